Context: an optimization exercise on an open-source flow, tuned for small area, a short achievable clock period and few clock cycles. The choices shown serve that exercise and are no tape-out recipe. At most, simulation tests tie the RTL to the original design; equivalence was not proved. Runs are listed by start time; runs that overlapped did not see each other's results, and the first one shown may already differ from the original design. The series may have gaps, and a smaller design here may also do less where the tests do not look. Function not checked in runs 5 to 7, 11 to 16, 21 to 23, 25 and 28 to 30: the RTL went through the layout flow alone. The clock port is modelled as an ideal driver; clocking choices that lean on that would not hold on a real chip.

File: flow/design.v
module prb_link #(
    parameter PANEL_W     = 240,
    parameter PANEL_H     = 240,
    parameter LINE_W      = 160,
    parameter SRC_H       = 144,
    parameter MADCTL_INIT = 8'h00,
    parameter COLMOD_16BPP = 8'h55,
    parameter MS_CYCLES   = 8
) (
    input             clk,
    input             rst,
    input             cmd_valid,
    output            cmd_ready,
    input      [12:0] cmd_addr,
    input      [31:0] cmd_data,
    output reg        rsp_valid,
    output reg [7:0]  rsp_code,
    output reg [15:0] rsp_off,
    output reg        sck,
    output reg        mosi,
    output reg        dc,
    output reg        csn,
    output reg        rstn,
    output reg        bl
);
    localparam X0 = (PANEL_W - LINE_W) / 2;
    localparam Y0 = (PANEL_H - SRC_H) / 2;
    localparam [7:0] F_NONE        = 8'h00;
    localparam [7:0] F_BAD_ACCESS  = 8'h01;
    localparam [7:0] F_BAD_REG     = 8'h02;
    localparam [7:0] F_NOT_OPEN    = 8'h06;
    localparam [7:0] F_OPEN        = 8'h07;
    localparam [7:0] F_INVERTED    = 8'h08;
    localparam [7:0] F_RANGE       = 8'h09;
    localparam [7:0] F_UNINIT      = 8'h0A;
    localparam [7:0] F_PAL_INDEX   = 8'h0B;
    localparam [7:0] F_ROW_RANGE   = 8'h0E;
    localparam [12:0] A_INIT      = 13'h0040;
    localparam [12:0] A_WIN_COL   = 13'h0044;
    localparam [12:0] A_WIN_ROW   = 13'h0048;
    localparam [12:0] A_WIN_APPLY = 13'h004C;
    localparam [12:0] A_SET_ADDR  = 13'h0050;
    localparam [12:0] A_SBEGIN    = 13'h0054;
    localparam [12:0] A_PIXEL     = 13'h0058;
    localparam [12:0] A_SEND      = 13'h005C;
    localparam [12:0] A_FCOLOR    = 13'h0060;
    localparam [12:0] A_FXY       = 13'h0064;
    localparam [12:0] A_FWH       = 13'h0068;
    localparam [12:0] A_FGO       = 13'h006C;
    localparam [12:0] A_INVERT    = 13'h0070;
    localparam [12:0] A_POWER     = 13'h0074;
    localparam [12:0] A_BACKLIGHT = 13'h0078;
    localparam [12:0] A_IDLE      = 13'h007C;
    localparam [12:0] A_DRAW      = 13'h0080;
    localparam [3:0] OP_INIT   = 4'd0;
    localparam [3:0] OP_WIN    = 4'd1;
    localparam [3:0] OP_SBEGIN = 4'd2;
    localparam [3:0] OP_PIXEL  = 4'd3;
    localparam [3:0] OP_SEND   = 4'd4;
    localparam [3:0] OP_FILL   = 4'd5;
    localparam [3:0] OP_INV    = 4'd6;
    localparam [3:0] OP_POWER  = 4'd7;
    localparam [3:0] OP_BL     = 4'd8;
    localparam [3:0] OP_IDLE   = 4'd9;
    localparam [3:0] OP_DRAW   = 4'd10;
    localparam [3:0] EV_END  = 4'd0;
    localparam [3:0] EV_CS0  = 4'd1;
    localparam [3:0] EV_CS1  = 4'd2;
    localparam [3:0] EV_RST0 = 4'd3;
    localparam [3:0] EV_RST1 = 4'd4;
    localparam [3:0] EV_BL   = 4'd5;
    localparam [3:0] EV_CMD  = 4'd6;
    localparam [3:0] EV_DAT  = 4'd7;
    localparam [3:0] EV_WAIT = 4'd8;
    localparam [2:0] S_IDLE  = 3'd0;
    localparam [2:0] S_CHECK = 3'd1;
    localparam [2:0] S_MAP   = 3'd2;
    localparam [2:0] S_EV    = 3'd3;
    localparam [2:0] S_BYTE  = 3'd4;
    localparam [2:0] S_WAIT  = 3'd5;
    localparam [2:0] S_NEXT  = 3'd6;
    reg [7:0]         linebuf [0:LINE_W-1];
    reg [LINE_W-1:0]  lb_valid;
    reg [15:0]        palette [0:15];
    reg [15:0]        pal_valid;
    reg [31:0] win_col;
    reg [31:0] win_row;
    reg [15:0] fill_color;
    reg [31:0] fill_xy;
    reg [31:0] fill_wh;
    reg        stream_open;
    reg [2:0]  state;
    reg [12:0] op_addr;
    reg [31:0] op_data;
    reg [3:0]  op;
    reg [5:0]  step;
    reg        half;         
    reg [15:0] pix_col;
    reg [15:0] pix_row;
    reg [15:0] lim_col;
    reg [15:0] lim_row;
    reg [7:0]  map_idx;
    reg [7:0]  shreg;
    reg [2:0]  bitcnt;
    reg [15:0] wait_cnt;
    assign cmd_ready = (state == S_IDLE);
    wire        is_misaligned = (op_addr[1:0] != 2'b00);
    wire        is_op_reg     = (op_addr >= A_INIT) && (op_addr <= A_DRAW);
    wire        is_pal        = (op_addr[12:6] == 7'b0000100);
    wire [3:0]  pal_k         = op_addr[5:2];
    wire        is_lb         = (op_addr[12:10] == 3'b100) && (op_addr[9:2] < LINE_W);
    wire [7:0]  lb_i          = op_addr[9:2];
    wire [15:0] wc_s = win_col[15:0];
    wire [15:0] wc_e = win_col[31:16];
    wire [15:0] wr_s = win_row[15:0];
    wire [15:0] wr_e = win_row[31:16];
    wire [15:0] sa_x = op_data[15:0];
    wire [15:0] sa_y = op_data[31:16];
    wire [15:0] f_x  = fill_xy[15:0];
    wire [15:0] f_y  = fill_xy[31:16];
    wire [15:0] f_w  = fill_wh[15:0];
    wire [15:0] f_h  = fill_wh[31:16];
    wire [16:0] f_ce = {1'b0, f_x} + {1'b0, f_w} - 17'd1;
    wire [16:0] f_re = {1'b0, f_y} + {1'b0, f_h} - 17'd1;
    wire [15:0] draw_row = op_data[15:0];
    wire [7:0]  map_elem = linebuf[map_idx];
    wire [3:0]  map_k    = map_elem[3:0];
    reg [3:0]  ev_kind;
    reg [7:0]  ev_byte;
    reg [15:0] ev_wait_ms;
    wire [7:0]  draw_elem = linebuf[pix_col[7:0]];
    wire [15:0] draw_color = palette[draw_elem[3:0]];
    reg  [15:0] pix_color;
    always @(*) begin
        case (op)
            OP_FILL:  pix_color = fill_color;
            OP_DRAW:  pix_color = draw_color;
            default:  pix_color = op_data[15:0];
        endcase
    end
    task automatic win_event(input [4:0] w, output [3:0] k, output [7:0] b);
        begin
            k = EV_DAT;
            b = 8'h00;
            case (w)
                5'd0:  k = EV_CS0;
                5'd1:  begin k = EV_CMD; b = 8'h2A; end
                5'd2:  b = wc_s[15:8];
                5'd3:  b = wc_s[7:0];
                5'd4:  b = wc_e[15:8];
                5'd5:  b = wc_e[7:0];
                5'd6:  k = EV_CS1;
                5'd7:  k = EV_CS0;
                5'd8:  begin k = EV_CMD; b = 8'h2B; end
                5'd9:  b = wr_s[15:8];
                5'd10: b = wr_s[7:0];
                5'd11: b = wr_e[15:8];
                5'd12: b = wr_e[7:0];
                5'd13: k = EV_CS1;
                5'd14: k = EV_CS0;
                5'd15: begin k = EV_CMD; b = 8'h2C; end
                default: k = EV_CS1;
            endcase
        end
    endtask
    always @(*) begin
        ev_kind    = EV_END;
        ev_byte    = 8'h00;
        ev_wait_ms = 16'd0;
        case (op)
            OP_INIT: begin
                if (step >= 6'd20 && step <= 6'd36) begin
                    win_event(step[4:0] - 5'd20, ev_kind, ev_byte);
                end else begin
                    case (step)
                        6'd0:  ev_kind = EV_RST0;
                        6'd1:  begin ev_kind = EV_WAIT; ev_wait_ms = 16'd100; end
                        6'd2:  ev_kind = EV_RST1;
                        6'd3:  begin ev_kind = EV_WAIT; ev_wait_ms = 16'd100; end
                        6'd4:  ev_kind = EV_CS0;
                        6'd5:  begin ev_kind = EV_CMD; ev_byte = 8'h01; end
                        6'd6:  ev_kind = EV_CS1;
                        6'd7:  begin ev_kind = EV_WAIT; ev_wait_ms = 16'd150; end
                        6'd8:  ev_kind = EV_CS0;
                        6'd9:  begin ev_kind = EV_CMD; ev_byte = 8'h11; end
                        6'd10: ev_kind = EV_CS1;
                        6'd11: begin ev_kind = EV_WAIT; ev_wait_ms = 16'd120; end
                        6'd12: ev_kind = EV_CS0;
                        6'd13: begin ev_kind = EV_CMD; ev_byte = 8'h3A; end
                        6'd14: begin ev_kind = EV_DAT; ev_byte = COLMOD_16BPP; end
                        6'd15: ev_kind = EV_CS1;
                        6'd16: ev_kind = EV_CS0;
                        6'd17: begin ev_kind = EV_CMD; ev_byte = 8'h36; end
                        6'd18: begin ev_kind = EV_DAT; ev_byte = MADCTL_INIT; end
                        6'd19: ev_kind = EV_CS1;
                        6'd37: ev_kind = EV_CS0;
                        6'd38: begin ev_kind = EV_CMD; ev_byte = 8'h13; end
                        6'd39: ev_kind = EV_CS1;
                        6'd40: ev_kind = EV_CS0;
                        6'd41: begin ev_kind = EV_CMD; ev_byte = 8'h29; end
                        6'd42: ev_kind = EV_CS1;
                        6'd43: begin ev_kind = EV_WAIT; ev_wait_ms = 16'd120; end
                        default: ev_kind = EV_END;
                    endcase
                end
            end
            OP_WIN: begin
                if (step <= 6'd16) win_event(step[4:0], ev_kind, ev_byte);
                else ev_kind = EV_END;
            end
            OP_SBEGIN: begin
                if (step == 6'd0) ev_kind = EV_CS0;
            end
            OP_PIXEL: begin
                if (step == 6'd0) begin ev_kind = EV_DAT; ev_byte = op_data[15:8]; end
                else if (step == 6'd1) begin ev_kind = EV_DAT; ev_byte = op_data[7:0]; end
            end
            OP_SEND: begin
                if (step == 6'd0) ev_kind = EV_CS1;
            end
            OP_FILL, OP_DRAW: begin
                if (step <= 6'd16) win_event(step[4:0], ev_kind, ev_byte);
                else if (step == 6'd17) ev_kind = EV_CS0;
                else if (step == 6'd18) begin
                    ev_kind = EV_DAT;
                    ev_byte = half ? pix_color[7:0] : pix_color[15:8];
                end
                else if (step == 6'd19) ev_kind = EV_CS1;
            end
            OP_INV, OP_IDLE, OP_POWER: begin
                case (step)
                    6'd0: ev_kind = EV_CS0;
                    6'd1: begin
                        ev_kind = EV_CMD;
                        if (op == OP_INV)       ev_byte = {7'b0010000, op_data[0]};
                        else if (op == OP_IDLE) ev_byte = {7'b0011100, op_data[0]};
                        else                    ev_byte = op_data[0] ? 8'h10 : 8'h11;
                    end
                    6'd2: ev_kind = EV_CS1;
                    6'd3: begin
                        if (op == OP_POWER && !op_data[0]) begin
                            ev_kind = EV_WAIT;
                            ev_wait_ms = 16'd120;
                        end
                    end
                    default: ev_kind = EV_END;
                endcase
            end
            OP_BL: begin
                if (step == 6'd0) ev_kind = EV_BL;
            end
            default: ev_kind = EV_END;
        endcase
    end
    integer n;
    always @(posedge clk) begin
        if (rst) begin
            state       <= S_IDLE;
            rsp_valid   <= 1'b0;
            rsp_code    <= 8'h00;
            rsp_off     <= 16'h0000;
            sck         <= 1'b0;
            mosi        <= 1'b0;
            dc          <= 1'b1;
            csn         <= 1'b1;
            rstn        <= 1'b1;
            bl          <= 1'b0;
            lb_valid    <= {LINE_W{1'b0}};
            pal_valid   <= 16'h0000;
            win_col     <= 32'h0;
            win_row     <= 32'h0;
            fill_color  <= 16'h0;
            fill_xy     <= 32'h0;
            fill_wh     <= 32'h0;
            stream_open <= 1'b0;
            op_addr     <= 13'h0;
            op_data     <= 32'h0;
            op          <= OP_INIT;
            step        <= 6'd0;
            half        <= 1'b0;
            pix_col     <= 16'h0;
            pix_row     <= 16'h0;
            lim_col     <= 16'h0;
            lim_row     <= 16'h0;
            map_idx     <= 8'h0;
            shreg       <= 8'h0;
            bitcnt      <= 3'd0;
            wait_cnt    <= 16'h0;
        end else begin
            rsp_valid <= 1'b0;
            case (state)
                S_IDLE: begin
                    if (cmd_valid) begin
                        op_addr <= cmd_addr;
                        op_data <= cmd_data;
                        state   <= S_CHECK;
                    end
                end
                S_CHECK: begin
                    rsp_code <= F_NONE;
                    rsp_off  <= 16'h0000;
                    step     <= 6'd0;
                    half     <= 1'b0;
                    pix_col  <= 16'h0;
                    pix_row  <= 16'h0;
                    state    <= S_IDLE;
                    rsp_valid <= 1'b1;
                    if (is_misaligned) begin
                        rsp_code <= F_BAD_ACCESS;
                        rsp_off  <= {3'b000, op_addr};
                    end else if (is_pal) begin
                        palette[pal_k]   <= op_data[15:0];
                        pal_valid[pal_k] <= 1'b1;
                    end else if (is_lb) begin
                        linebuf[lb_i]  <= op_data[7:0];
                        lb_valid[lb_i] <= 1'b1;
                    end else if (!is_op_reg) begin
                        rsp_code <= F_BAD_REG;
                        rsp_off  <= {3'b000, op_addr};
                    end else begin
                        case (op_addr)
                            A_INIT: begin
                                if (stream_open) begin
                                    rsp_code <= F_OPEN;
                                    rsp_off  <= {3'b000, op_addr};
                                end else begin
                                    win_col <= {PANEL_W[15:0] - 16'd1, 16'd0};
                                    win_row <= {PANEL_H[15:0] - 16'd1, 16'd0};
                                    op <= OP_INIT;
                                    rsp_valid <= 1'b0;
                                    state <= S_EV;
                                end
                            end
                            A_WIN_COL: win_col <= op_data;
                            A_WIN_ROW: win_row <= op_data;
                            A_WIN_APPLY: begin
                                rsp_off <= {3'b000, op_addr};
                                if (stream_open)
                                    rsp_code <= F_OPEN;
                                else if (wc_s > wc_e || wr_s > wr_e)
                                    rsp_code <= F_INVERTED;
                                else if (wc_e >= PANEL_W || wr_e >= PANEL_H)
                                    rsp_code <= F_RANGE;
                                else begin
                                    rsp_off <= 16'h0000;
                                    op <= OP_WIN;
                                    rsp_valid <= 1'b0;
                                    state <= S_EV;
                                end
                            end
                            A_SET_ADDR: begin
                                rsp_off <= {3'b000, op_addr};
                                if (stream_open)
                                    rsp_code <= F_OPEN;
                                else if (sa_x >= PANEL_W || sa_y >= PANEL_H)
                                    rsp_code <= F_RANGE;
                                else begin
                                    rsp_off <= 16'h0000;
                                    win_col <= {sa_x, sa_x};
                                    win_row <= {sa_y, sa_y};
                                    op <= OP_WIN;
                                    rsp_valid <= 1'b0;
                                    state <= S_EV;
                                end
                            end
                            A_SBEGIN: begin
                                if (stream_open) begin
                                    rsp_code <= F_OPEN;
                                    rsp_off  <= {3'b000, op_addr};
                                end else begin
                                    stream_open <= 1'b1;
                                    op <= OP_SBEGIN;
                                    rsp_valid <= 1'b0;
                                    state <= S_EV;
                                end
                            end
                            A_PIXEL: begin
                                if (!stream_open) begin
                                    rsp_code <= F_NOT_OPEN;
                                    rsp_off  <= {3'b000, op_addr};
                                end else begin
                                    op <= OP_PIXEL;
                                    rsp_valid <= 1'b0;
                                    state <= S_EV;
                                end
                            end
                            A_SEND: begin
                                if (!stream_open) begin
                                    rsp_code <= F_NOT_OPEN;
                                    rsp_off  <= {3'b000, op_addr};
                                end else begin
                                    stream_open <= 1'b0;
                                    op <= OP_SEND;
                                    rsp_valid <= 1'b0;
                                    state <= S_EV;
                                end
                            end
                            A_FCOLOR: fill_color <= op_data[15:0];
                            A_FXY:    fill_xy <= op_data;
                            A_FWH:    fill_wh <= op_data;
                            A_FGO: begin
                                rsp_off <= {3'b000, op_addr};
                                if (stream_open)
                                    rsp_code <= F_OPEN;
                                else if (f_w == 16'd0 || f_h == 16'd0)
                                    rsp_code <= F_INVERTED;
                                else if (f_ce >= PANEL_W || f_re >= PANEL_H)
                                    rsp_code <= F_RANGE;
                                else begin
                                    rsp_off <= 16'h0000;
                                    win_col <= {f_ce[15:0], f_x};
                                    win_row <= {f_re[15:0], f_y};
                                    lim_col <= f_w - 16'd1;
                                    lim_row <= f_h - 16'd1;
                                    op <= OP_FILL;
                                    rsp_valid <= 1'b0;
                                    state <= S_EV;
                                end
                            end
                            A_INVERT, A_POWER, A_IDLE: begin
                                if (stream_open) begin
                                    rsp_code <= F_OPEN;
                                    rsp_off  <= {3'b000, op_addr};
                                end else begin
                                    op <= (op_addr == A_INVERT) ? OP_INV :
                                          (op_addr == A_POWER)  ? OP_POWER : OP_IDLE;
                                    rsp_valid <= 1'b0;
                                    state <= S_EV;
                                end
                            end
                            A_BACKLIGHT: begin
                                op <= OP_BL;
                                rsp_valid <= 1'b0;
                                state <= S_EV;
                            end
                            A_DRAW: begin
                                rsp_off <= {3'b000, op_addr};
                                if (stream_open)
                                    rsp_code <= F_OPEN;
                                else if (draw_row >= SRC_H)
                                    rsp_code <= F_ROW_RANGE;
                                else begin
                                    rsp_off <= 16'h0000;
                                    map_idx <= 8'd0;
                                    rsp_valid <= 1'b0;
                                    state <= S_MAP;
                                end
                            end
                            default: begin
                                rsp_code <= F_BAD_REG;
                                rsp_off  <= {3'b000, op_addr};
                            end
                        endcase
                    end
                end
                S_MAP: begin
                    if (!lb_valid[map_idx]) begin
                        rsp_code  <= F_UNINIT;
                        rsp_off   <= 16'h1000 + {6'd0, map_idx, 2'b00};
                        rsp_valid <= 1'b1;
                        state     <= S_IDLE;
                    end else if (map_elem[7:4] != 4'h0) begin
                        rsp_code  <= F_PAL_INDEX;
                        rsp_off   <= 16'h1000 + {6'd0, map_idx, 2'b00};
                        rsp_valid <= 1'b1;
                        state     <= S_IDLE;
                    end else if (!pal_valid[map_k]) begin
                        rsp_code  <= F_UNINIT;
                        rsp_off   <= 16'h0100 + {10'd0, map_k, 2'b00};
                        rsp_valid <= 1'b1;
                        state     <= S_IDLE;
                    end else if (map_idx == LINE_W - 1) begin
                        win_col <= {X0[15:0] + LINE_W[15:0] - 16'd1, X0[15:0]};
                        win_row <= {Y0[15:0] + draw_row, Y0[15:0] + draw_row};
                        lim_col <= LINE_W[15:0] - 16'd1;
                        lim_row <= 16'd0;
                        op      <= OP_DRAW;
                        state   <= S_EV;
                    end else begin
                        map_idx <= map_idx + 8'd1;
                    end
                end
                S_EV: begin
                    case (ev_kind)
                        EV_END: begin
                            rsp_code  <= F_NONE;
                            rsp_off   <= 16'h0000;
                            rsp_valid <= 1'b1;
                            state     <= S_IDLE;
                        end
                        EV_CS0:  begin csn  <= 1'b0; state <= S_NEXT; end
                        EV_CS1:  begin csn  <= 1'b1; state <= S_NEXT; end
                        EV_RST0: begin rstn <= 1'b0; state <= S_NEXT; end
                        EV_RST1: begin rstn <= 1'b1; state <= S_NEXT; end
                        EV_BL:   begin bl   <= op_data[0]; state <= S_NEXT; end
                        EV_CMD, EV_DAT: begin
                            dc     <= (ev_kind == EV_DAT);
                            mosi   <= ev_byte[7];
                            sck    <= 1'b0;
                            shreg  <= ev_byte;
                            bitcnt <= 3'd0;
                            state  <= S_BYTE;
                        end
                        EV_WAIT: begin
                            wait_cnt <= ev_wait_ms * MS_CYCLES[15:0] - 16'd1;
                            state    <= S_WAIT;
                        end
                        default: state <= S_NEXT;
                    endcase
                end
                S_BYTE: begin
                    if (!sck) begin
                        sck <= 1'b1;
                    end else begin
                        sck <= 1'b0;
                        if (bitcnt == 3'd7) begin
                            state <= S_NEXT;
                        end else begin
                            bitcnt <= bitcnt + 3'd1;
                            mosi   <= shreg[6];
                            shreg  <= {shreg[6:0], 1'b0};
                        end
                    end
                end
                S_WAIT: begin
                    if (wait_cnt == 16'd0)
                        state <= S_NEXT;
                    else
                        wait_cnt <= wait_cnt - 16'd1;
                end
                S_NEXT: begin
                    state <= S_EV;
                    if ((op == OP_FILL || op == OP_DRAW) && step == 6'd18) begin
                        if (!half) begin
                            half <= 1'b1;
                        end else begin
                            half <= 1'b0;
                            if (pix_col == lim_col) begin
                                pix_col <= 16'd0;
                                if (pix_row == lim_row)
                                    step <= step + 6'd1;
                                else
                                    pix_row <= pix_row + 16'd1;
                            end else begin
                                pix_col <= pix_col + 16'd1;
                            end
                        end
                    end else begin
                        step <= step + 6'd1;
                    end
                end
                default: state <= S_IDLE;
            endcase
        end
    end
endmodule
File: flow/run.sh
#!/bin/bash
# synth_recipe.tcl (not shown) runs the flow's synth.tcl, then flattens the netlist and writes it again
# the make line also repeats each setting of config.mk as NAME=value (left out here)
make -C /OpenROAD-flow-scripts/flow DESIGN_CONFIG=/design/flow/config.mk WORK_HOME=/design/flow/orfs CLKGATE_MAP_FILE= SYNTH_SCRIPT=/design/flow/synth_recipe.tcl finish
File: flow/config.mk
export PLATFORM = sky130hd
export DESIGN_NAME = prb_link
export DESIGN_NICKNAME = prb_link
export VERILOG_FILES = /design/flow/design.v
export SDC_FILE = /design/flow/constraint.sdc
export NUM_CORES = 4
export LEC_CHECK = 0
export CAP_MARGIN = 20
export CORE_MARGIN = 2
export CORE_UTILIZATION = 40
export PLACE_DENSITY = 0.6
export SLEW_MARGIN = 20
File: flow/constraint.sdc
create_clock -name core_clock -period 8.0 [get_ports {clk}]
set_input_delay 1.6000 -clock core_clock [delete_from_list [all_inputs] [get_ports {clk}]]
set_output_delay 1.6000 -clock core_clock [all_outputs]
set_load 0.01 [all_outputs]
==> impl_metrics.env, run 1 <==
export IMPL_htree_levels=4
export IMPL_finalClockSkew_ns=0.06425
export IMPL_ys_types=97
export IMPL_cts_path_max_buffers=3
export IMPL_fin_setup_tns_ns=0
export IMPL_relSlewSlack_pct=20.62
export IMPL_required_ns=8.76
export IMPL_cp_slowest_stage_delay_ns=0.86
export IMPL_grt_first_pass_wirelength_microns=423500
export IMPL_crit_fanout=44
export IMPL_ys_seq_area_share_pct=61.56
export IMPL_hold_viol_final=0
export IMPL_period_minus_slack_ns=6.447
export IMPL_dp_hpwl_microns=196500
export IMPL_holdWs_ns=0.4567
export IMPL_worst_pin_slew_ns=1.186
export IMPL_synth_cells=7056
export IMPL_crit_top_cell="o221ai_1"
export IMPL_fin_crit_sh_pct=80.59
export IMPL_antenna_found_initial=12
export IMPL_yosys_warnings=1
export IMPL_dpl_cell_area_sq_um=96340
export IMPL_drc=0
export IMPL_routabilityCongestion=0.9399
export IMPL_area_delta_synth_final_pct=11.85
export IMPL_final_cell_mix="edfxtp_1 (1536), nor2_1 (694), nand2_1 (582)"
export IMPL_detail_route_first_pass_iterations=7
export IMPL_grt_total_usage_pct=24.31
export IMPL_cts_tree="built"
export IMPL_avgSynthCellArea_sq_um=13.08
export IMPL_cts_buffers_inserted=205
export IMPL_dp_slack_ns=1.659
export IMPL_initial_core_util_pct=40.19
export IMPL_cts_resized=0
export IMPL_synth_top_flop_cell="edfxtp_1"
export IMPL_dieArea_sq_um=234600
export IMPL_cts_root_buf="clkbuf_16"
export IMPL_io_buffers=72
export IMPL_worstPathCellList="buf_12, mux4_2, o221ai_1, o221ai_1, a2111oi_0, buf_4, a311o_1, nor2_4, and2_1, a221oi_1, a31oi_1, nor3_1, nor2_1, nor4_1"
export IMPL_routed_wl_microns=291200
export IMPL_arrival_ns=7.21
export IMPL_synth_async_reset_ratio_pct=0
export IMPL_wl_per_cell_microns=28.38
export IMPL_critPathKind="reg2reg"
export IMPL_drtAntennaViolNets=0
export IMPL_slowest_stage="dfxtp_4"
export IMPL_final_max_slew_violation_count=0
export IMPL_status="timing/DRC/antenna clean"
export IMPL_ioPinCount=80
export IMPL_startpoint_type="flop"
export IMPL_drtIter0Drc=8261
export IMPL_hold_class="reg2reg"
export IMPL_drv_cap=0
export IMPL_core_sq_um=229700
export IMPL_die_h_microns=484.4
export IMPL_fmax_mhz=155.1
export IMPL_final_common_cell="edfxtp_1"
export IMPL_final_area_sq_um=103200
export IMPL_top_register="linebuf"
export IMPL_worstSkewPairLatency_ns=0.88
export IMPL_grt_max_degree=216
export IMPL_path_delay_family="compound AO/OA/AOI/OAI gates"
export IMPL_dieWidth_microns=484.4
export IMPL_path_clk_slew_ns=0.06
export IMPL_drive_above_1_share_pct=14.03
export IMPL_synth_edf_count=1536
export IMPL_cts_hold_buf=0
export IMPL_cts_sinks=2070
export IMPL_endpoint_kind="flop"
export IMPL_via_count=62535
export IMPL_vias_per_cell=6.096
export IMPL_fin_nets=7218
export IMPL_path_buf_inv=2
export IMPL_grt_pass1_vias=60071
export IMPL_ys_ff_latch=2070
export IMPL_rsz0062_at_grt="false"
export IMPL_setup_violations=0
export IMPL_layout_setup_ws_ns=1.553
export IMPL_top_regs="linebuf x1280, palette x256, lb_valid x160"
export IMPL_rows=176
export IMPL_largest_reg_flops=1280
export IMPL_post_cts_buffers=0
export IMPL_grt_remaining_overflow=0
export IMPL_synth_area_sq_um=92300
export IMPL_fillCellCount=20324
## Yosys cell counts (90+ instances only)
cell type  number  area share [%]
a21oi_1       520             2.8
a22oi_1       133             1.1
clkbuf_1      318             1.3
dfxtp_1       534              12
edfxtp_1     1536              50
ha_1          120             1.6
inv_1         214            0.87
mux2i_1       224             2.4
mux4_2        419              10
nand2_1       584             2.4
nand3_1       150            0.81
nor2_1        715             2.9
nor3_1        139            0.75
nor4_1        126            0.85
o21ai_0       178            0.97
xnor2_1        90            0.85
## metal layers
layer	vias up	track usage (%)	share of wire [%]
met5	-	0	0.026
met4	12	10.55	4.7
met3	671	4.652	9.3
met2	3316	37.18	45
met1	31423	33.79	41
li1	27113	-	-
## worst register-to-register path: stages (launching register included)
cell       delay [ns]
dfxtp_4          0.86
buf_12           0.42
mux4_2           0.62
o221ai_1         0.46
o221ai_1         0.22
a2111oi_0        0.86
buf_4            0.27
a311o_1          0.34
nor2_4           0.24
and2_1           0.44
a221oi_1         0.74
a31oi_1          0.34
nor3_1           0.26
nor2_1           0.07
nor4_1           0.24
## final cells by class
cell class / count / area, sq um / share of cell area [%]
flip-flops and latches: 2070 / 56870 / 55.09
clock buffers: 264 / 5485 / 5.313
repair buffers: 242 / 2097 / 2.031
inverters: 219 / 823.3 / 0.7975
well taps: 3026 / 3786 / 3.667
multi-input cells: 4310 / 32840 / 31.81
clock inverters: 120 / 1309 / 1.268
diodes: 8 / 20.02 / 0.01939
## stage by stage
stage	instances	util, %
5_1_grt	10252	44.94
3_5_place_dp	9864	41.94
6_report	10259	44.95
4_1_cts	10248	44.90
2_1_floorplan	7062	-
3_3_place_gp	9863	41.93
## path summary, 6_finish.rpt
kind                             startpoint          end  slack, ns  depth (start not counted)
worst min-delay path            fill_wh[31]  fill_wh[31]       0.46                          2
worst max register to register         flop         mosi       1.55                         14
worst max-delay path                   flop         mosi       1.55                         14
worst min register to register  fill_wh[31]  fill_wh[31]       0.46                          2
## cells by family (layout without fill, tap and decap cells)
kind of cell               Yosys count  after routing  synth area share [%]
muxes                              660            660                 12.86
DFF                               2070           2070                 61.56
and+or+nand+nor                   2049           2049                 10.19
AOI/OAI and AO/OA                 1355           1355                 9.481
adders and majority gates          122            122                 1.670
buffers and inverters              682            845                 3.127
xor gates and xnor gates           117            117                 1.110
other                                1             15              0.004063
Testbench counts, summed over its fixed seeds: cycles 196,820.
Power of run 1 is not shown: the default activity estimate is doubtful for this run.
==> run 2: changes to the inputs <==
==> flow/design.v (replaced) <==
module prb_link #(
    parameter PANEL_W     = 240,
    parameter PANEL_H     = 240,
    parameter LINE_W      = 160,
    parameter SRC_H       = 144,
    parameter MADCTL_INIT = 8'h00,
    parameter COLMOD_16BPP = 8'h55,
    parameter MS_CYCLES   = 8
) (
    input             clk,
    input             rst,
    input             cmd_valid,
    output            cmd_ready,
    input      [12:0] cmd_addr,
    input      [31:0] cmd_data,
    output reg        rsp_valid,
    output     [7:0]  rsp_code,
    output     [15:0] rsp_off,
    output reg        sck,
    output reg        mosi,
    output reg        dc,
    output reg        csn,
    output reg        rstn,
    output reg        bl
);
    localparam X0 = (PANEL_W - LINE_W) / 2;
    localparam Y0 = (PANEL_H - SRC_H) / 2;
    localparam [3:0] F_NONE        = 4'h0;
    localparam [3:0] F_BAD_ACCESS  = 4'h1;
    localparam [3:0] F_BAD_REG     = 4'h2;
    localparam [3:0] F_NOT_OPEN    = 4'h6;
    localparam [3:0] F_OPEN        = 4'h7;
    localparam [3:0] F_INVERTED    = 4'h8;
    localparam [3:0] F_RANGE       = 4'h9;
    localparam [3:0] F_UNINIT      = 4'hA;
    localparam [3:0] F_PAL_INDEX   = 4'hB;
    localparam [3:0] F_ROW_RANGE   = 4'hE;
    localparam [2:0] S_IDLE = 3'd0;
    localparam [2:0] S_SCAN = 3'd1;
    localparam [2:0] S_NEXT = 3'd2;
    localparam [2:0] S_BYTE = 3'd3;
    localparam [2:0] S_WAIT = 3'd4;
    localparam [2:0] OP_INIT  = 3'd0;
    localparam [2:0] OP_WIN   = 3'd1;
    localparam [2:0] OP_FILL  = 3'd2;
    localparam [2:0] OP_DRAW  = 3'd3;
    localparam [2:0] OP_FRAME = 3'd4;
    localparam [2:0] OP_PIXEL = 3'd5;
    localparam [1:0] IT_BYTE = 2'd0;
    localparam [1:0] IT_RST0 = 2'd1;
    localparam [1:0] IT_RST1 = 2'd2;
    localparam [1:0] IT_END  = 2'd3;
    localparam [4:0] LB_INVALID = 5'h10;
    localparam [4:0] LB_BADHI   = 5'h11;
    reg [4:0]  lb  [0:LINE_W-1];
    reg [15:0] pal [0:15];
    reg [15:0] pal_v;
    reg [7:0]  w_cs, w_ce, w_rs, w_re;
    reg        c_inv, c_rng, r_inv, r_rng;
    reg [15:0] f_col;
    reg [7:0]  f_x, f_y, f_w, f_h;
    reg        f_xb, f_yb, f_wb, f_hb;
    reg        sopen;
    reg        rdy;
    reg [2:0]  st;
    reg [2:0]  op;
    reg [4:0]  step;
    reg [15:0] pd;
    reg [7:0]  col, row;
    reg        half;
    reg [4:0]  lbq;
    reg        scv;
    reg [7:0]  sh;
    reg [2:0]  bc;
    reg        pfe;
    reg [1:0]  pw;
    reg [10:0] wcnt;
    reg [3:0]  rcode;
    reg [12:0] roff;
    assign cmd_ready = rdy;
    assign rsp_code  = {4'h0, rcode};
    assign rsp_off   = {3'b000, roff};
    wire [12:0] a = cmd_addr;
    wire [31:0] d = cmd_data;
    wire        acc = cmd_valid & rdy & ~rst;
    wire        mis    = (a[1:0] != 2'b00);
    wire        is_reg = (a[12:7] == 6'd0) & a[6];           
    wire        is_drw = (a[12:2] == 11'h020);               
    wire        is_pal = (a[12:6] == 7'b0000100);
    wire        is_lb  = (a[12:10] == 3'b100) & (a[9:2] < LINE_W);
    wire [4:0]  rsel   = a[6:2];
    wire [7:0]  lb_i   = a[9:2];
    wire [3:0]  pal_k  = a[5:2];
    wire        lb_we  = acc & ~mis & is_lb;
    wire        pal_we = acc & ~mis & is_pal;
    wire [4:0]  lb_code = (d[7:4] != 4'h0) ? LB_BADHI : {1'b0, d[3:0]};
    wire [15:0] d_lo = d[15:0];
    wire [15:0] d_hi = d[31:16];
    wire        f_wz   = ~f_wb & (f_w == 8'd0);
    wire        f_hz   = ~f_hb & (f_h == 8'd0);
    wire [8:0]  f_xe   = {1'b0, f_x} + {1'b0, f_w};         
    wire [8:0]  f_ye   = {1'b0, f_y} + {1'b0, f_h};
    wire        f_orng = f_xb | f_wb | f_yb | f_hb |
                         (f_xe > PANEL_W) | (f_ye > PANEL_H);
    wire [7:0]  f_ce   = f_x + f_w - 8'd1;
    wire [7:0]  f_re   = f_y + f_h - 8'd1;
    wire [15:0] pcol    = (op == OP_FILL) ? f_col : pal[lbq[3:0]];
    wire [7:0]  pbyte   = half ? pcol[7:0] : pcol[15:8];
    wire        lastc   = (op == OP_DRAW) ? (col == LINE_W - 1) : (col == f_w - 8'd1);
    wire        lastr   = (op == OP_DRAW) | (row == f_h - 8'd1);
    wire        pix     = (op == OP_FILL) | (op == OP_DRAW);
    reg [1:0]  it_k;
    reg [7:0]  it_v;
    reg        it_dc;     
    reg        it_fe;     
    reg [1:0]  it_pw;     
    always @(*) begin
        it_k  = IT_BYTE;
        it_v  = 8'h00;
        it_dc = 1'b1;
        it_fe = 1'b0;
        it_pw = 2'd0;
        case (step)
            5'd0:  it_k = IT_RST0;
            5'd1:  it_k = IT_RST1;
            5'd2:  begin it_v = 8'h01; it_dc = 1'b0; it_fe = 1'b1; it_pw = 2'd1; end
            5'd3:  begin it_v = 8'h11; it_dc = 1'b0; it_fe = 1'b1; it_pw = 2'd2; end
            5'd4:  begin it_v = 8'h3A; it_dc = 1'b0; end
            5'd5:  begin it_v = COLMOD_16BPP; it_fe = 1'b1; end
            5'd6:  begin it_v = 8'h36; it_dc = 1'b0; end
            5'd7:  begin it_v = MADCTL_INIT; it_fe = 1'b1; end
            5'd8:  begin it_v = 8'h2A; it_dc = 1'b0; end
            5'd10: it_v = w_cs;
            5'd12: begin it_v = w_ce; it_fe = 1'b1; end
            5'd13: begin it_v = 8'h2B; it_dc = 1'b0; end
            5'd15: it_v = w_rs;
            5'd17: begin it_v = w_re; it_fe = 1'b1; end
            5'd18: begin it_v = 8'h2C; it_dc = 1'b0; it_fe = 1'b1; end
            5'd19: begin
                if (op == OP_INIT) begin
                    it_v = 8'h13; it_dc = 1'b0; it_fe = 1'b1;
                end else if (pix) begin
                    it_v = pbyte; it_fe = half & lastc & lastr;
                end else
                    it_k = IT_END;
            end
            5'd20: begin
                if (op == OP_INIT) begin
                    it_v = 8'h29; it_dc = 1'b0; it_fe = 1'b1; it_pw = 2'd3;
                end else
                    it_k = IT_END;
            end
            5'd22: begin
                it_v = pd[7:0]; it_dc = 1'b0; it_fe = 1'b1;
                it_pw = (pd[7:0] == 8'h11) ? 2'd3 : 2'd0;
            end
            5'd24: it_v = pd[15:8];
            5'd25: it_v = pd[7:0];
            5'd9, 5'd11, 5'd14, 5'd16: it_v = 8'h00;
            default: it_k = IT_END;
        endcase
    end
    wire need = (st == S_NEXT) |
                ((st == S_BYTE) & sck & (bc == 3'd7) & (pw == 2'd0)) |
                ((st == S_WAIT) & (wcnt == 11'd0));
    integer i;
    always @(posedge clk) begin
        for (i = 0; i < LINE_W; i = i + 1)
            if (rst | (lb_we & (lb_i == i)))
                lb[i] <= rst ? LB_INVALID : lb_code;
    end
    always @(posedge clk) begin
        if (pal_we)
            pal[pal_k] <= d_lo;
        if (rst)
            pal_v <= 16'h0000;
        else if (pal_we)
            pal_v[pal_k] <= 1'b1;
    end
    always @(posedge clk) begin
        lbq <= (col < LINE_W) ? lb[col] : 5'd0;
    end
    always @(posedge clk) begin
        if (rst) begin
            rdy       <= 1'b1;
            st        <= S_IDLE;
            op        <= OP_INIT;
            step      <= 5'd0;
            rsp_valid <= 1'b0;
            rcode     <= 4'h0;
            roff      <= 13'h0;
            sck       <= 1'b0;
            mosi      <= 1'b0;
            dc        <= 1'b1;
            csn       <= 1'b1;
            rstn      <= 1'b1;
            bl        <= 1'b0;
            w_cs <= 8'd0; w_ce <= 8'd0; w_rs <= 8'd0; w_re <= 8'd0;
            c_inv <= 1'b0; c_rng <= 1'b0; r_inv <= 1'b0; r_rng <= 1'b0;
            f_col <= 16'h0;
            f_x <= 8'd0; f_y <= 8'd0; f_w <= 8'd0; f_h <= 8'd0;
            f_xb <= 1'b0; f_yb <= 1'b0; f_wb <= 1'b0; f_hb <= 1'b0;
            sopen     <= 1'b0;
            pfe       <= 1'b0;
            pw        <= 2'd0;
            scv       <= 1'b0;
            half      <= 1'b0;
            col       <= 8'd0;
            row       <= 8'd0;
        end else begin
            rsp_valid <= 1'b0;
            if (acc) begin
                rsp_valid <= 1'b1;
                rcode     <= F_NONE;
                roff      <= 13'h0;
                if (mis) begin
                    rcode <= F_BAD_ACCESS;
                    roff  <= a;
                end else if (is_pal | is_lb) begin
                end else if (is_drw) begin
                    if (sopen) begin
                        rcode <= F_OPEN; roff <= a;
                    end else if (d_lo >= SRC_H) begin
                        rcode <= F_ROW_RANGE; roff <= a;
                    end else begin
                        rsp_valid <= 1'b0;
                        rdy  <= 1'b0;
                        pd   <= d_lo;
                        op   <= OP_DRAW;
                        st   <= S_SCAN;
                        col  <= 8'd0;
                        scv  <= 1'b0;
                    end
                end else if (is_reg) begin
                    case (rsel)
                        5'h10: begin  
                            if (sopen) begin
                                rcode <= F_OPEN; roff <= a;
                            end else begin
                                w_cs <= 8'd0; w_ce <= PANEL_W - 1;
                                w_rs <= 8'd0; w_re <= PANEL_H - 1;
                                c_inv <= 1'b0; c_rng <= 1'b0; r_inv <= 1'b0; r_rng <= 1'b0;
                                rsp_valid <= 1'b0;
                                rdy  <= 1'b0;
                                op   <= OP_INIT;
                                step <= 5'd0;
                                st   <= S_NEXT;
                            end
                        end
                        5'h11: begin  
                            w_cs  <= d[7:0];
                            w_ce  <= d[23:16];
                            c_inv <= (d_lo > d_hi);
                            c_rng <= (d_hi >= PANEL_W);
                        end
                        5'h12: begin  
                            w_rs  <= d[7:0];
                            w_re  <= d[23:16];
                            r_inv <= (d_lo > d_hi);
                            r_rng <= (d_hi >= PANEL_H);
                        end
                        5'h13: begin  
                            if (sopen) begin
                                rcode <= F_OPEN; roff <= a;
                            end else if (c_inv | r_inv) begin
                                rcode <= F_INVERTED; roff <= a;
                            end else if (c_rng | r_rng) begin
                                rcode <= F_RANGE; roff <= a;
                            end else begin
                                rsp_valid <= 1'b0;
                                rdy  <= 1'b0;
                                op   <= OP_WIN;
                                step <= 5'd8;
                                st   <= S_NEXT;
                            end
                        end
                        5'h14: begin  
                            if (sopen) begin
                                rcode <= F_OPEN; roff <= a;
                            end else if (d_lo >= PANEL_W || d_hi >= PANEL_H) begin
                                rcode <= F_RANGE; roff <= a;
                            end else begin
                                w_cs <= d[7:0];   w_ce <= d[7:0];
                                w_rs <= d[23:16]; w_re <= d[23:16];
                                c_inv <= 1'b0; c_rng <= 1'b0; r_inv <= 1'b0; r_rng <= 1'b0;
                                rsp_valid <= 1'b0;
                                rdy  <= 1'b0;
                                op   <= OP_WIN;
                                step <= 5'd8;
                                st   <= S_NEXT;
                            end
                        end
                        5'h15: begin  
                            if (sopen) begin
                                rcode <= F_OPEN; roff <= a;
                            end else begin
                                sopen <= 1'b1;
                                csn   <= 1'b0;
                            end
                        end
                        5'h16: begin  
                            if (!sopen) begin
                                rcode <= F_NOT_OPEN; roff <= a;
                            end else begin
                                rsp_valid <= 1'b0;
                                rdy  <= 1'b0;
                                pd   <= d_lo;
                                op   <= OP_PIXEL;
                                step <= 5'd24;
                                st   <= S_NEXT;
                            end
                        end
                        5'h17: begin  
                            if (!sopen) begin
                                rcode <= F_NOT_OPEN; roff <= a;
                            end else begin
                                sopen <= 1'b0;
                                csn   <= 1'b1;
                            end
                        end
                        5'h18: f_col <= d_lo;
                        5'h19: begin
                            f_x <= d[7:0];   f_xb <= (d[15:8] != 8'd0);
                            f_y <= d[23:16]; f_yb <= (d[31:24] != 8'd0);
                        end
                        5'h1A: begin
                            f_w <= d[7:0];   f_wb <= (d[15:8] != 8'd0);
                            f_h <= d[23:16]; f_hb <= (d[31:24] != 8'd0);
                        end
                        5'h1B: begin  
                            if (sopen) begin
                                rcode <= F_OPEN; roff <= a;
                            end else if (f_wz | f_hz) begin
                                rcode <= F_INVERTED; roff <= a;
                            end else if (f_orng) begin
                                rcode <= F_RANGE; roff <= a;
                            end else begin
                                w_cs <= f_x; w_ce <= f_ce;
                                w_rs <= f_y; w_re <= f_re;
                                c_inv <= 1'b0; c_rng <= 1'b0; r_inv <= 1'b0; r_rng <= 1'b0;
                                rsp_valid <= 1'b0;
                                rdy  <= 1'b0;
                                op   <= OP_FILL;
                                step <= 5'd8;
                                col  <= 8'd0;
                                row  <= 8'd0;
                                half <= 1'b0;
                                st   <= S_NEXT;
                            end
                        end
                        5'h1E: bl <= d[0];  
                        default: begin  
                            if (sopen) begin
                                rcode <= F_OPEN; roff <= a;
                            end else begin
                                rsp_valid <= 1'b0;
                                rdy  <= 1'b0;
                                pd[7:0] <= (rsel == 5'h1C) ? {7'b0010000, d[0]} :
                                           (rsel == 5'h1F) ? {7'b0011100, d[0]} :
                                           {7'b0001000, ~d[0]};
                                op   <= OP_FRAME;
                                step <= 5'd22;
                                st   <= S_NEXT;
                            end
                        end
                    endcase
                end else begin
                    rcode <= F_BAD_REG;
                    roff  <= a;
                end
            end
            if (st == S_SCAN) begin
                col  <= col + 8'd1;
                roff <= {1'b1, 2'b00, col, 2'b00};
                scv  <= 1'b1;
                if (scv) begin
                    if (lbq[4]) begin
                        rcode     <= lbq[0] ? F_PAL_INDEX : F_UNINIT;
                        roff      <= roff;
                        rsp_valid <= 1'b1;
                        rdy       <= 1'b1;
                        st        <= S_IDLE;
                    end else if (!pal_v[lbq[3:0]]) begin
                        rcode     <= F_UNINIT;
                        roff      <= {5'b00001, 2'b00, lbq[3:0], 2'b00};
                        rsp_valid <= 1'b1;
                        rdy       <= 1'b1;
                        st        <= S_IDLE;
                    end else if (col == LINE_W) begin
                        w_cs <= X0;
                        w_ce <= X0 + LINE_W - 1;
                        w_rs <= Y0 + pd[7:0];
                        w_re <= Y0 + pd[7:0];
                        c_inv <= 1'b0; c_rng <= 1'b0; r_inv <= 1'b0; r_rng <= 1'b0;
                        step <= 5'd8;
                        col  <= 8'd0;
                        row  <= 8'd0;
                        half <= 1'b0;
                        st   <= S_NEXT;
                    end
                end
            end
            if (st == S_BYTE) begin
                if (!sck) begin
                    sck <= 1'b1;
                    csn <= 1'b0;
                end else if (bc != 3'd7) begin
                    sck  <= 1'b0;
                    mosi <= sh[6];
                    sh   <= {sh[6:0], 1'b0};
                    bc   <= bc + 3'd1;
                end else begin
                    sck <= 1'b0;
                    if (pw != 2'd0) begin
                        csn  <= 1'b1;
                        pfe  <= 1'b0;
                        pw   <= 2'd0;
                        wcnt <= (pw == 2'd1) ? 11'd1198 :
                                (pw == 2'd2) ? 11'd958 : 11'd959;
                        st   <= S_WAIT;
                    end
                end
            end
            if (st == S_WAIT)
                wcnt <= wcnt - 11'd1;
            if (need) begin
                if (pfe)
                    csn <= 1'b1;
                pfe <= 1'b0;
                step <= step + 5'd1;
                case (it_k)
                    IT_BYTE: begin
                        sh   <= it_v;
                        mosi <= it_v[7];
                        dc   <= it_dc;
                        bc   <= 3'd0;
                        pfe  <= it_fe;
                        pw   <= it_pw;
                        st   <= S_BYTE;
                        if (step == 5'd19 && pix) begin
                            step <= step;
                            if (!half) begin
                                half <= 1'b1;
                            end else begin
                                half <= 1'b0;
                                if (lastc) begin
                                    col <= 8'd0;
                                    if (lastr) step <= 5'd20;
                                    else row <= row + 8'd1;
                                end else
                                    col <= col + 8'd1;
                            end
                        end
                    end
                    IT_RST0: begin
                        rstn <= 1'b0;
                        wcnt <= 11'd799;
                        st   <= S_WAIT;
                    end
                    IT_RST1: begin
                        rstn <= 1'b1;
                        wcnt <= 11'd798;
                        st   <= S_WAIT;
                    end
                    default: begin
                        rsp_valid <= 1'b1;
                        rcode     <= F_NONE;
                        roff      <= 13'h0;
                        rdy       <= 1'b1;
                        st        <= S_IDLE;
                    end
                endcase
            end
        end
    end
endmodule
==> impl_metrics.env, run 2 <==
export IMPL_drtIter0Drc=7600
export IMPL_synth_async_reset_ratio_pct=0
export IMPL_cp_slowest_stage_delay_ns=0.79
export IMPL_dp_hpwl_microns=144100
export IMPL_largest_reg_flops=800
export IMPL_final_max_slew_violation_count=0
export IMPL_worstPathCellList="clkinv_1, ha_1, or3_1, nor4b_1, o2111ai_1, and2_1, o31a_1, ha_1, nand2_1, nor2_1, and2_1, and3_1, inv_1, nand2_1, a311oi_1"
export IMPL_endpoint_kind="flop"
export IMPL_holdWs_ns=0.4552
export IMPL_grt_max_degree=161
export IMPL_synth_top_area_share_pct=59.60
export IMPL_synth_commonest_cells="edfxtp_1 (1093), nand2_1 (281), o21ai_0 (264)"
export IMPL_slowest_stage="dfxtp_1"
export IMPL_cts_resized=0
export IMPL_period_minus_slack_ns=5.434
export IMPL_synth_edf_count=1093
export IMPL_synth_cells=4154
export IMPL_crit_fanout=18
export IMPL_synth_top_flop_cell="edfxtp_1"
export IMPL_rsz0062_at_grt="false"
export IMPL_required_ns=8.67
export IMPL_dieWidth_microns=375.0
export IMPL_top_regs="lb x800, pal x256"
export IMPL_fmax_mhz=184.0
export IMPL_ys_ff_latch=1260
export IMPL_ys_seq_area_share_pct=65.67
export IMPL_drc=0
export IMPL_fillCellCount=12089
export IMPL_routed_wl_microns=219500
export IMPL_synth_area_leader_cell="edfxtp_1"
export IMPL_detail_route_first_pass_iterations=9
export IMPL_dpl_cell_area_sq_um=58440
export IMPL_worst_pin_slew_ns=1.276
export IMPL_core_sq_um=137000
export IMPL_final_cell_mix="edfxtp_1 (1093), nand2_1 (280), nor2_1 (223)"
export IMPL_cts_buffers_inserted=132
export IMPL_fin_crit_sh_pct=67.92
export IMPL_grt_total_usage_pct=30.52
export IMPL_cts_root_buf="clkbuf_16"
export IMPL_ioPinCount=80
export IMPL_area_delta_synth_final_pct=14.02
export IMPL_drtAntennaViolNets=0
export IMPL_synth_most_common_cell="edfxtp_1"
export IMPL_finalClockSkew_ns=0.06368
export IMPL_top_register="lb"
export IMPL_fin_setup_tns_ns=0
export IMPL_via_count=41319
export IMPL_drv_cap=0
export IMPL_routabilityCongestion=1.036
export IMPL_htree_levels=4
export IMPL_fin_nets=4372
export IMPL_dieArea_sq_um=140700
export IMPL_hold_viol_final=0
export IMPL_wl_per_cell_microns=35.77
export IMPL_relSlewSlack_pct=14.73
export IMPL_cts_tree="built"
export IMPL_synth_area_sq_um=55070
export IMPL_cts_path_max_buffers=3
export IMPL_cts_hold_buf=0
export IMPL_synth_area_leaders="edfxtp_1 (60%), dfxtp_1 (6.1%), mux4_2 (3.8%)"
export IMPL_grt_remaining_overflow=0
export IMPL_drive_above_1_share_pct=12.93
export IMPL_io_buffers=72
export IMPL_avgSynthCellArea_sq_um=13.26
export IMPL_setup_violations=0
export IMPL_grt_pass1_vias=38603
export IMPL_grt_first_pass_wirelength_microns=302900
export IMPL_path_clk_slew_ns=0.06
export IMPL_startpoint_type="flop"
export IMPL_final_area_sq_um=62790
export IMPL_yosys_warnings=2
export IMPL_antenna_found_initial=12
export IMPL_vias_per_cell=6.732
export IMPL_post_cts_buffers=0
export IMPL_status="timing/DRC/antenna clean"
export IMPL_arrival_ns=6.11
export IMPL_rows=136
export IMPL_final_common_cell="edfxtp_1"
export IMPL_ys_types=99
export IMPL_hold_class="reg2reg"
export IMPL_initial_core_util_pct=40.20
export IMPL_worstSkewPairLatency_ns=0.79
export IMPL_die_h_microns=375.0
export IMPL_cts_sinks=1260
export IMPL_critPathKind="reg2reg"
-- run 2: worst max-delay path: cells and delay by family (launching register included) --
| kind | cells | cell delay (ns) |
|---|---|---|
| AND/OR/NAND/NOR | 8 | 2.39 |
| buffers and inverters | 2 | 0.71 |
| AO/OA/AOI/OAI | 3 | 0.69 |
| adder cells (fa/ha/maj) | 2 | 0.73 |
| flip-flops | 1 | 0.79 |
-- run 2: cells by family after synthesis --
group | Yosys count | share of synthesized area (%)
fa+ha+maj | 89 | 2.077
buf+inv | 414 | 2.942
mux | 118 | 4.265
xor+xnor | 45 | 0.7157
flops | 1260 | 65.67
other cells | 1 | 0.006810
compound gates | 1227 | 15.43
simple gates | 1000 | 8.891
-- run 2: final timing paths --
| kind | start | endpoint | slack, ns | cells past startpoint |
|---|---|---|---|---|
| hold / removal | f_col[9] | f_col[9] | 0.46 | 2 |
| setup / recovery | step[4] | row[3] | 2.57 | 15 |
| setup reg to reg | step[4] | row[3] | 2.57 | 15 |
| hold reg to reg | f_col[9] | f_col[9] | 0.46 | 2 |
-- run 2: area by class of cell --
| cell class | count | area, sq um | area share [%] |
|---|---|---|---|
| Inverter | 104 | 399.1 | 0.6357 |
| Timing Repair Buffer | 251 | 2127 | 3.388 |
| Tap cell | 1794 | 2245 | 3.575 |
| Antenna cell | 5 | 12.51 | 0.01993 |
| Sequential cell | 1260 | 36170 | 57.61 |
| Clock buffer | 171 | 3615 | 5.757 |
| Clock inverter | 67 | 676.9 | 1.078 |
| Multi-Input combinational cell | 2486 | 17540 | 27.94 |
-- run 2: metal layers --
| layer | up-vias | routed length, microns | global-route usage, % | share of wire [%] |
|---|---|---|---|---|
| li1 | 16719 | - | - | - |
| met1 | 20459 | 78970 | 39.24 | 36 |
| met2 | 3375 | 95240 | 45.33 | 43 |
| met3 | 743 | 29790 | 9.465 | 14 |
| met4 | 23 | 15350 | 18.20 | 7.0 |
| met5 | - | 174 | 0 | 0.079 |
-- run 2: through the flow --
step                      setup WS (ns)  utilization (%)  instances
after floorplan                  0.9563                -       4160
after global placement            1.868            42.64       5892
after detailed placement          1.980            42.67       5893
after CTS                         2.741            45.80       6131
after global routing              2.329            45.83       6133
final                             2.566            45.84       6138
Testbench counts for the RTL of run 2, summed over its fixed seeds: cycles 173,588.
Power of run 2 is not shown: the default activity estimate is doubtful for this run.
==> run 3: changes to the inputs <==
--- a/flow/design.v
+++ b/flow/design.v
@@ -26,4 +26,5 @@
     localparam X0 = (PANEL_W - LINE_W) / 2;
     localparam Y0 = (PANEL_H - SRC_H) / 2;
+    localparam NRING = LINE_W / 16;
     localparam [3:0] F_NONE        = 4'h0;
     localparam [3:0] F_BAD_ACCESS  = 4'h1;
@@ -53,7 +54,13 @@
     localparam [4:0] LB_INVALID = 5'h10;
     localparam [4:0] LB_BADHI   = 5'h11;
-    reg [4:0]  lb  [0:LINE_W-1];
-    reg [15:0] pal [0:15];
-    reg [15:0] pal_v;
+    reg [5*LINE_W-1:0] lbr;      
+    reg [255:0] palr;            
+    reg [15:0]  pal_v;
+    reg [3:0]   ph;
+    reg         sweep;
+    reg         wb_v, wb_p;      
+    reg [7:0]   wb_i;
+    reg [15:0]  wb_d;
+    reg [7:0]   lb_ok;
     reg [7:0]  w_cs, w_ce, w_rs, w_re;
     reg        c_inv, c_rng, r_inv, r_rng;
@@ -71,4 +78,8 @@
     reg [4:0]  lbq;
     reg        scv;
+    reg [3:0]  nidx;
+    reg        ni_v;
+    reg [15:0] pcol;
+    reg        pc_v;
     reg [7:0]  sh;
     reg [2:0]  bc;
@@ -81,4 +92,15 @@
     assign rsp_code  = {4'h0, rcode};
     assign rsp_off   = {3'b000, roff};
+    wire [3:0]  ph_n   = ph + 4'd1;
+    wire        ret    = wb_v & (wb_i[3:0] == ph);
+    wire [15:0] pal_port = palr[15:0];
+    reg  [4:0]  lbp;      
+    integer k;
+    always @(*) begin
+        lbp = 5'd0;
+        for (k = 0; k < NRING; k = k + 1)
+            if (col[7:4] == k)
+                lbp = lbr[16*k*5 +: 5];
+    end
     wire [12:0] a = cmd_addr;
     wire [31:0] d = cmd_data;
@@ -92,9 +114,10 @@
     wire [7:0]  lb_i   = a[9:2];
     wire [3:0]  pal_k  = a[5:2];
-    wire        lb_we  = acc & ~mis & is_lb;
-    wire        pal_we = acc & ~mis & is_pal;
-    wire [4:0]  lb_code = (d[7:4] != 4'h0) ? LB_BADHI : {1'b0, d[3:0]};
     wire [15:0] d_lo = d[15:0];
     wire [15:0] d_hi = d[31:16];
+    wire        wr      = acc & ~mis & (is_lb | is_pal);
+    wire [7:0]  wr_i    = is_pal ? {4'h0, pal_k} : lb_i;
+    wire [4:0]  lb_code = (d[7:4] != 4'h0) ? LB_BADHI : {1'b0, d[3:0]};
+    wire        lb_kg   = (d[7:4] == 4'h0) & pal_v[d[3:0]];
     wire        f_wz   = ~f_wb & (f_w == 8'd0);
     wire        f_hz   = ~f_hb & (f_h == 8'd0);
@@ -105,9 +128,17 @@
     wire [7:0]  f_ce   = f_x + f_w - 8'd1;
     wire [7:0]  f_re   = f_y + f_h - 8'd1;
-    wire [15:0] pcol    = (op == OP_FILL) ? f_col : pal[lbq[3:0]];
-    wire [7:0]  pbyte   = half ? pcol[7:0] : pcol[15:8];
-    wire        lastc   = (op == OP_DRAW) ? (col == LINE_W - 1) : (col == f_w - 8'd1);
-    wire        lastr   = (op == OP_DRAW) | (row == f_h - 8'd1);
-    wire        pix     = (op == OP_FILL) | (op == OP_DRAW);
+    wire g_init  = is_reg & (rsel == 5'h10) & ~sopen;
+    wire g_wapp  = is_reg & (rsel == 5'h13) & ~sopen & ~(c_inv | r_inv) & ~(c_rng | r_rng);
+    wire g_sadr  = is_reg & (rsel == 5'h14) & ~sopen & (d_lo < PANEL_W) & (d_hi < PANEL_H);
+    wire g_pixel = is_reg & (rsel == 5'h16) & sopen;
+    wire g_fgo   = is_reg & (rsel == 5'h1B) & ~sopen & ~f_wz & ~f_hz & ~f_orng;
+    wire g_frame = is_reg & ((rsel == 5'h1C) | (rsel == 5'h1D) | (rsel == 5'h1F)) & ~sopen;
+    wire g_draw  = is_drw & ~sopen & (d_lo < SRC_H);
+    wire op_go   = acc & ~mis & (g_init | g_wapp | g_sadr | g_pixel | g_fgo | g_frame | g_draw);
+    wire [15:0] pc     = (op == OP_FILL) ? f_col : pcol;
+    wire [7:0]  pbyte  = half ? pc[7:0] : pc[15:8];
+    wire        pix    = (op == OP_FILL) | (op == OP_DRAW);
+    wire        lastc  = (op == OP_DRAW) ? (row == LINE_W - 1) : (col == f_w - 8'd1);
+    wire        lastr  = (op == OP_DRAW) | (row == f_h - 8'd1);
     reg [1:0]  it_k;
     reg [7:0]  it_v;
@@ -161,27 +192,73 @@
         endcase
     end
-    wire need = (st == S_NEXT) |
-                ((st == S_BYTE) & sck & (bc == 3'd7) & (pw == 2'd0)) |
-                ((st == S_WAIT) & (wcnt == 11'd0));
-    integer i;
+    wire byte_end = (st == S_BYTE) & sck & (bc == 3'd7);
+    wire need  = (st == S_NEXT) | (byte_end & (pw == 2'd0)) |
+                 ((st == S_WAIT) & (wcnt == 11'd0));
+    wire stall = (step == 5'd19) & (op == OP_DRAW) & ~half & ~pc_v;
+    wire ld    = need & ~stall;
+    wire lo_ld = ld & (step == 5'd19) & pix & half;
+    wire fetch  = (op == OP_DRAW) & (st != S_SCAN) & (st != S_IDLE);
+    wire pal_cap = fetch & ni_v & (~pc_v | lo_ld) & (nidx == ph);
+    wire lb_cap  = fetch & (~ni_v | pal_cap) & (col[3:0] == ph) & (col < LINE_W);
+    wire scan_al  = (col[3:0] == ph);
+    wire scan_bad = (st == S_SCAN) & scv & (lbq[4] | ~pal_v[lbq[3:0]]);
+    wire scan_ok  = (st == S_SCAN) & scv & ~scan_bad & (col == LINE_W);
+    wire op_end    = (ld & (it_k == IT_END)) | scan_bad;
+    wire idle_n    = ((st == S_IDLE) & ~op_go) | op_end;
+    wire nb_v      = wr | (wb_v & ~ret);
+    wire [3:0] nb_i = wr ? wr_i[3:0] : wb_i[3:0];
+    wire buf_ok_n  = ~nb_v | (nb_i == ph_n);
+    wire sweep_n   = sweep & (ph != 4'd15);
+    integer r, s;
     always @(posedge clk) begin
-        for (i = 0; i < LINE_W; i = i + 1)
-            if (rst | (lb_we & (lb_i == i)))
-                lb[i] <= rst ? LB_INVALID : lb_code;
+        for (r = 0; r < NRING; r = r + 1) begin
+            for (s = 0; s < 15; s = s + 1)
+                lbr[(16*r+s)*5 +: 5] <= lbr[(16*r+s+1)*5 +: 5];
+            if (sweep)
+                lbr[(16*r+15)*5 +: 5] <= LB_INVALID;
+            else if (ret & ~wb_p & (wb_i[7:4] == r))
+                lbr[(16*r+15)*5 +: 5] <= wb_d[4:0];
+            else
+                lbr[(16*r+15)*5 +: 5] <= lbr[(16*r)*5 +: 5];
+        end
+        for (s = 0; s < 15; s = s + 1)
+            palr[16*s +: 16] <= palr[16*(s+1) +: 16];
+        palr[16*15 +: 16] <= (ret & wb_p) ? wb_d : pal_port;
     end
     always @(posedge clk) begin
-        if (pal_we)
-            pal[pal_k] <= d_lo;
-        if (rst)
+        lbq <= lbp;
+        if (rst) begin
+            ph    <= 4'd0;
+            sweep <= 1'b1;
+            wb_v  <= 1'b0;
             pal_v <= 16'h0000;
-        else if (pal_we)
-            pal_v[pal_k] <= 1'b1;
-    end
-    always @(posedge clk) begin
-        lbq <= (col < LINE_W) ? lb[col] : 5'd0;
+            lb_ok <= 8'd0;
+        end else begin
+            ph    <= ph_n;
+            sweep <= sweep_n;
+            if (wr) begin
+                wb_v <= 1'b1;
+                wb_p <= is_pal;
+                wb_i <= wr_i;
+                wb_d <= is_pal ? d_lo : {11'd0, lb_code};
+            end else if (ret)
+                wb_v <= 1'b0;
+            if (wr & is_pal)
+                pal_v[pal_k] <= 1'b1;
+            if (wr & is_lb) begin
+                if (lb_i == lb_ok && lb_kg)
+                    lb_ok <= lb_ok + 8'd1;
+                else if (lb_i < lb_ok && !lb_kg)
+                    lb_ok <= lb_i;
+            end
+            if (scan_bad)
+                lb_ok <= roff[9:2];
+            if (scan_ok)
+                lb_ok <= LINE_W;
+        end
     end
     always @(posedge clk) begin
         if (rst) begin
-            rdy       <= 1'b1;
+            rdy       <= 1'b0;
             st        <= S_IDLE;
             op        <= OP_INIT;
@@ -208,8 +285,11 @@
             col       <= 8'd0;
             row       <= 8'd0;
+            ni_v      <= 1'b0;
+            pc_v      <= 1'b0;
         end else begin
             rsp_valid <= 1'b0;
+            rdy       <= idle_n & ~sweep_n & buf_ok_n;
             if (acc) begin
-                rsp_valid <= 1'b1;
+                rsp_valid <= ~op_go;
                 rcode     <= F_NONE;
                 roff      <= 13'h0;
@@ -221,14 +301,26 @@
                     if (sopen) begin
                         rcode <= F_OPEN; roff <= a;
-                    end else if (d_lo >= SRC_H) begin
+                    end else if (!g_draw) begin
                         rcode <= F_ROW_RANGE; roff <= a;
                     end else begin
-                        rsp_valid <= 1'b0;
-                        rdy  <= 1'b0;
                         pd   <= d_lo;
                         op   <= OP_DRAW;
-                        st   <= S_SCAN;
-                        col  <= 8'd0;
+                        col  <= lb_ok;
                         scv  <= 1'b0;
+                        st   <= S_SCAN;
+                        if (lb_ok == LINE_W) begin
+                            w_cs <= X0;
+                            w_ce <= X0 + LINE_W - 1;
+                            w_rs <= Y0 + d[7:0];
+                            w_re <= Y0 + d[7:0];
+                            c_inv <= 1'b0; c_rng <= 1'b0; r_inv <= 1'b0; r_rng <= 1'b0;
+                            step <= 5'd8;
+                            col  <= 8'd0;
+                            row  <= 8'd0;
+                            half <= 1'b0;
+                            ni_v <= 1'b0;
+                            pc_v <= 1'b0;
+                            st   <= S_NEXT;
+                        end
                     end
                 end else if (is_reg) begin
@@ -241,6 +333,4 @@
                                 w_rs <= 8'd0; w_re <= PANEL_H - 1;
                                 c_inv <= 1'b0; c_rng <= 1'b0; r_inv <= 1'b0; r_rng <= 1'b0;
-                                rsp_valid <= 1'b0;
-                                rdy  <= 1'b0;
                                 op   <= OP_INIT;
                                 step <= 5'd0;
@@ -268,6 +358,4 @@
                                 rcode <= F_RANGE; roff <= a;
                             end else begin
-                                rsp_valid <= 1'b0;
-                                rdy  <= 1'b0;
                                 op   <= OP_WIN;
                                 step <= 5'd8;
@@ -278,5 +366,5 @@
                             if (sopen) begin
                                 rcode <= F_OPEN; roff <= a;
-                            end else if (d_lo >= PANEL_W || d_hi >= PANEL_H) begin
+                            end else if (!g_sadr) begin
                                 rcode <= F_RANGE; roff <= a;
                             end else begin
@@ -284,6 +372,4 @@
                                 w_rs <= d[23:16]; w_re <= d[23:16];
                                 c_inv <= 1'b0; c_rng <= 1'b0; r_inv <= 1'b0; r_rng <= 1'b0;
-                                rsp_valid <= 1'b0;
-                                rdy  <= 1'b0;
                                 op   <= OP_WIN;
                                 step <= 5'd8;
@@ -303,6 +389,4 @@
                                 rcode <= F_NOT_OPEN; roff <= a;
                             end else begin
-                                rsp_valid <= 1'b0;
-                                rdy  <= 1'b0;
                                 pd   <= d_lo;
                                 op   <= OP_PIXEL;
@@ -339,6 +423,4 @@
                                 w_rs <= f_y; w_re <= f_re;
                                 c_inv <= 1'b0; c_rng <= 1'b0; r_inv <= 1'b0; r_rng <= 1'b0;
-                                rsp_valid <= 1'b0;
-                                rdy  <= 1'b0;
                                 op   <= OP_FILL;
                                 step <= 5'd8;
@@ -354,6 +436,4 @@
                                 rcode <= F_OPEN; roff <= a;
                             end else begin
-                                rsp_valid <= 1'b0;
-                                rdy  <= 1'b0;
                                 pd[7:0] <= (rsel == 5'h1C) ? {7'b0010000, d[0]} :
                                            (rsel == 5'h1F) ? {7'b0011100, d[0]} :
@@ -371,34 +451,45 @@
             end
             if (st == S_SCAN) begin
-                col  <= col + 8'd1;
-                roff <= {1'b1, 2'b00, col, 2'b00};
-                scv  <= 1'b1;
-                if (scv) begin
+                scv <= scan_al;
+                if (scan_al) begin
+                    col  <= col + 8'd1;
+                    roff <= {1'b1, 2'b00, col, 2'b00};
+                end
+                if (scan_bad) begin
                     if (lbq[4]) begin
-                        rcode     <= lbq[0] ? F_PAL_INDEX : F_UNINIT;
-                        roff      <= roff;
-                        rsp_valid <= 1'b1;
-                        rdy       <= 1'b1;
-                        st        <= S_IDLE;
-                    end else if (!pal_v[lbq[3:0]]) begin
-                        rcode     <= F_UNINIT;
-                        roff      <= {5'b00001, 2'b00, lbq[3:0], 2'b00};
-                        rsp_valid <= 1'b1;
-                        rdy       <= 1'b1;
-                        st        <= S_IDLE;
-                    end else if (col == LINE_W) begin
-                        w_cs <= X0;
-                        w_ce <= X0 + LINE_W - 1;
-                        w_rs <= Y0 + pd[7:0];
-                        w_re <= Y0 + pd[7:0];
-                        c_inv <= 1'b0; c_rng <= 1'b0; r_inv <= 1'b0; r_rng <= 1'b0;
-                        step <= 5'd8;
-                        col  <= 8'd0;
-                        row  <= 8'd0;
-                        half <= 1'b0;
-                        st   <= S_NEXT;
+                        rcode <= lbq[0] ? F_PAL_INDEX : F_UNINIT;
+                        roff  <= roff;
+                    end else begin
+                        rcode <= F_UNINIT;
+                        roff  <= {5'b00001, 2'b00, lbq[3:0], 2'b00};
                     end
+                    rsp_valid <= 1'b1;
+                    st        <= S_IDLE;
+                end else if (scan_ok) begin
+                    w_cs <= X0;
+                    w_ce <= X0 + LINE_W - 1;
+                    w_rs <= Y0 + pd[7:0];
+                    w_re <= Y0 + pd[7:0];
+                    c_inv <= 1'b0; c_rng <= 1'b0; r_inv <= 1'b0; r_rng <= 1'b0;
+                    step <= 5'd8;
+                    col  <= 8'd0;
+                    row  <= 8'd0;
+                    half <= 1'b0;
+                    ni_v <= 1'b0;
+                    pc_v <= 1'b0;
+                    st   <= S_NEXT;
                 end
             end
+            if (lb_cap) begin
+                nidx <= lbp[3:0];
+                ni_v <= 1'b1;
+                col  <= col + 8'd1;
+            end else if (pal_cap)
+                ni_v <= 1'b0;
+            if (pal_cap) begin
+                pcol <= pal_port;
+                pc_v <= 1'b1;
+            end else if (lo_ld)
+                pc_v <= 1'b0;
             if (st == S_BYTE) begin
                 if (!sck) begin
@@ -424,5 +515,7 @@
             if (st == S_WAIT)
                 wcnt <= wcnt - 11'd1;
-            if (need) begin
+            if (need & stall)
+                st <= S_NEXT;
+            if (ld) begin
                 if (pfe)
                     csn <= 1'b1;
@@ -444,5 +537,8 @@
                             end else begin
                                 half <= 1'b0;
-                                if (lastc) begin
+                                if (op == OP_DRAW) begin
+                                    if (lastc) step <= 5'd20;
+                                    else row <= row + 8'd1;
+                                end else if (lastc) begin
                                     col <= 8'd0;
                                     if (lastr) step <= 5'd20;
@@ -467,5 +563,4 @@
                         rcode     <= F_NONE;
                         roff      <= 13'h0;
-                        rdy       <= 1'b1;
                         st        <= S_IDLE;
                     end
==> impl_metrics.env, run 3 <==
export IMPL_path_clk_slew_ns=0.06
export IMPL_cts_sinks=1321
export IMPL_cts_tree="built"
export IMPL_finalClockSkew_ns=0.06896
export IMPL_final_common_cell="dfxtp_1"
export IMPL_drc=0
export IMPL_yosys_warnings=1
export IMPL_final_max_slew_violation_count=0
export IMPL_drive_above_1_share_pct=9.935
export IMPL_hold_viol_final=0
export IMPL_path_delay_family="simple AND/OR/NAND/NOR gates"
export IMPL_avgSynthCellArea_sq_um=11.66
export IMPL_cts_buffers_inserted=121
export IMPL_hold_class="reg2reg"
export IMPL_startpoint_type="input port"
export IMPL_synth_top_area_share_pct=60.74
export IMPL_slowest_stage="or4_4"
export IMPL_largest_reg_flops=800
export IMPL_grt_remaining_overflow=0
export IMPL_critPathKind="in2reg"
export IMPL_antenna_cells=0
export IMPL_synth_most_common_cell="dfxtp_1"
export IMPL_synth_area_leaders="dfxtp_1 (61%), edfxtp_1 (6.0%), ha_1 (3.0%)"
export IMPL_worstPathCellList="clkdlybuf4s50_1, inv_1, ha_1, or3b_1, or4_4, nor3_4, o21ai_0, or3_1, nor2_1"
export IMPL_synth_area_leader_cell="dfxtp_1"
export IMPL_grt_total_usage_pct=21.34
export IMPL_stdcell_count=5062
export IMPL_required_ns=8.29
export IMPL_area_delta_synth_final_pct=16.48
export IMPL_dieWidth_microns=323.5
export IMPL_cts_root_buf="clkbuf_16"
export IMPL_ys_ff_latch=1321
export IMPL_via_count=26663
export IMPL_routabilityCongestion=0.9944
export IMPL_period_minus_slack_ns=5.662
export IMPL_fin_crit_sh_pct=70.77
export IMPL_dp_cells=4834
export IMPL_initial_core_util_pct=40.25
export IMPL_ioPinCount=80
export IMPL_cts_path_max_buffers=3
export IMPL_synth_edf_count=82
export IMPL_rows=117
export IMPL_worst_pin_slew_ns=1.145
export IMPL_ys_seq_area_share_pct=66.77
export IMPL_endpoint_kind="flop"
export IMPL_dp_hpwl_microns=78910
export IMPL_setup_violations=0
export IMPL_final_cell_mix="dfxtp_1 (1237), nand2_1 (288), a21oi_1 (212)"
export IMPL_antenna_found_initial=11
export IMPL_io_buffers=72
export IMPL_synth_cells=3501
export IMPL_drv_cap=0
export IMPL_rsz0062_at_grt="false"
export IMPL_grt_max_degree=63
export IMPL_post_cts_buffers=0
export IMPL_synth_commonest_cells="dfxtp_1 (1239), nand2_1 (288), a21oi_1 (212)"
export IMPL_worstSkewPairLatency_ns=0.72
export IMPL_synth_async_reset_ratio_pct=0
export IMPL_top_register="lbr"
export IMPL_holdWs_ns=0.2898
export IMPL_drtIter0Drc=2587
export IMPL_die_h_microns=323.5
export IMPL_fin_nets=3738
export IMPL_dieArea_sq_um=104700
export IMPL_vias_per_cell=5.267
export IMPL_fmax_mhz=176.6
export IMPL_fin_setup_tns_ns=0
export IMPL_ys_types=95
export IMPL_path_buf_inv=2
export IMPL_cts_resized=0
export IMPL_cp_slowest_stage_delay_ns=0.68
export IMPL_detail_route_first_pass_iterations=6
export IMPL_wl_per_cell_microns=22.18
export IMPL_relSlewSlack_pct=23.05
export IMPL_crit_fanout=17
export IMPL_status="timing/DRC/antenna clean"
export IMPL_core_sq_um=101400
export IMPL_arrival_ns=5.95
export IMPL_synth_area_sq_um=40840
export IMPL_grt_first_pass_wirelength_microns=166000
export IMPL_cts_hold_buf=0
export IMPL_top_regs="lbr x800, palr x256"
export IMPL_synth_top_flop_cell="dfxtp_1"
export IMPL_dp_slack_ns=1.717
export IMPL_routed_wl_microns=112300
export IMPL_htree_levels=3
export IMPL_drtAntennaViolNets=0
export IMPL_layout_setup_ws_ns=2.338
export IMPL_grt_pass1_vias=25272
## run 3: layout make-up
cell class / count / area [sq um]
clock buffer: 157 / 3467
clock inverter: 71 / 1042
fill: 9102 / 53890
inverter: 124 / 465.4
multi-input combinational: 1895 / 12480
sequential: 1321 / 27270
tap: 1368 / 1712
timing repair buffer: 126 / 1124
## run 3: worst paths after layout
kind                    start        to  slack, ns  cells after the start
setup reg to reg      step[2]    col[5]       2.99                     15
hold reg to reg      palr[52]  palr[36]       0.29                      0
hold / removal       palr[52]  palr[36]       0.29                      0
setup / recovery  cmd_addr[2]     pd[5]       2.34                      9
## run 3: cells by family (layout without fill, tap and decap cells)
family / after synthesis / in the layout / share of synthesized area (%)
flops: 1321 / 1321 / 66.77
fa+ha+maj: 101 / 101 / 3.168
other cells: 1 / 7 / 0.009183
xor+xnor: 79 / 79 / 1.694
simple gates: 917 / 917 / 10.94
buf+inv: 291 / 478 / 2.807
mux: 112 / 112 / 3.539
compound gates: 679 / 679 / 11.07
## run 3: layer usage
metal	vias up	track usage, %	wire length (microns)
li1	12501	-	-
met1	12846	29.00	49380
met2	1021	31.81	47730
met3	285	4.707	8595
met4	10	11.17	6493
met5	-	0	65
## run 3: worst register-to-register path, delay by kind of cell (launching register included)
| family | cells | cell delay (ns) |
|---|---|---|
| AND/OR/NAND/NOR | 7 | 2.10 |
| AO/OA/AOI/OAI | 5 | 1.41 |
| flip-flops | 1 | 0.92 |
| adder cells (fa/ha/maj) | 1 | 0.29 |
| buffers and inverters | 2 | 0.20 |
## run 3: metrics by stage
stage	cell area [sq um]	util, %
after detailed placement	43050	42.43
after floorplan	40860	-
after global routing	47560	46.88
after CTS	47560	46.88
after global placement	43050	42.43
final	47560	46.88
Testbench counts for the RTL of run 3, summed over its fixed seeds: cycles 170,124.
Power of run 3 is not shown: the default activity estimate is doubtful for this run.
==> run 4: changes to the inputs <==
--- a/flow/config.mk
+++ b/flow/config.mk
@@ -10,3 +10,4 @@
 export CORE_UTILIZATION = 40
 export PLACE_DENSITY = 0.6
+export SETUP_SLACK_MARGIN = 4.5
 export SLEW_MARGIN = 20
==> impl_metrics.env, run 4 <==
export IMPL_fin_nets=3893
export IMPL_synth_most_common_cell="dfxtp_1"
export IMPL_synth_edf_count=82
export IMPL_io_buffers=72
export IMPL_cts_path_max_buffers=3
export IMPL_vias_per_cell=5.387
export IMPL_synth_area_sq_um=40840
export IMPL_via_count=28065
export IMPL_endpoint="row[0]"
export IMPL_drive_above_1_share_pct=19.24
export IMPL_area_delta_synth_final_pct=23.85
export IMPL_critPathKind="in2reg"
export IMPL_routabilityCongestion=1.048
export IMPL_holdWs_ns=0.2809
export IMPL_cts_buffers_inserted=120
export IMPL_synth_compound_area_share_pct=11.07
export IMPL_cts_hold_buf=0
export IMPL_ys_ff_latch=1321
export IMPL_grt_remaining_overflow=0
export IMPL_crit_fanout=14
export IMPL_synth_top_area_share_pct=60.74
export IMPL_crit_cells=13
export IMPL_dp_slack_ns=2.120
export IMPL_fmax_mhz=274.7
export IMPL_final_cell_mix="dfxtp_1 (1220), nand2_1 (261), a21oi_1 (198)"
export IMPL_slowest_stage="or4b_2"
export IMPL_relSlewSlack_pct=15.87
export IMPL_reg2reg_from="step[1]"
export IMPL_synthMuxAreaShare_pct=3.539
export IMPL_hold_viol_final=0
export IMPL_yosys_area_share_simple_pct=10.94
export IMPL_dieWidth_microns=323.5
export IMPL_arrival_ns=4.22
export IMPL_worst_pin_slew_ns=1.249
export IMPL_cts_root_buf="clkbuf_16"
export IMPL_rows=117
export IMPL_layout_setup_ws_ns=4.360
export IMPL_period_minus_slack_ns=3.640
export IMPL_drv_cap=0
export IMPL_cts_sinks=1321
export IMPL_dpl_cell_area_sq_um=43270
export IMPL_finalClockSkew_ns=0.05798
export IMPL_wl_per_cell_microns=22.54
export IMPL_synth_cells=3501
export IMPL_timing_rr_end="col[1]"
export IMPL_worstPathCellList="clkdlybuf4s50_1, buf_6, nor2b_1, o211ai_1, buf_4, buf_4, nor3_4, buf_6, nand3_4, buf_12, nand2_2, or4b_2, o31ai_1"
export IMPL_htree_levels=3
export IMPL_drc=0
export IMPL_detail_route_first_pass_iterations=8
export IMPL_path_delay_family="buffers and inverters"
export IMPL_synth_area_leaders="dfxtp_1 (61%), edfxtp_1 (6.0%), ha_1 (3.0%)"
export IMPL_initial_core_util_pct=40.25
export IMPL_rrSetupSlack_ns=4.38
export IMPL_yosys_warnings=1
export IMPL_largest_reg_flops=800
export IMPL_fin_setup_tns_ns=0
export IMPL_cp_slowest_stage_delay_ns=0.63
export IMPL_top_regs="lbr x800, palr x256"
export IMPL_startpoint_type="input port"
export IMPL_worstSkewPairLatency_ns=0.73
export IMPL_synth_top_flop_cell="dfxtp_1"
export IMPL_synth_async_reset_ratio_pct=0
export IMPL_antenna_found_initial=2
export IMPL_ys_types=95
export IMPL_synth_xor_area_share_pct=1.694
export IMPL_grt_first_pass_wirelength_microns=169000
export IMPL_synth_comb_area_leader="compound AO/OA/AOI/OAI gates"
export IMPL_grt_total_usage_pct=21.68
export IMPL_drtIter0Drc=3070
export IMPL_rsz0062_at_grt="true"
export IMPL_die_h_microns=323.5
export IMPL_fin_crit_sh_pct=45.50
export IMPL_ioPinCount=80
export IMPL_routed_wl_microns=117400
export IMPL_cts_tree="built"
export IMPL_synth_area_leader_cell="dfxtp_1"
export IMPL_status="timing/DRC/antenna clean"
export IMPL_setup_violations=0
export IMPL_top_register="lbr"
export IMPL_ys_seq_area_share_pct=66.77
export IMPL_dp_hpwl_microns=76790
export IMPL_dieArea_sq_um=104700
export IMPL_crit_start="cmd_data[6]"
export IMPL_grt_pass1_vias=26186
export IMPL_endpoint_kind="flop"
export IMPL_grt_max_degree=74
export IMPL_drtAntennaViolNets=0
export IMPL_worstRegToRegCells=17
export IMPL_core_sq_um=101400
export IMPL_final_area_sq_um=50570
export IMPL_synth_commonest_cells="dfxtp_1 (1239), nand2_1 (288), a21oi_1 (212)"
export IMPL_hold_class="reg2reg"
export IMPL_path_buf_inv=6
export IMPL_synthAdderAreaFrac_pct=3.168
export IMPL_avgSynthCellArea_sq_um=11.66
export IMPL_path_clk_slew_ns=0.06
export IMPL_final_common_cell="dfxtp_1"
export IMPL_final_max_slew_violation_count=0
export IMPL_required_ns=8.58
## run 4: worst register-to-register path, stage by stage (launching register included)
cell and delay (ns):
dfxtp_4 0.39, clkinvlp_4 0.16, ha_4 0.22, mux2i_1 0.17, nor3_2 0.09, or3_4 0.42
nor4_4 0.23, inv_1 0.08, o21a_1 0.21, nand2_2 0.11, inv_2 0.06, ha_4 0.19
and2_4 0.18, nand3_4 0.12, a211oi_4 0.07, or3_4 0.44, and3_4 0.18, a31o_4 0.19
## run 4: what timing repair did
action / CTS / global route
setup buffers: 68 / 85
pin swaps: 47 / 84
resized for setup: 301 / 180
gates cloned: 5 / 6
setup endpoints to repair: 270 / 178
## run 4: logic make-up after synthesis
logic type | after synthesis
AO/OA/AOI/OAI | 679
XOR/XNOR | 79
adder cells (fa/ha/maj) | 101
buffers and inverters | 291
flip-flops | 1321
multiplexers | 112
other | 1
AND/OR/NAND/NOR | 917
## run 4: layer usage
layer / vias to the layer above / global-route usage (%) / routed length, microns
met1: 13453 / 29.16 / 50380
met4: 0 / 12.35 / 6965
met5: - / 0 / 0
li1: 12814 / - / -
met3: 379 / 5.894 / 11240
met2: 1419 / 31.36 / 48860
## run 4: worst min path at each step
stage,startpoint,end,cells after the start
floorplan,lbr[5],lbr[0],0
global placement,lbr[444],lbr[439],0
detailed placement,lbr[187],lbr[182],0
CTS,lbr[736],lbr[731],0
global route,lbr[736],lbr[731],0
finish,lbr[736],lbr[731],0
## run 4: final cells by class
cell class | count | area (sq um)
Inverter | 124 | 508.0
Antenna cell | 2 | 5.005
Tap cell | 1368 | 1712
Sequential cell | 1321 | 27300
Timing Repair Buffer | 280 | 2839
Fill cell | 8853 | 50870
Multi-Input combinational cell | 1897 | 14060
Clock buffer | 170 | 3421
Clock inverter | 48 | 726.9
## run 4: through the flow
step | std cells | utilization [%]
2_1_floorplan | 3507 | -
3_3_place_gp | 4826 | 42.65
3_5_place_dp | 4826 | 42.65
4_1_cts | 5117 | 48.40
5_1_grt | 5208 | 49.85
6_report | 5210 | 49.85
Power of run 4 is not shown: the default activity estimate is doubtful for this run.
==> run 5: changes to the inputs <==
--- a/flow/design.v
+++ b/flow/design.v
@@ -37,15 +37,12 @@
     localparam [3:0] F_PAL_INDEX   = 4'hB;
     localparam [3:0] F_ROW_RANGE   = 4'hE;
-    localparam [2:0] S_IDLE = 3'd0;
-    localparam [2:0] S_SCAN = 3'd1;
-    localparam [2:0] S_NEXT = 3'd2;
-    localparam [2:0] S_BYTE = 3'd3;
-    localparam [2:0] S_WAIT = 3'd4;
     localparam [2:0] OP_INIT  = 3'd0;
     localparam [2:0] OP_WIN   = 3'd1;
     localparam [2:0] OP_FILL  = 3'd2;
     localparam [2:0] OP_DRAW  = 3'd3;
-    localparam [2:0] OP_FRAME = 3'd4;
-    localparam [2:0] OP_PIXEL = 3'd5;
+    localparam [2:0] OP_PIXEL = 3'd4;
+    localparam [2:0] OP_INV   = 3'd5;
+    localparam [2:0] OP_IDLE  = 3'd6;
+    localparam [2:0] OP_POWER = 3'd7;
     localparam [1:0] IT_BYTE = 2'd0;
     localparam [1:0] IT_RST0 = 2'd1;
@@ -61,5 +58,5 @@
     reg         wb_v, wb_p;      
     reg [7:0]   wb_i;
-    reg [15:0]  wb_d;
+    reg [15:0]  wb_d;            
     reg [7:0]   lb_ok;
     reg [7:0]  w_cs, w_ce, w_rs, w_re;
@@ -70,8 +67,7 @@
     reg        sopen;
     reg        rdy;
-    reg [2:0]  st;
+    reg        s_idle, s_scan, s_pre, s_next, s_byte, s_wait;
     reg [2:0]  op;
     reg [4:0]  step;
-    reg [15:0] pd;
     reg [7:0]  col, row;
     reg        half;
@@ -84,9 +80,15 @@
     reg [7:0]  sh;
     reg [2:0]  bc;
+    reg        blast;            
     reg        pfe;
     reg [1:0]  pw;
     reg [10:0] wcnt;
+    reg        wz;               
     reg [3:0]  rcode;
     reg [12:0] roff;
+    reg [1:0]  ik;
+    reg [7:0]  iv;
+    reg        idc, ife, ipix;
+    reg [1:0]  ipw;
     assign cmd_ready = rdy;
     assign rsp_code  = {4'h0, rcode};
@@ -95,4 +97,5 @@
     wire        ret    = wb_v & (wb_i[3:0] == ph);
     wire [15:0] pal_port = palr[15:0];
+    wire [4:0]  wb_code = (wb_d[7:4] != 4'h0) ? LB_BADHI : {1'b0, wb_d[3:0]};
     reg  [4:0]  lbp;      
     integer k;
@@ -118,5 +121,4 @@
     wire        wr      = acc & ~mis & (is_lb | is_pal);
     wire [7:0]  wr_i    = is_pal ? {4'h0, pal_k} : lb_i;
-    wire [4:0]  lb_code = (d[7:4] != 4'h0) ? LB_BADHI : {1'b0, d[3:0]};
     wire        lb_kg   = (d[7:4] == 4'h0) & pal_v[d[3:0]];
     wire        f_wz   = ~f_wb & (f_w == 8'd0);
@@ -136,6 +138,4 @@
     wire g_draw  = is_drw & ~sopen & (d_lo < SRC_H);
     wire op_go   = acc & ~mis & (g_init | g_wapp | g_sadr | g_pixel | g_fgo | g_frame | g_draw);
-    wire [15:0] pc     = (op == OP_FILL) ? f_col : pcol;
-    wire [7:0]  pbyte  = half ? pc[7:0] : pc[15:8];
     wire        pix    = (op == OP_FILL) | (op == OP_DRAW);
     wire        lastc  = (op == OP_DRAW) ? (row == LINE_W - 1) : (col == f_w - 8'd1);
@@ -145,11 +145,13 @@
     reg        it_dc;     
     reg        it_fe;     
+    reg        it_pix;    
     reg [1:0]  it_pw;     
     always @(*) begin
-        it_k  = IT_BYTE;
-        it_v  = 8'h00;
-        it_dc = 1'b1;
-        it_fe = 1'b0;
-        it_pw = 2'd0;
+        it_k   = IT_BYTE;
+        it_v   = 8'h00;
+        it_dc  = 1'b1;
+        it_fe  = 1'b0;
+        it_pix = 1'b0;
+        it_pw  = 2'd0;
         case (step)
             5'd0:  it_k = IT_RST0;
@@ -172,5 +174,5 @@
                     it_v = 8'h13; it_dc = 1'b0; it_fe = 1'b1;
                 end else if (pix) begin
-                    it_v = pbyte; it_fe = half & lastc & lastr;
+                    it_pix = 1'b1; it_fe = half & lastc & lastr;
                 end else
                     it_k = IT_END;
@@ -183,27 +185,34 @@
             end
             5'd22: begin
-                it_v = pd[7:0]; it_dc = 1'b0; it_fe = 1'b1;
-                it_pw = (pd[7:0] == 8'h11) ? 2'd3 : 2'd0;
+                it_dc = 1'b0; it_fe = 1'b1;
+                case (op)
+                    OP_INV:  it_v = {7'b0010000, wb_d[0]};
+                    OP_IDLE: it_v = {7'b0011100, wb_d[0]};
+                    default: begin
+                        it_v  = {7'b0001000, ~wb_d[0]};
+                        it_pw = wb_d[0] ? 2'd0 : 2'd3;
+                    end
+                endcase
             end
-            5'd24: it_v = pd[15:8];
-            5'd25: it_v = pd[7:0];
+            5'd24: it_v = wb_d[15:8];
+            5'd25: it_v = wb_d[7:0];
             5'd9, 5'd11, 5'd14, 5'd16: it_v = 8'h00;
             default: it_k = IT_END;
         endcase
     end
-    wire byte_end = (st == S_BYTE) & sck & (bc == 3'd7);
-    wire need  = (st == S_NEXT) | (byte_end & (pw == 2'd0)) |
-                 ((st == S_WAIT) & (wcnt == 11'd0));
-    wire stall = (step == 5'd19) & (op == OP_DRAW) & ~half & ~pc_v;
+    wire [15:0] pc    = (op == OP_FILL) ? f_col : pcol;
+    wire [7:0]  pbyte = half ? pc[7:0] : pc[15:8];
+    wire need  = s_next | (blast & (pw == 2'd0)) | (s_wait & wz);
+    wire stall = ipix & (op == OP_DRAW) & ~half & ~pc_v;
     wire ld    = need & ~stall;
-    wire lo_ld = ld & (step == 5'd19) & pix & half;
-    wire fetch  = (op == OP_DRAW) & (st != S_SCAN) & (st != S_IDLE);
-    wire pal_cap = fetch & ni_v & (~pc_v | lo_ld) & (nidx == ph);
-    wire lb_cap  = fetch & (~ni_v | pal_cap) & (col[3:0] == ph) & (col < LINE_W);
+    wire lo_ld = ld & ipix & half;
+    wire fetch   = (op == OP_DRAW) & ~s_idle & ~s_scan;
+    wire lb_cap  = fetch & ~ni_v & (col[3:0] == ph) & (col < LINE_W);
+    wire pal_cap = fetch & ni_v & (nidx == ph) & (~pc_v | lo_ld);
     wire scan_al  = (col[3:0] == ph);
-    wire scan_bad = (st == S_SCAN) & scv & (lbq[4] | ~pal_v[lbq[3:0]]);
-    wire scan_ok  = (st == S_SCAN) & scv & ~scan_bad & (col == LINE_W);
-    wire op_end    = (ld & (it_k == IT_END)) | scan_bad;
-    wire idle_n    = ((st == S_IDLE) & ~op_go) | op_end;
+    wire scan_bad = s_scan & scv & (lbq[4] | ~pal_v[lbq[3:0]]);
+    wire scan_ok  = s_scan & scv & ~scan_bad & (col == LINE_W);
+    wire op_end    = (ld & (ik == IT_END)) | scan_bad;
+    wire idle_n    = (s_idle & ~op_go) | op_end;
     wire nb_v      = wr | (wb_v & ~ret);
     wire [3:0] nb_i = wr ? wr_i[3:0] : wb_i[3:0];
@@ -218,5 +227,5 @@
                 lbr[(16*r+15)*5 +: 5] <= LB_INVALID;
             else if (ret & ~wb_p & (wb_i[7:4] == r))
-                lbr[(16*r+15)*5 +: 5] <= wb_d[4:0];
+                lbr[(16*r+15)*5 +: 5] <= wb_code;
             else
                 lbr[(16*r+15)*5 +: 5] <= lbr[(16*r)*5 +: 5];
@@ -228,4 +237,15 @@
     always @(posedge clk) begin
         lbq <= lbp;
+        ik   <= it_k;
+        iv   <= it_v;
+        idc  <= it_dc;
+        ife  <= it_fe;
+        ipix <= it_pix;
+        ipw  <= it_pw;
+        if (acc) begin
+            wb_p <= is_pal;
+            wb_i <= wr_i;
+            wb_d <= d_lo;
+        end
         if (rst) begin
             ph    <= 4'd0;
@@ -237,10 +257,7 @@
             ph    <= ph_n;
             sweep <= sweep_n;
-            if (wr) begin
+            if (wr)
                 wb_v <= 1'b1;
-                wb_p <= is_pal;
-                wb_i <= wr_i;
-                wb_d <= is_pal ? d_lo : {11'd0, lb_code};
-            end else if (ret)
+            else if (ret)
                 wb_v <= 1'b0;
             if (wr & is_pal)
@@ -261,5 +278,10 @@
         if (rst) begin
             rdy       <= 1'b0;
-            st        <= S_IDLE;
+            s_idle    <= 1'b1;
+            s_scan    <= 1'b0;
+            s_pre     <= 1'b0;
+            s_next    <= 1'b0;
+            s_byte    <= 1'b0;
+            s_wait    <= 1'b0;
             op        <= OP_INIT;
             step      <= 5'd0;
@@ -281,4 +303,6 @@
             pfe       <= 1'b0;
             pw        <= 2'd0;
+            blast     <= 1'b0;
+            wz        <= 1'b0;
             scv       <= 1'b0;
             half      <= 1'b0;
@@ -290,8 +314,15 @@
             rsp_valid <= 1'b0;
             rdy       <= idle_n & ~sweep_n & buf_ok_n;
+            s_pre     <= 1'b0;
+            if (s_pre)
+                s_next <= 1'b1;
             if (acc) begin
                 rsp_valid <= ~op_go;
                 rcode     <= F_NONE;
                 roff      <= 13'h0;
+                if (op_go) begin
+                    s_idle <= 1'b0;
+                    s_pre  <= 1'b1;
+                end
                 if (mis) begin
                     rcode <= F_BAD_ACCESS;
@@ -304,9 +335,7 @@
                         rcode <= F_ROW_RANGE; roff <= a;
                     end else begin
-                        pd   <= d_lo;
                         op   <= OP_DRAW;
                         col  <= lb_ok;
                         scv  <= 1'b0;
-                        st   <= S_SCAN;
                         if (lb_ok == LINE_W) begin
                             w_cs <= X0;
@@ -321,5 +350,7 @@
                             ni_v <= 1'b0;
                             pc_v <= 1'b0;
-                            st   <= S_NEXT;
+                        end else begin
+                            s_pre  <= 1'b0;
+                            s_scan <= 1'b1;
                         end
                     end
@@ -335,5 +366,4 @@
                                 op   <= OP_INIT;
                                 step <= 5'd0;
-                                st   <= S_NEXT;
                             end
                         end
@@ -360,5 +390,4 @@
                                 op   <= OP_WIN;
                                 step <= 5'd8;
-                                st   <= S_NEXT;
                             end
                         end
@@ -374,5 +403,4 @@
                                 op   <= OP_WIN;
                                 step <= 5'd8;
-                                st   <= S_NEXT;
                             end
                         end
@@ -389,8 +417,6 @@
                                 rcode <= F_NOT_OPEN; roff <= a;
                             end else begin
-                                pd   <= d_lo;
                                 op   <= OP_PIXEL;
                                 step <= 5'd24;
-                                st   <= S_NEXT;
                             end
                         end
@@ -428,5 +454,4 @@
                                 row  <= 8'd0;
                                 half <= 1'b0;
-                                st   <= S_NEXT;
                             end
                         end
@@ -436,10 +461,7 @@
                                 rcode <= F_OPEN; roff <= a;
                             end else begin
-                                pd[7:0] <= (rsel == 5'h1C) ? {7'b0010000, d[0]} :
-                                           (rsel == 5'h1F) ? {7'b0011100, d[0]} :
-                                           {7'b0001000, ~d[0]};
-                                op   <= OP_FRAME;
+                                op   <= (rsel == 5'h1C) ? OP_INV :
+                                        (rsel == 5'h1F) ? OP_IDLE : OP_POWER;
                                 step <= 5'd22;
-                                st   <= S_NEXT;
                             end
                         end
@@ -450,5 +472,5 @@
                 end
             end
-            if (st == S_SCAN) begin
+            if (s_scan) begin
                 scv <= scan_al;
                 if (scan_al) begin
@@ -465,10 +487,11 @@
                     end
                     rsp_valid <= 1'b1;
-                    st        <= S_IDLE;
+                    s_scan    <= 1'b0;
+                    s_idle    <= 1'b1;
                 end else if (scan_ok) begin
                     w_cs <= X0;
                     w_ce <= X0 + LINE_W - 1;
-                    w_rs <= Y0 + pd[7:0];
-                    w_re <= Y0 + pd[7:0];
+                    w_rs <= Y0 + wb_d[7:0];
+                    w_re <= Y0 + wb_d[7:0];
                     c_inv <= 1'b0; c_rng <= 1'b0; r_inv <= 1'b0; r_rng <= 1'b0;
                     step <= 5'd8;
@@ -478,5 +501,6 @@
                     ni_v <= 1'b0;
                     pc_v <= 1'b0;
-                    st   <= S_NEXT;
+                    s_scan <= 1'b0;
+                    s_pre  <= 1'b1;
                 end
             end
@@ -485,16 +509,17 @@
                 ni_v <= 1'b1;
                 col  <= col + 8'd1;
-            end else if (pal_cap)
-                ni_v <= 1'b0;
+            end
             if (pal_cap) begin
+                ni_v <= 1'b0;
                 pcol <= pal_port;
                 pc_v <= 1'b1;
             end else if (lo_ld)
                 pc_v <= 1'b0;
-            if (st == S_BYTE) begin
+            if (s_byte) begin
                 if (!sck) begin
-                    sck <= 1'b1;
-                    csn <= 1'b0;
-                end else if (bc != 3'd7) begin
+                    sck   <= 1'b1;
+                    csn   <= 1'b0;
+                    blast <= (bc == 3'd7);
+                end else if (!blast) begin
                     sck  <= 1'b0;
                     mosi <= sh[6];
@@ -502,34 +527,47 @@
                     bc   <= bc + 3'd1;
                 end else begin
-                    sck <= 1'b0;
+                    sck   <= 1'b0;
+                    blast <= 1'b0;
                     if (pw != 2'd0) begin
-                        csn  <= 1'b1;
-                        pfe  <= 1'b0;
-                        pw   <= 2'd0;
-                        wcnt <= (pw == 2'd1) ? 11'd1198 :
-                                (pw == 2'd2) ? 11'd958 : 11'd959;
-                        st   <= S_WAIT;
+                        csn    <= 1'b1;
+                        pfe    <= 1'b0;
+                        pw     <= 2'd0;
+                        wcnt   <= (pw == 2'd1) ? 11'd1198 :
+                                  (pw == 2'd2) ? 11'd958 : 11'd959;
+                        wz     <= 1'b0;
+                        s_byte <= 1'b0;
+                        s_wait <= 1'b1;
+                    end else if (stall) begin
+                        s_byte <= 1'b0;
+                        s_next <= 1'b1;
                     end
                 end
             end
-            if (st == S_WAIT)
+            if (s_wait) begin
                 wcnt <= wcnt - 11'd1;
-            if (need & stall)
-                st <= S_NEXT;
+                wz   <= (wcnt == 11'd1);
+                if (wz & stall) begin
+                    s_wait <= 1'b0;
+                    s_next <= 1'b1;
+                end
+            end
             if (ld) begin
                 if (pfe)
                     csn <= 1'b1;
-                pfe <= 1'b0;
-                step <= step + 5'd1;
-                case (it_k)
+                pfe    <= 1'b0;
+                step   <= step + 5'd1;
+                s_next <= 1'b0;
+                s_byte <= 1'b0;
+                s_wait <= 1'b0;
+                case (ik)
                     IT_BYTE: begin
-                        sh   <= it_v;
-                        mosi <= it_v[7];
-                        dc   <= it_dc;
-                        bc   <= 3'd0;
-                        pfe  <= it_fe;
-                        pw   <= it_pw;
-                        st   <= S_BYTE;
-                        if (step == 5'd19 && pix) begin
+                        sh     <= ipix ? pbyte : iv;
+                        mosi   <= ipix ? pbyte[7] : iv[7];
+                        dc     <= idc;
+                        bc     <= 3'd0;
+                        pfe    <= ife;
+                        pw     <= ipw;
+                        s_byte <= 1'b1;
+                        if (ipix) begin
                             step <= step;
                             if (!half) begin
@@ -550,12 +588,14 @@
                     end
                     IT_RST0: begin
-                        rstn <= 1'b0;
-                        wcnt <= 11'd799;
-                        st   <= S_WAIT;
+                        rstn   <= 1'b0;
+                        wcnt   <= 11'd799;
+                        wz     <= 1'b0;
+                        s_wait <= 1'b1;
                     end
                     IT_RST1: begin
-                        rstn <= 1'b1;
-                        wcnt <= 11'd798;
-                        st   <= S_WAIT;
+                        rstn   <= 1'b1;
+                        wcnt   <= 11'd798;
+                        wz     <= 1'b0;
+                        s_wait <= 1'b1;
                     end
                     default: begin
@@ -563,5 +603,5 @@
                         rcode     <= F_NONE;
                         roff      <= 13'h0;
-                        st        <= S_IDLE;
+                        s_idle    <= 1'b1;
                     end
                 endcase
==> impl_metrics.env, run 5 <==
export IMPL_status="timing/DRC/antenna clean"
export IMPL_required_ns=8.61
export IMPL_grt_remaining_overflow=0
export IMPL_startpoint_type="input port"
export IMPL_path_delay_family="simple AND/OR/NAND/NOR gates"
export IMPL_setup_violations=0
export IMPL_synth_most_common_cell="dfxtp_1"
export IMPL_ys_types=96
export IMPL_cts_path_max_buffers=3
export IMPL_critPathKind="in2reg"
export IMPL_ys_ff_latch=1325
export IMPL_synth_async_reset_ratio_pct=0
export IMPL_worstSkewPairLatency_ns=0.73
export IMPL_synth_top_area_share_pct=62.01
export IMPL_rows=116
export IMPL_final_max_slew_violation_count=0
export IMPL_avgSynthCellArea_sq_um=11.71
export IMPL_worstPathCellList="clkdlybuf4s15_1, nand4_1, nand4_1, buf_4, nor4_4, buf_6, or2_4, a221oi_1, or4_1, a31oi_1"
export IMPL_drtAntennaViolNets=0
export IMPL_top_regs="lbr x800, palr x256"
export IMPL_synth_area_leader_cell="dfxtp_1"
export IMPL_final_cell_mix="dfxtp_1 (1241), nand2_1 (242), nor2_1 (233)"
export IMPL_crit_fanout=7
export IMPL_worstRegToRegCells=8
export IMPL_cts_tree="built"
export IMPL_synth_commonest_cells="dfxtp_1 (1259), nand2_1 (255), nor2_1 (248)"
export IMPL_yosys_warnings=1
export IMPL_vias_per_cell=5.260
export IMPL_grt_pass1_vias=25249
export IMPL_endpoint_kind="flop"
export IMPL_routabilityCongestion=0.9935
export IMPL_crit_top_cell="nand4_1"
export IMPL_top_register="lbr"
export IMPL_synth_area_sq_um=40650
export IMPL_fin_setup_tns_ns=0
export IMPL_die_h_microns=322.8
export IMPL_drc=0
export IMPL_arrival_ns=4.19
export IMPL_path_clk_slew_ns=0.06
export IMPL_dp_hpwl_microns=75310
export IMPL_relSlewSlack_pct=26.72
export IMPL_final_common_cell="dfxtp_1"
export IMPL_rrSetupSlack_ns=4.55
export IMPL_grt_first_pass_wirelength_microns=162200
export IMPL_synth_top_flop_cell="dfxtp_1"
export IMPL_cts_hold_buf=0
export IMPL_ys_seq_area_share_pct=66.88
export IMPL_period_minus_slack_ns=3.578
export IMPL_cp_slowest_stage_delay_ns=0.49
export IMPL_drv_cap=0
export IMPL_cts_buffers_inserted=120
export IMPL_fmax_mhz=279.5
export IMPL_path_buf_inv=3
export IMPL_detail_route_first_pass_iterations=7
export IMPL_area_delta_synth_final_pct=20.38
export IMPL_htree_levels=3
export IMPL_cts_sinks=1325
export IMPL_rsz0062_at_grt="true"
export IMPL_io_buffers=72
export IMPL_fin_crit_sh_pct=44.73
export IMPL_hold_viol_final=0
export IMPL_crit_start="cmd_data[20]"
export IMPL_fin_nets=3821
export IMPL_core_sq_um=100400
export IMPL_worst_pin_slew_ns=1.099
export IMPL_synth_cells=3472
export IMPL_endpoint="w_re[3]"
export IMPL_crit_cells=10
export IMPL_dieWidth_microns=322.8
export IMPL_antenna_found_initial=2
export IMPL_reg2reg_from="lbq[0]"
export IMPL_synth_area_leaders="dfxtp_1 (62%), edfxtp_1 (4.9%), ha_1 (3.0%)"
export IMPL_grt_max_degree=81
export IMPL_dieArea_sq_um=104200
export IMPL_slowest_stage="or4_1"
export IMPL_grt_total_usage_pct=20.85
export IMPL_drtIter0Drc=2649
export IMPL_hold_depth=0
export IMPL_hold_class="reg2reg"
export IMPL_routed_wl_microns=110500
export IMPL_drive_above_1_share_pct=16.10
export IMPL_initial_core_util_pct=40.47
export IMPL_wl_per_cell_microns=21.51
export IMPL_largest_reg_flops=800
export IMPL_cts_root_buf="clkbuf_16"
export IMPL_timing_rr_end="col[7]"
export IMPL_finalClockSkew_ns=0.05128
export IMPL_via_count=27017
export IMPL_synth_edf_count=66
export IMPL_ioPinCount=80
[run 5: cell types whose count changed in the layout (fill, tap and decap cells not counted), sizes merged, moves of 14 or more]
cell	previous run	this run
a221o	9	24
nor2	209	248
a211oi	25	39
edfxtp	82	66
dfxtp	1239	1259
buf	212	161
clkbuf	181	196
nand2	288	257
[run 5: cell type report]
cell class                 instances  area [sq um]
fill                            9024         51500
sequential                      1325         27220
multi-input combinational       1876         13250
clock buffer                     183          3660
timing repair buffer             226          2027
tap                             1357          1698
clock inverter                    46         605.6
inverter                         121         464.2
antenna                            2         5.005
[run 5: worst min-delay path by stage]
stage	startpoint	end	slack, ns
final	palr[68]	palr[52]	0.30
after global routing	palr[244]	palr[228]	0.30
after CTS	palr[148]	palr[132]	0.29
after detailed placement	lbr[639]	lbr[634]	0.31
after global placement	palr[251]	palr[235]	0.31
after floorplan	lbr[5]	lbr[0]	0.31
[run 5: cells by family (layout without fill, tap and decap cells)]
kind of cell,count (synthesis),after routing,synth area share (%)
mux,94,94,2.986
flops,1325,1325,66.88
compound gates,688,688,11.46
xor+xnor,77,77,1.659
simple gates,905,907,11.01
buf+inv,279,576,2.743
other cells,1,9,0.009226
fa+ha+maj,103,103,3.244
[run 5: metal layers]
layer  vias to the layer above  global-route usage, %  part of all wire, %
met5                         -                      0                0.050
met4                         4                  10.49                  5.5
met3                       321                  4.803                  8.7
met2                      1199                  30.41                   41
met1                     12919                  28.89                   44
li1                      12574                      -                    -
[run 5: repair_timing]
action / in CTS / in global routing
pin swaps: 40 / 41
endpoints found under the setup margin: 164 / 111
gates cloned: 3 / 1
setup buffers: 75 / 38
gates resized for setup: 195 / 108
[run 5: through the flow]
| stage | cells | util (%) | hold slack (ns) | setup slack (ns) | area [sq um] |
|---|---|---|---|---|---|
| 4_1_cts | 5095 | 48.15 | 0.2937 | 4.478 | 48360 |
| 5_1_grt | 5134 | 48.71 | 0.3023 | 4.444 | 48930 |
| 2_1_floorplan | 3478 | - | 0.3096 | 4.097 | 41010 |
| 3_3_place_gp | 4788 | 42.80 | 0.3095 | 2.390 | 42990 |
| 6_report | 5136 | 48.72 | 0.2984 | 4.422 | 48930 |
| 3_5_place_dp | 4788 | 42.80 | 0.3121 | 2.363 | 42990 |
Power of run 5 is not shown: the default activity estimate is doubtful for this run.
==> run 6: changes to the inputs <==
--- a/flow/design.v
+++ b/flow/design.v
@@ -56,7 +56,8 @@
     reg [3:0]   ph;
     reg         sweep;
-    reg         wb_v, wb_p;      
-    reg [7:0]   wb_i;
-    reg [15:0]  wb_d;            
+    reg         xv;              
+    reg         xr;              
+    reg [12:0]  xa;
+    reg [31:0]  xd;
     reg [7:0]   lb_ok;
     reg [7:0]  w_cs, w_ce, w_rs, w_re;
@@ -94,8 +95,21 @@
     assign rsp_code  = {4'h0, rcode};
     assign rsp_off   = {3'b000, roff};
+    wire        x_mis  = (xa[1:0] != 2'b00);
+    wire        x_reg  = (xa[12:7] == 6'd0) & xa[6];         
+    wire        x_drw  = (xa[12:2] == 11'h020);              
+    wire        x_pal  = (xa[12:6] == 7'b0000100);
+    wire        x_lb   = (xa[12:10] == 3'b100) & (xa[9:2] < LINE_W);
+    wire [4:0]  rsel   = xa[6:2];
+    wire [7:0]  lb_i   = xa[9:2];
+    wire [3:0]  pal_k  = xa[5:2];
+    wire [15:0] d_lo   = xd[15:0];
+    wire [15:0] d_hi   = xd[31:16];
+    wire        x_new  = xv & ~xr;                           
+    wire        x_wr   = ~x_mis & (x_lb | x_pal);
+    wire        lb_kg  = (xd[7:4] == 4'h0) & pal_v[xd[3:0]];
     wire [3:0]  ph_n   = ph + 4'd1;
-    wire        ret    = wb_v & (wb_i[3:0] == ph);
+    wire        ret    = x_new & x_wr & (pal_k == ph);       
     wire [15:0] pal_port = palr[15:0];
-    wire [4:0]  wb_code = (wb_d[7:4] != 4'h0) ? LB_BADHI : {1'b0, wb_d[3:0]};
+    wire [4:0]  x_code = (xd[7:4] != 4'h0) ? LB_BADHI : {1'b0, xd[3:0]};
     reg  [4:0]  lbp;      
     integer k;
@@ -106,20 +120,4 @@
                 lbp = lbr[16*k*5 +: 5];
     end
-    wire [12:0] a = cmd_addr;
-    wire [31:0] d = cmd_data;
-    wire        acc = cmd_valid & rdy & ~rst;
-    wire        mis    = (a[1:0] != 2'b00);
-    wire        is_reg = (a[12:7] == 6'd0) & a[6];           
-    wire        is_drw = (a[12:2] == 11'h020);               
-    wire        is_pal = (a[12:6] == 7'b0000100);
-    wire        is_lb  = (a[12:10] == 3'b100) & (a[9:2] < LINE_W);
-    wire [4:0]  rsel   = a[6:2];
-    wire [7:0]  lb_i   = a[9:2];
-    wire [3:0]  pal_k  = a[5:2];
-    wire [15:0] d_lo = d[15:0];
-    wire [15:0] d_hi = d[31:16];
-    wire        wr      = acc & ~mis & (is_lb | is_pal);
-    wire [7:0]  wr_i    = is_pal ? {4'h0, pal_k} : lb_i;
-    wire        lb_kg   = (d[7:4] == 4'h0) & pal_v[d[3:0]];
     wire        f_wz   = ~f_wb & (f_w == 8'd0);
     wire        f_hz   = ~f_hb & (f_h == 8'd0);
@@ -130,12 +128,22 @@
     wire [7:0]  f_ce   = f_x + f_w - 8'd1;
     wire [7:0]  f_re   = f_y + f_h - 8'd1;
-    wire g_init  = is_reg & (rsel == 5'h10) & ~sopen;
-    wire g_wapp  = is_reg & (rsel == 5'h13) & ~sopen & ~(c_inv | r_inv) & ~(c_rng | r_rng);
-    wire g_sadr  = is_reg & (rsel == 5'h14) & ~sopen & (d_lo < PANEL_W) & (d_hi < PANEL_H);
-    wire g_pixel = is_reg & (rsel == 5'h16) & sopen;
-    wire g_fgo   = is_reg & (rsel == 5'h1B) & ~sopen & ~f_wz & ~f_hz & ~f_orng;
-    wire g_frame = is_reg & ((rsel == 5'h1C) | (rsel == 5'h1D) | (rsel == 5'h1F)) & ~sopen;
-    wire g_draw  = is_drw & ~sopen & (d_lo < SRC_H);
-    wire op_go   = acc & ~mis & (g_init | g_wapp | g_sadr | g_pixel | g_fgo | g_frame | g_draw);
+    wire g_init  = x_reg & (rsel == 5'h10) & ~sopen;
+    wire g_wapp  = x_reg & (rsel == 5'h13) & ~sopen & ~(c_inv | r_inv) & ~(c_rng | r_rng);
+    wire g_sadr  = x_reg & (rsel == 5'h14) & ~sopen & (d_lo < PANEL_W) & (d_hi < PANEL_H);
+    wire g_pixel = x_reg & (rsel == 5'h16) & sopen;
+    wire g_fgo   = x_reg & (rsel == 5'h1B) & ~sopen & ~f_wz & ~f_hz & ~f_orng;
+    wire g_frame = x_reg & ((rsel == 5'h1C) | (rsel == 5'h1D) | (rsel == 5'h1F)) & ~sopen;
+    wire g_draw  = x_drw & ~sopen & (d_lo < SRC_H);
+    wire op_go   = x_new & ~x_mis & (g_init | g_wapp | g_sadr | g_pixel | g_fgo | g_frame | g_draw);
+    wire [12:0] a      = cmd_addr;
+    wire        acc    = cmd_valid & rdy;
+    wire        a_mis  = (a[1:0] != 2'b00);
+    wire        a_wr   = ~a_mis & (((a[12:10] == 3'b100) & (a[9:2] < LINE_W)) |
+                                   (a[12:6] == 7'b0000100));
+    wire        a_op   = ~a_mis & ((((a[12:7] == 6'd0) & a[6]) &
+                                    ((a[6:2] == 5'h10) | (a[6:2] == 5'h13) | (a[6:2] == 5'h14) |
+                                     (a[6:2] == 5'h16) | ((a[6:2] >= 5'h1B) & (a[6:2] != 5'h1E)))) |
+                                   (a[12:2] == 11'h020));
+    wire        a_next = ~a_op & (~a_wr | (a[5:2] == ph_n));
     wire        pix    = (op == OP_FILL) | (op == OP_DRAW);
     wire        lastc  = (op == OP_DRAW) ? (row == LINE_W - 1) : (col == f_w - 8'd1);
@@ -187,14 +195,14 @@
                 it_dc = 1'b0; it_fe = 1'b1;
                 case (op)
-                    OP_INV:  it_v = {7'b0010000, wb_d[0]};
-                    OP_IDLE: it_v = {7'b0011100, wb_d[0]};
+                    OP_INV:  it_v = {7'b0010000, xd[0]};
+                    OP_IDLE: it_v = {7'b0011100, xd[0]};
                     default: begin
-                        it_v  = {7'b0001000, ~wb_d[0]};
-                        it_pw = wb_d[0] ? 2'd0 : 2'd3;
+                        it_v  = {7'b0001000, ~xd[0]};
+                        it_pw = xd[0] ? 2'd0 : 2'd3;
                     end
                 endcase
             end
-            5'd24: it_v = wb_d[15:8];
-            5'd25: it_v = wb_d[7:0];
+            5'd24: it_v = xd[15:8];
+            5'd25: it_v = xd[7:0];
             5'd9, 5'd11, 5'd14, 5'd16: it_v = 8'h00;
             default: it_k = IT_END;
@@ -214,8 +222,7 @@
     wire scan_ok  = s_scan & scv & ~scan_bad & (col == LINE_W);
     wire op_end    = (ld & (ik == IT_END)) | scan_bad;
-    wire idle_n    = (s_idle & ~op_go) | op_end;
-    wire nb_v      = wr | (wb_v & ~ret);
-    wire [3:0] nb_i = wr ? wr_i[3:0] : wb_i[3:0];
-    wire buf_ok_n  = ~nb_v | (nb_i == ph_n);
+    wire x_cons    = (x_new & ~op_go & (~x_wr | ret)) | (xr & op_end);
+    wire xv_n      = acc | (xv & ~x_cons);
+    wire done_n    = acc ? a_next : (x_new & x_wr & (pal_k == ph_n));
     wire sweep_n   = sweep & (ph != 4'd15);
     integer r, s;
@@ -226,6 +233,6 @@
             if (sweep)
                 lbr[(16*r+15)*5 +: 5] <= LB_INVALID;
-            else if (ret & ~wb_p & (wb_i[7:4] == r))
-                lbr[(16*r+15)*5 +: 5] <= wb_code;
+            else if (ret & x_lb & (lb_i[7:4] == r))
+                lbr[(16*r+15)*5 +: 5] <= x_code;
             else
                 lbr[(16*r+15)*5 +: 5] <= lbr[(16*r)*5 +: 5];
@@ -233,5 +240,5 @@
         for (s = 0; s < 15; s = s + 1)
             palr[16*s +: 16] <= palr[16*(s+1) +: 16];
-        palr[16*15 +: 16] <= (ret & wb_p) ? wb_d : pal_port;
+        palr[16*15 +: 16] <= (ret & x_pal) ? d_lo : pal_port;
     end
     always @(posedge clk) begin
@@ -243,13 +250,11 @@
         ipix <= it_pix;
         ipw  <= it_pw;
-        if (acc) begin
-            wb_p <= is_pal;
-            wb_i <= wr_i;
-            wb_d <= d_lo;
+        if (rdy) begin
+            xa <= cmd_addr;
+            xd <= cmd_data;
         end
         if (rst) begin
             ph    <= 4'd0;
             sweep <= 1'b1;
-            wb_v  <= 1'b0;
             pal_v <= 16'h0000;
             lb_ok <= 8'd0;
@@ -257,11 +262,7 @@
             ph    <= ph_n;
             sweep <= sweep_n;
-            if (wr)
-                wb_v <= 1'b1;
-            else if (ret)
-                wb_v <= 1'b0;
-            if (wr & is_pal)
+            if (ret & x_pal)
                 pal_v[pal_k] <= 1'b1;
-            if (wr & is_lb) begin
+            if (ret & x_lb) begin
                 if (lb_i == lb_ok && lb_kg)
                     lb_ok <= lb_ok + 8'd1;
@@ -278,4 +279,6 @@
         if (rst) begin
             rdy       <= 1'b0;
+            xv        <= 1'b0;
+            xr        <= 1'b0;
             s_idle    <= 1'b1;
             s_scan    <= 1'b0;
@@ -313,9 +316,14 @@
         end else begin
             rsp_valid <= 1'b0;
-            rdy       <= idle_n & ~sweep_n & buf_ok_n;
+            rdy       <= ~sweep_n & (~xv_n | done_n);
+            xv        <= xv_n;
+            if (op_go)
+                xr <= 1'b1;
+            if (xr & op_end)
+                xr <= 1'b0;
             s_pre     <= 1'b0;
             if (s_pre)
                 s_next <= 1'b1;
-            if (acc) begin
+            if (x_new & (~x_wr | ret)) begin
                 rsp_valid <= ~op_go;
                 rcode     <= F_NONE;
@@ -325,13 +333,13 @@
                     s_pre  <= 1'b1;
                 end
-                if (mis) begin
+                if (x_mis) begin
                     rcode <= F_BAD_ACCESS;
-                    roff  <= a;
-                end else if (is_pal | is_lb) begin
-                end else if (is_drw) begin
+                    roff  <= xa;
+                end else if (x_pal | x_lb) begin
+                end else if (x_drw) begin
                     if (sopen) begin
-                        rcode <= F_OPEN; roff <= a;
+                        rcode <= F_OPEN; roff <= xa;
                     end else if (!g_draw) begin
-                        rcode <= F_ROW_RANGE; roff <= a;
+                        rcode <= F_ROW_RANGE; roff <= xa;
                     end else begin
                         op   <= OP_DRAW;
@@ -341,6 +349,6 @@
                             w_cs <= X0;
                             w_ce <= X0 + LINE_W - 1;
-                            w_rs <= Y0 + d[7:0];
-                            w_re <= Y0 + d[7:0];
+                            w_rs <= Y0 + xd[7:0];
+                            w_re <= Y0 + xd[7:0];
                             c_inv <= 1'b0; c_rng <= 1'b0; r_inv <= 1'b0; r_rng <= 1'b0;
                             step <= 5'd8;
@@ -355,9 +363,9 @@
                         end
                     end
-                end else if (is_reg) begin
+                end else if (x_reg) begin
                     case (rsel)
                         5'h10: begin  
                             if (sopen) begin
-                                rcode <= F_OPEN; roff <= a;
+                                rcode <= F_OPEN; roff <= xa;
                             end else begin
                                 w_cs <= 8'd0; w_ce <= PANEL_W - 1;
@@ -369,12 +377,12 @@
                         end
                         5'h11: begin  
-                            w_cs  <= d[7:0];
-                            w_ce  <= d[23:16];
+                            w_cs  <= xd[7:0];
+                            w_ce  <= xd[23:16];
                             c_inv <= (d_lo > d_hi);
                             c_rng <= (d_hi >= PANEL_W);
                         end
                         5'h12: begin  
-                            w_rs  <= d[7:0];
-                            w_re  <= d[23:16];
+                            w_rs  <= xd[7:0];
+                            w_re  <= xd[23:16];
                             r_inv <= (d_lo > d_hi);
                             r_rng <= (d_hi >= PANEL_H);
@@ -382,9 +390,9 @@
                         5'h13: begin  
                             if (sopen) begin
-                                rcode <= F_OPEN; roff <= a;
+                                rcode <= F_OPEN; roff <= xa;
                             end else if (c_inv | r_inv) begin
-                                rcode <= F_INVERTED; roff <= a;
+                                rcode <= F_INVERTED; roff <= xa;
                             end else if (c_rng | r_rng) begin
-                                rcode <= F_RANGE; roff <= a;
+                                rcode <= F_RANGE; roff <= xa;
                             end else begin
                                 op   <= OP_WIN;
@@ -394,10 +402,10 @@
                         5'h14: begin  
                             if (sopen) begin
-                                rcode <= F_OPEN; roff <= a;
+                                rcode <= F_OPEN; roff <= xa;
                             end else if (!g_sadr) begin
-                                rcode <= F_RANGE; roff <= a;
+                                rcode <= F_RANGE; roff <= xa;
                             end else begin
-                                w_cs <= d[7:0];   w_ce <= d[7:0];
-                                w_rs <= d[23:16]; w_re <= d[23:16];
+                                w_cs <= xd[7:0];   w_ce <= xd[7:0];
+                                w_rs <= xd[23:16]; w_re <= xd[23:16];
                                 c_inv <= 1'b0; c_rng <= 1'b0; r_inv <= 1'b0; r_rng <= 1'b0;
                                 op   <= OP_WIN;
@@ -407,5 +415,5 @@
                         5'h15: begin  
                             if (sopen) begin
-                                rcode <= F_OPEN; roff <= a;
+                                rcode <= F_OPEN; roff <= xa;
                             end else begin
                                 sopen <= 1'b1;
@@ -415,5 +423,5 @@
                         5'h16: begin  
                             if (!sopen) begin
-                                rcode <= F_NOT_OPEN; roff <= a;
+                                rcode <= F_NOT_OPEN; roff <= xa;
                             end else begin
                                 op   <= OP_PIXEL;
@@ -423,5 +431,5 @@
                         5'h17: begin  
                             if (!sopen) begin
-                                rcode <= F_NOT_OPEN; roff <= a;
+                                rcode <= F_NOT_OPEN; roff <= xa;
                             end else begin
                                 sopen <= 1'b0;
@@ -431,18 +439,18 @@
                         5'h18: f_col <= d_lo;
                         5'h19: begin
-                            f_x <= d[7:0];   f_xb <= (d[15:8] != 8'd0);
-                            f_y <= d[23:16]; f_yb <= (d[31:24] != 8'd0);
+                            f_x <= xd[7:0];   f_xb <= (xd[15:8] != 8'd0);
+                            f_y <= xd[23:16]; f_yb <= (xd[31:24] != 8'd0);
                         end
                         5'h1A: begin
-                            f_w <= d[7:0];   f_wb <= (d[15:8] != 8'd0);
-                            f_h <= d[23:16]; f_hb <= (d[31:24] != 8'd0);
+                            f_w <= xd[7:0];   f_wb <= (xd[15:8] != 8'd0);
+                            f_h <= xd[23:16]; f_hb <= (xd[31:24] != 8'd0);
                         end
                         5'h1B: begin  
                             if (sopen) begin
-                                rcode <= F_OPEN; roff <= a;
+                                rcode <= F_OPEN; roff <= xa;
                             end else if (f_wz | f_hz) begin
-                                rcode <= F_INVERTED; roff <= a;
+                                rcode <= F_INVERTED; roff <= xa;
                             end else if (f_orng) begin
-                                rcode <= F_RANGE; roff <= a;
+                                rcode <= F_RANGE; roff <= xa;
                             end else begin
                                 w_cs <= f_x; w_ce <= f_ce;
@@ -456,8 +464,8 @@
                             end
                         end
-                        5'h1E: bl <= d[0];  
+                        5'h1E: bl <= xd[0];  
                         default: begin  
                             if (sopen) begin
-                                rcode <= F_OPEN; roff <= a;
+                                rcode <= F_OPEN; roff <= xa;
                             end else begin
                                 op   <= (rsel == 5'h1C) ? OP_INV :
@@ -469,5 +477,5 @@
                 end else begin
                     rcode <= F_BAD_REG;
-                    roff  <= a;
+                    roff  <= xa;
                 end
             end
@@ -492,6 +500,6 @@
                     w_cs <= X0;
                     w_ce <= X0 + LINE_W - 1;
-                    w_rs <= Y0 + wb_d[7:0];
-                    w_re <= Y0 + wb_d[7:0];
+                    w_rs <= Y0 + xd[7:0];
+                    w_re <= Y0 + xd[7:0];
                     c_inv <= 1'b0; c_rng <= 1'b0; r_inv <= 1'b0; r_rng <= 1'b0;
                     step <= 5'd8;
==> flow/flow/run.sh (new file) <==
#!/bin/bash
# The standard layout (standard.sh), with the port buffers made of
# buf_4 cells instead of the slow delay buffers buffer_ports picks by default,
# and gate sizing not limited to cells of the same footprint.
set -euo pipefail
bash standard.sh BUFFER_PORTS_ARGS="-buffer_cell sky130_fd_sc_hd__buf_4" MATCH_CELL_FOOTPRINT=0 finish > standard.log 2>&1
==> flow/standard.sh (new file) <==
#!/bin/bash
# synth_recipe.tcl (not shown) runs the flow's synth.tcl, then flattens the netlist and writes it again
# the make line also repeats each setting of config.mk as NAME=value (left out here)
make -C /OpenROAD-flow-scripts/flow DESIGN_CONFIG=/design/flow/config.mk WORK_HOME=/design/flow/orfs CLKGATE_MAP_FILE= SYNTH_SCRIPT=/design/flow/synth_recipe.tcl "${@:-finish}"
removed: flow/run.sh
==> impl_metrics.env, run 6 <==
export IMPL_status="timing/DRC/antenna clean"
export IMPL_largest_reg_flops=800
export IMPL_grt_max_degree=64
export IMPL_final_common_cell="dfxtp_1"
export IMPL_htree_levels=4
export IMPL_crit_fanout=21
export IMPL_synth_most_common_cell="dfxtp_1"
export IMPL_io_buffers=72
export IMPL_synth_top_flop_cell="dfxtp_1"
export IMPL_cts_buffers_inserted=131
export IMPL_wl_per_cell_microns=20.06
export IMPL_rows=117
export IMPL_cts_root_buf="clkbuf_16"
export IMPL_fin_crit_sh_pct=44.08
export IMPL_avgSynthCellArea_sq_um=11.61
export IMPL_dieArea_sq_um=105600
export IMPL_drc=0
export IMPL_critPathKind="reg2reg"
export IMPL_grt_pass1_vias=25243
export IMPL_grt_use_met1_pct=25.14
export IMPL_grt_total_usage_pct=19.07
export IMPL_final_cell_mix="dfxtp_1 (1248), nand2_1 (295), nor2_1 (247)"
export IMPL_fmax_mhz=283.6
export IMPL_top_usage_layer="met2"
export IMPL_cts_sinks=1346
export IMPL_routed_wl_microns=103100
export IMPL_synth_area_leader_cell="dfxtp_1"
export IMPL_ioPinCount=80
export IMPL_antenna_found_initial=3
export IMPL_dieWidth_microns=324.9
export IMPL_cts_tree="built"
export IMPL_top_regs="lbr x800, palr x256, xd x32"
export IMPL_slowest_stage="or3b_4"
export IMPL_worstSkewPairLatency_ns=0.74
export IMPL_detail_route_first_pass_iterations=6
export IMPL_hold_class="reg2reg"
export IMPL_startpoint_type="flop"
export IMPL_required_ns=8.61
export IMPL_via_count=26513
export IMPL_synth_cells=3549
export IMPL_cts_path_max_buffers=3
export IMPL_synth_commonest_cells="dfxtp_1 (1260), nand2_1 (301), nor2_1 (251)"
export IMPL_drive_above_1_share_pct=13.39
export IMPL_drtAntennaViolNets=0
export IMPL_dp_hpwl_microns=70070
export IMPL_path_clk_slew_ns=0.06
export IMPL_met3_usage_pct=4.762
export IMPL_use_met2_pct=29.43
export IMPL_fin_setup_tns_ns=0
export IMPL_period_minus_slack_ns=3.527
export IMPL_die_h_microns=324.9
export IMPL_drtIter0Drc=2372
export IMPL_vias_per_cell=5.157
export IMPL_grt_first_pass_wirelength_microns=154200
export IMPL_worstPathCellList="inv_1, ha_4, or3b_4, nor4_4, buf_6, and2_1, nand2_2, o31a_1, o2111a_2, a21o_1, a22o_1"
export IMPL_final_max_slew_violation_count=0
export IMPL_top_register="lbr"
export IMPL_fin_nets=3821
export IMPL_drv_cap=0
export IMPL_synth_area_sq_um=41190
export IMPL_ys_types=99
export IMPL_ys_ff_latch=1346
export IMPL_cp_slowest_stage_delay_ns=0.46
export IMPL_routabilityCongestion=0.9409
export IMPL_grt_remaining_overflow=0
export IMPL_synth_area_leaders="dfxtp_1 (61%), edfxtp_1 (6.3%), ha_1 (3.0%)"
export IMPL_initial_core_util_pct=40.42
export IMPL_finalClockSkew_ns=0.04260
export IMPL_arrival_ns=4.14
export IMPL_synth_async_reset_ratio_pct=0
export IMPL_yosys_warnings=1
export IMPL_endpoint_kind="flop"
export IMPL_core_sq_um=101900
export IMPL_relSlewSlack_pct=32.37
export IMPL_synth_edf_count=86
export IMPL_path_buf_inv=2
export IMPL_setup_violations=0
export IMPL_rsz0062_at_grt="true"
export IMPL_synth_top_area_share_pct=61.24
export IMPL_ys_seq_area_share_pct=67.51
export IMPL_worst_pin_slew_ns=1.011
export IMPL_path_delay_family="simple AND/OR/NAND/NOR gates"
export IMPL_hold_viol_final=0
export IMPL_area_delta_synth_final_pct=16.97
-- run 6: cell types whose count changed in the layout (fill, tap and decap cells not counted), sizes merged, moves of 10 or more --
cell / previous run / this run
o21ai: 106 / 127
edfxtp: 66 / 86
nand2: 257 / 303
buf: 161 / 150
nand2b: 30 / 19
clkdlybuf4s50: 30 / 0
dlygate4sd2: 10 / 0
a221o: 24 / 12
o211ai: 38 / 18
mux2i: 56 / 36
xnor2: 35 / 46
a21oi: 209 / 244
-- run 6: per-stage QoR --
step	area [sq um]	hold slack [ns]	util [%]	cells	setup WS (ns)
after floorplan	41210	0.3096	-	3555	4.833
after global placement	43070	0.3095	42.27	4867	3.782
after detailed placement	43070	0.3121	42.27	4867	3.801
after CTS	47860	0.2868	46.97	5123	4.445
after global routing	48170	0.2928	47.28	5139	4.390
final	48180	0.3003	47.28	5141	4.473
-- run 6: path summary, 6_finish.rpt --
path | depth (start not counted) | start | slack (ns) | endpoint
worst min register to register | 0 | palr[216] | 0.30 | palr[200]
worst min-delay path | 0 | palr[216] | 0.30 | palr[200]
worst max-delay path | 11 | xa[2] | 4.47 | row[7]
worst max register to register | 11 | xa[2] | 4.47 | row[7]
-- run 6: timing repair --
action / 4_1_cts / 5_1_grt
hold buffers: 0 / 0
setup buffers: 21 / 15
cloned: 1 / 0
pin swaps: 6 / 17
gates resized for setup: 34 / 41
setup endpoints to repair: 168 / 100
-- run 6: kinds of logic (layout without fill, tap and decap cells) --
kind of cell / after synthesis / in the layout / synth area share, %
DFF: 1346 / 1346 / 67.51
AOI/OAI and AO/OA: 722 / 722 / 11.51
muxes: 78 / 78 / 2.543
other: 1 / 9 / 0.009105
buffers and inverters: 291 / 506 / 2.904
and+or+nand+nor: 923 / 924 / 10.51
xor gates and xnor gates: 85 / 85 / 1.808
adders and majority gates: 103 / 103 / 3.202
-- run 6: cell type report --
type,count,area [sq um]
clock buffers,187,3784
well taps,1368,1712
inverters,121,454.2
fillers,9231,53710
clock inverters,47,721.9
repair buffers,151,1175
diodes,2,5.005
multi-input cells,1919,12500
flip-flops and latches,1346,27830
-- run 6: layer usage --
metal / part of all wire [%] / wire, microns / vias to the layer above
li1: - / - / 12534
met1: 44 / 45230 / 12672
met2: 44 / 45380 / 1005
met3: 7.4 / 7650 / 300
met4: 4.7 / 4862 / 2
met5: 0.0078 / 8 / -
Power of run 6 is not shown: the default activity estimate is doubtful for this run.
==> run 7: changes to the inputs <==
==> flow/flow/run.sh (replaced) <==
#!/bin/bash
# The standard layout (standard.sh), with the port buffers made of
# buf_4 cells instead of the slow delay buffers buffer_ports picks by default.
set -euo pipefail
bash standard.sh BUFFER_PORTS_ARGS="-buffer_cell sky130_fd_sc_hd__buf_4" finish > standard.log 2>&1
==> impl_metrics.env, run 7 <==
export IMPL_status="timing/DRC/antenna clean"
export IMPL_synth_area_leaders="dfxtp_1 (61%), edfxtp_1 (6.3%), ha_1 (3.0%)"
export IMPL_synth_area_leader_cell="dfxtp_1"
export IMPL_setup_violations=0
export IMPL_hold_viol_final=0
export IMPL_ys_ff_latch=1346
export IMPL_worstPathCellList="inv_1, ha_4, or3b_4, nor4_4, buf_6, and2_1, nand2_2, o31a_1, o2111a_2, a21o_1, a22o_1"
export IMPL_fillCellCount=9231
export IMPL_cp_slowest_stage_delay_ns=0.46
export IMPL_fin_nets=3821
export IMPL_cts_buffers_inserted=131
export IMPL_synth_most_common_cell="dfxtp_1"
export IMPL_grt_use_met1_pct=25.14
export IMPL_detail_route_first_pass_iterations=6
export IMPL_drive_above_1_share_pct=13.39
export IMPL_relSlewSlack_pct=32.37
export IMPL_wl_per_cell_microns=20.06
export IMPL_dieArea_sq_um=105600
export IMPL_path_clk_slew_ns=0.06
export IMPL_largest_reg_flops=800
export IMPL_cts_path_max_buffers=3
export IMPL_period_minus_slack_ns=3.527
export IMPL_initial_core_util_pct=40.42
export IMPL_grt_remaining_overflow=0
export IMPL_cts_tree="built"
export IMPL_required_ns=8.61
export IMPL_final_max_slew_violation_count=0
export IMPL_io_buffers=72
export IMPL_finalClockSkew_ns=0.04260
export IMPL_area_delta_synth_final_pct=16.97
export IMPL_dieWidth_microns=324.9
export IMPL_worstSkewPairLatency_ns=0.74
export IMPL_critPathKind="reg2reg"
export IMPL_synth_commonest_cells="dfxtp_1 (1260), nand2_1 (301), nor2_1 (251)"
export IMPL_grt_first_pass_wirelength_microns=154200
export IMPL_drtAntennaViolNets=0
export IMPL_fmax_mhz=283.6
export IMPL_hold_class="reg2reg"
export IMPL_synth_cells=3549
export IMPL_drtIter0Drc=2372
export IMPL_rsz0062_at_grt="true"
export IMPL_ys_seq_area_share_pct=67.51
export IMPL_vias_per_cell=5.157
export IMPL_top_usage_layer="met2"
export IMPL_grt_total_usage_pct=19.07
export IMPL_via_count=26513
export IMPL_ioPinCount=80
export IMPL_final_common_cell="dfxtp_1"
export IMPL_top_regs="lbr x800, palr x256, xd x32"
export IMPL_grt_max_degree=64
export IMPL_final_seq_area_sq_um=27830
export IMPL_arrival_ns=4.14
export IMPL_core_sq_um=101900
export IMPL_die_h_microns=324.9
export IMPL_synth_top_area_share_pct=61.24
export IMPL_multiInputGateArea_sq_um=12500
export IMPL_synth_area_sq_um=41190
export IMPL_antenna_found_initial=3
export IMPL_startpoint_type="flop"
export IMPL_rows=117
export IMPL_fin_setup_tns_ns=0
export IMPL_slowest_stage="or3b_4"
export IMPL_fin_crit_sh_pct=44.08
export IMPL_worst_pin_slew_ns=1.011
export IMPL_dp_hpwl_microns=70070
export IMPL_routabilityCongestion=0.9409
export IMPL_synth_top_flop_cell="dfxtp_1"
export IMPL_grt_pass1_vias=25243
export IMPL_met3_usage_pct=4.762
export IMPL_htree_levels=4
export IMPL_top_register="lbr"
export IMPL_crit_fanout=21
export IMPL_routed_wl_microns=103100
export IMPL_avgSynthCellArea_sq_um=11.61
export IMPL_drc=0
export IMPL_synth_async_reset_ratio_pct=0
export IMPL_synth_edf_count=86
export IMPL_use_met2_pct=29.43
export IMPL_yosys_warnings=1
export IMPL_final_cell_mix="dfxtp_1 (1248), nand2_1 (295), nor2_1 (247)"
export IMPL_drv_cap=0
export IMPL_cts_root_buf="clkbuf_16"
export IMPL_ys_types=99
export IMPL_endpoint_kind="flop"
export IMPL_cts_sinks=1346
run 7: metrics by stage:
stage | util [%] | instances | cell area [sq um] | hold WS (ns) | worst slack, ns
floorplan | - | 3555 | 41210 | 0.3096 | 4.833
global placement | 42.27 | 4867 | 43070 | 0.3095 | 3.782
detailed placement | 42.27 | 4867 | 43070 | 0.3121 | 3.801
CTS | 46.97 | 5123 | 47860 | 0.2868 | 4.445
global route | 47.28 | 5139 | 48170 | 0.2928 | 4.390
finish | 47.28 | 5141 | 48180 | 0.3003 | 4.473
run 7: repair_timing:
item | 4_1_cts | 5_1_grt
pin swaps | 6 | 17
hold buffers | 0 | 0
gates resized for setup | 34 | 41
gates cloned | 1 | 0
setup buffers | 21 | 15
setup endpoints to repair | 168 | 100
endpoints found under the hold margin | 0 | 0
run 7: critical path: cells and delay by family (launching register included):
| kind | cells | cell delay, ns |
|---|---|---|
| buffers and inverters | 2 | 0.51 |
| and+or+nand+nor | 4 | 1.22 |
| adders and majority gates | 1 | 0.29 |
| DFF | 1 | 0.43 |
| AOI/OAI and AO/OA | 4 | 0.95 |
run 7: layout make-up:
class	instances	area share (%)
Multi-Input combinational cell	1919	25.94
Timing Repair Buffer	151	2.439
Clock buffer	187	7.854
Antenna cell	2	0.01039
Sequential cell	1346	57.77
Clock inverter	47	1.499
Tap cell	1368	3.553
Inverter	121	0.9428
run 7: metal layers:
layer,wire length [microns],vias up
met5,8,-
met4,4862,2
met3,7650,300
met2,45380,1005
met1,45230,12672
li1,-,12534
run 7: cell families after synthesis:
logic type / count (synthesis) / synth area share, %
AOI/OAI and AO/OA: 722 / 11.51
xor gates and xnor gates: 85 / 1.808
adders and majority gates: 103 / 3.202
buffers and inverters: 291 / 2.904
DFF: 1346 / 67.51
muxes: 78 / 2.543
other: 1 / 0.009105
and+or+nand+nor: 923 / 10.51
run 7: final timing paths:
check	slack [ns]	start	to	cells after the start
worst max-delay path	4.47	xa[2]	row[7]	11
worst min-delay path	0.30	palr[216]	palr[200]	0
worst max register to register	4.47	xa[2]	row[7]	11
worst min register to register	0.30	palr[216]	palr[200]	0
Power of run 7 is not shown: the default activity estimate is doubtful for this run.
==> run 8: changes to the inputs <==
--- a/flow/design.v
+++ b/flow/design.v
@@ -57,7 +57,12 @@
     reg         sweep;
     reg         xv;              
+    reg         xc;              
     reg         xr;              
     reg [12:0]  xa;
     reg [31:0]  xd;
+    reg         xk_mis, xk_lb, xk_pal, xk_reg, xk_drw, xk_op;
+    reg         xg;              
+    reg [3:0]   xf;              
+    reg         ret;             
     reg [7:0]   lb_ok;
     reg [7:0]  w_cs, w_ce, w_rs, w_re;
@@ -70,7 +75,9 @@
     reg        s_idle, s_scan, s_pre, s_next, s_byte, s_wait;
     reg [2:0]  op;
+    reg        o_draw, o_fill;
     reg [4:0]  step;
     reg [7:0]  col, row;
     reg        half;
+    reg        lc_r, lr_r;       
     reg [4:0]  lbq;
     reg        scv;
@@ -95,9 +102,4 @@
     assign rsp_code  = {4'h0, rcode};
     assign rsp_off   = {3'b000, roff};
-    wire        x_mis  = (xa[1:0] != 2'b00);
-    wire        x_reg  = (xa[12:7] == 6'd0) & xa[6];         
-    wire        x_drw  = (xa[12:2] == 11'h020);              
-    wire        x_pal  = (xa[12:6] == 7'b0000100);
-    wire        x_lb   = (xa[12:10] == 3'b100) & (xa[9:2] < LINE_W);
     wire [4:0]  rsel   = xa[6:2];
     wire [7:0]  lb_i   = xa[9:2];
@@ -105,19 +107,9 @@
     wire [15:0] d_lo   = xd[15:0];
     wire [15:0] d_hi   = xd[31:16];
-    wire        x_new  = xv & ~xr;                           
-    wire        x_wr   = ~x_mis & (x_lb | x_pal);
+    wire        xk_wr  = xk_lb | xk_pal;
+    wire        x_new  = xv & ~xc & ~xr;                     
+    wire        x_run  = x_new & ~xk_op & ~xk_wr;            
+    wire        x_go   = xc & xg;                            
     wire        lb_kg  = (xd[7:4] == 4'h0) & pal_v[xd[3:0]];
-    wire [3:0]  ph_n   = ph + 4'd1;
-    wire        ret    = x_new & x_wr & (pal_k == ph);       
-    wire [15:0] pal_port = palr[15:0];
-    wire [4:0]  x_code = (xd[7:4] != 4'h0) ? LB_BADHI : {1'b0, xd[3:0]};
-    reg  [4:0]  lbp;      
-    integer k;
-    always @(*) begin
-        lbp = 5'd0;
-        for (k = 0; k < NRING; k = k + 1)
-            if (col[7:4] == k)
-                lbp = lbr[16*k*5 +: 5];
-    end
     wire        f_wz   = ~f_wb & (f_w == 8'd0);
     wire        f_hz   = ~f_hb & (f_h == 8'd0);
@@ -128,25 +120,62 @@
     wire [7:0]  f_ce   = f_x + f_w - 8'd1;
     wire [7:0]  f_re   = f_y + f_h - 8'd1;
-    wire g_init  = x_reg & (rsel == 5'h10) & ~sopen;
-    wire g_wapp  = x_reg & (rsel == 5'h13) & ~sopen & ~(c_inv | r_inv) & ~(c_rng | r_rng);
-    wire g_sadr  = x_reg & (rsel == 5'h14) & ~sopen & (d_lo < PANEL_W) & (d_hi < PANEL_H);
-    wire g_pixel = x_reg & (rsel == 5'h16) & sopen;
-    wire g_fgo   = x_reg & (rsel == 5'h1B) & ~sopen & ~f_wz & ~f_hz & ~f_orng;
-    wire g_frame = x_reg & ((rsel == 5'h1C) | (rsel == 5'h1D) | (rsel == 5'h1F)) & ~sopen;
-    wire g_draw  = x_drw & ~sopen & (d_lo < SRC_H);
-    wire op_go   = x_new & ~x_mis & (g_init | g_wapp | g_sadr | g_pixel | g_fgo | g_frame | g_draw);
+    reg [3:0] chk;
+    always @(*) begin
+        chk = F_NONE;
+        if (xk_drw) begin
+            if (sopen)              chk = F_OPEN;
+            else if (d_lo >= SRC_H) chk = F_ROW_RANGE;
+        end else begin
+            case (rsel)
+                5'h13: begin  
+                    if (sopen)                chk = F_OPEN;
+                    else if (c_inv | r_inv)   chk = F_INVERTED;
+                    else if (c_rng | r_rng)   chk = F_RANGE;
+                end
+                5'h14: begin  
+                    if (sopen)                chk = F_OPEN;
+                    else if (d_lo >= PANEL_W || d_hi >= PANEL_H)
+                                              chk = F_RANGE;
+                end
+                5'h16: begin  
+                    if (!sopen)               chk = F_NOT_OPEN;
+                end
+                5'h1B: begin  
+                    if (sopen)                chk = F_OPEN;
+                    else if (f_wz | f_hz)     chk = F_INVERTED;
+                    else if (f_orng)          chk = F_RANGE;
+                end
+                default: begin  
+                    if (sopen)                chk = F_OPEN;
+                end
+            endcase
+        end
+    end
     wire [12:0] a      = cmd_addr;
     wire        acc    = cmd_valid & rdy;
     wire        a_mis  = (a[1:0] != 2'b00);
-    wire        a_wr   = ~a_mis & (((a[12:10] == 3'b100) & (a[9:2] < LINE_W)) |
-                                   (a[12:6] == 7'b0000100));
-    wire        a_op   = ~a_mis & ((((a[12:7] == 6'd0) & a[6]) &
-                                    ((a[6:2] == 5'h10) | (a[6:2] == 5'h13) | (a[6:2] == 5'h14) |
-                                     (a[6:2] == 5'h16) | ((a[6:2] >= 5'h1B) & (a[6:2] != 5'h1E)))) |
-                                   (a[12:2] == 11'h020));
-    wire        a_next = ~a_op & (~a_wr | (a[5:2] == ph_n));
-    wire        pix    = (op == OP_FILL) | (op == OP_DRAW);
-    wire        lastc  = (op == OP_DRAW) ? (row == LINE_W - 1) : (col == f_w - 8'd1);
-    wire        lastr  = (op == OP_DRAW) | (row == f_h - 8'd1);
+    wire        a_lb   = ~a_mis & (a[12:10] == 3'b100) & (a[9:2] < LINE_W);
+    wire        a_pal  = ~a_mis & (a[12:6] == 7'b0000100);
+    wire        a_reg  = ~a_mis & (a[12:7] == 6'd0) & a[6];
+    wire        a_drw  = ~a_mis & (a[12:2] == 11'h020);
+    wire        a_op   = a_drw | (a_reg &
+                         ((a[6:2] == 5'h10) | (a[6:2] == 5'h13) | (a[6:2] == 5'h14) |
+                          (a[6:2] == 5'h16) | ((a[6:2] >= 5'h1B) & (a[6:2] != 5'h1E))));
+    wire        a_al   = (a[5:2] == ph_n);
+    wire        a_next = ~a_op & (~(a_lb | a_pal) | a_al);
+    wire [3:0]  ph_n   = ph + 4'd1;
+    wire [15:0] pal_port = palr[15:0];
+    wire [4:0]  x_code = (xd[7:4] != 4'h0) ? LB_BADHI : {1'b0, xd[3:0]};
+    reg  [4:0]  lbp;      
+    integer k;
+    always @(*) begin
+        lbp = 5'd0;
+        for (k = 0; k < NRING; k = k + 1)
+            if (col[7:4] == k)
+                lbp = lbr[16*k*5 +: 5];
+    end
+    wire        pix    = o_fill | o_draw;
+    wire        lastc  = o_draw ? (row == LINE_W - 1) : (col == f_w - 8'd1);
+    wire        lastr  = o_draw | (row == f_h - 8'd1);
     reg [1:0]  it_k;
     reg [7:0]  it_v;
@@ -209,11 +238,11 @@
         endcase
     end
-    wire [15:0] pc    = (op == OP_FILL) ? f_col : pcol;
+    wire [15:0] pc    = o_fill ? f_col : pcol;
     wire [7:0]  pbyte = half ? pc[7:0] : pc[15:8];
     wire need  = s_next | (blast & (pw == 2'd0)) | (s_wait & wz);
-    wire stall = ipix & (op == OP_DRAW) & ~half & ~pc_v;
+    wire stall = ipix & o_draw & ~half & ~pc_v;
     wire ld    = need & ~stall;
     wire lo_ld = ld & ipix & half;
-    wire fetch   = (op == OP_DRAW) & ~s_idle & ~s_scan;
+    wire fetch   = o_draw & ~s_idle & ~s_scan;
     wire lb_cap  = fetch & ~ni_v & (col[3:0] == ph) & (col < LINE_W);
     wire pal_cap = fetch & ni_v & (nidx == ph) & (~pc_v | lo_ld);
@@ -221,9 +250,11 @@
     wire scan_bad = s_scan & scv & (lbq[4] | ~pal_v[lbq[3:0]]);
     wire scan_ok  = s_scan & scv & ~scan_bad & (col == LINE_W);
-    wire op_end    = (ld & (ik == IT_END)) | scan_bad;
-    wire x_cons    = (x_new & ~op_go & (~x_wr | ret)) | (xr & op_end);
-    wire xv_n      = acc | (xv & ~x_cons);
-    wire done_n    = acc ? a_next : (x_new & x_wr & (pal_k == ph_n));
-    wire sweep_n   = sweep & (ph != 4'd15);
+    wire op_end  = (ld & (ik == IT_END)) | scan_bad;
+    wire x_cons  = ret | x_run | (xc & ~xg) | (xr & op_end);
+    wire xv_n    = acc | (xv & ~x_cons);
+    wire ret_n   = acc ? ((a_lb | a_pal) & a_al)
+                       : (xv & ~x_cons & xk_wr & (pal_k == ph_n));
+    wire done_n  = acc ? a_next : ret_n;
+    wire sweep_n = sweep & (ph != 4'd15);
     integer r, s;
     always @(posedge clk) begin
@@ -233,5 +264,5 @@
             if (sweep)
                 lbr[(16*r+15)*5 +: 5] <= LB_INVALID;
-            else if (ret & x_lb & (lb_i[7:4] == r))
+            else if (ret & xk_lb & (lb_i[7:4] == r))
                 lbr[(16*r+15)*5 +: 5] <= x_code;
             else
@@ -240,8 +271,8 @@
         for (s = 0; s < 15; s = s + 1)
             palr[16*s +: 16] <= palr[16*(s+1) +: 16];
-        palr[16*15 +: 16] <= (ret & x_pal) ? d_lo : pal_port;
+        palr[16*15 +: 16] <= (ret & xk_pal) ? d_lo : pal_port;
     end
     always @(posedge clk) begin
-        lbq <= lbp;
+        lbq  <= lbp;
         ik   <= it_k;
         iv   <= it_v;
@@ -250,8 +281,26 @@
         ipix <= it_pix;
         ipw  <= it_pw;
+        lc_r <= lastc;
+        lr_r <= lastr;
         if (rdy) begin
-            xa <= cmd_addr;
-            xd <= cmd_data;
+            xa     <= cmd_addr;
+            xd     <= cmd_data;
+            xk_mis <= a_mis;
+            xk_lb  <= a_lb;
+            xk_pal <= a_pal;
+            xk_reg <= a_reg;
+            xk_drw <= a_drw;
+            xk_op  <= a_op;
+        end
+        if (x_new) begin
+            xg <= (chk == F_NONE);
+            xf <= chk;
         end
+        if (lb_cap)
+            nidx <= lbp[3:0];
+        if (pal_cap)
+            pcol <= pal_port;
+    end
+    always @(posedge clk) begin
         if (rst) begin
             ph    <= 4'd0;
@@ -262,7 +311,7 @@
             ph    <= ph_n;
             sweep <= sweep_n;
-            if (ret & x_pal)
+            if (ret & xk_pal)
                 pal_v[pal_k] <= 1'b1;
-            if (ret & x_lb) begin
+            if (ret & xk_lb) begin
                 if (lb_i == lb_ok && lb_kg)
                     lb_ok <= lb_ok + 8'd1;
@@ -280,5 +329,7 @@
             rdy       <= 1'b0;
             xv        <= 1'b0;
+            xc        <= 1'b0;
             xr        <= 1'b0;
+            ret       <= 1'b0;
             s_idle    <= 1'b1;
             s_scan    <= 1'b0;
@@ -288,4 +339,6 @@
             s_wait    <= 1'b0;
             op        <= OP_INIT;
+            o_draw    <= 1'b0;
+            o_fill    <= 1'b0;
             step      <= 5'd0;
             rsp_valid <= 1'b0;
@@ -318,5 +371,7 @@
             rdy       <= ~sweep_n & (~xv_n | done_n);
             xv        <= xv_n;
-            if (op_go)
+            ret       <= ret_n;
+            xc        <= x_new & xk_op;
+            if (x_go)
                 xr <= 1'b1;
             if (xr & op_end)
@@ -325,55 +380,21 @@
             if (s_pre)
                 s_next <= 1'b1;
-            if (x_new & (~x_wr | ret)) begin
-                rsp_valid <= ~op_go;
+            if (ret) begin
+                rsp_valid <= 1'b1;
                 rcode     <= F_NONE;
                 roff      <= 13'h0;
-                if (op_go) begin
-                    s_idle <= 1'b0;
-                    s_pre  <= 1'b1;
-                end
-                if (x_mis) begin
+            end
+            if (x_run) begin
+                rsp_valid <= 1'b1;
+                rcode     <= F_NONE;
+                roff      <= 13'h0;
+                if (xk_mis) begin
                     rcode <= F_BAD_ACCESS;
                     roff  <= xa;
-                end else if (x_pal | x_lb) begin
-                end else if (x_drw) begin
-                    if (sopen) begin
-                        rcode <= F_OPEN; roff <= xa;
-                    end else if (!g_draw) begin
-                        rcode <= F_ROW_RANGE; roff <= xa;
-                    end else begin
-                        op   <= OP_DRAW;
-                        col  <= lb_ok;
-                        scv  <= 1'b0;
-                        if (lb_ok == LINE_W) begin
-                            w_cs <= X0;
-                            w_ce <= X0 + LINE_W - 1;
-                            w_rs <= Y0 + xd[7:0];
-                            w_re <= Y0 + xd[7:0];
-                            c_inv <= 1'b0; c_rng <= 1'b0; r_inv <= 1'b0; r_rng <= 1'b0;
-                            step <= 5'd8;
-                            col  <= 8'd0;
-                            row  <= 8'd0;
-                            half <= 1'b0;
-                            ni_v <= 1'b0;
-                            pc_v <= 1'b0;
-                        end else begin
-                            s_pre  <= 1'b0;
-                            s_scan <= 1'b1;
-                        end
-                    end
-                end else if (x_reg) begin
+                end else if (!xk_reg) begin
+                    rcode <= F_BAD_REG;
+                    roff  <= xa;
+                end else begin
                     case (rsel)
-                        5'h10: begin  
-                            if (sopen) begin
-                                rcode <= F_OPEN; roff <= xa;
-                            end else begin
-                                w_cs <= 8'd0; w_ce <= PANEL_W - 1;
-                                w_rs <= 8'd0; w_re <= PANEL_H - 1;
-                                c_inv <= 1'b0; c_rng <= 1'b0; r_inv <= 1'b0; r_rng <= 1'b0;
-                                op   <= OP_INIT;
-                                step <= 5'd0;
-                            end
-                        end
                         5'h11: begin  
                             w_cs  <= xd[7:0];
@@ -388,29 +409,4 @@
                             r_rng <= (d_hi >= PANEL_H);
                         end
-                        5'h13: begin  
-                            if (sopen) begin
-                                rcode <= F_OPEN; roff <= xa;
-                            end else if (c_inv | r_inv) begin
-                                rcode <= F_INVERTED; roff <= xa;
-                            end else if (c_rng | r_rng) begin
-                                rcode <= F_RANGE; roff <= xa;
-                            end else begin
-                                op   <= OP_WIN;
-                                step <= 5'd8;
-                            end
-                        end
-                        5'h14: begin  
-                            if (sopen) begin
-                                rcode <= F_OPEN; roff <= xa;
-                            end else if (!g_sadr) begin
-                                rcode <= F_RANGE; roff <= xa;
-                            end else begin
-                                w_cs <= xd[7:0];   w_ce <= xd[7:0];
-                                w_rs <= xd[23:16]; w_re <= xd[23:16];
-                                c_inv <= 1'b0; c_rng <= 1'b0; r_inv <= 1'b0; r_rng <= 1'b0;
-                                op   <= OP_WIN;
-                                step <= 5'd8;
-                            end
-                        end
                         5'h15: begin  
                             if (sopen) begin
@@ -421,12 +417,4 @@
                             end
                         end
-                        5'h16: begin  
-                            if (!sopen) begin
-                                rcode <= F_NOT_OPEN; roff <= xa;
-                            end else begin
-                                op   <= OP_PIXEL;
-                                step <= 5'd24;
-                            end
-                        end
                         5'h17: begin  
                             if (!sopen) begin
@@ -446,36 +434,80 @@
                             f_h <= xd[23:16]; f_hb <= (xd[31:24] != 8'd0);
                         end
+                        default: bl <= xd[0];  
+                    endcase
+                end
+            end
+            if (xc & ~xg) begin
+                rsp_valid <= 1'b1;
+                rcode     <= xf;
+                roff      <= xa;
+            end
+            if (x_go) begin
+                s_idle <= 1'b0;
+                s_pre  <= 1'b1;
+                o_draw <= 1'b0;
+                o_fill <= 1'b0;
+                if (xk_drw) begin
+                    op     <= OP_DRAW;
+                    o_draw <= 1'b1;
+                    col    <= lb_ok;
+                    scv    <= 1'b0;
+                    if (lb_ok == LINE_W) begin
+                        w_cs <= X0;
+                        w_ce <= X0 + LINE_W - 1;
+                        w_rs <= Y0 + xd[7:0];
+                        w_re <= Y0 + xd[7:0];
+                        c_inv <= 1'b0; c_rng <= 1'b0; r_inv <= 1'b0; r_rng <= 1'b0;
+                        step <= 5'd8;
+                        col  <= 8'd0;
+                        row  <= 8'd0;
+                        half <= 1'b0;
+                        ni_v <= 1'b0;
+                        pc_v <= 1'b0;
+                    end else begin
+                        s_pre  <= 1'b0;
+                        s_scan <= 1'b1;
+                    end
+                end else begin
+                    case (rsel)
+                        5'h10: begin  
+                            w_cs <= 8'd0; w_ce <= PANEL_W - 1;
+                            w_rs <= 8'd0; w_re <= PANEL_H - 1;
+                            c_inv <= 1'b0; c_rng <= 1'b0; r_inv <= 1'b0; r_rng <= 1'b0;
+                            op   <= OP_INIT;
+                            step <= 5'd0;
+                        end
+                        5'h13: begin  
+                            op   <= OP_WIN;
+                            step <= 5'd8;
+                        end
+                        5'h14: begin  
+                            w_cs <= xd[7:0];   w_ce <= xd[7:0];
+                            w_rs <= xd[23:16]; w_re <= xd[23:16];
+                            c_inv <= 1'b0; c_rng <= 1'b0; r_inv <= 1'b0; r_rng <= 1'b0;
+                            op   <= OP_WIN;
+                            step <= 5'd8;
+                        end
+                        5'h16: begin  
+                            op   <= OP_PIXEL;
+                            step <= 5'd24;
+                        end
                         5'h1B: begin  
-                            if (sopen) begin
-                                rcode <= F_OPEN; roff <= xa;
-                            end else if (f_wz | f_hz) begin
-                                rcode <= F_INVERTED; roff <= xa;
-                            end else if (f_orng) begin
-                                rcode <= F_RANGE; roff <= xa;
-                            end else begin
-                                w_cs <= f_x; w_ce <= f_ce;
-                                w_rs <= f_y; w_re <= f_re;
-                                c_inv <= 1'b0; c_rng <= 1'b0; r_inv <= 1'b0; r_rng <= 1'b0;
-                                op   <= OP_FILL;
-                                step <= 5'd8;
-                                col  <= 8'd0;
-                                row  <= 8'd0;
-                                half <= 1'b0;
-                            end
+                            w_cs <= f_x; w_ce <= f_ce;
+                            w_rs <= f_y; w_re <= f_re;
+                            c_inv <= 1'b0; c_rng <= 1'b0; r_inv <= 1'b0; r_rng <= 1'b0;
+                            op     <= OP_FILL;
+                            o_fill <= 1'b1;
+                            step   <= 5'd8;
+                            col    <= 8'd0;
+                            row    <= 8'd0;
+                            half   <= 1'b0;
                         end
-                        5'h1E: bl <= xd[0];  
                         default: begin  
-                            if (sopen) begin
-                                rcode <= F_OPEN; roff <= xa;
-                            end else begin
-                                op   <= (rsel == 5'h1C) ? OP_INV :
-                                        (rsel == 5'h1F) ? OP_IDLE : OP_POWER;
-                                step <= 5'd22;
-                            end
+                            op   <= (rsel == 5'h1C) ? OP_INV :
+                                    (rsel == 5'h1F) ? OP_IDLE : OP_POWER;
+                            step <= 5'd22;
                         end
                     endcase
-                end else begin
-                    rcode <= F_BAD_REG;
-                    roff  <= xa;
                 end
             end
@@ -514,5 +546,4 @@
             end
             if (lb_cap) begin
-                nidx <= lbp[3:0];
                 ni_v <= 1'b1;
                 col  <= col + 8'd1;
@@ -520,5 +551,4 @@
             if (pal_cap) begin
                 ni_v <= 1'b0;
-                pcol <= pal_port;
                 pc_v <= 1'b1;
             end else if (lo_ld)
@@ -583,10 +613,10 @@
                             end else begin
                                 half <= 1'b0;
-                                if (op == OP_DRAW) begin
-                                    if (lastc) step <= 5'd20;
+                                if (o_draw) begin
+                                    if (lc_r) step <= 5'd20;
                                     else row <= row + 8'd1;
-                                end else if (lastc) begin
+                                end else if (lc_r) begin
                                     col <= 8'd0;
-                                    if (lastr) step <= 5'd20;
+                                    if (lr_r) step <= 5'd20;
                                     else row <= row + 8'd1;
                                 end else
==> impl_metrics.env, run 8 <==
export IMPL_setup_violations=0
export IMPL_synth_area_leader_cell="dfxtp_1"
export IMPL_area_delta_synth_final_pct=15.51
export IMPL_synth_commonest_cells="dfxtp_1 (1266), nand2_1 (292), nor2_1 (200)"
export IMPL_drv_cap=0
export IMPL_reg2reg_from="lbq[0]"
export IMPL_grt_total_usage_pct=17.81
export IMPL_dieWidth_microns=321.1
export IMPL_fin_setup_tns_ns=0
export IMPL_antenna_found_initial=2
export IMPL_avgSynthCellArea_sq_um=12.13
export IMPL_die_h_microns=321.1
export IMPL_ys_types=85
export IMPL_worst_pin_slew_ns=1.213
export IMPL_cts_path_max_buffers=3
export IMPL_htree_levels=3
export IMPL_arrival_ns=4.05
export IMPL_cts_tree="built"
export IMPL_routabilityCongestion=0.9420
export IMPL_cp_slowest_stage_delay_ns=0.90
export IMPL_slowest_stage="and4_1"
export IMPL_path_clk_slew_ns=0.07
export IMPL_drive_above_1_share_pct=11.41
export IMPL_cts_sinks=1362
export IMPL_cts_buffers_inserted=121
export IMPL_grt_first_pass_wirelength_microns=141000
export IMPL_status="timing/DRC/antenna clean"
export IMPL_ys_ff_latch=1362
export IMPL_grt_remaining_overflow=0
export IMPL_critPathKind="reg2reg"
export IMPL_synth_edf_count=96
export IMPL_crit_fanout=22
export IMPL_drtIter0Drc=2160
export IMPL_crit_start="lbq[0]"
export IMPL_hold_class="reg2reg"
export IMPL_drc=0
export IMPL_largest_reg_flops=800
export IMPL_fin_crit_sh_pct=42.77
export IMPL_required_ns=8.63
export IMPL_final_cell_mix="dfxtp_1 (1264), nand2_1 (291), nor2_1 (199)"
export IMPL_period_minus_slack_ns=3.421
export IMPL_via_count=24271
export IMPL_synth_area_leaders="dfxtp_1 (63%), edfxtp_1 (7.2%), ha_1 (3.1%)"
export IMPL_post_cts_buffers=0
export IMPL_worstPathCellList="mux4_2, o211ai_1, and4_1, o21ai_0, o211a_1, a21oi_1"
export IMPL_ioPinCount=80
export IMPL_grt_max_degree=58
export IMPL_worstSkewPairLatency_ns=0.73
export IMPL_drtAntennaViolNets=0
export IMPL_dp_hpwl_microns=63760
export IMPL_synth_async_reset_ratio_pct=0
export IMPL_cts_hold_buf=0
export IMPL_synth_cells=3317
export IMPL_initial_core_util_pct=40.28
export IMPL_fin_nets=3549
export IMPL_synth_top_area_share_pct=63.01
export IMPL_yosys_warnings=1
export IMPL_dieArea_sq_um=103100
export IMPL_finalClockSkew_ns=0.07882
export IMPL_ys_seq_area_share_pct=70.18
export IMPL_grt_pass1_vias=23268
export IMPL_cts_root_buf="clkbuf_16"
export IMPL_core_sq_um=99860
export IMPL_final_common_cell="dfxtp_1"
export IMPL_startpoint_type="flop"
export IMPL_rows=116
export IMPL_top_register="lbr"
export IMPL_synth_top_flop_cell="dfxtp_1"
export IMPL_rsz0062_at_grt="true"
export IMPL_synth_most_common_cell="dfxtp_1"
export IMPL_top_regs="lbr x800, palr x256, xd x32"
export IMPL_routed_wl_microns=92860
export IMPL_final_max_slew_violation_count=0
export IMPL_vias_per_cell=5.050
export IMPL_hold_viol_final=0
export IMPL_relSlewSlack_pct=18.93
export IMPL_wl_per_cell_microns=19.32
export IMPL_detail_route_first_pass_iterations=5
export IMPL_io_buffers=72
export IMPL_endpoint_kind="flop"
export IMPL_synth_area_sq_um=40220
export IMPL_fmax_mhz=292.3
export IMPL_min_from="lbr[181]"
-- run 8: cell count changes after synthesis, moves of 20 or more --
cell     before  now
nand3_1      90   62
mux2i_1      36   61
nor2_1      251  200
o21ai_0     120   86
buf_2        26    6
a21oi_1     243  199
-- run 8: through the flow --
step	std cells	cell area (sq um)	setup WS, ns	hold WS, ns	utilization (%)
2_1_floorplan	3323	40240	4.817	0.3096	-
5_1_grt	4805	46460	4.445	0.2670	46.52
6_report	4806	46460	4.579	0.2770	46.53
3_5_place_dp	4572	42060	4.078	0.3121	42.12
3_3_place_gp	4572	42060	4.093	0.3096	42.12
4_1_cts	4804	46430	4.535	0.2579	46.50
-- run 8: path summary, 6_finish.rpt --
check             endpoint  slack [ns]  depth (start not counted)
setup / recovery       rdy        4.58                          6
hold reg to reg   lbr[176]        0.28                          0
hold / removal    lbr[176]        0.28                          0
setup reg to reg       rdy        4.58                          6
-- run 8: critical path, delay by kind of cell, from the launching register on --
| kind | cells | cell delay (ns) |
|---|---|---|
| compound gates | 4 | 1.26 |
| flops | 1 | 0.63 |
| mux | 1 | 0.56 |
| simple gates | 1 | 0.90 |
-- run 8: cells by family (layout without fill, tap and decap cells) --
logic type | Yosys count | count (layout) | share of synthesized area [%]
xor gates and xnor gates | 76 | 76 | 1.655
DFF | 1362 | 1362 | 70.18
other | 1 | 8 | 0.009323
and+or+nand+nor | 793 | 794 | 9.192
AOI/OAI and AO/OA | 611 | 611 | 9.973
buffers and inverters | 272 | 455 | 2.641
muxes | 98 | 98 | 3.049
adders and majority gates | 104 | 104 | 3.304
-- run 8: layout make-up --
cell class / count / area (sq um)
Antenna cell: 1 / 2.502
Clock buffer: 155 / 3432
Clock inverter: 77 / 935.9
Fill cell: 9012 / 53400
Inverter: 121 / 454.2
Multi-Input combinational cell: 1690 / 11020
Sequential cell: 1362 / 28230
Tap cell: 1298 / 1624
Timing Repair Buffer: 102 / 765.7
-- run 8: repair_timing --
item,in CTS,in global routing
gates cloned,0,1
gates resized for setup,2,4
endpoints found under the setup margin,11,39
pin swaps,0,1
-- run 8: per-layer routing --
| layer | vias to the layer above | global-route usage (%) | wire, microns |
|---|---|---|---|
| met5 | - | 0 | 12 |
| met4 | 2 | 6.833 | 3392 |
| met3 | 216 | 3.696 | 6040 |
| met2 | 776 | 27.21 | 40350 |
| met1 | 11653 | 24.77 | 43060 |
| li1 | 11624 | - | - |
Testbench counts for the RTL of run 8, summed over its fixed seeds: cycles 170,644.
Power of run 8 is not shown: the default activity estimate is doubtful for this run.
==> run 9: changes to the inputs <==
--- a/flow/config.mk
+++ b/flow/config.mk
@@ -10,4 +10,4 @@
 export CORE_UTILIZATION = 40
 export PLACE_DENSITY = 0.6
-export SETUP_SLACK_MARGIN = 4.5
+export SETUP_SLACK_MARGIN = 5
 export SLEW_MARGIN = 20
==> impl_metrics.env, run 9 <==
export IMPL_status="timing/DRC/antenna clean"
export IMPL_synth_cells=3317
export IMPL_cts_path_max_buffers=3
export IMPL_utilization_pct=46.68
export IMPL_antenna_cells=0
export IMPL_rows=116
export IMPL_grt_first_pass_wirelength_microns=141000
export IMPL_ioPinCount=80
export IMPL_final_common_cell="dfxtp_1"
export IMPL_dp_hpwl_microns=64450
export IMPL_startpoint_type="flop"
export IMPL_holdPathEnd="lbr[414]"
export IMPL_ys_seq_area_share_pct=70.18
export IMPL_via_count=24439
export IMPL_reg2reg_from="lbq[0]"
export IMPL_routabilityCongestion=0.9543
export IMPL_dieWidth_microns=321.1
export IMPL_relSlewSlack_pct=23.66
export IMPL_drive_above_1_share_pct=12.53
export IMPL_grt_total_usage_pct=17.90
export IMPL_rsz0062_at_grt="true"
export IMPL_critPathKind="reg2out"
export IMPL_min_from="lbr[419]"
export IMPL_drtAntennaViolNets=0
export IMPL_wl_per_cell_microns=19.59
export IMPL_dieArea_sq_um=103100
export IMPL_largest_reg_flops=800
export IMPL_core_sq_um=99860
export IMPL_vias_per_cell=5.073
export IMPL_ys_types=85
export IMPL_worstSkewPairLatency_ns=0.72
export IMPL_endpoint_kind="output port"
export IMPL_top_regs="lbr x800, palr x256, xd x32"
export IMPL_arrival_ns=1.35
export IMPL_dpl_cell_area_sq_um=42050
export IMPL_synth_edf_count=96
export IMPL_required_ns=6.40
export IMPL_drtIter0Drc=2049
export IMPL_detail_route_first_pass_iterations=5
export IMPL_synth_async_reset_ratio_pct=0
export IMPL_slowest_stage="dfxtp_1"
export IMPL_synth_commonest_cells="dfxtp_1 (1266), nand2_1 (292), nor2_1 (200)"
export IMPL_worstPathCellList="buf_4"
export IMPL_crit_fanout=4
export IMPL_synth_area_sq_um=40220
export IMPL_setup_violations=0
export IMPL_period_minus_slack_ns=2.945
export IMPL_synth_area_leader_cell="dfxtp_1"
export IMPL_path_delay_family="flip-flops"
export IMPL_final_cell_mix="dfxtp_1 (1244), nand2_1 (290), nor2_1 (198)"
export IMPL_hold_depth=0
export IMPL_synth_area_leaders="dfxtp_1 (63%), edfxtp_1 (7.2%), ha_1 (3.1%)"
export IMPL_io_buffers=72
export IMPL_cts_buffers_inserted=120
export IMPL_routed_wl_microns=94350
export IMPL_drc=0
export IMPL_drv_cap=0
export IMPL_die_h_microns=321.1
export IMPL_cp_slowest_stage_delay_ns=0.44
export IMPL_avgSynthCellArea_sq_um=12.13
export IMPL_grt_remaining_overflow=0
export IMPL_hold_viol_final=0
export IMPL_fmax_mhz=339.5
export IMPL_final_max_slew_violation_count=0
export IMPL_path_clk_slew_ns=0.07
export IMPL_final_area_sq_um=46610
export IMPL_htree_levels=3
export IMPL_cts_root_buf="clkbuf_16"
export IMPL_stdcell_count=4817
export IMPL_fin_crit_sh_pct=36.82
export IMPL_rrSetupSlack_ns=5.09
export IMPL_cts_sinks=1362
export IMPL_fin_setup_tns_ns=0
export IMPL_synth_top_area_share_pct=63.01
export IMPL_cts_hold_buf=0
export IMPL_grt_max_degree=66
export IMPL_antenna_found_initial=3
export IMPL_finalClockSkew_ns=0.06426
export IMPL_fin_nets=3565
export IMPL_yosys_warnings=1
export IMPL_synth_most_common_cell="dfxtp_1"
export IMPL_hold_class="reg2reg"
export IMPL_area_delta_synth_final_pct=15.89
export IMPL_timing_rr_end="w_rs[3]"
export IMPL_cts_tree="built"
export IMPL_path_buf_inv=1
export IMPL_grt_pass1_vias=22940
export IMPL_synth_top_flop_cell="dfxtp_1"
export IMPL_top_register="lbr"
export IMPL_initial_core_util_pct=40.28
export IMPL_ys_ff_latch=1362
export IMPL_worstRegToRegCells=8
export IMPL_dp_cells=4570
export IMPL_worst_pin_slew_ns=1.136
==> run 9: cell counts after synthesis <==
Identical to the previous run, type by type.
==> run 9: repair_timing <==
action,4_1_cts,5_1_grt
pin swaps,4,6
setup buffers,3,14
setup endpoints to repair,112,52
gates resized for setup,33,25
gates cloned,2,1
==> run 9: area by class of cell <==
type,count,area [sq um]
Sequential cell,1362,28260
Timing Repair Buffer,117,889.6
Clock inverter,55,679.4
Inverter,121,454.2
Clock buffer,172,3555
Fill cell,9063,53240
Tap cell,1298,1624
Multi-Input combinational cell,1692,11160
==> run 9: cells by family (layout without fill, tap and decap cells) <==
group                      after synthesis  count (layout)  synth area share [%]
DFF                                   1362            1362                 70.18
and+or+nand+nor                        793             796                 9.192
AOI/OAI and AO/OA                      611             611                 9.973
buffers and inverters                  272             465                 2.641
adders and majority gates              104             104                 3.304
muxes                                   98              98                 3.049
xor gates and xnor gates                76              76                 1.655
other                                    1               7              0.009323
==> run 9: per-layer routing <==
metal / track usage [%] / wire [microns] / share of wire, % / vias to the layer above
li1: - / - / - / 11653
met1: 25.13 / 44010 / 47 / 11872
met2: 27.31 / 41200 / 44 / 736
met3: 3.029 / 5460 / 5.8 / 178
met4: 7.466 / 3684 / 3.9 / 0
met5: 0 / 0 / 0 / -
==> run 9: how the worst max path moves through the flow <==
stage	from	end	cells past startpoint
after floorplan	xd[4]	lb_ok[6]	9
after global placement	rst	w_rs[2]	6
after detailed placement	rst	w_rs[2]	6
after CTS	xa[2]	xg	8
after global routing	xa[3]	col[4]	9
final	roff[8]	rsp_off[8]	1
==> run 9: metrics by stage <==
stage,worst slack (ns),hold slack [ns]
after detailed placement,3.948,0.3121
after global routing,4.943,0.2965
after global placement,3.903,0.3096
final,5.055,0.2979
after CTS,5.000,0.2877
after floorplan,5.032,0.3096
Power of run 9 is not shown: the default activity estimate is doubtful for this run.
==> run 10: changes to the inputs <==
==> flow/flow/run.sh (replaced) <==
#!/bin/bash
# The standard layout (standard.sh), with the port buffers made of
# buf_4 cells instead of the slow delay buffers buffer_ports picks by default,
# and timing repair aiming at a larger setup slack.
set -euo pipefail
bash standard.sh BUFFER_PORTS_ARGS="-buffer_cell sky130_fd_sc_hd__buf_4" SETUP_SLACK_MARGIN=5.6 finish > standard.log 2>&1
--- a/flow/config.mk
+++ b/flow/config.mk
@@ -10,4 +10,3 @@
 export CORE_UTILIZATION = 40
 export PLACE_DENSITY = 0.6
-export SETUP_SLACK_MARGIN = 5
 export SLEW_MARGIN = 20
==> impl_metrics.env, run 10 <==
export IMPL_antenna_found_initial=0
export IMPL_grt_max_degree=64
export IMPL_synth_async_reset_ratio_pct=0
export IMPL_grt_remaining_overflow=0
export IMPL_drtAntennaViolNets=0
export IMPL_final_common_cell="dfxtp_1"
export IMPL_routabilityCongestion=0.9330
export IMPL_initial_core_util_pct=40.28
export IMPL_cts_buffers_inserted=130
export IMPL_fin_setup_tns_ns=0
export IMPL_drive_above_1_share_pct=21.37
export IMPL_worstPathCellList="buf_6"
export IMPL_via_count=25422
export IMPL_routed_wl_microns=98340
export IMPL_period_minus_slack_ns=2.863
export IMPL_synth_area_leaders="dfxtp_1 (63%), edfxtp_1 (7.2%), ha_1 (3.1%)"
export IMPL_die_h_microns=321.1
export IMPL_worstRegToRegCells=6
export IMPL_endpoint_kind="output port"
export IMPL_wl_per_cell_microns=19.79
export IMPL_timing_rr_end="xf[3]"
export IMPL_fmax_mhz=349.2
export IMPL_fillCellCount=8747
export IMPL_holdPathEnd="lbr[563]"
export IMPL_min_from="lbr[568]"
export IMPL_cts_root_buf="clkbuf_16"
export IMPL_grt_pass1_vias=24507
export IMPL_reg2reg_from="xd[15]"
export IMPL_hold_depth=0
export IMPL_utilization_pct=49.59
export IMPL_worst_pin_slew_ns=1.039
export IMPL_ioPinCount=80
export IMPL_grt_first_pass_wirelength_microns=147900
export IMPL_cts_path_max_buffers=3
export IMPL_synth_edf_count=96
export IMPL_crit_cells=1
export IMPL_status="timing/DRC/antenna clean"
export IMPL_path_buf_inv=1
export IMPL_synth_cells=3317
export IMPL_htree_levels=4
export IMPL_ys_seq_area_share_pct=70.18
export IMPL_crit_start="roff[2]"
export IMPL_ys_ff_latch=1362
export IMPL_synth_commonest_cells="dfxtp_1 (1266), nand2_1 (292), nor2_1 (200)"
export IMPL_largest_reg_flops=800
export IMPL_path_clk_slew_ns=0.07
export IMPL_fin_crit_sh_pct=35.79
export IMPL_dieWidth_microns=321.1
export IMPL_synth_top_flop_cell="dfxtp_1"
export IMPL_top_register="lbr"
export IMPL_vias_per_cell=5.117
export IMPL_finalClockSkew_ns=0.05496
export IMPL_synth_area_leader_cell="dfxtp_1"
export IMPL_synth_top_area_share_pct=63.01
export IMPL_rows=116
export IMPL_arrival_ns=1.26
export IMPL_cts_sinks=1362
export IMPL_cts_tree="built"
export IMPL_required_ns=6.40
export IMPL_dieArea_sq_um=103100
export IMPL_relSlewSlack_pct=30.72
export IMPL_io_buffers=72
export IMPL_rsz0062_at_grt="true"
export IMPL_grt_total_usage_pct=18.91
export IMPL_drc=0
export IMPL_area_delta_synth_final_pct=23.12
export IMPL_rrSetupSlack_ns=5.25
export IMPL_path_delay_family="flip-flops"
export IMPL_startpoint_type="flop"
export IMPL_worstSkewPairLatency_ns=0.73
export IMPL_top_regs="lbr x800, palr x256, xd x32"
export IMPL_ys_types=85
export IMPL_synth_area_sq_um=40220
export IMPL_hold_class="reg2reg"
export IMPL_drtIter0Drc=2112
export IMPL_core_sq_um=99860
export IMPL_final_max_slew_violation_count=0
export IMPL_critPathKind="reg2out"
export IMPL_hold_viol_final=0
export IMPL_fin_nets=3717
export IMPL_synth_most_common_cell="dfxtp_1"
export IMPL_avgSynthCellArea_sq_um=12.13
export IMPL_crit_fanout=4
export IMPL_final_cell_mix="dfxtp_1 (1203), nand2_1 (280), buf_4 (190)"
export IMPL_drv_cap=0
export IMPL_cp_slowest_stage_delay_ns=0.39
export IMPL_dp_hpwl_microns=63660
export IMPL_slowest_stage="dfxtp_4"
export IMPL_detail_route_first_pass_iterations=6
export IMPL_setup_violations=0
export IMPL_yosys_warnings=1
run 10: cell counts after synthesis:
No cell type changed its count.
run 10: how the worst max path moves through the flow:
stage	to
floorplan	rdy
global placement	row[2]
detailed placement	w_rs[1]
CTS	rsp_code[0]
global route	rsp_code[2]
finish	rsp_off[2]
run 10: final cells by class:
class,count,area [sq um],share of cell area [%]
Clock buffer,188,3766,7.605
Timing Repair Buffer,252,2257,4.558
Inverter,121,490.5,0.9904
Tap cell,1298,1624,3.280
Antenna cell,2,5.005,0.01011
Multi-Input combinational cell,1699,12370,24.97
Clock inverter,46,613.1,1.238
Sequential cell,1362,28400,57.35
run 10: metrics by stage:
stage                     worst slack (ns)  hold slack (ns)  cells  area, sq um
after global placement               4.499           0.3096   4569        42260
final                                5.137           0.3138   4968        49520
after detailed placement             4.491           0.3121   4569        42260
after global routing                 5.097           0.3213   4966        49520
after floorplan                      5.197           0.3096   3323        40590
after CTS                            5.118           0.3136   4919        48640
run 10: kinds of logic after synthesis:
| logic type | Yosys count | synth area share, % |
|---|---|---|
| adder cells (fa/ha/maj) | 104 | 3.304 |
| flip-flops | 1362 | 70.18 |
| AO/OA/AOI/OAI | 611 | 9.973 |
| buffers and inverters | 272 | 2.641 |
| multiplexers | 98 | 3.049 |
| other | 1 | 0.009323 |
| AND/OR/NAND/NOR | 793 | 9.192 |
| XOR/XNOR | 76 | 1.655 |
run 10: metal layers:
layer / part of all wire, % / GRT usage (%) / up-vias
li1: - / - / 11974
met1: 44 / 25.47 / 12241
met2: 43 / 28.42 / 929
met3: 7.7 / 4.408 / 278
met4: 5.0 / 9.616 / 0
met5: 0 / 0 / -
run 10: what timing repair did:
item	4_1_cts	5_1_grt
pin swaps	62	69
resized for setup	284	115
cloned	8	4
endpoints found under the setup margin	244	146
setup buffers	108	42
hold buffers	0	0
endpoints found under the hold margin	0	0
Power of run 10 is not shown: the default activity estimate is doubtful for this run.
==> run 11: changes to the inputs <==
--- a/flow/design.v
+++ b/flow/design.v
@@ -69,6 +69,7 @@
     reg        c_inv, c_rng, r_inv, r_rng;
     reg [15:0] f_col;
-    reg [7:0]  f_x, f_y, f_w, f_h;
+    reg [7:0]  f_x, f_y, f_w, f_h;   
     reg        f_xb, f_yb, f_wb, f_hb;
+    reg        f_wz, f_hz;
     reg        sopen;
     reg        rdy;
@@ -112,12 +113,8 @@
     wire        x_go   = xc & xg;                            
     wire        lb_kg  = (xd[7:4] == 4'h0) & pal_v[xd[3:0]];
-    wire        f_wz   = ~f_wb & (f_w == 8'd0);
-    wire        f_hz   = ~f_hb & (f_h == 8'd0);
     wire [8:0]  f_xe   = {1'b0, f_x} + {1'b0, f_w};         
     wire [8:0]  f_ye   = {1'b0, f_y} + {1'b0, f_h};
     wire        f_orng = f_xb | f_wb | f_yb | f_hb |
-                         (f_xe > PANEL_W) | (f_ye > PANEL_H);
-    wire [7:0]  f_ce   = f_x + f_w - 8'd1;
-    wire [7:0]  f_re   = f_y + f_h - 8'd1;
+                         (f_xe >= PANEL_W) | (f_ye >= PANEL_H);
     reg [3:0] chk;
     always @(*) begin
@@ -176,6 +173,6 @@
     end
     wire        pix    = o_fill | o_draw;
-    wire        lastc  = o_draw ? (row == LINE_W - 1) : (col == f_w - 8'd1);
-    wire        lastr  = o_draw | (row == f_h - 8'd1);
+    wire        lastc  = o_draw ? (row == LINE_W - 1) : (col == f_w);
+    wire        lastr  = o_draw | (row == f_h);
     reg [1:0]  it_k;
     reg [7:0]  it_v;
@@ -356,4 +353,5 @@
             f_x <= 8'd0; f_y <= 8'd0; f_w <= 8'd0; f_h <= 8'd0;
             f_xb <= 1'b0; f_yb <= 1'b0; f_wb <= 1'b0; f_hb <= 1'b0;
+            f_wz <= 1'b1; f_hz <= 1'b1;
             sopen     <= 1'b0;
             pfe       <= 1'b0;
@@ -431,6 +429,8 @@
                         end
                         5'h1A: begin
-                            f_w <= xd[7:0];   f_wb <= (xd[15:8] != 8'd0);
-                            f_h <= xd[23:16]; f_hb <= (xd[31:24] != 8'd0);
+                            f_w <= xd[7:0] - 8'd1;   f_wb <= (xd[15:8] != 8'd0);
+                            f_h <= xd[23:16] - 8'd1; f_hb <= (xd[31:24] != 8'd0);
+                            f_wz <= (xd[15:0] == 16'd0);
+                            f_hz <= (xd[31:16] == 16'd0);
                         end
                         default: bl <= xd[0];  
@@ -494,6 +494,6 @@
                         end
                         5'h1B: begin  
-                            w_cs <= f_x; w_ce <= f_ce;
-                            w_rs <= f_y; w_re <= f_re;
+                            w_cs <= f_x; w_ce <= f_xe[7:0];
+                            w_rs <= f_y; w_re <= f_ye[7:0];
                             c_inv <= 1'b0; c_rng <= 1'b0; r_inv <= 1'b0; r_rng <= 1'b0;
                             op     <= OP_FILL;
==> flow/flow/run.sh (replaced) <==
#!/bin/bash
# The standard layout (standard.sh) with: port buffers of buf_4 cells
# instead of the slow delay buffers buffer_ports picks by default; timing
# repair aiming at 5 ns of setup slack; larger clock-tree sink clusters and
# no dummy clock loads.
set -euo pipefail
bash standard.sh \
  BUFFER_PORTS_ARGS="-buffer_cell sky130_fd_sc_hd__buf_4" \
  SETUP_SLACK_MARGIN=5 \
  CTS_ARGS="-sink_clustering_enable -repair_clock_nets -sink_clustering_size 30 -sink_clustering_max_diameter 120 -dont_use_dummy_load" \
  finish > standard.log 2>&1
--- a/flow/config.mk
+++ b/flow/config.mk
@@ -8,5 +8,5 @@
 export CAP_MARGIN = 20
 export CORE_MARGIN = 2
-export CORE_UTILIZATION = 40
-export PLACE_DENSITY = 0.6
+export CORE_UTILIZATION = 55
+export PLACE_DENSITY = 0.7
 export SLEW_MARGIN = 20
==> impl_metrics.env, run 11 <==
export IMPL_critPathKind="reg2out"
export IMPL_crit_fanout=8
export IMPL_top_register="lbr"
export IMPL_fmax_mhz=344.5
export IMPL_cp_slowest_stage_delay_ns=0.50
export IMPL_final_seq_area_sq_um=28280
export IMPL_synth_area_sq_um=39470
export IMPL_grt_max_degree=93
export IMPL_endpoint_kind="output port"
export IMPL_startpoint_type="flop"
export IMPL_detail_route_first_pass_iterations=8
export IMPL_synth_area_leader_cell="dfxtp_1"
export IMPL_finalClockSkew_ns=0.03542
export IMPL_routabilityCongestion=0.9326
export IMPL_die_h_microns=271.9
export IMPL_cts_path_max_buffers=3
export IMPL_synth_top_area_share_pct=64.31
export IMPL_synth_area_leaders="dfxtp_1 (64%), edfxtp_1 (7.3%), mux2i_1 (2.7%)"
export IMPL_path_clk_slew_ns=0.12
export IMPL_worstSkewPairLatency_ns=0.64
export IMPL_final_max_slew_violation_count=0
export IMPL_drtIter0Drc=1843
export IMPL_fin_nets=3270
export IMPL_hold_class="reg2reg"
export IMPL_multiInputGateArea_sq_um=10500
export IMPL_drive_above_1_share_pct=8.900
export IMPL_period_minus_slack_ns=2.903
export IMPL_dieWidth_microns=271.9
export IMPL_required_ns=6.40
export IMPL_cts_tree="built"
export IMPL_ys_seq_area_share_pct=71.62
export IMPL_ioPinCount=80
export IMPL_grt_total_usage_pct=23.57
export IMPL_worstPathCellList="buf_4"
export IMPL_avgSynthCellArea_sq_um=12.66
export IMPL_antenna_found_initial=0
export IMPL_arrival_ns=1.30
export IMPL_path_buf_inv=1
export IMPL_vias_per_cell=5.558
export IMPL_synth_edf_count=96
export IMPL_setup_violations=0
export IMPL_area_delta_synth_final_pct=7.636
export IMPL_hold_viol_final=0
export IMPL_cts_sinks=1364
export IMPL_grt_first_pass_wirelength_microns=134100
export IMPL_cts_root_buf="clkbuf_16"
export IMPL_slowest_stage="dfxtp_1"
export IMPL_drv_cap=0
export IMPL_top_regs="lbr x800, palr x256, xd x32"
export IMPL_synth_top_flop_cell="dfxtp_1"
export IMPL_cts_buffers_inserted=51
export IMPL_ys_types=97
export IMPL_ys_ff_latch=1364
export IMPL_largest_reg_flops=800
export IMPL_initial_core_util_pct=55.40
export IMPL_synth_most_common_cell="dfxtp_1"
export IMPL_synth_commonest_cells="dfxtp_1 (1268), nor2_1 (252), nand2_1 (168)"
export IMPL_dieArea_sq_um=73920
export IMPL_yosys_warnings=1
export IMPL_relSlewSlack_pct=26.36
export IMPL_synth_cells=3117
export IMPL_fillCellCount=5579
export IMPL_io_buffers=72
export IMPL_rows=98
export IMPL_grt_remaining_overflow=0
export IMPL_synth_async_reset_ratio_pct=0
export IMPL_drtAntennaViolNets=0
export IMPL_fin_setup_tns_ns=0
export IMPL_final_common_cell="dfxtp_1"
export IMPL_core_sq_um=71240
export IMPL_htree_levels=2
export IMPL_grt_pass1_vias=22374
export IMPL_wl_per_cell_microns=21.41
export IMPL_drc=0
export IMPL_status="timing/DRC/antenna clean"
export IMPL_worst_pin_slew_ns=1.105
export IMPL_path_delay_family="flip-flops"
export IMPL_via_count=22772
export IMPL_rsz0062_at_grt="true"
export IMPL_fin_crit_sh_pct=36.28
export IMPL_dp_hpwl_microns=59450
export IMPL_routed_wl_microns=87700
export IMPL_final_cell_mix="dfxtp_1 (1263), nor2_1 (246), nand2_1 (167)"
-- run 11: cell count changes in the layout (fill, tap and decap cells not counted), moves of 21 or more --
cell / change
a211oi_1: +21
a21oi_1: -50
buf_4: -72
buf_6: -42
clkbuf_1: -33
clkbuf_16: -83
clkbuf_8: -21
dfxtp_1: +60
dfxtp_2: -23
dfxtp_4: -35
inv_1: -39
mux2i_1: +46
nand2_1: -113
nor2_1: +60
-- run 11: path summary, 6_finish.rpt --
path         endpoint  startpoint  cells past startpoint  slack, ns
max reg2reg   w_rs[5]       xa[3]                     11       5.12
min          lbr[284]    lbr[289]                      0       0.29
max               sck         sck                      1       5.10
min reg2reg  lbr[284]    lbr[289]                      0       0.29
-- run 11: stage by stage --
stage | util, % | hold slack (ns) | setup slack [ns] | area, sq um | std cells
4_1_cts | 59.48 | 0.3025 | 4.992 | 42380 | 4087
3_3_place_gp | 57.30 | 0.3095 | 4.219 | 40820 | 4018
6_report | 59.64 | 0.2942 | 5.097 | 42480 | 4097
5_1_grt | 59.63 | 0.3039 | 4.973 | 42480 | 4096
2_1_floorplan | - | 0.3096 | 5.168 | 39500 | 3123
3_5_place_dp | 57.30 | 0.3121 | 4.164 | 40820 | 4018
-- run 11: layout make-up --
cell class                 count  area share, %
sequential                  1364          66.56
tap                          950          2.798
clock buffer                  51          3.004
inverter                      64         0.5772
multi-input combinational   1543          24.70
timing repair buffer         124          2.350
antenna                        1       0.005890
-- run 11: worst reg2reg max path: cells and delay by family, from the launching register on --
kind	cells	cell delay, ns
adders and majority gates	1	0.36
AOI/OAI and AO/OA	4	0.58
DFF	1	0.44
buffers and inverters	3	0.66
and+or+nand+nor	3	0.72
-- run 11: what timing repair did --
item | in CTS | in global routing
pin swaps | 3 | 1
resized for setup | 24 | 11
cloned | 3 | 0
setup buffers | 15 | 8
setup endpoints to repair | 72 | 32
hold buffers | 0 | 0
-- run 11: cells by family after synthesis --
family,count (synthesis),synth area share (%)
AND/OR/NAND/NOR,697,8.340
flip-flops,1364,71.62
XOR/XNOR,80,1.775
buffers and inverters,217,2.244
adder cells (fa/ha/maj),75,2.409
multiplexers,150,4.460
AO/OA/AOI/OAI,533,9.145
other,1,0.009501
-- run 11: metal layers --
metal  routed length, microns  GRT usage, %  vias to the layer above
li1                         -             -                    10768
met1                    38920         32.23                    11204
met2                    41620         39.23                      656
met3                     4097         2.751                      144
met4                     3060         7.909                        0
met5                        0             0                        -
Power of run 11 is not shown: the default activity estimate is doubtful for this run.
==> run 12: changes to the inputs <==
--- a/flow/flow/run.sh
+++ b/flow/flow/run.sh
@@ -8,4 +8,4 @@
   BUFFER_PORTS_ARGS="-buffer_cell sky130_fd_sc_hd__buf_4" \
   SETUP_SLACK_MARGIN=5 \
-  CTS_ARGS="-sink_clustering_enable -repair_clock_nets -sink_clustering_size 30 -sink_clustering_max_diameter 120 -dont_use_dummy_load" \
+  CTS_ARGS="-sink_clustering_enable -repair_clock_nets -sink_clustering_size 30 -sink_clustering_max_diameter 80 -dont_use_dummy_load" \
   finish > standard.log 2>&1
--- a/flow/config.mk
+++ b/flow/config.mk
@@ -8,5 +8,5 @@
 export CAP_MARGIN = 20
 export CORE_MARGIN = 2
-export CORE_UTILIZATION = 55
-export PLACE_DENSITY = 0.7
+export CORE_UTILIZATION = 65
+export PLACE_DENSITY = 0.75
 export SLEW_MARGIN = 20
==> impl_metrics.env, run 12 <==
export IMPL_status="timing/DRC/antenna clean"
export IMPL_yosys_warnings=1
export IMPL_fin_setup_tns_ns=0
export IMPL_cts_sinks=1364
export IMPL_synth_top_area_share_pct=64.31
export IMPL_largest_reg_flops=800
export IMPL_top_regs="lbr x800, palr x256, xd x32"
export IMPL_routabilityCongestion=0.9312
export IMPL_worstRegToRegCells=9
export IMPL_ioPinCount=80
export IMPL_required_ns=8.47
export IMPL_timing_rr_end="lb_ok[7]"
export IMPL_vias_per_cell=5.952
export IMPL_endpoint_kind="flop"
export IMPL_synth_cells=3117
export IMPL_ys_ff_latch=1364
export IMPL_area_delta_synth_final_pct=7.272
export IMPL_avgSynthCellArea_sq_um=12.66
export IMPL_synth_commonest_cells="dfxtp_1 (1268), nor2_1 (252), nand2_1 (168)"
export IMPL_period_minus_slack_ns=2.924
export IMPL_top_register="lbr"
export IMPL_finalClockSkew_ns=0.08984
export IMPL_grt_max_degree=82
export IMPL_holdPathEnd="palr[181]"
export IMPL_drtAntennaViolNets=0
export IMPL_grt_remaining_overflow=0
export IMPL_grt_total_usage_pct=30.21
export IMPL_fmax_mhz=342.0
export IMPL_detail_route_first_pass_iterations=6
export IMPL_final_max_slew_violation_count=0
export IMPL_setup_violations=0
export IMPL_cts_path_max_buffers=3
export IMPL_synth_async_reset_ratio_pct=0
export IMPL_arrival_ns=3.39
export IMPL_hold_viol_final=0
export IMPL_cts_tree="built"
export IMPL_dieArea_sq_um=62710
export IMPL_synth_area_sq_um=39470
export IMPL_synth_area_leaders="dfxtp_1 (64%), edfxtp_1 (7.3%), mux2i_1 (2.7%)"
export IMPL_htree_levels=2
export IMPL_min_from="palr[197]"
export IMPL_via_count=23356
export IMPL_startpoint_type="input port"
export IMPL_routed_wl_microns=95230
export IMPL_drc=0
export IMPL_rrSetupSlack_ns=5.08
export IMPL_fillCellCount=3804
export IMPL_synth_top_flop_cell="dfxtp_1"
export IMPL_worstSkewPairLatency_ns=0.66
export IMPL_ys_types=97
export IMPL_grt_pass1_vias=23362
export IMPL_rsz0062_at_grt="true"
export IMPL_antenna_found_initial=1
export IMPL_drive_above_1_share_pct=8.848
export IMPL_dieWidth_microns=250.4
export IMPL_path_clk_slew_ns=0.11
export IMPL_worst_pin_slew_ns=1.053
export IMPL_crit_fanout=81
export IMPL_cts_root_buf="clkbuf_16"
export IMPL_final_cell_mix="dfxtp_1 (1264), nor2_1 (247), nand2_1 (165)"
export IMPL_initial_core_util_pct=65.52
export IMPL_die_h_microns=250.4
export IMPL_final_seq_area_sq_um=28280
export IMPL_io_buffers=72
export IMPL_wl_per_cell_microns=24.27
export IMPL_rows=90
export IMPL_multiInputGateArea_sq_um=10490
export IMPL_critPathKind="in2reg"
export IMPL_final_common_cell="dfxtp_1"
export IMPL_relSlewSlack_pct=29.12
export IMPL_synth_edf_count=96
export IMPL_drv_cap=0
export IMPL_fin_nets=3266
export IMPL_fin_crit_sh_pct=36.55
export IMPL_drtIter0Drc=2045
export IMPL_dp_hpwl_microns=61470
export IMPL_synth_most_common_cell="dfxtp_1"
export IMPL_cts_buffers_inserted=55
export IMPL_synth_area_leader_cell="dfxtp_1"
export IMPL_core_sq_um=60250
export IMPL_hold_depth=0
export IMPL_ys_seq_area_share_pct=71.62
export IMPL_grt_first_pass_wirelength_microns=144100
export IMPL_hold_class="reg2reg"
export IMPL_antenna_cells=0
export IMPL_reg2reg_from="xd[7]"
[run 12: cells by family (layout without fill, tap and decap cells)]
family                   after synthesis  count (layout)  share of synthesized area (%)
other                                  1               7                       0.009501
buffers and inverters                217             236                          2.244
adder cells (fa/ha/maj)               75              75                          2.409
AND/OR/NAND/NOR                      697             697                          8.340
flip-flops                          1364            1364                          71.62
XOR/XNOR                              80              80                          1.775
multiplexers                         150             150                          4.460
AO/OA/AOI/OAI                        533             533                          9.145
[run 12: routing by layer]
metal / part of all wire (%) / global-route usage (%)
met1: 42 / 40.00
met2: 48 / 51.37
met3: 5.7 / 3.523
met4: 4.0 / 11.43
met5: 0 / 0
[run 12: repair_timing]
action | CTS | global route
hold buffers | 0 | 0
setup buffers | 8 | 6
setup endpoints to repair | 75 | 23
pin swaps | 3 | 2
gates resized for setup | 29 | 13
gates cloned | 2 | 0
[run 12: metrics by stage]
stage,setup slack (ns),instance area (sq um),util [%],hold slack (ns),std cells
final,5.076,42340,70.28,0.2984,3924
after global routing,4.993,42340,70.28,0.3151,3924
after global placement,3.992,40630,67.44,0.3096,3853
after detailed placement,3.845,40630,67.44,0.3121,3853
after floorplan,5.168,39500,-,0.3096,3123
after CTS,5.027,42250,70.13,0.2932,3918
[run 12: layout make-up]
class | instances | area share, %
Multi-Input combinational cell | 1542 | 24.78
Inverter | 64 | 0.5792
Sequential cell | 1364 | 66.78
Timing Repair Buffer | 117 | 2.296
Clock buffer | 55 | 3.251
Tap cell | 782 | 2.311
[run 12: how the worst max path moves through the flow]
stage | start | slack, ns | end | depth (start not counted)
after detailed placement | xd[5] | 3.85 | lb_ok[1] | 10
after global routing | s_wait | 4.99 | row[5] | 5
final | rst | 5.08 | col[7] | 4
after CTS | lbq[0] | 5.03 | roff[1] | 8
after global placement | xd[5] | 3.99 | lb_ok[1] | 10
after floorplan | cmd_addr[1] | 5.17 | rdy | 6
[run 12: critical path, cell delays in order]
cell and delay (ns):
buf_4 0.50, buf_4 0.80, or2_4 0.28, o22ai_1 0.08
Power of run 12 is not shown: the default activity estimate is doubtful for this run.
==> run 13: changes to the inputs <==
--- a/flow/flow/run.sh
+++ b/flow/flow/run.sh
@@ -8,4 +8,4 @@
   BUFFER_PORTS_ARGS="-buffer_cell sky130_fd_sc_hd__buf_4" \
   SETUP_SLACK_MARGIN=5 \
-  CTS_ARGS="-sink_clustering_enable -repair_clock_nets -sink_clustering_size 30 -sink_clustering_max_diameter 80 -dont_use_dummy_load" \
+  CTS_ARGS="-sink_clustering_enable -repair_clock_nets -sink_clustering_size 22 -sink_clustering_max_diameter 100 -dont_use_dummy_load" \
   finish > standard.log 2>&1
--- a/flow/config.mk
+++ b/flow/config.mk
@@ -8,5 +8,5 @@
 export CAP_MARGIN = 20
 export CORE_MARGIN = 2
-export CORE_UTILIZATION = 65
-export PLACE_DENSITY = 0.75
+export CORE_UTILIZATION = 55
+export PLACE_DENSITY = 0.7
 export SLEW_MARGIN = 20
==> impl_metrics.env, run 13 <==
export IMPL_crit_fanout=18
export IMPL_antenna_found_initial=1
export IMPL_fin_setup_tns_ns=0
export IMPL_synth_edf_count=96
export IMPL_synthAdderAreaFrac_pct=2.409
export IMPL_relSlewSlack_pct=23.64
export IMPL_initial_core_util_pct=55.40
export IMPL_fin_nets=3287
export IMPL_drv_cap=0
export IMPL_cts_sinks=1364
export IMPL_ioPinCount=80
export IMPL_avgSynthCellArea_sq_um=12.66
export IMPL_grt_first_pass_wirelength_microns=136400
export IMPL_via_count=23030
export IMPL_ys_seq_area_share_pct=71.62
export IMPL_detail_route_first_pass_iterations=5
export IMPL_synth_area_leaders="dfxtp_1 (64%), edfxtp_1 (7.3%), mux2i_1 (2.7%)"
export IMPL_cts_root_buf="clkbuf_16"
export IMPL_hold_viol_final=0
export IMPL_synthMuxAreaShare_pct=4.460
export IMPL_core_sq_um=71240
export IMPL_synth_xor_area_share_pct=1.775
export IMPL_worst_pin_slew_ns=1.145
export IMPL_finalClockSkew_ns=0.05641
export IMPL_synth_area_sq_um=39470
export IMPL_cts_buffers_inserted=73
export IMPL_endpoint_kind="flop"
export IMPL_dieArea_sq_um=73920
export IMPL_cts_path_max_buffers=3
export IMPL_status="timing/DRC/antenna clean"
export IMPL_synth_top_area_share_pct=64.31
export IMPL_drive_above_1_share_pct=9.453
export IMPL_synth_most_common_cell="dfxtp_1"
export IMPL_setup_violations=0
export IMPL_top_regs="lbr x800, palr x256, xd x32"
export IMPL_largest_reg_flops=800
export IMPL_critPathKind="reg2reg"
export IMPL_synth_comb_area_leader="compound AO/OA/AOI/OAI gates"
export IMPL_fin_crit_sh_pct=36.76
export IMPL_synth_commonest_cells="dfxtp_1 (1268), nor2_1 (252), nand2_1 (168)"
export IMPL_wl_per_cell_microns=21.68
export IMPL_dp_hpwl_microns=59450
export IMPL_vias_per_cell=5.598
export IMPL_io_buffers=72
export IMPL_synth_top_flop_cell="dfxtp_1"
export IMPL_routed_wl_microns=89180
export IMPL_cts_hold_buf=0
export IMPL_rsz0062_at_grt="true"
export IMPL_synth_cells=3117
export IMPL_drc=0
export IMPL_hold_class="reg2reg"
export IMPL_required_ns=8.55
export IMPL_final_cell_mix="dfxtp_1 (1263), nor2_1 (246), nand2_1 (166)"
export IMPL_yosys_warnings=1
export IMPL_drtIter0Drc=1965
export IMPL_synth_area_leader_cell="dfxtp_1"
export IMPL_worstSkewPairLatency_ns=0.63
export IMPL_area_delta_synth_final_pct=8.958
export IMPL_fmax_mhz=340.1
export IMPL_ys_types=97
export IMPL_rows=98
export IMPL_die_h_microns=271.9
export IMPL_synth_compound_area_share_pct=9.145
export IMPL_grt_max_degree=93
export IMPL_holdWs_ns=0.2755
export IMPL_routabilityCongestion=0.9326
export IMPL_final_max_slew_violation_count=0
export IMPL_period_minus_slack_ns=2.940
export IMPL_arrival_ns=3.49
export IMPL_cts_tree="built"
export IMPL_drtAntennaViolNets=0
export IMPL_startpoint_type="flop"
export IMPL_synth_async_reset_ratio_pct=0
export IMPL_final_common_cell="dfxtp_1"
export IMPL_ys_ff_latch=1364
export IMPL_grt_remaining_overflow=0
export IMPL_grt_total_usage_pct=24.05
export IMPL_yosys_area_share_simple_pct=8.340
export IMPL_htree_levels=3
export IMPL_dieWidth_microns=271.9
export IMPL_top_register="lbr"
export IMPL_grt_pass1_vias=22819
export IMPL_path_clk_slew_ns=0.10
-- run 13: timing repair --
item | CTS | global route
gates cloned | 3 | 0
setup buffers | 18 | 0
gates resized for setup | 24 | 14
pin swaps | 3 | 0
setup endpoints to repair | 73 | 43
-- run 13: kinds of logic after synthesis --
group                      Yosys count
other                                1
adders and majority gates           75
and+or+nand+nor                    697
xor gates and xnor gates            80
buffers and inverters              217
muxes                              150
DFF                               1364
AOI/OAI and AO/OA                  533
-- run 13: cell type report --
class                           count  area, sq um
Inverter                           64        245.2
Fill cell                        5516        28230
Tap cell                          950         1189
Sequential cell                  1364        28280
Multi-Input combinational cell   1543        10500
Clock buffer                       73         1827
Antenna cell                        1        2.502
Timing Repair Buffer              119        960.9
-- run 13: path summary, 6_finish.rpt --
kind	start	end	slack, ns	depth (start not counted)
worst max-delay path	lbq[0]	w_rs[5]	5.06	6
worst min-delay path	lbr[150]	lbr[145]	0.28	0
worst max register to register	lbq[0]	w_rs[5]	5.06	6
worst min register to register	lbr[150]	lbr[145]	0.28	0
-- run 13: worst max-delay path, cell delays in order (launching register included) --
cell and delay, ns:
dfxtp_2 0.47, mux4_2 0.53, mux4_2 0.63, a31oi_2 0.59, nand2b_4 0.31, o32a_1 0.24
o21ai_1 0.07
-- run 13: layer usage --
| metal | global-route usage [%] | share of wire [%] | vias to the layer above |
|---|---|---|---|
| met5 | 0 | 0 | - |
| met4 | 8.372 | 3.2 | 0 |
| met3 | 3.615 | 5.4 | 160 |
| met2 | 39.65 | 47 | 657 |
| met1 | 32.53 | 44 | 11392 |
| li1 | - | - | 10821 |
-- run 13: through the flow --
stage	cell area [sq um]	util, %	worst slack, ns	std cells
global route	43000	60.36	4.989	4113
finish	43010	60.37	5.060	4114
global placement	40820	57.30	4.219	4018
detailed placement	40820	57.30	4.164	4018
CTS	42940	60.28	4.999	4112
floorplan	39500	-	5.168	3123
Power of run 13 is not shown: the default activity estimate is doubtful for this run.
==> run 14: changes to the inputs <==
--- a/flow/flow/run.sh
+++ b/flow/flow/run.sh
@@ -7,5 +7,5 @@
 bash standard.sh \
   BUFFER_PORTS_ARGS="-buffer_cell sky130_fd_sc_hd__buf_4" \
-  SETUP_SLACK_MARGIN=5 \
-  CTS_ARGS="-sink_clustering_enable -repair_clock_nets -sink_clustering_size 22 -sink_clustering_max_diameter 100 -dont_use_dummy_load" \
+  SETUP_SLACK_MARGIN=5.3 \
+  CTS_ARGS="-sink_clustering_enable -repair_clock_nets -sink_clustering_size 30 -sink_clustering_max_diameter 80 -dont_use_dummy_load" \
   finish > standard.log 2>&1
--- a/flow/config.mk
+++ b/flow/config.mk
@@ -8,5 +8,5 @@
 export CAP_MARGIN = 20
 export CORE_MARGIN = 2
-export CORE_UTILIZATION = 55
-export PLACE_DENSITY = 0.7
+export CORE_UTILIZATION = 65
+export PLACE_DENSITY = 0.75
 export SLEW_MARGIN = 20
==> impl_metrics.env, run 14 <==
export IMPL_relSlewSlack_pct=19.16
export IMPL_routabilityCongestion=0.9746
export IMPL_grt_total_usage_pct=30.51
export IMPL_required_ns=6.40
export IMPL_dp_hpwl_microns=60480
export IMPL_startpoint_type="flop"
export IMPL_avgSynthCellArea_sq_um=12.66
export IMPL_drv_cap=0
export IMPL_htree_levels=2
export IMPL_vias_per_cell=5.922
export IMPL_synth_cells=3117
export IMPL_fillCellCount=3800
export IMPL_synth_top_flop_cell="dfxtp_1"
export IMPL_fin_nets=3326
export IMPL_area_delta_synth_final_pct=9.874
export IMPL_final_common_cell="dfxtp_1"
export IMPL_status="timing/DRC/antenna clean"
export IMPL_hold_class="reg2reg"
export IMPL_synth_area_sq_um=39470
export IMPL_detail_route_first_pass_iterations=7
export IMPL_die_h_microns=250.4
export IMPL_synth_edf_count=96
export IMPL_dieWidth_microns=250.4
export IMPL_initial_core_util_pct=65.52
export IMPL_final_cell_mix="dfxtp_1 (1230), nor2_1 (244), nand2_1 (166)"
export IMPL_dieArea_sq_um=62710
export IMPL_drc=0
export IMPL_fin_setup_tns_ns=0
export IMPL_cts_buffers_inserted=55
export IMPL_critPathKind="reg2out"
export IMPL_hold_viol_final=0
export IMPL_drtAntennaViolNets=0
export IMPL_top_register="lbr"
export IMPL_crit_fanout=2
export IMPL_grt_remaining_overflow=0
export IMPL_drive_above_1_share_pct=12.77
export IMPL_cts_tree="built"
export IMPL_ioPinCount=80
export IMPL_ys_seq_area_share_pct=71.62
export IMPL_rsz0062_at_grt="true"
export IMPL_cts_sinks=1364
export IMPL_grt_pass1_vias=23748
export IMPL_largest_reg_flops=800
export IMPL_dpl_cell_area_sq_um=40630
export IMPL_cts_root_buf="clkbuf_16"
export IMPL_cts_path_max_buffers=3
export IMPL_synth_commonest_cells="dfxtp_1 (1268), nor2_1 (252), nand2_1 (168)"
export IMPL_cts_hold_buf=0
export IMPL_endpoint_kind="output port"
export IMPL_period_minus_slack_ns=2.803
export IMPL_routed_wl_microns=95820
export IMPL_ys_types=97
export IMPL_final_area_sq_um=43370
export IMPL_arrival_ns=1.20
export IMPL_path_clk_slew_ns=0.11
export IMPL_antenna_cells=0
export IMPL_finalClockSkew_ns=0.09329
export IMPL_rows=90
export IMPL_synth_async_reset_ratio_pct=0
export IMPL_synth_area_leaders="dfxtp_1 (64%), edfxtp_1 (7.3%), mux2i_1 (2.7%)"
export IMPL_synth_most_common_cell="dfxtp_1"
export IMPL_fmax_mhz=356.7
export IMPL_grt_max_degree=76
export IMPL_antenna_found_initial=3
export IMPL_yosys_warnings=1
export IMPL_grt_first_pass_wirelength_microns=145300
export IMPL_setup_violations=0
export IMPL_top_regs="lbr x800, palr x256, xd x32"
export IMPL_final_max_slew_violation_count=0
export IMPL_synth_top_area_share_pct=64.31
export IMPL_core_sq_um=60250
export IMPL_ys_ff_latch=1364
export IMPL_synth_area_leader_cell="dfxtp_1"
export IMPL_io_buffers=72
export IMPL_wl_per_cell_microns=24.05
export IMPL_fin_crit_sh_pct=35.04
export IMPL_worst_pin_slew_ns=1.200
export IMPL_drtIter0Drc=2141
export IMPL_via_count=23593
export IMPL_worstSkewPairLatency_ns=0.70
-- run 14: through the flow --
stage                     util, %  hold WS (ns)  setup WS [ns]  std cells
final                       71.99        0.2990          5.197       3984
after global routing        71.99        0.2991          5.172       3984
after CTS                   71.04        0.2940          5.182       3950
after detailed placement    67.44        0.3121          4.145       3849
after global placement      67.44        0.3096          4.281       3849
after floorplan                 -        0.3096          5.265       3123
-- run 14: kinds of logic (layout without fill, tap and decap cells) --
logic type / Yosys count / count (layout) / share of synthesized area [%]
adders and majority gates: 75 / 75 / 2.409
muxes: 150 / 150 / 4.460
buffers and inverters: 217 / 295 / 2.244
DFF: 1364 / 1364 / 71.62
AOI/OAI and AO/OA: 533 / 534 / 9.145
xor gates and xnor gates: 80 / 80 / 1.775
and+or+nand+nor: 697 / 697 / 8.340
other: 1 / 7 / 0.009501
-- run 14: worst paths after layout --
path,end,cells after the start,from,slack (ns)
worst max register to register,xf[0],8,xa[4],5.32
worst min-delay path,lbr[509],0,lbr[514],0.30
worst max-delay path,cmd_ready,2,rdy,5.20
worst min register to register,lbr[509],0,lbr[514],0.30
-- run 14: layer usage --
layer | GRT usage (%) | wire, microns | vias to the layer above
met1 | 40.62 | 40280 | 11517
met4 | 12.18 | 4179 | 0
met2 | 51.25 | 46000 | 913
met3 | 3.668 | 5355 | 249
li1 | - | - | 10914
met5 | 0 | 0 | -
-- run 14: cell type report --
class,count,area (sq um),area share (%)
clock buffers,55,1376,3.174
well taps,782,978.4,2.256
repair buffers,176,1580,3.644
flip-flops and latches,1364,28340,65.35
inverters,64,255.2,0.5886
multi-input cells,1543,10840,24.98
-- run 14: critical path, cell delays in order, from the launching register on --
cell and delay (ns):
dfxtp_4 0.36, buf_12 0.12, buf_6 0.11
-- run 14: repair_timing --
item,4_1_cts,5_1_grt
setup endpoints to repair,146,101
resized for setup,99,66
setup buffers,43,34
pin swaps,9,23
gates cloned,3,0
Power of run 14 is not shown: the default activity estimate is doubtful for this run.
==> run 15: changes to the inputs <==
--- a/flow/flow/run.sh
+++ b/flow/flow/run.sh
@@ -7,5 +7,5 @@
 bash standard.sh \
   BUFFER_PORTS_ARGS="-buffer_cell sky130_fd_sc_hd__buf_4" \
-  SETUP_SLACK_MARGIN=5.3 \
+  SETUP_SLACK_MARGIN=5 \
   CTS_ARGS="-sink_clustering_enable -repair_clock_nets -sink_clustering_size 30 -sink_clustering_max_diameter 80 -dont_use_dummy_load" \
   finish > standard.log 2>&1
--- a/flow/config.mk
+++ b/flow/config.mk
@@ -6,4 +6,5 @@
 export NUM_CORES = 4
 export LEC_CHECK = 0
+export ABC_AREA = 1
 export CAP_MARGIN = 20
 export CORE_MARGIN = 2
==> impl_metrics.env, run 15 <==
export IMPL_status="timing/DRC/antenna clean"
export IMPL_synth_area_sq_um=39960
export IMPL_routed_wl_microns=116600
export IMPL_final_common_cell="dfxtp_1"
export IMPL_fin_setup_tns_ns=0
export IMPL_synth_commonest_cells="dfxtp_1 (1268), nand2_1 (519), inv_1 (335)"
export IMPL_arrival_ns=3.33
export IMPL_stdcell_count=4510
export IMPL_via_count=27289
export IMPL_startpoint_type="flop"
export IMPL_synth_most_common_cell="dfxtp_1"
export IMPL_core_sq_um=60580
export IMPL_period_minus_slack_ns=2.998
export IMPL_synth_cells=3655
export IMPL_dp_cells=4439
export IMPL_fmax_mhz=333.6
export IMPL_worst_pin_slew_ns=1.156
export IMPL_antenna_found_initial=5
export IMPL_rows=90
export IMPL_worstSkewPairLatency_ns=0.68
export IMPL_synth_area_leader_cell="dfxtp_1"
export IMPL_synth_async_reset_ratio_pct=0
export IMPL_largest_reg_flops=800
export IMPL_rrSetupSlack_ns=5.00
export IMPL_relSlewSlack_pct=21.95
export IMPL_hold_class="reg2reg"
export IMPL_crit_fanout=4
export IMPL_io_buffers=72
export IMPL_drv_cap=0
export IMPL_final_cell_mix="dfxtp_1 (1265), nand2_1 (516), inv_1 (328)"
export IMPL_cts_root_buf="clkbuf_16"
export IMPL_cts_hold_buf=0
export IMPL_finalClockSkew_ns=0.08829
export IMPL_grt_first_pass_wirelength_microns=172700
export IMPL_fin_crit_sh_pct=37.47
export IMPL_drive_above_1_share_pct=7.566
export IMPL_fin_nets=3851
export IMPL_top_register="lbr"
export IMPL_rsz0062_at_grt="true"
export IMPL_dieWidth_microns=251.9
export IMPL_ys_types=74
export IMPL_synth_top_area_share_pct=63.53
export IMPL_yosys_warnings=1
export IMPL_dieArea_sq_um=63470
export IMPL_drc=0
export IMPL_routabilityCongestion=0.9802
export IMPL_synth_area_leaders="dfxtp_1 (64%), edfxtp_1 (7.2%), nand2_1 (4.9%)"
export IMPL_utilization_pct=70.63
export IMPL_avgSynthCellArea_sq_um=10.93
export IMPL_path_clk_slew_ns=0.11
export IMPL_holdPathEnd="palr[207]"
export IMPL_grt_total_usage_pct=36.50
export IMPL_vias_per_cell=6.051
export IMPL_ys_ff_latch=1364
export IMPL_cts_path_max_buffers=3
export IMPL_htree_levels=2
export IMPL_grt_remaining_overflow=0
export IMPL_drtAntennaViolNets=0
export IMPL_cts_buffers_inserted=57
export IMPL_drtIter0Drc=3417
export IMPL_detail_route_first_pass_iterations=6
export IMPL_endpoint_kind="flop"
export IMPL_synth_top_flop_cell="dfxtp_1"
export IMPL_final_max_slew_violation_count=0
export IMPL_ys_seq_area_share_pct=70.75
export IMPL_worstRegToRegCells=12
export IMPL_die_h_microns=251.9
export IMPL_top_regs="lbr x800, palr x256, xd x32"
export IMPL_initial_core_util_pct=65.95
export IMPL_reg2reg_from="f_h[0]"
export IMPL_synth_edf_count=96
export IMPL_cts_tree="built"
export IMPL_hold_viol_final=0
export IMPL_setup_violations=0
export IMPL_hold_depth=0
export IMPL_grt_max_degree=91
export IMPL_timing_rr_end="xf[3]"
export IMPL_ioPinCount=80
export IMPL_min_from="palr[223]"
export IMPL_wl_per_cell_microns=25.86
export IMPL_area_delta_synth_final_pct=7.093
export IMPL_grt_pass1_vias=27458
export IMPL_required_ns=8.33
export IMPL_critPathKind="reg2reg"
export IMPL_dp_hpwl_microns=76380
export IMPL_cts_sinks=1364
run 15: cells by family after synthesis:
logic type	count (synthesis)	synth area share [%]
muxes	7	0.1910
buffers and inverters	465	4.766
xor gates and xnor gates	47	1.030
DFF	1364	70.75
AOI/OAI and AO/OA	654	9.360
adders and majority gates	74	2.355
other	1	0.009385
and+or+nand+nor	1043	11.54
run 15: area by class of cell:
class	count	area, sq um
Sequential cell	1364	28270
Fill cell	3849	17790
Multi-Input combinational cell	1833	9894
Inverter	375	1456
Clock buffer	57	1426
Tap cell	782	978.4
Timing Repair Buffer	98	760.7
Antenna cell	1	2.502
run 15: what timing repair did:
action | in CTS | in global routing
gates cloned | 0 | 1
gates resized for setup | 15 | 25
setup endpoints to repair | 80 | 80
hold endpoints to repair | 0 | 0
setup buffers | 2 | 10
pin swaps | 0 | 2
run 15: critical path: stages, from the launching register on:
cell and delay, ns:
dfxtp_1 0.41, ha_1 0.31, fa_2 0.42, nand3_1 0.11, nand3_1 0.15, xnor2_1 0.39
nor2_1 0.09, nand2_1 0.17, nand4_1 0.28, nand2_1 0.14, nand2_1 0.07, nand2_1 0.06
nand2_1 0.09
run 15: worst max-delay path by stage:
| stage | startpoint | to | slack [ns] | cells past startpoint |
|---|---|---|---|---|
| after floorplan | cmd_addr[1] | rdy | 5.18 | 9 |
| after global placement | rst | row[0] | 4.03 | 7 |
| after detailed placement | rst | row[5] | 3.83 | 7 |
| after CTS | col[7] | row[0] | 5.01 | 9 |
| after global routing | xd[4] | lbr[797] | 4.99 | 12 |
| final | f_h[0] | xf[3] | 5.00 | 12 |
run 15: stage by stage:
stage | setup slack (ns) | hold slack, ns | cell area (sq um)
after CTS | 5.012 | 0.2546 | 42620
final | 5.002 | 0.2463 | 42790
after global routing | 4.994 | 0.2459 | 42790
after detailed placement | 3.831 | 0.3121 | 41120
after floorplan | 5.179 | 0.3096 | 39980
after global placement | 4.032 | 0.3095 | 41120
run 15: layer usage:
metal / part of all wire (%) / global-route usage (%) / wire length [microns] / up-vias
met2: 46 / 58.29 / 53450 / 1769
met3: 9.0 / 6.097 / 10520 / 491
li1: - / - / - / 12065
met4: 6.5 / 20.74 / 7531 / 2
met5: 0.0094 / 0 / 11 / -
met1: 39 / 47.49 / 45110 / 12962
Power of run 15 is not shown: the default activity estimate is doubtful for this run.
==> run 16: changes to the inputs <==
--- a/flow/flow/run.sh
+++ b/flow/flow/run.sh
@@ -7,5 +7,5 @@
 bash standard.sh \
   BUFFER_PORTS_ARGS="-buffer_cell sky130_fd_sc_hd__buf_4" \
-  SETUP_SLACK_MARGIN=5 \
+  SETUP_SLACK_MARGIN=5.6 \
   CTS_ARGS="-sink_clustering_enable -repair_clock_nets -sink_clustering_size 30 -sink_clustering_max_diameter 80 -dont_use_dummy_load" \
   finish > standard.log 2>&1
--- a/flow/config.mk
+++ b/flow/config.mk
@@ -6,5 +6,4 @@
 export NUM_CORES = 4
 export LEC_CHECK = 0
-export ABC_AREA = 1
 export CAP_MARGIN = 20
 export CORE_MARGIN = 2
==> impl_metrics.env, run 16 <==
export IMPL_cts_sinks=1364
export IMPL_layout_setup_ws_ns=5.299
export IMPL_io_buffers=72
export IMPL_vias_per_cell=6.042
export IMPL_synth_area_sq_um=39470
export IMPL_core_sq_um=60250
export IMPL_dp_slack_ns=4.372
export IMPL_synth_async_reset_ratio_pct=0
export IMPL_drtIter0Drc=2192
export IMPL_avgSynthCellArea_sq_um=12.66
export IMPL_area_delta_synth_final_pct=15.37
export IMPL_drive_above_1_share_pct=19.52
export IMPL_cts_path_max_buffers=3
export IMPL_synth_area_leaders="dfxtp_1 (64%), edfxtp_1 (7.3%), mux2i_1 (2.7%)"
export IMPL_status="timing/DRC/antenna clean"
export IMPL_endpoint_kind="output port"
export IMPL_fin_nets=3413
export IMPL_required_ns=6.40
export IMPL_ioPinCount=80
export IMPL_drtAntennaViolNets=0
export IMPL_path_delay_family="flip-flops"
export IMPL_synth_top_flop_cell="dfxtp_1"
export IMPL_path_buf_inv=1
export IMPL_top_regs="lbr x800, palr x256, xd x32"
export IMPL_hold_viol_final=0
export IMPL_setup_violations=0
export IMPL_grt_max_degree=80
export IMPL_synth_cells=3117
export IMPL_synth_edf_count=96
export IMPL_worst_pin_slew_ns=0.8090
export IMPL_hold_class="reg2reg"
export IMPL_routabilityCongestion=0.9472
export IMPL_cts_buffers_inserted=56
export IMPL_initial_core_util_pct=65.52
export IMPL_period_minus_slack_ns=2.701
export IMPL_grt_pass1_vias=24680
export IMPL_synth_area_leader_cell="dfxtp_1"
export IMPL_drv_cap=0
export IMPL_grt_remaining_overflow=0
export IMPL_antenna_cells=0
export IMPL_ys_ff_latch=1364
export IMPL_ys_seq_area_share_pct=71.62
export IMPL_antenna_found_initial=2
export IMPL_rrSetupSlack_ns=5.32
export IMPL_yosys_warnings=1
export IMPL_relSlewSlack_pct=45.57
export IMPL_routed_wl_microns=102200
export IMPL_via_count=24595
export IMPL_ys_types=97
export IMPL_synth_commonest_cells="dfxtp_1 (1268), nor2_1 (252), nand2_1 (168)"
export IMPL_synth_top_area_share_pct=64.31
export IMPL_dp_hpwl_microns=61140
export IMPL_path_clk_slew_ns=0.11
export IMPL_grt_total_usage_pct=32.02
export IMPL_top_register="lbr"
export IMPL_cp_slowest_stage_delay_ns=0.38
export IMPL_dieWidth_microns=250.4
export IMPL_dieArea_sq_um=62710
export IMPL_die_h_microns=250.4
export IMPL_finalClockSkew_ns=0.1015
export IMPL_final_common_cell="dfxtp_1"
export IMPL_cts_tree="built"
export IMPL_final_cell_mix="dfxtp_1 (1226), nor2_1 (231), buf_4 (161)"
export IMPL_worstSkewPairLatency_ns=0.67
export IMPL_worstPathCellList="buf_6"
export IMPL_dpl_cell_area_sq_um=40780
export IMPL_slowest_stage="dfxtp_4"
export IMPL_wl_per_cell_microns=25.11
export IMPL_fmax_mhz=370.2
export IMPL_crit_fanout=2
export IMPL_detail_route_first_pass_iterations=6
export IMPL_final_max_slew_violation_count=0
export IMPL_rsz0062_at_grt="true"
export IMPL_rows=90
export IMPL_arrival_ns=1.10
export IMPL_startpoint_type="flop"
export IMPL_critPathKind="reg2out"
export IMPL_largest_reg_flops=800
export IMPL_fin_crit_sh_pct=33.76
export IMPL_drc=0
export IMPL_synth_most_common_cell="dfxtp_1"
export IMPL_htree_levels=2
export IMPL_final_area_sq_um=45540
export IMPL_grt_first_pass_wirelength_microns=152100
export IMPL_fin_setup_tns_ns=0
export IMPL_cts_root_buf="clkbuf_16"
export IMPL_cts_hold_buf=0
-- run 16: final cells by class --
class	count	area, sq um
clock buffers	56	1401
fillers	3520	14710
inverters	64	271.5
multi-input cells	1548	11860
flip-flops and latches	1364	28350
well taps	782	978.4
repair buffers	257	2679
-- run 16: cell families after synthesis --
kind of cell,synth area share (%)
other,0.009501
buffers and inverters,2.244
multiplexers,4.460
XOR/XNOR,1.775
AND/OR/NAND/NOR,8.340
adder cells (fa/ha/maj),2.409
flip-flops,71.62
AO/OA/AOI/OAI,9.145
-- run 16: final timing paths --
check            from  cells after the start         to
min          lbr[663]                      0   lbr[658]
max reg2reg     xa[6]                     10   lb_ok[7]
min reg2reg  lbr[663]                      0   lbr[658]
max               rdy                      1  cmd_ready
-- run 16: repair_timing --
item                                    in CTS  in global routing
pin swaps                                   94                 54
endpoints found under the setup margin     256                205
setup buffers                              110                 36
gates resized for setup                    297                128
cloned                                      15                  3
-- run 16: through the flow --
stage | hold WS, ns | util (%) | cells
after global routing | 0.2779 | 75.59 | 4071
after detailed placement | 0.3121 | 67.70 | 3851
after floorplan | 0.3096 | - | 3123
final | 0.2910 | 75.59 | 4071
after global placement | 0.3095 | 67.68 | 3851
after CTS | 0.2910 | 74.06 | 4032
-- run 16: metal layers --
metal | global-route usage [%] | up-vias | share of wire, %
li1 | - | 11096 | -
met1 | 41.90 | 12055 | 40
met2 | 53.68 | 1149 | 48
met3 | 4.365 | 293 | 6.8
met4 | 13.86 | 2 | 4.7
met5 | 0 | - | 0.011
Power of run 16 is not shown: the default activity estimate is doubtful for this run.
==> run 17: changes to the inputs <==
--- a/flow/design.v
+++ b/flow/design.v
@@ -88,4 +88,5 @@
     reg        pc_v;
     reg [7:0]  sh;
+    reg        hi;               
     reg [2:0]  bc;
     reg        blast;            
@@ -280,5 +281,5 @@
         lc_r <= lastc;
         lr_r <= lastr;
-        if (rdy) begin
+        if (rdy | ~xv) begin
             xa     <= cmd_addr;
             xd     <= cmd_data;
@@ -298,4 +299,8 @@
         if (pal_cap)
             pcol <= pal_port;
+        if (ld & (ik == IT_BYTE))
+            hi <= 1'b0;
+        else if (s_byte)
+            hi <= ~hi;
     end
     always @(posedge clk) begin
@@ -313,9 +318,7 @@
                 if (lb_i == lb_ok && lb_kg)
                     lb_ok <= lb_ok + 8'd1;
-                else if (lb_i < lb_ok && !lb_kg)
-                    lb_ok <= lb_i;
+                else if (!lb_kg)
+                    lb_ok <= 8'd0;
             end
-            if (scan_bad)
-                lb_ok <= roff[9:2];
             if (scan_ok)
                 lb_ok <= LINE_W;
@@ -555,5 +558,5 @@
                 pc_v <= 1'b0;
             if (s_byte) begin
-                if (!sck) begin
+                if (!hi) begin
                     sck   <= 1'b1;
                     csn   <= 1'b0;
==> impl_metrics.env, run 17 <==
export IMPL_die_h_microns=249.9
export IMPL_final_cell_mix="dfxtp_1 (1213), nor2_1 (253), buf_4 (187)"
export IMPL_synth_top_area_share_pct=64.65
export IMPL_fin_crit_sh_pct=33.74
export IMPL_antenna_found_initial=1
export IMPL_drc=0
export IMPL_synth_async_reset_ratio_pct=0
export IMPL_grt_max_degree=52
export IMPL_synth_area_leader_cell="dfxtp_1"
export IMPL_cts_root_buf="clkbuf_16"
export IMPL_final_common_cell="dfxtp_1"
export IMPL_synth_commonest_cells="dfxtp_1 (1269), nor2_1 (268), nand2_1 (174)"
export IMPL_worstRegToRegCells=9
export IMPL_path_delay_family="flip-flops"
export IMPL_routabilityCongestion=0.9347
export IMPL_worst_pin_slew_ns=1.093
export IMPL_synth_cells=3111
export IMPL_synth_most_common_cell="dfxtp_1"
export IMPL_ys_seq_area_share_pct=71.99
export IMPL_worstSkewPairLatency_ns=0.65
export IMPL_grt_first_pass_wirelength_microns=143800
export IMPL_status="timing/DRC/antenna clean"
export IMPL_synth_area_leaders="dfxtp_1 (65%), edfxtp_1 (7.3%), nor2_1 (2.6%)"
export IMPL_startpoint_type="flop"
export IMPL_antenna_cells=0
export IMPL_synth_edf_count=96
export IMPL_via_count=23763
export IMPL_wl_per_cell_microns=24.04
export IMPL_crit_cells=1
export IMPL_largest_reg_flops=800
export IMPL_cp_slowest_stage_delay_ns=0.34
export IMPL_cts_buffers_inserted=56
export IMPL_relSlewSlack_pct=27.13
export IMPL_fmax_mhz=370.4
export IMPL_required_ns=6.40
export IMPL_top_register="lbr"
export IMPL_final_max_slew_violation_count=0
export IMPL_slowest_stage="dfxtp_2"
export IMPL_setup_violations=0
export IMPL_initial_core_util_pct=65.47
export IMPL_vias_per_cell=5.882
export IMPL_drv_cap=0
export IMPL_cts_sinks=1365
export IMPL_worstPathCellList="buf_6"
export IMPL_grt_total_usage_pct=30.27
export IMPL_cts_tree="built"
export IMPL_hold_depth=0
export IMPL_endpoint_kind="output port"
export IMPL_hold_viol_final=0
export IMPL_dieWidth_microns=249.9
export IMPL_dp_hpwl_microns=59210
export IMPL_detail_route_first_pass_iterations=9
export IMPL_finalClockSkew_ns=0.09386
export IMPL_fin_setup_tns_ns=0
export IMPL_rsz0062_at_grt="true"
export IMPL_cts_path_max_buffers=3
export IMPL_synth_top_flop_cell="dfxtp_1"
export IMPL_dieArea_sq_um=62440
export IMPL_ys_ff_latch=1365
export IMPL_fin_nets=3374
export IMPL_yosys_warnings=1
export IMPL_path_clk_slew_ns=0.11
export IMPL_htree_levels=2
export IMPL_area_delta_synth_final_pct=12.64
export IMPL_ys_types=91
export IMPL_hold_class="reg2reg"
export IMPL_path_buf_inv=1
export IMPL_period_minus_slack_ns=2.700
export IMPL_core_sq_um=60020
export IMPL_fillCellCount=3668
export IMPL_grt_remaining_overflow=0
export IMPL_ioPinCount=80
export IMPL_critPathKind="reg2out"
export IMPL_io_buffers=72
export IMPL_crit_fanout=2
export IMPL_grt_pass1_vias=23471
export IMPL_drive_above_1_share_pct=16.76
export IMPL_synth_area_sq_um=39290
export IMPL_avgSynthCellArea_sq_um=12.63
export IMPL_arrival_ns=1.10
export IMPL_top_regs="lbr x800, palr x256, xd x32"
export IMPL_drtAntennaViolNets=0
export IMPL_routed_wl_microns=97120
export IMPL_rows=90
export IMPL_drtIter0Drc=1944
-- run 17: layout make-up --
cell class | instances | area [sq um] | area share (%)
Clock buffer | 56 | 1401 | 3.166
Inverter | 55 | 222.7 | 0.5032
Multi-Input combinational cell | 1541 | 11030 | 24.92
Sequential cell | 1365 | 28380 | 64.13
Tap cell | 782 | 978.4 | 2.211
Timing Repair Buffer | 241 | 2242 | 5.066
-- run 17: logic make-up after synthesis --
| family | count (synthesis) | share of synthesized area (%) |
|---|---|---|
| flip-flops | 1365 | 71.99 |
| AND/OR/NAND/NOR | 744 | 9.021 |
| AO/OA/AOI/OAI | 508 | 8.753 |
| buffers and inverters | 212 | 2.203 |
| multiplexers | 126 | 3.897 |
| XOR/XNOR | 88 | 1.961 |
| adder cells (fa/ha/maj) | 67 | 2.165 |
| other | 1 | 0.009543 |
-- run 17: path summary, 6_finish.rpt --
path | end | startpoint | slack, ns
min | lbr[539] | lbr[544] | 0.27
max | mosi | mosi | 5.30
min reg2reg | lbr[539] | lbr[544] | 0.27
max reg2reg | xf[3] | f_w[0] | 5.39
-- run 17: metal layers --
metal | up-vias | track usage (%) | routed length (microns)
met4 | 2 | 10.50 | 4016
met5 | - | 0 | 14
met2 | 914 | 50.94 | 46560
li1 | 10965 | - | -
met3 | 217 | 3.849 | 5717
met1 | 11665 | 40.69 | 40810
-- run 17: repair_timing --
action,CTS,global route
endpoints found under the setup margin,269,131
gates cloned,5,1
hold buffers,0,0
setup buffers,77,57
pin swaps,38,54
gates resized for setup,190,93
endpoints found under the hold margin,0,0
-- run 17: stage by stage --
stage / hold slack (ns) / worst slack, ns / utilization [%] / cell area, sq um / std cells
2_1_floorplan: 0.3096 / 5.197 / - / 39440 / 3117
3_3_place_gp: 0.3096 / 4.210 / 67.48 / 40500 / 3844
3_5_place_dp: 0.3121 / 4.205 / 67.49 / 40510 / 3844
4_1_cts: 0.2580 / 5.265 / 72.24 / 43360 / 3982
5_1_grt: 0.2631 / 5.261 / 73.74 / 44260 / 4040
6_report: 0.2684 / 5.300 / 73.74 / 44260 / 4040
Testbench counts for the RTL of run 17, summed over its fixed seeds: cycles 170,644.
Power of run 17 is not shown: the default activity estimate is doubtful for this run.
==> run 18: changes to the inputs <==
--- a/flow/flow/run.sh
+++ b/flow/flow/run.sh
@@ -7,5 +7,5 @@
 bash standard.sh \
   BUFFER_PORTS_ARGS="-buffer_cell sky130_fd_sc_hd__buf_4" \
-  SETUP_SLACK_MARGIN=5.6 \
+  SETUP_SLACK_MARGIN=5.45 \
   CTS_ARGS="-sink_clustering_enable -repair_clock_nets -sink_clustering_size 30 -sink_clustering_max_diameter 80 -dont_use_dummy_load" \
   finish > standard.log 2>&1
==> impl_metrics.env, run 18 <==
export IMPL_period_minus_slack_ns=2.763
export IMPL_synth_cells=3111
export IMPL_dieWidth_microns=249.9
export IMPL_routed_wl_microns=98780
export IMPL_met3_usage_pct=3.880
export IMPL_synth_top_area_share_pct=64.65
export IMPL_synth_edf_count=96
export IMPL_avgSynthCellArea_sq_um=12.63
export IMPL_arrival_ns=1.16
export IMPL_antenna_found_initial=5
export IMPL_antenna_cells=0
export IMPL_crit_start="roff[4]"
export IMPL_dp_slack_ns=3.476
export IMPL_yosys_warnings=1
export IMPL_path_clk_slew_ns=0.11
export IMPL_routabilityCongestion=0.9082
export IMPL_status="timing/DRC/antenna clean"
export IMPL_worstPathCellList="buf_6"
export IMPL_synth_async_reset_ratio_pct=0
export IMPL_hold_viol_final=0
export IMPL_min_from="palr[33]"
export IMPL_largest_reg_flops=800
export IMPL_final_max_slew_violation_count=0
export IMPL_cts_sinks=1365
export IMPL_setup_violations=0
export IMPL_ioPinCount=80
export IMPL_required_ns=6.40
export IMPL_use_met2_pct=51.54
export IMPL_ys_ff_latch=1365
export IMPL_ys_seq_area_share_pct=71.99
export IMPL_synth_commonest_cells="dfxtp_1 (1269), nor2_1 (268), nand2_1 (174)"
export IMPL_cts_buffers_inserted=57
export IMPL_top_regs="lbr x800, palr x256, xd x32"
export IMPL_final_cell_mix="dfxtp_1 (1231), nor2_1 (256), nand2_1 (166)"
export IMPL_path_buf_inv=1
export IMPL_rows=90
export IMPL_initial_core_util_pct=65.47
export IMPL_synth_area_sq_um=39290
export IMPL_die_h_microns=249.9
export IMPL_synth_area_leader_cell="dfxtp_1"
export IMPL_synth_most_common_cell="dfxtp_1"
export IMPL_slowest_stage="dfxtp_4"
export IMPL_drtIter0Drc=2040
export IMPL_io_buffers=72
export IMPL_finalClockSkew_ns=0.08953
export IMPL_endpoint_kind="output port"
export IMPL_hold_depth=0
export IMPL_relSlewSlack_pct=25.12
export IMPL_cp_slowest_stage_delay_ns=0.38
export IMPL_dieArea_sq_um=62440
export IMPL_grt_use_met1_pct=41.27
export IMPL_area_delta_synth_final_pct=10.15
export IMPL_worst_pin_slew_ns=1.123
export IMPL_ys_types=91
export IMPL_detail_route_first_pass_iterations=6
export IMPL_fmax_mhz=361.9
export IMPL_drc=0
export IMPL_fin_setup_tns_ns=0
export IMPL_worstSkewPairLatency_ns=0.67
export IMPL_reg2reg_from="xa[3]"
export IMPL_startpoint_type="flop"
export IMPL_fin_nets=3312
export IMPL_vias_per_cell=5.943
export IMPL_grt_pass1_vias=23848
export IMPL_cts_tree="built"
export IMPL_synth_area_leaders="dfxtp_1 (65%), edfxtp_1 (7.3%), nor2_1 (2.6%)"
export IMPL_drtAntennaViolNets=0
export IMPL_core_sq_um=60020
export IMPL_grt_max_degree=72
export IMPL_cts_path_max_buffers=3
export IMPL_holdWs_ns=0.2869
export IMPL_grt_remaining_overflow=0
export IMPL_crit_fanout=3
export IMPL_hold_class="reg2reg"
export IMPL_htree_levels=2
export IMPL_rsz0062_at_grt="true"
export IMPL_fin_crit_sh_pct=34.54
export IMPL_synth_top_flop_cell="dfxtp_1"
export IMPL_crit_cells=1
export IMPL_dp_hpwl_microns=59710
export IMPL_drive_above_1_share_pct=13.39
export IMPL_worstRegToRegCells=11
export IMPL_wl_per_cell_microns=24.83
export IMPL_top_register="lbr"
export IMPL_final_area_sq_um=43280
export IMPL_critPathKind="reg2out"
export IMPL_via_count=23642
export IMPL_final_common_cell="dfxtp_1"
export IMPL_grt_first_pass_wirelength_microns=146500
export IMPL_grt_total_usage_pct=30.84
export IMPL_top_usage_layer="met2"
export IMPL_cts_root_buf="clkbuf_16"
export IMPL_path_delay_family="flip-flops"
export IMPL_dpl_cell_area_sq_um=40490
export IMPL_drv_cap=0
export IMPL_layout_setup_ws_ns=5.237
==> run 18: cell counts after synthesis <==
No cell type changed its count.
==> run 18: final timing paths <==
path | to | slack, ns
max | rsp_off[4] | 5.24
min reg2reg | palr[17] | 0.29
max reg2reg | xg | 5.37
min | palr[17] | 0.29
==> run 18: what timing repair did <==
| action | CTS | global route |
|---|---|---|
| gates cloned | 2 | 1 |
| setup buffers | 52 | 19 |
| gates resized for setup | 149 | 52 |
| hold buffers | 0 | 0 |
| endpoints found under the setup margin | 255 | 106 |
| pin swaps | 23 | 18 |
==> run 18: cells by family after synthesis <==
| logic type | after synthesis | share of synthesized area (%) |
|---|---|---|
| fa+ha+maj | 67 | 2.165 |
| xor+xnor | 88 | 1.961 |
| buf+inv | 212 | 2.203 |
| other cells | 1 | 0.009543 |
| flops | 1365 | 71.99 |
| simple gates | 744 | 9.021 |
| mux | 126 | 3.897 |
| compound gates | 508 | 8.753 |
==> run 18: cell type report <==
class / instances / area (sq um)
inverter: 55 / 226.5
clock buffer: 57 / 1426
tap: 782 / 978.4
multi-input combinational: 1541 / 10720
fill: 3719 / 16740
sequential: 1365 / 28350
timing repair buffer: 178 / 1585
==> run 18: per-layer routing <==
layer / wire, microns / up-vias
li1: - / 10843
met1: 40990 / 11582
met2: 47740 / 972
met3: 5778 / 239
met4: 4238 / 6
met5: 28 / -
==> run 18: stage by stage <==
stage	std cells	utilization, %
2_1_floorplan	3117	-
6_report	3978	72.11
4_1_cts	3958	71.49
3_3_place_gp	3846	67.44
5_1_grt	3978	72.11
3_5_place_dp	3847	67.46
Power of run 18 is not shown: the default activity estimate is doubtful for this run.
==> run 19: changes to the inputs <==
--- a/flow/flow/run.sh
+++ b/flow/flow/run.sh
@@ -7,5 +7,5 @@
 bash standard.sh \
   BUFFER_PORTS_ARGS="-buffer_cell sky130_fd_sc_hd__buf_4" \
-  SETUP_SLACK_MARGIN=5.45 \
+  SETUP_SLACK_MARGIN=5.3 \
   CTS_ARGS="-sink_clustering_enable -repair_clock_nets -sink_clustering_size 30 -sink_clustering_max_diameter 80 -dont_use_dummy_load" \
   finish > standard.log 2>&1
==> impl_metrics.env, run 19 <==
export IMPL_top_regs="lbr x800, palr x256, xd x32"
export IMPL_synth_edf_count=96
export IMPL_path_clk_slew_ns=0.11
export IMPL_yosys_warnings=1
export IMPL_grt_pass1_vias=23533
export IMPL_vias_per_cell=5.920
export IMPL_avgSynthCellArea_sq_um=12.63
export IMPL_final_max_slew_violation_count=0
export IMPL_hold_class="reg2reg"
export IMPL_cts_sinks=1365
export IMPL_dieArea_sq_um=62440
export IMPL_final_cell_mix="dfxtp_1 (1232), nor2_1 (257), nand2_1 (169)"
export IMPL_drtAntennaViolNets=0
export IMPL_drive_above_1_share_pct=12.46
export IMPL_fin_nets=3301
export IMPL_required_ns=8.43
export IMPL_area_delta_synth_final_pct=9.314
export IMPL_synth_area_leaders="dfxtp_1 (65%), edfxtp_1 (7.3%), nor2_1 (2.6%)"
export IMPL_grt_max_degree=90
export IMPL_synth_area_sq_um=39290
export IMPL_final_seq_area_sq_um=28340
export IMPL_io_buffers=72
export IMPL_synth_top_flop_cell="dfxtp_1"
export IMPL_largest_reg_flops=800
export IMPL_worstSkewPairLatency_ns=0.67
export IMPL_ioPinCount=80
export IMPL_via_count=23490
export IMPL_routed_wl_microns=96160
export IMPL_period_minus_slack_ns=2.727
export IMPL_ys_seq_area_share_pct=71.99
export IMPL_rsz0062_at_grt="true"
export IMPL_ys_ff_latch=1365
export IMPL_routabilityCongestion=0.9092
export IMPL_finalClockSkew_ns=0.08937
export IMPL_grt_first_pass_wirelength_microns=144500
export IMPL_critPathKind="reg2reg"
export IMPL_endpoint_kind="flop"
export IMPL_grt_total_usage_pct=30.50
export IMPL_final_common_cell="dfxtp_1"
export IMPL_dp_hpwl_microns=60900
export IMPL_cts_tree="built"
export IMPL_multiInputGateArea_sq_um=10630
export IMPL_core_sq_um=60020
export IMPL_fin_crit_sh_pct=34.08
export IMPL_htree_levels=2
export IMPL_fmax_mhz=366.8
export IMPL_startpoint_type="flop"
export IMPL_cts_root_buf="clkbuf_16"
export IMPL_initial_core_util_pct=65.47
export IMPL_die_h_microns=249.9
export IMPL_top_register="lbr"
export IMPL_cts_buffers_inserted=55
export IMPL_setup_violations=0
export IMPL_cts_hold_buf=0
export IMPL_worst_pin_slew_ns=0.8362
export IMPL_synth_commonest_cells="dfxtp_1 (1269), nor2_1 (268), nand2_1 (174)"
export IMPL_drc=0
export IMPL_fin_setup_tns_ns=0
export IMPL_cts_path_max_buffers=3
export IMPL_detail_route_first_pass_iterations=7
export IMPL_ys_types=91
export IMPL_synth_async_reset_ratio_pct=0
export IMPL_synth_cells=3111
export IMPL_fillCellCount=3723
export IMPL_dieWidth_microns=249.9
export IMPL_antenna_found_initial=4
export IMPL_synth_area_leader_cell="dfxtp_1"
export IMPL_rows=90
export IMPL_grt_remaining_overflow=0
export IMPL_relSlewSlack_pct=44.04
export IMPL_synth_top_area_share_pct=64.65
export IMPL_crit_fanout=3
export IMPL_drtIter0Drc=2087
export IMPL_arrival_ns=3.15
export IMPL_synth_most_common_cell="dfxtp_1"
export IMPL_hold_viol_final=0
export IMPL_status="timing/DRC/antenna clean"
export IMPL_drv_cap=0
export IMPL_wl_per_cell_microns=24.23
[run 19: routing by layer]
metal | track usage (%) | up-vias | wire, microns
met5 | 0 | - | 13
met1 | 40.28 | 11574 | 40060
li1 | - | 10805 | -
met4 | 11.98 | 2 | 3768
met3 | 4.266 | 233 | 5782
met2 | 51.20 | 876 | 46530
[run 19: path summary, 6_finish.rpt]
check,startpoint,end,slack (ns),cells after the start
worst max-delay path,f_x[0],xg,5.27,9
worst min-delay path,palr[189],palr[173],0.29,0
worst max register to register,f_x[0],xg,5.27,9
worst min register to register,palr[189],palr[173],0.29,0
[run 19: metrics by stage]
step	util [%]	area, sq um	setup WS (ns)	hold slack (ns)	cells
after floorplan	-	39360	5.196	0.3096	3117
after global placement	67.46	40490	3.813	0.3099	3847
after detailed placement	67.46	40490	3.746	0.3121	3847
after CTS	70.98	42600	5.220	0.2878	3947
after global routing	71.56	42950	5.195	0.2876	3967
final	71.57	42950	5.273	0.2854	3968
[run 19: area by class of cell]
| cell class | count | share of cell area, % |
|---|---|---|
| repair buffers | 169 | 3.306 |
| flip-flops and latches | 1365 | 65.97 |
| diodes | 1 | 0.005826 |
| clock buffers | 55 | 3.204 |
| multi-input cells | 1541 | 24.74 |
| inverters | 55 | 0.5010 |
| well taps | 782 | 2.278 |
[run 19: logic make-up (layout without fill, tap and decap cells)]
group	after synthesis	in the layout	synth area share, %
fa+ha+maj	67	67	2.165
simple gates	744	745	9.021
other cells	1	8	0.009543
buf+inv	212	279	2.203
xor+xnor	88	88	1.961
compound gates	508	508	8.753
mux	126	126	3.897
flops	1365	1365	71.99
[run 19: timing repair]
action / in CTS / in global routing
pin swaps: 15 / 9
resized for setup: 106 / 38
setup endpoints to repair: 193 / 93
setup buffers: 45 / 19
cloned: 0 / 1
[run 19: critical path, stage by stage, from the launching register on]
cell and delay (ns):
dfxtp_2 0.35, ha_4 0.17, fa_2 0.42, a211oi_4 0.23
nor2_1 0.06, o211ai_1 0.34, o2111ai_2 0.28, a211oi_2 0.31
a31oi_2 0.18, nor3_1 0.17
Power of run 19 is not shown: the default activity estimate is doubtful for this run.
==> run 20: changes to the inputs <==
--- a/flow/flow/run.sh
+++ b/flow/flow/run.sh
@@ -2,5 +2,6 @@
 # The standard layout (standard.sh) with: port buffers of buf_4 cells
 # instead of the slow delay buffers buffer_ports picks by default; timing
-# repair aiming at 5 ns of setup slack; larger clock-tree sink clusters and
+# repair aiming at 5.3 ns of setup slack (a 2.7 ns period); larger clock-tree
+# sink clusters and
 # no dummy clock loads.
 set -euo pipefail
==> impl_metrics.env, run 20 <==
export IMPL_synth_commonest_cells="dfxtp_1 (1269), nor2_1 (268), nand2_1 (174)"
export IMPL_worst_pin_slew_ns=0.8362
export IMPL_top_usage_layer="met2"
export IMPL_status="timing/DRC/antenna clean"
export IMPL_fin_crit_sh_pct=34.08
export IMPL_holdPathEnd="palr[173]"
export IMPL_fmax_mhz=366.8
export IMPL_cts_hold_buf=0
export IMPL_grt_pass1_vias=23533
export IMPL_drtIter0Drc=2087
export IMPL_core_sq_um=60020
export IMPL_final_seq_area_sq_um=28340
export IMPL_slowest_stage="fa_2"
export IMPL_synth_edf_count=96
export IMPL_period_minus_slack_ns=2.727
export IMPL_io_buffers=72
export IMPL_reg2reg_from="f_x[0]"
export IMPL_routabilityCongestion=0.9092
export IMPL_wl_per_cell_microns=24.23
export IMPL_synth_top_area_share_pct=64.65
export IMPL_initial_core_util_pct=65.47
export IMPL_final_max_slew_violation_count=0
export IMPL_drv_cap=0
export IMPL_top_register="lbr"
export IMPL_path_clk_slew_ns=0.11
export IMPL_worstRegToRegCells=9
export IMPL_startpoint_type="flop"
export IMPL_rsz0062_at_grt="true"
export IMPL_timing_rr_end="xg"
export IMPL_drc=0
export IMPL_grt_total_usage_pct=30.50
export IMPL_finalClockSkew_ns=0.08937
export IMPL_ys_ff_latch=1365
export IMPL_grt_use_met1_pct=40.28
export IMPL_avgSynthCellArea_sq_um=12.63
export IMPL_critPathKind="reg2reg"
export IMPL_arrival_ns=3.15
export IMPL_final_common_cell="dfxtp_1"
export IMPL_dp_hpwl_microns=60900
export IMPL_detail_route_first_pass_iterations=7
export IMPL_synth_area_leader_cell="dfxtp_1"
export IMPL_endpoint_kind="flop"
export IMPL_required_ns=8.43
export IMPL_final_cell_mix="dfxtp_1 (1232), nor2_1 (257), nand2_1 (169)"
export IMPL_crit_fanout=3
export IMPL_use_met2_pct=51.20
export IMPL_synth_area_leaders="dfxtp_1 (65%), edfxtp_1 (7.3%), nor2_1 (2.6%)"
export IMPL_stdcell_count=3968
export IMPL_worstSkewPairLatency_ns=0.67
export IMPL_fin_nets=3301
export IMPL_cts_root_buf="clkbuf_16"
export IMPL_cts_sinks=1365
export IMPL_worstPathCellList="ha_4, fa_2, a211oi_4, nor2_1, o211ai_1, o2111ai_2, a211oi_2, a31oi_2, nor3_1"
export IMPL_largest_reg_flops=800
export IMPL_yosys_warnings=1
export IMPL_cts_tree="built"
export IMPL_min_from="palr[189]"
export IMPL_grt_remaining_overflow=0
export IMPL_cp_slowest_stage_delay_ns=0.42
export IMPL_grt_first_pass_wirelength_microns=144500
export IMPL_hold_viol_final=0
export IMPL_drtAntennaViolNets=0
export IMPL_top_regs="lbr x800, palr x256, xd x32"
export IMPL_multiInputGateArea_sq_um=10630
export IMPL_dp_cells=3847
export IMPL_ys_seq_area_share_pct=71.99
export IMPL_routed_wl_microns=96160
export IMPL_dieArea_sq_um=62440
export IMPL_synth_async_reset_ratio_pct=0
export IMPL_rrSetupSlack_ns=5.27
export IMPL_die_h_microns=249.9
export IMPL_rows=90
export IMPL_synth_cells=3111
export IMPL_dieWidth_microns=249.9
export IMPL_ioPinCount=80
export IMPL_synth_area_sq_um=39290
export IMPL_setup_violations=0
export IMPL_fillCellCount=3723
export IMPL_fin_setup_tns_ns=0
export IMPL_path_delay_family="compound AO/OA/AOI/OAI gates"
export IMPL_htree_levels=2
export IMPL_hold_depth=0
export IMPL_synth_most_common_cell="dfxtp_1"
export IMPL_via_count=23490
export IMPL_path_buf_inv=0
export IMPL_hold_class="reg2reg"
export IMPL_met3_usage_pct=4.266
export IMPL_vias_per_cell=5.920
export IMPL_cts_path_max_buffers=3
export IMPL_cts_buffers_inserted=55
export IMPL_ys_types=91
export IMPL_grt_max_degree=90
export IMPL_antenna_found_initial=4
export IMPL_area_delta_synth_final_pct=9.314
export IMPL_relSlewSlack_pct=44.04
export IMPL_synth_top_flop_cell="dfxtp_1"
export IMPL_drive_above_1_share_pct=12.46
## run 20: cell counts after synthesis
Identical to the previous run, type by type.
## run 20: worst max path at each step
stage | from | to | slack, ns | cells after the start
after global routing | f_h[0] | xg | 5.19 | 9
after global placement | rst | roff[0] | 3.81 | 6
after detailed placement | rst | roff[10] | 3.75 | 6
after CTS | f_h[3] | xg | 5.22 | 8
final | f_x[0] | xg | 5.27 | 9
after floorplan | cmd_addr[10] | rdy | 5.20 | 7
## run 20: per-stage QoR
step / hold WS, ns / cell area [sq um] / utilization [%] / worst slack, ns
after global placement: 0.3099 / 40490 / 67.46 / 3.813
after detailed placement: 0.3121 / 40490 / 67.46 / 3.746
after global routing: 0.2876 / 42950 / 71.56 / 5.195
final: 0.2854 / 42950 / 71.57 / 5.273
after CTS: 0.2878 / 42600 / 70.98 / 5.220
after floorplan: 0.3096 / 39360 / - / 5.196
## run 20: per-layer routing
layer / part of all wire [%] / routed length [microns]
met1: 42 / 40060
met2: 48 / 46530
met3: 6.0 / 5782
met4: 3.9 / 3768
met5: 0.014 / 13
## run 20: kinds of logic after synthesis
logic type | share of synthesized area (%)
flip-flops | 71.99
buffers and inverters | 2.203
multiplexers | 3.897
XOR/XNOR | 1.961
adder cells (fa/ha/maj) | 2.165
AO/OA/AOI/OAI | 8.753
AND/OR/NAND/NOR | 9.021
other | 0.009543
## run 20: area by class of cell
type	instances	area share (%)
Timing Repair Buffer	169	3.306
Tap cell	782	2.278
Clock buffer	55	3.204
Sequential cell	1365	65.97
Multi-Input combinational cell	1541	24.74
Inverter	55	0.5010
Antenna cell	1	0.005826
## run 20: worst reg2reg max path, delay by kind of cell (launching register included)
| kind | cells | cell delay [ns] |
|---|---|---|
| AO/OA/AOI/OAI | 5 | 1.34 |
| adder cells (fa/ha/maj) | 2 | 0.59 |
| flip-flops | 1 | 0.35 |
| AND/OR/NAND/NOR | 2 | 0.23 |
## run 20: timing repair
item                                   4_1_cts  5_1_grt
endpoints found under the hold margin        0        0
resized for setup                          106       38
setup endpoints to repair                  193       93
gates cloned                                 0        1
pin swaps                                   15        9
setup buffers                               45       19
Power of run 20 is not shown: the default activity estimate is doubtful for this run.
==> run 21: changes to the inputs <==
--- a/flow/design.v
+++ b/flow/design.v
@@ -74,5 +74,5 @@
     reg        sopen;
     reg        rdy;
-    reg        s_idle, s_scan, s_pre, s_next, s_byte, s_wait;
+    reg        s_idle, s_scan, s_next, s_byte, s_wait;
     reg [2:0]  op;
     reg        o_draw, o_fill;
@@ -97,8 +97,4 @@
     reg [3:0]  rcode;
     reg [12:0] roff;
-    reg [1:0]  ik;
-    reg [7:0]  iv;
-    reg        idc, ife, ipix;
-    reg [1:0]  ipw;
     assign cmd_ready = rdy;
     assign rsp_code  = {4'h0, rcode};
@@ -239,7 +235,7 @@
     wire [7:0]  pbyte = half ? pc[7:0] : pc[15:8];
     wire need  = s_next | (blast & (pw == 2'd0)) | (s_wait & wz);
-    wire stall = ipix & o_draw & ~half & ~pc_v;
+    wire stall = it_pix & o_draw & ~half & ~pc_v;
     wire ld    = need & ~stall;
-    wire lo_ld = ld & ipix & half;
+    wire lo_ld = ld & it_pix & half;
     wire fetch   = o_draw & ~s_idle & ~s_scan;
     wire lb_cap  = fetch & ~ni_v & (col[3:0] == ph) & (col < LINE_W);
@@ -248,5 +244,5 @@
     wire scan_bad = s_scan & scv & (lbq[4] | ~pal_v[lbq[3:0]]);
     wire scan_ok  = s_scan & scv & ~scan_bad & (col == LINE_W);
-    wire op_end  = (ld & (ik == IT_END)) | scan_bad;
+    wire op_end  = (ld & (it_k == IT_END)) | scan_bad;
     wire x_cons  = ret | x_run | (xc & ~xg) | (xr & op_end);
     wire xv_n    = acc | (xv & ~x_cons);
@@ -273,10 +269,4 @@
     always @(posedge clk) begin
         lbq  <= lbp;
-        ik   <= it_k;
-        iv   <= it_v;
-        idc  <= it_dc;
-        ife  <= it_fe;
-        ipix <= it_pix;
-        ipw  <= it_pw;
         lc_r <= lastc;
         lr_r <= lastr;
@@ -299,5 +289,5 @@
         if (pal_cap)
             pcol <= pal_port;
-        if (ld & (ik == IT_BYTE))
+        if (ld & (it_k == IT_BYTE))
             hi <= 1'b0;
         else if (s_byte)
@@ -334,5 +324,4 @@
             s_idle    <= 1'b1;
             s_scan    <= 1'b0;
-            s_pre     <= 1'b0;
             s_next    <= 1'b0;
             s_byte    <= 1'b0;
@@ -378,7 +367,4 @@
             if (xr & op_end)
                 xr <= 1'b0;
-            s_pre     <= 1'b0;
-            if (s_pre)
-                s_next <= 1'b1;
             if (ret) begin
                 rsp_valid <= 1'b1;
@@ -448,5 +434,5 @@
             if (x_go) begin
                 s_idle <= 1'b0;
-                s_pre  <= 1'b1;
+                s_next <= 1'b1;
                 o_draw <= 1'b0;
                 o_fill <= 1'b0;
@@ -469,5 +455,5 @@
                         pc_v <= 1'b0;
                     end else begin
-                        s_pre  <= 1'b0;
+                        s_next <= 1'b0;
                         s_scan <= 1'b1;
                     end
@@ -545,5 +531,5 @@
                     pc_v <= 1'b0;
                     s_scan <= 1'b0;
-                    s_pre  <= 1'b1;
+                    s_next <= 1'b1;
                 end
             end
@@ -601,14 +587,14 @@
                 s_byte <= 1'b0;
                 s_wait <= 1'b0;
-                case (ik)
+                case (it_k)
                     IT_BYTE: begin
-                        sh     <= ipix ? pbyte : iv;
-                        mosi   <= ipix ? pbyte[7] : iv[7];
-                        dc     <= idc;
+                        sh     <= it_pix ? pbyte : it_v;
+                        mosi   <= it_pix ? pbyte[7] : it_v[7];
+                        dc     <= it_dc;
                         bc     <= 3'd0;
-                        pfe    <= ife;
-                        pw     <= ipw;
+                        pfe    <= it_fe;
+                        pw     <= it_pw;
                         s_byte <= 1'b1;
-                        if (ipix) begin
+                        if (it_pix) begin
                             step <= step;
                             if (!half) begin
==> flow/flow/run.sh (replaced) <==
#!/bin/bash
# The standard layout (standard.sh) with:
# - port buffers of buf_4 cells instead of the slow delay buffers that
#   buffer_ports picks by default;
# - timing repair aiming at 5.3 ns of setup slack (about a 2.7 ns period);
# - larger clock-tree sink clusters and no dummy clock loads.
set -euo pipefail
bash standard.sh \
  BUFFER_PORTS_ARGS="-buffer_cell sky130_fd_sc_hd__buf_4" \
  SETUP_SLACK_MARGIN=5.3 \
  CTS_ARGS="-sink_clustering_enable -repair_clock_nets -sink_clustering_size 24 -sink_clustering_max_diameter 80 -dont_use_dummy_load" \
  finish > standard.log 2>&1
==> impl_metrics.env, run 21 <==
export IMPL_fin_setup_tns_ns=0
export IMPL_dp_hpwl_microns=56840
export IMPL_cts_sinks=1349
export IMPL_finalClockSkew_ns=0.05278
export IMPL_antenna_cells=0
export IMPL_cts_buffers_inserted=67
export IMPL_crit_fanout=6
export IMPL_grt_total_usage_pct=29.90
export IMPL_rrSetupSlack_ns=5.12
export IMPL_initial_core_util_pct=65.72
export IMPL_endpoint_kind="flop"
export IMPL_worst_pin_slew_ns=1.054
export IMPL_reg2reg_from="step[0]"
export IMPL_die_h_microns=248.0
export IMPL_htree_levels=3
export IMPL_fin_crit_sh_pct=36.06
export IMPL_synth_area_leaders="dfxtp_1 (65%), edfxtp_1 (7.4%), nor2_1 (2.2%)"
export IMPL_routabilityCongestion=0.9333
export IMPL_crit_start="step[0]"
export IMPL_core_sq_um=58910
export IMPL_synth_cells=3084
export IMPL_top_regs="lbr x800, palr x256, xd x32"
export IMPL_rows=89
export IMPL_hold_viol_final=0
export IMPL_min_from="lbr[314]"
export IMPL_cts_hold_buf=0
export IMPL_synth_top_area_share_pct=64.80
export IMPL_routed_wl_microns=92340
export IMPL_antenna_found_initial=1
export IMPL_final_cell_mix="dfxtp_1 (1208), nor2_1 (221), nand2_1 (215)"
export IMPL_drtAntennaViolNets=0
export IMPL_drtIter0Drc=2052
export IMPL_top_usage_layer="met2"
export IMPL_detail_route_first_pass_iterations=6
export IMPL_cts_path_max_buffers=3
export IMPL_grt_max_degree=87
export IMPL_ioPinCount=80
export IMPL_dieWidth_microns=248.0
export IMPL_synth_top_flop_cell="dfxtp_1"
export IMPL_synth_edf_count=96
export IMPL_dpl_cell_area_sq_um=39920
export IMPL_met3_usage_pct=4.579
export IMPL_wl_per_cell_microns=23.25
export IMPL_ys_seq_area_share_pct=72.24
export IMPL_area_delta_synth_final_pct=11.87
export IMPL_critPathKind="reg2reg"
export IMPL_io_buffers=72
export IMPL_worstRegToRegCells=18
export IMPL_grt_pass1_vias=23438
export IMPL_cts_tree="built"
export IMPL_hold_class="reg2reg"
export IMPL_period_minus_slack_ns=2.885
export IMPL_rsz0062_at_grt="true"
export IMPL_grt_remaining_overflow=0
export IMPL_synth_area_leader_cell="dfxtp_1"
export IMPL_grt_first_pass_wirelength_microns=139000
export IMPL_largest_reg_flops=800
export IMPL_setup_violations=0
export IMPL_grt_use_met1_pct=39.15
export IMPL_holdPathEnd="lbr[309]"
export IMPL_relSlewSlack_pct=29.73
export IMPL_arrival_ns=3.42
export IMPL_synth_most_common_cell="dfxtp_1"
export IMPL_status="timing/DRC/antenna clean"
export IMPL_yosys_warnings=1
export IMPL_via_count=23302
export IMPL_cts_root_buf="clkbuf_16"
export IMPL_startpoint_type="flop"
export IMPL_vias_per_cell=5.868
export IMPL_final_area_sq_um=43310
export IMPL_fmax_mhz=346.6
export IMPL_ys_types=83
export IMPL_fillCellCount=3649
export IMPL_required_ns=8.53
export IMPL_worstSkewPairLatency_ns=0.64
export IMPL_final_max_slew_violation_count=0
export IMPL_synth_area_sq_um=38710
export IMPL_drv_cap=0
export IMPL_synth_async_reset_ratio_pct=0
export IMPL_ys_ff_latch=1349
export IMPL_top_register="lbr"
export IMPL_final_common_cell="dfxtp_1"
export IMPL_drc=0
export IMPL_use_met2_pct=49.85
export IMPL_hold_depth=0
export IMPL_dieArea_sq_um=61530
export IMPL_avgSynthCellArea_sq_um=12.55
export IMPL_drive_above_1_share_pct=15.88
export IMPL_synth_commonest_cells="dfxtp_1 (1253), nor2_1 (232), nand2_1 (226)"
export IMPL_timing_rr_end="col[1]"
export IMPL_path_clk_slew_ns=0.10
export IMPL_fin_nets=3313
## run 21: cell count changes after synthesis, moves of 11 or more
cell      change
nor2_1       -36
xor2_1       +19
o22ai_1      +15
dfxtp_1      -16
mux2i_1      -25
xnor2_1      -17
nand2_1      +52
a31oi_1      -15
nand3_1      -11
a221oi_1     +12
a21oi_1      +34
## run 21: worst max-delay path: stages (launching register included)
cell     delay [ns]
dfxtp_4        0.39
inv_4          0.05
ha_4           0.16
nor2b_4        0.13
o21ai_2        0.14
a21oi_2        0.09
nor4_4         0.36
a31oi_4        0.17
o31ai_4        0.10
inv_2          0.09
ha_4           0.18
nand4_1        0.08
buf_6          0.17
nand2_4        0.08
o22ai_4        0.12
nand2_2        0.10
buf_6          0.13
buf_6          0.12
o22ai_2        0.14
## run 21: area by class of cell
| class | instances | area, sq um | share of cell area, % |
|---|---|---|---|
| sequential | 1349 | 28060 | 64.79 |
| multi-input combinational | 1537 | 10770 | 24.87 |
| clock buffer | 67 | 1677 | 3.871 |
| timing repair buffer | 190 | 1607 | 3.710 |
| tap | 773 | 967.2 | 2.233 |
| inverter | 55 | 226.5 | 0.5229 |
## run 21: per-layer routing
layer | share of wire (%) | vias to the layer above
met5 | 0 | -
met4 | 4.5 | 0
met3 | 6.2 | 264
met2 | 48 | 921
met1 | 41 | 11334
li1 | - | 10783
## run 21: timing repair
action                     4_1_cts  5_1_grt
setup endpoints to repair      201      109
cloned                           1        2
setup buffers                   56       33
pin swaps                       20       37
gates resized for setup        143      104
## run 21: worst max-delay path by stage
stage,end,cells past startpoint
3_3_place_gp,c_inv,7
4_1_cts,col[6],17
6_report,col[1],18
5_1_grt,col[6],17
2_1_floorplan,rdy,7
3_5_place_dp,c_inv,7
## run 21: cells by family after synthesis
| kind of cell | synth area share, % |
|---|---|
| muxes | 3.484 |
| AOI/OAI and AO/OA | 8.895 |
| xor gates and xnor gates | 2.036 |
| DFF | 72.24 |
| other | 0.009687 |
| and+or+nand+nor | 9.037 |
| buffers and inverters | 2.130 |
| adders and majority gates | 2.165 |
## run 21: stage by stage
stage	setup WS, ns	utilization [%]	cells	hold WS, ns
global placement	4.182	67.76	3812	0.3095
finish	5.115	73.52	3971	0.3015
detailed placement	4.142	67.77	3812	0.3121
floorplan	5.005	-	3090	0.3096
CTS	5.247	72.28	3936	0.2984
global route	4.997	73.52	3971	0.3037
Power of run 21 is not shown: the default activity estimate is doubtful for this run.
==> run 22: changes to the inputs <==
--- a/flow/design.v
+++ b/flow/design.v
@@ -74,5 +74,5 @@
     reg        sopen;
     reg        rdy;
-    reg        s_idle, s_scan, s_next, s_byte, s_wait;
+    reg        s_idle, s_scan, s_pre, s_next, s_byte, s_wait;
     reg [2:0]  op;
     reg        o_draw, o_fill;
@@ -97,4 +97,8 @@
     reg [3:0]  rcode;
     reg [12:0] roff;
+    reg [1:0]  ik;
+    reg [7:0]  iv;
+    reg        idc, ife, ipix;
+    reg [1:0]  ipw;
     assign cmd_ready = rdy;
     assign rsp_code  = {4'h0, rcode};
@@ -235,7 +239,7 @@
     wire [7:0]  pbyte = half ? pc[7:0] : pc[15:8];
     wire need  = s_next | (blast & (pw == 2'd0)) | (s_wait & wz);
-    wire stall = it_pix & o_draw & ~half & ~pc_v;
+    wire stall = ipix & o_draw & ~half & ~pc_v;
     wire ld    = need & ~stall;
-    wire lo_ld = ld & it_pix & half;
+    wire lo_ld = ld & ipix & half;
     wire fetch   = o_draw & ~s_idle & ~s_scan;
     wire lb_cap  = fetch & ~ni_v & (col[3:0] == ph) & (col < LINE_W);
@@ -244,5 +248,5 @@
     wire scan_bad = s_scan & scv & (lbq[4] | ~pal_v[lbq[3:0]]);
     wire scan_ok  = s_scan & scv & ~scan_bad & (col == LINE_W);
-    wire op_end  = (ld & (it_k == IT_END)) | scan_bad;
+    wire op_end  = (ld & (ik == IT_END)) | scan_bad;
     wire x_cons  = ret | x_run | (xc & ~xg) | (xr & op_end);
     wire xv_n    = acc | (xv & ~x_cons);
@@ -269,13 +273,22 @@
     always @(posedge clk) begin
         lbq  <= lbp;
+        ik   <= it_k;
+        iv   <= it_v;
+        idc  <= it_dc;
+        ife  <= it_fe;
+        ipix <= it_pix;
+        ipw  <= it_pw;
         lc_r <= lastc;
         lr_r <= lastr;
+        xa[12:10]  <= cmd_addr[12:10];
+        xa[1:0]    <= cmd_addr[1:0];
+        xd[31:16]  <= cmd_data[31:16];
+        xk_mis     <= a_mis;
+        xk_reg     <= a_reg;
         if (rdy | ~xv) begin
-            xa     <= cmd_addr;
-            xd     <= cmd_data;
-            xk_mis <= a_mis;
+            xa[9:2]    <= cmd_addr[9:2];
+            xd[15:0]   <= cmd_data[15:0];
             xk_lb  <= a_lb;
             xk_pal <= a_pal;
-            xk_reg <= a_reg;
             xk_drw <= a_drw;
             xk_op  <= a_op;
@@ -289,5 +302,5 @@
         if (pal_cap)
             pcol <= pal_port;
-        if (ld & (it_k == IT_BYTE))
+        if (ld & (ik == IT_BYTE))
             hi <= 1'b0;
         else if (s_byte)
@@ -324,4 +337,5 @@
             s_idle    <= 1'b1;
             s_scan    <= 1'b0;
+            s_pre     <= 1'b0;
             s_next    <= 1'b0;
             s_byte    <= 1'b0;
@@ -367,4 +381,7 @@
             if (xr & op_end)
                 xr <= 1'b0;
+            s_pre     <= 1'b0;
+            if (s_pre)
+                s_next <= 1'b1;
             if (ret) begin
                 rsp_valid <= 1'b1;
@@ -427,12 +444,19 @@
                 end
             end
+            if (x_new & xk_op) begin
+                roff <= xa;
+                if (~xk_drw & (rsel == 5'h14) & (chk == F_NONE)) begin
+                    w_cs <= xd[7:0];   w_ce <= xd[7:0];
+                    w_rs <= xd[23:16]; w_re <= xd[23:16];
+                    c_inv <= 1'b0; c_rng <= 1'b0; r_inv <= 1'b0; r_rng <= 1'b0;
+                end
+            end
             if (xc & ~xg) begin
                 rsp_valid <= 1'b1;
                 rcode     <= xf;
-                roff      <= xa;
             end
             if (x_go) begin
                 s_idle <= 1'b0;
-                s_next <= 1'b1;
+                s_pre  <= 1'b1;
                 o_draw <= 1'b0;
                 o_fill <= 1'b0;
@@ -455,5 +479,5 @@
                         pc_v <= 1'b0;
                     end else begin
-                        s_next <= 1'b0;
+                        s_pre  <= 1'b0;
                         s_scan <= 1'b1;
                     end
@@ -472,7 +496,4 @@
                         end
                         5'h14: begin  
-                            w_cs <= xd[7:0];   w_ce <= xd[7:0];
-                            w_rs <= xd[23:16]; w_re <= xd[23:16];
-                            c_inv <= 1'b0; c_rng <= 1'b0; r_inv <= 1'b0; r_rng <= 1'b0;
                             op   <= OP_WIN;
                             step <= 5'd8;
@@ -531,5 +552,5 @@
                     pc_v <= 1'b0;
                     s_scan <= 1'b0;
-                    s_next <= 1'b1;
+                    s_pre  <= 1'b1;
                 end
             end
@@ -587,14 +608,14 @@
                 s_byte <= 1'b0;
                 s_wait <= 1'b0;
-                case (it_k)
+                case (ik)
                     IT_BYTE: begin
-                        sh     <= it_pix ? pbyte : it_v;
-                        mosi   <= it_pix ? pbyte[7] : it_v[7];
-                        dc     <= it_dc;
+                        sh     <= ipix ? pbyte : iv;
+                        mosi   <= ipix ? pbyte[7] : iv[7];
+                        dc     <= idc;
                         bc     <= 3'd0;
-                        pfe    <= it_fe;
-                        pw     <= it_pw;
+                        pfe    <= ife;
+                        pw     <= ipw;
                         s_byte <= 1'b1;
-                        if (it_pix) begin
+                        if (ipix) begin
                             step <= step;
                             if (!half) begin
==> impl_metrics.env, run 22 <==
export IMPL_synth_most_common_cell="dfxtp_1"
export IMPL_synth_comb_area_leader="simple AND/OR/NAND/NOR gates"
export IMPL_routabilityCongestion=0.8984
export IMPL_holdWs_ns=0.3065
export IMPL_top_regs="lbr x800, palr x256, xd x32"
export IMPL_synth_cells=3147
export IMPL_crit_fanout=3
export IMPL_drtAntennaViolNets=0
export IMPL_cts_sinks=1365
export IMPL_critPathKind="reg2reg"
export IMPL_synth_async_reset_ratio_pct=0
export IMPL_dp_slack_ns=3.879
export IMPL_drtIter0Drc=2271
export IMPL_layout_setup_ws_ns=5.248
export IMPL_largest_reg_flops=800
export IMPL_ioPinCount=80
export IMPL_cts_path_max_buffers=3
export IMPL_drv_cap=0
export IMPL_drc=0
export IMPL_slowest_stage="or3b_1"
export IMPL_io_buffers=72
export IMPL_multiInputGateArea_sq_um=10750
export IMPL_dieWidth_microns=249.1
export IMPL_via_count=24156
export IMPL_ys_types=92
export IMPL_grt_pass1_vias=24093
export IMPL_fillCellCount=3678
export IMPL_fin_nets=3368
export IMPL_dieArea_sq_um=62060
export IMPL_endpoint_kind="flop"
export IMPL_synthAdderAreaFrac_pct=2.179
export IMPL_setup_violations=0
export IMPL_grt_remaining_overflow=0
export IMPL_required_ns=8.33
export IMPL_synth_xor_area_share_pct=2.019
export IMPL_final_cell_mix="dfxtp_1 (1261), nor2_1 (238), nand2_1 (233)"
export IMPL_top_register="lbr"
export IMPL_period_minus_slack_ns=2.752
export IMPL_synth_area_sq_um=39050
export IMPL_final_common_cell="dfxtp_1"
export IMPL_worstPathCellList="ha_1, fa_1, a21oi_1, o21bai_1, xnor2_1, or3b_1, o21ai_0, o21a_2, nor2_1"
export IMPL_dp_cells=3882
export IMPL_fmax_mhz=363.4
export IMPL_synth_edf_count=73
export IMPL_routed_wl_microns=98710
export IMPL_stdcell_count=4025
export IMPL_fin_setup_tns_ns=0
export IMPL_core_sq_um=59240
export IMPL_synth_area_leaders="dfxtp_1 (66%), edfxtp_1 (5.6%), nor2_1 (2.3%)"
export IMPL_ys_seq_area_share_pct=71.85
export IMPL_final_seq_area_sq_um=28110
export IMPL_wl_per_cell_microns=24.52
export IMPL_antenna_found_initial=2
export IMPL_cts_buffers_inserted=70
export IMPL_ys_ff_latch=1365
export IMPL_dp_hpwl_microns=60010
export IMPL_area_delta_synth_final_pct=10.52
export IMPL_drive_above_1_share_pct=12.88
export IMPL_synth_compound_area_share_pct=8.257
export IMPL_synth_top_flop_cell="dfxtp_1"
export IMPL_grt_first_pass_wirelength_microns=146800
export IMPL_grt_total_usage_pct=30.80
export IMPL_cp_slowest_stage_delay_ns=0.43
export IMPL_arrival_ns=3.08
export IMPL_rows=89
export IMPL_hold_class="reg2reg"
export IMPL_yosys_area_share_simple_pct=10.12
export IMPL_cts_root_buf="clkbuf_16"
export IMPL_startpoint_type="flop"
export IMPL_rsz0062_at_grt="true"
export IMPL_relSlewSlack_pct=21.31
export IMPL_grt_max_degree=68
export IMPL_antenna_cells=0
export IMPL_path_clk_slew_ns=0.09
export IMPL_synth_top_area_share_pct=66.23
export IMPL_synthMuxAreaShare_pct=3.550
export IMPL_finalClockSkew_ns=0.09217
export IMPL_htree_levels=3
export IMPL_detail_route_first_pass_iterations=7
export IMPL_avgSynthCellArea_sq_um=12.41
export IMPL_synth_area_leader_cell="dfxtp_1"
export IMPL_vias_per_cell=6.001
export IMPL_final_max_slew_violation_count=0
export IMPL_fin_crit_sh_pct=34.40
export IMPL_die_h_microns=249.1
export IMPL_status="timing/DRC/antenna clean"
export IMPL_worstSkewPairLatency_ns=0.67
export IMPL_cts_tree="built"
export IMPL_yosys_warnings=1
export IMPL_worst_pin_slew_ns=1.164
export IMPL_initial_core_util_pct=65.92
export IMPL_synth_commonest_cells="dfxtp_1 (1292), nor2_1 (244), nand2_1 (239)"
export IMPL_hold_viol_final=0
-- run 22: stage by stage --
step	instance area (sq um)	util, %
after floorplan	39140	-
after global placement	40240	67.93
after detailed placement	40240	67.93
after CTS	42590	71.90
after global routing	43160	72.85
final	43160	72.85
-- run 22: per-layer routing --
layer | up-vias | share of wire, % | track usage, %
met1 | 11878 | 42 | 41.78
met3 | 265 | 6.6 | 4.389
met2 | 1079 | 48 | 50.93
met4 | 2 | 4.1 | 11.10
met5 | - | 0.013 | 0
li1 | 10932 | - | -
-- run 22: layout make-up --
class | instances | share of cell area (%)
inverters | 48 | 0.4436
well taps | 773 | 2.241
clock buffers | 70 | 4.059
flip-flops and latches | 1365 | 65.12
multi-input cells | 1598 | 24.90
repair buffers | 171 | 3.232
-- run 22: critical path: cells and delay by family, from the launching register on --
kind,cells,cell delay [ns]
adder cells (fa/ha/maj),2,0.67
XOR/XNOR,1,0.20
AND/OR/NAND/NOR,2,0.48
AO/OA/AOI/OAI,4,0.78
flip-flops,1,0.36
-- run 22: what timing repair did --
item	in CTS	in global routing
hold buffers	0	0
setup endpoints to repair	191	116
pin swaps	10	16
setup buffers	37	34
gates cloned	0	2
gates resized for setup	84	69
-- run 22: cell families (layout without fill, tap and decap cells) --
kind of cell / after synthesis / count (layout)
simple gates: 829 / 830
mux: 113 / 113
fa+ha+maj: 67 / 67
xor+xnor: 90 / 90
compound gates: 491 / 491
buf+inv: 191 / 289
flops: 1365 / 1365
other cells: 1 / 7
-- run 22: path summary, 6_finish.rpt --
| path | startpoint | end | slack (ns) | cells past startpoint |
|---|---|---|---|---|
| worst min-delay path | palr[211] | palr[195] | 0.31 | 0 |
| worst max register to register | f_x[0] | xg | 5.25 | 9 |
| worst max-delay path | f_x[0] | xg | 5.25 | 9 |
| worst min register to register | palr[211] | palr[195] | 0.31 | 0 |
Power of run 22 is not shown: the default activity estimate is doubtful for this run.
==> run 23: changes to the inputs <==
--- a/flow/design.v
+++ b/flow/design.v
@@ -65,4 +65,6 @@
     reg [3:0]   xf;              
     reg         ret;             
+    reg [7:0]   pend;            
+    reg         pb;              
     reg [7:0]   lb_ok;
     reg [7:0]  w_cs, w_ce, w_rs, w_re;
@@ -110,7 +112,13 @@
     wire [15:0] d_hi   = xd[31:16];
     wire        xk_wr  = xk_lb | xk_pal;
+    wire        pz     = (pend == 8'd0);
     wire        x_new  = xv & ~xc & ~xr;                     
-    wire        x_run  = x_new & ~xk_op & ~xk_wr;            
+    wire        x_run  = x_new & ~xk_op & ~xk_wr & s_idle & pz;  
+    wire        x_scan = xk_drw & (lb_ok != LINE_W);         
+    wire        x_op1  = x_new & xk_op & s_idle & (pz | (xk_drw & ~x_scan));  
     wire        x_go   = xc & xg;                            
+    wire        x_flt  = xc & ~xg & pz;                      
+    wire        x_hold = x_scan | (~xk_drw & ((rsel == 5'h16) | (rsel == 5'h1C) |
+                                              (rsel == 5'h1D) | (rsel == 5'h1F)));
     wire        lb_kg  = (xd[7:4] == 4'h0) & pal_v[xd[3:0]];
     wire [8:0]  f_xe   = {1'b0, f_x} + {1'b0, f_w};         
@@ -239,5 +247,5 @@
     wire [7:0]  pbyte = half ? pc[7:0] : pc[15:8];
     wire need  = s_next | (blast & (pw == 2'd0)) | (s_wait & wz);
-    wire stall = ipix & o_draw & ~half & ~pc_v;
+    wire stall = (ipix & o_draw & ~half & ~pc_v) | ((ik == IT_END) & pb);
     wire ld    = need & ~stall;
     wire lo_ld = ld & ipix & half;
@@ -249,9 +257,23 @@
     wire scan_ok  = s_scan & scv & ~scan_bad & (col == LINE_W);
     wire op_end  = (ld & (ik == IT_END)) | scan_bad;
-    wire x_cons  = ret | x_run | (xc & ~xg) | (xr & op_end);
+    wire inc     = ret & ~s_idle;
+    wire dec     = ~pz & (pb | s_idle);
+    wire [7:0] pend_n = pend + {7'd0, inc} - {7'd0, dec};
+    wire pz_n    = (pz & ~inc) | ((pend == 8'd1) & dec & ~inc);
+    wire idle_n  = (s_idle & ~x_go) | op_end;
+    wire pb_n    = (x_go | pb) & ~pz_n;
+    wire drw_n   = x_go ? xk_drw : o_draw;
+    wire x_cons  = ret | x_run | x_flt | (x_go & ~x_hold) | (xr & op_end);
     wire xv_n    = acc | (xv & ~x_cons);
-    wire ret_n   = acc ? ((a_lb | a_pal) & a_al)
-                       : (xv & ~x_cons & xk_wr & (pal_k == ph_n));
-    wire done_n  = acc ? a_next : ret_n;
+    wire room_n  = ~(pend_n[7] & pend_n[6]);                 
+    wire ok_a    = (idle_n & pz_n) |
+                   (~idle_n & ~pb_n & room_n & (~drw_n | (a_lb & ~x_go & (a[9:2] < col))));
+    wire ok_x    = (idle_n & pz_n) |
+                   (~idle_n & ~pb_n & room_n & (~drw_n | (xk_lb & ~x_go & (lb_i < col))));
+    wire ret_n   = acc ? ((a_lb | a_pal) & a_al & ok_a)
+                       : (xv & ~x_cons & xk_wr & (pal_k == ph_n) & ok_x);
+    wire run_n   = acc ? (~a_op & ~a_lb & ~a_pal & idle_n & pz_n)
+                       : (xv & ~x_cons & ~xk_op & ~xk_wr & idle_n & pz_n);
+    wire done_n  = ret_n | run_n;
     wire sweep_n = sweep & (ph != 4'd15);
     integer r, s;
@@ -281,14 +303,11 @@
         lc_r <= lastc;
         lr_r <= lastr;
-        xa[12:10]  <= cmd_addr[12:10];
-        xa[1:0]    <= cmd_addr[1:0];
-        xd[31:16]  <= cmd_data[31:16];
-        xk_mis     <= a_mis;
-        xk_reg     <= a_reg;
         if (rdy | ~xv) begin
-            xa[9:2]    <= cmd_addr[9:2];
-            xd[15:0]   <= cmd_data[15:0];
+            xa     <= cmd_addr;
+            xd     <= cmd_data;
+            xk_mis <= a_mis;
             xk_lb  <= a_lb;
             xk_pal <= a_pal;
+            xk_reg <= a_reg;
             xk_drw <= a_drw;
             xk_op  <= a_op;
@@ -335,4 +354,6 @@
             xr        <= 1'b0;
             ret       <= 1'b0;
+            pend      <= 8'd0;
+            pb        <= 1'b0;
             s_idle    <= 1'b1;
             s_scan    <= 1'b0;
@@ -376,6 +397,8 @@
             xv        <= xv_n;
             ret       <= ret_n;
-            xc        <= x_new & xk_op;
-            if (x_go)
+            pend      <= pend_n;
+            pb        <= pb_n;
+            xc        <= x_op1 | (xc & ~xg & ~pz);
+            if (x_go & x_hold)
                 xr <= 1'b1;
             if (xr & op_end)
@@ -384,5 +407,5 @@
             if (s_pre)
                 s_next <= 1'b1;
-            if (ret) begin
+            if ((ret & s_idle) | dec) begin
                 rsp_valid <= 1'b1;
                 rcode     <= F_NONE;
@@ -444,15 +467,8 @@
                 end
             end
-            if (x_new & xk_op) begin
-                roff <= xa;
-                if (~xk_drw & (rsel == 5'h14) & (chk == F_NONE)) begin
-                    w_cs <= xd[7:0];   w_ce <= xd[7:0];
-                    w_rs <= xd[23:16]; w_re <= xd[23:16];
-                    c_inv <= 1'b0; c_rng <= 1'b0; r_inv <= 1'b0; r_rng <= 1'b0;
-                end
-            end
-            if (xc & ~xg) begin
+            if (x_flt) begin
                 rsp_valid <= 1'b1;
                 rcode     <= xf;
+                roff      <= xa;
             end
             if (x_go) begin
@@ -496,4 +512,7 @@
                         end
                         5'h14: begin  
+                            w_cs <= xd[7:0];   w_ce <= xd[7:0];
+                            w_rs <= xd[23:16]; w_re <= xd[23:16];
+                            c_inv <= 1'b0; c_rng <= 1'b0; r_inv <= 1'b0; r_rng <= 1'b0;
                             op   <= OP_WIN;
                             step <= 5'd8;
==> impl_metrics.env, run 23 <==
export IMPL_cts_buffers_inserted=70
export IMPL_initial_core_util_pct=65.42
export IMPL_final_cell_mix="dfxtp_1 (1241), nand2_1 (249), nor2_1 (242)"
export IMPL_fin_crit_sh_pct=36.38
export IMPL_area_delta_synth_final_pct=10.56
export IMPL_synth_top_flop_cell="dfxtp_1"
export IMPL_via_count=24953
export IMPL_grt_first_pass_wirelength_microns=153900
export IMPL_startpoint_type="input port"
export IMPL_synth_top_area_share_pct=63.72
export IMPL_synth_area_sq_um=40150
export IMPL_antenna_found_initial=1
export IMPL_holdWs_ns=0.2872
export IMPL_synth_commonest_cells="dfxtp_1 (1278), nand2_1 (256), nor2_1 (255)"
export IMPL_grt_max_degree=82
export IMPL_drv_cap=0
export IMPL_drc=0
export IMPL_wl_per_cell_microns=24.49
export IMPL_fin_nets=3521
export IMPL_cp_slowest_stage_delay_ns=0.36
export IMPL_dieArea_sq_um=63770
export IMPL_antenna_cells=0
export IMPL_final_common_cell="dfxtp_1"
export IMPL_drtAntennaViolNets=0
export IMPL_arrival_ns=3.39
export IMPL_grt_remaining_overflow=0
export IMPL_cts_path_max_buffers=3
export IMPL_drtIter0Drc=2295
export IMPL_cts_hold_buf=0
export IMPL_grt_pass1_vias=25157
export IMPL_slowest_stage="or3_4"
export IMPL_top_register="lbr"
export IMPL_htree_levels=3
export IMPL_cts_root_buf="clkbuf_16"
export IMPL_fmax_mhz=343.6
export IMPL_period_minus_slack_ns=2.911
export IMPL_crit_fanout=3
export IMPL_ys_ff_latch=1374
export IMPL_utilization_pct=72.33
export IMPL_fin_setup_tns_ns=0
export IMPL_worstPathCellList="buf_4, or2_1, or3_4, or3_4, nor4b_4, a21o_1, o31ai_1, a22oi_1, a21oi_1"
export IMPL_setup_violations=0
export IMPL_dp_cells=4026
export IMPL_routed_wl_microns=102100
export IMPL_core_sq_um=61370
export IMPL_cts_sinks=1374
export IMPL_worst_pin_slew_ns=1.152
export IMPL_crit_top_cell="or3_4"
export IMPL_endpoint_kind="flop"
export IMPL_synth_edf_count=96
export IMPL_ys_seq_area_share_pct=70.90
export IMPL_avgSynthCellArea_sq_um=12.24
export IMPL_cts_tree="built"
export IMPL_ioPinCount=80
export IMPL_dieWidth_microns=252.5
export IMPL_top_regs="lbr x800, palr x256, xd x32"
export IMPL_stdcell_count=4170
export IMPL_synth_area_leaders="dfxtp_1 (64%), edfxtp_1 (7.2%), ha_1 (2.7%)"
export IMPL_drive_above_1_share_pct=13.02
export IMPL_ys_types=87
export IMPL_vias_per_cell=5.984
export IMPL_grt_total_usage_pct=31.94
export IMPL_hold_class="reg2reg"
export IMPL_dp_hpwl_microns=62320
export IMPL_relSlewSlack_pct=23.21
export IMPL_io_buffers=72
export IMPL_detail_route_first_pass_iterations=8
export IMPL_rows=91
export IMPL_largest_reg_flops=800
export IMPL_critPathKind="in2reg"
export IMPL_synth_area_leader_cell="dfxtp_1"
export IMPL_finalClockSkew_ns=0.1012
export IMPL_die_h_microns=252.5
export IMPL_worstSkewPairLatency_ns=0.66
export IMPL_synth_cells=3280
export IMPL_synth_async_reset_ratio_pct=0
export IMPL_status="timing/DRC/antenna clean"
export IMPL_routabilityCongestion=0.9480
export IMPL_hold_viol_final=0
export IMPL_final_max_slew_violation_count=0
export IMPL_synth_most_common_cell="dfxtp_1"
export IMPL_yosys_warnings=1
export IMPL_rsz0062_at_grt="true"
export IMPL_required_ns=8.48
export IMPL_path_clk_slew_ns=0.09
## run 23: metrics by stage
step / worst slack (ns) / instance area (sq um)
global placement: 4.197 / 41340
finish: 5.089 / 44390
floorplan: 4.708 / 40190
global route: 4.980 / 44390
CTS: 5.067 / 43800
detailed placement: 4.068 / 41340
## run 23: final cells by class
| cell class | count | area [sq um] |
|---|---|---|
| multi-input cells | 1687 | 11370 |
| fillers | 3864 | 16980 |
| repair buffers | 175 | 1455 |
| well taps | 790 | 988.4 |
| flip-flops and latches | 1374 | 28540 |
| clock buffers | 70 | 1752 |
| inverters | 74 | 284.0 |
## run 23: worst paths after layout
path / start / to / slack (ns) / cells past startpoint
setup / recovery: cmd_addr[1] / rdy / 5.09 / 9
hold / removal: palr[160] / palr[144] / 0.29 / 0
setup reg to reg: pend[2] / rdy / 5.11 / 17
hold reg to reg: palr[160] / palr[144] / 0.29 / 0
## run 23: metal layers
layer | vias up | global-route usage [%] | wire, microns | part of all wire (%)
li1 | 11418 | - | - | -
met1 | 12256 | 42.28 | 42480 | 42
met2 | 1018 | 53.32 | 49010 | 48
met3 | 259 | 4.871 | 6539 | 6.4
met4 | 2 | 12.07 | 4089 | 4.0
met5 | - | 0 | 13 | 0.013
## run 23: kinds of logic after synthesis
| kind of cell | share of synthesized area [%] |
|---|---|
| flops | 70.90 |
| simple gates | 9.349 |
| compound gates | 9.321 |
| buf+inv | 2.222 |
| xor+xnor | 2.181 |
| mux | 3.123 |
| fa+ha+maj | 2.892 |
| other cells | 0.009340 |
## run 23: timing repair
action / in CTS / in global routing
gates resized for setup: 122 / 80
cloned: 1 / 0
pin swaps: 24 / 31
setup buffers: 38 / 35
setup endpoints to repair: 253 / 179
hold endpoints to repair: 0 / 0
## run 23: critical path: cells and delay by family
kind / cells / cell delay, ns
AOI/OAI and AO/OA: 4 / 0.47
buffers and inverters: 1 / 0.11
and+or+nand+nor: 4 / 1.21
Power of run 23 is not shown: the default activity estimate is doubtful for this run.
==> run 24: changes to the inputs <==
==> flow/design.v: back to that of run 17 <==
==> impl_metrics.env, run 24 <==
export IMPL_final_cell_mix="dfxtp_1 (1238), nor2_1 (255), nand2_1 (170)"
export IMPL_stdcell_count=3969
export IMPL_required_ns=8.48
export IMPL_final_common_cell="dfxtp_1"
export IMPL_drv_cap=0
export IMPL_via_count=23475
export IMPL_fin_crit_sh_pct=34.14
export IMPL_detail_route_first_pass_iterations=7
export IMPL_holdPathEnd="lbr[573]"
export IMPL_worstSkewPairLatency_ns=0.65
export IMPL_rrSetupSlack_ns=5.27
export IMPL_routed_wl_microns=97830
export IMPL_initial_core_util_pct=65.47
export IMPL_timing_rr_end="lbr[555]"
export IMPL_final_seq_area_sq_um=28330
export IMPL_min_from="lbr[578]"
export IMPL_ys_types=91
export IMPL_grt_pass1_vias=23837
export IMPL_finalClockSkew_ns=0.08221
export IMPL_vias_per_cell=5.915
export IMPL_fin_setup_tns_ns=0
export IMPL_rows=90
export IMPL_largest_reg_flops=800
export IMPL_antenna_found_initial=3
export IMPL_critPathKind="reg2reg"
export IMPL_drive_above_1_share_pct=12.36
export IMPL_die_h_microns=249.9
export IMPL_dp_hpwl_microns=60900
export IMPL_grt_remaining_overflow=0
export IMPL_dp_cells=3847
export IMPL_top_regs="lbr x800, palr x256, xd x32"
export IMPL_drtIter0Drc=1940
export IMPL_arrival_ns=3.21
export IMPL_cts_buffers_inserted=69
export IMPL_final_max_slew_violation_count=0
export IMPL_area_delta_synth_final_pct=9.728
export IMPL_cts_sinks=1365
export IMPL_io_buffers=72
export IMPL_synth_area_leader_cell="dfxtp_1"
export IMPL_relSlewSlack_pct=38.63
export IMPL_drtAntennaViolNets=0
export IMPL_synth_most_common_cell="dfxtp_1"
export IMPL_cp_slowest_stage_delay_ns=0.61
export IMPL_holdWs_ns=0.3031
export IMPL_period_minus_slack_ns=2.731
export IMPL_dieWidth_microns=249.9
export IMPL_fin_nets=3303
export IMPL_routabilityCongestion=0.9092
export IMPL_top_usage_layer="met2"
export IMPL_synth_async_reset_ratio_pct=0
export IMPL_rsz0062_at_grt="true"
export IMPL_synth_area_leaders="dfxtp_1 (65%), edfxtp_1 (7.3%), nor2_1 (2.6%)"
export IMPL_grt_first_pass_wirelength_microns=146900
export IMPL_ioPinCount=80
export IMPL_drc=0
export IMPL_fmax_mhz=366.1
export IMPL_fillCellCount=3713
export IMPL_dieArea_sq_um=62440
export IMPL_hold_class="reg2reg"
export IMPL_top_register="lbr"
export IMPL_cts_tree="built"
export IMPL_hold_viol_final=0
export IMPL_ys_ff_latch=1365
export IMPL_core_sq_um=60020
export IMPL_yosys_warnings=1
export IMPL_worstRegToRegCells=5
export IMPL_grt_use_met1_pct=41.00
export IMPL_synth_cells=3111
export IMPL_worstPathCellList="nand2_1, nor3b_2, and3b_1, nor2_1, a211oi_1"
export IMPL_setup_violations=0
export IMPL_crit_fanout=7
export IMPL_slowest_stage="and3b_1"
export IMPL_grt_max_degree=90
export IMPL_status="timing/DRC/antenna clean"
export IMPL_endpoint_kind="flop"
export IMPL_path_clk_slew_ns=0.09
export IMPL_hold_depth=0
export IMPL_cts_root_buf="clkbuf_16"
export IMPL_synth_area_sq_um=39290
export IMPL_antenna_cells=0
export IMPL_wl_per_cell_microns=24.65
export IMPL_ys_seq_area_share_pct=71.99
export IMPL_avgSynthCellArea_sq_um=12.63
export IMPL_startpoint_type="flop"
export IMPL_grt_total_usage_pct=31.09
export IMPL_worst_pin_slew_ns=0.9171
export IMPL_multiInputGateArea_sq_um=10600
export IMPL_use_met2_pct=52.57
export IMPL_met3_usage_pct=4.266
export IMPL_synth_top_area_share_pct=64.65
export IMPL_synth_edf_count=96
export IMPL_reg2reg_from="ret"
export IMPL_synth_commonest_cells="dfxtp_1 (1269), nor2_1 (268), nand2_1 (174)"
export IMPL_synth_top_flop_cell="dfxtp_1"
export IMPL_htree_levels=3
export IMPL_cts_path_max_buffers=3
==> run 24: changes by cell type after synthesis, sizes merged, moves of 14 or more <==
cell / change
ha: -24
nor2: +14
nand2: -82
o21ai: -32
inv: -21
mux2i: +21
a21oi: -51
==> run 24: layout make-up <==
class                      instances  share of cell area, %
timing repair buffer             157                  2.934
sequential                      1365                  65.70
tap                              782                  2.269
multi-input combinational       1541                  24.59
clock buffer                      69                  4.005
inverter                          55                 0.4991
==> run 24: metal layers <==
metal | share of wire, % | up-vias
met5 | 0.016 | -
met4 | 3.8 | 2
met3 | 5.8 | 234
met2 | 49 | 917
met1 | 42 | 11501
li1 | - | 10821
==> run 24: logic make-up (layout without fill, tap and decap cells) <==
kind of cell / Yosys count / in the layout / share of synthesized area (%)
xor+xnor: 88 / 88 / 1.961
simple gates: 744 / 745 / 9.021
fa+ha+maj: 67 / 67 / 2.165
buf+inv: 212 / 281 / 2.203
flops: 1365 / 1365 / 71.99
compound gates: 508 / 508 / 8.753
other cells: 1 / 7 / 0.009543
mux: 126 / 126 / 3.897
==> run 24: critical path, delay by kind of cell (launching register included) <==
| kind | cells | cell delay [ns] |
|---|---|---|
| and+or+nand+nor | 4 | 1.73 |
| AOI/OAI and AO/OA | 1 | 0.34 |
| DFF | 1 | 0.54 |
==> run 24: how the worst max path moves through the flow <==
stage	startpoint	endpoint	cells past startpoint
after floorplan	cmd_addr[10]	rdy	7
after global placement	rst	roff[0]	6
after detailed placement	rst	roff[10]	6
after CTS	xd[8]	xg	7
after global routing	f_h[3]	xg	8
final	ret	lbr[555]	5
==> run 24: repair_timing <==
action	4_1_cts	5_1_grt
cloned	0	1
pin swaps	12	15
endpoints found under the setup margin	197	76
setup buffers	29	23
gates resized for setup	76	45
hold buffers	0	0
==> run 24: per-stage QoR <==
stage / instance area (sq um) / utilization [%] / setup slack [ns]
2_1_floorplan: 39360 / - / 5.196
3_3_place_gp: 40490 / 67.46 / 3.813
3_5_place_dp: 40490 / 67.46 / 3.746
4_1_cts: 42740 / 71.22 / 5.232
5_1_grt: 43120 / 71.84 / 5.203
6_report: 43120 / 71.84 / 5.269
Testbench counts for the RTL of run 24, summed over its fixed seeds: cycles 170,644.
Power of run 24 is not shown: the default activity estimate is doubtful for this run.
==> run 25: changes to the inputs <==
--- a/flow/design.v
+++ b/flow/design.v
@@ -65,4 +65,6 @@
     reg [3:0]   xf;              
     reg         ret;             
+    reg [7:0]   pend;            
+    reg         pb;              
     reg [7:0]   lb_ok;
     reg [7:0]  w_cs, w_ce, w_rs, w_re;
@@ -110,7 +112,13 @@
     wire [15:0] d_hi   = xd[31:16];
     wire        xk_wr  = xk_lb | xk_pal;
+    wire        pz     = (pend == 8'd0);
     wire        x_new  = xv & ~xc & ~xr;                     
-    wire        x_run  = x_new & ~xk_op & ~xk_wr;            
+    wire        x_run  = x_new & ~xk_op & ~xk_wr & s_idle & pz;  
+    wire        x_scan = xk_drw & (lb_ok != LINE_W);         
+    wire        x_op1  = x_new & xk_op & s_idle & (pz | (xk_drw & ~x_scan));  
     wire        x_go   = xc & xg;                            
+    wire        x_flt  = xc & ~xg & pz;                      
+    wire        x_hold = x_scan | (~xk_drw & ((rsel == 5'h16) | (rsel == 5'h1C) |
+                                              (rsel == 5'h1D) | (rsel == 5'h1F)));
     wire        lb_kg  = (xd[7:4] == 4'h0) & pal_v[xd[3:0]];
     wire [8:0]  f_xe   = {1'b0, f_x} + {1'b0, f_w};         
@@ -239,5 +247,5 @@
     wire [7:0]  pbyte = half ? pc[7:0] : pc[15:8];
     wire need  = s_next | (blast & (pw == 2'd0)) | (s_wait & wz);
-    wire stall = ipix & o_draw & ~half & ~pc_v;
+    wire stall = (ipix & o_draw & ~half & ~pc_v) | ((ik == IT_END) & pb);
     wire ld    = need & ~stall;
     wire lo_ld = ld & ipix & half;
@@ -249,9 +257,23 @@
     wire scan_ok  = s_scan & scv & ~scan_bad & (col == LINE_W);
     wire op_end  = (ld & (ik == IT_END)) | scan_bad;
-    wire x_cons  = ret | x_run | (xc & ~xg) | (xr & op_end);
+    wire inc     = ret & ~s_idle;
+    wire dec     = ~pz & (pb | s_idle);
+    wire [7:0] pend_n = pend + {7'd0, inc} - {7'd0, dec};
+    wire pz_n    = (pz & ~inc) | ((pend == 8'd1) & dec & ~inc);
+    wire idle_n  = (s_idle & ~x_go) | op_end;
+    wire pb_n    = (x_go | pb) & ~pz_n;
+    wire drw_n   = x_go ? xk_drw : o_draw;
+    wire x_cons  = ret | x_run | x_flt | (x_go & ~x_hold) | (xr & op_end);
     wire xv_n    = acc | (xv & ~x_cons);
-    wire ret_n   = acc ? ((a_lb | a_pal) & a_al)
-                       : (xv & ~x_cons & xk_wr & (pal_k == ph_n));
-    wire done_n  = acc ? a_next : ret_n;
+    wire room_n  = (pend < 8'd190);                          
+    wire ok_a    = (idle_n & pz_n) |
+                   (~idle_n & ~pb_n & room_n & (~drw_n | (a_lb & ~x_go & (a[9:2] < col))));
+    wire ok_x    = (idle_n & pz_n) |
+                   (~idle_n & ~pb_n & room_n & (~drw_n | (xk_lb & ~x_go & (lb_i < col))));
+    wire ret_n   = acc ? ((a_lb | a_pal) & a_al & ok_a)
+                       : (xv & ~x_cons & xk_wr & (pal_k == ph_n) & ok_x);
+    wire run_n   = acc ? (~a_op & ~a_lb & ~a_pal & idle_n & pz_n)
+                       : (xv & ~x_cons & ~xk_op & ~xk_wr & idle_n & pz_n);
+    wire done_n  = ret_n | run_n;
     wire sweep_n = sweep & (ph != 4'd15);
     integer r, s;
@@ -332,4 +354,6 @@
             xr        <= 1'b0;
             ret       <= 1'b0;
+            pend      <= 8'd0;
+            pb        <= 1'b0;
             s_idle    <= 1'b1;
             s_scan    <= 1'b0;
@@ -373,6 +397,8 @@
             xv        <= xv_n;
             ret       <= ret_n;
-            xc        <= x_new & xk_op;
-            if (x_go)
+            pend      <= pend_n;
+            pb        <= pb_n;
+            xc        <= x_op1 | (xc & ~xg & ~pz);
+            if (x_go & x_hold)
                 xr <= 1'b1;
             if (xr & op_end)
@@ -381,5 +407,5 @@
             if (s_pre)
                 s_next <= 1'b1;
-            if (ret) begin
+            if ((ret & s_idle) | dec) begin
                 rsp_valid <= 1'b1;
                 rcode     <= F_NONE;
@@ -441,5 +467,5 @@
                 end
             end
-            if (xc & ~xg) begin
+            if (x_flt) begin
                 rsp_valid <= 1'b1;
                 rcode     <= xf;
==> impl_metrics.env, run 25 <==
export IMPL_status="timing/DRC/antenna clean"
export IMPL_synth_edf_count=96
export IMPL_area_delta_synth_final_pct=10.55
export IMPL_grt_total_usage_pct=31.18
export IMPL_rrSetupSlack_ns=5.21
export IMPL_final_common_cell="dfxtp_1"
export IMPL_dp_hpwl_microns=62320
export IMPL_synth_top_flop_cell="dfxtp_1"
export IMPL_synth_area_leaders="dfxtp_1 (64%), edfxtp_1 (7.2%), nor2_1 (3.0%)"
export IMPL_cts_root_buf="clkbuf_16"
export IMPL_cts_sinks=1374
export IMPL_synth_async_reset_ratio_pct=0
export IMPL_worstSkewPairLatency_ns=0.64
export IMPL_synth_most_common_cell="dfxtp_1"
export IMPL_crit_fanout=4
export IMPL_synth_area_sq_um=40190
export IMPL_fin_nets=3522
export IMPL_antenna_cells=0
export IMPL_fillCellCount=3876
export IMPL_rows=91
export IMPL_arrival_ns=3.40
export IMPL_dpl_cell_area_sq_um=41410
export IMPL_final_seq_area_sq_um=28530
export IMPL_timing_rr_end="xg"
export IMPL_top_register="lbr"
export IMPL_final_area_sq_um=44430
export IMPL_detail_route_first_pass_iterations=6
export IMPL_hold_depth=0
export IMPL_endpoint_kind="flop"
export IMPL_cts_buffers_inserted=69
export IMPL_worst_pin_slew_ns=1.135
export IMPL_vias_per_cell=5.994
export IMPL_dieWidth_microns=252.7
export IMPL_fin_crit_sh_pct=35.99
export IMPL_grt_first_pass_wirelength_microns=150500
export IMPL_multiInputGateArea_sq_um=11440
export IMPL_fmax_mhz=347.3
export IMPL_grt_remaining_overflow=0
export IMPL_rsz0062_at_grt="true"
export IMPL_hold_viol_final=0
export IMPL_cts_tree="built"
export IMPL_ys_types=89
export IMPL_grt_pass1_vias=24770
export IMPL_drc=0
export IMPL_setup_violations=0
export IMPL_ioPinCount=80
export IMPL_stdcell_count=4166
export IMPL_holdPathEnd="palr[204]"
export IMPL_ys_ff_latch=1374
export IMPL_avgSynthCellArea_sq_um=12.31
export IMPL_cts_hold_buf=0
export IMPL_yosys_warnings=1
export IMPL_top_regs="lbr x800, palr x256, xd x32"
export IMPL_drtIter0Drc=2402
export IMPL_critPathKind="in2reg"
export IMPL_reg2reg_from="xd[0]"
export IMPL_initial_core_util_pct=65.49
export IMPL_hold_class="reg2reg"
export IMPL_relSlewSlack_pct=24.30
export IMPL_grt_max_degree=76
export IMPL_synth_commonest_cells="dfxtp_1 (1278), nor2_1 (324), a21oi_1 (170)"
export IMPL_required_ns=8.52
export IMPL_antenna_found_initial=3
export IMPL_period_minus_slack_ns=2.879
export IMPL_cts_path_max_buffers=3
export IMPL_finalClockSkew_ns=0.07002
export IMPL_ys_seq_area_share_pct=70.83
export IMPL_dieArea_sq_um=63840
export IMPL_die_h_microns=252.7
export IMPL_dp_cells=4016
export IMPL_routed_wl_microns=100000
export IMPL_drv_cap=0
export IMPL_synth_top_area_share_pct=63.66
export IMPL_synth_cells=3264
export IMPL_wl_per_cell_microns=24.01
export IMPL_worstRegToRegCells=12
export IMPL_drtAntennaViolNets=0
export IMPL_startpoint_type="input port"
export IMPL_path_clk_slew_ns=0.10
export IMPL_drive_above_1_share_pct=12.97
export IMPL_io_buffers=72
export IMPL_htree_levels=3
export IMPL_min_from="palr[220]"
export IMPL_fin_setup_tns_ns=0
export IMPL_via_count=24972
export IMPL_core_sq_um=61370
export IMPL_final_max_slew_violation_count=0
export IMPL_final_cell_mix="dfxtp_1 (1238), nor2_1 (308), a21oi_1 (162)"
export IMPL_synth_area_leader_cell="dfxtp_1"
export IMPL_largest_reg_flops=800
export IMPL_routabilityCongestion=0.9420
-- run 25: cell count changes in the layout (fill, tap and decap cells not counted), sizes merged, moves of 14 or more --
| cell | change |
|---|---|
| o21ai | +40 |
| buf | +21 |
| a21oi | +31 |
| nor2 | +54 |
| ha | +29 |
| nand3 | -17 |
| nor3 | +17 |
| a211oi | -14 |
| a22oi | +27 |
-- run 25: cell families after synthesis --
kind of cell,share of synthesized area [%]
AND/OR/NAND/NOR,9.066
buffers and inverters,2.132
flip-flops,70.83
adder cells (fa/ha/maj),3.070
XOR/XNOR,2.114
multiplexers,3.393
other,0.009330
AO/OA/AOI/OAI,9.386
-- run 25: final cells by class --
cell class / instances / area share (%)
Inverter: 70 / 0.6167
Clock buffer: 69 / 3.886
Multi-Input combinational cell: 1685 / 25.76
Tap cell: 790 / 2.225
Sequential cell: 1374 / 64.21
Timing Repair Buffer: 178 / 3.303
-- run 25: routing by layer --
layer / up-vias / share of wire (%) / wire [microns] / track usage [%]
li1: 11417 / - / - / -
met2: 1169 / 47 / 47440 / 51.53
met1: 12069 / 41 / 40910 / 40.96
met5: - / 0.0080 / 8 / 0
met4: 2 / 4.6 / 4584 / 13.25
met3: 315 / 7.1 / 7093 / 4.995
-- run 25: worst max-delay path by stage --
stage,from,to,slack (ns)
floorplan,cmd_addr[1],rdy,4.71
global placement,rst,row[6],4.25
detailed placement,rst,row[6],4.18
CTS,cmd_addr[1],rdy,5.16
global route,cmd_addr[1],rdy,5.10
finish,cmd_addr[1],rdy,5.12
-- run 25: what timing repair did --
action / 4_1_cts / 5_1_grt
pin swaps: 29 / 19
resized for setup: 140 / 70
cloned: 4 / 1
endpoints found under the setup margin: 180 / 154
setup buffers: 51 / 25
-- run 25: critical path, cell delays in order --
cell and delay [ns]:
buf_4 0.11, or2_4 0.24, or3_4 0.36, or3_4 0.37
nor3_1 0.28, a21o_1 0.15, nor3_1 0.06, a22oi_1 0.14
a21oi_1 0.09
-- run 25: stage by stage --
step           util, %  worst slack [ns]  hold slack, ns
2_1_floorplan        -             4.715          0.3096
5_1_grt          72.40             5.098          0.3115
3_3_place_gp     67.48             4.254          0.3096
6_report         72.40             5.121          0.3013
3_5_place_dp     67.48             4.178          0.3121
4_1_cts          71.67             5.160          0.2967
Power of run 25 is not shown: the default activity estimate is doubtful for this run.
==> run 26: changes to the inputs <==
==> flow/design.v: back to that of run 17 <==
--- a/flow/flow/run.sh
+++ b/flow/flow/run.sh
@@ -9,4 +9,4 @@
   BUFFER_PORTS_ARGS="-buffer_cell sky130_fd_sc_hd__buf_4" \
   SETUP_SLACK_MARGIN=5.3 \
-  CTS_ARGS="-sink_clustering_enable -repair_clock_nets -sink_clustering_size 24 -sink_clustering_max_diameter 80 -dont_use_dummy_load" \
+  CTS_ARGS="-sink_clustering_enable -repair_clock_nets -sink_clustering_size 20 -sink_clustering_max_diameter 50 -dont_use_dummy_load -sink_clustering_buffer sky130_fd_sc_hd__clkbuf_8" \
   finish > standard.log 2>&1
==> impl_metrics.env, run 26 <==
export IMPL_path_clk_slew_ns=0.12
export IMPL_synth_area_leader_cell="dfxtp_1"
export IMPL_grt_pass1_vias=23391
export IMPL_grt_first_pass_wirelength_microns=140800
export IMPL_synth_top_flop_cell="dfxtp_1"
export IMPL_cts_root_buf="clkbuf_16"
export IMPL_synth_area_sq_um=39290
export IMPL_die_h_microns=249.9
export IMPL_rrSetupSlack_ns=5.34
export IMPL_synth_top_area_share_pct=64.65
export IMPL_fmax_mhz=373.5
export IMPL_htree_levels=3
export IMPL_hold_class="reg2reg"
export IMPL_ys_ff_latch=1365
export IMPL_routabilityCongestion=0.9092
export IMPL_period_minus_slack_ns=2.677
export IMPL_cts_path_max_buffers=3
export IMPL_status="timing/DRC/antenna clean"
export IMPL_yosys_warnings=1
export IMPL_endpoint_kind="output port"
export IMPL_rows=90
export IMPL_top_regs="lbr x800, palr x256, xd x32"
export IMPL_antenna_cells=0
export IMPL_final_max_slew_violation_count=0
export IMPL_drtIter0Drc=1926
export IMPL_worstRegToRegCells=9
export IMPL_crit_start="roff[11]"
export IMPL_top_register="lbr"
export IMPL_detail_route_first_pass_iterations=6
export IMPL_vias_per_cell=5.847
export IMPL_timing_rr_end="w_ce[7]"
export IMPL_grt_max_degree=90
export IMPL_relSlewSlack_pct=45.25
export IMPL_drv_cap=0
export IMPL_routed_wl_microns=93140
export IMPL_cts_sinks=1365
export IMPL_ioPinCount=80
export IMPL_fin_setup_tns_ns=0
export IMPL_via_count=23288
export IMPL_fin_nets=3317
export IMPL_reg2reg_from="xa[3]"
export IMPL_drtAntennaViolNets=0
export IMPL_worst_pin_slew_ns=0.8182
export IMPL_initial_core_util_pct=65.47
export IMPL_crit_fanout=2
export IMPL_synth_commonest_cells="dfxtp_1 (1269), nor2_1 (268), nand2_1 (174)"
export IMPL_largest_reg_flops=800
export IMPL_worstSkewPairLatency_ns=0.66
export IMPL_path_delay_family="flip-flops"
export IMPL_wl_per_cell_microns=23.38
export IMPL_cts_buffers_inserted=95
export IMPL_startpoint_type="flop"
export IMPL_drive_above_1_share_pct=12.75
export IMPL_hold_viol_final=0
export IMPL_ys_types=91
export IMPL_required_ns=6.40
export IMPL_min_from="lbr[289]"
export IMPL_critPathKind="reg2out"
export IMPL_synth_most_common_cell="dfxtp_1"
export IMPL_final_area_sq_um=42750
export IMPL_hold_depth=0
export IMPL_synth_cells=3111
export IMPL_dpl_cell_area_sq_um=40490
export IMPL_synth_area_leaders="dfxtp_1 (65%), edfxtp_1 (7.3%), nor2_1 (2.6%)"
export IMPL_grt_remaining_overflow=0
export IMPL_rsz0062_at_grt="true"
export IMPL_path_buf_inv=1
export IMPL_avgSynthCellArea_sq_um=12.63
export IMPL_grt_total_usage_pct=29.72
export IMPL_area_delta_synth_final_pct=8.785
export IMPL_finalClockSkew_ns=0.1275
export IMPL_dieWidth_microns=249.9
export IMPL_ys_seq_area_share_pct=71.99
export IMPL_worstPathCellList="buf_6"
export IMPL_final_common_cell="dfxtp_1"
export IMPL_dieArea_sq_um=62440
export IMPL_final_cell_mix="dfxtp_1 (1240), nor2_1 (256), nand2_1 (169)"
export IMPL_dp_hpwl_microns=60900
export IMPL_holdPathEnd="lbr[284]"
export IMPL_fin_crit_sh_pct=33.46
export IMPL_io_buffers=72
export IMPL_synth_async_reset_ratio_pct=0
export IMPL_drc=0
export IMPL_synth_edf_count=96
export IMPL_slowest_stage="dfxtp_2"
export IMPL_cp_slowest_stage_delay_ns=0.35
export IMPL_setup_violations=0
export IMPL_cts_tree="built"
export IMPL_core_sq_um=60020
export IMPL_arrival_ns=1.08
export IMPL_antenna_found_initial=1
## run 26: cell count changes in the layout (fill, tap and decap cells not counted), sizes merged, moves of 27 or more
cell	previous run	this run
a21oi	170	139
nor2	325	271
a22oi	57	30
o21ai	111	71
buf	178	144
clkbuf	69	96
ha	93	64
## run 26: how the worst max path moves through the flow
stage	slack, ns	endpoint	depth (start not counted)
final	5.32	rsp_off[11]	1
after detailed placement	3.75	roff[10]	6
after global placement	3.81	roff[0]	6
after floorplan	5.20	rdy	7
after global routing	5.20	w_ce[7]	9
after CTS	5.23	xg	9
## run 26: layout make-up
class | count | area [sq um]
multi-input combinational | 1541 | 10640
inverter | 55 | 215.2
clock buffer | 95 | 1409
timing repair buffer | 145 | 1180
fill | 3835 | 17270
sequential | 1365 | 28330
tap | 782 | 978.4
## run 26: timing repair
action                                  4_1_cts  5_1_grt
pin swaps                                    17       14
gates resized for setup                      77       53
gates cloned                                  1        0
endpoints found under the setup margin      184       75
setup buffers                                30       10
hold buffers                                  0        0
## run 26: cells by family after synthesis
logic type               count (synthesis)  synth area share, %
flip-flops                            1365                71.99
AND/OR/NAND/NOR                        744                9.021
AO/OA/AOI/OAI                          508                8.753
buffers and inverters                  212                2.203
multiplexers                           126                3.897
XOR/XNOR                                88                1.961
adder cells (fa/ha/maj)                 67                2.165
other                                    1             0.009543
## run 26: metal layers
| metal | wire, microns | track usage, % | part of all wire [%] |
|---|---|---|---|
| met2 | 44460 | 49.30 | 48 |
| met1 | 39890 | 39.69 | 43 |
| met5 | 0 | 0 | 0 |
| met4 | 3720 | 12.27 | 4.0 |
| met3 | 5069 | 3.890 | 5.4 |
## run 26: through the flow
stage | hold slack, ns | utilization [%] | std cells | setup slack (ns)
finish | 0.2714 | 71.22 | 3983 | 5.323
global route | 0.2713 | 71.22 | 3983 | 5.203
CTS | 0.2757 | 70.71 | 3973 | 5.229
detailed placement | 0.3121 | 67.46 | 3847 | 3.746
global placement | 0.3099 | 67.46 | 3847 | 3.813
floorplan | 0.3096 | - | 3117 | 5.196
Testbench counts for the RTL of run 26, summed over its fixed seeds: cycles 170,644.
Power of run 26 is not shown: the default activity estimate is doubtful for this run.
==> run 27: changes to the inputs <==
--- a/flow/flow/run.sh
+++ b/flow/flow/run.sh
@@ -9,4 +9,4 @@
   BUFFER_PORTS_ARGS="-buffer_cell sky130_fd_sc_hd__buf_4" \
   SETUP_SLACK_MARGIN=5.3 \
-  CTS_ARGS="-sink_clustering_enable -repair_clock_nets -sink_clustering_size 20 -sink_clustering_max_diameter 50 -dont_use_dummy_load -sink_clustering_buffer sky130_fd_sc_hd__clkbuf_8" \
+  CTS_ARGS="-sink_clustering_enable -repair_clock_nets -sink_clustering_size 16 -sink_clustering_max_diameter 60 -dont_use_dummy_load -sink_clustering_buffer sky130_fd_sc_hd__clkbuf_8" \
   finish > standard.log 2>&1
==> impl_metrics.env, run 27 <==
export IMPL_rsz0062_at_grt="true"
export IMPL_startpoint_type="flop"
export IMPL_cts_tree="built"
export IMPL_wirelength_met1_microns=39330
export IMPL_top_regs="lbr x800, palr x256, xd x32"
export IMPL_via_count=23342
export IMPL_grt_total_usage_pct=29.68
export IMPL_synth_top_area_share_pct=64.65
export IMPL_dpl_cell_area_sq_um=40490
export IMPL_fin_setup_tns_ns=0
export IMPL_synth_async_reset_ratio_pct=0
export IMPL_synth_most_common_cell="dfxtp_1"
export IMPL_dieArea_sq_um=62440
export IMPL_maxUsedRoutingLayer="met5"
export IMPL_dp_slack_ns=3.746
export IMPL_worstPathCellList="ha_4, fa_2, a211oi_4, nor2_1, o211ai_1, o2111ai_2, a211oi_2, a31oi_2, nor3_1"
export IMPL_drtIter0Drc=1843
export IMPL_routed_wl_microns=92800
export IMPL_worstSkewPairLatency_ns=0.62
export IMPL_io_buffers=72
export IMPL_slowest_stage="fa_2"
export IMPL_synth_area_leaders="dfxtp_1 (65%), edfxtp_1 (7.3%), nor2_1 (2.6%)"
export IMPL_cts_hold_buf=0
export IMPL_initial_core_util_pct=65.47
export IMPL_final_max_slew_violation_count=0
export IMPL_cts_path_max_buffers=3
export IMPL_finalClockSkew_ns=0.05991
export IMPL_arrival_ns=3.13
export IMPL_endpoint_kind="flop"
export IMPL_setup_violations=0
export IMPL_drv_cap=0
export IMPL_vias_per_cell=5.825
export IMPL_fmax_mhz=368.4
export IMPL_area_delta_synth_final_pct=9.241
export IMPL_wl_met3_microns=5214
export IMPL_path_delay_family="compound AO/OA/AOI/OAI gates"
export IMPL_crit_fanout=3
export IMPL_final_area_sq_um=42920
export IMPL_final_cell_mix="dfxtp_1 (1237), nor2_1 (257), nand2_1 (170)"
export IMPL_cts_sinks=1365
export IMPL_relSlewSlack_pct=39.52
export IMPL_drive_above_1_share_pct=13.24
export IMPL_rows=90
export IMPL_drc=0
export IMPL_fin_nets=3341
export IMPL_multiInputGateArea_sq_um=10610
export IMPL_required_ns=8.42
export IMPL_layout_setup_ws_ns=5.285
export IMPL_cts_buffers_inserted=98
export IMPL_worst_pin_slew_ns=0.9051
export IMPL_die_h_microns=249.9
export IMPL_grt_max_degree=90
export IMPL_final_seq_area_sq_um=28330
export IMPL_largest_reg_flops=800
export IMPL_synth_edf_count=96
export IMPL_grt_pass1_vias=23481
export IMPL_wl_per_cell_microns=23.16
export IMPL_fillCellCount=3777
export IMPL_ys_ff_latch=1365
export IMPL_drtAntennaViolNets=0
export IMPL_ys_types=91
export IMPL_path_buf_inv=0
export IMPL_dieWidth_microns=249.9
export IMPL_synth_cells=3111
export IMPL_core_sq_um=60020
export IMPL_synth_commonest_cells="dfxtp_1 (1269), nor2_1 (268), nand2_1 (174)"
export IMPL_yosys_warnings=1
export IMPL_avgSynthCellArea_sq_um=12.63
export IMPL_synth_area_leader_cell="dfxtp_1"
export IMPL_status="timing/DRC/antenna clean"
export IMPL_hold_viol_final=0
export IMPL_antenna_found_initial=1
export IMPL_top_register="lbr"
export IMPL_antenna_cells=0
export IMPL_wl_met2_microns=44490
export IMPL_path_clk_slew_ns=0.10
export IMPL_ioPinCount=80
export IMPL_grt_remaining_overflow=0
export IMPL_dp_hpwl_microns=60900
export IMPL_stdcell_count=4007
export IMPL_dp_cells=3847
export IMPL_cts_root_buf="clkbuf_16"
export IMPL_htree_levels=3
export IMPL_routabilityCongestion=0.9092
export IMPL_critPathKind="reg2reg"
export IMPL_hold_class="reg2reg"
export IMPL_cp_slowest_stage_delay_ns=0.42
export IMPL_period_minus_slack_ns=2.715
export IMPL_synth_top_flop_cell="dfxtp_1"
export IMPL_final_common_cell="dfxtp_1"
export IMPL_detail_route_first_pass_iterations=8
export IMPL_synth_area_sq_um=39290
export IMPL_ys_seq_area_share_pct=71.99
export IMPL_fin_crit_sh_pct=33.93
export IMPL_grt_first_pass_wirelength_microns=140900
run 27: repair_timing:
item                       in CTS  in global routing
gates cloned                    1                  0
pin swaps                      12                  9
setup endpoints to repair     188                 77
resized for setup              85                 39
setup buffers                  39                 22
run 27: cell type report:
type / instances / share of cell area [%]
Inverter: 55 / 0.5014
Multi-Input combinational cell: 1541 / 24.73
Tap cell: 782 / 2.279
Sequential cell: 1365 / 66.00
Clock buffer: 98 / 3.378
Timing Repair Buffer: 166 / 3.110
run 27: layer usage:
layer / up-vias / GRT usage, %
li1: 10864 / -
met1: 11373 / 39.47
met2: 869 / 49.52
met3: 234 / 4.130
met4: 2 / 11.70
met5: - / 0
run 27: final timing paths:
check / from / end / cells past startpoint / slack [ns]
setup / recovery: f_x[0] / xg / 9 / 5.29
hold / removal: lbr[299] / lbr[294] / 0 / 0.28
setup reg to reg: f_x[0] / xg / 9 / 5.29
hold reg to reg: lbr[299] / lbr[294] / 0 / 0.28
run 27: cells by family after synthesis:
logic type      Yosys count  synth area share (%)
buf+inv                 212                 2.203
fa+ha+maj                67                 2.165
compound gates          508                 8.753
xor+xnor                 88                 1.961
mux                     126                 3.897
simple gates            744                 9.021
other cells               1              0.009543
flops                  1365                 71.99
run 27: stage by stage:
stage,hold WS [ns],util (%)
6_report,0.2837,71.52
5_1_grt,0.2787,71.52
4_1_cts,0.2883,70.92
3_5_place_dp,0.3121,67.46
3_3_place_gp,0.3099,67.46
2_1_floorplan,0.3096,-
Power of run 27 is not shown: the default activity estimate is doubtful for this run.
==> run 28: changes to the inputs <==
--- a/flow/design.v
+++ b/flow/design.v
@@ -49,4 +49,9 @@
     localparam [1:0] IT_RST1 = 2'd2;
     localparam [1:0] IT_END  = 2'd3;
+    localparam [15:0] W_798  = 16'd2047 - 16'd798;
+    localparam [15:0] W_799  = 16'd2047 - 16'd799;
+    localparam [15:0] W_958  = 16'd2047 - 16'd958;
+    localparam [15:0] W_959  = 16'd2047 - 16'd959;
+    localparam [15:0] W_1198 = 16'd2047 - 16'd1198;
     localparam [4:0] LB_INVALID = 5'h10;
     localparam [4:0] LB_BADHI   = 5'h11;
@@ -87,11 +92,9 @@
     reg [15:0] pcol;
     reg        pc_v;
-    reg [7:0]  sh;
+    reg [7:0]  sh;               
     reg        hi;               
-    reg [2:0]  bc;
     reg        blast;            
     reg        pfe;
     reg [1:0]  pw;
-    reg [10:0] wcnt;
     reg        wz;               
     reg [3:0]  rcode;
@@ -281,11 +284,14 @@
         lc_r <= lastc;
         lr_r <= lastr;
+        xa[12:10]  <= cmd_addr[12:10];
+        xa[1:0]    <= cmd_addr[1:0];
+        xd[31:16]  <= cmd_data[31:16];
+        xk_mis     <= a_mis;
+        xk_reg     <= a_reg;
         if (rdy | ~xv) begin
-            xa     <= cmd_addr;
-            xd     <= cmd_data;
-            xk_mis <= a_mis;
+            xa[9:2]    <= cmd_addr[9:2];
+            xd[15:0]   <= cmd_data[15:0];
             xk_lb  <= a_lb;
             xk_pal <= a_pal;
-            xk_reg <= a_reg;
             xk_drw <= a_drw;
             xk_op  <= a_op;
@@ -441,8 +447,15 @@
                 end
             end
+            if (x_new & xk_op) begin
+                roff <= xa;
+                if (~xk_drw & (rsel == 5'h14) & (chk == F_NONE)) begin
+                    w_cs <= xd[7:0];   w_ce <= xd[7:0];
+                    w_rs <= xd[23:16]; w_re <= xd[23:16];
+                    c_inv <= 1'b0; c_rng <= 1'b0; r_inv <= 1'b0; r_rng <= 1'b0;
+                end
+            end
             if (xc & ~xg) begin
                 rsp_valid <= 1'b1;
                 rcode     <= xf;
-                roff      <= xa;
             end
             if (x_go) begin
@@ -486,7 +499,4 @@
                         end
                         5'h14: begin  
-                            w_cs <= xd[7:0];   w_ce <= xd[7:0];
-                            w_rs <= xd[23:16]; w_re <= xd[23:16];
-                            c_inv <= 1'b0; c_rng <= 1'b0; r_inv <= 1'b0; r_rng <= 1'b0;
                             op   <= OP_WIN;
                             step <= 5'd8;
@@ -561,10 +571,9 @@
                     sck   <= 1'b1;
                     csn   <= 1'b0;
-                    blast <= (bc == 3'd7);
+                    blast <= (sh == 8'h80);
                 end else if (!blast) begin
                     sck  <= 1'b0;
-                    mosi <= sh[6];
+                    mosi <= sh[7];
                     sh   <= {sh[6:0], 1'b0};
-                    bc   <= bc + 3'd1;
                 end else begin
                     sck   <= 1'b0;
@@ -574,6 +583,6 @@
                         pfe    <= 1'b0;
                         pw     <= 2'd0;
-                        wcnt   <= (pw == 2'd1) ? 11'd1198 :
-                                  (pw == 2'd2) ? 11'd958 : 11'd959;
+                        {row, col} <= (pw == 2'd1) ? W_1198 :
+                                      (pw == 2'd2) ? W_958 : W_959;
                         wz     <= 1'b0;
                         s_byte <= 1'b0;
@@ -586,6 +595,8 @@
             end
             if (s_wait) begin
-                wcnt <= wcnt - 11'd1;
-                wz   <= (wcnt == 11'd1);
+                col <= col + 8'd1;
+                if (col == 8'hFF)
+                    row <= row + 8'd1;
+                wz   <= ({row[2:0], col} == 11'h7FE);
                 if (wz & stall) begin
                     s_wait <= 1'b0;
@@ -603,8 +614,7 @@
                 case (ik)
                     IT_BYTE: begin
-                        sh     <= ipix ? pbyte : iv;
+                        sh     <= {(ipix ? pbyte[6:0] : iv[6:0]), 1'b1};
                         mosi   <= ipix ? pbyte[7] : iv[7];
                         dc     <= idc;
-                        bc     <= 3'd0;
                         pfe    <= ife;
                         pw     <= ipw;
@@ -630,5 +640,5 @@
                     IT_RST0: begin
                         rstn   <= 1'b0;
-                        wcnt   <= 11'd799;
+                        {row, col} <= W_799;
                         wz     <= 1'b0;
                         s_wait <= 1'b1;
@@ -636,5 +646,5 @@
                     IT_RST1: begin
                         rstn   <= 1'b1;
-                        wcnt   <= 11'd798;
+                        {row, col} <= W_798;
                         wz     <= 1'b0;
                         s_wait <= 1'b1;
==> impl_metrics.env, run 28 <==
export IMPL_status="timing/DRC/antenna clean"
export IMPL_cts_buffers_inserted=99
export IMPL_initial_core_util_pct=65.64
export IMPL_startpoint_type="flop"
export IMPL_cts_path_max_buffers=3
export IMPL_min_from="lbr[75]"
export IMPL_path_clk_slew_ns=0.11
export IMPL_synth_async_reset_ratio_pct=0
export IMPL_final_max_slew_violation_count=0
export IMPL_grt_first_pass_wirelength_microns=151100
export IMPL_holdWs_ns=0.2821
export IMPL_finalClockSkew_ns=0.06819
export IMPL_avgSynthCellArea_sq_um=12.16
export IMPL_via_count=24669
export IMPL_endpoint_kind="flop"
export IMPL_fillCellCount=3635
export IMPL_fin_crit_sh_pct=36.33
export IMPL_synth_most_common_cell="dfxtp_1"
export IMPL_hold_class="reg2reg"
export IMPL_hold_viol_final=0
export IMPL_routed_wl_microns=101700
export IMPL_required_ns=8.52
export IMPL_crit_fanout=8
export IMPL_multiInputGateArea_sq_um=10830
export IMPL_fmax_mhz=344.1
export IMPL_relSlewSlack_pct=19.49
export IMPL_layout_setup_ws_ns=5.094
export IMPL_worstRegToRegCells=12
export IMPL_antenna_found_initial=7
export IMPL_fin_setup_tns_ns=0
export IMPL_reg2reg_from="xd[4]"
export IMPL_top_register="lbr"
export IMPL_rrSetupSlack_ns=5.09
export IMPL_final_seq_area_sq_um=27730
export IMPL_die_h_microns=247.9
export IMPL_critPathKind="reg2reg"
export IMPL_cts_root_buf="clkbuf_16"
export IMPL_ys_types=92
export IMPL_top_regs="lbr x800, palr x256, xd x32"
export IMPL_cts_sinks=1352
export IMPL_grt_total_usage_pct=33.10
export IMPL_dpl_cell_area_sq_um=39870
export IMPL_final_common_cell="dfxtp_1"
export IMPL_drv_cap=0
export IMPL_wl_per_cell_microns=24.72
export IMPL_cts_tree="built"
export IMPL_area_delta_synth_final_pct=11.39
export IMPL_grt_pass1_vias=24606
export IMPL_fin_nets=3453
export IMPL_dp_slack_ns=4.264
export IMPL_drc=0
export IMPL_core_sq_um=58910
export IMPL_rsz0062_at_grt="true"
export IMPL_largest_reg_flops=800
export IMPL_holdPathEnd="lbr[70]"
export IMPL_ys_seq_area_share_pct=71.55
export IMPL_htree_levels=3
export IMPL_ioPinCount=80
export IMPL_period_minus_slack_ns=2.906
export IMPL_grt_remaining_overflow=0
export IMPL_synth_top_flop_cell="dfxtp_1"
export IMPL_dp_hpwl_microns=66330
export IMPL_dieWidth_microns=247.9
export IMPL_io_buffers=72
export IMPL_synth_edf_count=60
export IMPL_synth_area_leaders="dfxtp_1 (67%), edfxtp_1 (4.7%), nand2_1 (2.7%)"
export IMPL_synth_commonest_cells="dfxtp_1 (1292), nand2_1 (282), nor2_1 (248)"
export IMPL_synth_cells=3179
export IMPL_crit_start="xd[4]"
export IMPL_rows=89
export IMPL_hold_depth=0
export IMPL_detail_route_first_pass_iterations=7
export IMPL_worst_pin_slew_ns=1.203
export IMPL_drive_above_1_share_pct=15.12
export IMPL_dieArea_sq_um=61460
export IMPL_worstSkewPairLatency_ns=0.63
export IMPL_grt_max_degree=84
export IMPL_setup_violations=0
export IMPL_synth_top_area_share_pct=66.89
export IMPL_arrival_ns=3.43
export IMPL_vias_per_cell=5.998
export IMPL_drtIter0Drc=2469
export IMPL_routabilityCongestion=0.9704
export IMPL_ys_ff_latch=1352
export IMPL_yosys_warnings=1
export IMPL_final_area_sq_um=43070
export IMPL_final_cell_mix="dfxtp_1 (1256), nand2_1 (274), nor2_1 (240)"
export IMPL_drtAntennaViolNets=0
export IMPL_synth_area_sq_um=38670
export IMPL_timing_rr_end="w_cs[1]"
export IMPL_synth_area_leader_cell="dfxtp_1"
## run 28: kinds of logic (layout without fill, tap and decap cells)
kind of cell               Yosys count  count (layout)  synth area share (%)
DFF                               1352            1352                 71.55
xor gates and xnor gates            84              84                 1.903
and+or+nand+nor                    801             801                 9.549
buffers and inverters              203             357                 2.129
muxes                               85              85                 2.857
other                                1               8              0.009698
AOI/OAI and AO/OA                  588             588                 9.869
adders and majority gates           65              65                 2.136
## run 28: worst max-delay path by stage
| stage | to | slack [ns] | cells after the start |
|---|---|---|---|
| global route | w_ce[7] | 4.97 | 10 |
| floorplan | ret | 4.92 | 7 |
| finish | w_cs[1] | 5.09 | 12 |
| detailed placement | w_cs[6] | 4.26 | 9 |
| CTS | w_ce[7] | 5.13 | 12 |
| global placement | w_cs[6] | 4.33 | 7 |
## run 28: cell type report
type | instances | share of cell area (%)
multi-input cells | 1630 | 25.14
repair buffers | 200 | 4.287
clock buffers | 99 | 3.399
flip-flops and latches | 1352 | 64.38
diodes | 1 | 0.005810
inverters | 58 | 0.5461
well taps | 773 | 2.245
## run 28: per-stage QoR
| stage | cells | utilization (%) |
|---|---|---|
| after floorplan | 3185 | - |
| after global placement | 3911 | 67.64 |
| after detailed placement | 3912 | 67.68 |
| after CTS | 4093 | 72.31 |
| after global routing | 4112 | 73.12 |
| final | 4113 | 73.12 |
## run 28: metal layers
layer | global-route usage (%) | vias up | wire length [microns]
met5 | 0 | - | 38
met4 | 16.06 | 6 | 5259
met3 | 6.077 | 306 | 7253
met2 | 53.70 | 1205 | 47910
met1 | 43.01 | 11986 | 41200
li1 | - | 11166 | -
## run 28: repair_timing
action,in CTS,in global routing
hold buffers,0,0
gates cloned,5,2
setup endpoints to repair,171,137
setup buffers,77,15
resized for setup,157,70
pin swaps,44,35
## run 28: critical path: stages, from the launching register on
cell and delay, ns:
edfxtp_1 0.49, buf_6 0.18, ha_1 0.21, and3_2 0.25, o311a_4 0.38, a211o_1 0.27
a21o_4 0.24, buf_12 0.14, buf_8 0.12, and2_4 0.21, buf_6 0.13, a21oi_2 0.12
o21ai_1 0.06
Power of run 28 is not shown: the default activity estimate is doubtful for this run.
==> run 29: changes to the inputs <==
--- a/flow/flow/run.sh
+++ b/flow/flow/run.sh
@@ -9,4 +9,4 @@
   BUFFER_PORTS_ARGS="-buffer_cell sky130_fd_sc_hd__buf_4" \
   SETUP_SLACK_MARGIN=5.3 \
-  CTS_ARGS="-sink_clustering_enable -repair_clock_nets -sink_clustering_size 16 -sink_clustering_max_diameter 60 -dont_use_dummy_load -sink_clustering_buffer sky130_fd_sc_hd__clkbuf_8" \
+  CTS_ARGS="-sink_clustering_enable -repair_clock_nets -sink_clustering_size 24 -sink_clustering_max_diameter 80 -dont_use_dummy_load" \
   finish > standard.log 2>&1
==> impl_metrics.env, run 29 <==
export IMPL_hold_viol_final=0
export IMPL_cts_root_buf="clkbuf_16"
export IMPL_core_sq_um=58910
export IMPL_worstSkewPairLatency_ns=0.66
export IMPL_synth_async_reset_ratio_pct=0
export IMPL_routabilityCongestion=0.9704
export IMPL_drv_cap=0
export IMPL_final_max_slew_violation_count=0
export IMPL_dp_hpwl_microns=66330
export IMPL_ys_ff_latch=1352
export IMPL_path_buf_inv=6
export IMPL_top_register="lbr"
export IMPL_crit_fanout=9
export IMPL_relSlewSlack_pct=34.12
export IMPL_via_count=25061
export IMPL_worstPathCellList="buf_6, ha_4, buf_4, buf_4, inv_1, o22ai_1, nand2_1, a211oi_2, a21o_4, buf_12, buf_12, and2_4, mux2i_1, o21ai_1"
export IMPL_startpoint_type="flop"
export IMPL_arrival_ns=3.48
export IMPL_min_from="palr[215]"
export IMPL_endpoint_kind="flop"
export IMPL_synth_cells=3179
export IMPL_finalClockSkew_ns=0.08533
export IMPL_worst_pin_slew_ns=0.9807
export IMPL_critPathKind="reg2reg"
export IMPL_synth_area_leaders="dfxtp_1 (67%), edfxtp_1 (4.7%), nand2_1 (2.7%)"
export IMPL_synth_area_leader_cell="dfxtp_1"
export IMPL_hold_depth=0
export IMPL_rrSetupSlack_ns=5.04
export IMPL_drtAntennaViolNets=0
export IMPL_period_minus_slack_ns=2.956
export IMPL_cts_sinks=1352
export IMPL_io_buffers=72
export IMPL_fillCellCount=3524
export IMPL_rows=89
export IMPL_antenna_cells=0
export IMPL_holdPathEnd="palr[199]"
export IMPL_worstRegToRegCells=14
export IMPL_largest_reg_flops=800
export IMPL_synth_most_common_cell="dfxtp_1"
export IMPL_multiInputGateArea_sq_um=10970
export IMPL_rsz0062_at_grt="true"
export IMPL_final_seq_area_sq_um=27730
export IMPL_routed_wl_microns=107400
export IMPL_drtIter0Drc=2640
export IMPL_initial_core_util_pct=65.64
export IMPL_grt_first_pass_wirelength_microns=157900
export IMPL_yosys_warnings=1
export IMPL_ys_types=92
export IMPL_cts_tree="built"
export IMPL_die_h_microns=247.9
export IMPL_synth_edf_count=60
export IMPL_area_delta_synth_final_pct=12.81
export IMPL_drive_above_1_share_pct=15.32
export IMPL_grt_total_usage_pct=34.86
export IMPL_required_ns=8.52
export IMPL_synth_area_sq_um=38670
export IMPL_setup_violations=0
export IMPL_reg2reg_from="xa[2]"
export IMPL_path_clk_slew_ns=0.10
export IMPL_drc=0
export IMPL_ioPinCount=80
export IMPL_vias_per_cell=6.120
export IMPL_ys_seq_area_share_pct=71.55
export IMPL_htree_levels=3
export IMPL_timing_rr_end="w_cs[6]"
export IMPL_final_common_cell="dfxtp_1"
export IMPL_fin_setup_tns_ns=0
export IMPL_synth_top_area_share_pct=66.89
export IMPL_synth_commonest_cells="dfxtp_1 (1292), nand2_1 (282), nor2_1 (248)"
export IMPL_grt_max_degree=84
export IMPL_cp_slowest_stage_delay_ns=0.42
export IMPL_status="timing/DRC/antenna clean"
export IMPL_dieWidth_microns=247.9
export IMPL_avgSynthCellArea_sq_um=12.16
export IMPL_slowest_stage="edfxtp_1"
export IMPL_final_cell_mix="dfxtp_1 (1255), nand2_1 (272), nor2_1 (236)"
export IMPL_fin_crit_sh_pct=36.95
export IMPL_synth_top_flop_cell="dfxtp_1"
export IMPL_detail_route_first_pass_iterations=8
export IMPL_grt_remaining_overflow=0
export IMPL_path_delay_family="compound AO/OA/AOI/OAI gates"
export IMPL_grt_pass1_vias=24949
export IMPL_dieArea_sq_um=61460
export IMPL_wl_per_cell_microns=26.21
export IMPL_antenna_found_initial=5
export IMPL_cts_buffers_inserted=69
export IMPL_top_regs="lbr x800, palr x256, xd x32"
export IMPL_fmax_mhz=338.3
export IMPL_crit_start="xa[2]"
export IMPL_fin_nets=3436
export IMPL_hold_class="reg2reg"
export IMPL_cts_path_max_buffers=3
## run 29: cell counts after synthesis
Identical to the previous run, type by type.
## run 29: layout make-up
class                      count  area share [%]
tap                          773           2.217
inverter                      58          0.5622
sequential                  1352           63.57
clock buffer                  69           3.958
timing repair buffer         213           4.546
multi-input combinational   1630           25.14
## run 29: metal layers
layer  GRT usage [%]  up-vias  share of wire, %
li1                -    11161                 -
met1           45.25    12218                40
met2           56.23     1342                47
met3           6.661      336               8.2
met4           17.24        4               5.2
met5               0        -             0.021
## run 29: what timing repair did
item | CTS | global route
pin swaps | 46 | 39
setup buffers | 85 | 21
resized for setup | 176 | 84
endpoints found under the setup margin | 185 | 155
gates cloned | 7 | 1
hold buffers | 0 | 0
endpoints found under the hold margin | 0 | 0
## run 29: logic make-up (layout without fill, tap and decap cells)
family | after synthesis | count (layout) | synth area share, %
AOI/OAI and AO/OA | 588 | 588 | 9.869
xor gates and xnor gates | 84 | 84 | 1.903
adders and majority gates | 65 | 65 | 2.136
buffers and inverters | 203 | 340 | 2.129
DFF | 1352 | 1352 | 71.55
muxes | 85 | 85 | 2.857
other | 1 | 7 | 0.009698
and+or+nand+nor | 801 | 801 | 9.549
## run 29: through the flow
| step | hold slack (ns) | cells | setup WS, ns | area [sq um] | util, % |
|---|---|---|---|---|---|
| after floorplan | 0.3096 | 3185 | 4.915 | 38770 | - |
| after global placement | 0.3095 | 3911 | 4.329 | 39850 | 67.64 |
| after detailed placement | 0.3121 | 3912 | 4.264 | 39870 | 67.68 |
| after CTS | 0.2913 | 4073 | 5.123 | 43100 | 73.16 |
| after global routing | 0.2950 | 4095 | 4.980 | 43620 | 74.05 |
| final | 0.2938 | 4095 | 5.044 | 43620 | 74.05 |
## run 29: worst register-to-register path: stages, from the launching register on
cell,delay [ns]
edfxtp_1,0.42
buf_6,0.14
ha_4,0.15
buf_4,0.14
buf_4,0.18
inv_1,0.07
o22ai_1,0.23
nand2_1,0.19
a211oi_2,0.30
a21o_4,0.24
buf_12,0.14
buf_12,0.11
and2_4,0.20
mux2i_1,0.24
o21ai_1,0.09
## run 29: how the worst max path moves through the flow
| stage | endpoint | cells after the start |
|---|---|---|
| after CTS | w_ce[7] | 11 |
| after global placement | w_cs[6] | 7 |
| after detailed placement | w_cs[6] | 9 |
| after global routing | w_cs[6] | 14 |
| after floorplan | ret | 7 |
| final | w_cs[6] | 14 |
Power of run 29 is not shown: the default activity estimate is doubtful for this run.
==> run 30: changes to the inputs <==
--- a/flow/design.v
+++ b/flow/design.v
@@ -284,14 +284,11 @@
         lc_r <= lastc;
         lr_r <= lastr;
-        xa[12:10]  <= cmd_addr[12:10];
-        xa[1:0]    <= cmd_addr[1:0];
-        xd[31:16]  <= cmd_data[31:16];
-        xk_mis     <= a_mis;
-        xk_reg     <= a_reg;
         if (rdy | ~xv) begin
-            xa[9:2]    <= cmd_addr[9:2];
-            xd[15:0]   <= cmd_data[15:0];
+            xa     <= cmd_addr;
+            xd     <= cmd_data;
+            xk_mis <= a_mis;
             xk_lb  <= a_lb;
             xk_pal <= a_pal;
+            xk_reg <= a_reg;
             xk_drw <= a_drw;
             xk_op  <= a_op;
@@ -447,15 +444,8 @@
                 end
             end
-            if (x_new & xk_op) begin
-                roff <= xa;
-                if (~xk_drw & (rsel == 5'h14) & (chk == F_NONE)) begin
-                    w_cs <= xd[7:0];   w_ce <= xd[7:0];
-                    w_rs <= xd[23:16]; w_re <= xd[23:16];
-                    c_inv <= 1'b0; c_rng <= 1'b0; r_inv <= 1'b0; r_rng <= 1'b0;
-                end
-            end
             if (xc & ~xg) begin
                 rsp_valid <= 1'b1;
                 rcode     <= xf;
+                roff      <= xa;
             end
             if (x_go) begin
@@ -499,4 +489,7 @@
                         end
                         5'h14: begin  
+                            w_cs <= xd[7:0];   w_ce <= xd[7:0];
+                            w_rs <= xd[23:16]; w_re <= xd[23:16];
+                            c_inv <= 1'b0; c_rng <= 1'b0; r_inv <= 1'b0; r_rng <= 1'b0;
                             op   <= OP_WIN;
                             step <= 5'd8;
--- a/flow/flow/run.sh
+++ b/flow/flow/run.sh
@@ -9,4 +9,4 @@
   BUFFER_PORTS_ARGS="-buffer_cell sky130_fd_sc_hd__buf_4" \
   SETUP_SLACK_MARGIN=5.3 \
-  CTS_ARGS="-sink_clustering_enable -repair_clock_nets -sink_clustering_size 24 -sink_clustering_max_diameter 80 -dont_use_dummy_load" \
+  CTS_ARGS="-sink_clustering_enable -repair_clock_nets -sink_clustering_size 16 -sink_clustering_max_diameter 60 -dont_use_dummy_load -sink_clustering_buffer sky130_fd_sc_hd__clkbuf_8" \
   finish > standard.log 2>&1
==> impl_metrics.env, run 30 <==
export IMPL_synth_top_flop_cell="dfxtp_1"
export IMPL_hold_depth=0
export IMPL_endpoint_kind="flop"
export IMPL_rrSetupSlack_ns=5.22
export IMPL_synth_area_leader_cell="dfxtp_1"
export IMPL_multiInputGateArea_sq_um=10750
export IMPL_cts_tree="built"
export IMPL_reg2reg_from="f_h[0]"
export IMPL_routabilityCongestion=0.9505
export IMPL_timing_rr_end="xg"
export IMPL_hold_viol_final=0
export IMPL_drc=0
export IMPL_grt_total_usage_pct=31.22
export IMPL_holdPathEnd="lbr[196]"
export IMPL_dpl_cell_area_sq_um=40250
export IMPL_critPathKind="reg2reg"
export IMPL_top_regs="lbr x800, palr x256, xd x32"
export IMPL_initial_core_util_pct=66.02
export IMPL_path_delay_family="compound AO/OA/AOI/OAI gates"
export IMPL_cts_root_buf="clkbuf_16"
export IMPL_synth_commonest_cells="dfxtp_1 (1269), nor2_1 (250), nand2_1 (206)"
export IMPL_drive_above_1_share_pct=13.17
export IMPL_rows=89
export IMPL_area_delta_synth_final_pct=9.101
export IMPL_io_buffers=72
export IMPL_worstSkewPairLatency_ns=0.63
export IMPL_fin_nets=3379
export IMPL_final_seq_area_sq_um=27970
export IMPL_setup_violations=0
export IMPL_via_count=24342
export IMPL_synth_top_area_share_pct=64.95
export IMPL_grt_remaining_overflow=0
export IMPL_rsz0062_at_grt="true"
export IMPL_dp_slack_ns=4.220
export IMPL_finalClockSkew_ns=0.05913
export IMPL_drtAntennaViolNets=0
export IMPL_top_register="lbr"
export IMPL_dieWidth_microns=249.3
export IMPL_cts_buffers_inserted=99
export IMPL_synth_area_sq_um=39110
export IMPL_fin_crit_sh_pct=34.75
export IMPL_final_cell_mix="dfxtp_1 (1228), nor2_1 (242), nand2_1 (200)"
export IMPL_yosys_warnings=1
export IMPL_cts_hold_buf=0
export IMPL_worstPathCellList="ha_4, fa_2, a211oi_4, o21ai_2, and2_4, or4bb_1, o31a_1, a21o_1"
export IMPL_grt_first_pass_wirelength_microns=147600
export IMPL_synth_edf_count=83
export IMPL_path_buf_inv=0
export IMPL_cts_sinks=1352
export IMPL_ioPinCount=80
export IMPL_dieArea_sq_um=62150
export IMPL_worst_pin_slew_ns=0.9734
export IMPL_relSlewSlack_pct=34.61
export IMPL_utilization_pct=72.03
export IMPL_min_from="lbr[201]"
export IMPL_avgSynthCellArea_sq_um=12.35
export IMPL_synth_cells=3167
export IMPL_final_common_cell="dfxtp_1"
export IMPL_required_ns=8.35
export IMPL_synth_most_common_cell="dfxtp_1"
export IMPL_core_sq_um=59240
export IMPL_worstRegToRegCells=8
export IMPL_cts_path_max_buffers=3
export IMPL_drtIter0Drc=2169
export IMPL_startpoint_type="flop"
export IMPL_synth_area_leaders="dfxtp_1 (65%), edfxtp_1 (6.4%), mux2i_1 (2.6%)"
export IMPL_drv_cap=0
export IMPL_status="timing/DRC/antenna clean"
export IMPL_ys_ff_latch=1352
export IMPL_crit_fanout=3
export IMPL_die_h_microns=249.3
export IMPL_antenna_found_initial=4
export IMPL_slowest_stage="or4bb_1"
export IMPL_grt_pass1_vias=24265
export IMPL_synth_async_reset_ratio_pct=0
export IMPL_ys_seq_area_share_pct=71.32
export IMPL_final_area_sq_um=42670
export IMPL_detail_route_first_pass_iterations=5
export IMPL_period_minus_slack_ns=2.780
export IMPL_hold_class="reg2reg"
export IMPL_final_max_slew_violation_count=0
export IMPL_fmax_mhz=359.7
export IMPL_largest_reg_flops=800
export IMPL_arrival_ns=3.13
export IMPL_vias_per_cell=6.025
export IMPL_htree_levels=3
export IMPL_cp_slowest_stage_delay_ns=0.46
export IMPL_fillCellCount=3802
export IMPL_wl_per_cell_microns=24.34
export IMPL_path_clk_slew_ns=0.11
export IMPL_ys_types=90
export IMPL_layout_setup_ws_ns=5.220
export IMPL_fin_setup_tns_ns=0
export IMPL_dp_hpwl_microns=64470
export IMPL_routed_wl_microns=98320
export IMPL_grt_max_degree=97
==> run 30: cell count changes in the layout (fill, tap and decap cells not counted), moves of 27 or more <==
cell	delta
mux2i_1	+51
nand2_1	-72
dfxtp_1	-27
clkbuf_8	+90
clkbuf_16	-61
buf_4	-40
==> run 30: area by class of cell <==
class	instances	area share, %
sequential	1352	65.54
multi-input combinational	1600	25.20
clock buffer	99	3.431
timing repair buffer	151	3.000
tap	773	2.267
inverter	64	0.5630
antenna	1	0.005864
==> run 30: cell families after synthesis <==
logic type,synth area share (%)
compound gates,9.498
xor+xnor,1.791
fa+ha+maj,2.079
buf+inv,2.415
flops,71.32
mux,4.018
other cells,0.009588
simple gates,8.864
==> run 30: how the worst max path moves through the flow <==
stage	from	to	slack, ns	cells past startpoint
final	f_h[0]	xg	5.22	8
after floorplan	cmd_addr[10]	rdy	5.11	6
after detailed placement	xa[3]	col[0]	4.22	8
after global routing	f_h[0]	xg	5.15	8
after global placement	xa[2]	col[0]	4.36	8
after CTS	f_h[0]	xf[3]	5.20	8
==> run 30: what timing repair did <==
action | in CTS | in global routing
resized for setup | 110 | 63
pin swaps | 16 | 8
setup buffers | 39 | 7
endpoints found under the setup margin | 213 | 88
cloned | 2 | 0
==> run 30: layer usage <==
metal | vias to the layer above | wire length, microns | track usage (%)
li1 | 11020 | - | -
met1 | 11932 | 41130 | 42.57
met2 | 1138 | 45820 | 49.77
met3 | 250 | 7439 | 5.340
met4 | 2 | 3912 | 13.05
met5 | - | 7 | 0
==> run 30: per-stage QoR <==
stage          hold WS [ns]  instances
6_report             0.2938       4040
5_1_grt              0.2865       4039
4_1_cts              0.2913       4032
3_5_place_dp         0.3121       3892
3_3_place_gp         0.3095       3891
2_1_floorplan        0.3096       3173
Power of run 30 is not shown: the default activity estimate is doubtful for this run.
==> run 31: changes to the inputs <==
==> flow/design.v: back to that of run 17 <==
==> flow/flow/run.sh (replaced) <==
#!/bin/bash
# The standard layout (standard.sh) with:
# - port buffers of buf_4 cells instead of the slow delay buffers that
#   buffer_ports picks by default;
# - timing repair aiming at 5.45 ns of setup slack;
# - larger clock-tree sink clusters and no dummy clock loads.
set -euo pipefail
bash standard.sh \
  BUFFER_PORTS_ARGS="-buffer_cell sky130_fd_sc_hd__buf_4" \
  SETUP_SLACK_MARGIN=5.45 \
  CTS_ARGS="-sink_clustering_enable -repair_clock_nets -sink_clustering_size 16 -sink_clustering_max_diameter 60 -dont_use_dummy_load -sink_clustering_buffer sky130_fd_sc_hd__clkbuf_8" \
  finish > standard.log 2>&1
==> impl_metrics.env, run 31 <==
export IMPL_slowest_stage="dfxtp_4"
export IMPL_cp_slowest_stage_delay_ns=0.37
export IMPL_grt_total_usage_pct=30.20
export IMPL_min_from="lbr[145]"
export IMPL_worstPathCellList="buf_6"
export IMPL_synth_xor_area_share_pct=1.961
export IMPL_synthMuxAreaShare_pct=3.897
export IMPL_drc=0
export IMPL_cts_sinks=1365
export IMPL_fin_setup_tns_ns=0
export IMPL_period_minus_slack_ns=2.696
export IMPL_status="timing/DRC/antenna clean"
export IMPL_largest_reg_flops=800
export IMPL_hold_depth=0
export IMPL_holdWs_ns=0.2892
export IMPL_vias_per_cell=5.870
export IMPL_cts_root_buf="clkbuf_16"
export IMPL_startpoint_type="flop"
export IMPL_synth_comb_area_leader="simple AND/OR/NAND/NOR gates"
export IMPL_worstRegToRegCells=9
export IMPL_cts_tree="built"
export IMPL_hold_viol_final=0
export IMPL_timing_rr_end="xg"
export IMPL_avgSynthCellArea_sq_um=12.63
export IMPL_routed_wl_microns=94430
export IMPL_synthAdderAreaFrac_pct=2.165
export IMPL_drtIter0Drc=1664
export IMPL_antenna_found_initial=2
export IMPL_ioPinCount=80
export IMPL_core_sq_um=60020
export IMPL_synth_area_sq_um=39290
export IMPL_ys_ff_latch=1365
export IMPL_final_cell_mix="dfxtp_1 (1229), nor2_1 (256), nand2_1 (167)"
export IMPL_endpoint_kind="output port"
export IMPL_crit_fanout=3
export IMPL_synth_top_area_share_pct=64.65
export IMPL_synth_commonest_cells="dfxtp_1 (1269), nor2_1 (268), nand2_1 (174)"
export IMPL_arrival_ns=1.10
export IMPL_cts_buffers_inserted=98
export IMPL_grt_max_degree=73
export IMPL_fillCellCount=3734
export IMPL_setup_violations=0
export IMPL_initial_core_util_pct=65.47
export IMPL_worstSkewPairLatency_ns=0.65
export IMPL_hold_class="reg2reg"
export IMPL_final_common_cell="dfxtp_1"
export IMPL_synth_top_flop_cell="dfxtp_1"
export IMPL_worst_pin_slew_ns=0.9555
export IMPL_wl_per_cell_microns=23.50
export IMPL_dieArea_sq_um=62440
export IMPL_dieWidth_microns=249.9
export IMPL_final_max_slew_violation_count=0
export IMPL_fin_crit_sh_pct=33.70
export IMPL_synth_most_common_cell="dfxtp_1"
export IMPL_synth_area_leaders="dfxtp_1 (65%), edfxtp_1 (7.3%), nor2_1 (2.6%)"
export IMPL_finalClockSkew_ns=0.06055
export IMPL_reg2reg_from="f_x[1]"
export IMPL_cts_path_max_buffers=3
export IMPL_grt_pass1_vias=23884
export IMPL_area_delta_synth_final_pct=10.36
export IMPL_path_delay_family="flip-flops"
export IMPL_synth_edf_count=96
export IMPL_path_buf_inv=1
export IMPL_holdPathEnd="lbr[140]"
export IMPL_rows=90
export IMPL_ys_seq_area_share_pct=71.99
export IMPL_dp_cells=3847
export IMPL_drv_cap=0
export IMPL_cts_hold_buf=0
export IMPL_synth_async_reset_ratio_pct=0
export IMPL_rsz0062_at_grt="true"
export IMPL_drtAntennaViolNets=0
export IMPL_fmax_mhz=370.9
export IMPL_htree_levels=3
export IMPL_stdcell_count=4018
export IMPL_relSlewSlack_pct=35.71
export IMPL_routabilityCongestion=0.9082
export IMPL_drive_above_1_share_pct=14.47
export IMPL_synth_compound_area_share_pct=8.753
export IMPL_rrSetupSlack_ns=5.35
export IMPL_ys_types=91
export IMPL_grt_first_pass_wirelength_microns=143600
export IMPL_fin_nets=3351
export IMPL_yosys_warnings=1
export IMPL_dp_hpwl_microns=59710
export IMPL_synth_area_leader_cell="dfxtp_1"
export IMPL_yosys_area_share_simple_pct=9.021
export IMPL_top_regs="lbr x800, palr x256, xd x32"
export IMPL_top_register="lbr"
export IMPL_critPathKind="reg2out"
export IMPL_io_buffers=72
export IMPL_grt_remaining_overflow=0
export IMPL_via_count=23585
export IMPL_synth_cells=3111
export IMPL_die_h_microns=249.9
export IMPL_detail_route_first_pass_iterations=5
export IMPL_required_ns=6.40
export IMPL_path_clk_slew_ns=0.10
==> run 31: cell count changes in the layout (fill, tap and decap cells not counted), sizes merged, moves of 18 or more <==
cell   before  now
nand3      55   73
nand2     207  175
o21ai     115   71
nor2      253  271
buf       151  173
a21oi     170  139
==> run 31: timing repair <==
action | CTS | global route
cloned | 2 | 2
endpoints found under the setup margin | 257 | 114
setup buffers | 46 | 22
pin swaps | 21 | 16
gates resized for setup | 147 | 67
endpoints found under the hold margin | 0 | 0
==> run 31: worst max-delay path by stage <==
stage | start | endpoint | slack (ns) | cells after the start
CTS | roff[4] | rsp_off[4] | 5.27 | 1
floorplan | cmd_addr[10] | rdy | 5.20 | 7
global route | f_x[1] | xg | 5.23 | 9
detailed placement | rst | roff[0] | 3.48 | 5
finish | roff[4] | rsp_off[4] | 5.30 | 1
global placement | rst | roff[11] | 3.59 | 5
==> run 31: per-stage QoR <==
step	util (%)	worst slack, ns	cell area (sq um)
detailed placement	67.46	3.476	40490
global route	72.25	5.226	43360
floorplan	-	5.197	39360
finish	72.25	5.304	43360
CTS	71.41	5.272	42860
global placement	67.44	3.587	40480
==> run 31: final cells by class <==
type / instances / area (sq um) / area share, %
tap: 782 / 978.4 / 2.256
antenna: 1 / 2.502 / 0.005771
timing repair buffer: 175 / 1583 / 3.650
inverter: 55 / 230.2 / 0.5309
multi-input combinational: 1542 / 10760 / 24.82
clock buffer: 98 / 1450 / 3.344
sequential: 1365 / 28360 / 65.39
==> run 31: cells by family (layout without fill, tap and decap cells) <==
family | after synthesis | after routing
AO/OA/AOI/OAI | 508 | 509
XOR/XNOR | 88 | 88
flip-flops | 1365 | 1365
AND/OR/NAND/NOR | 744 | 745
multiplexers | 126 | 126
other | 1 | 8
buffers and inverters | 212 | 328
adder cells (fa/ha/maj) | 67 | 67
==> run 31: routing by layer <==
metal,vias up,global-route usage [%],routed length (microns)
met5,-,0,0
met4,0,11.89,3988
met3,231,4.641,5282
met2,881,49.81,44870
met1,11555,40.38,40290
li1,10918,-,-
Testbench counts for the RTL of run 31, summed over its fixed seeds: cycles 170,644.
Power of run 31 is not shown: the default activity estimate is doubtful for this run.
==> run 32: changes to the inputs <==
==> flow/flow/run.sh (replaced) <==
#!/bin/bash
# The standard layout (standard.sh) with:
# - port buffers of buf_4 cells instead of the slow delay buffers that
#   buffer_ports picks by default;
# - timing repair aiming at 5.6 ns of setup slack;
# - larger clock-tree sink clusters and no dummy clock loads.
set -euo pipefail
bash standard.sh \
  BUFFER_PORTS_ARGS="-buffer_cell sky130_fd_sc_hd__buf_4" \
  SETUP_SLACK_MARGIN=5.6 \
  CTS_ARGS="-sink_clustering_enable -repair_clock_nets -sink_clustering_size 16 -sink_clustering_max_diameter 60 -dont_use_dummy_load -sink_clustering_buffer sky130_fd_sc_hd__clkbuf_8" \
  finish > standard.log 2>&1
==> impl_metrics.env, run 32 <==
export IMPL_via_count=23746
export IMPL_synth_area_leader_cell="dfxtp_1"
export IMPL_cts_tree="built"
export IMPL_synth_most_common_cell="dfxtp_1"
export IMPL_cp_slowest_stage_delay_ns=0.38
export IMPL_grt_max_degree=77
export IMPL_reg2reg_from="f_y[1]"
export IMPL_area_delta_synth_final_pct=13.03
export IMPL_grt_remaining_overflow=0
export IMPL_dp_hpwl_microns=59210
export IMPL_final_max_slew_violation_count=0
export IMPL_avgSynthCellArea_sq_um=12.63
export IMPL_top_register="lbr"
export IMPL_rrSetupSlack_ns=5.45
export IMPL_grt_total_usage_pct=29.32
export IMPL_cts_buffers_inserted=97
export IMPL_worst_pin_slew_ns=1.102
export IMPL_antenna_found_initial=2
export IMPL_stdcell_count=4091
export IMPL_path_clk_slew_ns=0.10
export IMPL_fin_crit_sh_pct=33.96
export IMPL_worstSkewPairLatency_ns=0.63
export IMPL_drtIter0Drc=1778
export IMPL_grt_pass1_vias=23378
export IMPL_largest_reg_flops=800
export IMPL_htree_levels=3
export IMPL_wl_per_cell_microns=22.79
export IMPL_detail_route_first_pass_iterations=8
export IMPL_hold_class="reg2reg"
export IMPL_dieArea_sq_um=62440
export IMPL_routed_wl_microns=93240
export IMPL_hold_viol_final=0
export IMPL_rows=90
export IMPL_ys_seq_area_share_pct=71.99
export IMPL_dp_cells=3844
export IMPL_relSlewSlack_pct=26.55
export IMPL_setup_violations=0
export IMPL_grt_first_pass_wirelength_microns=139800
export IMPL_startpoint_type="flop"
export IMPL_slowest_stage="dfxtp_2"
export IMPL_yosys_warnings=1
export IMPL_initial_core_util_pct=65.47
export IMPL_vias_per_cell=5.804
export IMPL_dieWidth_microns=249.9
export IMPL_top_regs="lbr x800, palr x256, xd x32"
export IMPL_ys_types=91
export IMPL_synth_comb_area_leader="simple AND/OR/NAND/NOR gates"
export IMPL_final_common_cell="dfxtp_1"
export IMPL_synth_compound_area_share_pct=8.753
export IMPL_drive_above_1_share_pct=18.08
export IMPL_core_sq_um=60020
export IMPL_worstRegToRegCells=9
export IMPL_synth_cells=3111
export IMPL_fmax_mhz=368.1
export IMPL_yosys_area_share_simple_pct=9.021
export IMPL_cts_root_buf="clkbuf_16"
export IMPL_synthMuxAreaShare_pct=3.897
export IMPL_crit_fanout=2
export IMPL_path_delay_family="flip-flops"
export IMPL_timing_rr_end="xf[3]"
export IMPL_ioPinCount=80
export IMPL_holdWs_ns=0.3084
export IMPL_min_from="lbr[555]"
export IMPL_synth_top_area_share_pct=64.65
export IMPL_endpoint_kind="output port"
export IMPL_synth_area_leaders="dfxtp_1 (65%), edfxtp_1 (7.3%), nor2_1 (2.6%)"
export IMPL_holdPathEnd="lbr[550]"
export IMPL_fin_setup_tns_ns=0
export IMPL_cts_hold_buf=0
export IMPL_synth_xor_area_share_pct=1.961
export IMPL_worstPathCellList="buf_6"
export IMPL_required_ns=6.40
export IMPL_final_cell_mix="dfxtp_1 (1212), nor2_1 (253), buf_4 (191)"
export IMPL_routabilityCongestion=0.9347
export IMPL_period_minus_slack_ns=2.717
export IMPL_cts_sinks=1365
export IMPL_cts_path_max_buffers=3
export IMPL_rsz0062_at_grt="true"
export IMPL_ys_ff_latch=1365
export IMPL_critPathKind="reg2out"
export IMPL_synth_top_flop_cell="dfxtp_1"
export IMPL_synthAdderAreaFrac_pct=2.165
export IMPL_drc=0
export IMPL_synth_async_reset_ratio_pct=0
export IMPL_synth_commonest_cells="dfxtp_1 (1269), nor2_1 (268), nand2_1 (174)"
export IMPL_drtAntennaViolNets=0
export IMPL_status="timing/DRC/antenna clean"
export IMPL_synth_area_sq_um=39290
export IMPL_drv_cap=0
export IMPL_fin_nets=3424
export IMPL_hold_depth=0
export IMPL_finalClockSkew_ns=0.05748
export IMPL_die_h_microns=249.9
export IMPL_synth_edf_count=96
export IMPL_arrival_ns=1.12
export IMPL_path_buf_inv=1
export IMPL_io_buffers=72
## run 32: layer usage
metal  track usage (%)  routed length [microns]  share of wire [%]
met5                 0                       13              0.014
met4             11.43                     3865                4.1
met3             4.766                     5649                6.1
met2             48.70                    44390                 48
met1             38.76                    39310                 42
## run 32: worst max-delay path by stage
stage            startpoint       end  slack (ns)  depth (start not counted)
2_1_floorplan  cmd_addr[10]       rdy        5.20                          7
3_3_place_gp          xa[2]   w_rs[1]        4.21                          8
3_5_place_dp            rst  roff[11]        4.20                          5
4_1_cts                  bl        bl        5.27                          1
5_1_grt                  bl        bl        5.26                          1
6_report                 bl        bl        5.28                          1
## run 32: metrics by stage
stage / cell area, sq um / util [%] / setup WS, ns
floorplan: 39440 / - / 5.197
global placement: 40500 / 67.48 / 4.210
detailed placement: 40510 / 67.49 / 4.205
CTS: 43390 / 72.28 / 5.265
global route: 44410 / 73.99 / 5.258
finish: 44410 / 74.00 / 5.283
## run 32: kinds of logic (layout without fill, tap and decap cells)
logic type,count (synthesis),after routing
DFF,1365,1365
and+or+nand+nor,744,745
AOI/OAI and AO/OA,508,508
buffers and inverters,212,402
muxes,126,126
xor gates and xnor gates,88,88
adders and majority gates,67,67
other,1,8
## run 32: repair_timing
item,4_1_cts,5_1_grt
resized for setup,194,106
setup buffers,82,61
cloned,3,3
pin swaps,34,60
setup endpoints to repair,264,160
## run 32: area by class of cell
type | count | area [sq um]
diodes | 1 | 2.502
clock buffers | 97 | 1436
fillers | 3733 | 15610
inverters | 55 | 222.7
multi-input cells | 1541 | 11070
flip-flops and latches | 1365 | 28390
well taps | 782 | 978.4
repair buffers | 250 | 2317
Power of run 32 is not shown: the default activity estimate is doubtful for this run.

[afterwards: timing with drivers on the ports]
No port has a modelled driver above. Below, the same layouts with a new extraction and two added sets of constraints.
Step 1 (the two cells are an assumption about what drives the block):
set clk [get_ports {clk}]
set_driving_cell -lib_cell sky130_fd_sc_hd__clkbuf_16 $clk
set_driving_cell -lib_cell sky130_fd_sc_hd__buf_2 [delete_from_list [all_inputs] $clk]
Step 2 moves the port delays by t, midway between the first and last clock arrival at a register: inputs arrive t later, outputs are due t later. That takes back most of the time a late clock gives input paths.
Slacks: no drivers / after step 1 / after step 2; pairs: no drivers / after step 1.
run | t (ns) | setup slack, ns | worst setup path after step 2 | slew at the worst register clock pin (ns) | worst slew at a driven data input, ns
run 1 | 0.934 | 1.553 / 1.553 / 1.553 | register to register | 0.07 / 0.07 | 0.11
run 2 | 0.839 | 2.566 / 2.566 / 1.897 | input to register | 0.07 / 0.07 | 0.14
run 3 | 0.746 | 2.338 / 2.294 / 1.548 | input to register | 0.07 / 0.07 | 0.16
run 4 | 0.767 | 4.360 / 4.379 / 3.624 | input to register | 0.07 / 0.07 | 0.15
run 5 | 0.776 | 4.422 / 4.420 / 3.668 | input to register | 0.07 / 0.07 | 0.10
run 6 | 0.784 | 4.473 / 4.473 / 3.818 | input to register | 0.07 / 0.07 | 0.08
run 7 | 0.784 | 4.473 / 4.473 / 3.818 | input to register | 0.07 / 0.07 | 0.08
run 8 | 0.756 | 4.579 / 4.579 / 4.078 | input to register | 0.07 / 0.07 | 0.06
run 9 | 0.758 | 5.055 / 4.986 / 4.309 | input to register | 0.07 / 0.07 | 0.07
run 10 | 0.764 | 5.137 / 5.072 / 4.869 | input to register | 0.07 / 0.07 | 0.07
run 11 | 0.682 | 5.097 / 5.033 / 4.538 | input to register | 0.12 / 0.12 | 0.05
run 12 | 0.680 | 5.076 / 5.054 / 4.427 | input to register | 0.11 / 0.11 | 0.04
run 13 | 0.667 | 5.060 / 5.037 / 4.483 | input to register | 0.10 / 0.10 | 0.05
run 14 | 0.718 | 5.197 / 5.129 / 4.712 | input to register | 0.12 / 0.12 | 0.04
run 15 | 0.713 | 5.002 / 5.002 / 4.494 | input to register | 0.12 / 0.12 | 0.07
run 16 | 0.688 | 5.299 / 5.234 / 4.771 | input to register | 0.12 / 0.12 | 0.07
run 17 | 0.679 | 5.300 / 5.236 / 4.811 | input to register | 0.12 / 0.12 | 0.16
run 18 | 0.698 | 5.237 / 5.173 / 4.838 | input to register | 0.12 / 0.12 | 0.06
run 19 | 0.698 | 5.273 / 5.244 / 4.687 | input to register | 0.11 / 0.11 | 0.04
run 20 | 0.698 | 5.273 / 5.244 / 4.687 | input to register | 0.11 / 0.11 | 0.04
run 21 | 0.676 | 5.115 / 5.115 / 4.646 | input to register | 0.10 / 0.10 | 0.04
run 22 | 0.674 | 5.248 / 5.248 / 4.691 | input to register | 0.11 / 0.11 | 0.06
run 23 | 0.679 | 5.089 / 5.113 / 4.446 | input to register | 0.10 / 0.10 | 0.13
run 24 | 0.670 | 5.269 / 5.262 / 4.697 | input to register | 0.10 / 0.10 | 0.04
run 25 | 0.668 | 5.121 / 5.158 / 4.490 | input to register | 0.11 / 0.11 | 0.10
run 26 | 0.664 | 5.323 / 5.257 / 4.715 | input to register | 0.12 / 0.12 | 0.04
run 27 | 0.659 | 5.285 / 5.259 / 4.697 | input to register | 0.11 / 0.11 | 0.04
run 28 | 0.667 | 5.094 / 5.094 / 4.604 | input to register | 0.11 / 0.11 | 0.11
run 29 | 0.690 | 5.044 / 5.044 / 4.550 | input to register | 0.11 / 0.11 | 0.12
run 30 | 0.673 | 5.220 / 5.220 / 4.798 | input to register | 0.11 / 0.11 | 0.06
run 31 | 0.674 | 5.304 / 5.236 / 4.834 | input to register | 0.11 / 0.11 | 0.06
run 32 | 0.666 | 5.283 / 5.220 / 4.916 | input to register | 0.11 / 0.11 | 0.17
After both steps every run listed still meets setup and hold. For run 3, which loses most, drivers alone change the setup slack by -0.044 ns; drivers and shift together by -0.790 ns.
